From an optimization exercise on the open Yosys and OpenROAD flow, aimed at small area; shortcuts taken in it are not production practice.
RTL that was checked went through simulation tests only; none was proved equivalent to the original.
Runs are listed by start time; runs that overlapped did not see each other's results, and the first one shown may already differ from the original design.
The series may have gaps, and a smaller design here may also do less where the tests do not look.
Function not checked in runs 4 to 7, 12 to 19, 22, 25, 30, 32 and 35: the RTL went through the layout flow alone.
The flow treats the clock pin as an ideal source, which a real chip does not have.
No activity file was given, so power comes from the tool's default toggle rates.

--- flow/config.mk ---
export PLATFORM = sky130hd
export DESIGN_NAME = alu_adder
export DESIGN_NICKNAME = alu_adder
export VERILOG_FILES = /design/flow/design.v
export SDC_FILE = /design/flow/constraint.sdc
export NUM_CORES = 4
export LEC_CHECK = 0
export CAP_MARGIN = 20
export CORE_MARGIN = 2
export CORE_UTILIZATION = 40
export SLEW_MARGIN = 20
--- flow/design.v ---
module alu_adder (
    input             clk,
    input             rst,
    input             req_valid,
    output            req_ready,
    input      [7:0]  ctrl,
    input      [31:0] src,
    input      [31:0] dest,
    input             flag_we,
    input      [5:0]  flag_wdata,
    output reg        resp_valid,
    output reg [31:0] result,
    output     [5:0]  flags,
    output reg        faulted,
    output reg [2:0]  fault_cause
);
    localparam OP_ADD = 5'd0,  OP_ADC = 5'd1,  OP_SUB = 5'd2,  OP_SBB = 5'd3;
    localparam OP_MUL = 5'd4,  OP_IMUL = 5'd5, OP_DIV = 5'd6,  OP_IDIV = 5'd7;
    localparam OP_MOD = 5'd8,  OP_IMOD = 5'd9, OP_AND = 5'd10, OP_OR = 5'd11;
    localparam OP_XOR = 5'd12, OP_SHL = 5'd13, OP_SHR = 5'd14, OP_SAR = 5'd15;
    localparam OP_SAL = 5'd16;
    localparam CAUSE_DIV_ZERO = 3'd2, CAUSE_DIV_OVF = 3'd3;
    localparam CAUSE_ILL_OP = 3'd4, CAUSE_ILL_W = 3'd5;
    reg cf, pf, af, zf, sf, of;
    assign flags = {of, sf, zf, af, pf, cf};
    reg        busy;
    reg [5:0]  div_count;
    reg [31:0] div_quo;       
    reg [31:0] div_rem;
    reg [31:0] div_divisor;
    reg        div_neg_q;
    reg        div_neg_r;
    reg        div_want_rem;
    reg [31:0] div_mask;
    assign req_ready = !busy && !faulted;
    wire accept = req_valid && req_ready;
    wire [4:0] op = ctrl[4:0];
    wire [1:0] wc = ctrl[6:5];
    wire illegal_op = ctrl[7] || (op > OP_SAL);
    wire illegal_w  = (wc == 2'b11);
    wire w8  = (wc == 2'b00);
    wire w16 = (wc == 2'b01);
    wire [31:0] mask = w8 ? 32'h0000_00FF : w16 ? 32'h0000_FFFF : 32'hFFFF_FFFF;
    wire [31:0] s = src & mask;
    wire [31:0] d = dest & mask;
    function msb_w(input [31:0] x, input is8, input is16);
        msb_w = is8 ? x[7] : is16 ? x[15] : x[31];
    endfunction
    function [31:0] sext_w(input [31:0] x, input is8, input is16);
        sext_w = is8 ? {{24{x[7]}}, x[7:0]} : is16 ? {{16{x[15]}}, x[15:0]} : x;
    endfunction
    function bit_w(input [63:0] x, input is8, input is16);
        bit_w = is8 ? x[8] : is16 ? x[16] : x[32];
    endfunction
    wire s_msb = msb_w(s, w8, w16);
    wire d_msb = msb_w(d, w8, w16);
    wire [31:0] s_sx = sext_w(s, w8, w16);
    wire [31:0] d_sx = sext_w(d, w8, w16);
    wire is_div_family = (op == OP_DIV) || (op == OP_IDIV) || (op == OP_MOD) || (op == OP_IMOD);
    wire is_signed_div = (op == OP_IDIV) || (op == OP_IMOD);
    wire is_shift = (op == OP_SHL) || (op == OP_SHR) || (op == OP_SAR) || (op == OP_SAL);
    wire div_by_zero = is_div_family && (s == 32'd0);
    wire div_overflow = is_signed_div && (s == mask) && (d == (mask ^ (mask >> 1)));
    wire cin = ((op == OP_ADC) || (op == OP_SBB)) ? cf : 1'b0;
    wire [32:0] sum  = {1'b0, d} + {1'b0, s} + {32'd0, cin};
    wire [32:0] diff = {1'b0, d} - {1'b0, s} - {32'd0, cin};
    wire        mul_signed = (op == OP_IMUL);
    wire [32:0] mul_a = mul_signed ? {s_sx[31], s_sx} : {1'b0, s};
    wire [32:0] mul_b = mul_signed ? {d_sx[31], d_sx} : {1'b0, d};
    wire [65:0] prod  = $signed(mul_a) * $signed(mul_b);
    wire [31:0] prod_w = prod[31:0] & mask;
    wire [31:0] prod_w_sx = sext_w(prod_w, w8, w16);
    wire [65:0] prod_fit = mul_signed ? {{34{prod_w_sx[31]}}, prod_w_sx} : {34'd0, prod_w};
    wire        mul_ovf = (prod != prod_fit);
    wire [4:0]  cnt = src[4:0];
    wire [63:0] shl_wide = {32'd0, d} << cnt;
    wire [32:0] shr_wide = {d, 1'b0} >> cnt;
    wire [32:0] sar_wide = $signed({d_sx, 1'b0}) >>> cnt;
    reg [31:0] r;
    reg        n_cf, n_of;
    reg        write_flags;
    always @(*) begin
        r = 32'd0;
        n_cf = cf;
        n_of = of;
        write_flags = 1'b1;
        case (op)
            OP_ADD, OP_ADC: begin
                r = sum[31:0] & mask;
                n_cf = bit_w({31'd0, sum}, w8, w16);
                n_of = (s_msb == d_msb) && (msb_w(r, w8, w16) != s_msb);
            end
            OP_SUB, OP_SBB: begin
                r = diff[31:0] & mask;
                n_cf = bit_w({31'd0, diff}, w8, w16);
                n_of = (s_msb != d_msb) && (msb_w(r, w8, w16) != d_msb);
            end
            OP_MUL, OP_IMUL: begin
                r = prod_w;
                n_cf = mul_ovf;
                n_of = mul_ovf;
            end
            OP_AND: begin r = s & d; n_cf = 1'b0; n_of = 1'b0; end
            OP_OR:  begin r = s | d; n_cf = 1'b0; n_of = 1'b0; end
            OP_XOR: begin r = s ^ d; n_cf = 1'b0; n_of = 1'b0; end
            OP_SHL, OP_SAL: begin
                r = shl_wide[31:0] & mask;
                n_cf = bit_w(shl_wide, w8, w16);
                n_of = msb_w(r, w8, w16) ^ n_cf;
            end
            OP_SHR: begin
                r = shr_wide[32:1] & mask;
                n_cf = shr_wide[0];
                n_of = d_msb;
            end
            OP_SAR: begin
                r = sar_wide[32:1] & mask;
                n_cf = sar_wide[0];
                n_of = 1'b0;
            end
            default: begin
                r = 32'd0;
                write_flags = 1'b0;
            end
        endcase
        if (is_shift && cnt == 5'd0) begin
            r = d;
            write_flags = 1'b0;
        end
    end
    wire n_zf = (r == 32'd0);
    wire n_sf = msb_w(r, w8, w16);
    wire n_pf = ~^r[7:0];
    wire [31:0] div_a = is_signed_div ? d_sx : d;
    wire [31:0] div_b = is_signed_div ? s_sx : s;
    wire        neg_a = is_signed_div && div_a[31];
    wire        neg_b = is_signed_div && div_b[31];
    wire [31:0] mag_a = neg_a ? -div_a : div_a;
    wire [31:0] mag_b = neg_b ? -div_b : div_b;
    wire [32:0] rem_shift = {div_rem, div_quo[31]};
    wire [32:0] rem_sub   = rem_shift - {1'b0, div_divisor};
    wire        q_bit     = !rem_sub[32];
    wire [31:0] q_final = div_neg_q ? -div_quo : div_quo;
    wire [31:0] r_final = div_neg_r ? -div_rem : div_rem;
    always @(posedge clk) begin
        if (rst) begin
            resp_valid  <= 1'b0;
            result      <= 32'd0;
            faulted     <= 1'b0;
            fault_cause <= 3'd0;
            busy        <= 1'b0;
            div_count   <= 6'd0;
            {of, sf, zf, af, pf, cf} <= 6'd0;
        end else begin
            resp_valid <= 1'b0;
            if (accept) begin
                if (illegal_op) begin
                    faulted <= 1'b1;
                    fault_cause <= CAUSE_ILL_OP;
                end else if (illegal_w) begin
                    faulted <= 1'b1;
                    fault_cause <= CAUSE_ILL_W;
                end else if (div_by_zero) begin
                    faulted <= 1'b1;
                    fault_cause <= CAUSE_DIV_ZERO;
                end else if (div_overflow) begin
                    faulted <= 1'b1;
                    fault_cause <= CAUSE_DIV_OVF;
                end else if (is_div_family) begin
                    busy         <= 1'b1;
                    div_count    <= 6'd32;
                    div_quo      <= mag_a;
                    div_rem      <= 32'd0;
                    div_divisor  <= mag_b;
                    div_neg_q    <= neg_a ^ neg_b;
                    div_neg_r    <= neg_a;
                    div_want_rem <= (op == OP_MOD) || (op == OP_IMOD);
                    div_mask     <= mask;
                end else begin
                    resp_valid <= 1'b1;
                    result     <= r;
                    if (write_flags) begin
                        cf <= n_cf;
                        pf <= n_pf;
                        zf <= n_zf;
                        sf <= n_sf;
                        of <= n_of;
                    end
                end
            end else if (busy) begin
                if (div_count != 6'd0) begin
                    div_count <= div_count - 6'd1;
                    div_quo   <= {div_quo[30:0], q_bit};
                    div_rem   <= q_bit ? rem_sub[31:0] : rem_shift[31:0];
                end else begin
                    busy       <= 1'b0;
                    resp_valid <= 1'b1;
                    result     <= (div_want_rem ? r_final : q_final) & div_mask;
                end
            end else if (flag_we) begin
                {of, sf, zf, af, pf, cf} <= flag_wdata;
            end
        end
    end
endmodule
--- flow/run.sh ---
#!/bin/bash
# synth_recipe.tcl (not shown) runs the flow's synth.tcl, then flattens the netlist and writes it again
# the make line also repeats each setting of config.mk as NAME=value (left out here)
make -C /OpenROAD-flow-scripts/flow DESIGN_CONFIG=/design/flow/config.mk WORK_HOME=/design/flow/orfs CLKGATE_MAP_FILE= SYNTH_SCRIPT=/design/flow/synth_recipe.tcl finish
--- flow/constraint.sdc ---
create_clock -name core_clock -period 20.0 [get_ports {clk}]
set_input_delay 4.0000 -clock core_clock [delete_from_list [all_inputs] [get_ports {clk}]]
set_output_delay 4.0000 -clock core_clock [all_outputs]
set_load 0.01 [all_outputs]
==> results of run 1 <==
==> sequential cells by signal (all words and copies together) (netlist names), 2 cells and up <==
name         count
div_rem         32
div_quo         32
div_divisor     32
div_mask         2
div_count        6
fault_cause      3
result          32
==> routing by layer <==
metal | vias to the layer above | share of wire, % | track usage [%] | wire length, um
li1 | 24320 | - | - | -
met1 | 29616 | 37 | 47.5 | 113000
met2 | 3840 | 44 | 60.1 | 133000
met3 | 1120 | 10 | 9.24 | 31400
met4 | 20 | 9.2 | 28.1 | 28300
met5 | - | 0.041 | 0 | 124
==> through the flow <==
step / worst slack (ns) / util (%) / hold WS, ns / cell area [um^2] / std cells
5_1_grt: 2.17 / 42.9 / 0.471 / 65900 / 9510
4_1_cts: 2.90 / 42.9 / 0.459 / 65900 / 9509
2_1_floorplan: 5.52 / - / 0.446 / 61700 / 7567
3_5_place_dp: 2.50 / 42.6 / 0.449 / 65400 / 9477
3_3_place_gp: 2.23 / 42.6 / 0.446 / 65400 / 9477
6_report: 2.79 / 43.0 / 0.458 / 66000 / 9519
==> worst max-delay path: cells and delay by family <==
kind                     cells  cell delay, ns
AND/OR/NAND/NOR              6            2.55
XOR/XNOR                     1            0.33
buffers and inverters       10            1.96
AO/OA/AOI/OAI               10            4.01
adder cells (fa/ha/maj)      9            4.55
==> cell type report <==
cell class	instances	area, um^2	share of cell area [%]
Tap cell	2044	2560	3.88
Clock buffer	20	437	0.662
Antenna cell	10	25.0	0.0379
Timing Repair Buffer	349	2910	4.41
Multi-Input combinational cell	5820	51700	78.4
Clock inverter	12	130	0.197
Sequential cell	151	4030	6.12
Inverter	1113	4180	6.33
==> placed cells by master (no fill, tap or decap), types with 57 or more instances in the layout <==
master | netlist | routed
fa_1 | 1150 | 1150
inv_1 | 1102 | 1096
nand2_1 | 1011 | 1010
nor2_1 | 962 | 936
ha_1 | 388 | 388
a21oi_1 | 348 | 344
o21ai_0 | 333 | 326
buf_4 | 10 | 229
xnor2_1 | 152 | 151
clkdlybuf4s50_1 | 0 | 116
mux2i_1 | 110 | 110
nand3_1 | 106 | 106
nor3_1 | 107 | 104
edfxtp_1 | 101 | 101
xor2_1 | 83 | 83
a21o_1 | 69 | 69
o211ai_1 | 57 | 57
==> worst min-delay path by stage <==
stage                   start        endpoint  slack [ns]  depth (start not counted)
6_report       fault_cause[0]  fault_cause[0]        0.46                          2
3_3_place_gp   fault_cause[0]  fault_cause[0]        0.45                          2
5_1_grt        fault_cause[0]  fault_cause[0]        0.47                          2
4_1_cts        fault_cause[0]  fault_cause[0]        0.46                          2
2_1_floorplan              sf              sf        0.45                          2
3_5_place_dp   fault_cause[0]  fault_cause[0]        0.45                          2
==> kinds of logic after synthesis <==
kind of cell	after synthesis	synth area share [%]
adder cells (fa/ha/maj)	1538	45.2
multiplexers	157	3.31
XOR/XNOR	235	3.34
flip-flops	151	6.54
buffers and inverters	1596	9.92
AO/OA/AOI/OAI	1338	14.0
AND/OR/NAND/NOR	2552	17.7
==> summary.md, run 1 <==
| Metric | Value |
|---|---|
| Outcome | no timing/DRC/antenna violations |
| Crit-path max cell delay | roughly 0.98 ns |
| Fin Setup TNS | 0 ns |
| Layout cell share with drive strength beyond 1 | under 10% |
| R2R cell count | 21 |
| Root Buffer | clkbuf_16 |
| Post-Syn Area | 61700 um^2 |
| Vias in the first global route | 60354 |
| Post-route ant nets | 0 |
| Seq/Total Area, Yosys | 6.54% |
| DIE WIDTH | 397 um |
| Inserted Clock Buffers | 17 |
| Number of filler cells placed in the layout | around 16000 |
| Area contributors post-synth | fa_1, ha_1, inv_1, nand2_1, nor2_1 |
| Top cells by count, synth | fa_1, inv_1, nand2_1, nor2_1, clkbuf_1 |
| PostCTS Resize Cnt | 0 |
| Clock Path Buffers | 2 |
| Flop-to-flop setup slack | 12.76 ns |
| Initial Util | 40.2% |
| Number of synthesized flops with an enable pin | around 100 |
| Area share of the largest cell type after synthesis | 37.3% |
| Maxcap violations | 0 |
| Top FF cell, synth | edfxtp_1 |
| CP Launch Point | src[7] |
| Syn nets | around 9200 |
| Via count | 58916 |
| Global-route wire length before repair | 439 mm |
| DR WL/cell | approximately 32 um |
| Final period util | a little under nine tenths |
| Critical path capture point | cf |
| Clock skew | ~0.012 ns |
| Setup Viol. Count Final | 0 |
| Crit path DAT | approximately 18 ns |
| Io pins | 126 |
| Antenna violations before repair | 29 |
| RR Startpoint | cf |
| Fraction of registers with async set or reset after synthesis | 0% |
| Initial DRC Count | roughly 6700 |
| WS Path Type | in2reg |
| DRT Wirelength | ~310 mm |
| Hold WC Path Type | reg2reg |
| Worst-path fanout max | 24 |
| Post-CTS setup buffer count | 0 |
| Die area | roughly 160000 um^2 |
| Mapped Cells | 7567 |
| Most frequent cell after synthesis | fa_1 |
| Residual DRC | 0 |
| Critical path's slowest cell | nor2_2 |
| First-pass iteration count of the detailed router | 7 |
| Syn. warnings | 1 |
| Critical path startpoint category | primary input |
| RSZ-0062 raised after global routing | false |
| Final Hold Viols | 0 |
| Syn Area/Cell | between 8 and 9 um^2 |
| Worst slew margin | between 15 and 20% |
| Clock network latency to the later pin of the worst-skew pair | 0.44 ns |
| Crit end category | flip-flop |
| Die height | slightly below 400 um |
| Detailed placement HPWL | ~240 mm |
| H-tree levels | 4 |
| CTS tree | built |
| Input/output buffers | roughly 130 |
| CTS sink cnt | 151 |
| Min Clock Period, post-route | 17.21 ns |
| Slew @ Worst Pin | 1.21 ns |
| Clock slew at reported path FFs | 0.07 ns |
| Grt total ovfl | 0 |
| Worst r2r dst | zf |
| Net count, final | around 9100 |
| Final Max Tran Viols | 0 |
| Req. time, crit path | just over 20 ns |
| Growth of design area from synthesis to finish | 6.97% |
| Synthesis-stage register bit count | roughly 150 |
| Largest net degree at the start of global routing | just under 70 |
| Cell variety after synth | 102 |
| Core Footprint | roughly 150000 um^2 |
| # rows | around 140 |
| Highest clock rate | 58.1 MHz |
| Hold-fix buffers, CTS | 0 |
| Vias/cell | between 6 and 7 |
| Final Wtd Congestion | 1.06 |
| Total GRT Usage | between 30% and 40% |
| Area leader, netlist | fa_1 |
Power of run 1 is left out: the tool's default activity adds up to more than one toggle a clock period on the data nets, which glitch-free logic cannot reach.
==> run 2, diff against run 1 <==
==> flow/design.v (replaced) <==
module alu_adder (
    input             clk,
    input             rst,
    input             req_valid,
    output            req_ready,
    input      [7:0]  ctrl,
    input      [31:0] src,
    input      [31:0] dest,
    input             flag_we,
    input      [5:0]  flag_wdata,
    output reg        resp_valid,
    output     [31:0] result,
    output     [5:0]  flags,
    output reg        faulted,
    output     [2:0]  fault_cause
);
    localparam ST_P0 = 3'd0, ST_A1 = 3'd1, ST_A2 = 3'd2, ST_LD = 3'd3;
    localparam ST_LOOP = 3'd4, ST_F1 = 3'd5, ST_F2 = 3'd6;
    reg cf, pf, af, zf, sf, of;
    assign flags = {of, sf, zf, af, pf, cf};
    reg fc_hi, fc_lo;
    assign fault_cause = {fc_hi, ~fc_hi, fc_lo};
    reg [2:0]  state;
    reg [4:0]  cnt;
    reg        first;
    reg        t;           
    reg [31:0] A;
    reg [31:0] Q;
    assign result = A;
    wire [4:0] op = ctrl[4:0];
    wire [1:0] wc = ctrl[6:5];
    wire illegal_op = ctrl[7] | (op > 5'd16);
    wire illegal_w  = (wc == 2'b11);
    wire bad = illegal_op | illegal_w;
    wire op_addsub = (op[4:2] == 3'b000);           
    wire op_sub    = op_addsub & op[1];
    wire op_carry  = op_addsub & op[0];
    wire op_mul    = (op == 5'd4) | (op == 5'd5);
    wire op_div    = (op == 5'd6) | (op == 5'd7);
    wire op_mod    = (op == 5'd8) | (op == 5'd9);
    wire op_dm     = op_div | op_mod;
    wire op_signed = op[0] & (op_mul | op_dm);      
    wire op_and    = (op == 5'd10);
    wire op_or     = (op == 5'd11);
    wire op_xor    = (op == 5'd12);
    wire op_shl    = (op == 5'd13) | (op == 5'd16);
    wire op_shr    = (op == 5'd14);
    wire op_sar    = (op == 5'd15);
    wire op_shrx   = op_shr | op_sar;
    wire g1 = wc[1] | wc[0];
    wire g2 = wc[1];
    wire [31:0] mask = {{16{g2}}, {8{g1}}, 8'hFF};
    function msb_w(input [31:0] x, input [1:0] c);
        msb_w = c[1] ? x[31] : c[0] ? x[15] : x[7];
    endfunction
    wire sn = msb_w(src, wc);
    wire dn = msb_w(dest, wc);
    wire [4:0] c = src[4:0];
    wire c_zero = (c == 5'd0);
    reg xsh, xins, xun;            
    reg ys, yd, yq, inv, cin;      
    reg qload, qbit;
    wire [32:0] x;
    assign x[0] = (xins & Q[31]) | (xun & A[0]);
    assign x[32] = xsh & A[31];
    genvar i;
    generate
        for (i = 1; i < 32; i = i + 1) begin : g_x
            assign x[i] = (xsh & A[i-1]) | (xun & A[i]);
        end
    endgenerate
    wire [31:0] yraw = ({32{ys}} & src) | ({32{yd}} & dest) | ({32{yq}} & Q);
    wire [31:0] y = (yraw ^ {32{inv}}) & mask;
    wire [33:0] cy;
    wire [33:0] S;
    assign cy[0] = cin;
    generate
        for (i = 0; i < 32; i = i + 1) begin : g_fa
            assign S[i] = x[i] ^ y[i] ^ cy[i];
            assign cy[i+1] = (x[i] & y[i]) | (x[i] & cy[i]) | (y[i] & cy[i]);
        end
    endgenerate
    assign S[32] = x[32] ^ cy[32];
    assign cy[33] = x[32] & cy[32];
    assign S[33] = cy[33];
    wire [31:0] Sm = S[31:0] & mask;
    wire s_w   = wc[1] ? S[32] : wc[0] ? S[16] : S[8];       
    wire s_w1  = wc[1] ? S[33] : wc[0] ? S[17] : S[9];       
    wire s_msb = msb_w(S[31:0], wc);                         
    wire x_msb = msb_w(x[31:0], wc);
    wire y_msb = msb_w(y, wc);
    wire q_msb = msb_w(Q, wc);
    wire n_zf = (Sm == 32'd0);
    wire n_pf = ~^S[7:0];
    wire n_sf = s_msb;
    reg        ready_c;         
    reg        fault_c;         
    reg        fhi_c, flo_c;    
    reg        wflags;          
    reg        n_cf, n_of;
    reg [2:0]  nstate;
    reg        cnt_load;
    reg [4:0]  cnt_val;
    reg        first_set;
    reg        t_n;
    wire last = (cnt == 5'd0);
    wire sub_step = first | ~t;                   
    wire pn = sn ^ dn;                            
    always @(*) begin
        xsh = 1'b0; xins = 1'b0; xun = 1'b0;
        ys = 1'b0; yd = 1'b0; yq = 1'b0; inv = 1'b0; cin = 1'b0;
        qload = 1'b0; qbit = 1'b0;
        ready_c = 1'b0; fault_c = 1'b0; fhi_c = 1'b0; flo_c = 1'b0;
        wflags = 1'b0; n_cf = 1'b0; n_of = 1'b0;
        nstate = state;
        cnt_load = 1'b0; cnt_val = 5'd31;
        first_set = 1'b0;
        t_n = t;
        case (state)
            ST_P0: begin
                if (bad) begin
                    ready_c = 1'b1; fault_c = 1'b1;
                    fhi_c = 1'b1; flo_c = ~illegal_op;
                end else if (op_mul) begin
                    ys = 1'b1; inv = op_signed & sn; cin = op_signed & sn;
                    qload = 1'b1;
                    cnt_load = 1'b1; cnt_val = 5'd31; first_set = 1'b1;
                    nstate = ST_LOOP;
                end else if (op_dm) begin
                    ys = 1'b1;
                    t_n = n_zf;
                    nstate = ST_LD;
                end else if (op_shl) begin
                    cnt_load = 1'b1; cnt_val = c; first_set = 1'b1;
                    nstate = ST_LOOP;
                end else if (op_shrx) begin
                    yd = 1'b1; inv = op_sar & dn & ~c_zero;
                    qload = 1'b1;
                    cnt_load = 1'b1; cnt_val = ~c; first_set = 1'b1;
                    nstate = ST_LOOP;
                end else if (op_or | op_xor) begin
                    ys = 1'b1; yd = 1'b1;
                    if (op_or) begin
                        ready_c = 1'b1; wflags = 1'b1;
                    end else begin
                        nstate = ST_A1;
                    end
                end else begin
                    yd = 1'b1;
                    nstate = ST_A1;
                end
            end
            ST_A1: begin
                xun = ~op_xor; xsh = op_xor;
                ys = 1'b1;
                if (op_xor) begin
                    inv = 1'b1; cin = 1'b1;
                    nstate = ST_A2;
                end else if (op_and) begin
                    nstate = ST_A2;
                end else begin
                    inv = op_sub;
                    cin = op_sub ^ (op_carry & cf);
                    ready_c = 1'b1; wflags = 1'b1;
                    n_cf = s_w ^ op_sub;
                    n_of = (x_msb ~^ y_msb) & (s_msb ^ x_msb);
                end
            end
            ST_A2: begin
                xun = 1'b1;
                ys = op_and; yd = 1'b1; inv = 1'b1; cin = 1'b1;
                ready_c = 1'b1; wflags = 1'b1;
            end
            ST_LD: begin
                if (t) begin
                    ready_c = 1'b1; fault_c = 1'b1;    
                end else begin
                    yd = 1'b1; inv = op_signed & dn; cin = op_signed & dn;
                    qload = 1'b1;
                    cnt_load = 1'b1; cnt_val = 5'd31; first_set = 1'b1;
                    nstate = ST_LOOP;
                end
            end
            ST_LOOP: begin
                if (op_mul) begin
                    xsh = ~first;
                    yd = Q[31];
                    inv = Q[31] & op_signed & dn; cin = Q[31] & op_signed & dn;
                    qbit = 1'b0;
                    t_n = (t & ~first) | s_w | s_w1;
                end else if (op_dm) begin
                    xsh = ~first; xins = 1'b1;
                    ys = 1'b1;
                    inv = sub_step ^ (op_signed & sn); cin = sub_step ^ (op_signed & sn);
                    t_n = s_w ^ sub_step;
                    qbit = ~(s_w ^ sub_step);
                end else if (op_shl) begin
                    xsh = ~first;
                    yd = first;
                    if (last) begin
                        ready_c = 1'b1; wflags = ~first;
                        n_cf = s_w;
                        n_of = s_w ^ s_msb;
                    end
                end else begin
                    xsh = ~first; xins = 1'b1;
                end
                if (last & ~op_shl) nstate = ST_F1;
            end
            ST_F1: begin
                qload = 1'b1;
                if (op_div) begin
                    yq = 1'b1;
                end else if (op_mod) begin
                    xun = 1'b1;
                    ys = t; inv = t & op_signed & sn; cin = t & op_signed & sn;
                end else begin
                    xun = 1'b1;
                end
                if (op_dm) t_n = op_signed & ~pn & q_msb;
                if (op_shrx) t_n = Q[31];
                nstate = ST_F2;
            end
            default: begin   
                yq = 1'b1;
                ready_c = 1'b1;
                if (op_mul) begin
                    inv = op_signed & pn; cin = op_signed & pn;
                    wflags = 1'b1;
                    n_cf = t | (op_signed & ~((n_sf == pn) | n_zf));
                    n_of = n_cf;
                end else if (op_dm) begin
                    inv = op_signed & (op_div ? pn : dn);
                    cin = op_signed & (op_div ? pn : dn);
                    fault_c = t; flo_c = 1'b1;           
                end else begin
                    inv = op_sar & dn & ~c_zero;
                    wflags = ~c_zero;
                    n_cf = t ^ (op_sar & dn);
                    n_of = op_shr & dn;
                end
            end
        endcase
    end
    wire active = req_valid & ~faulted;
    assign req_ready = ~faulted & ready_c;
    wire accept = active & ready_c;
    always @(posedge clk) begin
        A <= Sm;
        Q <= qload ? S[31:0] : {Q[30:0], qbit};
        t <= t_n;
        if (cnt_load) cnt <= cnt_val;
        else cnt <= cnt - 5'd1;
        first <= first_set;
    end
    always @(posedge clk) begin
        if (rst) begin
            state <= ST_P0;
            resp_valid <= 1'b0;
            faulted <= 1'b0;
            {of, sf, zf, af, pf, cf} <= 6'd0;
        end else begin
            resp_valid <= accept & ~fault_c;
            if (active) state <= accept ? ST_P0 : nstate;
            if (accept & fault_c) begin
                faulted <= 1'b1;
                fc_hi <= fhi_c;
                fc_lo <= flo_c;
            end
            if (accept & ~fault_c & wflags) begin
                cf <= n_cf;
                pf <= n_pf;
                zf <= n_zf;
                sf <= n_sf;
                of <= n_of;
            end
            if (flag_we) {of, sf, zf, af, pf, cf} <= flag_wdata;
        end
    end
endmodule
==> summary.md, run 2 <==
| Metric | Value |
|---|---|
| Crit end category | flip-flop (unchanged) |
| CTS sink cnt | 84 (was 151) |
| DIE WIDTH | 127 um (was 397 um) |
| Req. time, crit path | 20.27 ns (was 20.30 ns) |
| Root Buffer | clkbuf_16 (unchanged) |
| Initial Util | 41.3% (was 40.2%) |
| Area share of the largest cell type after synthesis | 26.8% (was 37.3%) |
| RSZ-0062 raised after global routing | false (unchanged) |
| Outcome | no timing/DRC/antenna violations (unchanged) |
| Static power due to leakage | ~0.0032 uW |
| Pwr dens | just over 90 nW/um^2 |
| DR WL/cell | 20.6 um (was 32.1 um) |
| Die area | 16100 um^2 (was 157000 um^2) |
| Top FF cell, synth | dfxtp_1 (was edfxtp_1) |
| Fin area | 7990 um^2 (was 66000 um^2) |
| Global-route wire length before repair | 33.1 mm (was 439 mm) |
| Most frequent cells in the layout | clkdlybuf4s50_1, nand2_1, dfxtp_1, nor2_1 (was fa_1, inv_1, nand2_1, nor2_1, ha_1) |
| Cell variety after synth | 76 (was 102) |
| Most frequent cell after synthesis | nand2_1 (was fa_1) |
| Area leader, netlist | dfxtp_1 (was fa_1) |
| Number of filler cells placed in the layout | 1422 (was 15680) |
| Post-route ant nets | 0 (unchanged) |
| Io pins | 126 (unchanged) |
| Mapped Cells | 702 (was 7567) |
| Diodes inserted | 0 (was 10) |
| Fraction of registers with async set or reset after synthesis | 0% (unchanged) |
| Flop-to-flop setup slack | 4.04 ns (was 12.76 ns) |
| Die height | 127 um (was 397 um) |
| Syn Area/Cell | 8.62 um^2 (was 8.15 um^2) |
| Grt total ovfl | 0 (unchanged) |
| Placed cell count | 998 (was 9477) |
| H-tree levels | 3 (was 4) |
| Hold-fix buffers, CTS | 0 (unchanged) |
| Final Wtd Congestion | 0.984 (was 1.06) |
| Critical path startpoint category | primary input (unchanged) |
| DRT Wirelength | 20.9 mm (was 306 mm) |
| Setup Viol. Count Final | 0 (unchanged) |
| Net count, final | 946 (was 9072) |
| First-pass iteration count of the detailed router | 5 (was 7) |
| Syn. warnings | 1 (unchanged) |
| Vias/cell | 5.82 (was 6.19) |
| Crit-path max cell delay | 0.60 ns (was 0.98 ns) |
| Met2 usage | 42.0% (was 60.1%) |
| Via count | 5899 (was 58916) |
| Residual DRC | 0 (unchanged) |
| Total GRT Usage | 26.1% (was 38.9%) |
| CTS tree | built (unchanged) |
| # rows | 44 (was 144) |
| Antenna violations before repair | 0 (was 29) |
| Growth of design area from synthesis to finish | 32.0% (was 6.97%) |
| Regs by FF count | A (32), Q (32), cnt (5) |
| Crit-path most repeated cell | fa_1 |
| Fin Setup TNS | 0 ns (unchanged) |
| Worst-path fanout max | 4 (was 24) |
| Detailed placement HPWL | 15.9 mm (was 240 mm) |
| Min Clock Period, post-route | 19.27 ns (was 17.21 ns) |
| Largest net degree at the start of global routing | 35 (was 69) |
| Clock skew | 0.00881 ns (was 0.0118 ns) |
| Seq/Total Area, Yosys | 28.3% (was 6.54%) |
| Grt met1 use | 36.7% (was 47.5%) |
| PostCTS Resize Cnt | 0 (unchanged) |
| Inserted Clock Buffers | 9 (was 17) |
| Number of synthesized flops with an enable pin | 3 (was 101) |
| Core Footprint | 14600 um^2 (was 154000 um^2) |
| Most common cell after layout, fill and taps aside | clkdlybuf4s50_1 (was fa_1) |
| Peak VDD IR | between 0.08 and 0.09 mV |
| Final Hold Viols | 0 (unchanged) |
| Crit path DAT | 19.54 ns (was 17.51 ns) |
| Layout cell share with drive strength beyond 1 | 9.64% (was 5.36%) |
| Maxcap violations | 0 (unchanged) |
| Slew @ Worst Pin | 1.15 ns (was 1.21 ns) |
| Final Max Tran Viols | 0 (unchanged) |
| Clock network latency to the later pin of the worst-skew pair | 0.35 ns (was 0.44 ns) |
| Input/output buffers | 125 (unchanged) |
| Post-CTS setup buffer count | 0 (unchanged) |
| Worst slew margin | 22.9% (was 19.5%) |
| Global-route track usage on met3 | 4.56% (was 9.24%) |
| Initial DRC Count | 556 (was 6689) |
| Cell Area, Placed | 7630 um^2 (was 65400 um^2) |
| Vias in the first global route | 5922 (was 60354) |
| Syn nets | 823 (was 9187) |
| Most Crowded Layer GR | met2 (unchanged) |
| Top cells by count, synth | nand2_1, dfxtp_1, nor2_1, xnor2_1, fa_1 (was fa_1, inv_1, nand2_1, nor2_1, clkbuf_1) |
| WS Path Type | in2reg (unchanged) |
| Final period util | 96.3% (was 86.0%) |
| Critical path's slowest cell | clkdlybuf4s50_1 (was nor2_2) |
| Clock slew at reported path FFs | 0.07 ns (about the same) |
| Clock Path Buffers | 2 (unchanged) |
| Synthesis-stage register bit count | 84 (was 151) |
| Area contributors post-synth | dfxtp_1, fa_1, nand2_1, xnor2_1, a222oi_1 (was fa_1, ha_1, inv_1, nand2_1, nor2_1) |
| Hold WC Path Type | reg2reg (unchanged) |
| Finished Layout Cells | 1014 (was 9519) |
| Highest clock rate | 51.9 MHz (was 58.1 MHz) |
| Post-Syn Area | 6050 um^2 (was 61700 um^2) |
[run 2: changes by cell type after synthesis, sizes merged, moves of 322 or more]
cell / previous run / this run
nand2: 1011 / 108
clkbuf: 393 / 31
a21oi: 349 / 23
o21ai: 347 / 25
fa: 1150 / 32
ha: 388 / 7
inv: 1107 / 28
nor2: 965 / 45
[run 2: path summary, 6_finish.rpt]
check                               from  endpoint  cells past startpoint
worst max-delay path             ctrl[5]        cf                     52
worst min-delay path               Q[13]     Q[14]                      2
worst max register to register  state[0]        cf                     51
worst min register to register     Q[13]     Q[14]                      2
[run 2: metrics by stage]
stage | utilization (%) | total power (uW) | setup WS, ns | hold slack [ns]
floorplan | - | 432 | 0.929 | 0.416
global placement | 52.1 | 554 | 0.273 | 0.422
detailed placement | 52.1 | 558 | 0.221 | 0.429
CTS | 54.2 | 736 | 0.416 | 0.441
global route | 54.6 | 779 | 0.0175 | 0.460
finish | 54.6 | 731 | 0.731 | 0.441
[run 2: layout make-up]
| type | instances | area, um^2 | share of cell area, % |
|---|---|---|---|
| clock buffers | 11 | 243 | 3.04 |
| multi-input cells | 538 | 4070 | 50.9 |
| clock inverters | 5 | 57.6 | 0.720 |
| flip-flops and latches | 84 | 1710 | 21.4 |
| inverters | 28 | 105 | 1.32 |
| repair buffers | 164 | 1580 | 19.7 |
| well taps | 184 | 230 | 2.88 |
[run 2: per-layer routing]
layer	vias up	wire (um)
li1	2794	-
met1	2888	9770
met2	197	9620
met3	20	1230
met4	0	309
met5	-	0
[run 2: power breakdown]
group | leakage, uW | internal (uW) | switching [uW] | total, uW
clock network | 0.000146 | 101 | 73.3 | 174
logic | 0.00238 | 150 | 156 | 306
registers | 0.000693 | 214 | 37.0 | 250
[run 2: logic make-up (layout without fill, tap and decap cells)]
logic type / count (synthesis) / count (layout) / share of synthesized area, %
AO/OA/AOI/OAI: 178 / 178 / 23.4
buffers and inverters: 80 / 208 / 5.66
multiplexers: 12 / 12 / 2.07
flip-flops: 84 / 84 / 28.3
adder cells (fa/ha/maj): 39 / 39 / 12.0
AND/OR/NAND/NOR: 265 / 265 / 22.2
XOR/XNOR: 44 / 44 / 6.37
[run 2: worst max-delay path, delay by kind of cell]
kind	cells	cell delay, ns
AOI/OAI and AO/OA	6	1.26
xor gates and xnor gates	1	0.17
adders and majority gates	32	11.30
buffers and inverters	6	0.90
muxes	2	0.64
and+or+nand+nor	5	1.24
==> run 3, diff against run 2 <==
==> flow/flow/run.sh (new file) <==
#!/bin/bash
# Standard layout, but with the smallest buffer cell on every port.
set -euo pipefail
export BUFFER_PORTS_ARGS="-buffer_cell sky130_fd_sc_hd__buf_1"
bash standard.sh > standard.log 2>&1
==> flow/standard.sh (new file) <==
#!/bin/bash
# synth_recipe.tcl (not shown) runs the flow's synth.tcl, then flattens the netlist and writes it again
# the make line also repeats each setting of config.mk as NAME=value (left out here)
make -C /OpenROAD-flow-scripts/flow DESIGN_CONFIG=/design/flow/config.mk WORK_HOME=/design/flow/orfs CLKGATE_MAP_FILE= SYNTH_SCRIPT=/design/flow/synth_recipe.tcl "${@:-finish}"
removed: flow/run.sh
==> summary.md, run 3 <==
| Metric | Value |
|---|---|
| Highest clock rate | 51.6 MHz (was 51.9 MHz) |
| Inserted Clock Buffers | 9 (unchanged) |
| Area share of the largest cell type after synthesis | 26.8% (unchanged) |
| Min Clock Period, post-route | 19.37 ns (was 19.27 ns) |
| Top cells by count, synth | nand2_1, dfxtp_1, nor2_1, xnor2_1, fa_1 (unchanged) |
| Regs by FF count | A (32), Q (32), cnt (5) (unchanged) |
| First-pass iteration count of the detailed router | 8 (was 5) |
| Layout cell share with drive strength beyond 1 | 7.92% (was 9.64%) |
| RSZ-0062 raised after global routing | false (unchanged) |
| Worst slew margin | 22.9% (about the same) |
| Final period util | 96.9% (was 96.3%) |
| WS Path Type | in2reg (unchanged) |
| H-tree levels | 3 (unchanged) |
| Die area | 16100 um^2 (unchanged) |
| Outcome | no timing/DRC/antenna violations (unchanged) |
| Clock slew at reported path FFs | 0.07 ns (about the same) |
| Diodes inserted | 0 (unchanged) |
| Peak VDD IR | 0.0897 mV (was 0.0899 mV) |
| Io pins | 126 (unchanged) |
| Growth of design area from synthesis to finish | 17.4% (was 32.0%) |
| Most frequent cells in the layout | buf_1, nand2_1, dfxtp_1, nor2_1, xnor2_1 (was clkdlybuf4s50_1, nand2_1, dfxtp_1, nor2_1) |
| Slew @ Worst Pin | 1.15 ns (about the same) |
| CTS tree | built (unchanged) |
| Crit path DAT | 19.66 ns (was 19.54 ns) |
| Core Footprint | 14600 um^2 (unchanged) |
| Seq/Total Area, Yosys | 28.3% (unchanged) |
| Critical path startpoint category | primary input (unchanged) |
| Cell variety after synth | 76 (unchanged) |
| Crit-path max cell delay | 0.62 ns (was 0.60 ns) |
| Clock Path Buffers | 2 (unchanged) |
| Global-route wire length before repair | 31.7 mm (was 33.1 mm) |
| Fin area | 7110 um^2 (was 7990 um^2) |
| Final Hold Viols | 0 (unchanged) |
| Req. time, crit path | 20.28 ns (was 20.27 ns) |
| Clock skew | 0.00797 ns (was 0.00881 ns) |
| Most common cell after layout, fill and taps aside | buf_1 (was clkdlybuf4s50_1) |
| Fin Setup TNS | 0 ns (unchanged) |
| Finished Layout Cells | 1005 (was 1014) |
| Tot Pwr | 714 uW (was 731 uW) |
| Cell Area, Placed | 6760 um^2 (was 7630 um^2) |
| Die height | 127 um (unchanged) |
| Vias/cell | 5.92 (was 5.82) |
| Root Buffer | clkbuf_16 (unchanged) |
| Clock network latency to the later pin of the worst-skew pair | 0.36 ns (was 0.35 ns) |
| DIE WIDTH | 127 um (unchanged) |
| Critical path's slowest cell | or4b_4 (was clkdlybuf4s50_1) |
| CP top delay family | adder cells (unchanged) |
| # rows | 44 (unchanged) |
| DRT Wirelength | 20.0 mm (was 20.9 mm) |
| Top FF cell, synth | dfxtp_1 (unchanged) |
| Pwr dens | 100 nW/um^2 (was 91.5 nW/um^2) |
| Flop-to-flop setup slack | 3.83 ns (was 4.04 ns) |
| Post-Syn Area | 6050 um^2 (unchanged) |
| Largest net degree at the start of global routing | 35 (unchanged) |
| Residual DRC | 0 (unchanged) |
| Worst-path fanout max | 10 (was 4) |
| CTS sink cnt | 84 (unchanged) |
| Area contributors post-synth | dfxtp_1, fa_1, nand2_1, xnor2_1, a222oi_1 (unchanged) |
| Pre-CTS WS | 0.268 ns (was 0.221 ns) |
| Most frequent cell after synthesis | nand2_1 (unchanged) |
| Hold WC Path Type | reg2reg (unchanged) |
| Via count | 5945 (was 5899) |
| Placed cell count | 989 (was 998) |
| Detailed placement HPWL | 15.1 mm (was 15.9 mm) |
| Final Wtd Congestion | 0.969 (was 0.984) |
| Setup ws final | 0.628 ns (was 0.731 ns) |
| Synthesis-stage register bit count | 84 (unchanged) |
| Mapped Cells | 702 (unchanged) |
| Post-route ant nets | 0 (unchanged) |
| Syn. warnings | 1 (unchanged) |
| Syn nets | 823 (unchanged) |
| Hold-fix buffers, CTS | 0 (unchanged) |
| Fraction of registers with async set or reset after synthesis | 0% (unchanged) |
| Crit end category | flip-flop (unchanged) |
| Number of synthesized flops with an enable pin | 3 (unchanged) |
| Total GRT Usage | 25.1% (was 26.1%) |
| Maxcap violations | 0 (unchanged) |
| Crit-path most repeated cell | fa_1 (unchanged) |
| Vias in the first global route | 5786 (was 5922) |
| Initial Util | 41.3% (unchanged) |
| Area leader, netlist | dfxtp_1 (unchanged) |
| Final Max Tran Viols | 0 (unchanged) |
| Initial DRC Count | 553 (was 556) |
| Grt total ovfl | 0 (unchanged) |
| Input/output buffers | 125 (unchanged) |
| Static power due to leakage | 0.00286 uW (was 0.00322 uW) |
| Bufs and invs on worst path | 6 (unchanged) |
| Post-CTS setup buffer count | 0 (unchanged) |
| Antenna violations before repair | 0 (unchanged) |
| Setup Viol. Count Final | 0 (unchanged) |
| Net count, final | 937 (was 946) |
| Syn Area/Cell | 8.62 um^2 (unchanged) |
| DR WL/cell | 19.9 um (was 20.6 um) |
-- run 3: worst paths after layout --
path              startpoint    end  cells after the start
hold / removal         Q[29]  Q[30]                      2
setup / recovery     ctrl[2]     cf                     52
setup reg to reg    state[0]     cf                     51
hold reg to reg        Q[29]  Q[30]                      2
-- run 3: tightest hold or removal path: cells and delay by family (launching register included) --
| kind | cells | cell delay (ns) |
|---|---|---|
| and+or+nand+nor | 2 | 0.09 |
| DFF | 1 | 0.31 |
-- run 3: repair_timing --
action,4_1_cts,5_1_grt
endpoints found under the hold margin,0,0
resized for setup,0,4
endpoints found under the setup margin,0,1
-- run 3: through the flow --
| step | util (%) | hold WS [ns] |
|---|---|---|
| global placement | 46.1 | 0.424 |
| floorplan | - | 0.416 |
| finish | 48.5 | 0.439 |
| detailed placement | 46.1 | 0.432 |
| global route | 48.5 | 0.456 |
| CTS | 48.5 | 0.441 |
-- run 3: cells by family after synthesis --
family / share of synthesized area [%]
xor gates and xnor gates: 6.37
adders and majority gates: 12.0
AOI/OAI and AO/OA: 23.4
DFF: 28.3
and+or+nand+nor: 22.2
buffers and inverters: 5.66
muxes: 2.07
-- run 3: report_power, final --
part           switching (uW)  internal, uW  leakage, uW  total, uW
sequential               37.3           213     0.000693        251
clock                    73.9           120     0.000169        194
combinational             154           115      0.00200        269
-- run 3: routing by layer --
| layer | vias to the layer above | share of wire [%] | track usage [%] |
|---|---|---|---|
| met3 | 22 | 6.4 | 3.39 |
| met1 | 2920 | 47 | 35.8 |
| met5 | - | 0 | 0 |
| met2 | 222 | 45 | 38.8 |
| li1 | 2781 | - | - |
| met4 | 0 | 1.7 | 9.24 |
-- run 3: cell type report --
class | count | area, um^2
Timing Repair Buffer | 155 | 696
Clock buffer | 12 | 267
Fill cell | 1472 | 7540
Multi-Input combinational cell | 538 | 4020
Inverter | 28 | 105
Sequential cell | 84 | 1710
Tap cell | 184 | 230
Clock inverter | 4 | 77.6
==> run 4, diff against run 3 <==
==> flow/design.v (replaced) <==
module alu_adder (
    input             clk,
    input             rst,
    input             req_valid,
    output            req_ready,
    input      [7:0]  ctrl,
    input      [31:0] src,
    input      [31:0] dest,
    input             flag_we,
    input      [5:0]  flag_wdata,
    output reg        resp_valid,
    output     [31:0] result,
    output     [5:0]  flags,
    output reg        faulted,
    output     [2:0]  fault_cause
);
    localparam K_L = 4'd0, K_X = 4'd1, K_R = 4'd2, K_H = 4'd3, K_M = 4'd4;
    localparam K_D = 4'd5, K_G = 4'd6, K_I = 4'd7, K_S = 4'd8;
    reg cf, pf, af, zf, sf, of;
    assign flags = {of, sf, zf, af, pf, cf};
    reg fc_hi, fc_lo;
    assign fault_cause = {fc_hi, ~fc_hi, fc_lo};
    reg [2:0]  ph;
    reg [4:0]  cnt;
    reg        t;           
    reg [31:0] A;
    reg [31:0] Q;
    assign result = A;
    wire [4:0] op = ctrl[4:0];
    wire [1:0] wc = ctrl[6:5];
    wire illegal_op = ctrl[7] | (op > 5'd16);
    wire illegal_w  = (wc == 2'b11);
    wire bad = illegal_op | illegal_w;
    wire op_addsub = (op[4:2] == 3'b000);           
    wire op_sub    = op[1];
    wire op_carry  = op[0];
    wire op_mul    = (op == 5'd4) | (op == 5'd5);
    wire op_div    = (op == 5'd6) | (op == 5'd7);
    wire op_mod    = (op == 5'd8) | (op == 5'd9);
    wire op_dm     = op_div | op_mod;
    wire op_signed = op[0] & (op_mul | op_dm);      
    wire op_logic  = (op == 5'd10) | (op == 5'd11) | (op == 5'd12);
    wire op_shl    = (op == 5'd13) | (op == 5'd16);
    wire op_shr    = (op == 5'd14);
    wire op_sar    = (op == 5'd15);
    wire op_shrx   = op_shr | op_sar;
    wire w8  = (wc == 2'b00);
    wire w16 = (wc == 2'b01);
    wire g1 = wc[1] | wc[0];
    wire g2 = wc[1];
    wire [31:0] mask = {{16{g2}}, {8{g1}}, 8'hFF};
    function msb_w(input [31:0] x, input [1:0] c);
        msb_w = c[1] ? x[31] : c[0] ? x[15] : x[7];
    endfunction
    wire sn = msb_w(src, wc);
    wire dn = msb_w(dest, wc);
    wire pn = sn ^ dn;                            
    wire [4:0] c = src[4:0];
    wire c_zero = (c == 5'd0);
    wire c_big  = w8 ? (c[4] | c[3]) : w16 ? c[4] : 1'b0;    
    wire [4:0] c_at = {(g2 | op_shl) ? c[4] : 1'b1, (w8 & ~op_shl) ? 1'b1 : c[3], c[2:0]};
    wire at_c = (cnt == c_at);
    wire last = (cnt == 5'd0);
    reg [3:0] kind;
    always @(*) begin
        kind = K_L;
        if (op_addsub)
            kind = (ph == 3'd0) ? K_L : K_R;
        else if (op_logic)
            kind = (ph == 3'd0) ? K_L : (ph == 3'd1) ? K_X : K_G;
        else if (op_mul)
            case (ph)
                3'd0: kind = K_L;
                3'd1, 3'd3: kind = K_X;
                3'd2: kind = K_M;
                default: kind = K_H;
            endcase
        else if (op_dm)
            case (ph)
                3'd0, 3'd1: kind = K_L;
                3'd2, 3'd5: kind = K_X;
                3'd3: kind = K_D;
                3'd4: kind = op_mod ? K_R : K_H;
                default: kind = K_H;
            endcase
        else if (op_shl)
            kind = (ph == 3'd0) ? K_L : K_I;
        else
            kind = (ph == 3'd0) ? K_L : (ph == 3'd1) ? K_X : K_S;
    end
    reg ins, x32on, mk;
    reg ys, yd, inv, cin;
    reg qbit;
    wire [32:0] x = {A[31] & x32on, A[30:0], ins};
    wire [31:0] ysm = {{16{ys & g2}}, {8{ys & g1}}, {8{ys}}};
    wire [31:0] ydm = {{16{yd & g2}}, {8{yd & g1}}, {8{yd}}};
    wire [31:0] ivm = {{16{inv & g2}}, {8{inv & g1}}, {8{inv}}};
    wire [31:0] y = ((ysm & src) | (ydm & dest)) ^ ivm;
    wire [33:0] cy;
    wire [33:0] S;
    assign cy[0] = cin;
    genvar i;
    generate
        for (i = 0; i < 32; i = i + 1) begin : g_fa
            assign S[i] = x[i] ^ y[i] ^ cy[i];
            assign cy[i+1] = (x[i] & y[i]) | (x[i] & cy[i]) | (y[i] & cy[i]);
        end
    endgenerate
    assign S[32] = x[32] ^ cy[32];
    assign cy[33] = x[32] & cy[32];
    assign S[33] = cy[33];
    wire s_w   = wc[1] ? S[32] : wc[0] ? S[16] : S[8];       
    wire s_w1  = wc[1] ? S[33] : wc[0] ? S[17] : S[9];       
    wire s_msb = msb_w(S[31:0], wc);                         
    wire x_msb = msb_w(x[31:0], wc);
    wire y_msb = msb_w(y, wc);
    wire q_top = msb_w(Q, wc);                               
    wire q_chk = wc[1] ? Q[30] : wc[0] ? Q[14] : Q[6];       
    wire n_zf = ((S[31:0] & mask) == 32'd0);
    wire n_pf = ~^S[7:0];
    wire n_sf = s_msb;
    wire kill8  = mk & w8;
    wire kill16 = mk & w16;
    reg ready_c;         
    reg fault_c;         
    reg wflags;          
    reg n_cf, n_of;
    reg t_n;
    reg fc_lo_set;       
    wire sub_step = ~t;                           
    wire neg = op_signed & (op_mod ? dn : pn);    
    always @(*) begin
        ins = 1'b0; x32on = 1'b1; mk = 1'b1;
        ys = 1'b0; yd = 1'b0; inv = 1'b0; cin = 1'b0;
        qbit = Q[31];
        ready_c = 1'b0; fault_c = 1'b0; wflags = 1'b0;
        n_cf = 1'b0; n_of = 1'b0;
        t_n = t;
        fc_lo_set = 1'b0;
        case (kind)
            K_L: begin
                if (last) begin
                    if (op_addsub | op_shrx) begin
                        yd = 1'b1;
                    end else if (op_mul) begin
                        ys = 1'b1; inv = op_signed & sn; cin = op_signed & sn;
                    end else if (op_dm) begin
                        if (ph == 3'd0) begin
                            ys = 1'b1;
                            t_n = n_zf;
                        end else begin
                            yd = 1'b1; inv = op_signed & dn; cin = op_signed & dn;
                        end
                    end else if (op_logic) begin
                        ys = 1'b1;
                    end
                end
                if (op_dm & (ph == 3'd1) & t) begin
                    ready_c = 1'b1; fault_c = 1'b1;    
                end
            end
            K_X: begin
                mk = 1'b0;
                qbit = A[31];
                if ((op_mul & (ph == 3'd1)) | (op_dm & (ph == 3'd2))) t_n = 1'b0;
                if (last) begin
                    if (op_logic) begin
                        yd = 1'b1;
                    end else if (op_shrx) begin
                        inv = op_sar & dn;             
                        if (c_big) begin
                            ready_c = 1'b1; wflags = 1'b1;
                            n_cf = S[0];
                            n_of = op_shr & dn;
                        end
                    end
                end
            end
            K_R: begin
                ins = A[31]; x32on = 1'b0; mk = last;
                if (last) begin
                    ys = op_addsub | t;
                    if (op_addsub) begin
                        inv = op_sub;
                        cin = op_sub ^ (op_carry & cf);
                        ready_c = 1'b1; wflags = 1'b1;
                        n_cf = s_w ^ op_sub;
                        n_of = (x_msb ~^ y_msb) & (s_msb ^ x_msb);
                    end else begin
                        inv = t & op_signed & sn; cin = t & op_signed & sn;
                        t_n = op_signed & ~pn & q_chk;
                        fc_lo_set = 1'b1;
                    end
                end
            end
            K_H: begin
                ins = Q[31] ^ neg;
                if (last) begin
                    cin = neg;
                    ready_c = 1'b1;
                    if (op_mul) begin
                        wflags = 1'b1;
                        n_cf = t | (op_signed & ~((n_sf == pn) | n_zf));
                        n_of = n_cf;
                    end else if (op_div) begin
                        fault_c = op_signed & ~pn & n_sf;
                        fc_lo_set = 1'b1;
                    end else begin
                        fault_c = t;
                    end
                end
            end
            K_M: begin
                yd = Q[31];
                inv = Q[31] & op_signed & dn; cin = Q[31] & op_signed & dn;
                t_n = t | s_w | s_w1;
            end
            K_D: begin
                ins = Q[31];
                ys = 1'b1;
                inv = sub_step ^ (op_signed & sn); cin = sub_step ^ (op_signed & sn);
                t_n = s_w ^ sub_step;
                qbit = ~(s_w ^ sub_step);
            end
            K_G: begin
                mk = 1'b0;
                ins = (op == 5'd10) ? (A[31] & Q[31]) :
                      (op == 5'd11) ? (A[31] | Q[31]) : (A[31] ^ Q[31]);
                if (last) begin
                    ready_c = 1'b1; wflags = 1'b1;
                end
            end
            K_I: begin
                yd = at_c;
                if (last) begin
                    ready_c = 1'b1; wflags = ~c_zero;
                    n_cf = s_w;
                    n_of = s_w ^ s_msb;
                end
            end
            default: begin   
                ins = q_top;
                if (at_c) begin
                    ready_c = 1'b1; wflags = ~c_zero;
                    n_cf = q_chk;                  
                    n_of = op_shr & dn;
                end
            end
        endcase
        if (bad) begin
            ready_c = 1'b1; fault_c = 1'b1;
        end
    end
    wire active = req_valid & ~faulted;
    assign req_ready = ~faulted & ready_c;
    wire accept = active & ready_c;
    wire [31:0] a_keep = {14'h3FFF, ~kill16, ~kill16, 6'h3F, ~kill8, ~kill8, 8'hFF};
    always @(posedge clk) begin
        A <= S[31:0] & a_keep;
        Q <= {Q[30:0], qbit};
        t <= t_n;
        if (~active) begin
        end else if (bad) begin
            fc_hi <= 1'b1;
            fc_lo <= ~illegal_op;
        end else if (kind == K_L) begin
            fc_hi <= 1'b0;
            fc_lo <= 1'b0;
        end else if (fc_lo_set) begin
            fc_lo <= 1'b1;
        end
    end
    always @(posedge clk) begin
        if (rst) begin
            ph <= 3'd0;
            cnt <= 5'd31;
            resp_valid <= 1'b0;
            faulted <= 1'b0;
            {of, sf, zf, af, pf, cf} <= 6'd0;
        end else begin
            resp_valid <= accept & ~fault_c;
            if (~active | accept) begin
                ph <= 3'd0;
                cnt <= 5'd31;
            end else begin
                cnt <= cnt - 5'd1;
                if (last) ph <= ph + 3'd1;
            end
            if (accept & fault_c) faulted <= 1'b1;
            if (accept & ~fault_c & wflags) begin
                cf <= n_cf;
                pf <= n_pf;
                zf <= n_zf;
                sf <= n_sf;
                of <= n_of;
            end
            if (flag_we) {of, sf, zf, af, pf, cf} <= flag_wdata;
        end
    end
endmodule
==> summary.md, run 4 <==
| Metric | Value |
|---|---|
| Die height | 122 um (was 127 um) |
| Initial DRC Count | 288 (was 553) |
| Clock slew at reported path FFs | 0.06 ns (was 0.07 ns) |
| Layout cell share with drive strength beyond 1 | 14.8% (was 7.92%) |
| Regs by FF count | A (32), Q (32), cnt (5) (unchanged) |
| Crit path DAT | 19.52 ns (was 19.66 ns) |
| R2R cell count | 54 (was 51) |
| Core Footprint | 13700 um^2 (was 14600 um^2) |
| Static power due to leakage | 0.00274 uW (was 0.00286 uW) |
| Final Wtd Congestion | 0.920 (was 0.969) |
| Worst r2r dst | of (was cf) |
| Flop-to-flop setup slack | 3.48 ns (was 3.83 ns) |
| Final Hold Viols | 0 (unchanged) |
| Growth of design area from synthesis to finish | 24.7% (was 17.4%) |
| Req. time, crit path | 20.21 ns (was 20.28 ns) |
| DR WL/cell | 17.8 um (was 19.9 um) |
| Residual DRC | 0 (unchanged) |
| Hold Path End | Q[4] (was Q[30]) |
| Highest clock rate | 51.8 MHz (was 51.6 MHz) |
| Input/output buffers | 125 (unchanged) |
| Maxcap violations | 0 (unchanged) |
| First-pass iteration count of the detailed router | 5 (was 8) |
| Detailed placement HPWL | 13.7 mm (was 15.1 mm) |
| Crit-path most repeated cell | fa_1 (unchanged) |
| Worst slew margin | 40.8% (was 22.9%) |
| DRT Wirelength | 16.9 mm (was 20.0 mm) |
| Area leader, netlist | dfxtp_1 (unchanged) |
| RSZ-0062 raised after global routing | false (unchanged) |
| Root Buffer | clkbuf_16 (unchanged) |
| Vias in the first global route | 5090 (was 5786) |
| Most frequent cell after synthesis | dfxtp_1 (was nand2_1) |
| CTS tree | built (unchanged) |
| Outcome | no timing/DRC/antenna violations (unchanged) |
| Syn Area/Cell | 9.13 um^2 (was 8.62 um^2) |
| Final period util | 96.6% (was 96.9%) |
| Net count, final | 891 (was 937) |
| Crit-path max cell delay | 0.55 ns (was 0.62 ns) |
| Number of synthesized flops with an enable pin | 3 (unchanged) |
| Clock network latency to the later pin of the worst-skew pair | 0.34 ns (was 0.36 ns) |
| Hold WC Path Type | reg2reg (unchanged) |
| Top FF cell, synth | dfxtp_1 (unchanged) |
| Slew @ Worst Pin | 0.878 ns (was 1.15 ns) |
| Fraction of registers with async set or reset after synthesis | 0% (unchanged) |
| Post-Syn Area | 5550 um^2 (was 6050 um^2) |
| Worst-path fanout max | 9 (was 10) |
| Hold path start | Q[3] (was Q[29]) |
| Worst hold path depth | 0 (was 2) |
| Initial Util | 40.5% (was 41.3%) |
| Die area | 14800 um^2 (was 16100 um^2) |
| Via count | 5029 (was 5945) |
| Min Clock Period, post-route | 19.32 ns (was 19.37 ns) |
| Top cells by count, synth | dfxtp_1, nor2_1, nand2_1, xnor2_1, inv_1 (was nand2_1, dfxtp_1, nor2_1, xnor2_1, fa_1) |
| Cell Area, Placed | 6490 um^2 (was 6760 um^2) |
| Antenna violations before repair | 0 (unchanged) |
| Pwr dens | 84.7 nW/um^2 (was 100 nW/um^2) |
| Area share of the largest cell type after synthesis | 28.9% (was 26.8%) |
| Total GRT Usage | 23.6% (was 25.1%) |
| Fin Setup TNS | 0 ns (unchanged) |
| RR Startpoint | ph[0] (was state[0]) |
| Seq/Total Area, Yosys | 30.5% (was 28.3%) |
| Inserted Clock Buffers | 9 (unchanged) |
| Synthesis-stage register bit count | 83 (was 84) |
| Fin area | 6920 um^2 (was 7110 um^2) |
| Setup Viol. Count Final | 0 (unchanged) |
| Hold-fix buffers, CTS | 0 (unchanged) |
| Grt total ovfl | 0 (unchanged) |
| Io pins | 126 (unchanged) |
| Critical path startpoint category | primary input (unchanged) |
| Clock Path Buffers | 2 (unchanged) |
| CTS sink cnt | 83 (was 84) |
| Post-route ant nets | 0 (unchanged) |
| Most common cell after layout, fill and taps aside | buf_1 (unchanged) |
| WS Path Type | in2reg (unchanged) |
| Cell variety after synth | 80 (was 76) |
| H-tree levels | 3 (unchanged) |
| DIE WIDTH | 122 um (was 127 um) |
| Critical path's slowest cell | or4_1 (was or4b_4) |
| Clock skew | 0.00633 ns (was 0.00797 ns) |
| Number of filler cells placed in the layout | 1351 (was 1472) |
| # rows | 43 (was 44) |
| Crit end category | flip-flop (unchanged) |
| Area contributors post-synth | dfxtp_1, fa_1, xnor2_1, a22oi_1, nor2_1 (was dfxtp_1, fa_1, nand2_1, xnor2_1, a222oi_1) |
| Peak VDD IR | 0.0491 mV (was 0.0897 mV) |
| Vias/cell | 5.30 (was 5.92) |
| Most frequent cells in the layout | buf_1, dfxtp_1, nor2_1, buf_4, nand2_1 (was buf_1, nand2_1, dfxtp_1, nor2_1, xnor2_1) |
| Syn nets | 736 (was 823) |
| Global-route wire length before repair | 26.9 mm (was 31.7 mm) |
| Largest net degree at the start of global routing | 36 (was 35) |
| Syn. warnings | 1 (unchanged) |
| Mapped Cells | 608 (was 702) |
| Diodes inserted | 0 (unchanged) |
| Final Max Tran Viols | 0 (unchanged) |
[run 4: changes by cell type after synthesis, moves of 6 or more]
cell,delta
a222oi_1,-29
a22o_1,-25
a22oi_1,+19
and2_1,-16
clkbuf_1,-16
ha_1,+7
mux2i_1,+6
nand2_1,-62
nor2_1,+19
o21ai_0,-9
xnor2_1,+8
[run 4: how the worst max path moves through the flow]
| stage | start | endpoint | slack (ns) |
|---|---|---|---|
| final | ctrl[3] | of | 0.68 |
| after global routing | ctrl[1] | of | 0.06 |
| after CTS | ctrl[4] | of | 0.08 |
| after detailed placement | ctrl[3] | of | -0.30 |
| after global placement | ctrl[3] | of | -0.17 |
| after floorplan | ctrl[1] | pf | 0.72 |
[run 4: kinds of logic after synthesis]
logic type                 share of synthesized area [%]
adders and majority gates                           14.7
muxes                                               3.34
and+or+nand+nor                                     18.7
DFF                                                 30.5
AOI/OAI and AO/OA                                   19.5
xor gates and xnor gates                            7.57
buffers and inverters                               5.73
[run 4: power breakdown]
part | total, uW | internal [uW] | switching [uW] | leakage [uW]
clock | 184 | 114 | 69.5 | 0.000166
sequential | 228 | 200 | 27.9 | 0.000689
combinational | 175 | 73.1 | 101 | 0.00189
[run 4: final cells by class]
class | instances | area [um^2] | share of cell area, %
Timing Repair Buffer | 182 | 912 | 13.2
Clock inverter | 6 | 95.1 | 1.37
Multi-Input combinational cell | 454 | 3640 | 52.5
Sequential cell | 83 | 1690 | 24.4
Tap cell | 180 | 225 | 3.25
Inverter | 33 | 124 | 1.79
Clock buffer | 10 | 239 | 3.45
[run 4: critical path: cells and delay by family]
family | cells | cell delay (ns)
xor gates and xnor gates | 1 | 0.17
AOI/OAI and AO/OA | 7 | 1.01
buffers and inverters | 4 | 0.49
and+or+nand+nor | 9 | 2.13
muxes | 1 | 0.17
adders and majority gates | 32 | 11.53
[run 4: routing by layer]
layer  routed length, um  GRT usage (%)
met5                   0              0
met4                 368           8.76
met3                 956           4.49
met2                8080           38.9
met1                7510           30.9
[run 4: through the flow]
step / setup slack, ns / utilization (%) / hold slack (ns) / instances / total power [uW]
final: 0.683 / 50.5 / 0.327 / 948 / 586
after global routing: 0.0574 / 50.5 / 0.330 / 948 / 620
after CTS: 0.0779 / 49.7 / 0.328 / 944 / 590
after detailed placement: -0.299 / 47.3 / 0.313 / 928 / 404
after global placement: -0.171 / 47.3 / 0.311 / 928 / 403
after floorplan: 0.717 / - / 0.310 / 608 / 327
[run 4: what timing repair did]
item,in CTS,in global routing
setup buffers,0,4
endpoints found under the setup margin,0,9
resized for setup,0,20
==> run 5, diff against run 4 <==
==> flow/flow/run.sh (replaced) <==
#!/bin/bash
# Standard layout, but with the smallest buffer cell on every port and a
# clock tree of small buffers without dummy loads.
set -euo pipefail
export BUFFER_PORTS_ARGS="-buffer_cell sky130_fd_sc_hd__buf_1"
export CTS_ARGS="-sink_clustering_enable -repair_clock_nets -dont_use_dummy_load -buf_list sky130_fd_sc_hd__clkbuf_4 -root_buf sky130_fd_sc_hd__clkbuf_8"
bash standard.sh > standard.log 2>&1
--- a/flow/config.mk
+++ b/flow/config.mk
@@ -10,2 +10,3 @@
 export CORE_UTILIZATION = 40
+export GPL_TIMING_DRIVEN = 0
 export SLEW_MARGIN = 20
==> summary.md, run 5 <==
| Metric | Value |
|---|---|
| Growth of design area from synthesis to finish | 22.4% (was 24.7%) |
| Hold WC Path Type | reg2reg (unchanged) |
| Number of filler cells placed in the layout | 1367 (was 1351) |
| Die height | 122 um (unchanged) |
| Xor and xnor fraction of the mapped netlist area | 7.57% (unchanged) |
| Most frequent cells in the layout | buf_1, dfxtp_1, nor2_1, nand2_1, xnor2_1 (was buf_1, dfxtp_1, nor2_1, buf_4, nand2_1) |
| Fraction of registers with async set or reset after synthesis | 0% (unchanged) |
| Area occupied by multi-input gates | 3740 um^2 (was 3640 um^2) |
| Logic pwr share | 36.7% (was 29.8%) |
| Syn Area/Cell | 9.13 um^2 (unchanged) |
| Antenna violations before repair | 0 (unchanged) |
| H-tree levels | 3 (unchanged) |
| Final Max Tran Viols | 0 (unchanged) |
| Highest clock rate | 51.7 MHz (was 51.8 MHz) |
| Complex-gate fraction of the synthesized area | 19.5% (unchanged) |
| Static power due to leakage | 0.00261 uW (was 0.00274 uW) |
| Top cells by count, synth | dfxtp_1, nor2_1, nand2_1, xnor2_1, inv_1 (unchanged) |
| Crit path DAT | 19.62 ns (was 19.52 ns) |
| DRT Wirelength | 17.2 mm (was 16.9 mm) |
| Clock power share | 18.6% (was 31.4%) |
| Cell variety after synth | 80 (unchanged) |
| Synthesis-stage register bit count | 83 (unchanged) |
| Initial Util | 40.5% (unchanged) |
| Crit-path max cell delay | 0.59 ns (was 0.55 ns) |
| CTS tree | built (unchanged) |
| Area contributors post-synth | dfxtp_1, fa_1, xnor2_1, a22oi_1, nor2_1 (unchanged) |
| Sw power | 190 uW (was 199 uW) |
| Tot Pwr | 509 uW (was 586 uW) |
| Critical path startpoint category | primary input (unchanged) |
| DR WL/cell | 18.3 um (was 17.8 um) |
| Pwr dens | 75.0 nW/um^2 (was 84.7 nW/um^2) |
| Worst-path fanout max | 10 (was 9) |
| Crit end category | flip-flop (unchanged) |
| Mapped Cells | 608 (unchanged) |
| Most common cell after layout, fill and taps aside | buf_1 (unchanged) |
| Maxcap violations | 0 (unchanged) |
| Setup Viol. Count Final | 0 (unchanged) |
| Syn nets | 736 (unchanged) |
| Initial DRC Count | 273 (was 288) |
| Most frequent cell after synthesis | dfxtp_1 (unchanged) |
| Fin area | 6790 um^2 (was 6920 um^2) |
| Crit-path most repeated cell | fa_1 (unchanged) |
| Pint | 320 uW (was 387 uW) |
| Layout cell share with drive strength beyond 1 | 15.7% (was 14.8%) |
| Top FF cell, synth | dfxtp_1 (unchanged) |
| Post-route ant nets | 0 (unchanged) |
| Req. time, crit path | 20.27 ns (was 20.21 ns) |
| First-pass iteration count of the detailed router | 5 (unchanged) |
| Final Hold Viols | 0 (unchanged) |
| Area leader, netlist | dfxtp_1 (unchanged) |
| Regs by FF count | A (32), Q (32), cnt (5) (unchanged) |
| Clock skew | 0.0240 ns (was 0.00633 ns) |
| Worst slew margin | 52.7% (was 40.8%) |
| Peak VDD IR | 0.0425 mV (was 0.0491 mV) |
| Residual DRC | 0 (unchanged) |
| Via count | 5103 (was 5029) |
| Vias in the first global route | 5085 (was 5090) |
| Core Footprint | 13700 um^2 (unchanged) |
| Seq pwr share | 44.7% (was 38.8%) |
| Input/output buffers | 122 (was 125) |
| Clock network latency to the later pin of the worst-skew pair | 0.36 ns (was 0.34 ns) |
| Net count, final | 892 (was 891) |
| WS Path Type | in2reg (unchanged) |
| Outcome | no timing/DRC/antenna violations (unchanged) |
| Die area | 14800 um^2 (unchanged) |
| Root Buffer | clkbuf_8 (was clkbuf_16) |
| Cell Area, Placed | 6230 um^2 (was 6490 um^2) |
| Clock Path Buffers | 2 (unchanged) |
| Min Clock Period, post-route | 19.35 ns (was 19.32 ns) |
| Final Wtd Congestion | 0.960 (was 0.920) |
| CTS sink cnt | 83 (unchanged) |
| # rows | 43 (unchanged) |
| Largest net degree at the start of global routing | 14 (was 36) |
| Vias/cell | 5.42 (was 5.30) |
| Largest family of logic cells by synthesized area | compound AO/OA/AOI/OAI gates (unchanged) |
| Total GRT Usage | 23.5% (was 23.6%) |
| Multiplexer share of the synthesized area | 3.34% (unchanged) |
| Global-route wire length before repair | 26.7 mm (was 26.9 mm) |
| Switch share | 37.2% (was 33.9%) |
| Seq/Total Area, Yosys | 30.5% (unchanged) |
| Diodes inserted | 0 (unchanged) |
| Critical path's slowest cell | fa_2 (was or4_1) |
| Post-Syn Area | 5550 um^2 (unchanged) |
| Grt total ovfl | 0 (unchanged) |
| Hold-fix buffers, CTS | 0 (unchanged) |
| Final period util | 96.8% (was 96.6%) |
| Slew @ Worst Pin | 0.709 ns (was 0.878 ns) |
| RSZ-0062 raised after global routing | false (unchanged) |
| Simple-gate share of the synthesized area | 18.7% (unchanged) |
| DIE WIDTH | 122 um (unchanged) |
| FF/Latch Area | 1690 um^2 (unchanged) |
| Inserted Clock Buffers | 9 (unchanged) |
| Number of synthesized flops with an enable pin | 3 (unchanged) |
| Post-synthesis adder-cell area fraction | 14.7% (unchanged) |
| Syn. warnings | 1 (unchanged) |
| Area share of the largest cell type after synthesis | 28.9% (unchanged) |
| Detailed placement HPWL | 13.3 mm (was 13.7 mm) |
| Io pins | 126 (unchanged) |
| Clock slew at reported path FFs | 0.07 ns (was 0.06 ns) |
-- run 5: cell count changes in the layout (fill, tap and decap cells not counted), moves of 3 or more --
cell       change
clkbuf_8       +8
buf_4         -23
fa_2           +7
clkbuf_1      +10
buf_2          +5
fa_1           -7
clkbuf_16      -9
clkbuf_4       +3
buf_6          +5
-- run 5: final cells by class --
class / instances / area share, %
Buffer: 37 / 3.35
Clock buffer: 9 / 1.82
Inverter: 33 / 1.82
Multi-Input combinational cell: 454 / 55.1
Sequential cell: 83 / 24.9
Tap cell: 180 / 3.32
Timing Repair Buffer: 146 / 9.71
-- run 5: logic make-up (layout without fill, tap and decap cells) --
logic type / count (synthesis) / in the layout
buffers and inverters: 71 / 225
XOR/XNOR: 48 / 48
AND/OR/NAND/NOR: 200 / 200
adder cells (fa/ha/maj): 46 / 46
flip-flops: 83 / 83
AO/OA/AOI/OAI: 142 / 142
multiplexers: 18 / 18
-- run 5: repair_timing --
item,in CTS,in global routing
endpoints found under the setup margin,9,9
gates resized for setup,27,40
setup buffers,13,11
pin swaps,6,9
-- run 5: power by group through the flow --
stage	logic, uW	registers [uW]	clock network (uW)
finish	187	228	94.8
global route	207	233	105
CTS	172	228	98.5
detailed placement	165	231	0
global placement	163	231	0
floorplan	89.1	238	0
-- run 5: path summary, 6_finish.rpt --
check,from,to,slack [ns],cells past startpoint
worst max-delay path,ctrl[0],of,0.65,58
worst max register to register,ph[0],of,3.64,56
worst min-delay path,Q[17],Q[18],0.33,0
worst min register to register,Q[17],Q[18],0.33,0
-- run 5: routing by layer --
layer	GRT usage, %	routed length [um]	vias up	part of all wire [%]
met2	37.6	8010	225	47
met3	6.55	1360	33	7.9
met4	8.41	421	0	2.4
li1	-	-	2447	-
met5	0	0	-	0
met1	30.5	7410	2398	43
-- run 5: worst max-delay path: cells and delay by family --
family / cells / cell delay, ns
AO/OA/AOI/OAI: 11 / 2.13
XOR/XNOR: 1 / 0.18
adder cells (fa/ha/maj): 32 / 11.45
buffers and inverters: 9 / 1.33
AND/OR/NAND/NOR: 5 / 0.50
-- run 5: per-stage QoR --
step	setup TNS, ns	hold WS [ns]	utilization, %	cells	worst slack [ns]
after global placement	-7.70	0.312	45.4	910	-1.14
after detailed placement	-8.85	0.313	45.4	910	-1.29
after floorplan	0	0.310	-	608	0.717
final	0	0.331	49.5	942	0.646
after global routing	0	0.338	49.5	942	0.0161
after CTS	0	0.335	47.7	931	0.000108
==> run 6, diff against run 5 <==
==> flow/flow/run.sh (replaced) <==
#!/bin/bash
# Standard layout, but with the smallest buffer cell on every port.
set -euo pipefail
export BUFFER_PORTS_ARGS="-buffer_cell sky130_fd_sc_hd__buf_1"
bash standard.sh > standard.log 2>&1
==> summary.md, run 6 <==
| Metric | Value |
|---|---|
| Final period util | 96.9% (was 96.8%) |
| Crit end category | flip-flop (unchanged) |
| Total GRT Usage | 23.8% (was 23.5%) |
| Worst slew margin | 50.8% (was 52.7%) |
| CTS sink cnt | 83 (unchanged) |
| Detailed placement HPWL | 13.3 mm (unchanged) |
| Seq/Total Area, Yosys | 30.5% (unchanged) |
| Number of synthesized flops with an enable pin | 3 (unchanged) |
| Min Clock Period, post-route | 19.39 ns (was 19.35 ns) |
| Slew @ Worst Pin | 0.738 ns (was 0.709 ns) |
| Area share of the largest cell type after synthesis | 28.9% (unchanged) |
| FF/Latch Area | 1690 um^2 (unchanged) |
| Core Footprint | 13700 um^2 (unchanged) |
| Largest net degree at the start of global routing | 14 (unchanged) |
| Hold-fix buffers, CTS | 0 (unchanged) |
| H-tree levels | 3 (unchanged) |
| Layout cell share with drive strength beyond 1 | 16.1% (was 15.7%) |
| Mapped Cells | 608 (unchanged) |
| Syn Area/Cell | 9.13 um^2 (unchanged) |
| Req. time, crit path | 20.26 ns (was 20.27 ns) |
| Global-route wire length before repair | 26.9 mm (was 26.7 mm) |
| Fin Setup TNS | 0 ns (unchanged) |
| Final Hold Viols | 0 (unchanged) |
| Via count | 5123 (was 5103) |
| Die height | 122 um (unchanged) |
| RSZ-0062 raised after global routing | false (unchanged) |
| Crit-path max cell delay | 0.63 ns (was 0.59 ns) |
| Area occupied by multi-input gates | 3740 um^2 (about the same) |
| Pwr dens | 82.8 nW/um^2 (was 75.0 nW/um^2) |
| Vias in the first global route | 5114 (was 5085) |
| Clock slew at reported path FFs | 0.06 ns (was 0.07 ns) |
| Most frequent cells in the layout | buf_1, dfxtp_1, nor2_1, nand2_1, xnor2_1 (unchanged) |
| CTS tree | built (unchanged) |
| Area leader, netlist | dfxtp_1 (unchanged) |
| Fin area | 6940 um^2 (was 6790 um^2) |
| Synthesis-stage register bit count | 83 (unchanged) |
| Top cells by count, synth | dfxtp_1, nor2_1, nand2_1, xnor2_1, inv_1 (unchanged) |
| Diodes inserted | 0 (unchanged) |
| Cell Area, Placed | 6230 um^2 (unchanged) |
| Most common cell after layout, fill and taps aside | buf_1 (unchanged) |
| Clock network latency to the later pin of the worst-skew pair | 0.35 ns (was 0.36 ns) |
| Placed cell count | 910 (unchanged) |
| First-pass iteration count of the detailed router | 5 (unchanged) |
| Fraction of registers with async set or reset after synthesis | 0% (unchanged) |
| Syn nets | 736 (unchanged) |
| Hold WC Path Type | reg2reg (unchanged) |
| # rows | 43 (unchanged) |
| Setup Viol. Count Final | 0 (unchanged) |
| Regs by FF count | A (32), Q (32), cnt (5) (unchanged) |
| Residual DRC | 0 (unchanged) |
| DR WL/cell | 18.2 um (was 18.3 um) |
| Inserted Clock Buffers | 9 (unchanged) |
| Vias/cell | 5.42 (about the same) |
| Critical path startpoint category | primary input (unchanged) |
| Initial DRC Count | 251 (was 273) |
| Clock skew | 0.0105 ns (was 0.0240 ns) |
| Outcome | no timing/DRC/antenna violations (unchanged) |
| Initial Util | 40.5% (unchanged) |
| Area contributors post-synth | dfxtp_1, fa_1, xnor2_1, a22oi_1, nor2_1 (unchanged) |
| Finished Core Util | 50.6% (was 49.5%) |
| Final Wtd Congestion | 0.960 (unchanged) |
| Highest clock rate | 51.6 MHz (was 51.7 MHz) |
| Number of filler cells placed in the layout | 1357 (was 1367) |
| Worst-path fanout max | 10 (unchanged) |
| Post-Syn Area | 5550 um^2 (unchanged) |
| Tot Pwr | 574 uW (was 509 uW) |
| Syn. warnings | 1 (unchanged) |
| Most frequent cell after synthesis | dfxtp_1 (unchanged) |
| Cell variety after synth | 80 (unchanged) |
| Static power due to leakage | 0.00268 uW (was 0.00261 uW) |
| Critical path's slowest cell | fa_2 (unchanged) |
| Net count, final | 890 (was 892) |
| Post-route ant nets | 0 (unchanged) |
| Peak VDD IR | 0.0451 mV (was 0.0425 mV) |
| Grt total ovfl | 0 (unchanged) |
| DIE WIDTH | 122 um (unchanged) |
| Die area | 14800 um^2 (unchanged) |
| Finished Layout Cells | 945 (was 942) |
| Maxcap violations | 0 (unchanged) |
| Top FF cell, synth | dfxtp_1 (unchanged) |
| Final Max Tran Viols | 0 (unchanged) |
| Clock Path Buffers | 2 (unchanged) |
| Crit path DAT | 19.65 ns (was 19.62 ns) |
| Input/output buffers | 122 (unchanged) |
| DRT Wirelength | 17.2 mm (about the same) |
| WS Path Type | in2reg (unchanged) |
| Growth of design area from synthesis to finish | 25.0% (was 22.4%) |
| Antenna violations before repair | 0 (unchanged) |
| Crit-path most repeated cell | fa_1 (unchanged) |
| Root Buffer | clkbuf_16 (was clkbuf_8) |
| Io pins | 126 (unchanged) |
## run 6: final timing paths
check | cells after the start | slack, ns | startpoint | to
max | 56 | 0.61 | ctrl[3] | of
min | 0 | 0.32 | Q[0] | Q[1]
max reg2reg | 56 | 3.64 | ph[0] | of
min reg2reg | 0 | 0.32 | Q[0] | Q[1]
## run 6: per-layer routing
metal | wire length (um) | GRT usage (%) | vias up | part of all wire [%]
met3 | 1380 | 6.69 | 43 | 8.0
met4 | 573 | 10.2 | 0 | 3.3
met5 | 0 | 0 | - | 0
met1 | 7370 | 30.6 | 2423 | 43
met2 | 7850 | 37.5 | 209 | 46
li1 | - | - | 2448 | -
## run 6: area by class of cell
type	count	share of cell area [%]
buffer	37	3.28
clock buffer	11	3.81
inverter	33	1.79
sequential	83	24.4
clock inverter	3	0.307
multi-input combinational	454	53.9
tap	180	3.25
timing repair buffer	144	9.29
## run 6: cell families after synthesis
| group | synth area share, % |
|---|---|
| simple gates | 18.7 |
| compound gates | 19.5 |
| flops | 30.5 |
| buf+inv | 5.73 |
| xor+xnor | 7.57 |
| fa+ha+maj | 14.7 |
| mux | 3.34 |
## run 6: what timing repair did
item / 4_1_cts / 5_1_grt
setup buffers: 14 / 8
setup endpoints to repair: 9 / 9
pin swaps: 7 / 9
gates resized for setup: 28 / 40
gates cloned: 0 / 0
## run 6: worst max-delay path, delay by kind of cell
kind            cells  cell delay (ns)
fa+ha+maj          32            11.49
mux                 1             0.17
compound gates      7             1.25
simple gates        9             1.71
xor+xnor            1             0.17
buf+inv             6             0.86
## run 6: power by group
| group | leakage [uW] | internal [uW] | switching (uW) |
|---|---|---|---|
| clock network | 0.000139 | 93.9 | 68.1 |
| registers | 0.000689 | 200 | 28.1 |
| logic | 0.00185 | 77.6 | 107 |
| total | 0.00268 | 371 | 203 |
## run 6: metrics by stage
| stage | worst slack, ns | hold WS [ns] |
|---|---|---|
| global route | 0.00523 | 0.332 |
| CTS | 0.000279 | 0.328 |
| floorplan | 0.717 | 0.310 |
| detailed placement | -1.29 | 0.313 |
| global placement | -1.14 | 0.312 |
| finish | 0.613 | 0.324 |
==> run 7, diff against run 6 <==
--- a/flow/design.v
+++ b/flow/design.v
@@ -16,4 +16,4 @@
 );
-    localparam K_L = 4'd0, K_X = 4'd1, K_R = 4'd2, K_H = 4'd3, K_M = 4'd4;
-    localparam K_D = 4'd5, K_G = 4'd6, K_I = 4'd7, K_S = 4'd8;
+    localparam K_X = 3'd0, K_R = 3'd1, K_H = 3'd2, K_M = 3'd3;
+    localparam K_D = 3'd4, K_G = 3'd5, K_I = 3'd6, K_S = 3'd7;
     reg cf, pf, af, zf, sf, of;
@@ -63,13 +63,12 @@
     wire last = (cnt == 5'd0);
-    reg [3:0] kind;
+    reg [2:0] kind;
     always @(*) begin
-        kind = K_L;
+        kind = K_X;
         if (op_addsub)
-            kind = (ph == 3'd0) ? K_L : K_R;
+            kind = (ph == 3'd0) ? K_X : K_R;
         else if (op_logic)
-            kind = (ph == 3'd0) ? K_L : (ph == 3'd1) ? K_X : K_G;
+            kind = (ph == 3'd2) ? K_G : K_X;
         else if (op_mul)
             case (ph)
-                3'd0: kind = K_L;
-                3'd1, 3'd3: kind = K_X;
+                3'd0, 3'd1, 3'd3: kind = K_X;
                 3'd2: kind = K_M;
@@ -79,4 +78,3 @@
             case (ph)
-                3'd0, 3'd1: kind = K_L;
-                3'd2, 3'd5: kind = K_X;
+                3'd0, 3'd1, 3'd2, 3'd5: kind = K_X;
                 3'd3: kind = K_D;
@@ -86,5 +84,5 @@
         else if (op_shl)
-            kind = (ph == 3'd0) ? K_L : K_I;
+            kind = (ph == 3'd0) ? K_X : K_I;
         else
-            kind = (ph == 3'd0) ? K_L : (ph == 3'd1) ? K_X : K_S;
+            kind = (ph == 3'd2) ? K_S : K_X;
     end
@@ -140,23 +138,2 @@
         case (kind)
-            K_L: begin
-                if (last) begin
-                    if (op_addsub | op_shrx) begin
-                        yd = 1'b1;
-                    end else if (op_mul) begin
-                        ys = 1'b1; inv = op_signed & sn; cin = op_signed & sn;
-                    end else if (op_dm) begin
-                        if (ph == 3'd0) begin
-                            ys = 1'b1;
-                            t_n = n_zf;
-                        end else begin
-                            yd = 1'b1; inv = op_signed & dn; cin = op_signed & dn;
-                        end
-                    end else if (op_logic) begin
-                        ys = 1'b1;
-                    end
-                end
-                if (op_dm & (ph == 3'd1) & t) begin
-                    ready_c = 1'b1; fault_c = 1'b1;    
-                end
-            end
             K_X: begin
@@ -166,12 +143,28 @@
                 if (last) begin
-                    if (op_logic) begin
-                        yd = 1'b1;
-                    end else if (op_shrx) begin
-                        inv = op_sar & dn;             
-                        if (c_big) begin
-                            ready_c = 1'b1; wflags = 1'b1;
-                            n_cf = S[0];
-                            n_of = op_shr & dn;
+                    if (ph == 3'd0) begin
+                        if (op_addsub | op_shrx) begin
+                            yd = 1'b1;
+                        end else if (op_mul) begin
+                            ys = 1'b1; inv = op_signed & sn; cin = op_signed & sn;
+                        end else if (op_dm | op_logic) begin
+                            ys = 1'b1;
+                            t_n = n_zf;
+                        end
+                    end else if (ph == 3'd1) begin
+                        if (op_dm) begin
+                            yd = 1'b1; inv = op_signed & dn; cin = op_signed & dn;
+                        end else if (op_logic) begin
+                            yd = 1'b1;
+                        end else if (op_shrx) begin
+                            inv = op_sar & dn;             
+                            if (c_big) begin
+                                ready_c = 1'b1; wflags = 1'b1;
+                                n_cf = S[0];
+                                n_of = op_shr & dn;
+                            end
                         end
                     end
+                end
+                if (op_dm & (ph == 3'd1) & t) begin
+                    ready_c = 1'b1; fault_c = 1'b1;    
                 end
@@ -265,3 +258,3 @@
             fc_lo <= ~illegal_op;
-        end else if (kind == K_L) begin
+        end else if (ph == 3'd0) begin
             fc_hi <= 1'b0;
==> flow/flow/run.sh (replaced) <==
#!/bin/bash
# Standard layout, but with the smallest buffer cell on every port and a
# clock tree of small buffers without dummy loads.
set -euo pipefail
export BUFFER_PORTS_ARGS="-buffer_cell sky130_fd_sc_hd__buf_1"
export CTS_ARGS="-sink_clustering_enable -repair_clock_nets -dont_use_dummy_load -buf_list sky130_fd_sc_hd__clkbuf_4 -root_buf sky130_fd_sc_hd__clkbuf_8"
bash standard.sh > standard.log 2>&1
--- a/flow/config.mk
+++ b/flow/config.mk
@@ -10,3 +10,2 @@
 export CORE_UTILIZATION = 40
-export GPL_TIMING_DRIVEN = 0
 export SLEW_MARGIN = 20
==> summary.md, run 7 <==
| Metric | Value |
|---|---|
| WS Path Type | in2reg (unchanged) |
| Largest net degree at the start of global routing | 31 (was 14) |
| Finished Layout Cells | 946 (was 945) |
| Fin Setup TNS | 0 ns (unchanged) |
| Global-route wire length before repair | 27.3 mm (was 26.9 mm) |
| Total GRT Usage | 24.2% (was 23.8%) |
| Vias/cell | 5.44 (was 5.42) |
| Clock skew | 0.0233 ns (was 0.0105 ns) |
| First-pass iteration count of the detailed router | 6 (was 5) |
| Net count, final | 900 (was 890) |
| Critical path capture point | of (unchanged) |
| R2R cell count | 53 (was 56) |
| RR Startpoint | ph[1] (was ph[0]) |
| Tot Pwr | 668 uW (was 574 uW) |
| Regs by FF count | A (32), Q (32), cnt (5) (unchanged) |
| Input/output buffers | 125 (was 122) |
| Most common cell after layout, fill and taps aside | buf_1 (unchanged) |
| Die area | 14800 um^2 (about the same) |
| Seq/Total Area, Yosys | 30.6% (was 30.5%) |
| Cell variety after synth | 72 (was 80) |
| Peak VDD IR | 0.0515 mV (was 0.0451 mV) |
| Worst slew margin | 34.7% (was 50.8%) |
| Static power due to leakage | 0.00260 uW (was 0.00268 uW) |
| Final Hold Viols | 0 (unchanged) |
| Highest clock rate | 52.0 MHz (was 51.6 MHz) |
| Crit end category | flip-flop (unchanged) |
| Hold WC Path Type | reg2reg (unchanged) |
| Inserted Clock Buffers | 9 (unchanged) |
| Core Footprint | 13400 um^2 (was 13700 um^2) |
| Post-route ant nets | 0 (unchanged) |
| Finished Core Util | 50.5% (was 50.6%) |
| # rows | 42 (was 43) |
| Outcome | no timing/DRC/antenna violations (unchanged) |
| Diodes inserted | 0 (unchanged) |
| DIE WIDTH | 122 um (about the same) |
| H-tree levels | 3 (unchanged) |
| Flop-to-flop setup slack | 3.46 ns (was 3.64 ns) |
| Area share of the largest cell type after synthesis | 28.9% (about the same) |
| Number of synthesized flops with an enable pin | 3 (unchanged) |
| Via count | 5147 (was 5123) |
| DR WL/cell | 18.2 um (about the same) |
| Req. time, crit path | 20.25 ns (was 20.26 ns) |
| Critical path's slowest cell | or4b_1 (was fa_2) |
| Maxcap violations | 0 (unchanged) |
| DRT Wirelength | 17.3 mm (was 17.2 mm) |
| Final period util | 96.1% (was 96.9%) |
| Most frequent cells in the layout | buf_1, dfxtp_1, buf_4, nor2_1 (was buf_1, dfxtp_1, nor2_1, nand2_1, xnor2_1) |
| Clock Path Buffers | 2 (unchanged) |
| Layout cell share with drive strength beyond 1 | 14.8% (was 16.1%) |
| CTS tree | built (unchanged) |
| Hold-fix buffers, CTS | 0 (unchanged) |
| Syn nets | 747 (was 736) |
| Growth of design area from synthesis to finish | 22.3% (was 25.0%) |
| Post-Syn Area | 5540 um^2 (was 5550 um^2) |
| Synthesis-stage register bit count | 83 (unchanged) |
| Worst r2r dst | of (unchanged) |
| CP Launch Point | ctrl[1] (was ctrl[3]) |
| Area leader, netlist | dfxtp_1 (unchanged) |
| Worst hold path depth | 0 (unchanged) |
| Root Buffer | clkbuf_8 (was clkbuf_16) |
| Clock network latency to the later pin of the worst-skew pair | 0.37 ns (was 0.35 ns) |
| Slew @ Worst Pin | 0.977 ns (was 0.738 ns) |
| Final hold slack | 0.314 ns (was 0.324 ns) |
| Most frequent cell after synthesis | dfxtp_1 (unchanged) |
| Final Max Tran Viols | 0 (unchanged) |
| Min Clock Period, post-route | 19.22 ns (was 19.39 ns) |
| Antenna violations before repair | 0 (unchanged) |
| Residual DRC | 0 (unchanged) |
| Critical path startpoint category | primary input (unchanged) |
| Fraction of registers with async set or reset after synthesis | 0% (unchanged) |
| Final Wtd Congestion | 0.963 (was 0.960) |
| Vias in the first global route | 5076 (was 5114) |
| Top FF cell, synth | dfxtp_1 (unchanged) |
| Syn. warnings | 1 (unchanged) |
| Placed cell count | 934 (was 910) |
| Worst-path fanout max | 14 (was 10) |
| Area contributors post-synth | dfxtp_1, fa_1, xnor2_1, a22oi_1, nor2_1 (unchanged) |
| Clock slew at reported path FFs | 0.09 ns (was 0.06 ns) |
| RSZ-0062 raised after global routing | false (unchanged) |
| Io pins | 126 (unchanged) |
| Crit-path most repeated cell | fa_1 (unchanged) |
| CTS sink cnt | 83 (unchanged) |
| Syn Area/Cell | 8.94 um^2 (was 9.13 um^2) |
| Grt total ovfl | 0 (unchanged) |
| Initial DRC Count | 285 (was 251) |
| Hold path start | Q[27] (was Q[0]) |
| Crit path DAT | 19.47 ns (was 19.65 ns) |
| Crit-path max cell delay | 0.51 ns (was 0.63 ns) |
| Die height | 122 um (about the same) |
| Initial Util | 41.3% (was 40.5%) |
| Pwr dens | 98.7 nW/um^2 (was 82.8 nW/um^2) |
| Detailed placement HPWL | 13.7 mm (was 13.3 mm) |
| Mapped Cells | 619 (was 608) |
| Top cells by count, synth | dfxtp_1, nor2_1, nand2_1, xnor2_1, inv_1 (unchanged) |
| Setup Viol. Count Final | 0 (unchanged) |
-- run 7: timing repair --
action                                  4_1_cts  5_1_grt
resized for setup                             0       32
endpoints found under the setup margin        0        6
hold endpoints to repair                      0        0
setup buffers                                 0        3
-- run 7: power breakdown --
group / internal (uW) / total [uW] / switching, uW
registers: 239 / 290 / 50.7
clock network: 40.2 / 93.7 / 53.4
logic: 127 / 285 / 158
total: 406 / 668 / 262
-- run 7: logic make-up after synthesis --
logic type      synth area share (%)
compound gates                  19.7
xor+xnor                        7.28
fa+ha+maj                       14.7
buf+inv                         6.06
flops                           30.6
mux                             4.27
simple gates                    17.4
-- run 7: metrics by stage --
stage	setup WS, ns	area (um^2)
finish	0.777	6770
global route	0.0122	6770
CTS	0.264	6610
detailed placement	-0.109	6490
global placement	-0.0304	6490
floorplan	0.502	5540
-- run 7: layer usage --
metal / wire length, um / part of all wire [%] / global-route usage [%] / up-vias
li1: - / - / - / 2497
met1: 7580 / 44 / 32.0 / 2448
met2: 8140 / 47 / 39.6 / 165
met3: 911 / 5.3 / 4.21 / 37
met4: 620 / 3.6 / 9.12 / 0
met5: 0 / 0 / 0 / -
-- run 7: worst max-delay path, delay by kind of cell --
family,cells,cell delay [ns]
AOI/OAI and AO/OA,8,1.43
xor gates and xnor gates,1,0.20
adders and majority gates,32,11.61
buffers and inverters,5,0.71
muxes,1,0.10
and+or+nand+nor,5,1.41
-- run 7: how the worst min path moves through the flow --
| stage | endpoint | slack, ns |
|---|---|---|
| finish | Q[28] | 0.31 |
| global route | Q[28] | 0.32 |
| CTS | Q[28] | 0.32 |
| detailed placement | Q[25] | 0.31 |
| global placement | Q[14] | 0.31 |
| floorplan | Q[10] | 0.31 |
-- run 7: layout make-up --
class,instances,area [um^2]
inverter,34,128
multi-input combinational,457,3630
timing repair buffer,187,972
tap,176,220
clock buffer,9,124
sequential,83,1690
fill,1320,6630
==> run 8, diff against run 7 <==
--- a/flow/design.v
+++ b/flow/design.v
@@ -28,7 +28,10 @@
     assign result = A;
-    wire [4:0] op = ctrl[4:0];
-    wire [1:0] wc = ctrl[6:5];
-    wire illegal_op = ctrl[7] | (op > 5'd16);
+    reg  [7:0] ctrl_r;
+    reg        sn, dn;
+    wire [4:0] op = ctrl_r[4:0];
+    wire [1:0] wc = ctrl_r[6:5];
+    wire first = (ph == 3'd0) & (cnt == 5'd31);
+    wire illegal_op = ctrl_r[7] | (op > 5'd16);
     wire illegal_w  = (wc == 2'b11);
-    wire bad = illegal_op | illegal_w;
+    wire bad = (illegal_op | illegal_w) & ~first;
     wire op_addsub = (op[4:2] == 3'b000);           
@@ -54,4 +57,2 @@
     endfunction
-    wire sn = msb_w(src, wc);
-    wire dn = msb_w(dest, wc);
     wire pn = sn ^ dn;                            
@@ -252,2 +253,5 @@
         A <= S[31:0] & a_keep;
+        ctrl_r <= ctrl;
+        sn <= msb_w(src, ctrl[6:5]);
+        dn <= msb_w(dest, ctrl[6:5]);
         Q <= {Q[30:0], qbit};
==> flow/flow/run.sh (replaced) <==
#!/bin/bash
# Standard layout, but with the smallest buffer cell on every port and a
# small clock tree without dummy loads.
set -euo pipefail
export BUFFER_PORTS_ARGS="-buffer_cell sky130_fd_sc_hd__buf_1"
export CTS_ARGS="-sink_clustering_enable -repair_clock_nets -dont_use_dummy_load -buf_list sky130_fd_sc_hd__clkbuf_8 -root_buf sky130_fd_sc_hd__clkbuf_8 -sink_clustering_size 50 -sink_clustering_max_diameter 300"
bash standard.sh > standard.log 2>&1
==> summary.md, run 8 <==
| Metric | Value |
|---|---|
| Final Hold Viols | 0 (unchanged) |
| Net count, final | 874 (was 900) |
| Number of filler cells placed in the layout | 1444 (was 1320) |
| Cell variety after synth | 83 (was 72) |
| Vias in the first global route | 5174 (was 5076) |
| Vias/cell | 5.63 (was 5.44) |
| Simple-gate share of the synthesized area | 19.1% (was 17.4%) |
| Most common cell after layout, fill and taps aside | buf_1 (unchanged) |
| Clock Path Buffers | 2 (unchanged) |
| Crit-path max cell delay | 0.50 ns (was 0.51 ns) |
| Inserted Clock Buffers | 9 (unchanged) |
| Die height | 125 um (was 122 um) |
| H-tree levels | 3 (unchanged) |
| Outcome | no timing/DRC/antenna violations (unchanged) |
| Xor and xnor fraction of the mapped netlist area | 6.68% (was 7.28%) |
| Area leader, netlist | dfxtp_1 (unchanged) |
| Fin Setup TNS | 0 ns (unchanged) |
| DIE WIDTH | 125 um (was 122 um) |
| Synthesis-stage register bit count | 93 (was 83) |
| Core Footprint | 14500 um^2 (was 13400 um^2) |
| Area occupied by multi-input gates | 3730 um^2 (was 3630 um^2) |
| Syn Area/Cell | 9.19 um^2 (was 8.94 um^2) |
| Critical path startpoint category | primary input (unchanged) |
| Hold WC Path Type | reg2reg (unchanged) |
| Peak VDD IR | 0.0697 mV (was 0.0515 mV) |
| Detailed placement HPWL | 13.4 mm (was 13.7 mm) |
| Grt total ovfl | 0 (unchanged) |
| Critical path's slowest cell | fa_2 (was or4b_1) |
| Area share of the largest cell type after synthesis | 30.6% (was 28.9%) |
| Crit path DAT | 19.51 ns (was 19.47 ns) |
| Initial Util | 40.7% (was 41.3%) |
| Largest family of logic cells by synthesized area | compound AO/OA/AOI/OAI gates (unchanged) |
| Growth of design area from synthesis to finish | 13.3% (was 22.3%) |
| Crit-path most repeated cell | fa_1 (unchanged) |
| Min Clock Period, post-route | 19.25 ns (was 19.22 ns) |
| WS Path Type | in2reg (unchanged) |
| Setup Viol. Count Final | 0 (unchanged) |
| Area contributors post-synth | dfxtp_1, fa_1, xnor2_1, a22oi_1, nor2_1 (unchanged) |
| FF/Latch Area | 1890 um^2 (was 1690 um^2) |
| DR WL/cell | 18.9 um (was 18.2 um) |
| Most frequent cell after synthesis | dfxtp_1 (unchanged) |
| Post-Syn Area | 5900 um^2 (was 5540 um^2) |
| Highest clock rate | 51.9 MHz (was 52.0 MHz) |
| Number of synthesized flops with an enable pin | 3 (unchanged) |
| Antenna violations before repair | 1 (was 0) |
| Fraction of registers with async set or reset after synthesis | 0% (unchanged) |
| Fin area | 6680 um^2 (was 6770 um^2) |
| Seq/Total Area, Yosys | 32.1% (was 30.6%) |
| Static power due to leakage | 0.00249 uW (was 0.00260 uW) |
| Slew @ Worst Pin | 1.09 ns (was 0.977 ns) |
| Io pins | 126 (unchanged) |
| Regs by FF count | A (32), Q (32), ctrl_r (8) (was A (32), Q (32), cnt (5)) |
| Initial DRC Count | 313 (was 285) |
| Final period util | 96.3% (was 96.1%) |
| Largest net degree at the start of global routing | 33 (was 31) |
| Post-route ant nets | 0 (unchanged) |
| Clock skew | 0.0329 ns (was 0.0233 ns) |
| Residual DRC | 0 (unchanged) |
| Syn nets | 771 (was 747) |
| CTS sink cnt | 93 (was 83) |
| First-pass iteration count of the detailed router | 5 (was 6) |
| CTS tree | built (unchanged) |
| Worst slew margin | 26.8% (was 34.7%) |
| Layout cell share with drive strength beyond 1 | 8.34% (was 14.8%) |
| Mapped Cells | 642 (was 619) |
| Final Max Tran Viols | 0 (unchanged) |
| Post-synthesis adder-cell area fraction | 14.0% (was 14.7%) |
| Worst-path fanout max | 6 (was 14) |
| Clock network latency to the later pin of the worst-skew pair | 0.39 ns (was 0.37 ns) |
| DRT Wirelength | 17.5 mm (was 17.3 mm) |
| Syn. warnings | 1 (unchanged) |
| Total GRT Usage | 22.6% (was 24.2%) |
| Top cells by count, synth | dfxtp_1, nor2_1, nand2_1, xnor2_1 (was dfxtp_1, nor2_1, nand2_1, xnor2_1, inv_1) |
| Input/output buffers | 125 (unchanged) |
| Multiplexer share of the synthesized area | 3.10% (was 4.27%) |
| Maxcap violations | 0 (unchanged) |
| # rows | 44 (was 42) |
| Root Buffer | clkbuf_8 (unchanged) |
| Top FF cell, synth | dfxtp_1 (unchanged) |
| Final Wtd Congestion | 0.933 (was 0.963) |
| Diodes inserted | 0 (unchanged) |
| Complex-gate fraction of the synthesized area | 19.1% (was 19.7%) |
| Via count | 5220 (was 5147) |
| Global-route wire length before repair | 28.0 mm (was 27.3 mm) |
| Clock slew at reported path FFs | 0.10 ns (was 0.09 ns) |
| Cell Area, Placed | 6470 um^2 (was 6490 um^2) |
| Crit end category | flip-flop (unchanged) |
| Pwr dens | 102 nW/um^2 (was 98.7 nW/um^2) |
| Die area | 15700 um^2 (was 14800 um^2) |
| Most frequent cells in the layout | buf_1, dfxtp_1, nor2_1, nand2_1, xnor2_1 (was buf_1, dfxtp_1, buf_4, nor2_1) |
| Req. time, crit path | 20.26 ns (was 20.25 ns) |
| RSZ-0062 raised after global routing | false (unchanged) |
## run 8: cell count changes in the layout (fill, tap and decap cells not counted), sizes merged, moves of 4 or more
| cell | delta |
|---|---|
| a21oi | -11 |
| a32oi | +4 |
| buf | -44 |
| dfxtp | +10 |
| nand2b | +6 |
| nand3 | +11 |
## run 8: logic make-up (layout without fill, tap and decap cells)
kind of cell,after synthesis,after routing
mux,18,18
fa+ha+maj,47,47
flops,93,93
compound gates,151,151
buf+inv,80,181
xor+xnor,45,45
simple gates,208,208
## run 8: final timing paths
path	start	endpoint	slack, ns	depth (start not counted)
setup / recovery	src[4]	of	0.75	53
hold / removal	Q[8]	Q[9]	0.32	0
setup reg to reg	ctrl_r[4]	of	2.36	52
hold reg to reg	Q[8]	Q[9]	0.32	0
## run 8: final cells by class
cell class	instances	share of cell area [%]
flip-flops and latches	93	28.3
well taps	184	3.45
inverters	32	1.80
clock buffers	9	1.85
multi-input cells	469	55.9
repair buffers	140	8.73
## run 8: layer usage
layer	wire length, um	vias to the layer above	part of all wire [%]	global-route usage [%]
met5	13	-	0.074	0
met4	426	2	2.4	8.63
met3	1330	39	7.6	5.09
met2	7650	232	44	34.3
met1	8070	2456	46	31.6
li1	-	2491	-	-
## run 8: repair_timing
item | 4_1_cts | 5_1_grt
hold buffers | 0 | 0
setup endpoints to repair | 0 | 5
setup buffers | 0 | 1
gates resized for setup | 0 | 18
## run 8: where the power goes
| part | switching, uW | internal (uW) | leakage (uW) | total (uW) |
|---|---|---|---|---|
| clock | 64.7 | 40.5 | 0.0000647 | 105 |
| sequential | 50.0 | 257 | 0.000785 | 307 |
| combinational | 157 | 111 | 0.00164 | 268 |
## run 8: critical path: cells and delay by family
family,cells,cell delay [ns]
AND/OR/NAND/NOR,5,1.04
buffers and inverters,3,0.31
adder cells (fa/ha/maj),32,11.61
XOR/XNOR,1,0.12
AO/OA/AOI/OAI,12,2.40
## run 8: per-stage QoR
step | cells | worst slack [ns] | hold slack, ns | utilization, % | total power, uW
6_report | 927 | 0.745 | 0.321 | 46.1 | 680
5_1_grt | 927 | 0.0455 | 0.331 | 46.1 | 731
4_1_cts | 926 | 0.356 | 0.324 | 45.6 | 675
3_5_place_dp | 917 | 0.0289 | 0.312 | 44.7 | 567
3_3_place_gp | 917 | 0.391 | 0.311 | 44.7 | 565
2_1_floorplan | 642 | 0.603 | 0.310 | - | 463
==> run 9, diff against run 8 <==
==> flow/flow/run.sh (replaced) <==
#!/bin/bash
# Standard layout, but with the smallest buffer cell on every port and a
# clock tree of small buffers without dummy loads.
set -euo pipefail
export BUFFER_PORTS_ARGS="-buffer_cell sky130_fd_sc_hd__buf_1"
export CTS_ARGS="-sink_clustering_enable -repair_clock_nets -dont_use_dummy_load -buf_list sky130_fd_sc_hd__clkbuf_4 -root_buf sky130_fd_sc_hd__clkbuf_8"
bash standard.sh > standard.log 2>&1
--- a/flow/config.mk
+++ b/flow/config.mk
@@ -9,3 +9,3 @@
 export CORE_MARGIN = 2
-export CORE_UTILIZATION = 40
+export CORE_UTILIZATION = 65
 export SLEW_MARGIN = 20
==> summary.md, run 9 <==
| Metric | Value |
|---|---|
| Top cells by count, synth | dfxtp_1, nor2_1, nand2_1, xnor2_1 (unchanged) |
| Post-synthesis adder-cell area fraction | 14.0% (unchanged) |
| Post-CTS setup buffer count | 0 (unchanged) |
| CP Launch Point | src[3] (was src[4]) |
| Vias in the first global route | 5182 (was 5174) |
| DR WL/cell | 19.8 um (was 18.9 um) |
| Root Buffer | clkbuf_8 (unchanged) |
| Worst slew margin | 27.9% (was 26.8%) |
| Multiplexer share of the synthesized area | 3.10% (unchanged) |
| Seq/Total Area, Yosys | 32.1% (unchanged) |
| Top FF cell, synth | dfxtp_1 (unchanged) |
| Cell variety after synth | 83 (unchanged) |
| Number of synthesized flops with an enable pin | 3 (unchanged) |
| Outcome | no timing/DRC/antenna violations (unchanged) |
| Area contributors post-synth | dfxtp_1, fa_1, xnor2_1, a22oi_1, nor2_1 (unchanged) |
| Setup ws final | 0.675 ns (was 0.745 ns) |
| Syn. warnings | 1 (unchanged) |
| Final Max Tran Viols | 0 (unchanged) |
| H-tree levels | 3 (unchanged) |
| Crit-path most repeated cell | fa_1 (unchanged) |
| Hold path start | Q[2] (was Q[8]) |
| Slew @ Worst Pin | 1.07 ns (was 1.09 ns) |
| Syn Area/Cell | 9.19 um^2 (unchanged) |
| Seq pwr share | 45.2% (was 45.1%) |
| Total GRT Usage | 34.3% (was 22.6%) |
| RR Startpoint | ctrl_r[4] (unchanged) |
| Min Clock Period, post-route | 19.32 ns (was 19.25 ns) |
| Detailed placement HPWL | 12.9 mm (was 13.4 mm) |
| Sw power | 272 uW (about the same) |
| Fin Setup TNS | 0 ns (unchanged) |
| CTS sink cnt | 93 (unchanged) |
| Clock power share | 14.6% (was 15.5%) |
| Crit path DAT | 19.54 ns (was 19.51 ns) |
| DIE WIDTH | 99.2 um (was 125 um) |
| Initial DRC Count | 534 (was 313) |
| WS Path Type | in2reg (unchanged) |
| Syn nets | 771 (unchanged) |
| Simple-gate share of the synthesized area | 19.1% (unchanged) |
| Clock network latency to the later pin of the worst-skew pair | 0.38 ns (was 0.39 ns) |
| # rows | 34 (was 44) |
| Via count | 5456 (was 5220) |
| Die area | 9850 um^2 (was 15700 um^2) |
| Critical path's slowest cell | fa_2 (unchanged) |
| Post-route ant nets | 0 (unchanged) |
| Synthesis-stage register bit count | 93 (unchanged) |
| Most common cell after layout, fill and taps aside | buf_1 (unchanged) |
| Regs by FF count | A (32), Q (32), ctrl_r (8) (unchanged) |
| Io pins | 126 (unchanged) |
| Most frequent cell after synthesis | dfxtp_1 (unchanged) |
| Mapped Cells | 642 (unchanged) |
| Initial Util | 67.3% (was 40.7%) |
| Pwr dens | 104 nW/um^2 (was 102 nW/um^2) |
| Largest family of logic cells by synthesized area | compound AO/OA/AOI/OAI gates (unchanged) |
| DRT Wirelength | 16.8 mm (was 17.5 mm) |
| Growth of design area from synthesis to finish | 11.5% (was 13.3%) |
| Maxcap violations | 0 (unchanged) |
| First-pass iteration count of the detailed router | 5 (unchanged) |
| Worst-path fanout max | 5 (was 6) |
| Hold WC Path Type | reg2reg (unchanged) |
| Clock Path Buffers | 2 (unchanged) |
| Grt total ovfl | 0 (unchanged) |
| Layout cell share with drive strength beyond 1 | 7.95% (was 8.34%) |
| Largest net degree at the start of global routing | 32 (was 33) |
| Xor and xnor fraction of the mapped netlist area | 6.68% (unchanged) |
| Critical path startpoint category | primary input (unchanged) |
| Final Hold Viols | 0 (unchanged) |
| Net count, final | 873 (was 874) |
| RSZ-0062 raised after global routing | false (unchanged) |
| Vias/cell | 6.42 (was 5.63) |
| Antenna violations before repair | 0 (was 1) |
| Cell Area, Placed | 6380 um^2 (was 6470 um^2) |
| Hold-fix buffers, CTS | 0 (unchanged) |
| Complex-gate fraction of the synthesized area | 19.1% (unchanged) |
| Crit end category | flip-flop (unchanged) |
| Crit-path max cell delay | 0.46 ns (was 0.50 ns) |
| Pre-CTS WS | -0.155 ns (was 0.0289 ns) |
| Setup Viol. Count Final | 0 (unchanged) |
| Global-route wire length before repair | 26.6 mm (was 28.0 mm) |
| Area leader, netlist | dfxtp_1 (unchanged) |
| Logic pwr share | 40.2% (was 39.4%) |
| Clock slew at reported path FFs | 0.11 ns (was 0.10 ns) |
| Clock skew | 0.0352 ns (was 0.0329 ns) |
| Fraction of registers with async set or reset after synthesis | 0% (unchanged) |
| Static power due to leakage | 0.00248 uW (was 0.00249 uW) |
| Switch share | 39.9% (was 40.0%) |
| Die height | 99.2 um (was 125 um) |
| Final period util | 96.6% (was 96.3%) |
| Peak VDD IR | 0.104 mV (was 0.0697 mV) |
| Req. time, crit path | 20.21 ns (was 20.26 ns) |
| Most frequent cells in the layout | buf_1, dfxtp_1, nor2_1, nand2_1, xnor2_1 (unchanged) |
| Core Footprint | 8760 um^2 (was 14500 um^2) |
| Input/output buffers | 125 (unchanged) |
| Post-Syn Area | 5900 um^2 (unchanged) |
| Inserted Clock Buffers | 9 (unchanged) |
| Number of filler cells placed in the layout | 639 (was 1444) |
| CTS tree | built (unchanged) |
| Diodes inserted | 0 (unchanged) |
| Area share of the largest cell type after synthesis | 30.6% (unchanged) |
| Pint | 410 uW (was 408 uW) |
| Fin area | 6570 um^2 (was 6680 um^2) |
| Highest clock rate | 51.7 MHz (was 51.9 MHz) |
| Residual DRC | 0 (unchanged) |
| Final Wtd Congestion | 0.963 (was 0.933) |
[run 9: cell count changes in the layout (fill, tap and decap cells not counted), sizes merged]
cell,previous run,this run
buf,139,138
[run 9: cell type report]
| class | instances | area [um^2] | share of cell area [%] |
|---|---|---|---|
| multi-input cells | 469 | 3730 | 56.7 |
| flip-flops and latches | 93 | 1890 | 28.8 |
| inverters | 32 | 120 | 1.83 |
| repair buffers | 139 | 576 | 8.76 |
| clock buffers | 9 | 124 | 1.88 |
| well taps | 108 | 135 | 2.06 |
[run 9: worst max-delay path: cells and delay by family]
kind,cells,cell delay (ns)
AO/OA/AOI/OAI,10,1.99
XOR/XNOR,1,0.16
adder cells (fa/ha/maj),32,11.53
buffers and inverters,3,0.28
AND/OR/NAND/NOR,7,1.56
[run 9: cells by family (layout without fill, tap and decap cells)]
family,after synthesis,count (layout)
flops,93,93
mux,18,18
simple gates,208,208
buf+inv,80,180
xor+xnor,45,45
fa+ha+maj,47,47
compound gates,151,151
[run 9: metal layers]
metal  vias up  wire length (um)  global-route usage, %
met5         -                 0                      0
met4         0               278                   10.7
met3        33              1750                   7.03
met2       362              7740                   53.2
met1      2579              7060                   48.5
li1       2482                 -                      -
[run 9: timing repair]
action	4_1_cts	5_1_grt
hold endpoints to repair	0	0
gates resized for setup	0	16
endpoints found under the setup margin	0	5
[run 9: power by group through the flow]
stage	combinational, uW	sequential, uW	clock, uW
after floorplan	152	310	0
after global placement	248	308	0
after detailed placement	257	310	0
after CTS	258	308	100
after global routing	295	316	107
final	274	308	99.7
[run 9: path summary, 6_finish.rpt]
kind	end	slack, ns	depth (start not counted)
worst max-delay path	of	0.68	53
worst min-delay path	Q[3]	0.29	0
worst max register to register	of	2.49	50
worst min register to register	Q[3]	0.29	0
[run 9: through the flow]
step	hold WS (ns)	instances	util (%)	total power, uW
2_1_floorplan	0.310	642	-	463
3_3_place_gp	0.311	841	72.8	556
3_5_place_dp	0.312	841	72.8	567
4_1_cts	0.292	850	74.2	666
5_1_grt	0.290	850	75.0	719
6_report	0.291	850	75.0	682
==> run 10, diff against run 9 <==
--- a/flow/config.mk
+++ b/flow/config.mk
@@ -9,3 +9,3 @@
 export CORE_MARGIN = 2
-export CORE_UTILIZATION = 65
+export CORE_UTILIZATION = 40
 export SLEW_MARGIN = 20
==> summary.md, run 10 <==
| Metric | Value |
|---|---|
| Critical path's slowest cell | fa_2 (unchanged) |
| WS Path Type | in2reg (unchanged) |
| Critical path startpoint category | primary input (unchanged) |
| Fraction of registers with async set or reset after synthesis | 0% (unchanged) |
| Final Hold Viols | 0 (unchanged) |
| Final period util | 96.3% (was 96.6%) |
| Highest clock rate | 51.9 MHz (was 51.7 MHz) |
| Area contributors post-synth | dfxtp_1, fa_1, xnor2_1, a22oi_1, nor2_1 (unchanged) |
| Most frequent cells in the layout | buf_1, dfxtp_1, nor2_1, nand2_1, xnor2_1 (unchanged) |
| CP top delay family | adder cells (unchanged) |
| Number of synthesized flops with an enable pin | 3 (unchanged) |
| Final Wtd Congestion | 0.933 (was 0.963) |
| Seq/Total Area, Yosys | 32.1% (unchanged) |
| Vias/cell | 5.63 (was 6.42) |
| DIE WIDTH | 125 um (was 99.2 um) |
| CTS sink cnt | 93 (unchanged) |
| Cell Area, Placed | 6470 um^2 (was 6380 um^2) |
| Met2 WL post-DR | 7.65 mm (was 7.74 mm) |
| CTS tree | built (unchanged) |
| Syn Area/Cell | 9.19 um^2 (unchanged) |
| Setup Viol. Count Final | 0 (unchanged) |
| Grt total ovfl | 0 (unchanged) |
| Diodes inserted | 0 (unchanged) |
| First-pass iteration count of the detailed router | 5 (unchanged) |
| Post-route ant nets | 0 (unchanged) |
| Most common cell after layout, fill and taps aside | buf_1 (unchanged) |
| RSZ-0062 raised after global routing | false (unchanged) |
| Die height | 125 um (was 99.2 um) |
| Finished Core Util | 46.1% (was 75.0%) |
| Static power due to leakage | 0.00249 uW (was 0.00248 uW) |
| Slew @ Worst Pin | 1.09 ns (was 1.07 ns) |
| Peak VDD IR | 0.0697 mV (was 0.104 mV) |
| Pre-CTS WS | 0.0289 ns (was -0.155 ns) |
| DRT met1 WL | 8.07 mm (was 7.06 mm) |
| Via count | 5220 (was 5456) |
| Initial Util | 40.7% (was 67.3%) |
| Clock slew at reported path FFs | 0.10 ns (was 0.11 ns) |
| Top cells by count, synth | dfxtp_1, nor2_1, nand2_1, xnor2_1 (unchanged) |
| Input/output buffers | 125 (unchanged) |
| H-tree levels | 3 (unchanged) |
| Req. time, crit path | 20.26 ns (was 20.21 ns) |
| Final hold slack | 0.321 ns (was 0.291 ns) |
| Hold-fix buffers, CTS | 0 (unchanged) |
| Met3 WL post-DR | 1.33 mm (was 1.75 mm) |
| Crit end category | flip-flop (unchanged) |
| Clock network latency to the later pin of the worst-skew pair | 0.39 ns (was 0.38 ns) |
| Area share of the largest cell type after synthesis | 30.6% (unchanged) |
| # rows | 44 (was 34) |
| Min Clock Period, post-route | 19.25 ns (was 19.32 ns) |
| Total GRT Usage | 22.6% (was 34.3%) |
| Antenna violations before repair | 1 (was 0) |
| Top sig layer | met5 (was met4) |
| Mapped Cells | 642 (unchanged) |
| Largest net degree at the start of global routing | 33 (was 32) |
| DR WL/cell | 18.9 um (was 19.8 um) |
| Syn nets | 771 (unchanged) |
| Clock skew | 0.0329 ns (was 0.0352 ns) |
| Growth of design area from synthesis to finish | 13.3% (was 11.5%) |
| Residual DRC | 0 (unchanged) |
| Vias in the first global route | 5174 (was 5182) |
| Initial DRC Count | 313 (was 534) |
| Detailed placement HPWL | 13.4 mm (was 12.9 mm) |
| Global-route wire length before repair | 28.0 mm (was 26.6 mm) |
| Fin area | 6680 um^2 (was 6570 um^2) |
| Inserted Clock Buffers | 9 (unchanged) |
| Clock Path Buffers | 2 (unchanged) |
| Synthesis-stage register bit count | 93 (unchanged) |
| Most frequent cell after synthesis | dfxtp_1 (unchanged) |
| Root Buffer | clkbuf_8 (unchanged) |
| DRT Wirelength | 17.5 mm (was 16.8 mm) |
| Regs by FF count | A (32), Q (32), ctrl_r (8) (unchanged) |
| Worst slew margin | 26.8% (was 27.9%) |
| Outcome | no timing/DRC/antenna violations (unchanged) |
| Syn. warnings | 1 (unchanged) |
| Layout cell share with drive strength beyond 1 | 8.34% (was 7.95%) |
| Io pins | 126 (unchanged) |
| Post-Syn Area | 5900 um^2 (unchanged) |
| Core Footprint | 14500 um^2 (was 8760 um^2) |
| Flop-to-flop setup slack | 2.36 ns (was 2.49 ns) |
| Crit-path max cell delay | 0.50 ns (was 0.46 ns) |
| Top FF cell, synth | dfxtp_1 (unchanged) |
| Hold WC Path Type | reg2reg (unchanged) |
| Die area | 15700 um^2 (was 9850 um^2) |
| Net count, final | 874 (was 873) |
| Worst-path fanout max | 6 (was 5) |
| Final Max Tran Viols | 0 (unchanged) |
| Area leader, netlist | dfxtp_1 (unchanged) |
| Maxcap violations | 0 (unchanged) |
| Crit-path most repeated cell | fa_1 (unchanged) |
| Fin Setup TNS | 0 ns (unchanged) |
| Bufs and invs on worst path | 3 (unchanged) |
| Pwr dens | 102 nW/um^2 (was 104 nW/um^2) |
| Crit path DAT | 19.51 ns (was 19.54 ns) |
| Cell variety after synth | 83 (unchanged) |
| Setup ws final | 0.745 ns (was 0.675 ns) |
-- run 10: cell types whose count changed in the layout (fill, tap and decap cells not counted) --
cell,change
fa_1,-2
fa_2,+2
a21oi_1,-1
a21oi_2,+1
a22oi_1,+1
a22oi_2,-1
buf_4,+1
-- run 10: stage by stage --
step | instances | power [uW]
4_1_cts | 926 | 675
2_1_floorplan | 642 | 463
6_report | 927 | 680
3_3_place_gp | 917 | 565
5_1_grt | 927 | 731
3_5_place_dp | 917 | 567
-- run 10: worst paths after layout --
kind,from,to,cells after the start
worst max-delay path,src[4],of,53
worst min-delay path,Q[8],Q[9],0
worst min register to register,Q[8],Q[9],0
worst max register to register,ctrl_r[4],of,52
-- run 10: area by class of cell --
type	instances	area [um^2]
fill	1444	7800
multi-input combinational	469	3730
sequential	93	1890
timing repair buffer	140	583
tap	184	230
clock buffer	9	124
inverter	32	120
-- run 10: repair_timing --
action,4_1_cts,5_1_grt
setup endpoints to repair,0,5
hold endpoints to repair,0,0
setup buffers,0,1
resized for setup,0,18
-- run 10: cell families after synthesis --
| logic type | synth area share [%] |
|---|---|
| compound gates | 19.1 |
| xor+xnor | 6.68 |
| fa+ha+maj | 14.0 |
| buf+inv | 5.90 |
| flops | 32.1 |
| mux | 3.10 |
| simple gates | 19.1 |
-- run 10: layer usage --
layer / up-vias / GRT usage, %
met1: 2456 / 31.6
met2: 232 / 34.3
met3: 39 / 5.09
met4: 2 / 8.63
li1: 2491 / -
met5: - / 0
-- run 10: report_power, final --
part / total [uW] / switching, uW / internal, uW
logic: 268 / 157 / 111
clock network: 105 / 64.7 / 40.5
registers: 307 / 50.0 / 257
==> run 11, diff against run 10 <==
--- a/flow/config.mk
+++ b/flow/config.mk
@@ -7,2 +7,3 @@
 export LEC_CHECK = 0
+export ABC_AREA = 1
 export CAP_MARGIN = 20
==> summary.md, run 11 <==
| Metric | Value |
|---|---|
| Pre-CTS WS | 0.854 ns (was 0.0289 ns) |
| Syn. warnings | 1 (unchanged) |
| Crit end category | flip-flop (unchanged) |
| Setup ws final | 1.20 ns (was 0.745 ns) |
| Detailed placement HPWL | 13.4 mm (about the same) |
| Sw power | 244 uW (was 272 uW) |
| DR WL/cell | 17.2 um (was 18.9 um) |
| Inserted Clock Buffers | 9 (unchanged) |
| Grt met1 use | 29.6% (was 31.6%) |
| Diodes inserted | 0 (unchanged) |
| Antenna violations before repair | 0 (was 1) |
| Vias in the first global route | 5144 (was 5174) |
| Area contributors post-synth | dfxtp_1, fa_1, nand2_1, nand3_1, xor2_1 (was dfxtp_1, fa_1, xnor2_1, a22oi_1, nor2_1) |
| Crit-path most repeated cell | fa_1 (unchanged) |
| Clock Path Buffers | 2 (unchanged) |
| Hold-fix buffers, CTS | 0 (unchanged) |
| Root Buffer | clkbuf_8 (unchanged) |
| PostCTS Resize Cnt | 0 (unchanged) |
| # rows | 43 (was 44) |
| Clock skew | 0.0357 ns (was 0.0329 ns) |
| Logic pwr share | 36.2% (was 39.4%) |
| Crit path DAT | 19.06 ns (was 19.51 ns) |
| Io pins | 126 (unchanged) |
| Clock network latency to the later pin of the worst-skew pair | 0.39 ns (about the same) |
| Final Max Tran Viols | 0 (unchanged) |
| Most Crowded Layer GR | met2 (unchanged) |
| Most common cell after layout, fill and taps aside | buf_1 (unchanged) |
| Hold WC Path Type | reg2reg (unchanged) |
| First-pass iteration count of the detailed router | 6 (was 5) |
| Switch share | 39.2% (was 40.0%) |
| Post-route ant nets | 0 (unchanged) |
| Fin Setup TNS | 0 ns (unchanged) |
| Growth of design area from synthesis to finish | 12.7% (was 13.3%) |
| Seq/Total Area, Yosys | 33.2% (was 32.1%) |
| Worst slew margin | 53.7% (was 26.8%) |
| Finished Core Util | 46.3% (was 46.1%) |
| Area share of the largest cell type after synthesis | 31.6% (was 30.6%) |
| CTS tree | built (unchanged) |
| Worst-path fanout max | 6 (unchanged) |
| Pwr dens | 97.1 nW/um^2 (was 102 nW/um^2) |
| DRT Wirelength | 16.5 mm (was 17.5 mm) |
| Setup Viol. Count Final | 0 (unchanged) |
| Critical path startpoint category | primary input (unchanged) |
| WS Path Type | in2reg (unchanged) |
| Post-Syn Area | 5700 um^2 (was 5900 um^2) |
| Placed cell count | 950 (was 917) |
| DIE WIDTH | 123 um (was 125 um) |
| Synthesis-stage register bit count | 93 (unchanged) |
| Cell variety after synth | 61 (was 83) |
| Met2 usage | 37.4% (was 34.3%) |
| Final Hold Viols | 0 (unchanged) |
| Number of synthesized flops with an enable pin | 3 (unchanged) |
| Initial DRC Count | 247 (was 313) |
| Final Wtd Congestion | 0.951 (was 0.933) |
| Layout cell share with drive strength beyond 1 | 9.50% (was 8.34%) |
| Die height | 123 um (was 125 um) |
| Core Footprint | 13900 um^2 (was 14500 um^2) |
| Most frequent cell after synthesis | nand2_1 (was dfxtp_1) |
| Req. time, crit path | 20.26 ns (about the same) |
| H-tree levels | 3 (unchanged) |
| Area occupied by multi-input gates | 3380 um^2 (was 3730 um^2) |
| Peak VDD IR | 0.0561 mV (was 0.0697 mV) |
| Via count | 5032 (was 5220) |
| Largest net degree at the start of global routing | 33 (unchanged) |
| Clock power share | 16.0% (was 15.5%) |
| Pint | 380 uW (was 408 uW) |
| Post-CTS setup buffer count | 0 (unchanged) |
| Static power due to leakage | 0.00294 uW (was 0.00249 uW) |
| Initial Util | 41.1% (was 40.7%) |
| Syn Area/Cell | 8.59 um^2 (was 9.19 um^2) |
| Area leader, netlist | dfxtp_1 (unchanged) |
| Grt total ovfl | 0 (unchanged) |
| Global-route track usage on met3 | 5.17% (was 5.09%) |
| Outcome | no timing/DRC/antenna violations (unchanged) |
| CTS sink cnt | 93 (unchanged) |
| Die area | 15200 um^2 (was 15700 um^2) |
| Final period util | 94.0% (was 96.3%) |
| Input/output buffers | 125 (unchanged) |
| Min Clock Period, post-route | 18.80 ns (was 19.25 ns) |
| Residual DRC | 0 (unchanged) |
| Top cells by count, synth | nand2_1, dfxtp_1, inv_1, nand3_1 (was dfxtp_1, nor2_1, nand2_1, xnor2_1) |
| Top FF cell, synth | dfxtp_1 (unchanged) |
| Regs by FF count | A (32), Q (32), ctrl_r (8) (unchanged) |
| Number of filler cells placed in the layout | 1413 (was 1444) |
| Crit-path max cell delay | 0.55 ns (was 0.50 ns) |
| Finished Layout Cells | 959 (was 927) |
| Highest clock rate | 53.2 MHz (was 51.9 MHz) |
| Most frequent cells in the layout | buf_1, nand2_1, dfxtp_1, inv_1, nand3_1 (was buf_1, dfxtp_1, nor2_1, nand2_1, xnor2_1) |
| Global-route wire length before repair | 26.3 mm (was 28.0 mm) |
| Clock slew at reported path FFs | 0.11 ns (was 0.10 ns) |
| Total GRT Usage | 22.9% (was 22.6%) |
| RSZ-0062 raised after global routing | false (unchanged) |
| Maxcap violations | 0 (unchanged) |
| Fraction of registers with async set or reset after synthesis | 0% (unchanged) |
| Seq pwr share | 47.8% (was 45.1%) |
| Critical path's slowest cell | fa_1 (was fa_2) |
| Mapped Cells | 664 (was 642) |
| Slew @ Worst Pin | 0.694 ns (was 1.09 ns) |
| Syn nets | 793 (was 771) |
| Net count, final | 910 (was 874) |
| Vias/cell | 5.25 (was 5.63) |
| FF/Latch Area | 1890 um^2 (unchanged) |
run 11: final timing paths:
path,start,endpoint,slack (ns),cells after the start
worst max-delay path,src[2],cf,1.20,57
worst min-delay path,Q[3],Q[4],0.31,0
worst max register to register,ctrl_r[1],cf,3.47,62
worst min register to register,Q[3],Q[4],0.31,0
run 11: logic make-up after synthesis:
| group | count (synthesis) | share of synthesized area (%) |
|---|---|---|
| compound gates | 96 | 12.2 |
| xor+xnor | 38 | 5.84 |
| fa+ha+maj | 47 | 14.5 |
| buf+inv | 102 | 7.57 |
| flops | 93 | 33.2 |
| simple gates | 288 | 26.7 |
run 11: stage by stage:
step                      power [uW]  cell area (um^2)  hold WS (ns)
after CTS                        632              6430         0.307
after global routing             674              6430         0.318
after global placement           528              6300         0.310
after detailed placement         528              6300         0.312
final                            624              6430         0.309
after floorplan                  438              5700         0.310
run 11: area by class of cell:
| class | instances | share of cell area, % |
|---|---|---|
| clock buffers | 9 | 1.93 |
| inverters | 78 | 4.69 |
| multi-input cells | 469 | 52.6 |
| flip-flops and latches | 93 | 29.4 |
| well taps | 180 | 3.50 |
| repair buffers | 130 | 7.88 |
run 11: routing by layer:
layer / wire length, um / share of wire, %
met1: 7350 / 44
met2: 7810 / 47
met3: 943 / 5.7
met4: 428 / 2.6
met5: 0 / 0
run 11: power by group through the flow:
stage	Sequential [uW]	Clock (uW)	Combinational [uW]
2_1_floorplan	306	0	133
4_1_cts	301	104	227
3_3_place_gp	304	0	224
3_5_place_dp	303	0	225
5_1_grt	308	110	257
6_report	298	99.7	226
run 11: worst max-delay path: cells and delay by family:
kind | cells | cell delay, ns
adder cells (fa/ha/maj) | 32 | 11.81
AND/OR/NAND/NOR | 11 | 1.83
AO/OA/AOI/OAI | 8 | 0.86
buffers and inverters | 5 | 0.41
XOR/XNOR | 1 | 0.08
==> run 12, diff against run 11 <==
--- a/flow/design.v
+++ b/flow/design.v
@@ -113,4 +113,2 @@
     wire s_msb = msb_w(S[31:0], wc);                         
-    wire x_msb = msb_w(x[31:0], wc);
-    wire y_msb = msb_w(y, wc);
     wire q_top = msb_w(Q, wc);                               
@@ -181,3 +179,3 @@
                         n_cf = s_w ^ op_sub;
-                        n_of = (x_msb ~^ y_msb) & (s_msb ^ x_msb);
+                        n_of = (dn ~^ (sn ^ op_sub)) & (s_msb ^ dn);
                     end else begin
==> summary.md, run 12 <==
| Metric | Value |
|---|---|
| WS Path Type | in2reg (unchanged) |
| Largest net degree at the start of global routing | 32 (was 33) |
| Vias/cell | 4.96 (was 5.25) |
| Req. time, crit path | 20.25 ns (was 20.26 ns) |
| Syn. warnings | 1 (unchanged) |
| Clock network latency to the later pin of the worst-skew pair | 0.37 ns (was 0.39 ns) |
| Hold WC Path Type | reg2reg (unchanged) |
| Worst slew margin | 46.8% (was 53.7%) |
| RR Startpoint | ph[1] (was ctrl_r[1]) |
| PostCTS Resize Cnt | 0 (unchanged) |
| Critical path startpoint category | primary input (unchanged) |
| Core Footprint | 13900 um^2 (about the same) |
| Post-CTS setup buffer count | 0 (unchanged) |
| Regs by FF count | A (32), Q (32), ctrl_r (8) (unchanged) |
| Slew @ Worst Pin | 0.799 ns (was 0.694 ns) |
| Most frequent cell after synthesis | nand2_1 (unchanged) |
| Area contributors post-synth | dfxtp_1, nand2_1, fa_1, nand3_1, inv_1 (was dfxtp_1, fa_1, nand2_1, nand3_1, xor2_1) |
| Initial Util | 41.0% (was 41.1%) |
| Final Max Tran Viols | 0 (unchanged) |
| Maxcap violations | 0 (unchanged) |
| Vias in the first global route | 4835 (was 5144) |
| CP Launch Point | src[1] (was src[2]) |
| Final period util | 93.1% (was 94.0%) |
| Detailed placement HPWL | 12.2 mm (was 13.4 mm) |
| Final Hold Viols | 0 (unchanged) |
| Via count | 5198 (was 5032) |
| Inserted Clock Buffers | 9 (unchanged) |
| Worst-path fanout max | 5 (was 6) |
| Pwr dens | 94.3 nW/um^2 (was 97.1 nW/um^2) |
| Peak VDD IR | 0.0400 mV (was 0.0561 mV) |
| Hold path start | Q[8] (was Q[3]) |
| Layout cell share with drive strength beyond 1 | 6.11% (was 9.50%) |
| Die area | 15300 um^2 (was 15200 um^2) |
| Clock Path Buffers | 2 (unchanged) |
| Critical path's slowest cell | o221ai_1 (was fa_1) |
| Initial DRC Count | 327 (was 247) |
| Number of filler cells placed in the layout | 1470 (was 1413) |
| Number of synthesized flops with an enable pin | 3 (unchanged) |
| Clock slew at reported path FFs | 0.09 ns (was 0.11 ns) |
| Crit-path max cell delay | 0.66 ns (was 0.55 ns) |
| Root Buffer | clkbuf_8 (unchanged) |
| Fin Setup TNS | 0 ns (unchanged) |
| Top cells by count, synth | nand2_1, dfxtp_1, inv_1, nand3_1, nor2_1 (was nand2_1, dfxtp_1, inv_1, nand3_1) |
| Fraction of registers with async set or reset after synthesis | 0% (unchanged) |
| Min Clock Period, post-route | 18.62 ns (was 18.80 ns) |
| Residual DRC | 0 (unchanged) |
| Clock skew | 0.0234 ns (was 0.0357 ns) |
| Post-Syn Area | 5720 um^2 (was 5700 um^2) |
| RSZ-0062 raised after global routing | false (unchanged) |
| Antenna violations before repair | 0 (unchanged) |
| Net count, final | 998 (was 910) |
| Syn Area/Cell | 7.61 um^2 (was 8.59 um^2) |
| Fin area | 6420 um^2 (was 6430 um^2) |
| CTS tree | built (unchanged) |
| Growth of design area from synthesis to finish | 12.3% (was 12.7%) |
| DR WL/cell | 14.6 um (was 17.2 um) |
| Most common cell after layout, fill and taps aside | nand2_1 (was buf_1) |
| Io pins | 126 (unchanged) |
| Crit-path most repeated cell | fa_1 (unchanged) |
| Cell Area, Placed | 6300 um^2 (about the same) |
| Total GRT Usage | 21.0% (was 22.9%) |
| Area leader, netlist | dfxtp_1 (unchanged) |
| # rows | 43 (unchanged) |
| Cell variety after synth | 52 (was 61) |
| DIE WIDTH | 124 um (was 123 um) |
| Area share of the largest cell type after synthesis | 31.5% (was 31.6%) |
| H-tree levels | 3 (unchanged) |
| Crit end category | flip-flop (unchanged) |
| Post-route ant nets | 0 (unchanged) |
| Top FF cell, synth | dfxtp_1 (unchanged) |
| Input/output buffers | 125 (unchanged) |
| Die height | 124 um (was 123 um) |
| Diodes inserted | 0 (unchanged) |
| Highest clock rate | 53.7 MHz (was 53.2 MHz) |
| Final Wtd Congestion | 0.949 (was 0.951) |
| Grt total ovfl | 0 (unchanged) |
| Outcome | no timing/DRC/antenna violations (unchanged) |
| DRT Wirelength | 15.3 mm (was 16.5 mm) |
| First-pass iteration count of the detailed router | 5 (was 6) |
| Hold-fix buffers, CTS | 0 (unchanged) |
| Syn nets | 880 (was 793) |
| CTS sink cnt | 93 (unchanged) |
| Most frequent cells in the layout | nand2_1, buf_1, dfxtp_1, inv_1, nand3_1 (was buf_1, nand2_1, dfxtp_1, inv_1, nand3_1) |
| Static power due to leakage | 0.00300 uW (was 0.00294 uW) |
| Setup Viol. Count Final | 0 (unchanged) |
| Global-route wire length before repair | 24.6 mm (was 26.3 mm) |
| Synthesis-stage register bit count | 93 (unchanged) |
| Mapped Cells | 751 (was 664) |
| Seq/Total Area, Yosys | 33.1% (was 33.2%) |
| Crit path DAT | 18.87 ns (was 19.06 ns) |
[run 12: changes by cell type after synthesis, sizes merged, moves of 7 or more]
cell	previous run	this run
inv	75	93
o211ai	2	9
a22o	7	0
nand3	71	85
nor2	49	64
nand2	134	212
a32o	15	0
xor2	34	18
o21ai	20	33
a21oi	24	15
[run 12: final cells by class]
cell class	count	area [um^2]	area share, %
inverters	96	367	5.71
repair buffers	127	484	7.54
clock buffers	9	124	1.93
multi-input cells	542	3330	51.9
flip-flops and latches	93	1890	29.5
well taps	180	225	3.51
[run 12: path summary, 6_finish.rpt]
check         end  slack (ns)  cells after the start
max reg2reg    zf        3.22                     60
max            zf        1.38                     54
min reg2reg  Q[9]        0.32                      0
min          Q[9]        0.32                      0
[run 12: through the flow]
| step | worst slack [ns] | hold slack [ns] | total power [uW] | instances | util [%] |
|---|---|---|---|---|---|
| after floorplan | 2.20 | 0.310 | 429 | 751 | - |
| after global placement | 1.26 | 0.310 | 515 | 1038 | 45.2 |
| after detailed placement | 1.04 | 0.312 | 514 | 1038 | 45.2 |
| after CTS | 1.41 | 0.325 | 615 | 1047 | 46.1 |
| after global routing | 0.574 | 0.325 | 655 | 1047 | 46.1 |
| final | 1.38 | 0.320 | 606 | 1047 | 46.1 |
[run 12: per-layer routing]
metal / track usage [%] / routed length [um] / up-vias
li1: - / - / 2662
met1: 29.9 / 7400 / 2330
met3: 5.81 / 1040 / 17
met5: 0 / 0 / -
met4: 5.75 / 222 / 0
met2: 31.2 / 6610 / 189
[run 12: power by group]
group	leakage (uW)	total (uW)	switching, uW	internal (uW)
combinational	0.00215	209	128	81.0
clock	0.0000647	98.1	57.7	40.4
sequential	0.000784	299	44.0	255
[run 12: kinds of logic after synthesis]
logic type,Yosys count,share of synthesized area [%]
simple gates,396,31.7
buf+inv,116,8.64
flops,93,33.1
fa+ha+maj,47,14.5
xor+xnor,21,3.22
compound gates,78,8.88
[run 12: critical path: cells and delay by family]
family / cells / cell delay [ns]
buf+inv: 3 / 0.24
fa+ha+maj: 32 / 11.67
xor+xnor: 2 / 0.29
compound gates: 5 / 1.45
simple gates: 12 / 1.21
==> run 13, diff against run 12 <==
--- a/flow/design.v
+++ b/flow/design.v
@@ -28,10 +28,7 @@
     assign result = A;
-    reg  [7:0] ctrl_r;
-    reg        sn, dn;
-    wire [4:0] op = ctrl_r[4:0];
-    wire [1:0] wc = ctrl_r[6:5];
-    wire first = (ph == 3'd0) & (cnt == 5'd31);
-    wire illegal_op = ctrl_r[7] | (op > 5'd16);
+    wire [4:0] op = ctrl[4:0];
+    wire [1:0] wc = ctrl[6:5];
+    wire illegal_op = ctrl[7] | (op > 5'd16);
     wire illegal_w  = (wc == 2'b11);
-    wire bad = (illegal_op | illegal_w) & ~first;
+    wire bad = illegal_op | illegal_w;
     wire op_addsub = (op[4:2] == 3'b000);           
@@ -57,2 +54,4 @@
     endfunction
+    wire sn = msb_w(src, wc);
+    wire dn = msb_w(dest, wc);
     wire pn = sn ^ dn;                            
@@ -113,2 +112,4 @@
     wire s_msb = msb_w(S[31:0], wc);                         
+    wire x_msb = msb_w(x[31:0], wc);
+    wire y_msb = msb_w(y, wc);
     wire q_top = msb_w(Q, wc);                               
@@ -179,3 +180,3 @@
                         n_cf = s_w ^ op_sub;
-                        n_of = (dn ~^ (sn ^ op_sub)) & (s_msb ^ dn);
+                        n_of = (x_msb ~^ y_msb) & (s_msb ^ x_msb);
                     end else begin
@@ -251,5 +252,2 @@
         A <= S[31:0] & a_keep;
-        ctrl_r <= ctrl;
-        sn <= msb_w(src, ctrl[6:5]);
-        dn <= msb_w(dest, ctrl[6:5]);
         Q <= {Q[30:0], qbit};
==> summary.md, run 13 <==
| Metric | Value |
|---|---|
| R2R cell count | 60 (unchanged) |
| Crit path DAT | 19.43 ns (was 18.87 ns) |
| Post-CTS setup buffer count | 0 (unchanged) |
| Top cells by count, synth | nand2_1, nand3_1, dfxtp_1, inv_1, nor2_1 (was nand2_1, dfxtp_1, inv_1, nand3_1, nor2_1) |
| Hold Path End | Q[1] (was Q[9]) |
| PostCTS Resize Cnt | 0 (unchanged) |
| Post-Syn Area | 5370 um^2 (was 5720 um^2) |
| Vias/cell | 5.19 (was 4.96) |
| Hold-fix buffers, CTS | 0 (unchanged) |
| First-pass iteration count of the detailed router | 4 (was 5) |
| Top FF cell, synth | dfxtp_1 (unchanged) |
| Setup Viol. Count Final | 0 (unchanged) |
| Fraction of registers with async set or reset after synthesis | 0% (unchanged) |
| Syn nets | 804 (was 880) |
| Die area | 14400 um^2 (was 15300 um^2) |
| Final Hold Viols | 0 (unchanged) |
| Crit end category | flip-flop (unchanged) |
| Input/output buffers | 125 (unchanged) |
| Hold WC Path Type | reg2reg (unchanged) |
| Root Buffer | clkbuf_8 (unchanged) |
| Antenna violations before repair | 0 (unchanged) |
| Slew @ Worst Pin | 0.510 ns (was 0.799 ns) |
| Post-route ant nets | 0 (unchanged) |
| Core Footprint | 13200 um^2 (was 13900 um^2) |
| Final period util | 95.7% (was 93.1%) |
| Critical path's slowest cell | fa_1 (was o221ai_1) |
| Final Max Tran Viols | 0 (unchanged) |
| Growth of design area from synthesis to finish | 16.2% (was 12.3%) |
| CTS tree | built (unchanged) |
| Worst r2r dst | of (was zf) |
| DIE WIDTH | 120 um (was 124 um) |
| Number of synthesized flops with an enable pin | 3 (unchanged) |
| Residual DRC | 0 (unchanged) |
| Syn Area/Cell | 7.94 um^2 (was 7.61 um^2) |
| Synthesis-stage register bit count | 83 (was 93) |
| WS Path Type | in2reg (unchanged) |
| Initial DRC Count | 237 (was 327) |
| Hold path start | Q[0] (was Q[8]) |
| # rows | 42 (was 43) |
| Net count, final | 929 (was 998) |
| Clock Path Buffers | 2 (unchanged) |
| RSZ-0062 raised after global routing | false (unchanged) |
| Area share of the largest cell type after synthesis | 29.8% (was 31.5%) |
| Mapped Cells | 676 (was 751) |
| Final Wtd Congestion | 0.945 (was 0.949) |
| Min Clock Period, post-route | 19.13 ns (was 18.62 ns) |
| Crit-path max cell delay | 0.49 ns (was 0.66 ns) |
| Peak VDD IR | 0.0546 mV (was 0.0400 mV) |
| Largest net degree at the start of global routing | 38 (was 32) |
| Pwr dens | 99.0 nW/um^2 (was 94.3 nW/um^2) |
| Critical path startpoint category | primary input (unchanged) |
| Maxcap violations | 0 (unchanged) |
| Crit-path most repeated cell | fa_1 (unchanged) |
| Number of filler cells placed in the layout | 1379 (was 1470) |
| Initial Util | 40.7% (was 41.0%) |
| Clock slew at reported path FFs | 0.09 ns (about the same) |
| RR Startpoint | ph[0] (was ph[1]) |
| Io pins | 126 (unchanged) |
| Most common cell after layout, fill and taps aside | nand2_1 (unchanged) |
| Cell variety after synth | 54 (was 52) |
| Via count | 5062 (was 5198) |
| Worst-path fanout max | 10 (was 5) |
| Fin Setup TNS | 0 ns (unchanged) |
| Inserted Clock Buffers | 9 (unchanged) |
| Die height | 120 um (was 124 um) |
| Seq/Total Area, Yosys | 31.5% (was 33.1%) |
| Diodes inserted | 0 (unchanged) |
| Grt total ovfl | 0 (unchanged) |
| Regs by FF count | A (32), Q (32), cnt (5) (was A (32), Q (32), ctrl_r (8)) |
| Highest clock rate | 52.3 MHz (was 53.7 MHz) |
| Most frequent cell after synthesis | nand2_1 (unchanged) |
| H-tree levels | 3 (unchanged) |
| Area contributors post-synth | dfxtp_1, fa_1, nand2_1, nand3_1, inv_1 (was dfxtp_1, nand2_1, fa_1, nand3_1, inv_1) |
| Flop-to-flop setup slack | 3.99 ns (was 3.22 ns) |
| Detailed placement HPWL | 13.3 mm (was 12.2 mm) |
| Global-route wire length before repair | 25.8 mm (was 24.6 mm) |
| DRT Wirelength | 16.3 mm (was 15.3 mm) |
| CTS sink cnt | 83 (was 93) |
| Vias in the first global route | 5016 (was 4835) |
| Most frequent cells in the layout | nand2_1, buf_1, nand3_1, dfxtp_1, inv_1 (was nand2_1, buf_1, dfxtp_1, inv_1, nand3_1) |
| Outcome | no timing/DRC/antenna violations (unchanged) |
| Area leader, netlist | dfxtp_1 (unchanged) |
| Clock skew | 0.0186 ns (was 0.0234 ns) |
| Finished Core Util | 47.3% (was 46.1%) |
| Layout cell share with drive strength beyond 1 | 11.5% (was 6.11%) |
| Worst hold path depth | 0 (unchanged) |
| DR WL/cell | 16.7 um (was 14.6 um) |
| Worst slew margin | 65.7% (was 46.8%) |
| Clock network latency to the later pin of the worst-skew pair | 0.38 ns (was 0.37 ns) |
| Syn. warnings | 1 (unchanged) |
| Static power due to leakage | 0.00284 uW (was 0.00300 uW) |
| Total GRT Usage | 23.5% (was 21.0%) |
| Req. time, crit path | 20.30 ns (was 20.25 ns) |
==> run 13: power breakdown <==
| part | switching (uW) | internal (uW) | total (uW) | leakage [uW] |
|---|---|---|---|---|
| Clock | 56.0 | 40.3 | 96.3 | 0.0000647 |
| Combinational | 144 | 94.5 | 238 | 0.00207 |
| Sequential | 46.1 | 237 | 283 | 0.000699 |
==> run 13: kinds of logic after synthesis <==
kind of cell | synth area share, %
compound gates | 9.46
xor+xnor | 6.69
fa+ha+maj | 15.2
buf+inv | 8.88
flops | 31.5
mux | 0.210
simple gates | 28.0
==> run 13: how the worst max path moves through the flow <==
| stage | from | end | slack (ns) | cells after the start |
|---|---|---|---|---|
| floorplan | ctrl[1] | of | 1.25 | 66 |
| global placement | ctrl[1] | of | 0.23 | 60 |
| detailed placement | ctrl[1] | of | -0.06 | 60 |
| CTS | ctrl[1] | of | 0.35 | 60 |
| global route | ctrl[1] | of | 0.02 | 60 |
| finish | ctrl[1] | of | 0.87 | 59 |
==> run 13: critical path, delay by kind of cell <==
family	cells	cell delay [ns]
fa+ha+maj	32	11.75
simple gates	14	2.00
buf+inv	8	0.96
compound gates	5	0.70
==> run 13: area by class of cell <==
type / count / area (um^2) / share of cell area (%)
sequential: 83 / 1690 / 27.1
tap: 176 / 220 / 3.53
inverter: 83 / 319 / 5.12
timing repair buffer: 142 / 603 / 9.67
multi-input combinational: 482 / 3280 / 52.6
clock buffer: 9 / 124 / 1.99
==> run 13: per-layer routing <==
| layer | track usage [%] | vias to the layer above | share of wire, % |
|---|---|---|---|
| met4 | 12.1 | 0 | 4.3 |
| met1 | 30.5 | 2365 | 44 |
| met2 | 37.3 | 182 | 46 |
| li1 | - | 2467 | - |
| met3 | 4.90 | 48 | 6.0 |
| met5 | 0 | - | 0 |
==> run 13: per-stage QoR <==
step	worst slack, ns	total power [uW]	hold WS, ns	area, um^2	instances
after floorplan	1.25	425	0.310	5370	676
after global placement	0.234	521	0.310	6030	966
after detailed placement	-0.0578	523	0.313	6030	966
after CTS	0.354	621	0.322	6150	975
after global routing	0.0188	663	0.322	6230	975
final	0.868	617	0.320	6230	975
==> run 14, diff against run 13 <==
--- a/flow/design.v
+++ b/flow/design.v
@@ -112,4 +112,2 @@
     wire s_msb = msb_w(S[31:0], wc);                         
-    wire x_msb = msb_w(x[31:0], wc);
-    wire y_msb = msb_w(y, wc);
     wire q_top = msb_w(Q, wc);                               
@@ -180,3 +178,3 @@
                         n_cf = s_w ^ op_sub;
-                        n_of = (x_msb ~^ y_msb) & (s_msb ^ x_msb);
+                        n_of = (dn ~^ (sn ^ op_sub)) & (s_msb ^ dn);
                     end else begin
==> flow/flow/run.sh (replaced) <==
#!/bin/bash
# The standard layout (standard.sh), with three changes:
# - every port gets the smallest buffer cell (sky130_fd_sc_hd__buf_1);
# - the clock tree uses clkbuf_8/clkbuf_4 buffers and no dummy loads;
# - ABC maps the logic for area only (flow/area.abc instead of the
#   standard abc_area.script); the rest of the synthesis is the standard flow's own.
# Each tool's output goes to standard.log and to ORFS's logs under orfs/.
set -euo pipefail
W=$PWD
export BUFFER_PORTS_ARGS="-buffer_cell sky130_fd_sc_hd__buf_1"
export CTS_ARGS="-sink_clustering_enable -repair_clock_nets -dont_use_dummy_load -buf_list sky130_fd_sc_hd__clkbuf_4 -root_buf sky130_fd_sc_hd__clkbuf_8"
cat > "$W/flow_synth.tcl" <<EOF
proc abc {args} {
  set i [lsearch -exact \$args -script]
  if { \$i >= 0 } { lset args [expr { \$i + 1 }] $W/flow/area.abc }
  yosys abc {*}\$args
}
source $W/synth_recipe.tcl
EOF
sed "s#SYNTH_SCRIPT=[^ ]*#SYNTH_SCRIPT=$W/flow_synth.tcl#" standard.sh > standard_area.sh
bash standard_area.sh > standard.log 2>&1
==> flow/flow/area.abc (new file) <==
strash
dch
map -a
topo
stime -c
dnsize -c
==> summary.md, run 14 <==
| Metric | Value |
|---|---|
| Number of filler cells placed in the layout | 1226 (was 1379) |
| WS Path Type | in2reg (unchanged) |
| Critical path's slowest cell | fa_2 (was fa_1) |
| Clock skew | 0.0337 ns (was 0.0186 ns) |
| Syn Area/Cell | 8.13 um^2 (was 7.94 um^2) |
| Syn. warnings | 1 (unchanged) |
| Input/output buffers | 125 (unchanged) |
| DR WL/cell | 16.7 um (about the same) |
| Inserted Clock Buffers | 9 (unchanged) |
| Die height | 115 um (was 120 um) |
| Outcome | no timing/DRC/antenna violations (unchanged) |
| CTS tree | built (unchanged) |
| Worst hold path depth | 0 (unchanged) |
| Switch share | 39.2% (was 39.8%) |
| Largest net degree at the start of global routing | 34 (was 38) |
| Root Buffer | clkbuf_8 (unchanged) |
| Pint | 374 uW (was 372 uW) |
| Final period util | 96.5% (was 95.7%) |
| Number of synthesized flops with an enable pin | 3 (unchanged) |
| Worst-path fanout max | 6 (was 10) |
| Seq pwr share | 46.1% (was 45.8%) |
| Grt total ovfl | 0 (unchanged) |
| # rows | 40 (was 42) |
| PostCTS Resize Cnt | 0 (unchanged) |
| Clock Path Buffers | 2 (unchanged) |
| Die area | 13200 um^2 (was 14400 um^2) |
| Finished Layout Cells | 918 (was 975) |
| Setup Viol. Count Final | 0 (unchanged) |
| RR Startpoint | ph[0] (unchanged) |
| Highest clock rate | 51.8 MHz (was 52.3 MHz) |
| Sw power | 242 uW (was 246 uW) |
| Crit-path max cell delay | 0.51 ns (was 0.49 ns) |
| Tot Pwr | 616 uW (was 617 uW) |
| Critical path startpoint category | primary input (unchanged) |
| Via count | 4785 (was 5062) |
| Area leader, netlist | dfxtp_1 (unchanged) |
| FF/Latch Area | 1690 um^2 (unchanged) |
| Top FF cell, synth | dfxtp_1 (unchanged) |
| Final Max Tran Viols | 0 (unchanged) |
| Hold WC Path Type | reg2reg (unchanged) |
| Crit path DAT | 19.53 ns (was 19.43 ns) |
| Initial Util | 41.0% (was 40.7%) |
| Seq/Total Area, Yosys | 34.3% (was 31.5%) |
| Flop-to-flop setup slack | 3.71 ns (was 3.99 ns) |
| DIE WIDTH | 115 um (was 120 um) |
| Slew @ Worst Pin | 0.834 ns (was 0.510 ns) |
| Clock power share | 15.5% (was 15.6%) |
| Clock network latency to the later pin of the worst-skew pair | 0.38 ns (about the same) |
| Area share of the largest cell type after synthesis | 32.5% (was 29.8%) |
| Crit-path most repeated cell | fa_1 (unchanged) |
| Post-CTS setup buffer count | 0 (unchanged) |
| Regs by FF count | A (32), Q (32), cnt (5) (unchanged) |
| Post-route ant nets | 0 (unchanged) |
| Logic pwr share | 38.4% (was 38.6%) |
| Detailed placement HPWL | 12.7 mm (was 13.3 mm) |
| Residual DRC | 0 (unchanged) |
| Final Wtd Congestion | 0.945 (about the same) |
| Syn nets | 734 (was 804) |
| Fin Setup TNS | 0 ns (unchanged) |
| Placed cell count | 909 (was 966) |
| CTS sink cnt | 83 (unchanged) |
| Peak VDD IR | 0.0531 mV (was 0.0546 mV) |
| Vias/cell | 5.21 (was 5.19) |
| Io pins | 126 (unchanged) |
| Worst slew margin | 44.2% (was 65.7%) |
| Net count, final | 901 (was 929) |
| Req. time, crit path | 20.24 ns (was 20.30 ns) |
| Total GRT Usage | 24.3% (was 23.5%) |
| R2R cell count | 63 (was 60) |
| Growth of design area from synthesis to finish | 22.7% (was 16.2%) |
| Initial DRC Count | 212 (was 237) |
| Pwr dens | 102 nW/um^2 (was 99.0 nW/um^2) |
| H-tree levels | 3 (unchanged) |
| Post-Syn Area | 4930 um^2 (was 5370 um^2) |
| First-pass iteration count of the detailed router | 4 (unchanged) |
| Worst r2r dst | sf (was of) |
| Final Hold Viols | 0 (unchanged) |
| Final hold slack | 0.302 ns (was 0.320 ns) |
| Cell variety after synth | 31 (was 54) |
| Mapped Cells | 606 (was 676) |
| Min Clock Period, post-route | 19.30 ns (was 19.13 ns) |
| Most frequent cell after synthesis | clkinv_1 (was nand2_1) |
| Maxcap violations | 0 (unchanged) |
| Layout cell share with drive strength beyond 1 | 11.3% (was 11.5%) |
| Area occupied by multi-input gates | 2950 um^2 (was 3280 um^2) |
| Clock slew at reported path FFs | 0.10 ns (was 0.09 ns) |
| DRT Wirelength | 15.4 mm (was 16.3 mm) |
| Most common cell after layout, fill and taps aside | buf_1 (was nand2_1) |
| Crit end category | flip-flop (unchanged) |
| Hold Path End | Q[17] (was Q[1]) |
| Antenna violations before repair | 0 (unchanged) |
| Synthesis-stage register bit count | 83 (unchanged) |
| Core Footprint | 12000 um^2 (was 13200 um^2) |
| Vias in the first global route | 4824 (was 5016) |
| Area contributors post-synth | dfxtp_1, fa_1, clkinv_1, nand2_1, nand3_1 (was dfxtp_1, fa_1, nand2_1, nand3_1, inv_1) |
| Most frequent cells in the layout | buf_1, nand2_1, clkinv_1, dfxtp_1, nand3_1 (was nand2_1, buf_1, nand3_1, dfxtp_1, inv_1) |
| Fraction of registers with async set or reset after synthesis | 0% (unchanged) |
| Global-route wire length before repair | 24.5 mm (was 25.8 mm) |
| Top cells by count, synth | clkinv_1, nand2_1, dfxtp_1, nor2_1, nand3_1 (was nand2_1, nand3_1, dfxtp_1, inv_1, nor2_1) |
| Static power due to leakage | 0.00250 uW (was 0.00284 uW) |
| Diodes inserted | 0 (unchanged) |
| Hold path start | Q[16] (was Q[0]) |
| Hold-fix buffers, CTS | 0 (unchanged) |
[run 14: worst max path at each step]
stage / startpoint / to / cells past startpoint
floorplan: ctrl[0] / cf / 62
global placement: ctrl[4] / pf / 64
detailed placement: ctrl[4] / sf / 63
CTS: ctrl[4] / pf / 63
global route: ctrl[2] / zf / 68
finish: ctrl[4] / sf / 63
[run 14: area by class of cell]
cell class	count	share of cell area, %
clock buffer	9	2.05
inverter	88	5.47
multi-input combinational	427	48.8
sequential	83	28.0
tap	147	3.04
timing repair buffer	164	12.6
[run 14: stage by stage]
stage               instance area, um^2  utilization, %  setup slack, ns
global route                       6040            50.3          -0.0234
global placement                   5810            48.4           -0.105
CTS                                5940            49.4           0.0865
floorplan                          4930               -            0.113
detailed placement                 5810            48.4           -0.325
finish                             6040            50.3            0.702
[run 14: power groups by stage]
stage	Clock (uW)	Combinational (uW)	Sequential (uW)
after floorplan	0	121	290
after global routing	103	263	294
after CTS	97.7	231	285
after detailed placement	0	230	287
final	95.2	236	284
after global placement	0	224	287
[run 14: cells by family (layout without fill, tap and decap cells)]
kind of cell | after synthesis | in the layout | share of synthesized area, %
xor gates and xnor gates | 43 | 43 | 7.64
AOI/OAI and AO/OA | 100 | 100 | 12.8
DFF | 83 | 83 | 34.3
adders and majority gates | 46 | 46 | 16.6
buffers and inverters | 96 | 261 | 7.92
and+or+nand+nor | 238 | 238 | 20.8
[run 14: layer usage]
| metal | vias to the layer above | GRT usage, % | wire length, um | part of all wire (%) |
|---|---|---|---|---|
| met3 | 27 | 5.85 | 980 | 6.4 |
| met2 | 185 | 40.9 | 7530 | 49 |
| met5 | - | 0 | 0 | 0 |
| met4 | 0 | 9.32 | 403 | 2.6 |
| li1 | 2346 | - | - | - |
| met1 | 2227 | 30.2 | 6450 | 42 |
[run 14: worst max-delay path, delay by kind of cell]
kind	cells	cell delay (ns)
adders and majority gates	32	11.53
buffers and inverters	11	1.37
AOI/OAI and AO/OA	9	1.31
and+or+nand+nor	11	1.27
==> run 15, diff against run 14 <==
==> flow/flow/area.abc (replaced) <==
strash
dch
map -a
strash
dch -f
map -a
topo
stime -c
buffer -c
dnsize -c
==> summary.md, run 15 <==
| Metric | Value |
|---|---|
| Most common cell after layout, fill and taps aside | buf_1 (unchanged) |
| Met3 WL post-DR | 728 um (was 980 um) |
| Vias in the first global route | 4658 (was 4824) |
| Mapped Cells | 605 (was 606) |
| Growth of design area from synthesis to finish | 25.2% (was 22.7%) |
| Root Buffer | clkbuf_8 (unchanged) |
| Slew @ Worst Pin | 0.808 ns (was 0.834 ns) |
| Vias/cell | 5.05 (was 5.21) |
| Inserted Clock Buffers | 9 (unchanged) |
| Syn. warnings | 1 (unchanged) |
| CTS tree | built (unchanged) |
| Final Wtd Congestion | 0.932 (was 0.945) |
| Fin area | 6200 um^2 (was 6040 um^2) |
| Final Hold Viols | 0 (unchanged) |
| Pre-CTS WS | -0.338 ns (was -0.325 ns) |
| Die height | 115 um (about the same) |
| Diodes inserted | 0 (unchanged) |
| Min Clock Period, post-route | 19.34 ns (was 19.30 ns) |
| Critical path startpoint category | primary input (unchanged) |
| Area contributors post-synth | dfxtp_1, fa_1, inv_1, xor2_1, nand2_1 (was dfxtp_1, fa_1, clkinv_1, nand2_1, nand3_1) |
| Antenna violations before repair | 0 (unchanged) |
| Critical path's slowest cell | fa_1 (was fa_2) |
| Area leader, netlist | dfxtp_1 (unchanged) |
| Static power due to leakage | 0.00270 uW (was 0.00250 uW) |
| Crit-path max cell delay | 0.59 ns (was 0.51 ns) |
| Number of filler cells placed in the layout | 1214 (was 1226) |
| Synthesis-stage register bit count | 83 (unchanged) |
| Grt total ovfl | 0 (unchanged) |
| Hold WC Path Type | reg2reg (unchanged) |
| Pint | 368 uW (was 374 uW) |
| Req. time, crit path | 20.27 ns (was 20.24 ns) |
| Seq/Total Area, Yosys | 34.2% (was 34.3%) |
| Tot Pwr | 597 uW (was 616 uW) |
| Area occupied by multi-input gates | 2940 um^2 (was 2950 um^2) |
| Regs by FF count | A (32), Q (32), cnt (5) (unchanged) |
| Top cells by count, synth | inv_1, dfxtp_1, nand2_1, nor2_1, a21oi_1 (was clkinv_1, nand2_1, dfxtp_1, nor2_1, nand3_1) |
| Maxcap violations | 0 (unchanged) |
| Met2 WL post-DR | 7.12 mm (was 7.53 mm) |
| Layout cell share with drive strength beyond 1 | 14.4% (was 11.3%) |
| Outcome | no timing/DRC/antenna violations (unchanged) |
| Input/output buffers | 125 (unchanged) |
| Cell variety after synth | 42 (was 31) |
| Crit end category | flip-flop (unchanged) |
| Clock network latency to the later pin of the worst-skew pair | 0.38 ns (about the same) |
| Initial DRC Count | 234 (was 212) |
| Detailed placement HPWL | 12.2 mm (was 12.7 mm) |
| Finished Core Util | 51.4% (was 50.3%) |
| Area share of the largest cell type after synthesis | 32.3% (was 32.5%) |
| Sw power | 229 uW (was 242 uW) |
| H-tree levels | 3 (unchanged) |
| DIE WIDTH | 115 um (about the same) |
| Post-Syn Area | 4950 um^2 (was 4930 um^2) |
| Top sig layer | met4 (unchanged) |
| Highest clock rate | 51.7 MHz (was 51.8 MHz) |
| Post-route ant nets | 0 (unchanged) |
| Logic pwr share | 37.1% (was 38.4%) |
| Clock slew at reported path FFs | 0.09 ns (was 0.10 ns) |
| Switch share | 38.4% (was 39.2%) |
| Number of synthesized flops with an enable pin | 3 (unchanged) |
| Worst slew margin | 45.7% (was 44.2%) |
| Residual DRC | 0 (unchanged) |
| Largest net degree at the start of global routing | 30 (was 34) |
| Total GRT Usage | 23.8% (was 24.3%) |
| Clock power share | 16.2% (was 15.5%) |
| CTS sink cnt | 83 (unchanged) |
| Bufs and invs on worst path | 11 (unchanged) |
| Worst-path fanout max | 3 (was 6) |
| Core Footprint | 12100 um^2 (was 12000 um^2) |
| Seq pwr share | 46.7% (was 46.1%) |
| Most frequent cells in the layout | buf_1, inv_1, dfxtp_1, nand2_1, buf_4 (was buf_1, nand2_1, clkinv_1, dfxtp_1, nand3_1) |
| DRT Wirelength | 15.1 mm (was 15.4 mm) |
| Die area | 13300 um^2 (was 13200 um^2) |
| Placed cell count | 932 (was 909) |
| DRT met1 WL | 7.04 mm (was 6.45 mm) |
| Cell Area, Placed | 5930 um^2 (was 5810 um^2) |
| Net count, final | 903 (was 901) |
| Peak VDD IR | 0.0701 mV (was 0.0531 mV) |
| Crit-path most repeated cell | fa_1 (unchanged) |
| Setup ws final | 0.655 ns (was 0.702 ns) |
| # rows | 40 (unchanged) |
| Fraction of registers with async set or reset after synthesis | 0% (unchanged) |
| Io pins | 126 (unchanged) |
| CP top delay family | adder cells (unchanged) |
| Final period util | 96.7% (was 96.5%) |
| WS Path Type | in2reg (unchanged) |
| Final Max Tran Viols | 0 (unchanged) |
| DR WL/cell | 16.1 um (was 16.7 um) |
| Clock skew | 0.0217 ns (was 0.0337 ns) |
| FF/Latch Area | 1690 um^2 (unchanged) |
| Crit path DAT | 19.61 ns (was 19.53 ns) |
| Syn Area/Cell | 8.19 um^2 (was 8.13 um^2) |
| Pwr dens | 96.3 nW/um^2 (was 102 nW/um^2) |
| Global-route wire length before repair | 24.1 mm (was 24.5 mm) |
| Finished Layout Cells | 941 (was 918) |
| Setup Viol. Count Final | 0 (unchanged) |
| Syn nets | 733 (was 734) |
| Most frequent cell after synthesis | inv_1 (was clkinv_1) |
| Via count | 4751 (was 4785) |
| First-pass iteration count of the detailed router | 5 (was 4) |
| Clock Path Buffers | 2 (unchanged) |
| Initial Util | 41.1% (was 41.0%) |
| Top FF cell, synth | dfxtp_1 (unchanged) |
## run 15: cell count changes in the layout (fill, tap and decap cells not counted), moves of 5 or more
cell	previous run	this run
clkinv_1	83	1
o21ai_0	12	32
a21oi_1	32	39
nand2_1	84	69
a211oi_1	8	2
nand3_1	59	31
buf_4	39	55
inv_1	0	86
nand4_1	6	1
nor2_1	56	49
## run 15: cell families after synthesis
logic type	synth area share [%]
simple gates	17.0
fa+ha+maj	16.5
xor+xnor	7.07
buf+inv	9.45
compound gates	15.9
flops	34.2
## run 15: path summary, 6_finish.rpt
check	from	endpoint	slack [ns]	cells past startpoint
hold / removal	Q[25]	Q[26]	0.32	0
setup reg to reg	ph[1]	zf	3.96	60
hold reg to reg	Q[25]	Q[26]	0.32	0
setup / recovery	ctrl[2]	zf	0.66	61
## run 15: worst reg2reg max path, delay by kind of cell, from the launching register on
| kind | cells | cell delay, ns |
|---|---|---|
| DFF | 1 | 0.41 |
| buffers and inverters | 9 | 0.92 |
| adders and majority gates | 33 | 11.71 |
| and+or+nand+nor | 8 | 1.10 |
| xor gates and xnor gates | 1 | 0.17 |
| AOI/OAI and AO/OA | 9 | 1.66 |
## run 15: layout make-up
type / count / share of cell area (%)
sequential: 83 / 27.3
timing repair buffer: 180 / 14.2
clock buffer: 9 / 2.00
tap: 168 / 3.39
inverter: 93 / 5.63
multi-input combinational: 408 / 47.5
## run 15: through the flow
step	hold WS [ns]	TNS, ns
final	0.323	0
after global routing	0.332	-0.162
after CTS	0.320	0
after detailed placement	0.312	-1.30
after global placement	0.310	0
after floorplan	0.310	0
## run 15: power by group through the flow
stage | logic [uW] | registers (uW) | clock network, uW
after floorplan | 117 | 287 | 0
after global placement | 212 | 283 | 0
after detailed placement | 214 | 283 | 0
after CTS | 216 | 281 | 100
after global routing | 249 | 289 | 106
final | 221 | 279 | 96.9
## run 15: routing by layer
layer	up-vias	global-route usage [%]
met5	-	0
met3	23	5.27
met4	0	6.91
met1	2263	32.2
li1	2329	-
met2	136	38.6
## run 15: timing repair
action                                  in CTS  in global routing
hold endpoints to repair                     0                  0
hold buffers                                 0                  0
resized for setup                            0                 47
endpoints found under the setup margin       0                  9
setup buffers                                0                  0
==> run 16, diff against run 15 <==
==> flow/flow/area.abc (replaced) <==
strash
dch
map -a
topo
stime -c
buffer -c
dnsize -c
--- a/flow/config.mk
+++ b/flow/config.mk
@@ -11,2 +11,3 @@
 export CORE_UTILIZATION = 40
+export GPL_TIMING_DRIVEN = 0
 export SLEW_MARGIN = 20
==> summary.md, run 16 <==
| Metric | Value |
|---|---|
| Outcome | no timing/DRC/antenna violations (unchanged) |
| Min Clock Period, post-route | 19.36 ns (was 19.34 ns) |
| Crit-path most repeated cell | fa_1 (unchanged) |
| Worst hold path depth | 0 (unchanged) |
| Worst slew margin | 40.3% (was 45.7%) |
| Final Max Tran Viols | 0 (unchanged) |
| Logic pwr share | 37.8% (was 37.1%) |
| Setup Viol. Count Final | 0 (unchanged) |
| Xor and xnor fraction of the mapped netlist area | 7.53% (was 7.07%) |
| Clock network latency to the later pin of the worst-skew pair | 0.38 ns (about the same) |
| Number of synthesized flops with an enable pin | 3 (unchanged) |
| Fraction of registers with async set or reset after synthesis | 0% (unchanged) |
| Seq pwr share | 46.7% (about the same) |
| Via count | 4704 (was 4751) |
| Core Footprint | 12100 um^2 (about the same) |
| DIE WIDTH | 116 um (was 115 um) |
| Io pins | 126 (unchanged) |
| H-tree levels | 3 (unchanged) |
| Slew @ Worst Pin | 0.888 ns (was 0.808 ns) |
| Critical path's slowest cell | fa_2 (was fa_1) |
| Layout cell share with drive strength beyond 1 | 9.91% (was 14.4%) |
| Pwr dens | 99.7 nW/um^2 (was 96.3 nW/um^2) |
| Detailed placement HPWL | 12.1 mm (was 12.2 mm) |
| Final Wtd Congestion | 0.932 (about the same) |
| Initial DRC Count | 178 (was 234) |
| Fin area | 6070 um^2 (was 6200 um^2) |
| Area leader, netlist | dfxtp_1 (unchanged) |
| Largest net degree at the start of global routing | 19 (was 30) |
| Finished Layout Cells | 935 (was 941) |
| Top cells by count, synth | inv_1, nand2_1, dfxtp_1, nor2_1, nand3_1 (was inv_1, dfxtp_1, nand2_1, nor2_1, a21oi_1) |
| Pre-CTS WS | -1.84 ns (was -0.338 ns) |
| Crit end category | flip-flop (unchanged) |
| Most frequent cells in the layout | buf_1, inv_1, nand2_1, dfxtp_1, nand3_1 (was buf_1, inv_1, dfxtp_1, nand2_1, buf_4) |
| Grt total ovfl | 0 (unchanged) |
| Worst-path fanout max | 10 (was 3) |
| Regs by FF count | A (32), Q (32), cnt (5) (unchanged) |
| Most common cell after layout, fill and taps aside | buf_1 (unchanged) |
| Cell Area, Placed | 5670 um^2 (was 5930 um^2) |
| Vias/cell | 5.03 (was 5.05) |
| Post-route ant nets | 0 (unchanged) |
| Hold WC Path Type | reg2reg (unchanged) |
| Hold Path End | Q[11] (was Q[26]) |
| Syn Area/Cell | 8.04 um^2 (was 8.19 um^2) |
| # rows | 40 (unchanged) |
| Largest family of logic cells by synthesized area | simple AND/OR/NAND/NOR gates (unchanged) |
| RR Startpoint | ph[1] (unchanged) |
| Worst r2r dst | cf (was zf) |
| CTS tree | built (unchanged) |
| Die area | 13400 um^2 (was 13300 um^2) |
| Multiplexer share of the synthesized area | 0% (unchanged) |
| Req. time, crit path | 20.25 ns (was 20.27 ns) |
| Area share of the largest cell type after synthesis | 32.0% (was 32.3%) |
| Seq/Total Area, Yosys | 33.8% (was 34.2%) |
| Switch share | 39.1% (was 38.4%) |
| WS Path Type | in2reg (unchanged) |
| Cell variety after synth | 36 (was 42) |
| Diodes inserted | 0 (unchanged) |
| Clock power share | 15.5% (was 16.2%) |
| Flop-to-flop setup slack | 3.72 ns (was 3.96 ns) |
| Post-synthesis adder-cell area fraction | 16.3% (was 16.5%) |
| Static power due to leakage | 0.00276 uW (was 0.00270 uW) |
| Crit path DAT | 19.60 ns (was 19.61 ns) |
| Residual DRC | 0 (unchanged) |
| Sw power | 237 uW (was 229 uW) |
| Total GRT Usage | 23.0% (was 23.8%) |
| First-pass iteration count of the detailed router | 5 (unchanged) |
| Input/output buffers | 124 (was 125) |
| Synthesis-stage register bit count | 83 (unchanged) |
| Maxcap violations | 0 (unchanged) |
| DRT Wirelength | 15.1 mm (about the same) |
| Final period util | 96.8% (was 96.7%) |
| Critical path startpoint category | primary input (unchanged) |
| RSZ-0062 raised after global routing | false |
| Complex-gate fraction of the synthesized area | 12.6% (was 15.9%) |
| Hold-fix buffers, CTS | 0 (unchanged) |
| Setup ws final | 0.643 ns (was 0.655 ns) |
| Placed cell count | 914 (was 932) |
| CTS sink cnt | 83 (unchanged) |
| Initial Util | 41.3% (was 41.1%) |
| Simple-gate share of the synthesized area | 20.6% (was 17.0%) |
| Net count, final | 897 (was 903) |
| Growth of design area from synthesis to finish | 21.4% (was 25.2%) |
| Clock slew at reported path FFs | 0.09 ns (about the same) |
| Final Hold Viols | 0 (unchanged) |
| Most frequent cell after synthesis | inv_1 (unchanged) |
| Global-route wire length before repair | 23.3 mm (was 24.1 mm) |
| R2R cell count | 59 (was 60) |
| Vias in the first global route | 4551 (was 4658) |
| Root Buffer | clkbuf_8 (unchanged) |
| Inserted Clock Buffers | 9 (unchanged) |
| Pint | 369 uW (was 368 uW) |
| Mapped Cells | 622 (was 605) |
| DR WL/cell | 16.1 um (about the same) |
| Syn. warnings | 1 (unchanged) |
| Peak VDD IR | 0.0679 mV (was 0.0701 mV) |
| Area contributors post-synth | dfxtp_1, fa_1, inv_1, nand2_1, nand3_1 (was dfxtp_1, fa_1, inv_1, xor2_1, nand2_1) |
| Die height | 116 um (was 115 um) |
| Syn nets | 750 (was 733) |
| Crit-path max cell delay | 0.46 ns (was 0.59 ns) |
| Post-Syn Area | 5000 um^2 (was 4950 um^2) |
| Clock Path Buffers | 2 (unchanged) |
| Antenna violations before repair | 0 (unchanged) |
| Hold path start | Q[10] (was Q[25]) |
| Clock skew | 0.0242 ns (was 0.0217 ns) |
| Highest clock rate | 51.7 MHz (about the same) |
| Top FF cell, synth | dfxtp_1 (unchanged) |
-- run 16: changes by cell type in the layout (fill, tap and decap cells not counted), sizes merged, moves of 5 or more --
cell and delta:
a211oi +6, a21oi -7, buf -28, clkbuf +8, inv -6, nand2 +14, nand3 +28, nand4 +5
nor2 +5, o21ai -18, o221ai -5
-- run 16: per-layer routing --
| metal | global-route usage, % | up-vias | share of wire [%] |
|---|---|---|---|
| li1 | - | 2338 | - |
| met3 | 4.97 | 22 | 6.1 |
| met4 | 7.54 | 0 | 2.1 |
| met5 | 0 | - | 0 |
| met1 | 30.2 | 2175 | 45 |
| met2 | 38.1 | 169 | 47 |
-- run 16: repair_timing --
| action | 4_1_cts | 5_1_grt |
|---|---|---|
| pin swaps | 1 | 9 |
| endpoints found under the setup margin | 9 | 9 |
| setup buffers | 2 | 11 |
| endpoints found under the hold margin | 0 | 0 |
| gates resized for setup | 20 | 36 |
-- run 16: how the worst max path moves through the flow --
| stage | from | to | cells past startpoint |
|---|---|---|---|
| final | ctrl[3] | cf | 64 |
| after global routing | ctrl[3] | zf | 66 |
| after CTS | ctrl[3] | zf | 61 |
| after detailed placement | ctrl[0] | of | 62 |
| after global placement | ctrl[0] | cf | 62 |
| after floorplan | ctrl[0] | cf | 61 |
-- run 16: metrics by stage --
| step | power [uW] | hold WS [ns] | TNS (ns) | util [%] |
|---|---|---|---|---|
| after detailed placement | 501 | 0.312 | -13.23 | 46.8 |
| after global placement | 499 | 0.313 | -12.19 | 46.8 |
| final | 605 | 0.318 | 0 | 50.1 |
| after CTS | 604 | 0.321 | 0 | 48.5 |
| after global routing | 653 | 0.318 | 0 | 50.1 |
| after floorplan | 410 | 0.310 | 0 | - |
-- run 16: logic make-up after synthesis --
group,count (synthesis)
adders and majority gates,46
buffers and inverters,112
AOI/OAI and AO/OA,100
DFF,83
and+or+nand+nor,238
xor gates and xnor gates,43
-- run 16: cell type report --
| cell class | count | area (um^2) |
|---|---|---|
| fill | 1249 | 6040 |
| clock buffer | 9 | 124 |
| tap | 168 | 210 |
| buffer | 23 | 136 |
| multi-input combinational | 427 | 3010 |
| timing repair buffer | 137 | 563 |
| sequential | 83 | 1690 |
| inverter | 88 | 333 |
-- run 16: critical path, delay by kind of cell --
family	cells	cell delay, ns
adders and majority gates	32	11.46
and+or+nand+nor	10	1.06
AOI/OAI and AO/OA	12	1.98
buffers and inverters	9	0.99
xor gates and xnor gates	1	0.11
-- run 16: power by group through the flow --
| stage | logic, uW | clock network, uW | registers [uW] |
|---|---|---|---|
| after floorplan | 121 | 0 | 289 |
| after global routing | 259 | 102 | 293 |
| final | 229 | 93.7 | 283 |
| after global placement | 212 | 0 | 287 |
| after CTS | 224 | 96.5 | 284 |
| after detailed placement | 216 | 0 | 285 |
==> run 17, diff against run 16 <==
==> flow/flow/area.abc (replaced) <==
strash
dch
map -a
topo
stime -c
dnsize -c
==> summary.md, run 17 <==
| Metric | Value |
|---|---|
| Outcome | no timing/DRC/antenna violations (unchanged) |
| Most frequent cells in the layout | buf_1, nand2_1, dfxtp_1, clkinv_1, nand3_1 (was buf_1, inv_1, nand2_1, dfxtp_1, nand3_1) |
| Logic pwr share | 39.1% (was 37.8%) |
| Clock Path Buffers | 2 (unchanged) |
| Crit-path most repeated cell | fa_2 (was fa_1) |
| # rows | 40 (unchanged) |
| Fraction of registers with async set or reset after synthesis | 0% (unchanged) |
| Syn nets | 734 (was 750) |
| Syn. warnings | 1 (unchanged) |
| Sw power | 241 uW (was 237 uW) |
| Mapped Cells | 606 (was 622) |
| Complex-gate fraction of the synthesized area | 12.8% (was 12.6%) |
| DR WL/cell | 17.0 um (was 16.1 um) |
| Root Buffer | clkbuf_8 (unchanged) |
| Final period util | 96.4% (was 96.8%) |
| Most frequent cell after synthesis | clkinv_1 (was inv_1) |
| Inserted Clock Buffers | 9 (unchanged) |
| Area contributors post-synth | dfxtp_1, fa_1, clkinv_1, nand2_1, nand3_1 (was dfxtp_1, fa_1, inv_1, nand2_1, nand3_1) |
| Post-route ant nets | 0 (unchanged) |
| Die area | 13200 um^2 (was 13400 um^2) |
| Static power due to leakage | 0.00251 uW (was 0.00276 uW) |
| Top cells by count, synth | clkinv_1, nand2_1, dfxtp_1, nor2_1, nand3_1 (was inv_1, nand2_1, dfxtp_1, nor2_1, nand3_1) |
| Min Clock Period, post-route | 19.29 ns (was 19.36 ns) |
| Critical path's slowest cell | fa_2 (unchanged) |
| Core Footprint | 12000 um^2 (was 12100 um^2) |
| Slew @ Worst Pin | 0.819 ns (was 0.888 ns) |
| Final Hold Viols | 0 (unchanged) |
| Switch share | 39.2% (was 39.1%) |
| Seq pwr share | 45.8% (was 46.7%) |
| WS Path Type | in2reg (unchanged) |
| Clock skew | 0.0199 ns (was 0.0242 ns) |
| Final Max Tran Viols | 0 (unchanged) |
| Diodes inserted | 0 (unchanged) |
| Area share of the largest cell type after synthesis | 32.5% (was 32.0%) |
| Peak VDD IR | 0.0488 mV (was 0.0679 mV) |
| Final hold slack | 0.324 ns (was 0.318 ns) |
| Maxcap violations | 0 (unchanged) |
| DIE WIDTH | 115 um (was 116 um) |
| Via count | 4817 (was 4704) |
| Die height | 115 um (was 116 um) |
| CTS sink cnt | 83 (unchanged) |
| Initial DRC Count | 202 (was 178) |
| Clock slew at reported path FFs | 0.07 ns (was 0.09 ns) |
| Number of synthesized flops with an enable pin | 3 (unchanged) |
| Seq/Total Area, Yosys | 34.3% (was 33.8%) |
| CTS tree | built (unchanged) |
| Final Wtd Congestion | 0.930 (was 0.932) |
| Crit-path max cell delay | 0.54 ns (was 0.46 ns) |
| Critical path startpoint category | primary input (unchanged) |
| Grt total ovfl | 0 (unchanged) |
| Hold WC Path Type | reg2reg (unchanged) |
| Cell variety after synth | 31 (was 36) |
| Pwr dens | 100 nW/um^2 (was 99.7 nW/um^2) |
| Total GRT Usage | 24.4% (was 23.0%) |
| Req. time, crit path | 20.23 ns (was 20.25 ns) |
| First-pass iteration count of the detailed router | 4 (was 5) |
| Crit path DAT | 19.52 ns (was 19.60 ns) |
| Tot Pwr | 615 uW (was 605 uW) |
| R2R cell count | 59 (unchanged) |
| Vias/cell | 5.29 (was 5.03) |
| Growth of design area from synthesis to finish | 24.7% (was 21.4%) |
| Multiplexer share of the synthesized area | 0% (unchanged) |
| Largest family of logic cells by synthesized area | simple AND/OR/NAND/NOR gates (unchanged) |
| Post-synthesis adder-cell area fraction | 16.6% (was 16.3%) |
| Xor and xnor fraction of the mapped netlist area | 7.64% (was 7.53%) |
| Worst-path fanout max | 6 (was 10) |
| Synthesis-stage register bit count | 83 (unchanged) |
| Clock network latency to the later pin of the worst-skew pair | 0.36 ns (was 0.38 ns) |
| Initial Util | 41.0% (was 41.3%) |
| Top FF cell, synth | dfxtp_1 (unchanged) |
| Largest net degree at the start of global routing | 40 (was 19) |
| Pint | 374 uW (was 369 uW) |
| Fin Setup TNS | 0 ns (unchanged) |
| Antenna violations before repair | 0 (unchanged) |
| Regs by FF count | A (32), Q (32), cnt (5) (unchanged) |
| Finished Core Util | 51.1% (was 50.1%) |
| Global-route wire length before repair | 24.7 mm (was 23.3 mm) |
| Residual DRC | 0 (unchanged) |
| H-tree levels | 3 (unchanged) |
| Post-Syn Area | 4930 um^2 (was 5000 um^2) |
| Input/output buffers | 125 (was 124) |
| Io pins | 126 (unchanged) |
| Area leader, netlist | dfxtp_1 (unchanged) |
| Detailed placement HPWL | 11.8 mm (was 12.1 mm) |
| Highest clock rate | 51.8 MHz (was 51.7 MHz) |
| Worst hold path depth | 0 (unchanged) |
| Most common cell after layout, fill and taps aside | buf_1 (unchanged) |
| Net count, final | 894 (was 897) |
| DRT Wirelength | 15.5 mm (was 15.1 mm) |
| Layout cell share with drive strength beyond 1 | 13.6% (was 9.91%) |
| Setup Viol. Count Final | 0 (unchanged) |
| Syn Area/Cell | 8.13 um^2 (was 8.04 um^2) |
| Vias in the first global route | 4785 (was 4551) |
| Crit end category | flip-flop (unchanged) |
| Clock power share | 15.1% (was 15.5%) |
| Worst slew margin | 45.2% (was 40.3%) |
| Simple-gate share of the synthesized area | 20.8% (was 20.6%) |
[run 17: cell count changes after synthesis, sizes merged]
| cell | before | now |
|---|---|---|
| inv | 85 | 0 |
| clkbuf | 12 | 0 |
| buf | 12 | 8 |
| clkinv | 3 | 88 |
[run 17: path summary, 6_finish.rpt]
| kind | startpoint | endpoint | slack, ns |
|---|---|---|---|
| worst max register to register | ph[1] | of | 3.68 |
| worst min-delay path | Q[27] | Q[28] | 0.32 |
| worst max-delay path | ctrl[4] | of | 0.71 |
| worst min register to register | Q[27] | Q[28] | 0.32 |
[run 17: final cells by class]
| cell class | count | area (um^2) |
|---|---|---|
| Tap cell | 147 | 184 |
| Multi-Input combinational cell | 429 | 3090 |
| Clock buffer | 9 | 124 |
| Sequential cell | 83 | 1690 |
| Buffer | 8 | 60.1 |
| Timing Repair Buffer | 147 | 651 |
| Fill cell | 1210 | 5870 |
| Inverter | 88 | 340 |
[run 17: timing repair]
item,in CTS,in global routing
pin swaps,11,7
cloned,2,0
endpoints found under the setup margin,10,9
hold buffers,0,0
setup buffers,14,6
resized for setup,41,30
[run 17: kinds of logic after synthesis]
| logic type | Yosys count |
|---|---|
| AND/OR/NAND/NOR | 238 |
| adder cells (fa/ha/maj) | 46 |
| AO/OA/AOI/OAI | 100 |
| flip-flops | 83 |
| buffers and inverters | 96 |
| XOR/XNOR | 43 |
[run 17: power by group through the flow]
stage | clock, uW | combinational, uW | sequential, uW
finish | 93.0 | 240 | 282
global route | 103 | 270 | 292
CTS | 95.3 | 233 | 283
detailed placement | 0 | 221 | 284
global placement | 0 | 218 | 284
floorplan | 0 | 121 | 290
[run 17: critical path: cells and delay by family]
family,cells,cell delay (ns)
fa+ha+maj,32,11.19
buf+inv,8,0.93
simple gates,11,1.62
compound gates,12,1.75
[run 17: through the flow]
step / setup slack (ns) / instances / instance area [um^2]
floorplan: 0.113 / 606 / 4930
CTS: 0.0248 / 905 / 6010
detailed placement: -3.09 / 880 / 5620
global placement: -3.39 / 878 / 5580
global route: -0.00267 / 911 / 6140
finish: 0.710 / 911 / 6140
[run 17: metal layers]
layer | share of wire (%) | vias up | global-route usage, %
met3 | 5.1 | 32 | 3.80
met2 | 47 | 179 | 40.2
met5 | 0 | - | 0
met4 | 2.8 | 0 | 8.59
met1 | 45 | 2264 | 32.5
li1 | - | 2342 | -
==> run 18, diff against run 17 <==
==> flow/flow/area.abc (replaced) <==
strash
dch
map -B 0.9
topo
stime -c
buffer -c
dnsize -c
--- a/flow/config.mk
+++ b/flow/config.mk
@@ -11,3 +11,2 @@
 export CORE_UTILIZATION = 40
-export GPL_TIMING_DRIVEN = 0
 export SLEW_MARGIN = 20
==> summary.md, run 18 <==
| Metric | Value |
|---|---|
| Outcome | no timing/DRC/antenna violations (unchanged) |
| Initial DRC Count | 340 (was 202) |
| Area share of the largest cell type after synthesis | 30.4% (was 32.5%) |
| Vias/cell | 4.97 (was 5.29) |
| Grt total ovfl | 0 (unchanged) |
| Worst slew margin | 35.7% (was 45.2%) |
| DRT Wirelength | 15.6 mm (was 15.5 mm) |
| Static power due to leakage | 0.00301 uW (was 0.00251 uW) |
| Die area | 14100 um^2 (was 13200 um^2) |
| Core Footprint | 12700 um^2 (was 12000 um^2) |
| Syn Area/Cell | 7.11 um^2 (was 8.13 um^2) |
| Finished Layout Cells | 1044 (was 911) |
| Top FF cell, synth | dfxtp_1 (unchanged) |
| Hold-fix buffers, CTS | 0 (unchanged) |
| Root Buffer | clkbuf_8 (unchanged) |
| DIE WIDTH | 119 um (was 115 um) |
| Sw power | 237 uW (was 241 uW) |
| Crit-path max cell delay | 0.55 ns (was 0.54 ns) |
| Clock skew | 0.0292 ns (was 0.0199 ns) |
| Pint | 366 uW (was 374 uW) |
| DR WL/cell | 14.9 um (was 17.0 um) |
| Post-synthesis adder-cell area fraction | 15.5% (was 16.6%) |
| Global-route wire length before repair | 25.5 mm (was 24.7 mm) |
| Total GRT Usage | 22.9% (was 24.4%) |
| Die height | 119 um (was 115 um) |
| Complex-gate fraction of the synthesized area | 7.41% (was 12.8%) |
| # rows | 41 (was 40) |
| Crit end category | flip-flop (unchanged) |
| Req. time, crit path | 20.23 ns (about the same) |
| Xor and xnor fraction of the mapped netlist area | 3.49% (was 7.64%) |
| Area leader, netlist | dfxtp_1 (unchanged) |
| H-tree levels | 3 (unchanged) |
| Worst-path fanout max | 10 (was 6) |
| Fin Setup TNS | 0 ns (unchanged) |
| Largest family of logic cells by synthesized area | simple AND/OR/NAND/NOR gates (unchanged) |
| Seq pwr share | 46.2% (was 45.8%) |
| Most common cell after layout, fill and taps aside | nand2_1 (was buf_1) |
| Critical path startpoint category | primary input (unchanged) |
| Final hold slack | 0.318 ns (was 0.324 ns) |
| Maxcap violations | 0 (unchanged) |
| Largest net degree at the start of global routing | 31 (was 40) |
| Via count | 5192 (was 4817) |
| Crit path DAT | 19.40 ns (was 19.52 ns) |
| Most frequent cells in the layout | nand2_1, buf_1, inv_1, nand3_1, dfxtp_1 (was buf_1, nand2_1, dfxtp_1, clkinv_1, nand3_1) |
| Top cells by count, synth | nand2_1, inv_1, nand3_1, dfxtp_1, nor2_1 (was clkinv_1, nand2_1, dfxtp_1, nor2_1, nand3_1) |
| Fraction of registers with async set or reset after synthesis | 0% (unchanged) |
| Slew @ Worst Pin | 0.957 ns (was 0.819 ns) |
| Crit-path most repeated cell | fa_1 (was fa_2) |
| Simple-gate share of the synthesized area | 32.8% (was 20.8%) |
| Synthesis-stage register bit count | 83 (unchanged) |
| Inserted Clock Buffers | 9 (unchanged) |
| Tot Pwr | 603 uW (was 615 uW) |
| Area contributors post-synth | dfxtp_1, nand2_1, fa_1, nand3_1, inv_1 (was dfxtp_1, fa_1, clkinv_1, nand2_1, nand3_1) |
| First-pass iteration count of the detailed router | 5 (was 4) |
| Multiplexer share of the synthesized area | 0% (unchanged) |
| Placed cell count | 1034 (was 880) |
| Final Wtd Congestion | 1.01 (was 0.930) |
| Net count, final | 1002 (was 894) |
| Cell variety after synth | 36 (was 31) |
| Finished Core Util | 48.0% (was 51.1%) |
| Clock Path Buffers | 2 (unchanged) |
| Number of synthesized flops with an enable pin | 3 (unchanged) |
| Clock slew at reported path FFs | 0.08 ns (was 0.07 ns) |
| Vias in the first global route | 5012 (was 4785) |
| Clock network latency to the later pin of the worst-skew pair | 0.35 ns (was 0.36 ns) |
| Residual DRC | 0 (unchanged) |
| Seq/Total Area, Yosys | 32.1% (was 34.3%) |
| Peak VDD IR | 0.0632 mV (was 0.0488 mV) |
| WS Path Type | in2reg (unchanged) |
| Clock power share | 15.3% (was 15.1%) |
| Final Max Tran Viols | 0 (unchanged) |
| Initial Util | 41.4% (was 41.0%) |
| Most frequent cell after synthesis | nand2_1 (was clkinv_1) |
| Final Hold Viols | 0 (unchanged) |
| Syn nets | 869 (was 734) |
| Detailed placement HPWL | 12.6 mm (was 11.8 mm) |
| Syn. warnings | 1 (unchanged) |
| Critical path's slowest cell | fa_1 (was fa_2) |
| Regs by FF count | A (32), Q (32), cnt (5) (unchanged) |
| Bufs and invs on worst path | 8 (unchanged) |
| Io pins | 126 (unchanged) |
| CTS tree | built (unchanged) |
| Mapped Cells | 741 (was 606) |
| Growth of design area from synthesis to finish | 16.0% (was 24.7%) |
| Min Clock Period, post-route | 19.17 ns (was 19.29 ns) |
| Diodes inserted | 0 (unchanged) |
| Post-Syn Area | 5270 um^2 (was 4930 um^2) |
| Input/output buffers | 125 (unchanged) |
| Post-route ant nets | 0 (unchanged) |
| Setup Viol. Count Final | 0 (unchanged) |
| Layout cell share with drive strength beyond 1 | 4.47% (was 13.6%) |
| CTS sink cnt | 83 (unchanged) |
| RSZ-0062 raised after global routing | false |
| Logic pwr share | 38.5% (was 39.1%) |
| CP top delay family | adder cells (unchanged) |
| Pwr dens | 98.7 nW/um^2 (was 100 nW/um^2) |
| Highest clock rate | 52.2 MHz (was 51.8 MHz) |
| Hold WC Path Type | reg2reg (unchanged) |
| Final period util | 95.9% (was 96.4%) |
| Antenna violations before repair | 0 (unchanged) |
| Switch share | 39.3% (was 39.2%) |
## run 18: changes by cell type in the layout (fill, tap and decap cells not counted), sizes merged, moves of 15 or more
cell,previous run,this run
inv,3,92
nand3,61,84
a21oi,35,20
nand2,85,242
xor2,34,16
clkinv,84,0
## run 18: final cells by class
| type | count | area [um^2] |
|---|---|---|
| Fill cell | 1382 | 6610 |
| Tap cell | 172 | 215 |
| Clock buffer | 9 | 124 |
| Inverter | 92 | 345 |
| Sequential cell | 83 | 1690 |
| Multi-Input combinational cell | 546 | 3130 |
| Timing Repair Buffer | 142 | 598 |
## run 18: worst register-to-register path: cells and delay by family (launching register included)
family,cells,cell delay (ns)
DFF,1,0.34
and+or+nand+nor,18,2.07
AOI/OAI and AO/OA,3,0.66
xor gates and xnor gates,1,0.22
buffers and inverters,6,0.62
adders and majority gates,33,11.94
## run 18: worst paths after layout
| path | from | end | slack (ns) | cells after the start |
|---|---|---|---|---|
| max reg2reg | ph[1] | cf | 4.04 | 61 |
| max | ctrl[1] | cf | 0.83 | 61 |
| min reg2reg | Q[4] | Q[5] | 0.32 | 0 |
| min | Q[4] | Q[5] | 0.32 | 0 |
## run 18: through the flow
stage | setup WS, ns | instance area, um^2
6_report | 0.826 | 6110
5_1_grt | 0.00329 | 6110
4_1_cts | 0.573 | 6080
3_5_place_dp | 0.242 | 5960
3_3_place_gp | 0.341 | 5960
2_1_floorplan | 1.31 | 5270
## run 18: cells by family after synthesis
| family | after synthesis |
|---|---|
| AOI/OAI and AO/OA | 64 |
| DFF | 83 |
| buffers and inverters | 112 |
| and+or+nand+nor | 415 |
| xor gates and xnor gates | 21 |
| adders and majority gates | 46 |
## run 18: what timing repair did
item | CTS | global route
setup buffers | 0 | 1
setup endpoints to repair | 0 | 7
gates resized for setup | 0 | 8
## run 18: power by group through the flow
| stage | Combinational, uW | Sequential [uW] | Clock, uW |
|---|---|---|---|
| finish | 232 | 278 | 92.4 |
| detailed placement | 232 | 282 | 0 |
| global placement | 234 | 283 | 0 |
| global route | 262 | 287 | 102 |
| floorplan | 130 | 287 | 0 |
| CTS | 234 | 280 | 96.3 |
## run 18: routing by layer
layer | wire length (um) | track usage [%]
met1 | 7340 | 33.1
met2 | 6770 | 34.9
met3 | 1190 | 4.34
met4 | 257 | 6.18
met5 | 0 | 0
==> run 19, diff against run 18 <==
--- a/flow/design.v
+++ b/flow/design.v
@@ -28,7 +28,10 @@
     assign result = A;
-    wire [4:0] op = ctrl[4:0];
-    wire [1:0] wc = ctrl[6:5];
-    wire illegal_op = ctrl[7] | (op > 5'd16);
+    reg  [7:0] ctrl_r;
+    reg        sn, dn;
+    wire [4:0] op = ctrl_r[4:0];
+    wire [1:0] wc = ctrl_r[6:5];
+    wire first = (ph == 3'd0) & (cnt == 5'd31);
+    wire illegal_op = ctrl_r[7] | (op > 5'd16);
     wire illegal_w  = (wc == 2'b11);
-    wire bad = illegal_op | illegal_w;
+    wire bad = (illegal_op | illegal_w) & ~first;
     wire op_addsub = (op[4:2] == 3'b000);           
@@ -54,4 +57,2 @@
     endfunction
-    wire sn = msb_w(src, wc);
-    wire dn = msb_w(dest, wc);
     wire pn = sn ^ dn;                            
@@ -250,2 +251,5 @@
         A <= S[31:0] & a_keep;
+        ctrl_r <= ctrl;
+        sn <= msb_w(src, ctrl[6:5]);
+        dn <= msb_w(dest, ctrl[6:5]);
         Q <= {Q[30:0], qbit};
==> flow/flow/area.abc (replaced) <==
strash
dch
map -a
topo
stime -c
dnsize -c
==> summary.md, run 19 <==
| Metric | Value |
|---|---|
| Final Max Tran Viols | 0 (unchanged) |
| Top cells by count, synth | dfxtp_1, clkinv_1, nand2_1, nor2_1, nand3_1 (was nand2_1, inv_1, nand3_1, dfxtp_1, nor2_1) |
| CP Launch Point | src[0] (was ctrl[1]) |
| Worst r2r dst | of (was cf) |
| Fin Setup TNS | 0 ns (unchanged) |
| Io pins | 126 (unchanged) |
| Peak VDD IR | 0.0574 mV (was 0.0632 mV) |
| Logic pwr share | 34.7% (was 38.5%) |
| Outcome | no timing/DRC/antenna violations (unchanged) |
| Area leader, netlist | dfxtp_1 (unchanged) |
| Sw power | 231 uW (was 237 uW) |
| CTS tree | built (unchanged) |
| Most common cell after layout, fill and taps aside | buf_1 (was nand2_1) |
| Vias/cell | 5.26 (was 4.97) |
| Crit-path most repeated cell | fa_1 (unchanged) |
| Largest net degree at the start of global routing | 35 (was 31) |
| Hold Path End | Q[6] (was Q[5]) |
| Post-route ant nets | 0 (unchanged) |
| Area contributors post-synth | dfxtp_1, fa_1, clkinv_1, nand3_1, xor2_1 (was dfxtp_1, nand2_1, fa_1, nand3_1, inv_1) |
| Initial Util | 41.0% (was 41.4%) |
| Inserted Clock Buffers | 9 (unchanged) |
| Maxcap violations | 0 (unchanged) |
| Fraction of registers with async set or reset after synthesis | 0% (unchanged) |
| Final period util | 94.9% (was 95.9%) |
| Static power due to leakage | 0.00243 uW (was 0.00301 uW) |
| Final Hold Viols | 0 (unchanged) |
| Synthesis-stage register bit count | 93 (was 83) |
| H-tree levels | 3 (unchanged) |
| Cell variety after synth | 36 (unchanged) |
| Vias in the first global route | 4761 (was 5012) |
| Die area | 13900 um^2 (was 14100 um^2) |
| RSZ-0062 raised after global routing | false (unchanged) |
| Most frequent cell after synthesis | dfxtp_1 (was nand2_1) |
| Syn. warnings | 1 (unchanged) |
| First-pass iteration count of the detailed router | 5 (unchanged) |
| Input/output buffers | 125 (unchanged) |
| Post-CTS setup buffer count | 0 (unchanged) |
| Seq pwr share | 49.2% (was 46.2%) |
| DIE WIDTH | 118 um (was 119 um) |
| Critical path startpoint category | primary input (unchanged) |
| Final hold slack | 0.322 ns (was 0.318 ns) |
| DR WL/cell | 15.9 um (was 14.9 um) |
| Root Buffer | clkbuf_8 (unchanged) |
| Post-Syn Area | 5170 um^2 (was 5270 um^2) |
| Switch share | 37.8% (was 39.3%) |
| Min Clock Period, post-route | 18.98 ns (was 19.17 ns) |
| Cell Area, Placed | 5850 um^2 (was 5960 um^2) |
| Antenna violations before repair | 0 (unchanged) |
| Hold path start | Q[5] (was Q[4]) |
| Number of synthesized flops with an enable pin | 3 (unchanged) |
| Setup Viol. Count Final | 0 (unchanged) |
| Die height | 118 um (was 119 um) |
| Pwr dens | 102 nW/um^2 (was 98.7 nW/um^2) |
| WS Path Type | in2reg (unchanged) |
| Seq/Total Area, Yosys | 36.6% (was 32.1%) |
| Mapped Cells | 614 (was 741) |
| DRT Wirelength | 14.6 mm (was 15.6 mm) |
| Core Footprint | 12600 um^2 (was 12700 um^2) |
| Via count | 4819 (was 5192) |
| Global-route wire length before repair | 24.1 mm (was 25.5 mm) |
| Regs by FF count | A (32), Q (32), ctrl_r (8) (was A (32), Q (32), cnt (5)) |
| Clock network latency to the later pin of the worst-skew pair | 0.38 ns (was 0.35 ns) |
| Clock power share | 16.1% (was 15.3%) |
| Fin area | 5990 um^2 (was 6110 um^2) |
| Highest clock rate | 52.7 MHz (was 52.2 MHz) |
| Clock skew | 0.0201 ns (was 0.0292 ns) |
| Residual DRC | 0 (unchanged) |
| Detailed placement HPWL | 11.8 mm (was 12.6 mm) |
| Pint | 380 uW (was 366 uW) |
| Syn Area/Cell | 8.43 um^2 (was 7.11 um^2) |
| Net count, final | 876 (was 1002) |
| Req. time, crit path | 20.25 ns (was 20.23 ns) |
| Crit end category | flip-flop (unchanged) |
| Layout cell share with drive strength beyond 1 | 2.68% (was 4.47%) |
| Top FF cell, synth | dfxtp_1 (unchanged) |
| CTS sink cnt | 93 (was 83) |
| Clock Path Buffers | 2 (unchanged) |
| Hold WC Path Type | reg2reg (unchanged) |
| Crit-path max cell delay | 0.54 ns (was 0.55 ns) |
| Critical path's slowest cell | fa_1 (unchanged) |
| Worst hold path depth | 0 (unchanged) |
| Worst-path fanout max | 8 (was 10) |
| Growth of design area from synthesis to finish | 15.7% (was 16.0%) |
| Area share of the largest cell type after synthesis | 34.8% (was 30.4%) |
| Crit path DAT | 19.23 ns (was 19.40 ns) |
| Worst slew margin | 35.7% (about the same) |
| Final Wtd Congestion | 0.958 (was 1.01) |
| Clock slew at reported path FFs | 0.08 ns (about the same) |
| Syn nets | 743 (was 869) |
| # rows | 41 (unchanged) |
| RR Startpoint | ctrl_r[1] (was ph[1]) |
| R2R cell count | 63 (was 61) |
| Grt total ovfl | 0 (unchanged) |
| Slew @ Worst Pin | 0.964 ns (was 0.957 ns) |
| Initial DRC Count | 339 (was 340) |
| Total GRT Usage | 21.9% (was 22.9%) |
| Flop-to-flop setup slack | 1.86 ns (was 4.04 ns) |
| Diodes inserted | 0 (unchanged) |
| Most frequent cells in the layout | buf_1, dfxtp_1, clkinv_1, nand2_1, nor2_1 (was nand2_1, buf_1, inv_1, nand3_1, dfxtp_1) |
-- run 19: stage by stage --
stage	std cells	util [%]	setup WS, ns	total power (uW)
2_1_floorplan	614	-	0.332	431
3_3_place_gp	908	46.3	0.864	515
3_5_place_dp	908	46.4	0.562	519
4_1_cts	917	47.3	0.919	621
5_1_grt	917	47.4	0.0752	663
6_report	917	47.4	1.02	611
-- run 19: logic make-up after synthesis --
group	synth area share (%)
DFF	36.6
buffers and inverters	7.40
AOI/OAI and AO/OA	12.5
and+or+nand+nor	19.6
xor gates and xnor gates	7.96
adders and majority gates	16.0
-- run 19: layer usage --
| layer | up-vias | GRT usage [%] | share of wire, % |
|---|---|---|---|
| li1 | 2331 | - | - |
| met1 | 2282 | 29.2 | 45 |
| met2 | 184 | 34.8 | 46 |
| met3 | 22 | 5.77 | 7.3 |
| met4 | 0 | 6.48 | 1.6 |
| met5 | - | 0 | 0 |
-- run 19: layout make-up --
class                           instances  area (um^2)
Timing Repair Buffer                  130          510
Fill cell                            1305         6630
Sequential cell                        93         1890
Clock buffer                            9          124
Inverter                               86          323
Tap cell                              172          215
Multi-Input combinational cell        427         2920
-- run 19: power groups by stage --
stage / sequential (uW) / clock (uW) / combinational (uW)
floorplan: 309 / 0 / 122
detailed placement: 305 / 0 / 213
CTS: 303 / 103 / 215
global route: 310 / 110 / 243
global placement: 306 / 0 / 209
finish: 301 / 98.4 / 212
-- run 19: worst max-delay path, delay by kind of cell --
kind / cells / cell delay [ns]
fa+ha+maj: 32 / 11.78
compound gates: 5 / 1.05
xor+xnor: 2 / 0.32
buf+inv: 6 / 0.89
simple gates: 9 / 1.19
-- run 19: worst max path at each step --
| stage | endpoint | slack, ns | cells after the start |
|---|---|---|---|
| after global routing | cf | 0.08 | 54 |
| after CTS | of | 0.92 | 53 |
| after detailed placement | of | 0.56 | 54 |
| final | of | 1.02 | 54 |
| after global placement | of | 0.86 | 54 |
| after floorplan | of | 0.33 | 52 |
-- run 19: repair_timing --
item | CTS | global route
setup endpoints to repair | 0 | 4
hold buffers | 0 | 0
gates resized for setup | 0 | 3
==> run 20, diff against run 19 <==
--- a/flow/design.v
+++ b/flow/design.v
@@ -28,4 +28,3 @@
     assign result = A;
-    reg  [7:0] ctrl_r;
-    reg        sn, dn;
+    reg  [6:0] ctrl_r;
     wire [4:0] op = ctrl_r[4:0];
@@ -33,3 +32,3 @@
     wire first = (ph == 3'd0) & (cnt == 5'd31);
-    wire illegal_op = ctrl_r[7] | (op > 5'd16);
+    wire illegal_op = ctrl[7] | (op > 5'd16);
     wire illegal_w  = (wc == 2'b11);
@@ -57,2 +56,4 @@
     endfunction
+    wire sn = msb_w(src, wc);
+    wire dn = msb_w(dest, wc);
     wire pn = sn ^ dn;                            
@@ -251,5 +252,3 @@
         A <= S[31:0] & a_keep;
-        ctrl_r <= ctrl;
-        sn <= msb_w(src, ctrl[6:5]);
-        dn <= msb_w(dest, ctrl[6:5]);
+        ctrl_r <= ctrl[6:0];
         Q <= {Q[30:0], qbit};
==> summary.md, run 20 <==
| Metric | Value |
|---|---|
| Final period util | 95.8% (was 94.9%) |
| Io pins | 126 (unchanged) |
| Worst-path fanout max | 10 (was 8) |
| Input/output buffers | 125 (unchanged) |
| Pwr dens | 105 nW/um^2 (was 102 nW/um^2) |
| Syn. warnings | 1 (unchanged) |
| Final Hold Viols | 0 (unchanged) |
| Net count, final | 879 (was 876) |
| Worst slew margin | 43.5% (was 35.7%) |
| Hold-fix buffers, CTS | 0 (unchanged) |
| Syn nets | 744 (was 743) |
| Syn Area/Cell | 8.28 um^2 (was 8.43 um^2) |
| Die height | 117 um (was 118 um) |
| Number of filler cells placed in the layout | 1278 (was 1305) |
| First-pass iteration count of the detailed router | 5 (unchanged) |
| Diodes inserted | 0 (unchanged) |
| Fin Setup TNS | 0 ns (unchanged) |
| Number of synthesized flops with an enable pin | 3 (unchanged) |
| Largest net degree at the start of global routing | 39 (was 35) |
| Critical path's slowest cell | fa_1 (unchanged) |
| Post-Syn Area | 5090 um^2 (was 5170 um^2) |
| Seq/Total Area, Yosys | 36.0% (was 36.6%) |
| Final Wtd Congestion | 0.907 (was 0.958) |
| Top FF cell, synth | dfxtp_1 (unchanged) |
| H-tree levels | 3 (unchanged) |
| Most frequent cells in the layout | buf_1, clkinv_1, dfxtp_1, nand2_1, nor2_1 (was buf_1, dfxtp_1, clkinv_1, nand2_1, nor2_1) |
| CTS sink cnt | 90 (was 93) |
| Regs by FF count | A (32), Q (32), ctrl_r (7) (was A (32), Q (32), ctrl_r (8)) |
| Clock skew | 0.0266 ns (was 0.0201 ns) |
| Final hold slack | 0.330 ns (was 0.322 ns) |
| Die area | 13600 um^2 (was 13900 um^2) |
| Area share of the largest cell type after synthesis | 34.2% (was 34.8%) |
| Initial Util | 40.7% (was 41.0%) |
| Cell variety after synth | 35 (was 36) |
| Req. time, crit path | 20.23 ns (was 20.25 ns) |
| CTS tree | built (unchanged) |
| Growth of design area from synthesis to finish | 16.0% (was 15.7%) |
| Slew @ Worst Pin | 0.826 ns (was 0.964 ns) |
| Outcome | no timing/DRC/antenna violations (unchanged) |
| Area leader, netlist | dfxtp_1 (unchanged) |
| Vias in the first global route | 4508 (was 4761) |
| DRT Wirelength | 14.9 mm (was 14.6 mm) |
| Residual DRC | 0 (unchanged) |
| Total GRT Usage | 22.4% (was 21.9%) |
| Antenna violations before repair | 0 (unchanged) |
| Top cells by count, synth | clkinv_1, dfxtp_1, nand2_1, nor2_1, nand3_1 (was dfxtp_1, clkinv_1, nand2_1, nor2_1, nand3_1) |
| # rows | 41 (unchanged) |
| Peak VDD IR | 0.0636 mV (was 0.0574 mV) |
| Mapped Cells | 615 (was 614) |
| DIE WIDTH | 117 um (was 118 um) |
| Critical path startpoint category | primary input (unchanged) |
| Vias/cell | 5.27 (was 5.26) |
| Core Footprint | 12500 um^2 (was 12600 um^2) |
| Global-route wire length before repair | 23.0 mm (was 24.1 mm) |
| Most common cell after layout, fill and taps aside | buf_1 (unchanged) |
| FF/Latch Area | 1830 um^2 (was 1890 um^2) |
| Highest clock rate | 52.2 MHz (was 52.7 MHz) |
| Crit-path most repeated cell | fa_1 (unchanged) |
| Area occupied by multi-input gates | 2880 um^2 (was 2920 um^2) |
| Maxcap violations | 0 (unchanged) |
| Grt total ovfl | 0 (unchanged) |
| Most frequent cell after synthesis | clkinv_1 (was dfxtp_1) |
| Static power due to leakage | 0.00244 uW (was 0.00243 uW) |
| Layout cell share with drive strength beyond 1 | 2.81% (was 2.68%) |
| Min Clock Period, post-route | 19.16 ns (was 18.98 ns) |
| Via count | 4847 (was 4819) |
| Crit path DAT | 19.38 ns (was 19.23 ns) |
| Area contributors post-synth | dfxtp_1, fa_1, clkinv_1, nand3_1, xor2_1 (unchanged) |
| Root Buffer | clkbuf_8 (unchanged) |
| Crit end category | flip-flop (unchanged) |
| Initial DRC Count | 374 (was 339) |
| Post-route ant nets | 0 (unchanged) |
| Clock slew at reported path FFs | 0.09 ns (was 0.08 ns) |
| DR WL/cell | 16.2 um (was 15.9 um) |
| RSZ-0062 raised after global routing | false (unchanged) |
| Inserted Clock Buffers | 9 (unchanged) |
| Cell Area, Placed | 5770 um^2 (was 5850 um^2) |
| Crit-path max cell delay | 0.54 ns (about the same) |
| WS Path Type | in2reg (unchanged) |
| Detailed placement HPWL | 12.0 mm (was 11.8 mm) |
| Fin area | 5910 um^2 (was 5990 um^2) |
| Setup Viol. Count Final | 0 (unchanged) |
| Clock Path Buffers | 2 (unchanged) |
| Clock network latency to the later pin of the worst-skew pair | 0.37 ns (was 0.38 ns) |
| Fraction of registers with async set or reset after synthesis | 0% (unchanged) |
| Hold WC Path Type | reg2reg (unchanged) |
| Synthesis-stage register bit count | 90 (was 93) |
| Final Max Tran Viols | 0 (unchanged) |
run 20: cell types whose count changed after synthesis, moves of 4 or more:
cell and delta:
a21oi_1 -9, nand2_1 +8, o21ai_0 +7, nor2_1 +6
xnor2_1 -6, clkinv_1 +4
run 20: through the flow:
step,instances,utilization [%],total power (uW),setup slack [ns]
after global placement,911,46.1,526,0.246
after CTS,920,47.1,630,0.400
after detailed placement,911,46.1,528,0.0397
after global routing,920,47.2,675,0.0847
final,920,47.2,623,0.844
after floorplan,615,-,439,1.02
run 20: final cells by class:
type / count / share of cell area [%]
multi-input combinational: 427 / 48.7
sequential: 90 / 31.0
timing repair buffer: 132 / 8.83
inverter: 90 / 5.72
tap: 172 / 3.64
clock buffer: 9 / 2.10
run 20: per-layer routing:
metal	GRT usage, %	vias to the layer above	wire [um]
li1	-	2331	-
met2	36.3	175	6670
met5	0	-	0
met4	7.37	0	364
met1	30.4	2305	7050
met3	4.12	36	818
run 20: final timing paths:
kind                            startpoint   end  slack (ns)  cells past startpoint
worst max register to register   ctrl_r[1]    of        2.28                     57
worst max-delay path              dest[15]    of        0.84                     54
worst min-delay path                  Q[1]  Q[2]        0.33                      0
worst min register to register        Q[1]  Q[2]        0.33                      0
run 20: power by group:
group,internal [uW],total (uW),switching [uW]
logic,89.8,227,137
registers,253,298,45.0
clock network,40.4,98.8,58.4
total,383,623,240
run 20: cell families (layout without fill, tap and decap cells):
kind of cell    after synthesis  in the layout  share of synthesized area (%)
xor+xnor                     41             41                           7.05
flops                        90             90                           36.0
compound gates               99             99                           12.6
fa+ha+maj                    47             47                           16.3
simple gates                240            240                           20.3
buf+inv                      98            231                           7.82
run 20: timing repair:
action / CTS / global route
gates resized for setup: 0 / 4
setup endpoints to repair: 0 / 5
setup buffers: 0 / 0
run 20: critical path, delay by kind of cell:
kind / cells / cell delay, ns
fa+ha+maj: 32 / 11.89
compound gates: 9 / 1.71
simple gates: 9 / 1.36
buf+inv: 4 / 0.41
==> run 21, diff against run 20 <==
--- a/flow/design.v
+++ b/flow/design.v
@@ -20,5 +20,4 @@
     assign flags = {of, sf, zf, af, pf, cf};
-    reg fc_hi, fc_lo;
-    assign fault_cause = {fc_hi, ~fc_hi, fc_lo};
     reg [2:0]  ph;
+    assign fault_cause = {ph[1], ~ph[1], ph[0]};
     reg [4:0]  cnt;
@@ -31,6 +30,5 @@
     wire [1:0] wc = ctrl_r[6:5];
-    wire first = (ph == 3'd0) & (cnt == 5'd31);
-    wire illegal_op = ctrl[7] | (op > 5'd16);
-    wire illegal_w  = (wc == 2'b11);
-    wire bad = (illegal_op | illegal_w) & ~first;
+    wire illegal_op = ctrl[7] | (ctrl[4:0] > 5'd16);
+    wire illegal_w  = (ctrl[6:5] == 2'b11);
+    wire bad = illegal_op | illegal_w;
     wire op_addsub = (op[4:2] == 3'b000);           
@@ -126,3 +124,2 @@
     reg t_n;
-    reg fc_lo_set;       
     wire sub_step = ~t;                           
@@ -136,3 +133,2 @@
         t_n = t;
-        fc_lo_set = 1'b0;
         case (kind)
@@ -184,3 +180,2 @@
                         t_n = op_signed & ~pn & q_chk;
-                        fc_lo_set = 1'b1;
                     end
@@ -199,3 +194,2 @@
                         fault_c = op_signed & ~pn & n_sf;
-                        fc_lo_set = 1'b1;
                     end else begin
@@ -255,13 +249,4 @@
         t <= t_n;
-        if (~active) begin
-        end else if (bad) begin
-            fc_hi <= 1'b1;
-            fc_lo <= ~illegal_op;
-        end else if (ph == 3'd0) begin
-            fc_hi <= 1'b0;
-            fc_lo <= 1'b0;
-        end else if (fc_lo_set) begin
-            fc_lo <= 1'b1;
-        end
-    end
+    end
+    wire fc_lo = bad ? ~illegal_op : (kind == K_H);
     always @(posedge clk) begin
@@ -275,4 +260,5 @@
             resp_valid <= accept & ~fault_c;
-            if (~active | accept) begin
-                ph <= 3'd0;
+            if (faulted) begin
+            end else if (~active | accept) begin
+                ph <= (accept & fault_c) ? {1'b0, bad, fc_lo} : 3'd0;
                 cnt <= 5'd31;
==> summary.md, run 21 <==
| Metric | Value |
|---|---|
| Seq/Total Area, Yosys | 34.9% (was 36.0%) |
| Post-CTS setup buffer count | 0 (unchanged) |
| # rows | 41 (unchanged) |
| Crit-path most repeated cell | fa_1 (unchanged) |
| Antenna violations before repair | 0 (unchanged) |
| Cell variety after synth | 36 (was 35) |
| Worst slew margin | 41.7% (was 43.5%) |
| Final Hold Viols | 0 (unchanged) |
| Number of filler cells placed in the layout | 1289 (was 1278) |
| Slew @ Worst Pin | 0.871 ns (was 0.826 ns) |
| Fraction of registers with async set or reset after synthesis | 0% (unchanged) |
| Area leader, netlist | dfxtp_1 (unchanged) |
| Layout cell share with drive strength beyond 1 | 2.25% (was 2.81%) |
| Area contributors post-synth | dfxtp_1, fa_1, clkinv_1, nand3_1, xor2_1 (unchanged) |
| Total GRT Usage | 23.0% (was 22.4%) |
| Maxcap violations | 0 (unchanged) |
| Outcome | no timing/DRC/antenna violations (unchanged) |
| Peak VDD IR | 0.0612 mV (was 0.0636 mV) |
| Crit path DAT | 19.44 ns (was 19.38 ns) |
| Largest net degree at the start of global routing | 39 (unchanged) |
| Input/output buffers | 125 (unchanged) |
| Number of synthesized flops with an enable pin | 1 (was 3) |
| Met2 WL post-DR | 6.81 mm (was 6.67 mm) |
| Post-route ant nets | 0 (unchanged) |
| Post-Syn Area | 5070 um^2 (was 5090 um^2) |
| Io pins | 126 (unchanged) |
| Most frequent cell after synthesis | clkinv_1 (unchanged) |
| Residual DRC | 0 (unchanged) |
| Final period util | 95.9% (was 95.8%) |
| Finished Core Util | 47.0% (was 47.2%) |
| Hold WC Path Type | reg2reg (unchanged) |
| Die height | 117 um (about the same) |
| Static power due to leakage | 0.00239 uW (was 0.00244 uW) |
| Vias in the first global route | 4568 (was 4508) |
| Syn Area/Cell | 8.12 um^2 (was 8.28 um^2) |
| Initial Util | 40.5% (was 40.7%) |
| RSZ-0062 raised after global routing | false (unchanged) |
| Highest clock rate | 52.1 MHz (was 52.2 MHz) |
| DIE WIDTH | 117 um (about the same) |
| Net count, final | 887 (was 879) |
| Most frequent cells in the layout | buf_1, clkinv_1, dfxtp_1, nor2_1, nand2_1 (was buf_1, clkinv_1, dfxtp_1, nand2_1, nor2_1) |
| Worst-path fanout max | 10 (unchanged) |
| Core Footprint | 12500 um^2 (unchanged) |
| Setup Viol. Count Final | 0 (unchanged) |
| Clock network latency to the later pin of the worst-skew pair | 0.38 ns (was 0.37 ns) |
| Top FF cell, synth | dfxtp_1 (unchanged) |
| Vias/cell | 5.20 (was 5.27) |
| Top cells by count, synth | clkinv_1, dfxtp_1, nor2_1, nand2_1, nand3_1 (was clkinv_1, dfxtp_1, nand2_1, nor2_1, nand3_1) |
| Mapped Cells | 625 (was 615) |
| Initial DRC Count | 312 (was 374) |
| Synthesis-stage register bit count | 88 (was 90) |
| H-tree levels | 3 (unchanged) |
| Inserted Clock Buffers | 9 (unchanged) |
| Crit-path max cell delay | 0.49 ns (was 0.54 ns) |
| Top sig layer | met4 (unchanged) |
| Most common cell after layout, fill and taps aside | buf_1 (unchanged) |
| Detailed placement HPWL | 12.0 mm (about the same) |
| Pwr dens | 121 nW/um^2 (was 105 nW/um^2) |
| Fin Setup TNS | 0 ns (unchanged) |
| Clock skew | 0.0245 ns (was 0.0266 ns) |
| DRT met1 WL | 7.11 mm (was 7.05 mm) |
| Global-route wire length before repair | 23.6 mm (was 23.0 mm) |
| Final Max Tran Viols | 0 (unchanged) |
| Syn nets | 753 (was 744) |
| Critical path startpoint category | primary input (unchanged) |
| Syn. warnings | 1 (unchanged) |
| Final Wtd Congestion | 0.928 (was 0.907) |
| Area share of the largest cell type after synthesis | 34.3% (was 34.2%) |
| Root Buffer | clkbuf_8 (unchanged) |
| Regs by FF count | A (32), Q (32), ctrl_r (7) (unchanged) |
| Min Clock Period, post-route | 19.18 ns (was 19.16 ns) |
| Clock slew at reported path FFs | 0.10 ns (was 0.09 ns) |
| WS Path Type | in2reg (unchanged) |
| Diodes inserted | 0 (unchanged) |
| Req. time, crit path | 20.26 ns (was 20.23 ns) |
| DRT Wirelength | 15.2 mm (was 14.9 mm) |
| Clock Path Buffers | 2 (unchanged) |
| Via count | 4833 (was 4847) |
| Crit end category | flip-flop (unchanged) |
| Hold-fix buffers, CTS | 0 (unchanged) |
| Growth of design area from synthesis to finish | 15.8% (was 16.0%) |
| DR WL/cell | 16.4 um (was 16.2 um) |
| Grt total ovfl | 0 (unchanged) |
| CTS tree | built (unchanged) |
| First-pass iteration count of the detailed router | 5 (unchanged) |
| CTS sink cnt | 88 (was 90) |
| Die area | 13600 um^2 (about the same) |
| PostCTS Resize Cnt | 0 (unchanged) |
| Met3 WL post-DR | 994 um (was 818 um) |
| Tot Pwr | 710 uW (was 623 uW) |
| Critical path's slowest cell | a21oi_1 (was fa_1) |
## run 21: changes by cell type after synthesis, sizes merged, moves of 3 or more
| cell | change |
|---|---|
| nand2 | -9 |
| o221ai | -4 |
| a21oi | +13 |
| nor3 | +5 |
| nor2 | +3 |
| o21ai | +3 |
| nor4 | -3 |
## run 21: cell type report
| cell class | count | area, um^2 | area share (%) |
|---|---|---|---|
| tap | 172 | 215 | 3.66 |
| inverter | 90 | 338 | 5.75 |
| clock buffer | 9 | 124 | 2.11 |
| timing repair buffer | 131 | 514 | 8.75 |
| multi-input combinational | 439 | 2910 | 49.6 |
| sequential | 88 | 1770 | 30.1 |
## run 21: metrics by stage
step                      instances  hold WS, ns  setup WS, ns  cell area (um^2)
after global placement          920        0.311         0.795              5750
after CTS                       929        0.311         0.901              5880
after floorplan                 625        0.310         0.808              5070
after global routing            929        0.319         0.158              5880
after detailed placement        920        0.312         0.562              5750
final                           929        0.307         0.824              5880
## run 21: worst max-delay path: cells and delay by family
kind / cells / cell delay [ns]
fa+ha+maj: 32 / 11.52
compound gates: 11 / 2.31
buf+inv: 7 / 0.85
simple gates: 6 / 0.59
xor+xnor: 1 / 0.12
## run 21: logic make-up after synthesis
family          after synthesis  synth area share, %
compound gates              111                 13.3
fa+ha+maj                    46                 16.1
buf+inv                      98                 7.84
xor+xnor                     42                 7.25
flops                        88                 34.9
simple gates                240                 20.6
## run 21: path summary, 6_finish.rpt
| check | startpoint | endpoint | slack [ns] | cells past startpoint |
|---|---|---|---|---|
| worst min-delay path | Q[28] | Q[29] | 0.31 | 0 |
| worst max-delay path | dest[15] | cf | 0.82 | 57 |
| worst max register to register | ctrl_r[0] | cf | 2.41 | 63 |
| worst min register to register | Q[28] | Q[29] | 0.31 | 0 |
## run 21: metal layers
layer	track usage (%)	vias to the layer above
li1	-	2351
met1	31.9	2250
met2	36.6	204
met3	4.10	28
met4	7.76	0
met5	0	-
## run 21: power breakdown
group | total (uW) | internal (uW) | leakage (uW) | switching, uW
registers | 291 | 249 | 0.000739 | 42.5
clock network | 100 | 40.4 | 0.0000647 | 59.7
logic | 319 | 126 | 0.00159 | 193
==> run 22, diff against run 21 <==
--- a/flow/design.v
+++ b/flow/design.v
@@ -18,2 +18,4 @@
     localparam K_D = 3'd4, K_G = 3'd5, K_I = 3'd6, K_S = 3'd7;
+    localparam P0 = 3'b001, P1 = 3'b010, P2 = 3'b101, P3 = 3'b011;
+    localparam P4 = 3'b111, P5 = 3'b110, P6 = 3'b100;
     reg cf, pf, af, zf, sf, of;
@@ -67,9 +69,9 @@
         if (op_addsub)
-            kind = (ph == 3'd0) ? K_X : K_R;
+            kind = (ph == P0) ? K_X : K_R;
         else if (op_logic)
-            kind = (ph == 3'd2) ? K_G : K_X;
+            kind = (ph == P2) ? K_G : K_X;
         else if (op_mul)
             case (ph)
-                3'd0, 3'd1, 3'd3: kind = K_X;
-                3'd2: kind = K_M;
+                P0, P1, P3: kind = K_X;
+                P2: kind = K_M;
                 default: kind = K_H;
@@ -78,5 +80,5 @@
             case (ph)
-                3'd0, 3'd1, 3'd2, 3'd5: kind = K_X;
-                3'd3: kind = K_D;
-                3'd4: kind = op_mod ? K_R : K_H;
+                P0, P1, P2, P5: kind = K_X;
+                P3: kind = K_D;
+                P4: kind = op_mod ? K_R : K_H;
                 default: kind = K_H;
@@ -84,5 +86,5 @@
         else if (op_shl)
-            kind = (ph == 3'd0) ? K_X : K_I;
+            kind = (ph == P0) ? K_X : K_I;
         else
-            kind = (ph == 3'd2) ? K_S : K_X;
+            kind = (ph == P2) ? K_S : K_X;
     end
@@ -137,5 +139,5 @@
                 qbit = A[31];
-                if ((op_mul & (ph == 3'd1)) | (op_dm & (ph == 3'd2))) t_n = 1'b0;
-                if (last) begin
-                    if (ph == 3'd0) begin
+                if ((op_mul & (ph == P1)) | (op_dm & (ph == P2))) t_n = 1'b0;
+                if (last) begin
+                    if (ph == P0) begin
                         if (op_addsub | op_shrx) begin
@@ -148,3 +150,3 @@
                         end
-                    end else if (ph == 3'd1) begin
+                    end else if (ph == P1) begin
                         if (op_dm) begin
@@ -163,3 +165,3 @@
                 end
-                if (op_dm & (ph == 3'd1) & t) begin
+                if (op_dm & (ph == P1) & t) begin
                     ready_c = 1'b1; fault_c = 1'b1;    
@@ -253,3 +255,3 @@
         if (rst) begin
-            ph <= 3'd0;
+            ph <= P0;
             cnt <= 5'd31;
@@ -262,3 +264,3 @@
             end else if (~active | accept) begin
-                ph <= (accept & fault_c) ? {1'b0, bad, fc_lo} : 3'd0;
+                ph <= (accept & fault_c) ? {1'b0, bad, fc_lo} : P0;
                 cnt <= 5'd31;
@@ -266,3 +268,3 @@
                 cnt <= cnt - 5'd1;
-                if (last) ph <= ph + 3'd1;
+                if (last) ph <= {ph[1:0], ph[2] ^ ph[1]};    
             end
==> flow/flow/area.abc (replaced) <==
strash
&get -n
&dch
&nf -p -R 1000 -F 8 -C 32
&put
topo
stime -c
dnsize -c
==> summary.md, run 22 <==
| Metric | Value |
|---|---|
| Regs by FF count | A (32), Q (32), ctrl_r (7) (unchanged) |
| Initial Util | 41.5% (was 40.5%) |
| Area leader, netlist | dfxtp_1 (unchanged) |
| Tot Pwr | 635 uW (was 710 uW) |
| Top FF cell, synth | dfxtp_1 (unchanged) |
| Final period util | 96.7% (was 95.9%) |
| Crit end category | flip-flop (unchanged) |
| Syn Area/Cell | 9.73 um^2 (was 8.12 um^2) |
| Total GRT Usage | 21.7% (was 23.0%) |
| Finished Layout Cells | 775 (was 929) |
| Setup Viol. Count Final | 0 (unchanged) |
| Req. time, crit path | 20.29 ns (was 20.26 ns) |
| Inserted Clock Buffers | 9 (unchanged) |
| Growth of design area from synthesis to finish | 17.9% (was 15.8%) |
| Via count | 4313 (was 4833) |
| Hold-fix buffers, CTS | 0 (unchanged) |
| Detailed placement HPWL | 10.7 mm (was 12.0 mm) |
| Fraction of registers with async set or reset after synthesis | 0% (unchanged) |
| Fin Setup TNS | 0 ns (unchanged) |
| Residual DRC | 0 (unchanged) |
| Net count, final | 757 (was 887) |
| Antenna violations before repair | 0 (unchanged) |
| CTS tree | built (unchanged) |
| Final Hold Viols | 0 (unchanged) |
| Core Footprint | 11600 um^2 (was 12500 um^2) |
| Io pins | 126 (unchanged) |
| Final Max Tran Viols | 0 (unchanged) |
| Clock slew at reported path FFs | 0.10 ns (about the same) |
| Diodes inserted | 0 (unchanged) |
| Maxcap violations | 0 (unchanged) |
| FF/Latch Area | 1770 um^2 (unchanged) |
| Grt total ovfl | 0 (unchanged) |
| Fin area | 5650 um^2 (was 5880 um^2) |
| Critical path's slowest cell | fa_1 (was a21oi_1) |
| Number of filler cells placed in the layout | 1169 (was 1289) |
| Layout cell share with drive strength beyond 1 | 4.59% (was 2.25%) |
| Static power due to leakage | 0.00198 uW (was 0.00239 uW) |
| Crit path DAT | 19.63 ns (was 19.44 ns) |
| Clock Path Buffers | 2 (unchanged) |
| Most common cell after layout, fill and taps aside | buf_1 (unchanged) |
| Initial DRC Count | 324 (was 312) |
| Most frequent cells in the layout | buf_1, dfxtp_1, nor2_1, xnor2_1, a22oi_1 (was buf_1, clkinv_1, dfxtp_1, nor2_1, nand2_1) |
| Area contributors post-synth | dfxtp_1, fa_1, xnor2_1, a22oi_1, nor2_1 (was dfxtp_1, fa_1, clkinv_1, nand3_1, xor2_1) |
| Outcome | no timing/DRC/antenna violations (unchanged) |
| Crit-path most repeated cell | fa_1 (unchanged) |
| RSZ-0062 raised after global routing | false (unchanged) |
| Mapped Cells | 493 (was 625) |
| Largest net degree at the start of global routing | 19 (was 39) |
| Crit-path max cell delay | 0.55 ns (was 0.49 ns) |
| Pwr dens | 112 nW/um^2 (was 121 nW/um^2) |
| Global-route wire length before repair | 21.8 mm (was 23.6 mm) |
| Placed cell count | 763 (was 920) |
| Root Buffer | clkbuf_8 (unchanged) |
| H-tree levels | 3 (unchanged) |
| Seq/Total Area, Yosys | 37.0% (was 34.9%) |
| CTS sink cnt | 88 (unchanged) |
| Area share of the largest cell type after synthesis | 36.3% (was 34.3%) |
| WS Path Type | in2reg (unchanged) |
| Top cells by count, synth | dfxtp_1, nor2_1, xnor2_1, a22oi_1, fa_1 (was clkinv_1, dfxtp_1, nor2_1, nand2_1, nand3_1) |
| Worst-path fanout max | 9 (was 10) |
| Syn. warnings | 1 (unchanged) |
| Die area | 12900 um^2 (was 13600 um^2) |
| Critical path startpoint category | primary input (unchanged) |
| Most frequent cell after synthesis | dfxtp_1 (was clkinv_1) |
| CP top delay family | adder cells (unchanged) |
| Area occupied by multi-input gates | 2910 um^2 (about the same) |
| Syn nets | 616 (was 753) |
| Clock network latency to the later pin of the worst-skew pair | 0.38 ns (about the same) |
| Synthesis-stage register bit count | 88 (unchanged) |
| DRT Wirelength | 13.6 mm (was 15.2 mm) |
| Final Wtd Congestion | 0.967 (was 0.928) |
| Peak VDD IR | 0.0373 mV (was 0.0612 mV) |
| Vias in the first global route | 4340 (was 4568) |
| Post-Syn Area | 4790 um^2 (was 5070 um^2) |
| Cell variety after synth | 50 (was 36) |
| First-pass iteration count of the detailed router | 5 (unchanged) |
| Vias/cell | 5.57 (was 5.20) |
| DR WL/cell | 17.6 um (was 16.4 um) |
| Cell Area, Placed | 5460 um^2 (was 5750 um^2) |
| Slew @ Worst Pin | 0.925 ns (was 0.871 ns) |
| Min Clock Period, post-route | 19.34 ns (was 19.18 ns) |
| # rows | 39 (was 41) |
| Hold WC Path Type | reg2reg (unchanged) |
| Finished Core Util | 48.9% (was 47.0%) |
| Input/output buffers | 125 (unchanged) |
| DIE WIDTH | 113 um (was 117 um) |
| Die height | 113 um (was 117 um) |
| Clock skew | 0.0246 ns (was 0.0245 ns) |
| Post-route ant nets | 0 (unchanged) |
| Number of synthesized flops with an enable pin | 1 (unchanged) |
| Bufs and invs on worst path | 4 (was 7) |
| Worst slew margin | 37.7% (was 41.7%) |
| Highest clock rate | 51.7 MHz (was 52.1 MHz) |
[run 22: path summary, 6_finish.rpt]
check	startpoint	to	slack [ns]	depth (start not counted)
setup reg to reg	ctrl_r[3]	cf	1.81	55
hold reg to reg	Q[8]	Q[9]	0.31	0
setup / recovery	dest[31]	cf	0.66	52
hold / removal	Q[8]	Q[9]	0.31	0
[run 22: area by class of cell]
class                   count  area share [%]
inverters                  27            1.79
well taps                 143            3.17
flip-flops and latches     88            31.3
clock buffers               9            2.19
multi-input cells         370            51.5
repair buffers            138            10.0
[run 22: cell families (layout without fill, tap and decap cells)]
logic type,Yosys count,in the layout,synth area share (%)
buffers and inverters,35,174,3.37
AOI/OAI and AO/OA,127,127,18.4
xor gates and xnor gates,49,49,8.95
adders and majority gates,41,41,15.7
DFF,88,88,37.0
and+or+nand+nor,150,150,15.9
muxes,3,3,0.652
[run 22: report_power, final]
group | total, uW | internal (uW) | switching (uW)
registers | 295 | 247 | 47.4
clock network | 97.5 | 40.3 | 57.2
logic | 243 | 103 | 139
total | 635 | 391 | 244
[run 22: timing repair]
action / 4_1_cts / 5_1_grt
setup buffers: 0 / 3
gates resized for setup: 0 / 8
endpoints found under the setup margin: 0 / 8
[run 22: routing by layer]
layer	global-route usage, %	wire length (um)
met1	28.3	5950
met2	35.2	6360
met3	4.04	901
met4	10.2	398
met5	0	0
[run 22: per-stage QoR]
stage	setup slack, ns	hold WS [ns]
6_report	0.656	0.311
5_1_grt	0.0221	0.321
4_1_cts	0.411	0.315
3_5_place_dp	0.120	0.312
3_3_place_gp	0.353	0.313
2_1_floorplan	0.807	0.310
==> run 23, diff against run 22 <==
==> flow/design.v: back to that of run 21 <==
--- a/flow/config.mk
+++ b/flow/config.mk
@@ -10,3 +10,3 @@
 export CORE_MARGIN = 2
-export CORE_UTILIZATION = 40
+export CORE_UTILIZATION = 70
 export SLEW_MARGIN = 20
==> summary.md, run 23 <==
| Metric | Value |
|---|---|
| Crit-path most repeated cell | fa_1 (unchanged) |
| Pint | 434 uW (was 391 uW) |
| CP top delay family | adder cells (unchanged) |
| Slew @ Worst Pin | 0.975 ns (was 0.925 ns) |
| Sw power | 322 uW (was 244 uW) |
| Inserted Clock Buffers | 9 (unchanged) |
| Logic pwr share | 46.7% (was 38.3%) |
| WS Path Type | in2reg (unchanged) |
| CTS tree | built (unchanged) |
| Pwr dens | 136 nW/um^2 (was 112 nW/um^2) |
| Global-route wire length before repair | 23.6 mm (was 21.8 mm) |
| CTS sink cnt | 88 (unchanged) |
| Cell variety after synth | 50 (unchanged) |
| H-tree levels | 3 (unchanged) |
| Top FF cell, synth | dfxtp_1 (unchanged) |
| Core Footprint | 6760 um^2 (was 11600 um^2) |
| Mapped Cells | 506 (was 493) |
| Area occupied by multi-input gates | 2900 um^2 (was 2910 um^2) |
| Antenna violations before repair | 0 (unchanged) |
| Global-route track usage on met3 | 10.0% (was 4.04%) |
| Most common cell after layout, fill and taps aside | buf_1 (unchanged) |
| Area leader, netlist | dfxtp_1 (unchanged) |
| DIE WIDTH | 87.1 um (was 113 um) |
| Io pins | 126 (unchanged) |
| RSZ-0062 raised after global routing | false (unchanged) |
| Setup Viol. Count Final | 0 (unchanged) |
| Worst-path fanout max | 6 (was 9) |
| Seq/Total Area, Yosys | 36.6% (was 37.0%) |
| Grt total ovfl | 0 (unchanged) |
| Die height | 87.1 um (was 113 um) |
| # rows | 30 (was 39) |
| Growth of design area from synthesis to finish | 15.2% (was 17.9%) |
| Vias/cell | 6.73 (was 5.57) |
| Residual DRC | 0 (unchanged) |
| Via count | 4865 (was 4313) |
| Min Clock Period, post-route | 19.41 ns (was 19.34 ns) |
| Top cells by count, synth | dfxtp_1, nor2_1, a21oi_1, a22oi_1, nand2_1 (was dfxtp_1, nor2_1, xnor2_1, a22oi_1, fa_1) |
| Diodes inserted | 0 (unchanged) |
| Syn Area/Cell | 9.55 um^2 (was 9.73 um^2) |
| Syn nets | 634 (was 616) |
| Synthesis-stage register bit count | 88 (unchanged) |
| Clock network latency to the later pin of the worst-skew pair | 0.37 ns (was 0.38 ns) |
| Met2 usage | 66.8% (was 35.2%) |
| Clock skew | 0.0287 ns (was 0.0246 ns) |
| Most frequent cells in the layout | buf_1, dfxtp_1, nor2_1, a21oi_1 (was buf_1, dfxtp_1, nor2_1, xnor2_1, a22oi_1) |
| WP depth | 54 (was 52) |
| DRT Wirelength | 15.1 mm (was 13.6 mm) |
| Regs by FF count | A (32), Q (32), ctrl_r (7) (unchanged) |
| DR WL/cell | 20.9 um (was 17.6 um) |
| Post-CTS setup buffer count | 0 (unchanged) |
| Post-route ant nets | 0 (unchanged) |
| Final Wtd Congestion | 1.06 (was 0.967) |
| Critical path's slowest cell | fa_1 (unchanged) |
| Fin Setup TNS | 0 ns (unchanged) |
| Bufs and invs on worst path | 4 (unchanged) |
| Clock Path Buffers | 2 (unchanged) |
| Final period util | 97.0% (was 96.7%) |
| Total GRT Usage | 40.8% (was 21.7%) |
| Number of filler cells placed in the layout | 420 (was 1169) |
| Most frequent cell after synthesis | dfxtp_1 (unchanged) |
| Highest clock rate | 51.5 MHz (was 51.7 MHz) |
| R2R cell count | 60 (was 55) |
| Initial Util | 71.6% (was 41.5%) |
| Req. time, crit path | 20.20 ns (was 20.29 ns) |
| FF/Latch Area | 1770 um^2 (unchanged) |
| Maxcap violations | 0 (unchanged) |
| Syn. warnings | 1 (unchanged) |
| Root Buffer | clkbuf_8 (unchanged) |
| Most Crowded Layer GR | met2 (unchanged) |
| Peak VDD IR | 0.0966 mV (was 0.0373 mV) |
| Post-Syn Area | 4830 um^2 (was 4790 um^2) |
| Grt met1 use | 49.1% (was 28.3%) |
| Layout cell share with drive strength beyond 1 | 3.58% (was 4.59%) |
| Fin area | 5570 um^2 (was 5650 um^2) |
| Switch share | 42.6% (was 38.4%) |
| Fraction of registers with async set or reset after synthesis | 0% (unchanged) |
| Crit end category | flip-flop (unchanged) |
| Net count, final | 773 (was 757) |
| First-pass iteration count of the detailed router | 8 (was 5) |
| Seq pwr share | 40.4% (was 46.4%) |
| Die area | 7590 um^2 (was 12900 um^2) |
| Final Hold Viols | 0 (unchanged) |
| Clock power share | 12.9% (was 15.4%) |
| Input/output buffers | 125 (unchanged) |
| Area contributors post-synth | dfxtp_1, fa_1, a22oi_1, xor2_1, xnor2_1 (was dfxtp_1, fa_1, xnor2_1, a22oi_1, nor2_1) |
| Outcome | no timing/DRC/antenna violations (unchanged) |
| Initial DRC Count | 548 (was 324) |
| Critical path startpoint category | primary input (unchanged) |
| Final Max Tran Viols | 0 (unchanged) |
| Largest net degree at the start of global routing | 19 (unchanged) |
| Worst hold path depth | 0 (unchanged) |
| Crit path DAT | 19.61 ns (was 19.63 ns) |
| Vias in the first global route | 4890 (was 4340) |
| Hold WC Path Type | reg2reg (unchanged) |
| Detailed placement HPWL | 11.7 mm (was 10.7 mm) |
| Worst slew margin | 34.4% (was 37.7%) |
| Number of synthesized flops with an enable pin | 1 (unchanged) |
| Area share of the largest cell type after synthesis | 36.0% (was 36.3%) |
| Clock slew at reported path FFs | 0.10 ns (about the same) |
| Static power due to leakage | 0.00201 uW (was 0.00198 uW) |
| Crit-path max cell delay | 0.48 ns (was 0.55 ns) |
| Cell Area, Placed | 5430 um^2 (was 5460 um^2) |
| Hold-fix buffers, CTS | 0 (unchanged) |
## run 23: path summary, 6_finish.rpt
| path | startpoint | end | slack (ns) |
|---|---|---|---|
| max | dest[31] | cf | 0.59 |
| min | Q[19] | Q[20] | 0.31 |
| max reg2reg | ctrl_r[1] | cf | 1.49 |
| min reg2reg | Q[19] | Q[20] | 0.31 |
## run 23: power by group through the flow
stage | clock [uW] | combinational, uW | sequential [uW]
after global placement | 0 | 322 | 302
after floorplan | 0 | 205 | 308
final | 97.1 | 353 | 305
after detailed placement | 0 | 341 | 308
after CTS | 98.1 | 347 | 305
after global routing | 103 | 387 | 313
## run 23: kinds of logic (layout without fill, tap and decap cells)
logic type      count (synthesis)  in the layout  synth area share, %
buf+inv                        40            177                 3.73
mux                             4              4                0.854
flops                          88             88                 36.6
compound gates                141            141                 19.4
simple gates                  139            139                 13.8
fa+ha+maj                      46             46                 16.9
xor+xnor                       48             48                 8.70
## run 23: repair_timing
action                     in CTS  in global routing
hold endpoints to repair        0                  0
setup endpoints to repair       0                  4
gates resized for setup         0                  2
## run 23: layout make-up
type | instances | area share (%)
Timing Repair Buffer | 136 | 9.91
Tap cell | 80 | 1.80
Clock buffer | 9 | 2.22
Multi-Input combinational cell | 378 | 52.1
Inverter | 32 | 2.16
Sequential cell | 88 | 31.8
## run 23: metrics by stage
| step | util, % | power [uW] | hold WS, ns | cells | setup slack [ns] |
|---|---|---|---|---|---|
| floorplan | - | 513 | 0.310 | 506 | 1.23 |
| global placement | 80.4 | 625 | 0.311 | 714 | 0.641 |
| detailed placement | 80.4 | 649 | 0.312 | 714 | 0.261 |
| CTS | 82.2 | 749 | 0.314 | 723 | 0.595 |
| global route | 82.4 | 802 | 0.318 | 723 | 0.0903 |
| finish | 82.4 | 756 | 0.314 | 723 | 0.595 |
## run 23: metal layers
layer  part of all wire [%]  vias up
li1                       -     2094
met1                     36     2248
met2                     48      430
met3                     12       93
met4                    4.7        0
met5                      0        -
==> run 24, diff against run 23 <==
--- a/flow/config.mk
+++ b/flow/config.mk
@@ -10,3 +10,3 @@
 export CORE_MARGIN = 2
-export CORE_UTILIZATION = 70
+export CORE_UTILIZATION = 40
 export SLEW_MARGIN = 20
==> summary.md, run 24 <==
| Metric | Value |
|---|---|
| Residual DRC | 0 (unchanged) |
| Post-synthesis adder-cell area fraction | 16.9% (unchanged) |
| Syn nets | 634 (unchanged) |
| RR Startpoint | ctrl_r[1] (unchanged) |
| Fin area | 5640 um^2 (was 5570 um^2) |
| Die area | 13000 um^2 (was 7590 um^2) |
| Worst r2r dst | cf (unchanged) |
| Post-route ant nets | 0 (unchanged) |
| Pwr dens | 128 nW/um^2 (was 136 nW/um^2) |
| Largest net degree at the start of global routing | 18 (was 19) |
| CTS sink cnt | 88 (unchanged) |
| Total GRT Usage | 21.6% (was 40.8%) |
| Global-route wire length before repair | 21.4 mm (was 23.6 mm) |
| Growth of design area from synthesis to finish | 16.7% (was 15.2%) |
| Worst hold path depth | 0 (unchanged) |
| Antenna violations before repair | 0 (unchanged) |
| Top FF cell, synth | dfxtp_1 (unchanged) |
| Critical path startpoint category | primary input (unchanged) |
| Largest family of logic cells by synthesized area | compound AO/OA/AOI/OAI gates (unchanged) |
| Initial Util | 40.6% (was 71.6%) |
| Tot Pwr | 724 uW (was 756 uW) |
| Most frequent cells in the layout | buf_1, dfxtp_1, nor2_1, a21oi_1 (unchanged) |
| Critical path's slowest cell | fa_1 (unchanged) |
| Min Clock Period, post-route | 19.17 ns (was 19.41 ns) |
| Hold Path End | Q[9] (was Q[20]) |
| Cell variety after synth | 50 (unchanged) |
| Cell Area, Placed | 5520 um^2 (was 5430 um^2) |
| Final period util | 95.8% (was 97.0%) |
| Worst-path fanout max | 6 (unchanged) |
| Net count, final | 773 (unchanged) |
| Req. time, crit path | 20.22 ns (was 20.20 ns) |
| First-pass iteration count of the detailed router | 5 (was 8) |
| DIE WIDTH | 114 um (was 87.1 um) |
| Fraction of registers with async set or reset after synthesis | 0% (unchanged) |
| Post-CTS setup buffer count | 0 (unchanged) |
| Synthesis-stage register bit count | 88 (unchanged) |
| Via count | 4320 (was 4865) |
| Highest clock rate | 52.2 MHz (was 51.5 MHz) |
| Inserted Clock Buffers | 9 (unchanged) |
| Input/output buffers | 125 (unchanged) |
| Clock power share | 13.5% (was 12.9%) |
| Crit end category | flip-flop (unchanged) |
| Hold path start | Q[8] (was Q[19]) |
| Clock slew at reported path FFs | 0.09 ns (was 0.10 ns) |
| Sw power | 294 uW (was 322 uW) |
| CTS tree | built (unchanged) |
| RSZ-0062 raised after global routing | false (unchanged) |
| Diodes inserted | 0 (unchanged) |
| Switch share | 40.7% (was 42.6%) |
| WS Path Type | in2reg (unchanged) |
| Fin Setup TNS | 0 ns (unchanged) |
| Hold-fix buffers, CTS | 0 (unchanged) |
| Complex-gate fraction of the synthesized area | 19.4% (unchanged) |
| Hold WC Path Type | reg2reg (unchanged) |
| Initial DRC Count | 247 (was 548) |
| DR WL/cell | 17.3 um (was 20.9 um) |
| Peak VDD IR | 0.0504 mV (was 0.0966 mV) |
| Xor and xnor fraction of the mapped netlist area | 8.70% (unchanged) |
| Setup ws final | 0.830 ns (was 0.595 ns) |
| Number of synthesized flops with an enable pin | 1 (unchanged) |
| Crit-path max cell delay | 0.50 ns (was 0.48 ns) |
| Worst slew margin | 43.5% (was 34.4%) |
| Clock skew | 0.0149 ns (was 0.0287 ns) |
| Seq pwr share | 41.3% (was 40.4%) |
| Seq/Total Area, Yosys | 36.6% (unchanged) |
| Slew @ Worst Pin | 0.846 ns (was 0.975 ns) |
| Layout cell share with drive strength beyond 1 | 3.27% (was 3.58%) |
| Maxcap violations | 0 (unchanged) |
| Root Buffer | clkbuf_8 (unchanged) |
| Mapped Cells | 506 (unchanged) |
| Final Hold Viols | 0 (unchanged) |
| Area share of the largest cell type after synthesis | 36.0% (unchanged) |
| Finished Core Util | 47.4% (was 82.4%) |
| H-tree levels | 3 (unchanged) |
| Area leader, netlist | dfxtp_1 (unchanged) |
| Flop-to-flop setup slack | 2.17 ns (was 1.49 ns) |
| Pre-CTS WS | 0.524 ns (was 0.261 ns) |
| Final Max Tran Viols | 0 (unchanged) |
| Outcome | no timing/DRC/antenna violations (unchanged) |
| PostCTS Resize Cnt | 0 (unchanged) |
| DRT Wirelength | 13.7 mm (was 15.1 mm) |
| Die height | 114 um (was 87.1 um) |
| Vias in the first global route | 4138 (was 4890) |
| Simple-gate share of the synthesized area | 13.8% (unchanged) |
| Core Footprint | 11900 um^2 (was 6760 um^2) |
| Post-Syn Area | 4830 um^2 (unchanged) |
| Crit path DAT | 19.39 ns (was 19.61 ns) |
| Most common cell after layout, fill and taps aside | buf_1 (unchanged) |
| Final Wtd Congestion | 0.888 (was 1.06) |
| Io pins | 126 (unchanged) |
| Static power due to leakage | 0.00200 uW (was 0.00201 uW) |
| Area contributors post-synth | dfxtp_1, fa_1, a22oi_1, xor2_1, xnor2_1 (unchanged) |
| Syn. warnings | 1 (unchanged) |
| R2R cell count | 59 (was 60) |
| Multiplexer share of the synthesized area | 0.854% (unchanged) |
| Syn Area/Cell | 9.55 um^2 (unchanged) |
| Setup Viol. Count Final | 0 (unchanged) |
| Logic pwr share | 45.1% (was 46.7%) |
| Regs by FF count | A (32), Q (32), ctrl_r (7) (unchanged) |
| Detailed placement HPWL | 10.8 mm (was 11.7 mm) |
| Vias/cell | 5.47 (was 6.73) |
| Pint | 430 uW (was 434 uW) |
| Grt total ovfl | 0 (unchanged) |
| Crit-path most repeated cell | fa_1 (unchanged) |
| Clock network latency to the later pin of the worst-skew pair | 0.38 ns (was 0.37 ns) |
| Most frequent cell after synthesis | dfxtp_1 (unchanged) |
| # rows | 40 (was 30) |
| Top cells by count, synth | dfxtp_1, nor2_1, a21oi_1, a22oi_1, nand2_1 (unchanged) |
| Clock Path Buffers | 2 (unchanged) |
[run 24: cell types whose count changed in the layout (fill, tap and decap cells not counted)]
| cell | previous run | this run |
|---|---|---|
| nor3_1 | 13 | 14 |
| xnor2_1 | 22 | 23 |
| xnor2_2 | 1 | 0 |
| nor3_2 | 1 | 0 |
| o21ai_0 | 18 | 19 |
| o21ai_1 | 1 | 0 |
[run 24: critical path: cells and delay by family]
kind                     cells  cell delay [ns]
AND/OR/NAND/NOR              5             0.92
XOR/XNOR                     2             0.39
adder cells (fa/ha/maj)     32            11.57
buffers and inverters        4             0.45
AO/OA/AOI/OAI               11             2.04
[run 24: through the flow]
stage	cells	hold WS (ns)
after floorplan	506	0.310
after global placement	781	0.310
after detailed placement	781	0.312
after CTS	790	0.320
after global routing	790	0.324
final	790	0.315
[run 24: cell type report]
| type | instances | area, um^2 |
|---|---|---|
| fillers | 1182 | 6270 |
| inverters | 32 | 120 |
| flip-flops and latches | 88 | 1770 |
| clock buffers | 9 | 124 |
| repair buffers | 136 | 552 |
| multi-input cells | 378 | 2890 |
| well taps | 147 | 184 |
[run 24: per-layer routing]
metal	wire length (um)	track usage (%)	up-vias	part of all wire, %
li1	-	-	2102	-
met2	6020	33.1	147	44
met4	298	8.94	0	2.2
met5	0	0	-	0
met3	814	4.04	23	6.0
met1	6520	30.0	2048	48
[run 24: worst max path at each step]
stage	from	to	slack [ns]	cells after the start
finish	dest[31]	cf	0.83	54
global route	dest[31]	cf	0.12	54
CTS	dest[31]	cf	0.84	54
detailed placement	dest[31]	cf	0.52	54
global placement	dest[31]	cf	0.78	54
floorplan	src[15]	cf	1.23	52
[run 24: kinds of logic (layout without fill, tap and decap cells)]
logic type / Yosys count / in the layout
AOI/OAI and AO/OA: 141 / 141
xor gates and xnor gates: 48 / 48
adders and majority gates: 46 / 46
buffers and inverters: 40 / 177
DFF: 88 / 88
muxes: 4 / 4
and+or+nand+nor: 139 / 139
[run 24: power groups by stage]
| stage | logic (uW) | clock network (uW) | registers [uW] |
|---|---|---|---|
| floorplan | 205 | 0 | 308 |
| global placement | 325 | 0 | 304 |
| CTS | 330 | 102 | 302 |
| global route | 366 | 109 | 310 |
| detailed placement | 324 | 0 | 305 |
| finish | 327 | 97.8 | 299 |
==> run 25, diff against run 24 <==
--- a/flow/design.v
+++ b/flow/design.v
@@ -28,2 +28,3 @@
     reg  [6:0] ctrl_r;
+    reg        sn, dn;      
     wire [4:0] op = ctrl_r[4:0];
@@ -54,4 +55,2 @@
     endfunction
-    wire sn = msb_w(src, wc);
-    wire dn = msb_w(dest, wc);
     wire pn = sn ^ dn;                            
@@ -247,2 +246,4 @@
         ctrl_r <= ctrl[6:0];
+        sn <= msb_w(src, ctrl[6:5]);
+        dn <= msb_w(dest, ctrl[6:5]);
         Q <= {Q[30:0], qbit};
==> summary.md, run 25 <==
| Metric | Value |
|---|---|
| Outcome | no timing/DRC/antenna violations (unchanged) |
| Synthesis-stage register bit count | 90 (was 88) |
| Peak VDD IR | 0.0553 mV (was 0.0504 mV) |
| Die area | 13200 um^2 (was 13000 um^2) |
| Top cells by count, synth | dfxtp_1, nor2_1, xnor2_1 (was dfxtp_1, nor2_1, a21oi_1, a22oi_1, nand2_1) |
| Growth of design area from synthesis to finish | 15.5% (was 16.7%) |
| Final Max Tran Viols | 0 (unchanged) |
| Syn. warnings | 1 (unchanged) |
| Clock slew at reported path FFs | 0.07 ns (was 0.09 ns) |
| Total GRT Usage | 21.8% (was 21.6%) |
| Top FF cell, synth | dfxtp_1 (unchanged) |
| Finished Core Util | 47.2% (was 47.4%) |
| Placed cell count | 781 (unchanged) |
| DRT Wirelength | 13.7 mm (about the same) |
| Detailed placement HPWL | 10.9 mm (was 10.8 mm) |
| Largest net degree at the start of global routing | 20 (was 18) |
| Final hold slack | 0.324 ns (was 0.315 ns) |
| Antenna violations before repair | 0 (unchanged) |
| Critical path's slowest cell | a41oi_1 (was fa_1) |
| Clock skew | 0.0329 ns (was 0.0149 ns) |
| Min Clock Period, post-route | 18.85 ns (was 19.17 ns) |
| Syn Area/Cell | 9.55 um^2 (about the same) |
| Slew @ Worst Pin | 1.03 ns (was 0.846 ns) |
| Number of synthesized flops with an enable pin | 1 (unchanged) |
| Clock Path Buffers | 2 (unchanged) |
| Vias/cell | 5.63 (was 5.47) |
| Static power due to leakage | 0.00202 uW (was 0.00200 uW) |
| Req. time, crit path | 20.23 ns (was 20.22 ns) |
| Flop-to-flop setup slack | 1.45 ns (was 2.17 ns) |
| CTS sink cnt | 90 (was 88) |
| Xor and xnor fraction of the mapped netlist area | 8.38% (was 8.70%) |
| DIE WIDTH | 115 um (was 114 um) |
| H-tree levels | 3 (unchanged) |
| CTS tree | built (unchanged) |
| Initial DRC Count | 324 (was 247) |
| Syn nets | 642 (was 634) |
| Initial Util | 40.9% (was 40.6%) |
| Area share of the largest cell type after synthesis | 36.3% (was 36.0%) |
| Logic pwr share | 43.5% (was 45.1%) |
| Most frequent cells in the layout | buf_1, dfxtp_1, nor2_1, xnor2_1 (was buf_1, dfxtp_1, nor2_1, a21oi_1) |
| Fin Setup TNS | 0 ns (unchanged) |
| Post-Syn Area | 4910 um^2 (was 4830 um^2) |
| Most frequent cell after synthesis | dfxtp_1 (unchanged) |
| Setup ws final | 1.15 ns (was 0.830 ns) |
| Hold WC Path Type | reg2reg (unchanged) |
| Vias in the first global route | 4323 (was 4138) |
| PostCTS Resize Cnt | 0 (unchanged) |
| Post-route ant nets | 0 (unchanged) |
| Layout cell share with drive strength beyond 1 | 2.33% (was 3.27%) |
| Final Wtd Congestion | 0.877 (was 0.888) |
| Sw power | 279 uW (was 294 uW) |
| Area leader, netlist | dfxtp_1 (unchanged) |
| Area occupied by multi-input gates | 2930 um^2 (was 2890 um^2) |
| Complex-gate fraction of the synthesized area | 18.2% (was 19.4%) |
| Clock power share | 13.8% (was 13.5%) |
| Crit path DAT | 19.08 ns (was 19.39 ns) |
| Final period util | 94.3% (was 95.8%) |
| Post-CTS setup buffer count | 0 (unchanged) |
| Regs by FF count | A (32), Q (32), ctrl_r (7) (unchanged) |
| WS Path Type | in2reg (unchanged) |
| Largest family of logic cells by synthesized area | compound AO/OA/AOI/OAI gates (unchanged) |
| # rows | 40 (unchanged) |
| Root Buffer | clkbuf_8 (unchanged) |
| Mapped Cells | 514 (was 506) |
| Clock network latency to the later pin of the worst-skew pair | 0.39 ns (was 0.38 ns) |
| First-pass iteration count of the detailed router | 5 (unchanged) |
| Area contributors post-synth | dfxtp_1, fa_1, xnor2_1, a22oi_1, nor2_1 (was dfxtp_1, fa_1, a22oi_1, xor2_1, xnor2_1) |
| DR WL/cell | 17.4 um (was 17.3 um) |
| Inserted Clock Buffers | 9 (unchanged) |
| Grt total ovfl | 0 (unchanged) |
| Diodes inserted | 0 (unchanged) |
| Pwr dens | 123 nW/um^2 (was 128 nW/um^2) |
| RSZ-0062 raised after global routing | false (unchanged) |
| Fraction of registers with async set or reset after synthesis | 0% (unchanged) |
| Worst slew margin | 31.0% (was 43.5%) |
| Most common cell after layout, fill and taps aside | buf_1 (unchanged) |
| Hold-fix buffers, CTS | 0 (unchanged) |
| Core Footprint | 12000 um^2 (was 11900 um^2) |
| Switch share | 39.8% (was 40.7%) |
| Maxcap violations | 0 (unchanged) |
| Pint | 421 uW (was 430 uW) |
| Seq/Total Area, Yosys | 36.9% (was 36.6%) |
| Number of filler cells placed in the layout | 1221 (was 1182) |
| Cell variety after synth | 50 (unchanged) |
| Crit-path most repeated cell | fa_1 (unchanged) |
| Critical path startpoint category | primary input (unchanged) |
| Setup Viol. Count Final | 0 (unchanged) |
| Highest clock rate | 53.0 MHz (was 52.2 MHz) |
| Crit-path max cell delay | 0.66 ns (was 0.50 ns) |
| Worst-path fanout max | 10 (was 6) |
| Finished Layout Cells | 790 (unchanged) |
| Die height | 115 um (was 114 um) |
| Crit end category | flip-flop (unchanged) |
| Net count, final | 773 (unchanged) |
| Global-route wire length before repair | 22.3 mm (was 21.4 mm) |
| Io pins | 126 (unchanged) |
| Final Hold Viols | 0 (unchanged) |
| Multiplexer share of the synthesized area | 0.815% (was 0.854%) |
| Simple-gate share of the synthesized area | 15.2% (was 13.8%) |
| Pre-CTS WS | 0.813 ns (was 0.524 ns) |
| Seq pwr share | 42.7% (was 41.3%) |
| Via count | 4451 (was 4320) |
| FF/Latch Area | 1810 um^2 (was 1770 um^2) |
| Post-synthesis adder-cell area fraction | 16.6% (was 16.9%) |
| Residual DRC | 0 (unchanged) |
| Input/output buffers | 125 (unchanged) |
[run 25: cell types whose count changed after synthesis, moves of 3 or more]
cell | before | now
nand3_1 | 3 | 9
a211oi_1 | 8 | 3
a21oi_1 | 37 | 28
nor3_1 | 14 | 9
xor2_1 | 25 | 9
a31oi_1 | 9 | 13
nand4_1 | 3 | 7
clkinv_1 | 32 | 35
o21ai_0 | 19 | 15
or4_1 | 3 | 6
xnor2_1 | 23 | 38
[run 25: final timing paths]
kind                 to       from  cells after the start
setup / recovery     pf     src[3]                     53
hold / removal    Q[24]      Q[23]                      0
setup reg to reg     pf  ctrl_r[1]                     58
hold reg to reg   Q[24]      Q[23]                      0
[run 25: cell type report]
class                      count  share of cell area [%]
clock buffer                   9                    2.18
inverter                      35                    2.32
multi-input combinational    381                    51.7
sequential                    90                    31.9
tap                          147                    3.24
timing repair buffer         128                    8.67
[run 25: stage by stage]
| stage | area (um^2) | total power [uW] |
|---|---|---|
| floorplan | 4910 | 500 |
| global placement | 5540 | 609 |
| detailed placement | 5540 | 611 |
| CTS | 5660 | 712 |
| global route | 5670 | 764 |
| finish | 5670 | 700 |
[run 25: worst max-delay path, delay by kind of cell]
family / cells / cell delay, ns
AO/OA/AOI/OAI: 10 / 1.90
adder cells (fa/ha/maj): 32 / 11.54
XOR/XNOR: 1 / 0.17
AND/OR/NAND/NOR: 6 / 0.95
buffers and inverters: 4 / 0.48
[run 25: cells by family (layout without fill, tap and decap cells)]
family	count (synthesis)	count (layout)
multiplexers	4	4
AO/OA/AOI/OAI	131	131
buffers and inverters	43	172
adder cells (fa/ha/maj)	46	46
flip-flops	90	90
AND/OR/NAND/NOR	153	153
XOR/XNOR	47	47
[run 25: routing by layer]
layer	part of all wire, %	routed length, um	up-vias	track usage [%]
li1	-	-	2116	-
met1	47	6470	2149	31.1
met2	45	6190	162	33.2
met3	5.9	804	24	4.53
met4	2.1	282	0	7.47
met5	0	0	-	0
[run 25: power groups by stage]
| stage | registers, uW | logic, uW | clock network (uW) |
|---|---|---|---|
| after floorplan | 309 | 191 | 0 |
| after global placement | 304 | 304 | 0 |
| after detailed placement | 303 | 308 | 0 |
| after CTS | 301 | 310 | 101 |
| after global routing | 310 | 348 | 107 |
| final | 299 | 305 | 96.6 |
==> run 26, diff against run 25 <==
--- a/flow/design.v
+++ b/flow/design.v
@@ -28,3 +28,2 @@
     reg  [6:0] ctrl_r;
-    reg        sn, dn;      
     wire [4:0] op = ctrl_r[4:0];
@@ -55,2 +54,4 @@
     endfunction
+    wire sn = msb_w(src, wc);
+    wire dn = msb_w(dest, wc);
     wire pn = sn ^ dn;                            
@@ -58,5 +59,4 @@
     wire c_zero = (c == 5'd0);
-    wire c_big  = w8 ? (c[4] | c[3]) : w16 ? c[4] : 1'b0;    
-    wire [4:0] c_at = {(g2 | op_shl) ? c[4] : 1'b1, (w8 & ~op_shl) ? 1'b1 : c[3], c[2:0]};
-    wire at_c = (cnt == c_at);
+    wire sneg   = op_sar & dn;                   
+    wire at_c = (cnt == c);
     wire last = (cnt == 5'd0);
@@ -111,3 +111,2 @@
     wire s_msb = msb_w(S[31:0], wc);                         
-    wire q_top = msb_w(Q, wc);                               
     wire q_chk = wc[1] ? Q[30] : wc[0] ? Q[14] : Q[6];       
@@ -141,2 +140,3 @@
                             yd = 1'b1;
+                            inv = sneg;                    
                         end else if (op_mul) begin
@@ -153,8 +153,3 @@
                         end else if (op_shrx) begin
-                            inv = op_sar & dn;             
-                            if (c_big) begin
-                                ready_c = 1'b1; wflags = 1'b1;
-                                n_cf = S[0];
-                                n_of = op_shr & dn;
-                            end
+                            inv = sneg;                    
                         end
@@ -227,6 +222,6 @@
             default: begin   
-                ins = q_top;
+                ins = Q[31] ^ sneg;
                 if (at_c) begin
                     ready_c = 1'b1; wflags = ~c_zero;
-                    n_cf = q_chk;                  
+                    n_cf = Q[30] ^ sneg;           
                     n_of = op_shr & dn;
@@ -246,4 +241,2 @@
         ctrl_r <= ctrl[6:0];
-        sn <= msb_w(src, ctrl[6:5]);
-        dn <= msb_w(dest, ctrl[6:5]);
         Q <= {Q[30:0], qbit};
==> summary.md, run 26 <==
| Metric | Value |
|---|---|
| Highest clock rate | 52.1 MHz (was 53.0 MHz) |
| Post-CTS setup buffer count | 0 (unchanged) |
| Placed cell count | 761 (was 781) |
| Worst hold path depth | 0 (unchanged) |
| R2R cell count | 52 (was 58) |
| Met3 WL post-DR | 803 um (was 804 um) |
| Net count, final | 757 (was 773) |
| Inserted Clock Buffers | 9 (unchanged) |
| Total GRT Usage | 21.0% (was 21.8%) |
| Area share of the largest cell type after synthesis | 36.7% (was 36.3%) |
| Clock power share | 13.4% (was 13.8%) |
| Min Clock Period, post-route | 19.18 ns (was 18.85 ns) |
| Crit end category | flip-flop (unchanged) |
| Largest family of logic cells by synthesized area | compound AO/OA/AOI/OAI gates (unchanged) |
| Complex-gate fraction of the synthesized area | 17.5% (was 18.2%) |
| Global-route wire length before repair | 20.8 mm (was 22.3 mm) |
| Met2 WL post-DR | 6.01 mm (was 6.19 mm) |
| Worst-path fanout max | 6 (was 10) |
| Post-route ant nets | 0 (unchanged) |
| Syn nets | 621 (was 642) |
| Sw power | 289 uW (was 279 uW) |
| Xor and xnor fraction of the mapped netlist area | 9.22% (was 8.38%) |
| Final Max Tran Viols | 0 (unchanged) |
| Area contributors post-synth | dfxtp_1, fa_1, xor2_1, a22oi_1, ha_1 (was dfxtp_1, fa_1, xnor2_1, a22oi_1, nor2_1) |
| Peak VDD IR | 0.0945 mV (was 0.0553 mV) |
| RSZ-0062 raised after global routing | false (unchanged) |
| Most common cell after layout, fill and taps aside | buf_1 (unchanged) |
| Critical path's slowest cell | or3_1 (was a41oi_1) |
| Seq pwr share | 41.9% (was 42.7%) |
| Static power due to leakage | 0.00198 uW (was 0.00202 uW) |
| Initial Util | 41.3% (was 40.9%) |
| DRT Wirelength | 13.0 mm (was 13.7 mm) |
| Diodes inserted | 0 (unchanged) |
| Antenna violations before repair | 0 (unchanged) |
| Number of filler cells placed in the layout | 1131 (was 1221) |
| Top cells by count, synth | dfxtp_1, nand2_1, nor2_1, xor2_1 (was dfxtp_1, nor2_1, xnor2_1) |
| # rows | 39 (was 40) |
| Crit-path most repeated cell | fa_1 (unchanged) |
| Syn. warnings | 1 (unchanged) |
| Die area | 12800 um^2 (was 13200 um^2) |
| Clock skew | 0.0169 ns (was 0.0329 ns) |
| Cell variety after synth | 46 (was 50) |
| First-pass iteration count of the detailed router | 19 (was 5) |
| CTS sink cnt | 88 (was 90) |
| Growth of design area from synthesis to finish | 16.5% (was 15.5%) |
| Syn Area/Cell | 9.64 um^2 (was 9.55 um^2) |
| Largest net degree at the start of global routing | 17 (was 20) |
| Layout cell share with drive strength beyond 1 | 3.03% (was 2.33%) |
| Finished Layout Cells | 770 (was 790) |
| Crit path DAT | 19.42 ns (was 19.08 ns) |
| Area occupied by multi-input gates | 2810 um^2 (was 2930 um^2) |
| DR WL/cell | 16.9 um (was 17.4 um) |
| Post-Syn Area | 4750 um^2 (was 4910 um^2) |
| Via count | 4111 (was 4451) |
| Slew @ Worst Pin | 0.849 ns (was 1.03 ns) |
| Multiplexer share of the synthesized area | 0.843% (was 0.815%) |
| Pint | 426 uW (was 421 uW) |
| DRT met1 WL | 5.92 mm (was 6.47 mm) |
| Mapped Cells | 493 (was 514) |
| DIE WIDTH | 113 um (was 115 um) |
| Final Hold Viols | 0 (unchanged) |
| Critical path startpoint category | primary input (unchanged) |
| Clock Path Buffers | 2 (unchanged) |
| Core Footprint | 11500 um^2 (was 12000 um^2) |
| Area leader, netlist | dfxtp_1 (unchanged) |
| Input/output buffers | 125 (unchanged) |
| CTS tree | built (unchanged) |
| Top sig layer | met4 (unchanged) |
| Residual DRC | 0 (unchanged) |
| Fin Setup TNS | 0 ns (unchanged) |
| Clock slew at reported path FFs | 0.08 ns (was 0.07 ns) |
| Vias in the first global route | 4119 (was 4323) |
| Synthesis-stage register bit count | 88 (was 90) |
| Maxcap violations | 0 (unchanged) |
| Top FF cell, synth | dfxtp_1 (unchanged) |
| Detailed placement HPWL | 10.4 mm (was 10.9 mm) |
| Grt total ovfl | 0 (unchanged) |
| Fraction of registers with async set or reset after synthesis | 0% (unchanged) |
| Regs by FF count | A (32), Q (32), ctrl_r (7) (unchanged) |
| Worst slew margin | 42.9% (was 31.0%) |
| Initial DRC Count | 317 (was 324) |
| Post-synthesis adder-cell area fraction | 17.2% (was 16.6%) |
| Seq/Total Area, Yosys | 37.3% (was 36.9%) |
| Vias/cell | 5.34 (was 5.63) |
| Req. time, crit path | 20.25 ns (was 20.23 ns) |
| Logic pwr share | 44.8% (was 43.5%) |
| Final period util | 95.9% (was 94.3%) |
| WS Path Type | in2reg (unchanged) |
| Die height | 113 um (was 115 um) |
| Most frequent cells in the layout | buf_1, dfxtp_1, nand2_1, nor2_1, xor2_1 (was buf_1, dfxtp_1, nor2_1, xnor2_1) |
| Crit-path max cell delay | 0.55 ns (was 0.66 ns) |
| H-tree levels | 3 (unchanged) |
| Final Wtd Congestion | 0.929 (was 0.877) |
| Root Buffer | clkbuf_8 (unchanged) |
| Setup Viol. Count Final | 0 (unchanged) |
| Hold WC Path Type | reg2reg (unchanged) |
| Pwr dens | 129 nW/um^2 (was 123 nW/um^2) |
| Clock network latency to the later pin of the worst-skew pair | 0.36 ns (was 0.39 ns) |
| Outcome | no timing/DRC/antenna violations (unchanged) |
| Most frequent cell after synthesis | dfxtp_1 (unchanged) |
| Simple-gate share of the synthesized area | 14.0% (was 15.2%) |
| FF/Latch Area | 1770 um^2 (was 1810 um^2) |
| Number of synthesized flops with an enable pin | 1 (unchanged) |
| Switch share | 40.4% (was 39.8%) |
| Io pins | 126 (unchanged) |
[run 26: cell count changes after synthesis, sizes merged, moves of 4 or more]
| cell | change |
|---|---|
| xnor2 | -24 |
| xor2 | +27 |
| a31oi | -10 |
| or4 | -4 |
| nand2 | +5 |
| nor2 | -13 |
| nand4 | -5 |
[run 26: area by class of cell]
class / count / area share, %
multi-input cells: 363 / 50.7
flip-flops and latches: 88 / 32.0
repair buffers: 133 / 9.56
well taps: 143 / 3.23
inverters: 34 / 2.31
clock buffers: 9 / 2.24
[run 26: cell families after synthesis]
kind of cell / after synthesis
AO/OA/AOI/OAI: 124
XOR/XNOR: 50
adder cells (fa/ha/maj): 46
buffers and inverters: 42
flip-flops: 88
multiplexers: 4
AND/OR/NAND/NOR: 139
[run 26: path summary, 6_finish.rpt]
| check | slack, ns | start | to |
|---|---|---|---|
| worst max-delay path | 0.82 | dest[15] | of |
| worst min-delay path | 0.32 | Q[7] | Q[8] |
| worst max register to register | 2.03 | ctrl_r[1] | of |
| worst min register to register | 0.32 | Q[7] | Q[8] |
[run 26: power groups by stage]
stage	sequential, uW	combinational (uW)	clock (uW)
after global placement	303	319	0
after global routing	308	362	106
after CTS	301	324	101
after floorplan	306	201	0
after detailed placement	303	319	0
final	299	320	95.5
[run 26: stage by stage]
step | area, um^2 | hold WS [ns] | utilization (%) | setup WS [ns] | total power (uW)
final | 5540 | 0.325 | 48.1 | 0.823 | 714
after global routing | 5540 | 0.330 | 48.1 | 0.0344 | 776
after CTS | 5520 | 0.329 | 48.0 | 0.592 | 725
after floorplan | 4750 | 0.310 | - | 1.35 | 508
after detailed placement | 5400 | 0.312 | 46.9 | 0.286 | 622
after global placement | 5400 | 0.311 | 46.9 | 0.306 | 622
[run 26: timing repair]
action                     in CTS  in global routing
resized for setup               0                  4
setup endpoints to repair       0                  2
hold buffers                    0                  0
[run 26: metal layers]
metal / vias to the layer above / global-route usage, %
met2: 151 / 34.1
li1: 2013 / -
met1: 1927 / 27.5
met5: - / 0
met3: 20 / 5.09
met4: 0 / 7.32
[run 26: worst max-delay path: cells and delay by family]
| kind | cells | cell delay (ns) |
|---|---|---|
| xor+xnor | 2 | 0.47 |
| simple gates | 4 | 1.00 |
| compound gates | 9 | 1.98 |
| buf+inv | 4 | 0.43 |
| fa+ha+maj | 32 | 11.54 |
==> run 27, diff against run 26 <==
--- a/flow/flow/run.sh
+++ b/flow/flow/run.sh
@@ -5,3 +5,5 @@
 # - ABC maps the logic for area only (flow/area.abc instead of the
-#   standard abc_area.script); the rest of the synthesis is the standard flow's own.
+#   standard abc_area.script); the rest of the synthesis is the standard flow's own;
+# - after CTS, flow/clock_down.tcl gives each clock buffer the smallest
+#   size that keeps every flip-flop clock pin's slew within 110 ps.
 # Each tool's output goes to standard.log and to ORFS's logs under orfs/.
@@ -10,2 +12,3 @@
 export BUFFER_PORTS_ARGS="-buffer_cell sky130_fd_sc_hd__buf_1"
+export POST_CTS_TCL="$W/flow/clock_down.tcl"
 export CTS_ARGS="-sink_clustering_enable -repair_clock_nets -dont_use_dummy_load -buf_list sky130_fd_sc_hd__clkbuf_4 -root_buf sky130_fd_sc_hd__clkbuf_8"
==> flow/flow/clock_down.tcl (new file) <==
set db [ord::get_db]
set block [ord::get_db_block]
set limit 0.110
proc worst_clk_slew {} {
  set worst 0
  foreach p [get_pins -hierarchical */CLK] {
    set sl [get_property $p slew_max]
    if { $sl > $worst } { set worst $sl }
  }
  return $worst
}
foreach inst [$block getInsts] {
  set name [$inst getName]
  if { ![string match "clkbuf_*_clk" $name] } { continue }
  set orig [[$inst getMaster] getName]
  foreach cand {sky130_fd_sc_hd__clkbuf_2 sky130_fd_sc_hd__clkbuf_4 sky130_fd_sc_hd__clkbuf_8 sky130_fd_sc_hd__clkbuf_16} {
    if { $cand == $orig } { break }
    $inst swapMaster [$db findMaster $cand]
    estimate_parasitics -placement
    if { [worst_clk_slew] <= $limit } { break }
    $inst swapMaster [$db findMaster $orig]
  }
  estimate_parasitics -placement
  puts "clock buffer $name: [[$inst getMaster] getName]"
}
puts "worst clock pin slew [worst_clk_slew]"
==> summary.md, run 27 <==
| Metric | Value |
|---|---|
| Outcome | no timing/DRC/antenna violations (unchanged) |
| Setup ws final | 0.863 ns (was 0.823 ns) |
| Final period util | 95.7% (was 95.9%) |
| Xor and xnor fraction of the mapped netlist area | 9.22% (unchanged) |
| Syn nets | 621 (unchanged) |
| Seq pwr share | 42.4% (was 41.9%) |
| Most frequent cell after synthesis | dfxtp_1 (unchanged) |
| Area share of the largest cell type after synthesis | 36.7% (unchanged) |
| Crit end category | flip-flop (unchanged) |
| Largest net degree at the start of global routing | 17 (unchanged) |
| Pint | 417 uW (was 426 uW) |
| Number of filler cells placed in the layout | 1127 (was 1131) |
| Io pins | 126 (unchanged) |
| CP top delay family | adder cells (unchanged) |
| Multiplexer share of the synthesized area | 0.843% (unchanged) |
| Maxcap violations | 0 (unchanged) |
| DRT Wirelength | 13.0 mm (about the same) |
| Critical path startpoint category | primary input (unchanged) |
| Via count | 4106 (was 4111) |
| Worst slew margin | 43.2% (was 42.9%) |
| Syn Area/Cell | 9.64 um^2 (unchanged) |
| Number of synthesized flops with an enable pin | 1 (unchanged) |
| Seq/Total Area, Yosys | 37.3% (unchanged) |
| Vias in the first global route | 4114 (was 4119) |
| Switch share | 40.8% (was 40.4%) |
| Crit path DAT | 19.61 ns (was 19.42 ns) |
| Clock slew at reported path FFs | 0.10 ns (was 0.08 ns) |
| RSZ-0062 raised after global routing | false (unchanged) |
| Global-route wire length before repair | 20.8 mm (about the same) |
| Residual DRC | 0 (unchanged) |
| Largest family of logic cells by synthesized area | compound AO/OA/AOI/OAI gates (unchanged) |
| Simple-gate share of the synthesized area | 14.0% (unchanged) |
| Static power due to leakage | 0.00197 uW (was 0.00198 uW) |
| Bufs and invs on worst path | 4 (unchanged) |
| Hold WC Path Type | reg2reg (unchanged) |
| Worst-path fanout max | 6 (unchanged) |
| Area leader, netlist | dfxtp_1 (unchanged) |
| Critical path's slowest cell | a2111oi_1 (was or3_1) |
| Pre-CTS WS | 0.286 ns (unchanged) |
| Vias/cell | 5.33 (was 5.34) |
| Sw power | 288 uW (was 289 uW) |
| Post-route ant nets | 0 (unchanged) |
| Min Clock Period, post-route | 19.14 ns (was 19.18 ns) |
| Layout cell share with drive strength beyond 1 | 2.71% (was 3.03%) |
| Peak VDD IR | 0.0945 mV (about the same) |
| Die height | 113 um (unchanged) |
| CTS tree | built (unchanged) |
| CTS sink cnt | 88 (unchanged) |
| Final Hold Viols | 0 (unchanged) |
| DIE WIDTH | 113 um (unchanged) |
| Req. time, crit path | 20.47 ns (was 20.25 ns) |
| Detailed placement HPWL | 10.4 mm (unchanged) |
| Initial Util | 41.3% (unchanged) |
| Regs by FF count | A (32), Q (32), ctrl_r (7) (unchanged) |
| Clock power share | 12.3% (was 13.4%) |
| Net count, final | 757 (unchanged) |
| Top FF cell, synth | dfxtp_1 (unchanged) |
| Core Footprint | 11500 um^2 (unchanged) |
| Area contributors post-synth | dfxtp_1, fa_1, xor2_1, a22oi_1, ha_1 (unchanged) |
| Grt total ovfl | 0 (unchanged) |
| Diodes inserted | 0 (unchanged) |
| First-pass iteration count of the detailed router | 18 (was 19) |
| Most frequent cells in the layout | buf_1, dfxtp_1, nand2_1, nor2_1, xor2_1 (unchanged) |
| Total GRT Usage | 21.0% (unchanged) |
| Input/output buffers | 125 (unchanged) |
| Synthesis-stage register bit count | 88 (unchanged) |
| Clock skew | 0.0235 ns (was 0.0169 ns) |
| Antenna violations before repair | 0 (unchanged) |
| Cell variety after synth | 46 (unchanged) |
| # rows | 39 (unchanged) |
| Complex-gate fraction of the synthesized area | 17.5% (unchanged) |
| Die area | 12800 um^2 (unchanged) |
| Slew @ Worst Pin | 0.845 ns (was 0.849 ns) |
| Clock network latency to the later pin of the worst-skew pair | 0.57 ns (was 0.36 ns) |
| Final Wtd Congestion | 0.929 (unchanged) |
| Fin Setup TNS | 0 ns (unchanged) |
| Initial DRC Count | 294 (was 317) |
| Crit-path most repeated cell | fa_1 (unchanged) |
| Most common cell after layout, fill and taps aside | buf_1 (unchanged) |
| Final Max Tran Viols | 0 (unchanged) |
| Growth of design area from synthesis to finish | 15.9% (was 16.5%) |
| Highest clock rate | 52.3 MHz (was 52.1 MHz) |
| Pwr dens | 128 nW/um^2 (was 129 nW/um^2) |
| Top cells by count, synth | dfxtp_1, nand2_1, nor2_1, xor2_1 (unchanged) |
| WS Path Type | in2reg (unchanged) |
| Setup Viol. Count Final | 0 (unchanged) |
| Logic pwr share | 45.3% (was 44.8%) |
| Post-Syn Area | 4750 um^2 (unchanged) |
| Fraction of registers with async set or reset after synthesis | 0% (unchanged) |
| Syn. warnings | 1 (unchanged) |
| Post-synthesis adder-cell area fraction | 17.2% (unchanged) |
| DR WL/cell | 16.9 um (about the same) |
| Crit-path max cell delay | 0.58 ns (was 0.55 ns) |
| Mapped Cells | 493 (unchanged) |
run 27: cell counts after synthesis:
Identical to the previous run, type by type.
run 27: kinds of logic (layout without fill, tap and decap cells):
group	after synthesis	after routing
AO/OA/AOI/OAI	124	124
adder cells (fa/ha/maj)	46	46
AND/OR/NAND/NOR	139	139
XOR/XNOR	50	50
flip-flops	88	88
buffers and inverters	42	176
multiplexers	4	4
run 27: layout make-up:
type                    instances  area (um^2)  share of cell area (%)
well taps                     143          179                    3.25
clock buffers                   9          103                    1.86
flip-flops and latches         88         1770                    32.2
inverters                      34          128                    2.32
repair buffers                133          529                    9.62
multi-input cells             363         2790                    50.8
run 27: path summary, 6_finish.rpt:
path,start,to,slack (ns),cells after the start
worst max register to register,ctrl_r[1],of,1.91,52
worst max-delay path,dest[15],of,0.86,51
worst min register to register,Q[0],Q[1],0.33,0
worst min-delay path,Q[0],Q[1],0.33,0
run 27: per-layer routing:
layer	vias up	share of wire, %	track usage, %
met3	19	6.0	5.09
met2	133	47	34.0
met4	0	1.9	7.32
li1	2010	-	-
met5	-	0	0
met1	1944	45	27.5
run 27: power by group through the flow:
stage | Sequential [uW] | Combinational, uW | Clock, uW
6_report | 299 | 319 | 86.9
5_1_grt | 308 | 361 | 97.4
3_5_place_dp | 303 | 319 | 0
3_3_place_gp | 303 | 319 | 0
2_1_floorplan | 306 | 201 | 0
run 27: metrics by stage:
step	hold WS, ns	cells	total power (uW)	cell area (um^2)	utilization [%]
3_5_place_dp	0.312	761	622	5400	46.9
2_1_floorplan	0.310	493	508	4750	-
5_1_grt	0.331	770	767	5500	47.8
3_3_place_gp	0.311	761	622	5400	46.9
6_report	0.331	770	705	5500	47.8
==> run 28, diff against run 27 <==
--- a/flow/flow/run.sh
+++ b/flow/flow/run.sh
@@ -1,3 +1,3 @@
 #!/bin/bash
-# The standard layout (standard.sh), with three changes:
+# The standard layout (standard.sh), with four changes:
 # - every port gets the smallest buffer cell (sky130_fd_sc_hd__buf_1);
==> summary.md, run 28 <==
| Metric | Value |
|---|---|
| Number of synthesized flops with an enable pin | 1 (unchanged) |
| Top cells by count, synth | dfxtp_1, nand2_1, nor2_1, xor2_1 (unchanged) |
| Initial DRC Count | 294 (unchanged) |
| Worst hold path depth | 0 (unchanged) |
| Final hold slack | 0.331 ns (unchanged) |
| Vias in the first global route | 4114 (unchanged) |
| Cell variety after synth | 46 (unchanged) |
| Input/output buffers | 125 (unchanged) |
| Fin Setup TNS | 0 ns (unchanged) |
| Post-synthesis adder-cell area fraction | 17.2% (unchanged) |
| Simple-gate share of the synthesized area | 14.0% (unchanged) |
| DR WL/cell | 16.9 um (unchanged) |
| Hold path start | Q[0] (unchanged) |
| CTS sink cnt | 88 (unchanged) |
| Final Hold Viols | 0 (unchanged) |
| # rows | 39 (unchanged) |
| Pre-CTS WS | 0.286 ns (unchanged) |
| Clock slew at reported path FFs | 0.10 ns (about the same) |
| Setup ws final | 0.863 ns (unchanged) |
| Most frequent cell after synthesis | dfxtp_1 (unchanged) |
| First-pass iteration count of the detailed router | 18 (unchanged) |
| Setup Viol. Count Final | 0 (unchanged) |
| Grt total ovfl | 0 (unchanged) |
| Diodes inserted | 0 (unchanged) |
| Xor and xnor fraction of the mapped netlist area | 9.22% (unchanged) |
| Final Wtd Congestion | 0.929 (unchanged) |
| Most frequent cells in the layout | buf_1, dfxtp_1, nand2_1, nor2_1, xor2_1 (unchanged) |
| Peak VDD IR | 0.0945 mV (unchanged) |
| Core Footprint | 11500 um^2 (unchanged) |
| Multiplexer share of the synthesized area | 0.843% (unchanged) |
| Global-route wire length before repair | 20.8 mm (unchanged) |
| Area leader, netlist | dfxtp_1 (unchanged) |
| Die area | 12800 um^2 (unchanged) |
| Syn Area/Cell | 9.64 um^2 (unchanged) |
| CTS tree | built (unchanged) |
| Area contributors post-synth | dfxtp_1, fa_1, xor2_1, a22oi_1, ha_1 (unchanged) |
| Largest family of logic cells by synthesized area | compound AO/OA/AOI/OAI gates (unchanged) |
| Fraction of registers with async set or reset after synthesis | 0% (unchanged) |
| Clock network latency to the later pin of the worst-skew pair | 0.57 ns (about the same) |
| Mapped Cells | 493 (unchanged) |
| Area share of the largest cell type after synthesis | 36.7% (unchanged) |
| Top FF cell, synth | dfxtp_1 (unchanged) |
| Syn nets | 621 (unchanged) |
| Detailed placement HPWL | 10.4 mm (unchanged) |
| Worst-path fanout max | 6 (unchanged) |
| Req. time, crit path | 20.47 ns (about the same) |
| Number of filler cells placed in the layout | 1127 (unchanged) |
| Antenna violations before repair | 0 (unchanged) |
| Hold WC Path Type | reg2reg (unchanged) |
| DIE WIDTH | 113 um (unchanged) |
| Min Clock Period, post-route | 19.14 ns (unchanged) |
| Worst slew margin | 43.2% (unchanged) |
| Syn. warnings | 1 (unchanged) |
| WS Path Type | in2reg (unchanged) |
| Regs by FF count | A (32), Q (32), ctrl_r (7) (unchanged) |
| Worst r2r dst | of (unchanged) |
| Critical path's slowest cell | a2111oi_1 (unchanged) |
| Finished Core Util | 47.8% (unchanged) |
| Vias/cell | 5.33 (unchanged) |
| Seq/Total Area, Yosys | 37.3% (unchanged) |
| Flop-to-flop setup slack | 1.91 ns (about the same) |
| Crit path DAT | 19.61 ns (about the same) |
| Crit-path most repeated cell | fa_1 (unchanged) |
| Final period util | 95.7% (unchanged) |
| DRT Wirelength | 13.0 mm (unchanged) |
| Highest clock rate | 52.3 MHz (unchanged) |
| Clock skew | 0.0235 ns (unchanged) |
| Pwr dens | 128 nW/um^2 (unchanged) |
| Maxcap violations | 0 (unchanged) |
| Io pins | 126 (unchanged) |
| Crit end category | flip-flop (unchanged) |
| Via count | 4106 (unchanged) |
| Outcome | no timing/DRC/antenna violations (unchanged) |
| Residual DRC | 0 (unchanged) |
| Growth of design area from synthesis to finish | 15.9% (unchanged) |
| Slew @ Worst Pin | 0.845 ns (unchanged) |
| Die height | 113 um (unchanged) |
| Post-route ant nets | 0 (unchanged) |
| RR Startpoint | ctrl_r[1] (unchanged) |
| Layout cell share with drive strength beyond 1 | 2.71% (unchanged) |
| Crit-path max cell delay | 0.58 ns (about the same) |
| Critical path startpoint category | primary input (unchanged) |
| Total GRT Usage | 21.0% (unchanged) |
| Complex-gate fraction of the synthesized area | 17.5% (unchanged) |
| Static power due to leakage | 0.00197 uW (unchanged) |
| Most common cell after layout, fill and taps aside | buf_1 (unchanged) |
| R2R cell count | 52 (unchanged) |
| Net count, final | 757 (unchanged) |
| Post-Syn Area | 4750 um^2 (unchanged) |
| Final Max Tran Viols | 0 (unchanged) |
| RSZ-0062 raised after global routing | false (unchanged) |
| Hold Path End | Q[1] (unchanged) |
| Synthesis-stage register bit count | 88 (unchanged) |
| Initial Util | 41.3% (unchanged) |
| Largest net degree at the start of global routing | 17 (unchanged) |
run 28: cell type report:
cell class | instances | area, um^2 | share of cell area, %
tap | 143 | 179 | 3.25
clock buffer | 9 | 103 | 1.86
timing repair buffer | 133 | 529 | 9.62
sequential | 88 | 1770 | 32.2
multi-input combinational | 363 | 2790 | 50.8
inverter | 34 | 128 | 2.32
run 28: worst max-delay path by stage:
stage / from / endpoint / slack, ns / cells after the start
finish: dest[15] / of / 0.86 / 51
global route: dest[15] / cf / 0.10 / 52
detailed placement: dest[15] / of / 0.29 / 51
global placement: dest[15] / of / 0.31 / 51
floorplan: dest[15] / of / 1.35 / 49
run 28: layer usage:
| layer | global-route usage [%] | routed length [um] | share of wire, % | vias to the layer above |
|---|---|---|---|---|
| met5 | 0 | 0 | 0 | - |
| met2 | 34.0 | 6070 | 47 | 133 |
| met4 | 7.32 | 250 | 1.9 | 0 |
| met3 | 5.09 | 783 | 6.0 | 19 |
| met1 | 27.5 | 5900 | 45 | 1944 |
| li1 | - | - | - | 2010 |
run 28: cells by family (layout without fill, tap and decap cells):
kind of cell,Yosys count,after routing
xor gates and xnor gates,50,50
adders and majority gates,46,46
muxes,4,4
AOI/OAI and AO/OA,124,124
and+or+nand+nor,139,139
buffers and inverters,42,176
DFF,88,88
run 28: through the flow:
step | instance area, um^2 | power, uW | std cells
after detailed placement | 5400 | 622 | 761
after global routing | 5500 | 767 | 770
final | 5500 | 705 | 770
after floorplan | 4750 | 508 | 493
after global placement | 5400 | 622 | 761
run 28: worst max-delay path: cells and delay by family:
family | cells | cell delay, ns
AND/OR/NAND/NOR | 4 | 0.99
adder cells (fa/ha/maj) | 32 | 11.54
XOR/XNOR | 2 | 0.48
AO/OA/AOI/OAI | 9 | 2.15
buffers and inverters | 4 | 0.44
run 28: power breakdown:
group | internal [uW] | switching [uW]
registers | 250 | 48.5
logic | 135 | 185
clock network | 32.2 | 54.7
==> run 29, diff against run 28 <==
--- a/flow/design.v
+++ b/flow/design.v
@@ -18,2 +18,4 @@
     localparam K_D = 3'd4, K_G = 3'd5, K_I = 3'd6, K_S = 3'd7;
+    localparam P0 = 3'b001, P1 = 3'b010, P2 = 3'b101, P3 = 3'b011;
+    localparam P4 = 3'b111, P5 = 3'b110, P6 = 3'b100;
     reg cf, pf, af, zf, sf, of;
@@ -66,9 +68,9 @@
         if (op_addsub)
-            kind = (ph == 3'd0) ? K_X : K_R;
+            kind = (ph == P0) ? K_X : K_R;
         else if (op_logic)
-            kind = (ph == 3'd2) ? K_G : K_X;
+            kind = (ph == P2) ? K_G : K_X;
         else if (op_mul)
             case (ph)
-                3'd0, 3'd1, 3'd3: kind = K_X;
-                3'd2: kind = K_M;
+                P0, P1, P3: kind = K_X;
+                P2: kind = K_M;
                 default: kind = K_H;
@@ -77,5 +79,5 @@
             case (ph)
-                3'd0, 3'd1, 3'd2, 3'd5: kind = K_X;
-                3'd3: kind = K_D;
-                3'd4: kind = op_mod ? K_R : K_H;
+                P0, P1, P2, P5: kind = K_X;
+                P3: kind = K_D;
+                P4: kind = op_mod ? K_R : K_H;
                 default: kind = K_H;
@@ -83,5 +85,5 @@
         else if (op_shl)
-            kind = (ph == 3'd0) ? K_X : K_I;
+            kind = (ph == P0) ? K_X : K_I;
         else
-            kind = (ph == 3'd2) ? K_S : K_X;
+            kind = (ph == P2) ? K_S : K_X;
     end
@@ -135,5 +137,5 @@
                 qbit = A[31];
-                if ((op_mul & (ph == 3'd1)) | (op_dm & (ph == 3'd2))) t_n = 1'b0;
-                if (last) begin
-                    if (ph == 3'd0) begin
+                if ((op_mul & (ph == P1)) | (op_dm & (ph == P2))) t_n = 1'b0;
+                if (last) begin
+                    if (ph == P0) begin
                         if (op_addsub | op_shrx) begin
@@ -147,3 +149,3 @@
                         end
-                    end else if (ph == 3'd1) begin
+                    end else if (ph == P1) begin
                         if (op_dm) begin
@@ -157,3 +159,3 @@
                 end
-                if (op_dm & (ph == 3'd1) & t) begin
+                if (op_dm & (ph == P1) & t) begin
                     ready_c = 1'b1; fault_c = 1'b1;    
@@ -247,3 +249,3 @@
         if (rst) begin
-            ph <= 3'd0;
+            ph <= P0;
             cnt <= 5'd31;
@@ -256,3 +258,3 @@
             end else if (~active | accept) begin
-                ph <= (accept & fault_c) ? {1'b0, bad, fc_lo} : 3'd0;
+                ph <= (accept & fault_c) ? {1'b0, bad, fc_lo} : P0;
                 cnt <= 5'd31;
@@ -260,3 +262,3 @@
                 cnt <= cnt - 5'd1;
-                if (last) ph <= ph + 3'd1;
+                if (last) ph <= {ph[1:0], ph[2] ^ ph[1]};    
             end
--- a/flow/config.mk
+++ b/flow/config.mk
@@ -11,2 +11,3 @@
 export CORE_UTILIZATION = 40
+export GPL_TIMING_DRIVEN = 0
 export SLEW_MARGIN = 20
==> summary.md, run 29 <==
| Metric | Value |
|---|---|
| RSZ-0062 raised after global routing | false (unchanged) |
| Core Footprint | 11400 um^2 (was 11500 um^2) |
| Req. time, crit path | 20.49 ns (was 20.47 ns) |
| Top FF cell, synth | dfxtp_1 (unchanged) |
| Final Wtd Congestion | 0.874 (was 0.929) |
| Crit end category | flip-flop (unchanged) |
| Post-Syn Area | 4700 um^2 (was 4750 um^2) |
| Mapped Cells | 485 (was 493) |
| CTS tree | built (unchanged) |
| Most frequent cell after synthesis | dfxtp_1 (unchanged) |
| Outcome | no timing/DRC/antenna violations (unchanged) |
| WS Path Type | in2reg (unchanged) |
| Fraction of registers with async set or reset after synthesis | 0% (unchanged) |
| Crit-path max cell delay | 0.53 ns (was 0.58 ns) |
| Critical path's slowest cell | fa_1 (was a2111oi_1) |
| Residual DRC | 0 (unchanged) |
| Syn. warnings | 1 (unchanged) |
| Bufs and invs on worst path | 4 (unchanged) |
| First-pass iteration count of the detailed router | 4 (was 18) |
| Most common cell after layout, fill and taps aside | buf_1 (unchanged) |
| DRT Wirelength | 13.2 mm (was 13.0 mm) |
| Crit path DAT | 19.72 ns (was 19.61 ns) |
| Seq/Total Area, Yosys | 37.7% (was 37.3%) |
| Highest clock rate | 52.0 MHz (was 52.3 MHz) |
| Area leader, netlist | dfxtp_1 (unchanged) |
| Die height | 112 um (was 113 um) |
| Synthesis-stage register bit count | 88 (unchanged) |
| Regs by FF count | A (32), Q (32), ctrl_r (7) (unchanged) |
| Pwr dens | 113 nW/um^2 (was 128 nW/um^2) |
| CTS sink cnt | 88 (unchanged) |
| Syn Area/Cell | 9.68 um^2 (was 9.64 um^2) |
| Detailed placement HPWL | 10.4 mm (about the same) |
| # rows | 39 (unchanged) |
| Antenna violations before repair | 0 (unchanged) |
| Clock slew at reported path FFs | 0.10 ns (about the same) |
| Global-route wire length before repair | 21.8 mm (was 20.8 mm) |
| Input/output buffers | 125 (unchanged) |
| Final Hold Viols | 0 (unchanged) |
| Tot Pwr | 629 uW (was 705 uW) |
| Worst-path fanout max | 10 (was 6) |
| Crit-path most repeated cell | fa_1 (unchanged) |
| Top cells by count, synth | dfxtp_1, xor2_1, nor2_1, a22oi_1, nand2_1 (was dfxtp_1, nand2_1, nor2_1, xor2_1) |
| Final hold slack | 0.313 ns (was 0.331 ns) |
| Post-route ant nets | 0 (unchanged) |
| DIE WIDTH | 112 um (was 113 um) |
| Initial Util | 41.1% (was 41.3%) |
| Cell variety after synth | 45 (was 46) |
| Most frequent cells in the layout | buf_1, dfxtp_1, xor2_1, nor2_1, a22oi_1 (was buf_1, dfxtp_1, nand2_1, nor2_1, xor2_1) |
| Vias in the first global route | 4192 (was 4114) |
| Area contributors post-synth | dfxtp_1, fa_1, xor2_1, a22oi_1, a21oi_1 (was dfxtp_1, fa_1, xor2_1, a22oi_1, ha_1) |
| Placed cell count | 754 (was 761) |
| Largest net degree at the start of global routing | 19 (was 17) |
| Clock skew | 0.0308 ns (was 0.0235 ns) |
| Initial DRC Count | 296 (was 294) |
| Via count | 4151 (was 4106) |
| Maxcap violations | 0 (unchanged) |
| Total GRT Usage | 22.1% (was 21.0%) |
| Layout cell share with drive strength beyond 1 | 5.30% (was 2.71%) |
| Min Clock Period, post-route | 19.24 ns (was 19.14 ns) |
| Slew @ Worst Pin | 1.08 ns (was 0.845 ns) |
| Die area | 12600 um^2 (was 12800 um^2) |
| Final period util | 96.2% (was 95.7%) |
| Net count, final | 748 (was 757) |
| Area share of the largest cell type after synthesis | 37.1% (was 36.7%) |
| Fin Setup TNS | 0 ns (unchanged) |
| Static power due to leakage | 0.00194 uW (was 0.00197 uW) |
| Diodes inserted | 0 (unchanged) |
| Hold WC Path Type | reg2reg (unchanged) |
| Growth of design area from synthesis to finish | 18.3% (was 15.9%) |
| Vias/cell | 5.42 (was 5.33) |
| Number of synthesized flops with an enable pin | 1 (unchanged) |
| Io pins | 126 (unchanged) |
| Critical path startpoint category | primary input (unchanged) |
| Syn nets | 608 (was 621) |
| CP top delay family | adder cells (unchanged) |
| Grt total ovfl | 0 (unchanged) |
| Number of filler cells placed in the layout | 1120 (was 1127) |
| Final Max Tran Viols | 0 (unchanged) |
| Finished Layout Cells | 766 (was 770) |
| Finished Core Util | 48.7% (was 47.8%) |
| Worst slew margin | 27.6% (was 43.2%) |
| Peak VDD IR | 0.0690 mV (was 0.0945 mV) |
| Setup Viol. Count Final | 0 (unchanged) |
| Clock network latency to the later pin of the worst-skew pair | 0.58 ns (was 0.57 ns) |
| DR WL/cell | 17.3 um (was 16.9 um) |
## run 29: through the flow
stage          setup WS, ns  instance area (um^2)
6_report              0.765                  5560
5_1_grt              0.0129                  5560
3_5_place_dp          -1.01                  5370
3_3_place_gp          -1.04                  5350
2_1_floorplan          1.04                  4700
## run 29: layout make-up
cell class	instances	area (um^2)	share of cell area, %
tap	143	179	3.22
inverter	28	105	1.89
multi-input combinational	361	2840	51.2
sequential	88	1770	31.9
timing repair buffer	129	499	8.99
buffer	8	60.1	1.08
clock buffer	9	96.3	1.73
## run 29: worst reg2reg max path, delay by kind of cell (launching register included)
| family | cells | cell delay [ns] |
|---|---|---|
| AND/OR/NAND/NOR | 9 | 2.89 |
| XOR/XNOR | 1 | 0.18 |
| adder cells (fa/ha/maj) | 32 | 11.92 |
| flip-flops | 1 | 0.47 |
| buffers and inverters | 2 | 0.37 |
| AO/OA/AOI/OAI | 11 | 2.22 |
## run 29: kinds of logic (layout without fill, tap and decap cells)
group,after synthesis,in the layout,share of synthesized area [%]
AND/OR/NAND/NOR,147,147,15.6
AO/OA/AOI/OAI,119,119,17.0
flip-flops,88,88,37.7
XOR/XNOR,52,52,9.70
adder cells (fa/ha/maj),41,41,16.0
buffers and inverters,36,174,3.52
multiplexers,2,2,0.426
## run 29: where the power goes
group / total (uW) / leakage, uW / internal, uW / switching, uW
sequential: 293 / 0.000740 / 248 / 45.4
combinational: 251 / 0.00114 / 108 / 143
clock: 85.6 / 0.0000539 / 30.1 / 55.6
## run 29: path summary, 6_finish.rpt
kind | from | endpoint | slack [ns] | depth (start not counted)
worst min register to register | Q[11] | Q[12] | 0.31 | 0
worst min-delay path | Q[11] | Q[12] | 0.31 | 0
worst max register to register | ctrl_r[1] | cf | 1.88 | 55
worst max-delay path | dest[31] | cf | 0.76 | 54
## run 29: metal layers
metal,vias to the layer above,track usage (%),share of wire (%)
met3,27,5.89,6.4
met2,140,35.7,46
met1,1975,29.0,45
li1,2009,-,-
met4,0,7.32,1.9
met5,-,0,0
==> run 30, diff against run 29 <==
--- a/flow/design.v
+++ b/flow/design.v
@@ -29,5 +29,4 @@
     assign result = A;
-    reg  [6:0] ctrl_r;
-    wire [4:0] op = ctrl_r[4:0];
-    wire [1:0] wc = ctrl_r[6:5];
+    wire [4:0] op = ctrl[4:0];
+    wire [1:0] wc = ctrl[6:5];
     wire illegal_op = ctrl[7] | (ctrl[4:0] > 5'd16);
@@ -242,3 +241,2 @@
         A <= S[31:0] & a_keep;
-        ctrl_r <= ctrl[6:0];
         Q <= {Q[30:0], qbit};
--- a/flow/config.mk
+++ b/flow/config.mk
@@ -11,3 +11,2 @@
 export CORE_UTILIZATION = 40
-export GPL_TIMING_DRIVEN = 0
 export SLEW_MARGIN = 20
==> summary.md, run 30 <==
| Metric | Value |
|---|---|
| Tot Pwr | 610 uW (was 629 uW) |
| CP Launch Point | ctrl[5] (was dest[31]) |
| Xor and xnor fraction of the mapped netlist area | 9.58% (was 9.70%) |
| Area contributors post-synth | dfxtp_1, fa_1, xor2_1, a22oi_1, a21oi_1 (unchanged) |
| Global-route wire length before repair | 20.4 mm (was 21.8 mm) |
| Critical path startpoint category | primary input (unchanged) |
| Maxcap violations | 0 (unchanged) |
| Final hold slack | 0.328 ns (was 0.313 ns) |
| DR WL/cell | 16.4 um (was 17.3 um) |
| Area leader, netlist | dfxtp_1 (unchanged) |
| Io pins | 126 (unchanged) |
| Most common cell after layout, fill and taps aside | buf_1 (unchanged) |
| Complex-gate fraction of the synthesized area | 18.5% (was 17.0%) |
| Top FF cell, synth | dfxtp_1 (unchanged) |
| Clock network latency to the later pin of the worst-skew pair | 0.38 ns (was 0.58 ns) |
| Layout cell share with drive strength beyond 1 | 11.6% (was 5.30%) |
| Regs by FF count | A (32), Q (32), cnt (5) (was A (32), Q (32), ctrl_r (7)) |
| Input/output buffers | 125 (unchanged) |
| Syn. warnings | 1 (unchanged) |
| Simple-gate share of the synthesized area | 15.7% (was 15.6%) |
| Req. time, crit path | 20.23 ns (was 20.49 ns) |
| Clock slew at reported path FFs | 0.09 ns (was 0.10 ns) |
| Residual DRC | 0 (unchanged) |
| WS Path Type | in2reg (unchanged) |
| R2R cell count | 48 (was 55) |
| Worst slew margin | 43.0% (was 27.6%) |
| Net count, final | 756 (was 748) |
| Setup Viol. Count Final | 0 (unchanged) |
| Crit path DAT | 19.55 ns (was 19.72 ns) |
| Critical path capture point | cf (unchanged) |
| Diodes inserted | 0 (unchanged) |
| Seq/Total Area, Yosys | 35.7% (was 37.7%) |
| Crit end category | flip-flop (unchanged) |
| Post-Syn Area | 4570 um^2 (was 4700 um^2) |
| Initial DRC Count | 221 (was 296) |
| Number of synthesized flops with an enable pin | 1 (unchanged) |
| FF/Latch Area | 1630 um^2 (was 1770 um^2) |
| Number of filler cells placed in the layout | 1109 (was 1120) |
| Grt total ovfl | 0 (unchanged) |
| Outcome | no timing/DRC/antenna violations (unchanged) |
| Syn nets | 603 (was 608) |
| Final Wtd Congestion | 0.984 (was 0.874) |
| Min Clock Period, post-route | 19.33 ns (was 19.24 ns) |
| Final Hold Viols | 0 (unchanged) |
| Area occupied by multi-input gates | 2940 um^2 (was 2840 um^2) |
| Syn Area/Cell | 9.53 um^2 (was 9.68 um^2) |
| Final Max Tran Viols | 0 (unchanged) |
| Worst hold path depth | 0 (unchanged) |
| Via count | 4126 (was 4151) |
| Initial Util | 40.6% (was 41.1%) |
| Area share of the largest cell type after synthesis | 35.0% (was 37.1%) |
| DIE WIDTH | 111 um (was 112 um) |
| Die area | 12300 um^2 (was 12600 um^2) |
| Most frequent cell after synthesis | dfxtp_1 (unchanged) |
| Clock skew | 0.0285 ns (was 0.0308 ns) |
| Growth of design area from synthesis to finish | 22.7% (was 18.3%) |
| Post-route ant nets | 0 (unchanged) |
| Static power due to leakage | 0.00201 uW (was 0.00194 uW) |
| Cell variety after synth | 49 (was 45) |
| Peak VDD IR | 0.0636 mV (was 0.0690 mV) |
| Fraction of registers with async set or reset after synthesis | 0% (unchanged) |
| Post-synthesis adder-cell area fraction | 16.5% (was 16.0%) |
| Antenna violations before repair | 0 (unchanged) |
| Worst-path fanout max | 4 (was 10) |
| Hold path start | Q[15] (was Q[11]) |
| Detailed placement HPWL | 10.1 mm (was 10.4 mm) |
| Synthesis-stage register bit count | 81 (was 88) |
| # rows | 39 (unchanged) |
| Slew @ Worst Pin | 0.852 ns (was 1.08 ns) |
| Die height | 111 um (was 112 um) |
| Multiplexer share of the synthesized area | 0.465% (was 0.426%) |
| Largest net degree at the start of global routing | 17 (was 19) |
| DRT Wirelength | 12.7 mm (was 13.2 mm) |
| Hold WC Path Type | reg2reg (unchanged) |
| Final period util | 96.6% (was 96.2%) |
| First-pass iteration count of the detailed router | 4 (unchanged) |
| Vias/cell | 5.33 (was 5.42) |
| Vias in the first global route | 4106 (was 4192) |
| Highest clock rate | 51.7 MHz (was 52.0 MHz) |
| Pwr dens | 109 nW/um^2 (was 113 nW/um^2) |
| Fin Setup TNS | 0 ns (unchanged) |
| Largest family of logic cells by synthesized area | compound AO/OA/AOI/OAI gates (unchanged) |
| Worst r2r dst | cf (unchanged) |
| Most frequent cells in the layout | buf_1, dfxtp_1, nand2_1, nor2_1, xor2_1 (was buf_1, dfxtp_1, xor2_1, nor2_1, a22oi_1) |
| CTS tree | built (unchanged) |
| Top cells by count, synth | dfxtp_1, nand2_1, xor2_1, a22oi_1, nor2_1 (was dfxtp_1, xor2_1, nor2_1, a22oi_1, nand2_1) |
| Mapped Cells | 480 (was 485) |
| Crit-path most repeated cell | fa_1 (unchanged) |
| Critical path's slowest cell | o311ai_0 (was fa_1) |
| CTS sink cnt | 81 (was 88) |
| RR Startpoint | ph[0] (was ctrl_r[1]) |
| Flop-to-flop setup slack | 4.16 ns (was 1.88 ns) |
| Crit-path max cell delay | 0.64 ns (was 0.53 ns) |
| Core Footprint | 11300 um^2 (was 11400 um^2) |
| Total GRT Usage | 20.9% (was 22.1%) |
[run 30: cell count changes after synthesis, sizes merged, moves of 3 or more]
cell / before / now
and2: 4 / 8
o21bai: 1 / 4
nand2b: 9 / 2
dfxtp: 87 / 80
a211oi: 2 / 8
nand2: 34 / 37
o211ai: 6 / 2
nor3: 11 / 8
[run 30: cell families (layout without fill, tap and decap cells)]
| logic type | count (synthesis) | count (layout) |
|---|---|---|
| AO/OA/AOI/OAI | 126 | 126 |
| adder cells (fa/ha/maj) | 41 | 41 |
| XOR/XNOR | 50 | 50 |
| buffers and inverters | 36 | 187 |
| multiplexers | 2 | 2 |
| AND/OR/NAND/NOR | 144 | 144 |
| flip-flops | 81 | 81 |
[run 30: worst max-delay path, delay by kind of cell]
family / cells / cell delay, ns
adder cells (fa/ha/maj): 33 / 11.65
AO/OA/AOI/OAI: 8 / 2.33
AND/OR/NAND/NOR: 6 / 0.78
XOR/XNOR: 2 / 0.48
buffers and inverters: 2 / 0.29
[run 30: worst min-delay path by stage]
stage          endpoint  slack, ns
2_1_floorplan     Q[10]       0.31
3_3_place_gp      Q[30]       0.31
6_report          Q[16]       0.33
3_5_place_dp      Q[29]       0.31
5_1_grt           Q[16]       0.33
[run 30: through the flow]
stage | util [%] | worst slack [ns] | instances | cell area (um^2)
floorplan | - | 0.122 | 480 | 4570
global placement | 47.2 | -0.00723 | 761 | 5320
detailed placement | 47.2 | -0.260 | 761 | 5320
global route | 49.8 | -0.0553 | 774 | 5610
finish | 49.8 | 0.672 | 774 | 5610
[run 30: final cells by class]
class | count | area share (%)
timing repair buffer | 150 | 12.0
clock buffer | 9 | 1.54
multi-input combinational | 363 | 52.3
sequential | 81 | 29.1
tap | 143 | 3.19
inverter | 28 | 1.87
[run 30: power by group]
part	switching (uW)	internal [uW]	total [uW]
combinational	145	108	253
clock	50.5	27.6	78.1
sequential	46.9	232	279
total	243	367	610
[run 30: layer usage]
layer | up-vias | global-route usage [%] | part of all wire [%]
li1 | 2009 | - | -
met1 | 1951 | 28.0 | 44
met2 | 144 | 32.8 | 46
met3 | 22 | 5.25 | 7.2
met4 | 0 | 7.83 | 2.1
met5 | - | 0 | 0
==> run 31, diff against run 30 <==
--- a/flow/design.v
+++ b/flow/design.v
@@ -29,4 +29,5 @@
     assign result = A;
-    wire [4:0] op = ctrl[4:0];
-    wire [1:0] wc = ctrl[6:5];
+    reg  [6:0] ctrl_r;
+    wire [4:0] op = ctrl_r[4:0];
+    wire [1:0] wc = ctrl_r[6:5];
     wire illegal_op = ctrl[7] | (ctrl[4:0] > 5'd16);
@@ -241,2 +242,3 @@
         A <= S[31:0] & a_keep;
+        ctrl_r <= ctrl[6:0];
         Q <= {Q[30:0], qbit};
==> summary.md, run 31 <==
| Metric | Value |
|---|---|
| First-pass iteration count of the detailed router | 5 (was 4) |
| Layout cell share with drive strength beyond 1 | 3.53% (was 11.6%) |
| Slew @ Worst Pin | 0.886 ns (was 0.852 ns) |
| Static power due to leakage | 0.00193 uW (was 0.00201 uW) |
| Placed cell count | 757 (was 761) |
| Top FF cell, synth | dfxtp_1 (unchanged) |
| Area leader, netlist | dfxtp_1 (unchanged) |
| Cell variety after synth | 45 (was 49) |
| Largest net degree at the start of global routing | 19 (was 17) |
| Area share of the largest cell type after synthesis | 37.1% (was 35.0%) |
| Clock network latency to the later pin of the worst-skew pair | 0.58 ns (was 0.38 ns) |
| Number of filler cells placed in the layout | 1139 (was 1109) |
| Synthesis-stage register bit count | 88 (was 81) |
| Total GRT Usage | 22.1% (was 20.9%) |
| Req. time, crit path | 20.50 ns (was 20.23 ns) |
| Initial Util | 41.1% (was 40.6%) |
| Worst-path fanout max | 9 (was 4) |
| FF/Latch Area | 1770 um^2 (was 1630 um^2) |
| Most Crowded Layer GR | met2 (unchanged) |
| Grt total ovfl | 0 (unchanged) |
| Mapped Cells | 485 (was 480) |
| Clock slew at reported path FFs | 0.10 ns (was 0.09 ns) |
| DR WL/cell | 17.5 um (was 16.4 um) |
| Worst slew margin | 40.5% (was 43.0%) |
| Number of synthesized flops with an enable pin | 1 (unchanged) |
| Input/output buffers | 125 (unchanged) |
| Most frequent cell after synthesis | dfxtp_1 (unchanged) |
| Hold WC Path Type | reg2reg (unchanged) |
| Diodes inserted | 0 (unchanged) |
| Die height | 112 um (was 111 um) |
| Syn nets | 608 (was 603) |
| Die area | 12600 um^2 (was 12300 um^2) |
| Crit end category | flip-flop (unchanged) |
| Min Clock Period, post-route | 19.02 ns (was 19.33 ns) |
| Global-route track usage on met3 | 5.02% (was 5.25%) |
| Tot Pwr | 625 uW (was 610 uW) |
| Outcome | no timing/DRC/antenna violations (unchanged) |
| Final Hold Viols | 0 (unchanged) |
| Syn. warnings | 1 (unchanged) |
| Most common cell after layout, fill and taps aside | buf_1 (unchanged) |
| Fin Setup TNS | 0 ns (unchanged) |
| Crit path DAT | 19.53 ns (was 19.55 ns) |
| Syn Area/Cell | 9.68 um^2 (was 9.53 um^2) |
| Clock skew | 0.0315 ns (was 0.0285 ns) |
| Via count | 4096 (was 4126) |
| Crit-path most repeated cell | fa_1 (unchanged) |
| Top cells by count, synth | dfxtp_1, xor2_1, nor2_1, a22oi_1, nand2_1 (was dfxtp_1, nand2_1, xor2_1, a22oi_1, nor2_1) |
| Critical path startpoint category | primary input (unchanged) |
| Post-route ant nets | 0 (unchanged) |
| CTS sink cnt | 88 (was 81) |
| Initial DRC Count | 211 (was 221) |
| Pwr dens | 114 nW/um^2 (was 109 nW/um^2) |
| Most frequent cells in the layout | buf_1, dfxtp_1, xor2_1, nor2_1, a22oi_1 (was buf_1, dfxtp_1, nand2_1, nor2_1, xor2_1) |
| Regs by FF count | A (32), Q (32), ctrl_r (7) (was A (32), Q (32), cnt (5)) |
| Growth of design area from synthesis to finish | 16.6% (was 22.7%) |
| Final Max Tran Viols | 0 (unchanged) |
| DIE WIDTH | 112 um (was 111 um) |
| CTS tree | built (unchanged) |
| Setup Viol. Count Final | 0 (unchanged) |
| WS Path Type | in2reg (unchanged) |
| Critical path's slowest cell | fa_1 (was o311ai_0) |
| Post-Syn Area | 4700 um^2 (was 4570 um^2) |
| Fraction of registers with async set or reset after synthesis | 0% (unchanged) |
| Maxcap violations | 0 (unchanged) |
| Peak VDD IR | 0.0516 mV (was 0.0636 mV) |
| Core Footprint | 11400 um^2 (was 11300 um^2) |
| Vias/cell | 5.35 (was 5.33) |
| Io pins | 126 (unchanged) |
| Area occupied by multi-input gates | 2770 um^2 (was 2940 um^2) |
| Seq/Total Area, Yosys | 37.7% (was 35.7%) |
| Grt met1 use | 29.6% (was 28.0%) |
| Area contributors post-synth | dfxtp_1, fa_1, xor2_1, a22oi_1, a21oi_1 (unchanged) |
| Detailed placement HPWL | 10.8 mm (was 10.1 mm) |
| Residual DRC | 0 (unchanged) |
| # rows | 39 (unchanged) |
| Antenna violations before repair | 0 (unchanged) |
| Crit-path max cell delay | 0.52 ns (was 0.64 ns) |
| Final Wtd Congestion | 0.879 (was 0.984) |
| Met2 usage | 35.8% (was 32.8%) |
| DRT Wirelength | 13.4 mm (was 12.7 mm) |
| Net count, final | 748 (was 756) |
| Vias in the first global route | 4191 (was 4106) |
| Final period util | 95.1% (was 96.6%) |
| RSZ-0062 raised after global routing | false |
| Highest clock rate | 52.6 MHz (was 51.7 MHz) |
| Finished Layout Cells | 766 (was 774) |
| Global-route wire length before repair | 21.8 mm (was 20.4 mm) |
run 31: worst paths after layout:
path | slack [ns] | end | from | depth (start not counted)
worst max-delay path | 0.98 | of | dest[31] | 54
worst min-delay path | 0.31 | Q[18] | Q[17] | 0
worst max register to register | 2.40 | of | ctrl_r[1] | 57
worst min register to register | 0.31 | Q[18] | Q[17] | 0
run 31: logic make-up after synthesis:
family                   after synthesis  synth area share (%)
XOR/XNOR                              52                  9.70
flip-flops                            88                  37.7
AND/OR/NAND/NOR                      147                  15.6
buffers and inverters                 36                  3.52
AO/OA/AOI/OAI                        119                  17.0
multiplexers                           2                 0.426
adder cells (fa/ha/maj)               41                  16.0
run 31: where the power goes:
group	internal, uW	switching, uW
registers	248	46.6
logic	106	140
clock network	30.1	54.5
run 31: routing by layer:
layer | wire length (um) | up-vias
li1 | - | 2004
met1 | 6090 | 1944
met2 | 6270 | 137
met3 | 852 | 11
met4 | 160 | 0
met5 | 0 | -
run 31: area by class of cell:
cell class / instances / area share [%]
multi-input cells: 361 / 50.5
flip-flops and latches: 88 / 32.3
clock buffers: 9 / 1.76
inverters: 28 / 1.92
repair buffers: 137 / 10.2
well taps: 143 / 3.27
run 31: critical path, delay by kind of cell:
kind            cells  cell delay, ns
fa+ha+maj          31           11.62
compound gates     12            2.17
simple gates        5            0.82
buf+inv             5            0.70
xor+xnor            1            0.21
run 31: metrics by stage:
step	setup WS, ns	area [um^2]	hold slack [ns]	util [%]
finish	0.977	5480	0.312	48.0
floorplan	1.04	4700	0.310	-
global placement	0.690	5380	0.312	47.1
global route	0.0532	5480	0.315	48.0
detailed placement	0.509	5380	0.312	47.1
==> run 32, diff against run 31 <==
--- a/flow/design.v
+++ b/flow/design.v
@@ -29,5 +29,4 @@
     assign result = A;
-    reg  [6:0] ctrl_r;
-    wire [4:0] op = ctrl_r[4:0];
-    wire [1:0] wc = ctrl_r[6:5];
+    reg  [1:0] wc;
+    wire [4:0] op = ctrl[4:0];
     wire illegal_op = ctrl[7] | (ctrl[4:0] > 5'd16);
@@ -242,3 +241,3 @@
         A <= S[31:0] & a_keep;
-        ctrl_r <= ctrl[6:0];
+        wc <= ctrl[6:5];
         Q <= {Q[30:0], qbit};
==> summary.md, run 32 <==
| Metric | Value |
|---|---|
| Critical path's slowest cell | or4b_1 (was fa_1) |
| Final Max Tran Viols | 0 (unchanged) |
| Finished Core Util | 50.4% (was 48.0%) |
| Hold Path End | Q[12] (was Q[18]) |
| Met2 WL post-DR | 6.66 mm (was 6.27 mm) |
| Met3 WL post-DR | 584 um (was 852 um) |
| Finished Layout Cells | 794 (was 766) |
| Seq/Total Area, Yosys | 36.2% (was 37.7%) |
| Critical path startpoint category | primary input (unchanged) |
| Min Clock Period, post-route | 19.39 ns (was 19.02 ns) |
| Top FF cell, synth | dfxtp_1 (unchanged) |
| Hold WC Path Type | reg2reg (unchanged) |
| Number of synthesized flops with an enable pin | 1 (unchanged) |
| Area contributors post-synth | dfxtp_1, fa_1, xor2_1, a22oi_1, xnor2_1 (was dfxtp_1, fa_1, xor2_1, a22oi_1, a21oi_1) |
| DR WL/cell | 16.6 um (was 17.5 um) |
| Worst r2r dst | Q[0] (was of) |
| Input/output buffers | 125 (unchanged) |
| Initial Util | 40.8% (was 41.1%) |
| Layout cell share with drive strength beyond 1 | 10.8% (was 3.53%) |
| Worst slew margin | 36.1% (was 40.5%) |
| Grt total ovfl | 0 (unchanged) |
| Vias in the first global route | 4133 (was 4191) |
| Crit path DAT | 19.62 ns (was 19.53 ns) |
| FF/Latch Area | 1670 um^2 (was 1770 um^2) |
| Bufs and invs on worst path | 6 (was 5) |
| Setup Viol. Count Final | 0 (unchanged) |
| Fraction of registers with async set or reset after synthesis | 0% (unchanged) |
| Die height | 111 um (was 112 um) |
| Area share of the largest cell type after synthesis | 35.5% (was 37.1%) |
| CP top delay family | adder cells (unchanged) |
| Fin area | 5710 um^2 (was 5480 um^2) |
| Syn nets | 604 (was 608) |
| Hold path start | Q[11] (was Q[17]) |
| Outcome | no timing/DRC/antenna violations (unchanged) |
| Final period util | 97.0% (was 95.1%) |
| CTS tree | built (unchanged) |
| Final Wtd Congestion | 0.914 (was 0.879) |
| Crit-path max cell delay | 0.55 ns (was 0.52 ns) |
| Worst hold path depth | 0 (unchanged) |
| WS Path Type | in2reg (unchanged) |
| Highest clock rate | 51.6 MHz (was 52.6 MHz) |
| DIE WIDTH | 111 um (was 112 um) |
| Flop-to-flop setup slack | 4.10 ns (was 2.40 ns) |
| Worst-path fanout max | 9 (unchanged) |
| Die area | 12400 um^2 (was 12600 um^2) |
| Most frequent cell after synthesis | dfxtp_1 (unchanged) |
| Vias/cell | 5.23 (was 5.35) |
| Req. time, crit path | 20.23 ns (was 20.50 ns) |
| Global-route wire length before repair | 21.0 mm (was 21.8 mm) |
| Crit end category | flip-flop (unchanged) |
| Core Footprint | 11300 um^2 (was 11400 um^2) |
| Regs by FF count | A (32), Q (32), cnt (5) (was A (32), Q (32), ctrl_r (7)) |
| Maxcap violations | 0 (unchanged) |
| Syn Area/Cell | 9.60 um^2 (was 9.68 um^2) |
| Io pins | 126 (unchanged) |
| Top cells by count, synth | dfxtp_1, nand2_1, a22oi_1, fa_1, xor2_1 (was dfxtp_1, xor2_1, nor2_1, a22oi_1, nand2_1) |
| First-pass iteration count of the detailed router | 5 (unchanged) |
| Cell variety after synth | 48 (was 45) |
| Setup ws final | 0.610 ns (was 0.977 ns) |
| Clock slew at reported path FFs | 0.11 ns (was 0.10 ns) |
| Top sig layer | met4 (unchanged) |
| DRT met1 WL | 5.74 mm (was 6.09 mm) |
| Area occupied by multi-input gates | 2860 um^2 (was 2770 um^2) |
| Total GRT Usage | 21.2% (was 22.1%) |
| Diodes inserted | 0 (unchanged) |
| Detailed placement HPWL | 10.6 mm (was 10.8 mm) |
| R2R cell count | 50 (was 57) |
| RR Startpoint | ph[0] (was ctrl_r[1]) |
| Placed cell count | 777 (was 757) |
| Number of filler cells placed in the layout | 1141 (was 1139) |
| Via count | 4154 (was 4096) |
| Synthesis-stage register bit count | 83 (was 88) |
| # rows | 39 (unchanged) |
| Residual DRC | 0 (unchanged) |
| Mapped Cells | 481 (was 485) |
| Largest net degree at the start of global routing | 17 (was 19) |
| Slew @ Worst Pin | 0.959 ns (was 0.886 ns) |
| Static power due to leakage | 0.00208 uW (was 0.00193 uW) |
| Antenna violations before repair | 0 (unchanged) |
| Final Hold Viols | 0 (unchanged) |
| Final hold slack | 0.294 ns (was 0.312 ns) |
| Crit-path most repeated cell | fa_1 (unchanged) |
| Cell Area, Placed | 5480 um^2 (was 5380 um^2) |
| Most common cell after layout, fill and taps aside | buf_1 (unchanged) |
| Peak VDD IR | 0.0735 mV (was 0.0516 mV) |
| Initial DRC Count | 267 (was 211) |
| CTS sink cnt | 83 (was 88) |
| RSZ-0062 raised after global routing | false (unchanged) |
| Post-route ant nets | 0 (unchanged) |
| Most frequent cells in the layout | buf_1, dfxtp_1, buf_4, nand2_1, a22oi_1 (was buf_1, dfxtp_1, xor2_1, nor2_1, a22oi_1) |
| Clock network latency to the later pin of the worst-skew pair | 0.36 ns (was 0.58 ns) |
| Net count, final | 776 (was 748) |
| Post-Syn Area | 4620 um^2 (was 4700 um^2) |
| Syn. warnings | 1 (unchanged) |
| Area leader, netlist | dfxtp_1 (unchanged) |
| DRT Wirelength | 13.1 mm (was 13.4 mm) |
| Pwr dens | 119 nW/um^2 (was 114 nW/um^2) |
| Clock skew | 0.0338 ns (was 0.0315 ns) |
| Growth of design area from synthesis to finish | 23.6% (was 16.6%) |
| Pre-CTS WS | -0.507 ns (was 0.509 ns) |
## run 32: cell count changes in the layout (fill, tap and decap cells not counted), moves of 4 or more
cell | previous run | this run
buf_4 | 12 | 44
fa_2 | 0 | 7
dfxtp_1 | 87 | 82
nor2_1 | 37 | 27
xnor2_1 | 14 | 19
fa_1 | 32 | 25
xor2_1 | 38 | 32
nor2b_1 | 13 | 9
o211ai_1 | 6 | 1
nand2_1 | 34 | 41
and2_0 | 4 | 8
## run 32: area by class of cell
| class | count | share of cell area (%) |
|---|---|---|
| Sequential cell | 83 | 29.3 |
| Inverter | 26 | 1.71 |
| Multi-Input combinational cell | 364 | 50.0 |
| Tap cell | 143 | 3.13 |
| Clock buffer | 9 | 1.84 |
| Timing Repair Buffer | 169 | 14.0 |
## run 32: kinds of logic after synthesis
| kind of cell | share of synthesized area (%) |
|---|---|
| flops | 36.2 |
| simple gates | 16.7 |
| fa+ha+maj | 16.3 |
| xor+xnor | 9.67 |
| buf+inv | 3.41 |
| compound gates | 17.3 |
| mux | 0.433 |
## run 32: per-stage QoR
stage,power [uW],TNS [ns]
after floorplan,463,0
after global placement,575,-0.552
after detailed placement,581,-2.17
after global routing,733,0
final,678,0
## run 32: metal layers
metal	GRT usage, %	up-vias
li1	-	2061
met1	27.3	1967
met2	36.9	112
met3	3.86	14
met4	5.68	0
met5	0	-
## run 32: report_power, final
part           internal [uW]  switching [uW]  leakage, uW  total, uW
logic                    135             169      0.00132        305
registers                237            48.2     0.000696        285
clock network           34.1            53.8    0.0000569       87.9
## run 32: worst max-delay path by stage
stage,startpoint,to,slack [ns],cells after the start
after detailed placement,ctrl[2],of,-0.51,55
after floorplan,ctrl[1],of,0.09,54
after global routing,ctrl[1],cf,0.002,59
after global placement,ctrl[2],Q[0],-0.23,52
final,ctrl[1],Q[0],0.61,54
==> run 33, diff against run 32 <==
--- a/flow/design.v
+++ b/flow/design.v
@@ -29,4 +29,5 @@
     assign result = A;
-    reg  [1:0] wc;
-    wire [4:0] op = ctrl[4:0];
+    reg  [6:0] ctrl_r;
+    wire [4:0] op = ctrl_r[4:0];
+    wire [1:0] wc = ctrl_r[6:5];
     wire illegal_op = ctrl[7] | (ctrl[4:0] > 5'd16);
@@ -241,3 +242,3 @@
         A <= S[31:0] & a_keep;
-        wc <= ctrl[6:5];
+        ctrl_r <= ctrl[6:0];
         Q <= {Q[30:0], qbit};
--- a/flow/flow/run.sh
+++ b/flow/flow/run.sh
@@ -12,2 +12,3 @@
 export BUFFER_PORTS_ARGS="-buffer_cell sky130_fd_sc_hd__buf_1"
+export GPL_KEEP_OVERFLOW=0
 export POST_CTS_TCL="$W/flow/clock_down.tcl"
==> summary.md, run 33 <==
| Metric | Value |
|---|---|
| Outcome | no timing/DRC/antenna violations (unchanged) |
| Crit-path max cell delay | 0.52 ns (was 0.55 ns) |
| RSZ-0062 raised after global routing | false (unchanged) |
| Placed cell count | 746 (was 777) |
| WS Path Type | in2reg (unchanged) |
| Vias in the first global route | 4177 (was 4133) |
| Detailed placement HPWL | 10.7 mm (was 10.6 mm) |
| Via count | 4112 (was 4154) |
| Initial Util | 41.1% (was 40.8%) |
| Core Footprint | 11400 um^2 (was 11300 um^2) |
| Cell variety after synth | 45 (was 48) |
| Req. time, crit path | 20.49 ns (was 20.23 ns) |
| DRT Wirelength | 13.4 mm (was 13.1 mm) |
| Post-Syn Area | 4700 um^2 (was 4620 um^2) |
| Most frequent cells in the layout | buf_1, dfxtp_1, xor2_1, nor2_1, a22oi_1 (was buf_1, dfxtp_1, buf_4, nand2_1, a22oi_1) |
| Initial DRC Count | 213 (was 267) |
| Final hold slack | 0.307 ns (was 0.294 ns) |
| DIE WIDTH | 112 um (was 111 um) |
| Antenna violations before repair | 0 (unchanged) |
| RR Startpoint | ctrl_r[1] (was ph[0]) |
| Top cells by count, synth | dfxtp_1, xor2_1, nor2_1, a22oi_1, nand2_1 (was dfxtp_1, nand2_1, a22oi_1, fa_1, xor2_1) |
| WP depth | 54 (unchanged) |
| Most frequent cell after synthesis | dfxtp_1 (unchanged) |
| Sw power | 241 uW (was 271 uW) |
| Mapped Cells | 485 (was 481) |
| Syn. warnings | 1 (unchanged) |
| Clock network latency to the later pin of the worst-skew pair | 0.56 ns (was 0.36 ns) |
| Worst r2r dst | cf (was Q[0]) |
| Tot Pwr | 623 uW (was 678 uW) |
| Seq pwr share | 47.1% (was 42.1%) |
| Worst slew margin | 28.7% (was 36.1%) |
| Slew @ Worst Pin | 1.06 ns (was 0.959 ns) |
| Seq/Total Area, Yosys | 37.7% (was 36.2%) |
| Maxcap violations | 0 (unchanged) |
| Syn Area/Cell | 9.68 um^2 (was 9.60 um^2) |
| First-pass iteration count of the detailed router | 5 (unchanged) |
| Total GRT Usage | 22.1% (was 21.2%) |
| Crit path DAT | 19.69 ns (was 19.62 ns) |
| Cell Area, Placed | 5310 um^2 (was 5480 um^2) |
| Number of filler cells placed in the layout | 1135 (was 1141) |
| Switch share | 38.7% (was 40.0%) |
| Bufs and invs on worst path | 4 (was 6) |
| Diodes inserted | 0 (unchanged) |
| CP top delay family | adder cells (unchanged) |
| Die height | 112 um (was 111 um) |
| Setup Viol. Count Final | 0 (unchanged) |
| Worst hold path depth | 0 (unchanged) |
| Clock skew | 0.0318 ns (was 0.0338 ns) |
| Clock power share | 13.5% (was 13.0%) |
| Pint | 382 uW (was 407 uW) |
| Hold WC Path Type | reg2reg (unchanged) |
| Grt total ovfl | 0 (unchanged) |
| Final Hold Viols | 0 (unchanged) |
| Peak VDD IR | 0.0547 mV (was 0.0735 mV) |
| Synthesis-stage register bit count | 88 (was 83) |
| Final Max Tran Viols | 0 (unchanged) |
| Io pins | 126 (unchanged) |
| Critical path's slowest cell | fa_1 (was or4b_1) |
| Critical path startpoint category | primary input (unchanged) |
| Largest net degree at the start of global routing | 19 (was 17) |
| CTS tree | built (unchanged) |
| CTS sink cnt | 88 (was 83) |
| Final Wtd Congestion | 0.890 (was 0.914) |
| Vias/cell | 5.43 (was 5.23) |
| Worst-path fanout max | 10 (was 9) |
| CP Launch Point | dest[31] (was ctrl[1]) |
| Area share of the largest cell type after synthesis | 37.1% (was 35.5%) |
| Fraction of registers with async set or reset after synthesis | 0% (unchanged) |
| Net count, final | 739 (was 776) |
| Layout cell share with drive strength beyond 1 | 3.09% (was 10.8%) |
| Area contributors post-synth | dfxtp_1, fa_1, xor2_1, a22oi_1, a21oi_1 (was dfxtp_1, fa_1, xor2_1, a22oi_1, xnor2_1) |
| Number of synthesized flops with an enable pin | 1 (unchanged) |
| # rows | 39 (unchanged) |
| Finished Layout Cells | 757 (was 794) |
| Post-route ant nets | 0 (unchanged) |
| Regs by FF count | A (32), Q (32), ctrl_r (7) (was A (32), Q (32), cnt (5)) |
| Die area | 12600 um^2 (was 12400 um^2) |
| Crit end category | flip-flop (unchanged) |
| Crit-path most repeated cell | fa_1 (unchanged) |
| Pwr dens | 115 nW/um^2 (was 119 nW/um^2) |
| Final period util | 96.0% (was 97.0%) |
| Most common cell after layout, fill and taps aside | buf_1 (unchanged) |
| Input/output buffers | 125 (unchanged) |
| Residual DRC | 0 (unchanged) |
| DR WL/cell | 17.7 um (was 16.6 um) |
| Top FF cell, synth | dfxtp_1 (unchanged) |
| Min Clock Period, post-route | 19.20 ns (was 19.39 ns) |
| Growth of design area from synthesis to finish | 15.7% (was 23.6%) |
| Flop-to-flop setup slack | 2.03 ns (was 4.10 ns) |
| Syn nets | 608 (was 604) |
| Critical path capture point | cf (was Q[0]) |
| Static power due to leakage | 0.00188 uW (was 0.00208 uW) |
| Logic pwr share | 39.4% (was 45.0%) |
| R2R cell count | 55 (was 50) |
| Area leader, netlist | dfxtp_1 (unchanged) |
| Highest clock rate | 52.1 MHz (was 51.6 MHz) |
| Global-route wire length before repair | 21.9 mm (was 21.0 mm) |
| Fin area | 5440 um^2 (was 5710 um^2) |
| Clock slew at reported path FFs | 0.10 ns (was 0.11 ns) |
run 33: changes by cell type after synthesis, moves of 5 or more:
cell      previous run  this run
dfxtp_1             82        87
nand2_1             41        34
nor2_1              28        37
o211ai_1             1         6
xnor2_1             19        14
xor2_1              32        38
run 33: metrics by stage:
stage,TNS (ns),util [%],setup WS [ns]
floorplan,0,-,1.04
global placement,-3.92,46.3,-0.730
detailed placement,-4.68,46.5,-0.834
global route,0,47.6,0.00360
finish,0,47.6,0.797
run 33: cells by family (layout without fill, tap and decap cells):
logic type               count (synthesis)  in the layout  synth area share (%)
multiplexers                             2              2                 0.426
AND/OR/NAND/NOR                        147            147                  15.6
buffers and inverters                   36            165                  3.52
XOR/XNOR                                52             52                  9.70
adder cells (fa/ha/maj)                 41             41                  16.0
AO/OA/AOI/OAI                          119            119                  17.0
flip-flops                              88             88                  37.7
run 33: cell type report:
type	count	area [um^2]	area share, %
timing repair buffer	128	492	9.05
clock buffer	9	96.3	1.77
tap	143	179	3.29
inverter	28	105	1.93
multi-input combinational	361	2790	51.4
sequential	88	1770	32.6
run 33: worst reg2reg max path: cells and delay by family (launching register included):
family | cells | cell delay, ns
xor+xnor | 1 | 0.23
simple gates | 9 | 2.84
flops | 1 | 0.47
fa+ha+maj | 32 | 11.77
buf+inv | 2 | 0.39
compound gates | 11 | 2.22
run 33: worst min-delay path by stage:
stage                      from  endpoint  slack, ns
after floorplan            Q[9]     Q[10]       0.31
after global placement     Q[5]      Q[6]       0.31
after detailed placement  Q[21]     Q[22]       0.31
after global routing      Q[16]     Q[17]       0.31
final                     Q[16]     Q[17]       0.31
run 33: layer usage:
layer	up-vias	wire length [um]	global-route usage, %
met5	-	0	0
met4	0	250	6.75
met1	1974	6220	30.1
met2	137	6220	35.3
li1	1985	-	-
met3	16	724	5.02
run 33: power groups by stage:
stage	Sequential [uW]	Combinational (uW)	Clock [uW]
final	293	246	83.9
after global routing	304	274	95.8
after detailed placement	298	242	0
after global placement	298	242	0
after floorplan	303	147	0
==> run 34, diff against run 33 <==
--- a/flow/flow/run.sh
+++ b/flow/flow/run.sh
@@ -1,3 +1,3 @@
 #!/bin/bash
-# The standard layout (standard.sh), with four changes:
+# The standard layout (standard.sh), with five changes:
 # - every port gets the smallest buffer cell (sky130_fd_sc_hd__buf_1);
@@ -6,2 +6,4 @@
 #   standard abc_area.script); the rest of the synthesis is the standard flow's own;
+# - timing-driven global placement does not keep its buffers
+#   (GPL_KEEP_OVERFLOW=0);
 # - after CTS, flow/clock_down.tcl gives each clock buffer the smallest
==> summary.md, run 34 <==
| Metric | Value |
|---|---|
| Crit-path max cell delay | 0.52 ns (about the same) |
| Peak VDD IR | 0.0547 mV (unchanged) |
| Syn nets | 608 (unchanged) |
| Fraction of registers with async set or reset after synthesis | 0% (unchanged) |
| Pwr dens | 115 nW/um^2 (unchanged) |
| Synthesis-stage register bit count | 88 (unchanged) |
| Multiplexer share of the synthesized area | 0.426% (unchanged) |
| Area share of the largest cell type after synthesis | 37.1% (unchanged) |
| Pre-CTS WS | -0.834 ns (unchanged) |
| DIE WIDTH | 112 um (unchanged) |
| Growth of design area from synthesis to finish | 15.7% (unchanged) |
| First-pass iteration count of the detailed router | 5 (unchanged) |
| Antenna violations before repair | 0 (unchanged) |
| Top sig layer | met4 (unchanged) |
| Worst-path fanout max | 10 (unchanged) |
| Post-synthesis adder-cell area fraction | 16.0% (unchanged) |
| Largest family of logic cells by synthesized area | compound AO/OA/AOI/OAI gates (unchanged) |
| Xor and xnor fraction of the mapped netlist area | 9.70% (unchanged) |
| Setup ws final | 0.797 ns (unchanged) |
| Met2 WL post-DR | 6.22 mm (unchanged) |
| Global-route wire length before repair | 21.9 mm (unchanged) |
| # rows | 39 (unchanged) |
| Number of synthesized flops with an enable pin | 1 (unchanged) |
| Clock slew at reported path FFs | 0.10 ns (about the same) |
| Crit path DAT | 19.69 ns (about the same) |
| Critical path's slowest cell | fa_1 (unchanged) |
| Most frequent cell after synthesis | dfxtp_1 (unchanged) |
| Via count | 4112 (unchanged) |
| Final Max Tran Viols | 0 (unchanged) |
| Slew @ Worst Pin | 1.06 ns (unchanged) |
| RSZ-0062 raised after global routing | false (unchanged) |
| Cell variety after synth | 45 (unchanged) |
| Post-Syn Area | 4700 um^2 (unchanged) |
| Req. time, crit path | 20.49 ns (about the same) |
| Residual DRC | 0 (unchanged) |
| Setup Viol. Count Final | 0 (unchanged) |
| Crit-path most repeated cell | fa_1 (unchanged) |
| Placed cell count | 746 (unchanged) |
| WS Path Type | in2reg (unchanged) |
| Area contributors post-synth | dfxtp_1, fa_1, xor2_1, a22oi_1, a21oi_1 (unchanged) |
| Highest clock rate | 52.1 MHz (unchanged) |
| Diodes inserted | 0 (unchanged) |
| Flop-to-flop setup slack | 2.03 ns (about the same) |
| Clock skew | 0.0318 ns (unchanged) |
| Critical path startpoint category | primary input (unchanged) |
| Layout cell share with drive strength beyond 1 | 3.09% (unchanged) |
| Complex-gate fraction of the synthesized area | 17.0% (unchanged) |
| Worst slew margin | 28.7% (unchanged) |
| DR WL/cell | 17.7 um (unchanged) |
| Grt total ovfl | 0 (unchanged) |
| Tot Pwr | 623 uW (unchanged) |
| Most common cell after layout, fill and taps aside | buf_1 (unchanged) |
| Area leader, netlist | dfxtp_1 (unchanged) |
| Most frequent cells in the layout | buf_1, dfxtp_1, xor2_1, nor2_1, a22oi_1 (unchanged) |
| Core Footprint | 11400 um^2 (unchanged) |
| Regs by FF count | A (32), Q (32), ctrl_r (7) (unchanged) |
| Min Clock Period, post-route | 19.20 ns (unchanged) |
| Detailed placement HPWL | 10.7 mm (unchanged) |
| Total GRT Usage | 22.1% (unchanged) |
| Crit end category | flip-flop (unchanged) |
| Mapped Cells | 485 (unchanged) |
| Simple-gate share of the synthesized area | 15.6% (unchanged) |
| Maxcap violations | 0 (unchanged) |
| Die area | 12600 um^2 (unchanged) |
| Finished Layout Cells | 757 (unchanged) |
| Vias in the first global route | 4177 (unchanged) |
| Fin area | 5440 um^2 (unchanged) |
| Io pins | 126 (unchanged) |
| Cell Area, Placed | 5310 um^2 (unchanged) |
| CTS sink cnt | 88 (unchanged) |
| Syn Area/Cell | 9.68 um^2 (unchanged) |
| Met3 WL post-DR | 724 um (unchanged) |
| Initial DRC Count | 213 (unchanged) |
| Input/output buffers | 125 (unchanged) |
| Outcome | no timing/DRC/antenna violations (unchanged) |
| DRT met1 WL | 6.22 mm (unchanged) |
| Static power due to leakage | 0.00188 uW (unchanged) |
| DRT Wirelength | 13.4 mm (unchanged) |
| Final Hold Viols | 0 (unchanged) |
| Syn. warnings | 1 (unchanged) |
| Top cells by count, synth | dfxtp_1, xor2_1, nor2_1, a22oi_1, nand2_1 (unchanged) |
| Clock network latency to the later pin of the worst-skew pair | 0.56 ns (about the same) |
| Hold WC Path Type | reg2reg (unchanged) |
| Seq/Total Area, Yosys | 37.7% (unchanged) |
| Post-route ant nets | 0 (unchanged) |
| Die height | 112 um (unchanged) |
| Fin Setup TNS | 0 ns (unchanged) |
| CTS tree | built (unchanged) |
| Final Wtd Congestion | 0.890 (unchanged) |
| Net count, final | 739 (unchanged) |
| Top FF cell, synth | dfxtp_1 (unchanged) |
| Largest net degree at the start of global routing | 19 (unchanged) |
| Final period util | 96.0% (unchanged) |
| Initial Util | 41.1% (unchanged) |
| Vias/cell | 5.43 (unchanged) |
==> run 34: cell counts after synthesis <==
Identical to the previous run, type by type.
==> run 34: cells by family after synthesis <==
kind of cell | after synthesis
buf+inv | 36
simple gates | 147
mux | 2
flops | 88
xor+xnor | 52
compound gates | 119
fa+ha+maj | 41
==> run 34: worst paths after layout <==
check / startpoint / depth (start not counted) / to
worst min-delay path: Q[16] / 0 / Q[17]
worst max register to register: ctrl_r[1] / 55 / cf
worst max-delay path: dest[31] / 54 / cf
worst min register to register: Q[16] / 0 / Q[17]
==> run 34: worst max-delay path, delay by kind of cell <==
family | cells | cell delay, ns
buf+inv | 4 | 0.49
xor+xnor | 1 | 0.23
compound gates | 12 | 2.39
fa+ha+maj | 32 | 11.77
simple gates | 5 | 0.82
==> run 34: through the flow <==
stage          util, %  hold WS, ns
2_1_floorplan        -        0.310
3_3_place_gp      46.3        0.311
3_5_place_dp      46.5        0.312
5_1_grt           47.6        0.308
6_report          47.6        0.307
==> run 34: routing by layer <==
layer,GRT usage [%],vias up
met1,30.1,1974
met5,0,-
li1,-,1985
met4,6.75,0
met2,35.3,137
met3,5.02,16
==> run 34: power breakdown <==
part	leakage, uW	internal, uW	switching [uW]	total (uW)
clock network	0.0000539	30.1	53.8	83.9
logic	0.00109	104	142	246
registers	0.000740	248	45.8	293
total	0.00188	382	241	623
==> run 34: final cells by class <==
type	count	area, um^2
repair buffers	128	492
fillers	1135	5980
clock buffers	9	96.3
multi-input cells	361	2790
well taps	143	179
flip-flops and latches	88	1770
inverters	28	105
==> run 35, diff against run 34 <==
--- a/flow/design.v
+++ b/flow/design.v
@@ -29,5 +29,4 @@
     assign result = A;
-    reg  [6:0] ctrl_r;
-    wire [4:0] op = ctrl_r[4:0];
-    wire [1:0] wc = ctrl_r[6:5];
+    reg  [1:0] wc;
+    wire [4:0] op = ctrl[4:0];
     wire illegal_op = ctrl[7] | (ctrl[4:0] > 5'd16);
@@ -242,3 +241,3 @@
         A <= S[31:0] & a_keep;
-        ctrl_r <= ctrl[6:0];
+        wc <= ctrl[6:5];
         Q <= {Q[30:0], qbit};
==> summary.md, run 35 <==
| Metric | Value |
|---|---|
| Outcome | no timing/DRC/antenna violations (unchanged) |
| Area contributors post-synth | dfxtp_1, fa_1, xor2_1, a22oi_1, xnor2_1 (was dfxtp_1, fa_1, xor2_1, a22oi_1, a21oi_1) |
| Logic pwr share | 44.3% (was 39.4%) |
| Most frequent cells in the layout | buf_1, dfxtp_1, nand2_1, a22oi_1, xor2_1 (was buf_1, dfxtp_1, xor2_1, nor2_1, a22oi_1) |
| Synthesis-stage register bit count | 83 (was 88) |
| Top FF cell, synth | dfxtp_1 (unchanged) |
| Post-route ant nets | 0 (unchanged) |
| Peak VDD IR | 0.0955 mV (was 0.0547 mV) |
| Core Footprint | 11300 um^2 (was 11400 um^2) |
| Final Hold Viols | 0 (unchanged) |
| Fin Setup TNS | 0 ns (unchanged) |
| Regs by FF count | A (32), Q (32), cnt (5) (was A (32), Q (32), ctrl_r (7)) |
| Most frequent cell after synthesis | dfxtp_1 (unchanged) |
| WS Path Type | in2reg (unchanged) |
| Final hold slack | 0.316 ns (was 0.307 ns) |
| Syn Area/Cell | 9.60 um^2 (was 9.68 um^2) |
| Largest net degree at the start of global routing | 19 (unchanged) |
| Net count, final | 747 (was 739) |
| Global-route wire length before repair | 20.6 mm (was 21.9 mm) |
| Setup ws final | 0.579 ns (was 0.797 ns) |
| Syn nets | 604 (was 608) |
| Hold WC Path Type | reg2reg (unchanged) |
| Antenna violations before repair | 0 (unchanged) |
| Final Max Tran Viols | 0 (unchanged) |
| Diodes inserted | 0 (unchanged) |
| Layout cell share with drive strength beyond 1 | 8.68% (was 3.09%) |
| Pint | 394 uW (was 382 uW) |
| Seq/Total Area, Yosys | 36.2% (was 37.7%) |
| Syn. warnings | 1 (unchanged) |
| Sw power | 264 uW (was 241 uW) |
| Via count | 4152 (was 4112) |
| Slew @ Worst Pin | 1.18 ns (was 1.06 ns) |
| Clock power share | 12.6% (was 13.5%) |
| Min Clock Period, post-route | 19.42 ns (was 19.20 ns) |
| Residual DRC | 0 (unchanged) |
| Switch share | 40.1% (was 38.7%) |
| Crit-path most repeated cell | fa_1 (unchanged) |
| Detailed placement HPWL | 9.95 mm (was 10.7 mm) |
| Vias/cell | 5.43 (about the same) |
| Clock network latency to the later pin of the worst-skew pair | 0.54 ns (was 0.56 ns) |
| Initial DRC Count | 214 (was 213) |
| Static power due to leakage | 0.00198 uW (was 0.00188 uW) |
| Initial Util | 40.8% (was 41.1%) |
| Fraction of registers with async set or reset after synthesis | 0% (unchanged) |
| Critical path startpoint category | primary input (unchanged) |
| Number of synthesized flops with an enable pin | 1 (unchanged) |
| Pre-CTS WS | -1.43 ns (was -0.834 ns) |
| First-pass iteration count of the detailed router | 5 (unchanged) |
| Vias in the first global route | 4087 (was 4177) |
| Final period util | 97.1% (was 96.0%) |
| Worst slew margin | 20.7% (was 28.7%) |
| Die height | 111 um (was 112 um) |
| # rows | 39 (unchanged) |
| Area share of the largest cell type after synthesis | 35.5% (was 37.1%) |
| Bufs and invs on worst path | 4 (unchanged) |
| DIE WIDTH | 111 um (was 112 um) |
| Post-Syn Area | 4620 um^2 (was 4700 um^2) |
| Maxcap violations | 0 (unchanged) |
| Growth of design area from synthesis to finish | 20.5% (was 15.7%) |
| Top cells by count, synth | dfxtp_1, nand2_1, a22oi_1, fa_1, xor2_1 (was dfxtp_1, xor2_1, nor2_1, a22oi_1, nand2_1) |
| Most common cell after layout, fill and taps aside | buf_1 (unchanged) |
| Clock skew | 0.0310 ns (was 0.0318 ns) |
| Area leader, netlist | dfxtp_1 (unchanged) |
| Pwr dens | 118 nW/um^2 (was 115 nW/um^2) |
| DR WL/cell | 16.7 um (was 17.7 um) |
| Io pins | 126 (unchanged) |
| RSZ-0062 raised after global routing | false (unchanged) |
| Input/output buffers | 125 (unchanged) |
| CP top delay family | adder cells (unchanged) |
| Mapped Cells | 481 (was 485) |
| Cell variety after synth | 48 (was 45) |
| Setup Viol. Count Final | 0 (unchanged) |
| Final Wtd Congestion | 0.954 (was 0.890) |
| Req. time, crit path | 20.40 ns (was 20.49 ns) |
| Worst-path fanout max | 10 (unchanged) |
| Clock slew at reported path FFs | 0.10 ns (about the same) |
| Crit end category | flip-flop (unchanged) |
| Total GRT Usage | 20.7% (was 22.1%) |
| Die area | 12400 um^2 (was 12600 um^2) |
| Highest clock rate | 51.5 MHz (was 52.1 MHz) |
| Grt total ovfl | 0 (unchanged) |
| DRT Wirelength | 12.8 mm (was 13.4 mm) |
| CTS sink cnt | 83 (was 88) |
| Crit path DAT | 19.82 ns (was 19.69 ns) |
| Seq pwr share | 43.2% (was 47.1%) |
| Crit-path max cell delay | 0.61 ns (was 0.52 ns) |
| CTS tree | built (unchanged) |
| Critical path's slowest cell | or4b_4 (was fa_1) |
==> run 35: cell count changes after synthesis, moves of 4 or more <==
cell | previous run | this run
nor2b_1 | 13 | 9
and3_1 | 0 | 4
xor2_1 | 38 | 32
nor2_1 | 37 | 28
and2_0 | 4 | 8
dfxtp_1 | 87 | 82
xnor2_1 | 14 | 19
o211ai_1 | 6 | 1
nand2_1 | 34 | 41
==> run 35: metal layers <==
layer | global-route usage [%] | share of wire [%] | up-vias
met5 | 0 | 0 | -
met4 | 7.24 | 2.1 | 0
met3 | 4.19 | 5.1 | 26
met2 | 34.6 | 49 | 134
met1 | 27.0 | 43 | 1992
li1 | - | - | 2000
==> run 35: cells by family (layout without fill, tap and decap cells) <==
| kind of cell | count (synthesis) | count (layout) | share of synthesized area [%] |
|---|---|---|---|
| DFF | 83 | 83 | 36.2 |
| adders and majority gates | 41 | 41 | 16.3 |
| buffers and inverters | 34 | 175 | 3.41 |
| and+or+nand+nor | 149 | 149 | 16.7 |
| xor gates and xnor gates | 51 | 51 | 9.67 |
| AOI/OAI and AO/OA | 121 | 121 | 17.3 |
| muxes | 2 | 2 | 0.433 |
==> run 35: cell type report <==
class                   instances  area (um^2)
inverters                      26         98.8
clock buffers                   9         96.3
flip-flops and latches         83         1670
multi-input cells             364         2930
fillers                      1128         5750
repair buffers                140          588
well taps                     143          179
==> run 35: power groups by stage <==
stage,registers (uW),logic [uW],clock network [uW]
floorplan,292,171,0
global placement,288,276,0
detailed placement,288,277,0
global route,295,327,90.3
finish,284,291,82.5
==> run 35: final timing paths <==
| check | startpoint | to | slack, ns | cells after the start |
|---|---|---|---|---|
| min | Q[11] | Q[12] | 0.32 | 0 |
| max | ctrl[1] | Q[0] | 0.58 | 52 |
| max reg2reg | cnt[0] | Q[0] | 3.91 | 47 |
| min reg2reg | Q[11] | Q[12] | 0.32 | 0 |
==> run 35: metrics by stage <==
stage	cells	instance area [um^2]	utilization [%]	total power, uW
floorplan	481	4620	-	463
global placement	741	5210	46.0	564
detailed placement	743	5250	46.3	566
global route	765	5570	49.2	711
finish	765	5570	49.2	658

[separate check: timing with driven ports]
The results above use ideal ports. As a check the final layouts listed here were re-extracted and re-timed, cells and wires unchanged.
Step 1 assumes that a clkbuf_16 drives the clock port and a buf_2 every other input.
Step 2 also shifts input and output timing later by t, the mid clock arrival at the registers, as if the neighbouring blocks saw the same clock.
Three values: ideal, step 1, step 2; two values: the first two.
run	t, ns	setup slack, ns	worst hold slack (ns)	clock arrival spread, ns	worst register clock-pin slew, ns
run 1	0.487	2.794 / 2.810 / 2.322	0.458 / 0.458 / 0.458	0.012 / 0.013	0.07 / 0.07
run 2	0.382	0.731 / 0.737 / 0.355	0.441 / 0.441 / 0.441	0.009 / 0.009	0.07 / 0.07
run 3	0.395	0.628 / 0.646 / 0.251	0.439 / 0.439 / 0.439	0.008 / 0.008	0.07 / 0.07
run 4	0.382	0.683 / 0.701 / 0.319	0.327 / 0.327 / 0.327	0.008 / 0.007	0.06 / 0.06
run 5	0.388	0.646 / 0.655 / 0.267	0.331 / 0.331 / 0.331	0.025 / 0.024	0.08 / 0.08
run 6	0.390	0.613 / 0.634 / 0.244	0.324 / 0.324 / 0.324	0.012 / 0.012	0.07 / 0.07
run 7	0.395	0.777 / 0.792 / 0.396	0.314 / 0.314 / 0.314	0.023 / 0.023	0.09 / 0.09
run 8	0.415	0.745 / 0.756 / 0.341	0.321 / 0.321 / 0.321	0.035 / 0.036	0.10 / 0.10
run 9	0.391	0.675 / 0.685 / 0.294	0.291 / 0.291 / 0.291	0.036 / 0.035	0.11 / 0.11
run 10	0.415	0.745 / 0.756 / 0.341	0.321 / 0.321 / 0.321	0.035 / 0.036	0.10 / 0.10
run 11	0.413	1.199 / 1.209 / 0.796	0.309 / 0.309 / 0.309	0.036 / 0.036	0.11 / 0.11
run 12	0.399	1.377 / 1.394 / 0.995	0.320 / 0.320 / 0.320	0.023 / 0.023	0.09 / 0.09
run 13	0.410	0.868 / 0.880 / 0.470	0.320 / 0.320 / 0.320	0.019 / 0.018	0.09 / 0.09
run 14	0.404	0.702 / 0.715 / 0.311	0.302 / 0.302 / 0.302	0.035 / 0.034	0.10 / 0.10
run 15	0.402	0.655 / 0.666 / 0.264	0.323 / 0.323 / 0.323	0.022 / 0.022	0.09 / 0.09
run 16	0.393	0.643 / 0.654 / 0.260	0.318 / 0.318 / 0.318	0.029 / 0.029	0.09 / 0.09
run 17	0.388	0.710 / 0.723 / 0.335	0.324 / 0.324 / 0.324	0.024 / 0.024	0.09 / 0.09
run 18	0.372	0.826 / 0.839 / 0.467	0.318 / 0.318 / 0.318	0.029 / 0.029	0.09 / 0.09
run 19	0.406	1.025 / 1.038 / 0.632	0.322 / 0.322 / 0.322	0.021 / 0.020	0.09 / 0.09
run 20	0.396	0.844 / 0.857 / 0.460	0.330 / 0.330 / 0.330	0.027 / 0.027	0.09 / 0.09
run 21	0.403	0.824 / 0.837 / 0.434	0.307 / 0.307 / 0.307	0.028 / 0.029	0.10 / 0.10
run 22	0.402	0.656 / 0.665 / 0.263	0.311 / 0.311 / 0.311	0.028 / 0.028	0.10 / 0.10
run 23	0.390	0.595 / 0.599 / 0.209	0.314 / 0.314 / 0.314	0.029 / 0.028	0.10 / 0.10
run 24	0.404	0.830 / 0.838 / 0.434	0.315 / 0.315 / 0.315	0.022 / 0.022	0.09 / 0.09
run 25	0.404	1.145 / 1.151 / 0.747	0.324 / 0.324 / 0.324	0.033 / 0.033	0.10 / 0.10
run 26	0.392	0.823 / 0.833 / 0.442	0.325 / 0.325 / 0.325	0.017 / 0.017	0.08 / 0.08
run 27	0.589	0.863 / 0.871 / 0.282	0.331 / 0.331 / 0.331	0.024 / 0.023	0.10 / 0.10
run 28	0.589	0.863 / 0.871 / 0.282	0.331 / 0.331 / 0.331	0.024 / 0.023	0.10 / 0.10
run 29	0.597	0.765 / 0.773 / 0.176	0.313 / 0.313 / 0.313	0.031 / 0.031	0.10 / 0.10
run 30	0.397	0.672 / 0.680 / 0.283	0.328 / 0.328 / 0.328	0.028 / 0.028	0.11 / 0.11
run 31	0.590	0.977 / 0.977 / 0.387	0.312 / 0.312 / 0.312	0.032 / 0.032	0.10 / 0.10
run 32	0.380	0.610 / 0.622 / 0.242	0.294 / 0.294 / 0.294	0.034 / 0.034	0.11 / 0.11
run 33	0.576	0.797 / 0.807 / 0.231	0.307 / 0.307 / 0.307	0.032 / 0.032	0.10 / 0.10
run 34	0.576	0.797 / 0.807 / 0.231	0.307 / 0.307 / 0.307	0.032 / 0.032	0.10 / 0.10
run 35	0.558	0.579 / 0.591 / 0.033	0.316 / 0.316 / 0.316	0.031 / 0.031	0.10 / 0.10
After both steps setup and hold are still met in every run listed. The setup slack of run 31, which loses most, moves by 0.000 ns with the drivers and by -0.590 ns with both steps.
